Context: an optimization exercise on an open-source flow, tuned for small area, a short achievable clock period and few clock cycles. The choices shown serve that exercise and are no tape-out recipe.
Where RTL was checked, it was by simulation tests only, not by an equivalence proof against the original.
Runs are listed by start time; runs that overlapped did not see each other's results, and the first one shown may already differ from the original design.
Some runs may be left out. An edit can pass the tests and still lose a function that they never use.
For runs 2 to 7 and 9 to 13, only the layout was checked, not whether the RTL still works.
Power is estimated from default activity; no workload was simulated.

==> design/flow/design.v <==
module qser (
    input  wire        clk,
    input  wire        rst,
    input  wire        req_valid,
    output wire        req_ready,
    input  wire [3:0]  req_op,
    input  wire [1:0]  req_gain,
    input  wire [1:0]  req_pol,
    input  wire [1:0]  req_addr,
    input  wire [1:0]  req_param,
    input  wire [31:0] req_a0,
    input  wire [31:0] req_a1,
    input  wire [31:0] req_a2,
    input  wire [31:0] req_a3,
    input  wire [31:0] req_a4,
    input  wire [15:0] req_r0,
    input  wire [15:0] req_r1,
    output wire        tx_valid,
    output wire [7:0]  tx_data,
    input  wire        tx_ready,
    output wire        rsp_valid,
    output wire [2:0]  rsp_kind,
    output wire [3:0]  rsp_reason
);
    localparam [3:0] OP_DAC_INIT  = 4'h3;
    localparam [3:0] OP_DAC_WRITE = 4'h4;
    localparam [3:0] OP_DDS_TONE  = 4'h5;
    localparam [3:0] OP_DDS_RAMP  = 4'h6;
    localparam [3:0] OP_DDS_LOAD  = 4'h7;
    localparam [3:0] OP_DDS_RESET = 4'h8;
    localparam [3:0] OP_DDS_ROFF  = 4'h9;
    localparam [2:0] K_OK       = 3'd0;
    localparam [2:0] K_RANGE    = 3'd1;
    localparam [2:0] K_RAMP     = 3'd2;
    localparam [2:0] K_GAIN     = 3'd4;
    localparam [2:0] K_PARAM    = 3'd5;
    localparam [2:0] K_REFUSED  = 3'd6;
    localparam [3:0] R_VALUE     = 4'd1;
    localparam [3:0] R_REFERENCE = 4'd2;
    localparam [3:0] R_START     = 4'd1;
    localparam [3:0] R_INC       = 4'd2;
    localparam [3:0] R_DEC       = 4'd3;
    localparam [3:0] R_GAIN      = 4'd1;
    localparam [3:0] R_POLARITY  = 4'd2;
    localparam [3:0] R_ADDRESS   = 4'd3;
    localparam [3:0] R_RAMPPARAM = 4'd4;
    localparam [1:0] P_FREQ  = 2'd0;
    localparam [1:0] P_PHASE = 2'd1;
    localparam [31:0] PHASE_FS = 32'd360000;    
    localparam [31:0] REF_MIN  = 32'd2000000;   
    localparam [31:0] REF_MAX  = 32'd3000000;   
    localparam [2:0] S_IDLE   = 3'd0;
    localparam [2:0] S_CHECK  = 3'd1;
    localparam [2:0] S_PHASE  = 3'd2;
    localparam [2:0] S_DIV    = 3'd3;
    localparam [2:0] S_EMIT   = 3'd4;
    localparam [2:0] S_BCD    = 3'd5;
    localparam [2:0] S_DIGIT  = 3'd6;
    localparam [2:0] S_RSP    = 3'd7;
    reg [2:0]  state;
    reg [3:0]  op;
    reg [1:0]  gain, pol, addr, param;
    reg [31:0] a0, a1, a2, a3, a4;
    reg [15:0] r0, r1;
    reg [2:0]  kind_q;
    reg [3:0]  reason_q;
    reg [31:0] prem;        
    reg [3:0]  pcnt;        
    reg [31:0] phase_red;   
    reg [1:0]  job;         
    reg        div_busy;
    reg [32:0] rem;
    reg [31:0] quo;
    reg [5:0]  dcnt;
    reg [31:0] fld0, fld1, fld2, fld3, fld4, fld5;
    reg [4:0]  tok;         
    reg [31:0] bin;         
    reg [39:0] bcd;         
    reg [5:0]  bcnt;
    reg [3:0]  dig;         
    reg [6:0] kn;
    reg [4:0] kd;
    always @(*) begin
        case (gain)
            2'd0:    begin kn = 7'd2;   kd = 5'd1;  end
            2'd1:    begin kn = 7'd4;   kd = 5'd1;  end
            default: begin kn = 7'd108; kd = 5'd25; end
        endcase
    end
    wire signed [39:0] dac_v   = $signed(a0) * $signed({1'b0, kd});    
    wire signed [39:0] dac_fs  = $signed({1'b0, a1}) * $signed({1'b0, kn});  
    wire               dac_bip = (pol == 2'd1);
    wire               dac_in_range = dac_bip ? (dac_v >= -dac_fs && dac_v <= dac_fs)
                                              : (dac_v >= 0 && dac_v <= dac_fs);
    wire signed [39:0] dac_n   = dac_bip ? (dac_v + dac_fs) : dac_v;
    wire signed [39:0] dac_d   = dac_bip ? (dac_fs + dac_fs) : dac_fs;
    wire [31:0] span = a1 - a0;   
    wire [31:0] ramp_fs = (param == P_PHASE) ? PHASE_FS : a4;
    reg [2:0] chk_kind;
    reg [3:0] chk_reason;
    always @(*) begin
        chk_kind   = K_OK;
        chk_reason = 4'd0;
        case (op)
            OP_DAC_INIT: begin
                if (gain == 2'd3) begin
                    chk_kind = K_GAIN;  chk_reason = R_GAIN;
                end else if (pol[1]) begin
                    chk_kind = K_PARAM; chk_reason = R_POLARITY;
                end
            end
            OP_DAC_WRITE: begin
                if (addr == 2'd3) begin
                    chk_kind = K_PARAM; chk_reason = R_ADDRESS;
                end else if (gain == 2'd3) begin
                    chk_kind = K_GAIN;  chk_reason = R_GAIN;
                end else if (pol[1]) begin
                    chk_kind = K_PARAM; chk_reason = R_POLARITY;
                end else if (a1 < REF_MIN || a1 > REF_MAX) begin
                    chk_kind = K_RANGE; chk_reason = R_REFERENCE;
                end else if (!dac_in_range) begin
                    chk_kind = K_RANGE; chk_reason = R_VALUE;
                end
            end
            OP_DDS_TONE: begin
                if (a1 == 32'd0 || a4 == 32'd0) begin
                    chk_kind = K_RANGE; chk_reason = R_REFERENCE;
                end else if (a0 > a1 || a3 > a4) begin
                    chk_kind = K_RANGE; chk_reason = R_VALUE;
                end
            end
            OP_DDS_RAMP: begin
                if (param == 2'd3) begin
                    chk_kind = K_PARAM; chk_reason = R_RAMPPARAM;
                end else if (a0 >= a1) begin
                    chk_kind = K_RAMP;  chk_reason = R_START;
                end else if (a3 > span) begin
                    chk_kind = K_RAMP;  chk_reason = R_INC;
                end else if (a2 > span) begin
                    chk_kind = K_RAMP;  chk_reason = R_DEC;
                end else if (param != P_PHASE && a4 == 32'd0) begin
                    chk_kind = K_RANGE; chk_reason = R_REFERENCE;
                end else if (a0 > ramp_fs || a1 > ramp_fs || a2 > ramp_fs || a3 > ramp_fs) begin
                    chk_kind = K_RANGE; chk_reason = R_VALUE;
                end
            end
            OP_DDS_LOAD, OP_DDS_RESET, OP_DDS_ROFF: begin
            end
            default: begin
                chk_kind = K_REFUSED; chk_reason = 4'd0;
            end
        endcase
    end
    reg [31:0] job_n, job_d;
    reg [5:0]  job_bits;
    reg        job_last;
    always @(*) begin
        job_n    = 32'd0;
        job_d    = 32'd1;
        job_bits = 6'd1;
        job_last = 1'b1;
        case (op)
            OP_DAC_WRITE: begin
                job_n = dac_n[31:0]; job_d = dac_d[31:0]; job_bits = 6'd14;
            end
            OP_DDS_TONE: begin
                job_last = (job == 2'd2);
                case (job)
                    2'd0:    begin job_n = a0;        job_d = a1;       job_bits = 6'd14; end
                    2'd1:    begin job_n = phase_red; job_d = PHASE_FS; job_bits = 6'd16; end
                    default: begin job_n = a3;        job_d = a4;       job_bits = 6'd32; end
                endcase
            end
            OP_DDS_RAMP: begin
                job_last = (job == 2'd3);
                job_d    = ramp_fs;
                case (param)
                    P_FREQ:  job_bits = 6'd32;
                    P_PHASE: job_bits = 6'd16;
                    default: job_bits = 6'd14;
                endcase
                case (job)
                    2'd0:    job_n = a0;
                    2'd1:    job_n = a1;
                    2'd2:    job_n = a2;
                    default: job_n = a3;
                endcase
            end
            default: begin
            end
        endcase
    end
    wire [31:0] job_max = (job_bits == 6'd32) ? 32'hFFFFFFFF : ((32'd1 << job_bits) - 32'd1);
    wire [32:0] rem2     = {rem[31:0], 1'b0};
    wire        rem_fits = (rem2 >= {1'b0, job_d});
    wire [32:0] rem_next = rem_fits ? (rem2 - {1'b0, job_d}) : rem2;
    task store_word(input [1:0] j, input [31:0] w);
        begin
            case (op)
                OP_DAC_WRITE: fld0 <= {w[29:0], 2'b00};    
                default: begin
                    case (j)
                        2'd0:    fld0 <= w;
                        2'd1:    fld1 <= w;
                        2'd2:    fld2 <= w;
                        default: fld3 <= w;
                    endcase
                end
            endcase
        end
    endtask
    wire [31:0] pstep      = PHASE_FS << pcnt;
    wire        pstep_fits = (prem >= pstep);
    localparam [1:0] T_LIT = 2'd0;
    localparam [1:0] T_FLD = 2'd1;
    localparam [1:0] T_END = 2'd2;
    reg [7:0] pol_code, gain_code, addr_code, param_code;
    always @(*) begin
        pol_code   = pol[0] ? "b" : "u";
        case (gain)
            2'd0:    gain_code = "1";
            2'd1:    gain_code = "2";
            default: gain_code = "3";
        endcase
        case (addr)
            2'd0:    addr_code = "a";
            2'd1:    addr_code = "b";
            default: addr_code = "c";
        endcase
        case (param)
            P_FREQ:  param_code = "f";
            P_PHASE: param_code = "p";
            default: param_code = "a";
        endcase
    end
    reg [1:0] tk_type;
    reg [7:0] tk_byte;
    reg [2:0] tk_fld;
    task lit(input [7:0] b);
        begin tk_type = T_LIT; tk_byte = b; end
    endtask
    task fld(input [2:0] f);
        begin tk_type = T_FLD; tk_fld = f; end
    endtask
    always @(*) begin
        tk_type = T_END;
        tk_byte = 8'h00;
        tk_fld  = 3'd0;
        case (op)
            OP_DAC_INIT:
                case (tok)
                    5'd0: lit("D");
                    5'd1: lit("s");
                    5'd2: lit(pol_code);
                    5'd3: lit(gain_code);
                    5'd4: lit("!");
                    default: ;
                endcase
            OP_DAC_WRITE:
                case (tok)
                    5'd0: lit("D");
                    5'd1: lit("w");
                    5'd2: lit(addr_code);
                    5'd3: fld(3'd0);
                    5'd4: lit("!");
                    default: ;
                endcase
            OP_DDS_TONE:
                case (tok)
                    5'd0: lit("d");
                    5'd1: lit("p");
                    5'd2: fld(3'd0);
                    5'd3: lit(",");
                    5'd4: fld(3'd1);
                    5'd5: lit(",");
                    5'd6: fld(3'd2);
                    5'd7: lit("!");
                    default: ;
                endcase
            OP_DDS_RAMP:
                case (tok)
                    5'd0:  lit("d");
                    5'd1:  lit("o");
                    5'd2:  lit("s");
                    5'd3:  lit(param_code);
                    5'd4:  lit("!");
                    5'd5:  lit("d");
                    5'd6:  lit("o");
                    5'd7:  lit("p");
                    5'd8:  lit(param_code);
                    5'd9:  fld(3'd0);
                    5'd10: lit(",");
                    5'd11: fld(3'd1);
                    5'd12: lit(",");
                    5'd13: fld(3'd2);
                    5'd14: lit(",");
                    5'd15: fld(3'd3);
                    5'd16: lit(",");
                    5'd17: fld(3'd4);
                    5'd18: lit(",");
                    5'd19: fld(3'd5);
                    5'd20: lit("!");
                    default: ;
                endcase
            OP_DDS_LOAD:
                case (tok)
                    5'd0: lit("d");
                    5'd1: lit("l");
                    5'd2: lit("!");
                    default: ;
                endcase
            OP_DDS_RESET:
                case (tok)
                    5'd0: lit("d");
                    5'd1: lit("r");
                    5'd2: lit("!");
                    default: ;
                endcase
            OP_DDS_ROFF:
                case (tok)
                    5'd0: lit("d");
                    5'd1: lit("o");
                    5'd2: lit("x");
                    5'd3: lit("!");
                    default: ;
                endcase
            default: ;
        endcase
    end
    reg [31:0] fld_val;
    always @(*) begin
        case (tk_fld)
            3'd0:    fld_val = fld0;
            3'd1:    fld_val = fld1;
            3'd2:    fld_val = fld2;
            3'd3:    fld_val = fld3;
            3'd4:    fld_val = fld4;
            default: fld_val = fld5;
        endcase
    end
    reg [39:0] bcd_adj;
    integer i;
    always @(*) begin
        for (i = 0; i < 10; i = i + 1) begin
            if (bcd[4*i +: 4] >= 4'd5)
                bcd_adj[4*i +: 4] = bcd[4*i +: 4] + 4'd3;
            else
                bcd_adj[4*i +: 4] = bcd[4*i +: 4];
        end
    end
    wire [39:0] bcd_next = {bcd_adj[38:0], bin[31]};
    reg [3:0] top_dig;
    always @(*) begin
        top_dig = 4'd0;
        for (i = 0; i < 10; i = i + 1)
            if (bcd_next[4*i +: 4] != 4'd0)
                top_dig = i[3:0];
    end
    wire [3:0] cur_digit = bcd[4*dig +: 4];
    always @(posedge clk) begin
        if (rst) begin
            state    <= S_IDLE;
            kind_q   <= K_OK;
            reason_q <= 4'd0;
            div_busy <= 1'b0;
        end else begin
            case (state)
                S_IDLE: begin
                    if (req_valid) begin
                        op    <= req_op;
                        gain  <= req_gain;
                        pol   <= req_pol;
                        addr  <= req_addr;
                        param <= req_param;
                        a0    <= req_a0;
                        a1    <= req_a1;
                        a2    <= req_a2;
                        a3    <= req_a3;
                        a4    <= req_a4;
                        r0    <= req_r0;
                        r1    <= req_r1;
                        state <= S_CHECK;
                    end
                end
                S_CHECK: begin
                    kind_q   <= chk_kind;
                    reason_q <= chk_reason;
                    job      <= 2'd0;
                    div_busy <= 1'b0;
                    tok      <= 5'd0;
                    fld4     <= {16'd0, r0};
                    fld5     <= {16'd0, r1};
                    if (chk_kind != K_OK) begin
                        state <= S_RSP;
                    end else if (op == OP_DDS_TONE) begin
                        prem  <= a2[31] ? (32'd0 - a2) : a2;
                        pcnt  <= 4'd12;
                        state <= S_PHASE;
                    end else if (op == OP_DAC_WRITE || op == OP_DDS_RAMP) begin
                        state <= S_DIV;
                    end else begin
                        state <= S_EMIT;
                    end
                end
                S_PHASE: begin
                    if (pstep_fits)
                        prem <= prem - pstep;
                    if (pcnt == 4'd0) begin
                        if (a2[31] && (pstep_fits ? (prem - pstep) : prem) != 32'd0)
                            phase_red <= PHASE_FS - (pstep_fits ? (prem - pstep) : prem);
                        else
                            phase_red <= pstep_fits ? (prem - pstep) : prem;
                        state <= S_DIV;
                    end else begin
                        pcnt <= pcnt - 4'd1;
                    end
                end
                S_DIV: begin
                    if (!div_busy) begin
                        if (job_n == job_d) begin
                            store_word(job, job_max);
                            if (job_last)
                                state <= S_EMIT;
                            else
                                job <= job + 2'd1;
                        end else begin
                            rem      <= {1'b0, job_n};
                            quo      <= 32'd0;
                            dcnt     <= job_bits;
                            div_busy <= 1'b1;
                        end
                    end else begin
                        rem  <= rem_next;
                        quo  <= {quo[30:0], rem_fits};
                        dcnt <= dcnt - 6'd1;
                        if (dcnt == 6'd1) begin
                            div_busy <= 1'b0;
                            store_word(job, {quo[30:0], rem_fits});
                            if (job_last)
                                state <= S_EMIT;
                            else
                                job <= job + 2'd1;
                        end
                    end
                end
                S_EMIT: begin
                    case (tk_type)
                        T_LIT: begin
                            if (tx_ready)
                                tok <= tok + 5'd1;
                        end
                        T_FLD: begin
                            bin   <= fld_val;
                            bcd   <= 40'd0;
                            bcnt  <= 6'd32;
                            state <= S_BCD;
                        end
                        default: begin
                            state <= S_RSP;
                        end
                    endcase
                end
                S_BCD: begin
                    bcd  <= bcd_next;
                    bin  <= {bin[30:0], 1'b0};
                    bcnt <= bcnt - 6'd1;
                    if (bcnt == 6'd1) begin
                        dig   <= top_dig;
                        state <= S_DIGIT;
                    end
                end
                S_DIGIT: begin
                    if (tx_ready) begin
                        if (dig == 4'd0) begin
                            tok   <= tok + 5'd1;
                            state <= S_EMIT;
                        end else begin
                            dig <= dig - 4'd1;
                        end
                    end
                end
                S_RSP: begin
                    state <= S_IDLE;
                end
                default: state <= S_IDLE;
            endcase
        end
    end
    assign req_ready  = (state == S_IDLE);
    assign tx_valid   = (state == S_EMIT && tk_type == T_LIT) || (state == S_DIGIT);
    assign tx_data    = (state == S_DIGIT) ? {4'h3, cur_digit} : tk_byte;
    assign rsp_valid  = (state == S_RSP);
    assign rsp_kind   = kind_q;
    assign rsp_reason = reason_q;
endmodule
==> design/flow/run.sh <==
#!/bin/bash
# synth_recipe.tcl (not shown) runs the flow's synth.tcl, then flattens the netlist and writes it again
# the make line also repeats each setting of config.mk as NAME=value (left out here)
make -C /OpenROAD-flow-scripts/flow DESIGN_CONFIG=/design/flow/config.mk WORK_HOME=/design/flow/orfs CLKGATE_MAP_FILE= SYNTH_SCRIPT=/design/flow/synth_recipe.tcl finish
==> design/flow/config.mk <==
export PLATFORM = sky130hd
export DESIGN_NAME = qser
export DESIGN_NICKNAME = qser
export VERILOG_FILES = /design/flow/design.v
export SDC_FILE = /design/flow/constraint.sdc
export NUM_CORES = 4
export LEC_CHECK = 0
export CAP_MARGIN = 20
export CORE_MARGIN = 2
export CORE_UTILIZATION = 40
export SLEW_MARGIN = 20
==> design/flow/constraint.sdc <==
create_clock -name core_clock -period 10.0 [get_ports {clk}]
set_input_delay 2.0000 -clock core_clock [delete_from_list [all_inputs] [get_ports {clk}]]
set_output_delay 2.0000 -clock core_clock [all_outputs]
set_load 0.01 [all_outputs]
==> results of run 1 <==
==> routing by layer <==
metal	part of all wire, %	up-vias
li1	-	22047
met1	44	23427
met2	44	2146
met3	8.6	368
met4	4.0	8
met5	0.031	-
==> cell families after synthesis <==
group	after synthesis
other	1
buffers and inverters	654
adder cells (fa/ha/maj)	785
flip-flops	609
AND/OR/NAND/NOR	1757
AO/OA/AOI/OAI	1607
XOR/XNOR	280
multiplexers	136
==> power by group <==
part / leakage [nW] / switching (mW) / internal, mW
registers: 5.54 / 0.374 / 3.18
clock network: 1.28 / 1.24 / 1.72
logic: 18.9 / 7.27 / 4.60
total: 25.7 / 8.88 / 9.49
==> flip-flops by register name (all words and copies together) (netlist names), 6 cells and up, named ones only <==
signal	flops
fld5	16
prem	32
a2	32
dcnt	6
bcnt	6
a1	32
r1	16
a3	32
fld3	32
a0	32
r0	16
phase_red	32
a4	32
rem	32
quo	31
fld1	32
bcd	40
bin	32
fld0	32
fld4	16
fld2	32
==> per-stage QoR <==
| stage | power (mW) | std cells |
|---|---|---|
| 2_1_floorplan | 11.7 | 5830 |
| 3_3_place_gp | 15.0 | 7745 |
| 3_5_place_dp | 15.1 | 7745 |
| 4_1_cts | 18.1 | 7885 |
| 5_1_grt | 19.7 | 7890 |
| 6_report | 18.4 | 7891 |
==> cells in the mapped netlist (all sizes together) (101+ instances only) <==
library cell,count
a21o,157
a21oi,399
and2,143
clkbuf,177
edfxtp,590
fa,108
ha,677
inv,408
mux2i,101
nand2,471
nor2,414
nor3,131
o21ai,368
xnor2,168
xor2,112
==> path summary, 6_finish.rpt <==
path	end	startpoint
max	prem[3]$_DFFE_PP_	gain[1]$_DFFE_PP_
min	fld4[15]$_DFFE_PP_	r0[15]$_DFFE_PP_
max reg2reg	prem[3]$_DFFE_PP_	gain[1]$_DFFE_PP_
min reg2reg	fld4[15]$_DFFE_PP_	r0[15]$_DFFE_PP_
==> what timing repair did <==
item / CTS / global route
endpoints found under the hold margin: 0 / 0
pin swaps: 0 / 3
cloned: 0 / 2
endpoints found under the setup margin: 16 / 37
setup buffers: 0 / 3
resized for setup: 1 / 25
==> area by class of cell <==
type,instances,area [um2]
Multi-Input combinational cell,4567,34500
Fill cell,12861,73100
Tap cell,1781,2230
Clock buffer,83,1910
Clock inverter,57,761
Inverter,412,1550
Sequential cell,609,18100
Antenna cell,1,2.50
Timing Repair Buffer,381,3560
==> summary.md, run 1 <==
| Metric | Value |
|---|---|
| Outcome | timing/DRC/antenna clean |
| Busiest grt layer | met2 |
| YS warnings | 1 |
| CTS max path bufs | 3 |
| Register area share after synthesis | 33.0% |
| CTS tree | built |
| Die Ht | approximately 370 um |
| GPL Wtd Cong | 1.00 |
| Post-Syn Instances | 5829 |
| Largest delay contributor family on the critical path | simple AND/OR/NAND/NOR gates |
| WL/cell | 25.1 um |
| Yosys top cell area share | 32.3% |
| Clock transition at path regs | about 0.060 ns |
| Root Buffer Master | clkbuf_16 |
| Max Fclk | 104 MHz |
| # rows | 135 |
| Max FO, Critical Path | 26 |
| Hold slack | 0.411 ns |
| Port Buffers | 223 |
| Crit-path max cell delay | about 0.54 ns |
| Clock Skew | approximately 0.064 ns |
| Synth unique cells | 109 |
| Most frequent cells in the layout | 673 x ha_1, 590 x edfxtp_1, 470 x nand2_1, 407 x nor2_1, 403 x inv_1 |
| Initial DRC Count | approximately 5300 |
| Hold-fix buffers, CTS | 0 |
| Worst slack, placed | between 0.02 and 0.03 ns |
| DRT Wirelength | 198000 um |
| Compound-cell area share of the yosys netlist | 19.4% |
| Final hold violation count | 0 |
| Vias per cell | 6.08 |
| Avg Inst Size Synth | approximately 9.4 um2 |
| Commonest non-fill, non-tap cell in the layout | ha_1 |
| GR Util All Layers | 27.5% |
| Largest family of logic cells by synthesized area | compound AO/OA/AOI/OAI gates |
| Rel. slew slack | 19.9% |
| Xor and xnor area share after synthesis | 4.50% |
| Max cap viols | 0 |
| Crit share post-route | 96.1% |
| Die area | 140000 um2 |
| Ys async rst share | 0% |
| Post-synth top area cell | edfxtp_1 |
| RSZ-0062 raised after global routing | false |
| Crit path DAT | 10.02 ns |
| Initial Util | 40.4% |
| DP Area | 59700 um2 |
| Final setup viols | 0 |
| Final Instance Area | 62600 um2 |
| Syn Std Cell Area | 54800 um2 |
| DRC viols | 0 |
| Worst Hold Class | flip-flop to flip-flop |
| First-pass GRT wire length | 291000 um |
| Critical path depth | slightly above 40 |
| Adder-cell area share of the yosys netlist | between 15 and 20% |
| Met1 Usage GRT | between 30% and 40% |
| Initial antenna violation count | 9 |
| Layout cell share with drive strength beyond 1 | 7.24% |
| Number of global-route vias before repair | 45999 |
| Simple-Gate Fraction of Synth Area | between 15 and 20% |
| Die width | 374 um |
| Synthesis-stage register bit count | roughly 610 |
| Area growth syn-to-layout | 14.2% |
| Crit. End Element | flip-flop |
| P per Cell Area | 294 nW/um2 |
| Mux share of post-synthesis cell area | under 10% |
| Util after Layout | 46.1% |
| Synth area leaders | edfxtp_1 32%, ha_1 15%, fa_1 3.9%, a21oi_1 3.6%, nand2_1 3.2% |
| Peak supply drop | 221 uV |
| Clock sink count | 609 |
| Core ar. | 136000 um2 |
| Num CTS Buffers | 75 |
| Worst-Skew Late Latency | 0.71 ns |
| 1st-pass router iterations | 8 |
| IO Pins | 226 |
| Congestion Overflow GR | 0 |
| ANT nets after route | 0 |
| Met2 Usage GRT | 42.1% |
| WS Path Type | flip-flop to flip-flop |
| Critical path's slowest cell | or4b_1 |
| Post-DP HPWL | 156000 um |
| H-tree depth | 3 |
| GRT met3 Usage | 4.44% |
| Reg-to-reg setup timing slack | 0.39 ns |
| # nets final | just over 7000 |
| CP Launch Type | flip-flop |
| Final Slew Violations | 0 |
| Worst slew pin tran | 1.20 ns |
| Top_reg_cell synth | edfxtp_1 |
| Largest net degree at the start of global routing | 73 |
| Post-layout min period | 9.61 ns |
| R2R depth | just over 40 |
| Final TNS setup | 0 ns |
| Final WS setup | about 0.39 ns |
| Post-synth EDFFs | 590 |
| Hold Path Stages | 0 |
| Leak | 25.7 nW |
| Worst EP required | between 10 and 15 ns |
| Via Count | 47996 |
| WP buf/inv | 7 |
Testbench counts, summed over its fixed seeds: cycles 330,196.
==> inputs of run 2 (changes only) <==
==> design/flow/design.v (replaced) <==
module qser (
    input  wire        clk,
    input  wire        rst,
    input  wire        req_valid,
    output wire        req_ready,
    input  wire [3:0]  req_op,
    input  wire [1:0]  req_gain,
    input  wire [1:0]  req_pol,
    input  wire [1:0]  req_addr,
    input  wire [1:0]  req_param,
    input  wire [31:0] req_a0,
    input  wire [31:0] req_a1,
    input  wire [31:0] req_a2,
    input  wire [31:0] req_a3,
    input  wire [31:0] req_a4,
    input  wire [15:0] req_r0,
    input  wire [15:0] req_r1,
    output wire        tx_valid,
    output wire [7:0]  tx_data,
    input  wire        tx_ready,
    output wire        rsp_valid,
    output wire [2:0]  rsp_kind,
    output wire [3:0]  rsp_reason
);
    localparam integer S  = 3;           
    localparam integer FD = 1;           
    localparam integer FQD = 4;          
    localparam [3:0] OP_DAC_INIT  = 4'h3;
    localparam [3:0] OP_DAC_WRITE = 4'h4;
    localparam [3:0] OP_DDS_TONE  = 4'h5;
    localparam [3:0] OP_DDS_RAMP  = 4'h6;
    localparam [3:0] OP_DDS_LOAD  = 4'h7;
    localparam [3:0] OP_DDS_RESET = 4'h8;
    localparam [3:0] OP_DDS_ROFF  = 4'h9;
    localparam [31:0] PHASE_FS  = 32'd360000;
    localparam [31:0] PHASE_OFS = 32'd2160000000;   
    localparam [31:0] REF_MIN   = 32'd2000000;
    localparam [31:0] REF_MAX   = 32'd3000000;
    localparam [1:0] J_NORM  = 2'd0;
    localparam [1:0] J_PHASE = 2'd1;
    localparam [1:0] J_DAC   = 2'd2;
    reg        r_v;
    reg [1:0]  r_st;         
    reg [3:0]  r_op;
    reg [1:0]  r_gain, r_pol, r_addr, r_param;
    reg [31:0] r_a0, r_a1, r_a2, r_a3, r_a4;
    reg [15:0] r_r0, r_r1;
    reg [2:0]  r_job;
    reg        r_ovf;
    reg        rsp_v_q;
    reg [2:0]  rsp_k_q;
    reg [3:0]  rsp_r_q;
    reg [2:0]  fq_op [0:FQD-1];
    reg [1:0]  fq_f1 [0:FQD-1];
    reg [1:0]  fq_f2 [0:FQD-1];
    reg [1:0]  fq_rd, fq_wr;
    reg [2:0]  fq_cnt;
    wire       fq_space = (fq_cnt != FQD);
    wire [32:0] span_m_a3 = {1'b0, r_a1} - {1'b0, r_a0} - {1'b0, r_a3};
    wire [32:0] span_m_a2 = {1'b0, r_a1} - {1'b0, r_a0} - {1'b0, r_a2};
    wire [31:0] ramp_fs   = (r_param == 2'd1) ? PHASE_FS : r_a4;
    wire        a0_ge_a1  = (r_a0 >= r_a1);
    wire        a0_eq_a1  = (r_a0 == r_a1);
    reg [2:0] c1_kind;
    reg [3:0] c1_reason;
    always @(*) begin
        c1_kind   = 3'd0;
        c1_reason = 4'd0;
        case (r_op)
            OP_DAC_INIT: begin
                if (r_gain == 2'd3)      begin c1_kind = 3'd4; c1_reason = 4'd1; end
                else if (r_pol[1])       begin c1_kind = 3'd5; c1_reason = 4'd2; end
            end
            OP_DAC_WRITE: begin
                if (r_addr == 2'd3)      begin c1_kind = 3'd5; c1_reason = 4'd3; end
                else if (r_gain == 2'd3) begin c1_kind = 3'd4; c1_reason = 4'd1; end
                else if (r_pol[1])       begin c1_kind = 3'd5; c1_reason = 4'd2; end
                else if (r_a1 < REF_MIN || r_a1 > REF_MAX)
                                         begin c1_kind = 3'd1; c1_reason = 4'd2; end
            end
            OP_DDS_TONE: begin
                if (r_a1 == 32'd0 || r_a4 == 32'd0)
                                         begin c1_kind = 3'd1; c1_reason = 4'd2; end
                else if ((a0_ge_a1 && !a0_eq_a1) || r_a3 > r_a4)
                                         begin c1_kind = 3'd1; c1_reason = 4'd1; end
            end
            OP_DDS_RAMP: begin
                if (r_param == 2'd3)     begin c1_kind = 3'd5; c1_reason = 4'd4; end
                else if (a0_ge_a1)       begin c1_kind = 3'd2; c1_reason = 4'd1; end
                else if (span_m_a3[32])  begin c1_kind = 3'd2; c1_reason = 4'd2; end
                else if (span_m_a2[32])  begin c1_kind = 3'd2; c1_reason = 4'd3; end
                else if (r_param != 2'd1 && r_a4 == 32'd0)
                                         begin c1_kind = 3'd1; c1_reason = 4'd2; end
                else if (r_a0 > ramp_fs || r_a1 > ramp_fs || r_a2 > ramp_fs || r_a3 > ramp_fs)
                                         begin c1_kind = 3'd1; c1_reason = 4'd1; end
            end
            OP_DDS_LOAD, OP_DDS_RESET, OP_DDS_ROFF: ;
            default:                     begin c1_kind = 3'd6; c1_reason = 4'd0; end
        endcase
    end
    wire signed [37:0] dac_v  = (r_gain == 2'd2) ? ($signed(r_a0) * 38'sd25) : $signed(r_a0);
    wire        [28:0] dac_fs = (r_gain == 2'd0) ? {6'd0, r_a1[21:0], 1'b0} :
                                (r_gain == 2'd1) ? {5'd0, r_a1[21:0], 2'b0} :
                                                   (r_a1[21:0] * 29'd108);
    wire        dac_ovf = (dac_v[37:31] != {7{dac_v[31]}});
    wire        dac_bip = r_pol[0];
    wire signed [33:0] c2_v = {{2{r_a0[31]}}, r_a0};
    wire signed [33:0] c2_n = c2_v + (dac_bip ? $signed({5'd0, r_a1[28:0]}) : 34'sd0);
    wire        c2_hi_bad = (c2_v > $signed({5'd0, r_a1[28:0]}));
    wire        c2_bad = r_ovf || c2_n[33] || c2_hi_bad;
    wire [31:0] c2_d = dac_bip ? {r_a1[30:0], 1'b0} : r_a1;
    reg [31:0] jn, jd;
    reg [1:0]  jkind;
    reg [5:0]  jbits;       
    reg        jlast;
    always @(*) begin
        jn = r_a0; jd = r_a1; jkind = J_NORM; jbits = 6'd14; jlast = 1'b1;
        case (r_op)
            OP_DAC_WRITE: begin
                jn = r_a0; jd = r_a1; jkind = J_DAC; jbits = 6'd16;
            end
            OP_DDS_TONE: begin
                jlast = (r_job == 3'd2);
                case (r_job)
                    3'd0:    begin jn = r_a0; jd = r_a1;     jbits = 6'd14; end
                    3'd1:    begin jn = r_a2; jd = PHASE_FS; jkind = J_PHASE; jbits = 6'd16; end
                    default: begin jn = r_a3; jd = r_a4;     jbits = 6'd32; end
                endcase
            end
            default: begin   
                jlast = (r_job == 3'd5);
                jd    = ramp_fs;
                jbits = (r_param == 2'd0) ? 6'd32 : (r_param == 2'd1) ? 6'd16 : 6'd14;
                case (r_job)
                    3'd0:    jn = r_a0;
                    3'd1:    jn = r_a1;
                    3'd2:    jn = r_a2;
                    3'd3:    jn = r_a3;
                    3'd4:    begin jn = {16'd0, r_r0}; jd = 32'd65536; jbits = 6'd16; end
                    default: begin jn = {16'd0, r_r1}; jd = 32'd65536; jbits = 6'd16; end
                endcase
            end
        endcase
    end
    localparam integer ST14 = (14 + S - 1) / S;
    localparam integer ST16 = (16 + S - 1) / S;
    localparam integer ST32 = (32 + S - 1) / S;
    localparam integer STPH = (30 + S - 1) / S;
    localparam integer SH14 = S * ST14 - 14;
    localparam integer SH16 = S * ST16 - 16;
    localparam integer SH32 = S * ST32 - 32;
    reg [4:0]  j_steps;
    reg [31:0] j_rem;
    reg [15:0] j_nlo;
    always @(*) begin
        if (jkind == J_PHASE) begin
            j_steps = STPH;
            j_rem   = jn >> 14;
            j_nlo   = {jn[13:0], 2'b00};
        end else if (jbits == 6'd14) begin
            j_steps = ST14;
            j_rem   = jn >> SH14;
            j_nlo   = jn << (16 - SH14);
        end else if (jbits == 6'd16) begin
            j_steps = ST16;
            j_rem   = jn >> SH16;
            j_nlo   = jn << (16 - SH16);
        end else begin
            j_steps = ST32;
            j_rem   = jn >> SH32;
            j_nlo   = jn << (16 - SH32);
        end
    end
    reg        dv_busy, dv_done;
    reg [4:0]  dv_cnt;
    reg [1:0]  dv_kind;
    reg        dv_sat;
    reg [5:0]  dv_bits;
    reg [31:0] rem;
    reg [15:0] nlo;
    reg [31:0] m1;
    reg [33:0] m3;
    reg [34:0] m5, m7;
    reg [39:0] bcd;
    wire [31+S:0] x = {rem, nlo[15 -: S]};
    wire [34:0] mult [1:7];
    assign mult[1] = {3'd0, m1};
    assign mult[2] = {2'd0, m1, 1'b0};
    assign mult[3] = {1'd0, m3};
    assign mult[4] = {1'd0, m1, 2'b0};
    assign mult[5] = m5;
    assign mult[6] = {m3, 1'b0};
    assign mult[7] = m7;
    reg [S:0]  diffs_sign;
    reg [31:0] rem_nx;
    reg [S-1:0] qd;
    reg [35:0] df;
    integer k;
    always @(*) begin
        qd     = {S{1'b0}};
        rem_nx = x[31:0];
        for (k = 1; k < (1 << S); k = k + 1) begin
            df = {{(36-32-S){1'b0}}, x} - {1'b0, mult[k]};
            if (!df[35]) begin
                qd     = k;
                rem_nx = df[31:0];
            end
        end
    end
    reg [S-1:0] qmask;
    integer i, p;
    always @(*) begin
        for (i = 0; i < S; i = i + 1) begin
            p = S * (dv_cnt - 1) + i;
            case (dv_kind)
                J_DAC:   qmask[i] = (p >= 2) && (p < 16);
                default: qmask[i] = (p < dv_bits);
            endcase
        end
    end
    wire [S-1:0] qbits = (dv_sat ? {S{1'b1}} : qd) & qmask;
    function [39:0] dd_adj(input [39:0] b);
        integer t;
        begin
            for (t = 0; t < 10; t = t + 1)
                dd_adj[4*t +: 4] = (b[4*t +: 4] >= 4'd5) ? (b[4*t +: 4] + 4'd3) : b[4*t +: 4];
        end
    endfunction
    reg [39:0] bcd_nx;
    integer u;
    always @(*) begin
        bcd_nx = bcd;
        for (u = S - 1; u >= 0; u = u - 1)
            bcd_nx = {dd_adj(bcd_nx), qbits[u]} ;
    end
    reg [39:0] fe   [0:FD-1];
    reg [1:0]  fe_cnt;
    wire       fe_space = (fe_cnt != FD);
    wire dv_last  = dv_busy && (dv_cnt == 5'd1);
    wire dv_free  = (!dv_busy && !dv_done) || ((dv_last || dv_done) && fe_space);
    wire dv_take  = dv_free && r_v && (r_st == 2'd2);
    wire fe_push  = (dv_last || dv_done) && fe_space;
    wire [39:0] fe_push_data = dv_done ? bcd : bcd_nx;
    reg        ob_v, sk_v;
    reg [7:0]  ob_d, sk_d;
    reg [4:0]  g_pos;
    reg        g_in;
    reg [3:0]  g_dig;
    wire [2:0] h_op = fq_op[fq_rd];
    wire [1:0] h_f1 = fq_f1[fq_rd];
    wire [1:0] h_f2 = fq_f2[fq_rd];
    localparam [2:0] F_INIT = 3'd0, F_WRITE = 3'd1, F_TONE = 3'd2, F_RAMP = 3'd3,
                     F_LOAD = 3'd4, F_RESET = 3'd5, F_ROFF = 3'd6;
    reg [7:0] c_pol, c_gain, c_addr, c_param;
    always @(*) begin
        c_pol   = h_f1[0] ? "b" : "u";
        c_gain  = (h_f2 == 2'd0) ? "1" : (h_f2 == 2'd1) ? "2" : "3";
        c_addr  = (h_f1 == 2'd0) ? "a" : (h_f1 == 2'd1) ? "b" : "c";
        c_param = (h_f1 == 2'd0) ? "f" : (h_f1 == 2'd1) ? "p" : "a";
    end
    reg       t_fld, t_last;
    reg [7:0] t_byte;
    always @(*) begin
        t_fld = 1'b0; t_last = 1'b0; t_byte = "!";
        case (h_op)
            F_INIT:
                case (g_pos)
                    5'd0: t_byte = "D";
                    5'd1: t_byte = "s";
                    5'd2: t_byte = c_pol;
                    5'd3: t_byte = c_gain;
                    default: t_last = 1'b1;
                endcase
            F_WRITE:
                case (g_pos)
                    5'd0: t_byte = "D";
                    5'd1: t_byte = "w";
                    5'd2: t_byte = c_addr;
                    5'd3: t_fld  = 1'b1;
                    default: t_last = 1'b1;
                endcase
            F_TONE:
                case (g_pos)
                    5'd0: t_byte = "d";
                    5'd1: t_byte = "p";
                    5'd2, 5'd4, 5'd6: t_fld = 1'b1;
                    5'd3, 5'd5: t_byte = ",";
                    default: t_last = 1'b1;
                endcase
            F_RAMP:
                case (g_pos)
                    5'd0, 5'd5: t_byte = "d";
                    5'd1, 5'd6: t_byte = "o";
                    5'd2: t_byte = "s";
                    5'd3, 5'd8: t_byte = c_param;
                    5'd4: t_byte = "!";
                    5'd7: t_byte = "p";
                    5'd9, 5'd11, 5'd13, 5'd15, 5'd17, 5'd19: t_fld = 1'b1;
                    5'd10, 5'd12, 5'd14, 5'd16, 5'd18: t_byte = ",";
                    default: t_last = 1'b1;
                endcase
            F_LOAD:
                case (g_pos)
                    5'd0: t_byte = "d";
                    5'd1: t_byte = "l";
                    default: t_last = 1'b1;
                endcase
            F_RESET:
                case (g_pos)
                    5'd0: t_byte = "d";
                    5'd1: t_byte = "r";
                    default: t_last = 1'b1;
                endcase
            default:
                case (g_pos)
                    5'd0: t_byte = "d";
                    5'd1: t_byte = "o";
                    5'd2: t_byte = "x";
                    default: t_last = 1'b1;
                endcase
        endcase
    end
    wire [39:0] e0 = fe[0];
    reg  [3:0]  e_top;
    integer q;
    always @(*) begin
        e_top = 4'd0;
        for (q = 1; q < 10; q = q + 1)
            if (e0[4*q +: 4] != 4'd0) e_top = q;
    end
    wire [3:0] g_sel   = g_in ? g_dig : e_top;
    wire [3:0] g_digit = e0[4*g_sel +: 4];
    wire g_can   = !sk_v && (fq_cnt != 3'd0);
    wire g_fld_ok = (fe_cnt != 2'd0);
    wire g_push  = g_can && (!t_fld || g_fld_ok);
    wire [7:0] g_byte = t_fld ? {4'h3, g_digit} : t_byte;
    wire g_fdone = g_can && t_fld && g_fld_ok && (g_sel == 4'd0);    
    wire fq_pop  = g_can && !t_fld && t_last;
    wire fe_pop  = g_fdone;
    wire accept = req_valid && !r_v;
    wire fq_push_c1 = r_v && (r_st == 2'd0) && fq_space && (c1_kind == 3'd0) && (r_op != OP_DAC_WRITE);
    wire fq_push_c2 = r_v && (r_st == 2'd1) && !c2_bad;
    wire fq_push = fq_push_c1 || fq_push_c2;
    reg [2:0] fq_new_op;
    always @(*) begin
        case (r_op)
            OP_DAC_INIT:  fq_new_op = F_INIT;
            OP_DAC_WRITE: fq_new_op = F_WRITE;
            OP_DDS_TONE:  fq_new_op = F_TONE;
            OP_DDS_RAMP:  fq_new_op = F_RAMP;
            OP_DDS_LOAD:  fq_new_op = F_LOAD;
            OP_DDS_RESET: fq_new_op = F_RESET;
            default:      fq_new_op = F_ROFF;
        endcase
    end
    wire [1:0] fq_new_f1 = (r_op == OP_DAC_INIT) ? r_pol : (r_op == OP_DAC_WRITE) ? r_addr : r_param;
    always @(posedge clk) begin
        if (rst) begin
            r_v     <= 1'b0;
            rsp_v_q <= 1'b0;
            fq_rd   <= 2'd0;
            fq_wr   <= 2'd0;
            fq_cnt  <= 3'd0;
            dv_busy <= 1'b0;
            dv_done <= 1'b0;
            fe_cnt  <= 2'd0;
            ob_v    <= 1'b0;
            sk_v    <= 1'b0;
            g_pos   <= 5'd0;
            g_in    <= 1'b0;
        end else begin
            rsp_v_q <= 1'b0;
            if (accept) begin
                r_v     <= 1'b1;
                r_st    <= 2'd0;
                r_job   <= 3'd0;
                r_op    <= req_op;
                r_gain  <= req_gain;
                r_pol   <= req_pol;
                r_addr  <= req_addr;
                r_param <= req_param;
                r_a0    <= req_a0;
                r_a1    <= req_a1;
                r_a2    <= req_a2;
                r_a3    <= req_a3;
                r_a4    <= req_a4;
                r_r0    <= req_r0;
                r_r1    <= req_r1;
            end else if (r_v && r_st == 2'd0) begin
                if (fq_space) begin
                    if (c1_kind != 3'd0) begin
                        rsp_v_q <= 1'b1;
                        rsp_k_q <= c1_kind;
                        rsp_r_q <= c1_reason;
                        r_v     <= 1'b0;
                    end else if (r_op == OP_DAC_WRITE) begin
                        r_a0  <= dac_v[31:0];
                        r_a1  <= {3'd0, dac_fs};
                        r_ovf <= dac_ovf;
                        r_st  <= 2'd1;
                    end else begin
                        rsp_v_q <= 1'b1;
                        rsp_k_q <= 3'd0;
                        rsp_r_q <= 4'd0;
                        if (r_op == OP_DDS_TONE) begin
                            r_a2 <= r_a2 + (r_a2[31] ? PHASE_OFS : 32'd0);
                            r_st <= 2'd2;
                        end else if (r_op == OP_DDS_RAMP) begin
                            r_st <= 2'd2;
                        end else begin
                            r_v <= 1'b0;
                        end
                    end
                end
            end else if (r_v && r_st == 2'd1) begin
                rsp_v_q <= 1'b1;
                if (c2_bad) begin
                    rsp_k_q <= 3'd1;
                    rsp_r_q <= 4'd1;
                    r_v     <= 1'b0;
                end else begin
                    rsp_k_q <= 3'd0;
                    rsp_r_q <= 4'd0;
                    r_a0    <= c2_n[31:0];
                    r_a1    <= c2_d;
                    r_st    <= 2'd2;
                end
            end else if (dv_take) begin
                r_job <= r_job + 3'd1;
                if (jlast) r_v <= 1'b0;
            end
            if (fq_push) begin
                fq_op[fq_wr] <= fq_new_op;
                fq_f1[fq_wr] <= fq_new_f1;
                fq_f2[fq_wr] <= r_gain;
                fq_wr <= fq_wr + 2'd1;
            end
            if (fq_pop) fq_rd <= fq_rd + 2'd1;
            fq_cnt <= fq_cnt + (fq_push ? 3'd1 : 3'd0) - (fq_pop ? 3'd1 : 3'd0);
            if (dv_take) begin
                dv_busy <= 1'b1;
                dv_done <= 1'b0;
                dv_cnt  <= j_steps;
                dv_kind <= jkind;
                dv_bits <= jbits;
                dv_sat  <= (jkind != J_PHASE) && (jn == jd);
                rem     <= j_rem;
                nlo     <= j_nlo;
                m1      <= jd;
                m3      <= {2'd0, jd} + {1'd0, jd, 1'b0};
                m5      <= {3'd0, jd} + {1'd0, jd, 2'b0};
                m7      <= {jd, 3'b0} - {3'd0, jd};
                bcd     <= 40'd0;
            end else if (dv_busy) begin
                if (dv_last) begin
                    dv_busy <= 1'b0;
                    dv_done <= !fe_space;
                end
                dv_cnt <= dv_cnt - 5'd1;
                rem    <= rem_nx;
                nlo    <= nlo << S;
                bcd    <= bcd_nx;
            end else if (dv_done && fe_space) begin
                dv_done <= 1'b0;
            end
            if (FD == 1) begin
                if (fe_push) fe[0] <= fe_push_data;
                fe_cnt <= fe_cnt + (fe_push ? 2'd1 : 2'd0) - (fe_pop ? 2'd1 : 2'd0);
            end else begin
                if (fe_pop) fe[0] <= fe[FD-1];
                if (fe_push) begin
                    if (fe_cnt == 2'd0 || (fe_cnt == 2'd1 && fe_pop)) fe[0] <= fe_push_data;
                    else fe[FD-1] <= fe_push_data;
                end
                fe_cnt <= fe_cnt + (fe_push ? 2'd1 : 2'd0) - (fe_pop ? 2'd1 : 2'd0);
            end
            if (g_push) begin
                if (t_fld) begin
                    if (g_sel == 4'd0) begin
                        g_in  <= 1'b0;
                        g_pos <= g_pos + 5'd1;
                    end else begin
                        g_in  <= 1'b1;
                        g_dig <= g_sel - 4'd1;
                    end
                end else if (t_last) begin
                    g_pos <= 5'd0;
                end else begin
                    g_pos <= g_pos + 5'd1;
                end
            end
            if (ob_v && tx_ready) begin
                if (sk_v) begin
                    ob_d <= sk_d;
                    sk_v <= 1'b0;
                end else if (g_push) begin
                    ob_d <= g_byte;
                end else begin
                    ob_v <= 1'b0;
                end
            end else if (!ob_v) begin
                if (g_push) begin
                    ob_v <= 1'b1;
                    ob_d <= g_byte;
                end
            end else if (g_push) begin
                sk_v <= 1'b1;
                sk_d <= g_byte;
            end
        end
    end
    assign req_ready  = !r_v;
    assign tx_valid   = ob_v;
    assign tx_data    = ob_d;
    assign rsp_valid  = rsp_v_q;
    assign rsp_kind   = rsp_k_q;
    assign rsp_reason = rsp_r_q;
endmodule
--- a/design/flow/config.mk
+++ b/design/flow/config.mk
@@ -7,2 +7,3 @@
 export LEC_CHECK = 0
+export ABC_CLOCK_PERIOD_IN_PS = 3000
 export CAP_MARGIN = 20
@@ -10,2 +11,3 @@
 export CORE_UTILIZATION = 40
+export SETUP_SLACK_MARGIN = 5
 export SLEW_MARGIN = 20
==> run 2 against run 1 <==
Synthesized area is 17% higher. Sequential share of layout area is 7.7 points lower. Combinational power is 61% lower. Non-clock buffer count is 305 higher. Utilization is 2.7 points higher. Die area is 17% higher. Sequential power is 19% lower. Clock-buffer cell count is 5 lower. Maximum frequency is 49% higher.
==> summary.md, run 2 <==
| Metric | Value |
|---|---|
| Largest delay contributor family on the critical path | simple AND/OR/NAND/NOR gates (unchanged) |
| Initial antenna violation count | 12 (was 9) |
| Max cap viols | 0 (unchanged) |
| Worst Hold Class | flip-flop to flip-flop (unchanged) |
| Most frequent cells in the layout | 861 x ha_1, 691 x inv_1, 544 x a21oi_1, 531 x edfxtp_1, 512 x nor2_1 (was 673 x ha_1, 590 x edfxtp_1, 470 x nand2_1, 407 x nor2_1, 403 x inv_1) |
| Worst EP required | 10.37 ns (was 10.41 ns) |
| Clock Skew | 0.0760 ns (was 0.0638 ns) |
| Post-synth EDFFs | 531 (was 590) |
| Synthesis-stage register bit count | 554 (was 609) |
| 1st-pass router iterations | 7 (was 8) |
| CTS tree | built (unchanged) |
| Congestion Overflow GR | 0 (unchanged) |
| P per Cell Area | 131 nW/um2 (was 294 nW/um2) |
| DRT Wirelength | 272000 um (was 198000 um) |
| Ys async rst share | 0% (unchanged) |
| Num CTS Buffers | 67 (was 75) |
| Clock transition at path regs | 0.07 ns (was 0.06 ns) |
| Initial Util | 40.3% (was 40.4%) |
| Outcome | timing/DRC/antenna clean (unchanged) |
| H-tree depth | 3 (unchanged) |
| Layout cell share with drive strength beyond 1 | 14.0% (was 7.24%) |
| Initial DRC Count | 6123 (was 5299) |
| Crit. End Element | flip-flop (unchanged) |
| Hold slack | 0.509 ns (was 0.411 ns) |
| Post-layout min period | 6.43 ns (was 9.61 ns) |
| Clock sink count | 554 (was 609) |
| YS warnings | 2 (was 1) |
| Largest registers | bcd: 40 flops, fe: 40 flops |
| Max Fclk | 155 MHz (was 104 MHz) |
| WP buf/inv | 7 (unchanged) |
| RSZ-0062 raised after global routing | true (was false) |
| Leak | 33.2 nW (was 25.7 nW) |
| Critical path's slowest cell | edfxtp_1 (was or4b_1) |
| Crit share post-route | 64.3% (was 96.1%) |
| Yosys top cell area share | 24.9% (was 32.3%) |
| Area growth syn-to-layout | 21.1% (was 14.2%) |
| Synth area leaders | edfxtp_1 25%, ha_1 18%, a21oi_1 4.6%, xnor2_1 4.4%, inv_1 4.4% (was edfxtp_1 32%, ha_1 15%, fa_1 3.9%, a21oi_1 3.6%, nand2_1 3.2%) |
| Max FO, Critical Path | 19 (was 26) |
| Rel. slew slack | 13.2% (was 19.9%) |
| Die area | 163000 um2 (was 140000 um2) |
| Post-synth top area cell | edfxtp_1 (unchanged) |
| Synth cell count leaders | 932 x ha_1, 741 x inv_1, 587 x a21oi_1, 531 x edfxtp_1, 530 x nor2_1 (was 677 x ha_1, 590 x edfxtp_1, 471 x nand2_1, 411 x nor2_1, 404 x inv_1) |
| Root Buffer Master | clkbuf_16 (unchanged) |
| Via Count | 61896 (was 47996) |
| Vias per cell | 6.14 (was 6.08) |
| Register area share after synthesis | 25.7% (was 33.0%) |
| Worst slew pin tran | 1.30 ns (was 1.20 ns) |
| Worst-Skew Late Latency | 0.72 ns (was 0.71 ns) |
| Port Buffers | 224 (was 223) |
| IO Pins | 226 (unchanged) |
| Final setup viols | 0 (unchanged) |
| CTS max path bufs | 3 (unchanged) |
| GR Util All Layers | 32.2% (was 27.5%) |
| Peak supply drop | 136 uV (was 221 uV) |
| Final Instance Area | 77400 um2 (was 62600 um2) |
| First-pass GRT wire length | 391000 um (was 291000 um) |
| CP most frequent cell | buf_6 |
| GPL Wtd Cong | 0.985 (was 1.00) |
| Hold-fix buffers, CTS | 0 (unchanged) |
| Syn Std Cell Area | 63900 um2 (was 54800 um2) |
| DP Area | 69000 um2 (was 59700 um2) |
| Top_reg_cell synth | edfxtp_1 (unchanged) |
| Post-DP HPWL | 208000 um (was 156000 um) |
| Crit-path max cell delay | 0.54 ns (about the same) |
| Post-Syn Instances | 7421 (was 5829) |
| Avg Inst Size Synth | 8.62 um2 (was 9.40 um2) |
| Final hold violation count | 0 (unchanged) |
| CP Launch Type | flip-flop (unchanged) |
| Crit-path cells | nand2b_1 -> buf_4 -> nand2_1 -> ha_1 -> nand4_1 -> nor4_2 -> nand3_1 -> and2_1 -> a221o_1 -> a2111o_1 -> nor3_2 -> o41ai_4 -> nor4bb_4 -> buf_6 -> buf_12 -> buf_6 -> nand4b_1 -> buf_4 -> a21oi_4 -> buf_6 -> buf_12 |
| # nets final | 9173 (was 7039) |
| DRC viols | 0 (unchanged) |
| Die width | 404 um (was 374 um) |
| WS Path Type | flip-flop to flip-flop (unchanged) |
| ANT nets after route | 0 (unchanged) |
| Final TNS setup | 0 ns (unchanged) |
| Final Slew Violations | 0 (unchanged) |
| # rows | 146 (was 135) |
| Core ar. | 159000 um2 (was 136000 um2) |
| Number of global-route vias before repair | 59840 (was 45999) |
| Fillers | 14899 (was 12861) |
| WL/cell | 27.0 um (was 25.1 um) |
| Crit path DAT | 6.80 ns (was 10.02 ns) |
| Most common cell in the netlist | ha_1 (unchanged) |
| Largest net degree at the start of global routing | 117 (was 73) |
| Commonest non-fill, non-tap cell in the layout | ha_1 (unchanged) |
| Synth unique cells | 121 (was 109) |
| Die Ht | 404 um (was 374 um) |
run 2: per-stage QoR:
stage	setup WS, ns	util (%)	cells	power (mW)
floorplan	4.12	-	7421	5.63
global placement	2.56	43.5	9576	6.81
detailed placement	2.63	43.5	9576	6.85
CTS	3.57	47.7	9967	9.91
global route	3.38	48.8	10078	10.7
finish	3.57	48.8	10081	10.2
run 2: final timing paths:
path              slack [ns]                   end                 start  cells past startpoint
hold reg to reg         0.51  dv_done$_SDFFE_PP0P_  dv_done$_SDFFE_PP0P_                      2
hold / removal          0.51  dv_done$_SDFFE_PP0P_  dv_done$_SDFFE_PP0P_                      2
setup reg to reg        3.57    r_a0[28]$_DFFE_PP_  r_param[1]$_DFFE_PP_                     21
setup / recovery        3.57    r_a0[28]$_DFFE_PP_  r_param[1]$_DFFE_PP_                     21
run 2: metal layers:
layer | up-vias | share of wire [%] | track usage [%]
li1 | 28449 | - | -
met1 | 29970 | 41 | 41.4
met2 | 2811 | 45 | 51.9
met3 | 662 | 7.5 | 4.35
met4 | 4 | 6.6 | 18.1
met5 | - | 0.0096 | 0
run 2: logic make-up after synthesis:
family          synth area share (%)
compound gates                  24.3
xor+xnor                        6.45
fa+ha+maj                       20.7
buf+inv                         5.78
flops                           25.7
mux                             2.41
other cells                  0.00587
simple gates                    14.6
run 2: tightest hold or removal path, cell delays in order, from the launching register on:
cell	delay (ns)
dfxtp_2	0.34
o21ai_0	0.07
a211oi_1	0.06
run 2: where the power goes:
part	internal [mW]	switching (mW)	total (mW)
clock	1.49	1.16	2.65
sequential	2.73	0.136	2.87
combinational	1.96	2.71	4.67
run 2: final cells by class:
type | count | area [um2] | share of cell area (%)
Clock buffer | 78 | 1750 | 2.26
Inverter | 742 | 2860 | 3.70
Timing Repair Buffer | 686 | 6550 | 8.46
Clock inverter | 43 | 582 | 0.751
Tap cell | 2072 | 2590 | 3.35
Sequential cell | 554 | 16400 | 21.2
Antenna cell | 3 | 7.51 | 0.00969
Multi-Input combinational cell | 5903 | 46700 | 60.3
run 2: repair_timing:
item,in CTS,in global routing
setup endpoints to repair,262,208
gates resized for setup,392,218
gates cloned,16,0
pin swaps,141,165
setup buffers,254,110
==> inputs of run 3 (changes only) <==
--- a/design/flow/config.mk
+++ b/design/flow/config.mk
@@ -7,3 +7,2 @@
 export LEC_CHECK = 0
-export ABC_CLOCK_PERIOD_IN_PS = 3000
 export CAP_MARGIN = 20
@@ -11,3 +10,2 @@
 export CORE_UTILIZATION = 40
-export SETUP_SLACK_MARGIN = 5
 export SLEW_MARGIN = 20
==> run 3 against run 2 <==
Critical endpoint is now fq_f2[0][1]$_DFFE_PP_. Worst hold slack worse by 0.0013 ns. Clock-buffer cell count up 1. Critical path depth rose by 3. Design area decreased by 8.1%. Critical path type unchanged. Global-route usage is 2.3 points lower. Largest cell class unchanged. Utilization decreased by 4.0 points. Clock skew grew 0.015 ns.
==> summary.md, run 3 <==
| Metric | Value |
|---|---|
| Ys async rst share | 0% (unchanged) |
| H-tree depth | 3 (unchanged) |
| Cell count after placement | 9584 (was 9576) |
| Top_reg_cell synth | edfxtp_1 (unchanged) |
| Die area | 163000 um2 (unchanged) |
| Initial antenna violation count | 12 (unchanged) |
| Synth unique cells | 121 (unchanged) |
| Post-synth EDFFs | 531 (unchanged) |
| Post-synth top area cell | edfxtp_1 (unchanged) |
| Largest net degree at the start of global routing | 72 (was 117) |
| Final Slew Violations | 0 (unchanged) |
| CTS max path bufs | 3 (unchanged) |
| IO Pins | 226 (unchanged) |
| Yosys top cell area share | 24.9% (unchanged) |
| Die Ht | 404 um (unchanged) |
| Area growth syn-to-layout | 11.3% (was 21.1%) |
| Clock sink count | 554 (unchanged) |
| Most frequent cells in the layout | 932 x ha_1, 741 x inv_1, 584 x a21oi_1, 531 x edfxtp_1, 523 x nor2_1 (was 861 x ha_1, 691 x inv_1, 544 x a21oi_1, 531 x edfxtp_1, 512 x nor2_1) |
| Crit path capture | fq_f2[0][1]$_DFFE_PP_ (was r_a0[28]$_DFFE_PP_) |
| Initial DRC Count | 5919 (was 6123) |
| Number of global-route vias before repair | 57982 (was 59840) |
| Post-CTS setup buffers | 0 (was 254) |
| Worst setup startpoint | r_a1[1]$_DFFE_PP_ (was r_param[1]$_DFFE_PP_) |
| CTS tree | built (unchanged) |
| Final hold violation count | 0 (unchanged) |
| Clock transition at path regs | 0.06 ns (was 0.07 ns) |
| Worst EP required | 10.33 ns (was 10.37 ns) |
| Register area share after synthesis | 25.7% (unchanged) |
| Post-Syn Instances | 7421 (unchanged) |
| Post-CTS sizing | 0 (was 392) |
| Avg Inst Size Synth | 8.62 um2 (unchanged) |
| Worst slew pin tran | 1.27 ns (was 1.30 ns) |
| GPL Wtd Cong | 1.03 (was 0.985) |
| Most common cell in the netlist | ha_1 (unchanged) |
| YS warnings | 2 (unchanged) |
| Pwr Total | 9.50 mW (was 10.2 mW) |
| Max cap viols | 0 (unchanged) |
| Leak | 30.7 nW (was 33.2 nW) |
| DRC viols | 0 (unchanged) |
| Crit Reg-Reg Startpoint | r_a1[1]$_DFFE_PP_ (was r_param[1]$_DFFE_PP_) |
| Final TNS setup | 0 ns (unchanged) |
| Synth area leaders | edfxtp_1 25%, ha_1 18%, a21oi_1 4.6%, xnor2_1 4.4%, inv_1 4.4% (unchanged) |
| 1st-pass router iterations | 7 (unchanged) |
| Crit. End Element | flip-flop (unchanged) |
| Hold-fix buffers, CTS | 0 (unchanged) |
| R2R depth | 24 (was 21) |
| Congestion Overflow GR | 0 (unchanged) |
| Vias per cell | 6.13 (was 6.14) |
| Synth cell count leaders | 932 x ha_1, 741 x inv_1, 587 x a21oi_1, 531 x edfxtp_1, 530 x nor2_1 (unchanged) |
| Rel. slew slack | 15.4% (was 13.2%) |
| First-pass GRT wire length | 367000 um (was 391000 um) |
| Num CTS Buffers | 69 (was 67) |
| WL/cell | 25.7 um (was 27.0 um) |
| Largest registers | bcd: 40 flops, fe: 40 flops (unchanged) |
| Synthesis-stage register bit count | 554 (unchanged) |
| R2R Path End | fq_f2[0][1]$_DFFE_PP_ (was r_a0[28]$_DFFE_PP_) |
| Worst-Skew Late Latency | 0.75 ns (was 0.72 ns) |
| GR Util All Layers | 29.9% (was 32.2%) |
| Outcome | timing/DRC/antenna clean (unchanged) |
| Max Fclk | 127 MHz (was 155 MHz) |
| Root Buffer Master | clkbuf_16 (unchanged) |
| Post-layout min period | 7.85 ns (was 6.43 ns) |
| Commonest non-fill, non-tap cell in the layout | ha_1 (unchanged) |
| RSZ-0062 raised after global routing | false (was true) |
| # nets final | 8803 (was 9173) |
| Via Count | 59525 (was 61896) |
| Port Buffers | 224 (unchanged) |
| Fillers | 15537 (was 14899) |
| Crit share post-route | 78.5% (was 64.3%) |
| Crit path DAT | 8.18 ns (was 6.80 ns) |
| Finished Layout Cells | 9714 (was 10081) |
| Hold Path Stages | 2 (unchanged) |
| Reg-to-reg setup timing slack | 2.15 ns (was 3.57 ns) |
| ANT nets after route | 0 (unchanged) |
| Clock Skew | 0.0910 ns (was 0.0760 ns) |
| # rows | 146 (unchanged) |
| Initial Util | 40.3% (unchanged) |
| Syn Std Cell Area | 63900 um2 (unchanged) |
| Layout cell share with drive strength beyond 1 | 4.90% (was 14.0%) |
| Max FO, Critical Path | 9 (was 19) |
| Die width | 404 um (unchanged) |
| Core ar. | 159000 um2 (unchanged) |
| Peak supply drop | 131 uV (was 136 uV) |
| DRT Wirelength | 250000 um (was 272000 um) |
| WS Path Type | flip-flop to flip-flop (unchanged) |
| CP Launch Type | flip-flop (unchanged) |
| Final setup viols | 0 (unchanged) |
| Post-DP HPWL | 200000 um (was 208000 um) |
| Worst Hold Class | flip-flop to flip-flop (unchanged) |
| P per Cell Area | 134 nW/um2 (was 131 nW/um2) |
## run 3: cell counts after synthesis
No cell type changed its count.
## run 3: logic make-up (layout without fill, tap and decap cells)
logic type               Yosys count  count (layout)  share of synthesized area [%]
XOR/XNOR                         469             469                           6.45
AO/OA/AOI/OAI                   2349            2349                           24.3
AND/OR/NAND/NOR                 1930            1930                           14.6
adder cells (fa/ha/maj)         1011            1011                           20.7
multiplexers                     140             140                           2.41
flip-flops                       554             554                           25.7
buffers and inverters            967            1186                           5.78
other                              1               3                        0.00587
## run 3: cell type report
type | instances | area (um2) | area share (%)
Clock buffer | 79 | 1780 | 2.51
Antenna cell | 2 | 5.00 | 0.00703
Timing Repair Buffer | 317 | 2960 | 4.15
Tap cell | 2072 | 2590 | 3.64
Inverter | 742 | 2790 | 3.91
Clock inverter | 48 | 641 | 0.900
Sequential cell | 554 | 16400 | 23.1
Multi-Input combinational cell | 5900 | 44000 | 61.8
## run 3: power by group
| group | leakage, nW | internal (mW) | switching (mW) | total [mW] |
|---|---|---|---|---|
| logic | 24.5 | 1.55 | 2.36 | 3.91 |
| clock network | 1.15 | 1.53 | 1.18 | 2.70 |
| registers | 5.06 | 2.73 | 0.160 | 2.89 |
## run 3: worst max-delay path, cell delays in order, from the launching register on
cell and delay, ns:
edfxtp_1 0.74, inv_1 0.24, fa_1 0.50, nand2b_1 0.20
a211oi_2 0.36, o21ai_4 0.14, o221ai_2 0.47, a311oi_1 0.23
o21bai_1 0.16, a21oi_1 0.11, o21ai_0 0.40, a21o_1 0.19
a21oi_1 0.08, xnor2_1 0.18, ha_1 0.32, nand4_1 0.09
or3_1 0.36, a221o_1 0.32, a21oi_1 0.21, mux2i_1 0.16
o21ai_0 0.24, nor4bb_2 0.31, buf_4 0.28, a32oi_4 0.14
nor3b_1 0.98
## run 3: per-layer routing
metal / GRT usage (%) / share of wire [%]
met1: 38.3 / 41
met2: 48.5 / 45
met3: 3.87 / 7.2
met4: 16.9 / 6.3
met5: 0 / 0.014
## run 3: through the flow
| stage | worst slack [ns] | instance area (um2) | hold slack (ns) | util, % |
|---|---|---|---|---|
| 2_1_floorplan | 1.06 | 63900 | 0.480 | - |
| 3_3_place_gp | 2.53 | 68700 | 0.500 | 43.3 |
| 3_5_place_dp | 2.35 | 68700 | 0.500 | 43.3 |
| 4_1_cts | 2.33 | 71100 | 0.507 | 44.9 |
| 5_1_grt | 1.83 | 71200 | 0.544 | 44.9 |
| 6_report | 2.15 | 71200 | 0.508 | 44.9 |
## run 3: worst min-delay path by stage
stage / start / to / slack, ns
after floorplan: r_gain[1]$_DFFE_PP_ / fq_f2[0][1]$_DFFE_PP_ / 0.48
after global placement: fq_wr[1]$_SDFFE_PP0N_ / fq_wr[1]$_SDFFE_PP0N_ / 0.50
after detailed placement: nlo[8]$_DFFE_PP_ / nlo[11]$_DFFE_PP_ / 0.50
after CTS: nlo[8]$_DFFE_PP_ / nlo[11]$_DFFE_PP_ / 0.51
after global routing: nlo[3]$_SDFFCE_PN0P_ / nlo[6]$_DFFE_PP_ / 0.54
final: nlo[8]$_DFFE_PP_ / nlo[11]$_DFFE_PP_ / 0.51
==> inputs of run 4 (changes only) <==
==> design/flow/design.v (replaced) <==
module qser (
    input  wire        clk,
    input  wire        rst,
    input  wire        req_valid,
    output wire        req_ready,
    input  wire [3:0]  req_op,
    input  wire [1:0]  req_gain,
    input  wire [1:0]  req_pol,
    input  wire [1:0]  req_addr,
    input  wire [1:0]  req_param,
    input  wire [31:0] req_a0,
    input  wire [31:0] req_a1,
    input  wire [31:0] req_a2,
    input  wire [31:0] req_a3,
    input  wire [31:0] req_a4,
    input  wire [15:0] req_r0,
    input  wire [15:0] req_r1,
    output wire        tx_valid,
    output wire [7:0]  tx_data,
    input  wire        tx_ready,
    output wire        rsp_valid,
    output wire [2:0]  rsp_kind,
    output wire [3:0]  rsp_reason
);
    localparam integer S   = 3;          
    localparam integer FQD = 4;          
    localparam [3:0] OP_DAC_INIT  = 4'h3;
    localparam [3:0] OP_DAC_WRITE = 4'h4;
    localparam [3:0] OP_DDS_TONE  = 4'h5;
    localparam [3:0] OP_DDS_RAMP  = 4'h6;
    localparam [3:0] OP_DDS_LOAD  = 4'h7;
    localparam [3:0] OP_DDS_RESET = 4'h8;
    localparam [3:0] OP_DDS_ROFF  = 4'h9;
    localparam [31:0] PHASE_FS  = 32'd360000;
    localparam [31:0] PHASE_OFS = 32'd2160000000;   
    localparam [31:0] REF_MIN   = 32'd2000000;
    localparam [31:0] REF_MAX   = 32'd3000000;
    localparam [2:0] RS_S0 = 3'd0, RS_S1 = 3'd1, RS_S2 = 3'd2, RS_S3 = 3'd3, RS_JOB = 3'd4;
    localparam [1:0] J_NORM  = 2'd0;
    localparam [1:0] J_PHASE = 2'd1;
    localparam [1:0] J_DAC   = 2'd2;
    reg        r_v;
    reg        rdy_q;
    reg [2:0]  r_st;
    reg [3:0]  r_op;
    reg [1:0]  r_gain, r_pol, r_addr, r_param;
    reg [31:0] r_a0, r_a1, r_a2, r_a3, r_a4;
    reg [15:0] r_r0, r_r1;
    reg [2:0]  r_job;
    reg [31:0] r_sp;                     
    reg        f_a, f_b, f_c, f_d;       
    reg        f_ref, f_ovf;             
    reg        rsp_v_q;
    reg [2:0]  rsp_k_q;
    reg [3:0]  rsp_r_q;
    reg [2:0]  fq_op [0:FQD-1];
    reg [1:0]  fq_f1 [0:FQD-1];
    reg [1:0]  fq_f2 [0:FQD-1];
    reg [1:0]  fq_rd, fq_wr;
    reg [2:0]  fq_cnt;
    wire       fq_space = (fq_cnt != FQD);
    wire [31:0] ramp_fs = (r_param == 2'd1) ? PHASE_FS : r_a4;
    wire        dac_g2  = (r_gain == 2'd2);
    wire        dac_bip = r_pol[0];
    wire [33:0] sp_sx   = {{2{r_sp[31]}}, r_sp};
    wire [33:0] a0_sx   = {{2{r_a0[31]}}, r_a0};
    wire [33:0] dac_v   = dac_g2 ? sp_sx : a0_sx;
    wire [33:0] dac_fs  = dac_g2 ? {r_a3, 2'b00} :
                          (r_gain == 2'd1) ? {r_a1, 2'b00} : {1'b0, r_a1, 1'b0};
    reg [33:0] pa, qa, pb, qb;
    reg        ia, ib;
    always @(*) begin
        pa = 34'd0; qa = 34'd0; ia = 1'b0;
        pb = 34'd0; qb = 34'd0; ib = 1'b0;
        case (r_op)
            OP_DDS_TONE: begin
                if (r_st == RS_S0) begin
                    pa = {2'd0, r_a1}; qa = {2'd0, r_a0}; ia = 1'b1;    
                    pb = {2'd0, r_a4}; qb = {2'd0, r_a3}; ib = 1'b1;    
                end else begin
                    pa = {2'd0, r_a2}; qa = r_a2[31] ? {2'd0, PHASE_OFS} : 34'd0;
                end
            end
            OP_DDS_RAMP: begin
                if (r_st == RS_S0) begin
                    pa = {2'd0, r_a1};    qa = {2'd0, r_a0}; ia = 1'b1;  
                    pb = {2'd0, ramp_fs}; qb = {2'd0, r_a1}; ib = 1'b1;  
                end else begin
                    pa = {2'd0, r_sp}; qa = {2'd0, r_a3}; ia = 1'b1;     
                    pb = {2'd0, r_sp}; qb = {2'd0, r_a2}; ib = 1'b1;     
                end
            end
            default: begin   
                if (r_st == RS_S0) begin
                    pa = a0_sx; qa = {a0_sx[31:0], 2'b00};               
                    pb = {2'd0, r_a1}; qb = {r_a1, 2'b00};               
                end else if (r_st == RS_S1) begin
                    pa = sp_sx; qa = {sp_sx[31:0], 2'b00};               
                    pb = {r_a1[28:0], 5'd0}; qb = {2'd0, r_a3}; ib = 1'b1;  
                end else begin
                    pa = dac_v; qa = dac_bip ? dac_fs : 34'd0;           
                    pb = dac_fs; qb = dac_v; ib = 1'b1;                  
                end
            end
        endcase
    end
    wire [33:0] ya, yb;
    qadd #(34) u_alu_a (.a(pa), .b(qa ^ {34{ia}}), .cin(ia), .s(ya), .cout());
    qadd #(34) u_alu_b (.a(pb), .b(qb ^ {34{ib}}), .cin(ib), .s(yb), .cout());
    reg [2:0] dk;
    reg [3:0] dr;
    reg       d_now;      
    always @(*) begin
        dk = 3'd0; dr = 4'd0; d_now = 1'b0;
        case (r_op)
            OP_DAC_INIT: begin
                d_now = 1'b1;
                if (r_gain == 2'd3)      begin dk = 3'd4; dr = 4'd1; end
                else if (r_pol[1])       begin dk = 3'd5; dr = 4'd2; end
            end
            OP_DAC_WRITE: begin
                d_now = (r_st == RS_S3);
                if (r_addr == 2'd3)      begin dk = 3'd5; dr = 4'd3; end
                else if (r_gain == 2'd3) begin dk = 3'd4; dr = 4'd1; end
                else if (r_pol[1])       begin dk = 3'd5; dr = 4'd2; end
                else if (f_ref)          begin dk = 3'd1; dr = 4'd2; end
                else if (f_ovf || f_c || f_d) begin dk = 3'd1; dr = 4'd1; end
            end
            OP_DDS_TONE: begin
                d_now = (r_st == RS_S1);
                if (r_a1 == 32'd0 || r_a4 == 32'd0) begin dk = 3'd1; dr = 4'd2; end
                else if (f_a || f_b)     begin dk = 3'd1; dr = 4'd1; end
            end
            OP_DDS_RAMP: begin
                d_now = (r_st == RS_S2);
                if (r_param == 2'd3)     begin dk = 3'd5; dr = 4'd4; end
                else if (f_a)            begin dk = 3'd2; dr = 4'd1; end
                else if (f_c)            begin dk = 3'd2; dr = 4'd2; end
                else if (f_d)            begin dk = 3'd2; dr = 4'd3; end
                else if (r_param != 2'd1 && r_a4 == 32'd0) begin dk = 3'd1; dr = 4'd2; end
                else if (f_b)            begin dk = 3'd1; dr = 4'd1; end
            end
            OP_DDS_LOAD, OP_DDS_RESET, OP_DDS_ROFF: d_now = 1'b1;
            default: begin d_now = 1'b1; dk = 3'd6; dr = 4'd0; end
        endcase
    end
    reg [31:0] jn, jd;
    reg [1:0]  jkind;
    reg [1:0]  jw;          
    reg        jlast;
    always @(*) begin
        jn = r_a0; jd = r_a1; jkind = J_NORM; jw = 2'd0; jlast = 1'b1;
        case (r_op)
            OP_DAC_WRITE: begin
                jkind = J_DAC; jw = 2'd1;
            end
            OP_DDS_TONE: begin
                jlast = (r_job == 3'd2);
                case (r_job)
                    3'd0:    begin jn = r_a0; jd = r_a1; jw = 2'd0; end
                    3'd1:    begin jn = r_a2; jd = PHASE_FS; jkind = J_PHASE; jw = 2'd1; end
                    default: begin jn = r_a3; jd = r_a4; jw = 2'd2; end
                endcase
            end
            default: begin   
                jlast = (r_job == 3'd5);
                jd    = ramp_fs;
                jw    = (r_param == 2'd0) ? 2'd2 : (r_param == 2'd1) ? 2'd1 : 2'd0;
                case (r_job)
                    3'd0:    jn = r_a0;
                    3'd1:    jn = r_a1;
                    3'd2:    jn = r_a2;
                    3'd3:    jn = r_a3;
                    3'd4:    begin jn = {16'd0, r_r0}; jd = 32'd65536; jw = 2'd1; end
                    default: begin jn = {16'd0, r_r1}; jd = 32'd65536; jw = 2'd1; end
                endcase
            end
        endcase
    end
    reg [3:0]  j_steps;
    reg [31:0] j_rem;
    reg [15:0] j_nlo;
    reg [2:0]  j_mask;
    always @(*) begin
        if (jkind == J_PHASE) begin
            j_steps = 4'd10; j_rem = jn >> 14; j_nlo = {jn[13:0], 2'b00}; j_mask = 3'b000;
        end else if (jw == 2'd1) begin
            j_steps = 4'd6;  j_rem = jn >> 2;  j_nlo = {jn[1:0], 14'd0};  j_mask = 3'b001;
        end else if (jw == 2'd0) begin
            j_steps = 4'd5;  j_rem = jn >> 1;  j_nlo = {jn[0], 15'd0};    j_mask = 3'b011;
        end else begin
            j_steps = 4'd11; j_rem = jn >> 1;  j_nlo = {jn[0], 15'd0};    j_mask = 3'b011;
        end
    end
    reg        dv_busy;     
    reg        dv_first;    
    reg        dv_done;     
    reg [3:0]  dv_cnt;
    reg [1:0]  dv_kind;
    reg        dv_sat;
    reg [2:0]  dv_mask;
    reg [31:0] rem;
    reg [15:0] nlo;
    reg [31:0] m1;          
    reg [33:0] m3;          
    reg [39:0] bcd;
    wire [34:0] x   = {rem, nlo[15:13]};
    wire [34:0] md2 = {2'd0, m1, 1'b0};
    wire [34:0] md4 = {1'd0, m1, 2'b0};
    wire [34:0] md6 = {m3, 1'b0};
    wire [34:0] y2, y4, y6;
    wire        c2, c4, c6;
    qadd #(35) u_s2 (.a(x), .b(~md2), .cin(1'b1), .s(y2), .cout(c2));
    qadd #(35) u_s4 (.a(x), .b(~md4), .cin(1'b1), .s(y4), .cout(c4));
    qadd #(35) u_s6 (.a(x), .b(~md6), .cin(1'b1), .s(y6), .cout(c6));
    reg [1:0]  qh;
    reg [32:0] x1;          
    always @(*) begin
        if (c6)      begin qh = 2'd3; x1 = y6[32:0]; end
        else if (c4) begin qh = 2'd2; x1 = y4[32:0]; end
        else if (c2) begin qh = 2'd1; x1 = y2[32:0]; end
        else         begin qh = 2'd0; x1 = x[32:0];  end
    end
    wire [32:0] y1;
    wire        c1;
    qadd #(33) u_s1 (.a(x1), .b(~{1'b0, m1}), .cin(1'b1), .s(y1), .cout(c1));
    wire [2:0]  qd     = {qh, c1};
    wire [31:0] rem_nx = c1 ? y1[31:0] : x1[31:0];
    wire [2:0] qbits = (dv_sat ? 3'b111 : qd) & dv_mask;
    function [39:0] dd_adj(input [39:0] b);
        integer t;
        begin
            for (t = 0; t < 10; t = t + 1)
                dd_adj[4*t +: 4] = (b[4*t +: 4] >= 4'd5) ? (b[4*t +: 4] + 4'd3) : b[4*t +: 4];
        end
    endfunction
    wire [39:0] bcd_src = dv_first ? 40'd0 : bcd;
    wire [39:0] bcd_a0  = dd_adj(bcd_src);
    wire [39:0] bcd_s1  = {bcd_a0[38:0], qbits[2]};
    wire [39:0] bcd_a1  = dd_adj(bcd_s1);
    wire [39:0] bcd_s2  = {bcd_a1[38:0], qbits[1]};
    wire [39:0] bcd_a2  = dd_adj(bcd_s2);
    wire [39:0] bcd_nx  = {bcd_a2[38:0], qbits[0]};
    reg [2:0] mask_nx;
    always @(*) begin
        mask_nx = 3'b111;
        if (dv_kind == J_PHASE) begin
            if (dv_cnt > 4'd7)       mask_nx = 3'b000;
            else if (dv_cnt == 4'd7) mask_nx = 3'b001;
        end else if (dv_kind == J_DAC && dv_cnt == 4'd2) begin
            mask_nx = 3'b100;
        end
    end
    reg [39:0] fe0, fe1;
    reg [3:0]  ft0, ft1;
    reg [1:0]  fe_cnt;
    wire       fe_space = (fe_cnt != 2'd2);
    reg [3:0] bcd_top;
    integer q;
    always @(*) begin
        bcd_top = 4'd0;
        for (q = 1; q < 10; q = q + 1)
            if (bcd[4*q +: 4] != 4'd0) bcd_top = q;
    end
    wire [33:0] jd3;
    qadd #(34) u_m3 (.a({2'd0, jd}), .b({1'd0, jd, 1'b0}), .cin(1'b0), .s(jd3), .cout());
    wire fe_push = dv_done && fe_space;
    wire dv_step = dv_busy && !(dv_first && dv_done && !fe_space);
    wire dv_last = dv_step && (dv_cnt == 4'd1);
    wire dv_free = !dv_busy || dv_last;
    wire dv_take = dv_free && r_v && (r_st == RS_JOB);
    reg        ob_v, sk_v;
    reg [7:0]  ob_d, sk_d;
    reg [4:0]  g_pos;
    reg        g_in;
    reg [3:0]  g_dig;
    wire [2:0] h_op = fq_op[fq_rd];
    wire [1:0] h_f1 = fq_f1[fq_rd];
    wire [1:0] h_f2 = fq_f2[fq_rd];
    localparam [2:0] F_INIT = 3'd0, F_WRITE = 3'd1, F_TONE = 3'd2, F_RAMP = 3'd3,
                     F_LOAD = 3'd4, F_RESET = 3'd5, F_ROFF = 3'd6;
    reg [7:0] c_pol, c_gain, c_addr, c_param;
    always @(*) begin
        c_pol   = h_f1[0] ? "b" : "u";
        c_gain  = (h_f2 == 2'd0) ? "1" : (h_f2 == 2'd1) ? "2" : "3";
        c_addr  = (h_f1 == 2'd0) ? "a" : (h_f1 == 2'd1) ? "b" : "c";
        c_param = (h_f1 == 2'd0) ? "f" : (h_f1 == 2'd1) ? "p" : "a";
    end
    reg       t_fld, t_last;
    reg [7:0] t_byte;
    always @(*) begin
        t_fld = 1'b0; t_last = 1'b0; t_byte = "!";
        case (h_op)
            F_INIT:
                case (g_pos)
                    5'd0: t_byte = "D";
                    5'd1: t_byte = "s";
                    5'd2: t_byte = c_pol;
                    5'd3: t_byte = c_gain;
                    default: t_last = 1'b1;
                endcase
            F_WRITE:
                case (g_pos)
                    5'd0: t_byte = "D";
                    5'd1: t_byte = "w";
                    5'd2: t_byte = c_addr;
                    5'd3: t_fld  = 1'b1;
                    default: t_last = 1'b1;
                endcase
            F_TONE:
                case (g_pos)
                    5'd0: t_byte = "d";
                    5'd1: t_byte = "p";
                    5'd2, 5'd4, 5'd6: t_fld = 1'b1;
                    5'd3, 5'd5: t_byte = ",";
                    default: t_last = 1'b1;
                endcase
            F_RAMP:
                case (g_pos)
                    5'd0, 5'd5: t_byte = "d";
                    5'd1, 5'd6: t_byte = "o";
                    5'd2: t_byte = "s";
                    5'd3, 5'd8: t_byte = c_param;
                    5'd4: t_byte = "!";
                    5'd7: t_byte = "p";
                    5'd9, 5'd11, 5'd13, 5'd15, 5'd17, 5'd19: t_fld = 1'b1;
                    5'd10, 5'd12, 5'd14, 5'd16, 5'd18: t_byte = ",";
                    default: t_last = 1'b1;
                endcase
            F_LOAD:
                case (g_pos)
                    5'd0: t_byte = "d";
                    5'd1: t_byte = "l";
                    default: t_last = 1'b1;
                endcase
            F_RESET:
                case (g_pos)
                    5'd0: t_byte = "d";
                    5'd1: t_byte = "r";
                    default: t_last = 1'b1;
                endcase
            default:
                case (g_pos)
                    5'd0: t_byte = "d";
                    5'd1: t_byte = "o";
                    5'd2: t_byte = "x";
                    default: t_last = 1'b1;
                endcase
        endcase
    end
    wire [3:0] g_sel   = g_in ? g_dig : ft0;
    wire [3:0] g_digit = fe0[4*g_sel +: 4];
    wire g_can    = !sk_v && (fq_cnt != 3'd0);
    wire g_fld_ok = (fe_cnt != 2'd0);
    wire g_push   = g_can && (!t_fld || g_fld_ok);
    wire [7:0] g_byte = t_fld ? {4'h3, g_digit} : t_byte;
    wire fe_pop   = g_can && t_fld && g_fld_ok && (g_sel == 4'd0);
    wire fq_pop   = g_can && !t_fld && t_last;
    wire accept  = req_valid && rdy_q;
    wire decide  = r_v && (r_st != RS_JOB) && d_now && fq_space;
    wire has_job = (r_op == OP_DAC_WRITE) || (r_op == OP_DDS_TONE) || (r_op == OP_DDS_RAMP);
    wire fq_push = decide && (dk == 3'd0);
    wire r_free  = (decide && (dk != 3'd0 || !has_job)) || (dv_take && jlast);
    reg [2:0] fq_new_op;
    always @(*) begin
        case (r_op)
            OP_DAC_INIT:  fq_new_op = F_INIT;
            OP_DAC_WRITE: fq_new_op = F_WRITE;
            OP_DDS_TONE:  fq_new_op = F_TONE;
            OP_DDS_RAMP:  fq_new_op = F_RAMP;
            OP_DDS_LOAD:  fq_new_op = F_LOAD;
            OP_DDS_RESET: fq_new_op = F_RESET;
            default:      fq_new_op = F_ROFF;
        endcase
    end
    wire [1:0] fq_new_f1 = (r_op == OP_DAC_INIT) ? r_pol : (r_op == OP_DAC_WRITE) ? r_addr : r_param;
    always @(posedge clk) begin
        if (rst) begin
            r_v     <= 1'b0;
            rdy_q   <= 1'b1;
            rsp_v_q <= 1'b0;
            fq_rd   <= 2'd0;
            fq_wr   <= 2'd0;
            fq_cnt  <= 3'd0;
            dv_busy <= 1'b0;
            dv_done <= 1'b0;
            fe_cnt  <= 2'd0;
            ob_v    <= 1'b0;
            sk_v    <= 1'b0;
            g_pos   <= 5'd0;
            g_in    <= 1'b0;
        end else begin
            rsp_v_q <= decide;
            if (decide) begin
                rsp_k_q <= dk;
                rsp_r_q <= dr;
            end
            if (accept) begin
                r_v     <= 1'b1;
                rdy_q   <= 1'b0;
                r_st    <= RS_S0;
                r_job   <= 3'd0;
                r_op    <= req_op;
                r_gain  <= req_gain;
                r_pol   <= req_pol;
                r_addr  <= req_addr;
                r_param <= req_param;
                r_a0    <= req_a0;
                r_a1    <= req_a1;
                r_a2    <= req_a2;
                r_a3    <= req_a3;
                r_a4    <= req_a4;
                r_r0    <= req_r0;
                r_r1    <= req_r1;
            end else begin
                if (r_free) begin
                    r_v   <= 1'b0;
                    rdy_q <= 1'b1;
                end
                if (decide) begin
                    r_st <= RS_JOB;
                end else if (r_v && r_st != RS_JOB && !d_now) begin
                    r_st <= r_st + 3'd1;
                end
                if (dv_take)
                    r_job <= r_job + 3'd1;
                if (r_v) begin
                    case (r_op)
                        OP_DDS_TONE:
                            if (r_st == RS_S0) begin
                                f_a <= ya[33];
                                f_b <= yb[33];
                            end else if (decide) begin
                                r_a2 <= ya[31:0];
                            end
                        OP_DDS_RAMP:
                            if (r_st == RS_S0) begin
                                r_sp <= ya[31:0];
                                f_a  <= ya[33] || (ya[31:0] == 32'd0);
                                f_b  <= yb[33];
                            end else if (r_st == RS_S1) begin
                                f_c <= ya[33];
                                f_d <= yb[33];
                            end
                        OP_DAC_WRITE:
                            if (r_st == RS_S0) begin
                                r_sp  <= ya[31:0];
                                r_a3  <= yb[31:0];
                                f_ref <= (r_a1 < REF_MIN) || (r_a1 > REF_MAX);
                                f_ovf <= (r_a0[31:25] != {7{r_a0[31]}});
                            end else if (r_st == RS_S1) begin
                                r_sp <= ya[31:0];
                                r_a3 <= yb[31:0];
                            end else if (r_st == RS_S2) begin
                                f_c  <= ya[33];
                                f_d  <= yb[33];
                                r_a0 <= ya[31:0];
                                r_a1 <= dac_bip ? dac_fs[32:1] << 2 : dac_fs[31:0];
                            end
                        default: ;
                    endcase
                end
            end
            if (fq_push) begin
                fq_op[fq_wr] <= fq_new_op;
                fq_f1[fq_wr] <= fq_new_f1;
                fq_f2[fq_wr] <= r_gain;
                fq_wr <= fq_wr + 2'd1;
            end
            if (fq_pop) fq_rd <= fq_rd + 2'd1;
            fq_cnt <= fq_cnt + (fq_push ? 3'd1 : 3'd0) - (fq_pop ? 3'd1 : 3'd0);
            if (dv_step) begin
                dv_cnt   <= dv_cnt - 4'd1;
                dv_first <= 1'b0;
                dv_mask  <= mask_nx;
                rem      <= rem_nx;
                nlo      <= nlo << 3;
                bcd      <= bcd_nx;
            end
            if (fe_push) dv_done <= 1'b0;
            if (dv_last) begin
                dv_busy <= 1'b0;
                dv_done <= 1'b1;
            end
            if (dv_take) begin
                dv_busy  <= 1'b1;
                dv_first <= 1'b1;
                dv_cnt   <= j_steps;
                dv_kind  <= jkind;
                dv_sat   <= (jkind != J_PHASE) && (jn == jd);
                dv_mask  <= j_mask;
                rem      <= j_rem;
                nlo      <= j_nlo;
                m1       <= jd;
                m3       <= jd3;
            end
            if (fe_pop) begin
                fe0 <= fe1;
                ft0 <= ft1;
            end
            if (fe_push) begin
                if (fe_cnt == 2'd0 || (fe_cnt == 2'd1 && fe_pop)) begin
                    fe0 <= bcd;
                    ft0 <= bcd_top;
                end else begin
                    fe1 <= bcd;
                    ft1 <= bcd_top;
                end
            end
            fe_cnt <= fe_cnt + (fe_push ? 2'd1 : 2'd0) - (fe_pop ? 2'd1 : 2'd0);
            if (g_push) begin
                if (t_fld) begin
                    if (g_sel == 4'd0) begin
                        g_in  <= 1'b0;
                        g_pos <= g_pos + 5'd1;
                    end else begin
                        g_in  <= 1'b1;
                        g_dig <= g_sel - 4'd1;
                    end
                end else if (t_last) begin
                    g_pos <= 5'd0;
                end else begin
                    g_pos <= g_pos + 5'd1;
                end
            end
            if (ob_v && tx_ready) begin
                if (sk_v) begin
                    ob_d <= sk_d;
                    sk_v <= 1'b0;
                end else if (g_push) begin
                    ob_d <= g_byte;
                end else begin
                    ob_v <= 1'b0;
                end
            end else if (!ob_v) begin
                if (g_push) begin
                    ob_v <= 1'b1;
                    ob_d <= g_byte;
                end
            end else if (g_push) begin
                sk_v <= 1'b1;
                sk_d <= g_byte;
            end
        end
    end
    assign req_ready  = rdy_q;
    assign tx_valid   = ob_v;
    assign tx_data    = ob_d;
    assign rsp_valid  = rsp_v_q;
    assign rsp_kind   = rsp_k_q;
    assign rsp_reason = rsp_r_q;
endmodule
module qadd #(parameter integer W = 32) (
    input  wire [W-1:0] a,
    input  wire [W-1:0] b,
    input  wire         cin,
    output wire [W-1:0] s,
    output wire         cout
);
    localparam integer NB = (W + 3) / 4;
    localparam integer L  = (NB <= 1) ? 1 : $clog2(NB);
    wire [W-1:0] p  = a ^ b;
    wire [W-1:0] g0 = a & b;
    wire [W-1:0] g  = {g0[W-1:1], g0[0] | (p[0] & cin)};
    wire [W-1:0] ig, ip;
    genvar i, l, k;
    generate
        for (i = 0; i < W; i = i + 1) begin : grp
            if (i % 4 == 0) begin : first
                assign ig[i] = g[i];
                assign ip[i] = p[i];
            end else begin : rest
                assign ig[i] = g[i] | (p[i] & ig[i-1]);
                assign ip[i] = p[i] & ip[i-1];
            end
        end
    endgenerate
    wire [NB-1:0] kg [0:L];
    wire [NB-1:0] kp [0:L];
    generate
        for (k = 0; k < NB; k = k + 1) begin : blk
            assign kg[0][k] = ig[(4*k+3 < W) ? 4*k+3 : W-1];
            assign kp[0][k] = ip[(4*k+3 < W) ? 4*k+3 : W-1];
        end
        for (l = 0; l < L; l = l + 1) begin : lvl
            for (k = 0; k < NB; k = k + 1) begin : node
                if (k >= (1 << l)) begin : comb
                    assign kg[l+1][k] = kg[l][k] | (kp[l][k] & kg[l][k - (1 << l)]);
                    assign kp[l+1][k] = kp[l][k] & kp[l][k - (1 << l)];
                end else begin : pass
                    assign kg[l+1][k] = kg[l][k];
                    assign kp[l+1][k] = kp[l][k];
                end
            end
        end
    endgenerate
    wire [W:0] c;
    assign c[0] = cin;
    generate
        for (i = 1; i <= W; i = i + 1) begin : car
            if (i % 4 == 0) begin : edge_c
                assign c[i] = kg[L][i/4 - 1];
            end else if (i < 4) begin : low
                assign c[i] = ig[i-1];
            end else begin : mid
                assign c[i] = ig[i-1] | (ip[i-1] & kg[L][i/4 - 1]);
            end
        end
    endgenerate
    assign s    = p ^ c[W-1:0];
    assign cout = c[W];
endmodule
--- a/design/flow/config.mk
+++ b/design/flow/config.mk
@@ -9,3 +9,4 @@
 export CORE_MARGIN = 2
-export CORE_UTILIZATION = 40
+export CORE_UTILIZATION = 55
+export SETUP_SLACK_MARGIN = 5
 export SLEW_MARGIN = 20
==> run 4 against run 3 <==
Still clean on timing, DRC and antenna. Setup slack gained 1.2 ns. Total power shrank 4.0%. Clock power is essentially flat. Design area shrank 20%. Synthesized area shrank 28%. Synthesized cell count shrank 31%. Clock skew shrank 0.039 ns. Critical endpoint is now f_a$_DFFE_PP_. Highest routed layer is now met4.
==> summary.md, run 4 <==
| Metric | Value |
|---|---|
| Post-Syn Instances | 5088 (was 7421) |
| Port Buffers | 224 (unchanged) |
| Hold-fix buffers, CTS | 0 (unchanged) |
| CP most frequent cell | fa_2 (was a21oi_1) |
| Via Count | 45566 (was 59525) |
| Congestion Overflow GR | 0 (unchanged) |
| Max FO, Critical Path | 4 (was 9) |
| Largest registers | bcd: 40 flops, fe0: 40 flops, fe1: 40 flops (was bcd: 40 flops, fe: 40 flops) |
| Synth area leaders | edfxtp_1 36%, ha_1 8.1%, nand2_1 5.0%, a21oi_1 4.5%, o21ai_0 4.0% (was edfxtp_1 25%, ha_1 18%, a21oi_1 4.6%, xnor2_1 4.4%, inv_1 4.4%) |
| Initial Util | 55.4% (was 40.3%) |
| # rows | 106 (was 146) |
| First-pass GRT wire length | 272000 um (was 367000 um) |
| CP Launch Type | flip-flop (unchanged) |
| Commonest non-fill, non-tap cell in the layout | nand2_1 (was ha_1) |
| Worst slack, placed | 2.25 ns (was 2.35 ns) |
| # nets final | 5995 (was 8803) |
| Core ar. | 83400 um2 (was 159000 um2) |
| Most common cell in the netlist | nand2_1 (was ha_1) |
| Fillers | 6586 (was 15537) |
| CTS tree | built (unchanged) |
| WL/cell | 28.5 um (was 25.7 um) |
| Final Instance Area | 56700 um2 (was 71200 um2) |
| Final hold violation count | 0 (unchanged) |
| Final setup viols | 0 (unchanged) |
| Post-DP HPWL | 126000 um (was 200000 um) |
| Worst EP required | 10.46 ns (was 10.33 ns) |
| DRT Wirelength | 187000 um (was 250000 um) |
| Max cap viols | 0 (unchanged) |
| Syn Std Cell Area | 46200 um2 (was 63900 um2) |
| Hold slack | 0.523 ns (was 0.508 ns) |
| Max Fclk | 150 MHz (was 127 MHz) |
| Root Buffer Master | clkbuf_16 (unchanged) |
| Num CTS Buffers | 68 (was 69) |
| GPL Wtd Cong | 1.04 (was 1.03) |
| Peak supply drop | 151 uV (was 131 uV) |
| DRC viols | 0 (unchanged) |
| Ys async rst share | 0% (unchanged) |
| Synthesis-stage register bit count | 575 (was 554) |
| Final Slew Violations | 0 (unchanged) |
| WS Path Type | flip-flop to flip-flop (unchanged) |
| Area growth syn-to-layout | 22.6% (was 11.3%) |
| Post-layout min period | 6.66 ns (was 7.85 ns) |
| Util after Layout | 67.9% (was 44.9%) |
| Register area share after synthesis | 36.8% (was 25.7%) |
| Die Ht | 294 um (was 404 um) |
| Finished Layout Cells | 6562 (was 9714) |
| YS warnings | 4 (was 2) |
| Final WS setup | 3.34 ns (was 2.15 ns) |
| Final TNS setup | 0 ns (unchanged) |
| Rel. slew slack | 6.05% (was 15.4%) |
| Synth unique cells | 102 (was 121) |
| Clock sink count | 575 (was 554) |
| Register area | 17000 um2 (was 16400 um2) |
| Multi-input gate area | 28900 um2 (was 44000 um2) |
| Worst Hold Class | flip-flop to flip-flop (unchanged) |
| Crit share post-route | 66.6% (was 78.5%) |
| Clock Skew | 0.0524 ns (was 0.0910 ns) |
| Cell count after placement | 6125 (was 9584) |
| Crit. End Element | flip-flop (unchanged) |
| Crit path DAT | 7.12 ns (was 8.18 ns) |
| Synth cell count leaders | 619 x nand2_1, 551 x edfxtp_1, 414 x a21oi_1, 370 x o21ai_0, 341 x nor2_1 (was 932 x ha_1, 741 x inv_1, 587 x a21oi_1, 531 x edfxtp_1, 530 x nor2_1) |
| P per Cell Area | 161 nW/um2 (was 134 nW/um2) |
| H-tree depth | 3 (unchanged) |
| Die width | 294 um (was 404 um) |
| Die area | 86400 um2 (was 163000 um2) |
| Clock transition at path regs | 0.07 ns (was 0.06 ns) |
| Leak | 21.7 nW (was 30.7 nW) |
| Largest net degree at the start of global routing | 87 (was 72) |
| GR Util All Layers | 41.9% (was 29.9%) |
| DP Area | 49500 um2 (was 68700 um2) |
| Pwr Total | 9.12 mW (was 9.50 mW) |
| ANT nets after route | 0 (unchanged) |
| Avg Inst Size Synth | 9.09 um2 (was 8.62 um2) |
| Layout cell share with drive strength beyond 1 | 15.6% (was 4.90%) |
| Crit-path max cell delay | 0.49 ns (was 0.98 ns) |
| Vias per cell | 6.94 (was 6.13) |
| Worst slew pin tran | 1.39 ns (was 1.27 ns) |
| Yosys top cell area share | 35.8% (was 24.9%) |
| RSZ-0062 raised after global routing | true (was false) |
| Outcome | timing/DRC/antenna clean (unchanged) |
| IO Pins | 226 (unchanged) |
| Initial antenna violation count | 5 (was 12) |
| Number of global-route vias before repair | 42143 (was 57982) |
| Top_reg_cell synth | edfxtp_1 (unchanged) |
| Worst-Skew Late Latency | 0.67 ns (was 0.75 ns) |
| Critical path's slowest cell | fa_2 (was nor3b_1) |
| Initial DRC Count | 6766 (was 5919) |
| Largest delay contributor family on the critical path | simple AND/OR/NAND/NOR gates (was compound AO/OA/AOI/OAI gates) |
| CTS max path bufs | 3 (unchanged) |
| Post-synth top area cell | edfxtp_1 (unchanged) |
| 1st-pass router iterations | 13 (was 7) |
| WP buf/inv | 3 (was 2) |
| Post-synth EDFFs | 551 (was 531) |
| Most frequent cells in the layout | 591 x nand2_1, 551 x edfxtp_1, 390 x a21oi_1, 339 x o21ai_0, 318 x nor2_1 (was 932 x ha_1, 741 x inv_1, 584 x a21oi_1, 531 x edfxtp_1, 523 x nor2_1) |
[run 4: final timing paths]
check	start	endpoint	slack, ns	cells past startpoint
setup reg to reg	r_st[0]$_SDFFCE_PN0P_	f_a$_DFFE_PP_	3.34	29
hold / removal	dv_busy$_SDFFE_PP0P_	dv_done$_SDFFE_PP0P_	0.52	2
setup / recovery	r_st[0]$_SDFFCE_PN0P_	f_a$_DFFE_PP_	3.34	29
hold reg to reg	dv_busy$_SDFFE_PP0P_	dv_done$_SDFFE_PP0P_	0.52	2
[run 4: repair_timing]
action,in CTS,in global routing
setup buffers,218,64
resized for setup,249,182
endpoints found under the setup margin,189,169
pin swaps,130,107
cloned,23,2
[run 4: layer usage]
layer	GRT usage (%)	part of all wire, %
met2	60.8	42
met1	54.3	37
met3	13.1	13
met4	26.7	8.1
met5	0	0
[run 4: cells by family after synthesis]
kind of cell    share of synthesized area (%)
compound gates                           24.2
other cells                           0.00811
mux                                      4.50
fa+ha+maj                                10.9
simple gates                             14.7
flops                                    36.8
buf+inv                                  4.81
xor+xnor                                 3.98
[run 4: worst min-delay path: cells and delay by family, from the launching register on]
kind / cells / cell delay (ns)
flops: 1 / 0.32
compound gates: 1 / 0.07
simple gates: 1 / 0.08
[run 4: where the power goes]
group          total (mW)  internal [mW]  switching [mW]
Clock                2.70           1.55            1.15
Sequential           3.17           2.90           0.274
Combinational        3.25           1.41            1.84
[run 4: area by class of cell]
type,instances,area share (%)
Antenna cell,5,0.0221
Clock inverter,46,1.11
Clock buffer,78,3.16
Timing Repair Buffer,602,10.8
Inverter,227,1.53
Sequential cell,575,30.0
Multi-Input combinational cell,3949,50.9
Tap cell,1080,2.38
==> inputs of run 5 (changes only) <==
--- a/design/flow/design.v
+++ b/design/flow/design.v
@@ -37,3 +37,4 @@
     localparam [31:0] REF_MAX   = 32'd3000000;
-    localparam [2:0] RS_S0 = 3'd0, RS_S1 = 3'd1, RS_S2 = 3'd2, RS_S3 = 3'd3, RS_JOB = 3'd4;
+    localparam [2:0] RS_S0 = 3'd0, RS_S1 = 3'd1, RS_S2 = 3'd2, RS_S3 = 3'd3, RS_S4 = 3'd4,
+                     RS_S5 = 3'd5, RS_S6 = 3'd6, RS_JOB = 3'd7;
     localparam [1:0] J_NORM  = 2'd0;
@@ -69,42 +70,33 @@
                           (r_gain == 2'd1) ? {r_a1, 2'b00} : {1'b0, r_a1, 1'b0};
-    reg [33:0] pa, qa, pb, qb;
-    reg        ia, ib;
+    reg [33:0] pa, qa;
+    reg        ia;
     always @(*) begin
         pa = 34'd0; qa = 34'd0; ia = 1'b0;
-        pb = 34'd0; qb = 34'd0; ib = 1'b0;
         case (r_op)
-            OP_DDS_TONE: begin
-                if (r_st == RS_S0) begin
-                    pa = {2'd0, r_a1}; qa = {2'd0, r_a0}; ia = 1'b1;    
-                    pb = {2'd0, r_a4}; qb = {2'd0, r_a3}; ib = 1'b1;    
-                end else begin
-                    pa = {2'd0, r_a2}; qa = r_a2[31] ? {2'd0, PHASE_OFS} : 34'd0;
-                end
-            end
-            OP_DDS_RAMP: begin
-                if (r_st == RS_S0) begin
-                    pa = {2'd0, r_a1};    qa = {2'd0, r_a0}; ia = 1'b1;  
-                    pb = {2'd0, ramp_fs}; qb = {2'd0, r_a1}; ib = 1'b1;  
-                end else begin
-                    pa = {2'd0, r_sp}; qa = {2'd0, r_a3}; ia = 1'b1;     
-                    pb = {2'd0, r_sp}; qb = {2'd0, r_a2}; ib = 1'b1;     
-                end
-            end
-            default: begin   
-                if (r_st == RS_S0) begin
-                    pa = a0_sx; qa = {a0_sx[31:0], 2'b00};               
-                    pb = {2'd0, r_a1}; qb = {r_a1, 2'b00};               
-                end else if (r_st == RS_S1) begin
-                    pa = sp_sx; qa = {sp_sx[31:0], 2'b00};               
-                    pb = {r_a1[28:0], 5'd0}; qb = {2'd0, r_a3}; ib = 1'b1;  
-                end else begin
-                    pa = dac_v; qa = dac_bip ? dac_fs : 34'd0;           
-                    pb = dac_fs; qb = dac_v; ib = 1'b1;                  
-                end
-            end
+            OP_DDS_TONE:
+                case (r_st)
+                    RS_S0:   begin pa = {2'd0, r_a1}; qa = {2'd0, r_a0}; ia = 1'b1; end   
+                    RS_S1:   begin pa = {2'd0, r_a4}; qa = {2'd0, r_a3}; ia = 1'b1; end   
+                    default: begin pa = {2'd0, r_a2}; qa = r_a2[31] ? {2'd0, PHASE_OFS} : 34'd0; end
+                endcase
+            OP_DDS_RAMP:
+                case (r_st)
+                    RS_S0:   begin pa = {2'd0, r_a1};    qa = {2'd0, r_a0}; ia = 1'b1; end   
+                    RS_S1:   begin pa = {2'd0, ramp_fs}; qa = {2'd0, r_a1}; ia = 1'b1; end   
+                    RS_S2:   begin pa = {2'd0, r_sp};    qa = {2'd0, r_a3}; ia = 1'b1; end   
+                    default: begin pa = {2'd0, r_sp};    qa = {2'd0, r_a2}; ia = 1'b1; end   
+                endcase
+            default:   
+                case (r_st)
+                    RS_S0:   begin pa = a0_sx; qa = {a0_sx[31:0], 2'b00}; end                
+                    RS_S1:   begin pa = sp_sx; qa = {sp_sx[31:0], 2'b00}; end                
+                    RS_S2:   begin pa = {2'd0, r_a1}; qa = {r_a1, 2'b00}; end                
+                    RS_S3:   begin pa = {r_a1[28:0], 5'd0}; qa = {2'd0, r_a3}; ia = 1'b1; end  
+                    RS_S4:   begin pa = dac_fs; qa = dac_v; ia = 1'b1; end                   
+                    default: begin pa = dac_v; qa = dac_bip ? dac_fs : 34'd0; end            
+                endcase
         endcase
     end
-    wire [33:0] ya, yb;
+    wire [33:0] ya;
     qadd #(34) u_alu_a (.a(pa), .b(qa ^ {34{ia}}), .cin(ia), .s(ya), .cout());
-    qadd #(34) u_alu_b (.a(pb), .b(qb ^ {34{ib}}), .cin(ib), .s(yb), .cout());
     reg [2:0] dk;
@@ -121,3 +113,3 @@
             OP_DAC_WRITE: begin
-                d_now = (r_st == RS_S3);
+                d_now = (r_st == RS_S6);
                 if (r_addr == 2'd3)      begin dk = 3'd5; dr = 4'd3; end
@@ -129,3 +121,3 @@
             OP_DDS_TONE: begin
-                d_now = (r_st == RS_S1);
+                d_now = (r_st == RS_S2);
                 if (r_a1 == 32'd0 || r_a4 == 32'd0) begin dk = 3'd1; dr = 4'd2; end
@@ -134,3 +126,3 @@
             OP_DDS_RAMP: begin
-                d_now = (r_st == RS_S2);
+                d_now = (r_st == RS_S4);
                 if (r_param == 2'd3)     begin dk = 3'd5; dr = 4'd4; end
@@ -205,25 +197,33 @@
     reg [33:0] m3;          
+    reg [34:0] m5, m7;      
     reg [39:0] bcd;
-    wire [34:0] x   = {rem, nlo[15:13]};
-    wire [34:0] md2 = {2'd0, m1, 1'b0};
-    wire [34:0] md4 = {1'd0, m1, 2'b0};
-    wire [34:0] md6 = {m3, 1'b0};
-    wire [34:0] y2, y4, y6;
-    wire        c2, c4, c6;
-    qadd #(35) u_s2 (.a(x), .b(~md2), .cin(1'b1), .s(y2), .cout(c2));
-    qadd #(35) u_s4 (.a(x), .b(~md4), .cin(1'b1), .s(y4), .cout(c4));
-    qadd #(35) u_s6 (.a(x), .b(~md6), .cin(1'b1), .s(y6), .cout(c6));
-    reg [1:0]  qh;
-    reg [32:0] x1;          
+    wire [34:0] x = {rem, nlo[15:13]};
+    wire [34:0] mult [1:7];
+    assign mult[1] = {3'd0, m1};
+    assign mult[2] = {2'd0, m1, 1'b0};
+    assign mult[3] = {1'd0, m3};
+    assign mult[4] = {1'd0, m1, 2'b0};
+    assign mult[5] = m5;
+    assign mult[6] = {m3, 1'b0};
+    assign mult[7] = m7;
+    wire [34:0] df [1:7];
+    wire [7:1]  ge;
+    genvar gk;
+    generate
+        for (gk = 1; gk < 8; gk = gk + 1) begin : sub
+            qadd #(35) u_sub (.a(x), .b(~mult[gk]), .cin(1'b1), .s(df[gk]), .cout(ge[gk]));
+        end
+    endgenerate
+    reg [2:0]  qd;
+    reg [31:0] rem_nx;
     always @(*) begin
-        if (c6)      begin qh = 2'd3; x1 = y6[32:0]; end
-        else if (c4) begin qh = 2'd2; x1 = y4[32:0]; end
-        else if (c2) begin qh = 2'd1; x1 = y2[32:0]; end
-        else         begin qh = 2'd0; x1 = x[32:0];  end
+        if (ge[7])      begin qd = 3'd7; rem_nx = df[7][31:0]; end
+        else if (ge[6]) begin qd = 3'd6; rem_nx = df[6][31:0]; end
+        else if (ge[5]) begin qd = 3'd5; rem_nx = df[5][31:0]; end
+        else if (ge[4]) begin qd = 3'd4; rem_nx = df[4][31:0]; end
+        else if (ge[3]) begin qd = 3'd3; rem_nx = df[3][31:0]; end
+        else if (ge[2]) begin qd = 3'd2; rem_nx = df[2][31:0]; end
+        else if (ge[1]) begin qd = 3'd1; rem_nx = df[1][31:0]; end
+        else            begin qd = 3'd0; rem_nx = x[31:0];     end
     end
-    wire [32:0] y1;
-    wire        c1;
-    qadd #(33) u_s1 (.a(x1), .b(~{1'b0, m1}), .cin(1'b1), .s(y1), .cout(c1));
-    wire [2:0]  qd     = {qh, c1};
-    wire [31:0] rem_nx = c1 ? y1[31:0] : x1[31:0];
     wire [2:0] qbits = (dv_sat ? 3'b111 : qd) & dv_mask;
@@ -265,3 +265,6 @@
     wire [33:0] jd3;
+    wire [34:0] jd5, jd7;
     qadd #(34) u_m3 (.a({2'd0, jd}), .b({1'd0, jd, 1'b0}), .cin(1'b0), .s(jd3), .cout());
+    qadd #(35) u_m5 (.a({3'd0, jd}), .b({1'd0, jd, 2'b0}), .cin(1'b0), .s(jd5), .cout());
+    qadd #(35) u_m7 (.a({jd, 3'b0}), .b(~{3'd0, jd}), .cin(1'b1), .s(jd7), .cout());
     wire fe_push = dv_done && fe_space;
@@ -397,5 +400,3 @@
             end
-            if (accept) begin
-                r_v     <= 1'b1;
-                rdy_q   <= 1'b0;
+            if (rdy_q) begin
                 r_st    <= RS_S0;
@@ -414,3 +415,7 @@
                 r_r1    <= req_r1;
-            end else begin
+            end
+            if (accept) begin
+                r_v     <= 1'b1;
+                rdy_q   <= 1'b0;
+            end else if (!rdy_q) begin
                 if (r_free) begin
@@ -422,3 +427,6 @@
                 end else if (r_v && r_st != RS_JOB && !d_now) begin
-                    r_st <= r_st + 3'd1;
+                    if (r_op == OP_DAC_WRITE && r_st == RS_S0 && !dac_g2)
+                        r_st <= RS_S4;
+                    else
+                        r_st <= r_st + 3'd1;
                 end
@@ -429,32 +437,34 @@
                         OP_DDS_TONE:
-                            if (r_st == RS_S0) begin
-                                f_a <= ya[33];
-                                f_b <= yb[33];
-                            end else if (decide) begin
-                                r_a2 <= ya[31:0];
-                            end
+                            if (r_st == RS_S0) f_a <= ya[33];
+                            else if (r_st == RS_S1) f_b <= ya[33];
+                            else if (decide) r_a2 <= ya[31:0];
                         OP_DDS_RAMP:
-                            if (r_st == RS_S0) begin
-                                r_sp <= ya[31:0];
-                                f_a  <= ya[33] || (ya[31:0] == 32'd0);
-                                f_b  <= yb[33];
-                            end else if (r_st == RS_S1) begin
-                                f_c <= ya[33];
-                                f_d <= yb[33];
-                            end
+                            case (r_st)
+                                RS_S0: begin
+                                    r_sp <= ya[31:0];
+                                    f_a  <= ya[33] || (ya[31:0] == 32'd0);
+                                end
+                                RS_S1: f_b <= ya[33];
+                                RS_S2: f_c <= ya[33];
+                                RS_S3: f_d <= ya[33];
+                                default: ;
+                            endcase
                         OP_DAC_WRITE:
-                            if (r_st == RS_S0) begin
-                                r_sp  <= ya[31:0];
-                                r_a3  <= yb[31:0];
-                                f_ref <= (r_a1 < REF_MIN) || (r_a1 > REF_MAX);
-                                f_ovf <= (r_a0[31:25] != {7{r_a0[31]}});
-                            end else if (r_st == RS_S1) begin
-                                r_sp <= ya[31:0];
-                                r_a3 <= yb[31:0];
-                            end else if (r_st == RS_S2) begin
-                                f_c  <= ya[33];
-                                f_d  <= yb[33];
-                                r_a0 <= ya[31:0];
-                                r_a1 <= dac_bip ? dac_fs[32:1] << 2 : dac_fs[31:0];
-                            end
+                            case (r_st)
+                                RS_S0: begin
+                                    r_sp  <= ya[31:0];
+                                    f_ref <= (r_a1 < REF_MIN) || (r_a1 > REF_MAX);
+                                    f_ovf <= (r_a0[31:25] != {7{r_a0[31]}});
+                                end
+                                RS_S1: r_sp <= ya[31:0];
+                                RS_S2: r_a3 <= ya[31:0];
+                                RS_S3: r_a3 <= ya[31:0];
+                                RS_S4: f_d  <= ya[33];
+                                RS_S5: begin
+                                    f_c  <= ya[33];
+                                    r_a0 <= ya[31:0];
+                                    r_a1 <= dac_bip ? dac_fs[32:1] << 2 : dac_fs[31:0];
+                                end
+                                default: ;
+                            endcase
                         default: ;
@@ -495,2 +505,4 @@
                 m3       <= jd3;
+                m5       <= jd5;
+                m7       <= jd7;
             end
--- a/design/flow/config.mk
+++ b/design/flow/config.mk
@@ -9,3 +9,3 @@
 export CORE_MARGIN = 2
-export CORE_UTILIZATION = 55
+export CORE_UTILIZATION = 45
 export SETUP_SLACK_MARGIN = 5
==> run 5 against run 4 <==
Clock power up 8.9%. Wire length up 15%. Largest cell class unchanged. Utilization down 14 points. Highest routed layer is now met5. Global-route usage down 8.9 points. Total power up 12%. Die area up 47%. Design area up 18%. Critical path depth unchanged.
==> summary.md, run 5 <==
| Metric | Value |
|---|---|
| Outcome | timing/DRC/antenna clean (unchanged) |
| H-tree depth | 3 (unchanged) |
| First-pass GRT wire length | 318000 um (was 272000 um) |
| Final hold violation count | 0 (unchanged) |
| Initial antenna violation count | 3 (was 5) |
| Worst slew pin tran | 1.17 ns (was 1.39 ns) |
| Util after Layout | 54.4% (was 67.9%) |
| Max FO, Critical Path | 4 (unchanged) |
| Synth cell count leaders | 617 x edfxtp_1, 582 x nand2_1, 545 x a21oi_1, 494 x nor2_1, 445 x o21ai_0 (was 619 x nand2_1, 551 x edfxtp_1, 414 x a21oi_1, 370 x o21ai_0, 341 x nor2_1) |
| Synth area leaders | edfxtp_1 33%, ha_1 9.5%, a21oi_1 4.9%, o21ai_0 4.0%, nand2_1 3.9% (was edfxtp_1 36%, ha_1 8.1%, nand2_1 5.0%, a21oi_1 4.5%, o21ai_0 4.0%) |
| # nets final | 7273 (was 5995) |
| DRC viols | 0 (unchanged) |
| Register area | 19000 um2 (was 17000 um2) |
| Crit Reg-Reg Startpoint | r_st[1]$_DFFE_PN_ (was r_st[0]$_SDFFCE_PN0P_) |
| CTS max path bufs | 3 (unchanged) |
| Busiest grt layer | met2 (unchanged) |
| CP Launch Type | flip-flop (unchanged) |
| Congestion Overflow GR | 0 (unchanged) |
| Final TNS setup | 0 ns (unchanged) |
| Initial Util | 45.3% (was 55.4%) |
| Largest registers | bcd: 40 flops, fe0: 40 flops, fe1: 40 flops (unchanged) |
| Layout cell share with drive strength beyond 1 | 13.3% (was 15.6%) |
| Most common cell in the netlist | edfxtp_1 (was nand2_1) |
| Area growth syn-to-layout | 20.0% (was 22.6%) |
| # rows | 129 (was 106) |
| Hold_sp | dv_busy$_SDFFE_PP0P_ (unchanged) |
| Root Buffer Master | clkbuf_16 (unchanged) |
| Avg Inst Size Synth | 8.98 um2 (was 9.09 um2) |
| Worst EP required | 10.51 ns (was 10.46 ns) |
| Most frequent cells in the layout | 617 x edfxtp_1, 575 x nand2_1, 515 x a21oi_1, 473 x nor2_1, 410 x o21ai_0 (was 591 x nand2_1, 551 x edfxtp_1, 390 x a21oi_1, 339 x o21ai_0, 318 x nor2_1) |
| Synth unique cells | 111 (was 102) |
| Vias per cell | 6.38 (was 6.94) |
| Ys async rst share | 0% (unchanged) |
| Hold slack | 0.491 ns (was 0.523 ns) |
| DRT Wirelength | 216000 um (was 187000 um) |
| Final Slew Violations | 0 (unchanged) |
| RSZ-0062 raised after global routing | true (unchanged) |
| Reg-to-reg setup timing slack | 2.69 ns (was 3.34 ns) |
| Top_reg_cell synth | edfxtp_1 (unchanged) |
| WL/cell | 26.2 um (was 28.5 um) |
| Clock Skew | 0.0378 ns (was 0.0524 ns) |
| Die width | 357 um (was 294 um) |
| Worst-Skew Late Latency | 0.72 ns (was 0.67 ns) |
| YS warnings | 3 (was 4) |
| Post-layout min period | 7.31 ns (was 6.66 ns) |
| Met1 Usage GRT | 45.7% (was 54.3%) |
| P per Cell Area | 152 nW/um2 (was 161 nW/um2) |
| GR Util All Layers | 33.0% (was 41.9%) |
| Final WS setup | 2.69 ns (was 3.34 ns) |
| Number of global-route vias before repair | 49939 (was 42143) |
| Num CTS Buffers | 78 (was 68) |
| 1st-pass router iterations | 8 (was 13) |
| Die Ht | 357 um (was 294 um) |
| Rel. slew slack | 21.5% (was 6.05%) |
| GRT met3 Usage | 5.57% (was 13.1%) |
| Yosys top cell area share | 33.1% (was 35.8%) |
| WP buf/inv | 2 (was 3) |
| Worst Hold Class | flip-flop to flip-flop (unchanged) |
| Core ar. | 123000 um2 (was 83400 um2) |
| Hold Path Stages | 2 (unchanged) |
| ANT nets after route | 0 (unchanged) |
| Max cap viols | 0 (unchanged) |
| WS Path Type | flip-flop to flip-flop (unchanged) |
| GPL Wtd Cong | 1.00 (was 1.04) |
| Post-DP HPWL | 152000 um (was 126000 um) |
| Via Count | 52559 (was 45566) |
| Worst slack, placed | 1.56 ns (was 2.25 ns) |
| Crit share post-route | 73.1% (was 66.6%) |
| Multi-input gate area | 36000 um2 (was 28900 um2) |
| Peak supply drop | 137 uV (was 151 uV) |
| Final setup viols | 0 (unchanged) |
| Leak | 27.0 nW (was 21.7 nW) |
| Crit-path max cell delay | 0.51 ns (was 0.49 ns) |
| Syn Std Cell Area | 56000 um2 (was 46200 um2) |
| Initial DRC Count | 6250 (was 6766) |
| CTS tree | built (unchanged) |
| Post-synth top area cell | edfxtp_1 (unchanged) |
| R2R depth | 29 (unchanged) |
| Clock transition at path regs | 0.06 ns (was 0.07 ns) |
| Post-Syn Instances | 6233 (was 5088) |
| Die area | 127000 um2 (was 86400 um2) |
| Commonest non-fill, non-tap cell in the layout | edfxtp_1 (was nand2_1) |
| R2R Path End | f_a$_DFFE_PP_ (unchanged) |
| Worst Hold Path EP | dv_done$_SDFFE_PP0P_ (unchanged) |
| Pwr Total | 10.2 mW (was 9.12 mW) |
| Max Fclk | 137 MHz (was 150 MHz) |
| Register area share after synthesis | 34.0% (was 36.8%) |
| Largest delay contributor family on the critical path | simple AND/OR/NAND/NOR gates (unchanged) |
| Crit. End Element | flip-flop (unchanged) |
| Crit path DAT | 7.82 ns (was 7.12 ns) |
| Post-synth EDFFs | 617 (was 551) |
| Critical path's slowest cell | or4_1 (was fa_2) |
| Hold-fix buffers, CTS | 0 (unchanged) |
| Port Buffers | 224 (unchanged) |
| Largest net degree at the start of global routing | 135 (was 87) |
| Met2 Usage GRT | 49.8% (was 60.8%) |
| Fillers | 11092 (was 6586) |
| IO Pins | 226 (unchanged) |
| Clock sink count | 641 (was 575) |
| Synthesis-stage register bit count | 641 (was 575) |
-- run 5: cell types whose count changed in the layout (fill, tap and decap cells not counted), moves of 41 or more --
cell      delta
a211oi_1    +54
edfxtp_1    +66
inv_1      +139
fa_1        +41
a21oi_1    +125
o211ai_1    -64
nor2_1     +155
xnor2_1     +43
ha_1       +118
o21ai_0     +71
mux2i_1     +63
xor2_1      +46
-- run 5: area by class of cell --
type	count	share of cell area, %
clock inverter	43	0.851
antenna	1	0.00373
sequential	641	28.3
multi-input combinational	4836	53.6
clock buffer	99	3.02
tap	1637	3.05
inverter	389	2.24
timing repair inverter	1	0.0112
timing repair buffer	593	8.94
-- run 5: worst register-to-register path, delay by kind of cell (launching register included) --
kind	cells	cell delay, ns
AO/OA/AOI/OAI	9	1.51
XOR/XNOR	1	0.16
adder cells (fa/ha/maj)	6	1.94
buffers and inverters	2	0.26
flip-flops	1	0.46
AND/OR/NAND/NOR	11	2.77
-- run 5: cells by family after synthesis --
family	count (synthesis)	share of synthesized area [%]
adder cells (fa/ha/maj)	525	13.1
XOR/XNOR	296	4.63
AO/OA/AOI/OAI	2044	24.0
flip-flops	641	34.0
AND/OR/NAND/NOR	1704	14.1
buffers and inverters	759	5.23
multiplexers	263	4.96
other	1	0.00670
-- run 5: worst max path at each step --
| stage | depth (start not counted) | startpoint | to | slack, ns |
|---|---|---|---|---|
| floorplan | 30 | r_st[1]$_DFFE_PN_ | f_a$_DFFE_PP_ | 2.77 |
| global placement | 27 | r_st[2]$_DFFE_PN_ | f_a$_DFFE_PP_ | 1.59 |
| detailed placement | 27 | r_st[2]$_DFFE_PN_ | f_a$_DFFE_PP_ | 1.56 |
| CTS | 28 | r_st[1]$_DFFE_PN_ | f_a$_DFFE_PP_ | 2.68 |
| global route | 29 | r_st[1]$_DFFE_PN_ | f_a$_DFFE_PP_ | 2.44 |
| finish | 29 | r_st[1]$_DFFE_PN_ | f_a$_DFFE_PP_ | 2.69 |
-- run 5: metal layers --
metal	up-vias	wire, um
met3	639	20100
met1	25251	90700
met2	2807	93200
met4	2	12200
met5	-	12
li1	23860	-
-- run 5: repair_timing --
action                                  4_1_cts  5_1_grt
pin swaps                                   105       92
resized for setup                           306      190
setup buffers                               149      103
endpoints found under the setup margin      302      201
cloned                                       16        2
-- run 5: stage by stage --
stage          cell area (um2)  instances
6_report                 67200       8240
4_1_cts                  65600       8134
3_5_place_dp             60000       7827
3_3_place_gp             60000       7827
2_1_floorplan            56300       6233
5_1_grt                  67200       8239
-- run 5: report_power, final --
| part | switching, mW | total, mW | internal [mW] |
|---|---|---|---|
| clock network | 1.27 | 2.94 | 1.67 |
| logic | 2.19 | 3.84 | 1.65 |
| registers | 0.238 | 3.42 | 3.18 |
==> inputs of run 6 (changes only) <==
--- a/design/flow/design.v
+++ b/design/flow/design.v
@@ -51,3 +51,3 @@
     reg [31:0] r_sp;                     
-    reg        f_a, f_b, f_c, f_d;       
+    reg        f_a, f_b, f_c, f_d, f_z;   
     reg        f_ref, f_ovf;             
@@ -70,31 +70,28 @@
                           (r_gain == 2'd1) ? {r_a1, 2'b00} : {1'b0, r_a1, 1'b0};
-    reg [33:0] pa, qa;
-    reg        ia;
-    always @(*) begin
-        pa = 34'd0; qa = 34'd0; ia = 1'b0;
-        case (r_op)
-            OP_DDS_TONE:
-                case (r_st)
-                    RS_S0:   begin pa = {2'd0, r_a1}; qa = {2'd0, r_a0}; ia = 1'b1; end   
-                    RS_S1:   begin pa = {2'd0, r_a4}; qa = {2'd0, r_a3}; ia = 1'b1; end   
-                    default: begin pa = {2'd0, r_a2}; qa = r_a2[31] ? {2'd0, PHASE_OFS} : 34'd0; end
-                endcase
-            OP_DDS_RAMP:
-                case (r_st)
-                    RS_S0:   begin pa = {2'd0, r_a1};    qa = {2'd0, r_a0}; ia = 1'b1; end   
-                    RS_S1:   begin pa = {2'd0, ramp_fs}; qa = {2'd0, r_a1}; ia = 1'b1; end   
-                    RS_S2:   begin pa = {2'd0, r_sp};    qa = {2'd0, r_a3}; ia = 1'b1; end   
-                    default: begin pa = {2'd0, r_sp};    qa = {2'd0, r_a2}; ia = 1'b1; end   
-                endcase
-            default:   
-                case (r_st)
-                    RS_S0:   begin pa = a0_sx; qa = {a0_sx[31:0], 2'b00}; end                
-                    RS_S1:   begin pa = sp_sx; qa = {sp_sx[31:0], 2'b00}; end                
-                    RS_S2:   begin pa = {2'd0, r_a1}; qa = {r_a1, 2'b00}; end                
-                    RS_S3:   begin pa = {r_a1[28:0], 5'd0}; qa = {2'd0, r_a3}; ia = 1'b1; end  
-                    RS_S4:   begin pa = dac_fs; qa = dac_v; ia = 1'b1; end                   
-                    default: begin pa = dac_v; qa = dac_bip ? dac_fs : 34'd0; end            
-                endcase
-        endcase
-    end
+    localparam integer A_A1A0 = 0, A_A4A3 = 1, A_A2OF = 2, A_FSA1 = 3, A_SPA3 = 4,
+                       A_SPA2 = 5, A_5A0  = 6, A_5SP  = 7, A_5A1  = 8, A_27A1 = 9,
+                       A_FSV  = 10, A_N   = 11;
+    reg [11:0] ak;
+    wire [33:0] pa = ({34{ak[A_A1A0] | ak[A_5A1]}} & {2'd0, r_a1})
+                   | ({34{ak[A_A4A3]}}             & {2'd0, r_a4})
+                   | ({34{ak[A_A2OF]}}             & {2'd0, r_a2})
+                   | ({34{ak[A_FSA1]}}             & {2'd0, ramp_fs})
+                   | ({34{ak[A_SPA3] | ak[A_SPA2]}} & {2'd0, r_sp})
+                   | ({34{ak[A_5A0]}}              & a0_sx)
+                   | ({34{ak[A_5SP]}}              & sp_sx)
+                   | ({34{ak[A_27A1]}}             & {r_a1[28:0], 5'd0})
+                   | ({34{ak[A_FSV]}}              & dac_fs)
+                   | ({34{ak[A_N]}}                & dac_v);
+    wire [33:0] qa = ({34{ak[A_A1A0]}}             & {2'd0, r_a0})
+                   | ({34{ak[A_A4A3] | ak[A_SPA3] | ak[A_27A1]}} & {2'd0, r_a3})
+                   | ({34{ak[A_A2OF] & r_a2[31]}}  & {2'd0, PHASE_OFS})
+                   | ({34{ak[A_FSA1]}}             & {2'd0, r_a1})
+                   | ({34{ak[A_SPA2]}}             & {2'd0, r_a2})
+                   | ({34{ak[A_5A0]}}              & {a0_sx[31:0], 2'b00})
+                   | ({34{ak[A_5SP]}}              & {sp_sx[31:0], 2'b00})
+                   | ({34{ak[A_5A1]}}              & {r_a1, 2'b00})
+                   | ({34{ak[A_FSV]}}              & dac_v)
+                   | ({34{ak[A_N] & dac_bip}}      & dac_fs);
+    wire        ia = ak[A_A1A0] | ak[A_A4A3] | ak[A_FSA1] | ak[A_SPA3] | ak[A_SPA2] |
+                     ak[A_27A1] | ak[A_FSV];
     wire [33:0] ya;
@@ -128,3 +125,3 @@
                 if (r_param == 2'd3)     begin dk = 3'd5; dr = 4'd4; end
-                else if (f_a)            begin dk = 3'd2; dr = 4'd1; end
+                else if (f_a || f_z)     begin dk = 3'd2; dr = 4'd1; end
                 else if (f_c)            begin dk = 3'd2; dr = 4'd2; end
@@ -216,14 +213,9 @@
     endgenerate
-    reg [2:0]  qd;
-    reg [31:0] rem_nx;
-    always @(*) begin
-        if (ge[7])      begin qd = 3'd7; rem_nx = df[7][31:0]; end
-        else if (ge[6]) begin qd = 3'd6; rem_nx = df[6][31:0]; end
-        else if (ge[5]) begin qd = 3'd5; rem_nx = df[5][31:0]; end
-        else if (ge[4]) begin qd = 3'd4; rem_nx = df[4][31:0]; end
-        else if (ge[3]) begin qd = 3'd3; rem_nx = df[3][31:0]; end
-        else if (ge[2]) begin qd = 3'd2; rem_nx = df[2][31:0]; end
-        else if (ge[1]) begin qd = 3'd1; rem_nx = df[1][31:0]; end
-        else            begin qd = 3'd0; rem_nx = x[31:0];     end
-    end
+    wire [7:0]  sel = {ge[7], ge[6:1] & ~ge[7:2], ~ge[1]};
+    wire [2:0]  qd  = {ge[4], ge[6] | (ge[2] & ~ge[4]),
+                       ge[7] | (ge[5] & ~ge[6]) | (ge[3] & ~ge[4]) | (ge[1] & ~ge[2])};
+    wire [31:0] rem_nx = ({32{sel[0]}} & x[31:0])      | ({32{sel[1]}} & df[1][31:0]) |
+                         ({32{sel[2]}} & df[2][31:0])  | ({32{sel[3]}} & df[3][31:0]) |
+                         ({32{sel[4]}} & df[4][31:0])  | ({32{sel[5]}} & df[5][31:0]) |
+                         ({32{sel[6]}} & df[6][31:0])  | ({32{sel[7]}} & df[7][31:0]);
     wire [2:0] qbits = (dv_sat ? 3'b111 : qd) & dv_mask;
@@ -231,5 +223,11 @@
         integer t;
+        reg [3:0] d;
         begin
-            for (t = 0; t < 10; t = t + 1)
-                dd_adj[4*t +: 4] = (b[4*t +: 4] >= 4'd5) ? (b[4*t +: 4] + 4'd3) : b[4*t +: 4];
+            for (t = 0; t < 10; t = t + 1) begin
+                d = b[4*t +: 4];
+                dd_adj[4*t+3] = d[3] | (d[2] & (d[1] | d[0]));
+                dd_adj[4*t+2] = (d[3] & d[0]) | (d[2] & ~d[1] & ~d[0]);
+                dd_adj[4*t+1] = (d[3] & ~d[0]) | (~d[2] & d[1]) | (d[1] & d[0]);
+                dd_adj[4*t+0] = (~d[3] & ~d[2] & d[0]) | (d[2] & d[1] & ~d[0]) | (d[3] & ~d[0]);
+            end
         end
@@ -363,2 +361,45 @@
     wire decide  = r_v && (r_st != RS_JOB) && d_now && fq_space;
+    reg [2:0] st_nx;
+    always @(*) begin
+        st_nx = r_st;
+        if (rdy_q)
+            st_nx = RS_S0;
+        else if (decide)
+            st_nx = RS_JOB;
+        else if (r_v && r_st != RS_JOB && !d_now)
+            st_nx = (r_op == OP_DAC_WRITE && r_st == RS_S0 && !dac_g2) ? RS_S4 : r_st + 3'd1;
+    end
+    wire [3:0] op_nx = rdy_q ? req_op : r_op;
+    reg [11:0] ak_nx;
+    always @(*) begin
+        ak_nx = 12'd0;
+        case (op_nx)
+            OP_DDS_TONE:
+                case (st_nx)
+                    RS_S0: ak_nx[A_A1A0] = 1'b1;
+                    RS_S1: ak_nx[A_A4A3] = 1'b1;
+                    RS_S2: ak_nx[A_A2OF] = 1'b1;
+                    default: ;
+                endcase
+            OP_DDS_RAMP:
+                case (st_nx)
+                    RS_S0: ak_nx[A_A1A0] = 1'b1;
+                    RS_S1: ak_nx[A_FSA1] = 1'b1;
+                    RS_S2: ak_nx[A_SPA3] = 1'b1;
+                    RS_S3: ak_nx[A_SPA2] = 1'b1;
+                    default: ;
+                endcase
+            OP_DAC_WRITE:
+                case (st_nx)
+                    RS_S0: ak_nx[A_5A0]  = 1'b1;
+                    RS_S1: ak_nx[A_5SP]  = 1'b1;
+                    RS_S2: ak_nx[A_5A1]  = 1'b1;
+                    RS_S3: ak_nx[A_27A1] = 1'b1;
+                    RS_S4: ak_nx[A_FSV]  = 1'b1;
+                    RS_S5: ak_nx[A_N]    = 1'b1;
+                    default: ;
+                endcase
+            default: ;
+        endcase
+    end
     wire has_job = (r_op == OP_DAC_WRITE) || (r_op == OP_DDS_TONE) || (r_op == OP_DDS_RAMP);
@@ -400,4 +441,6 @@
             end
+            r_st <= st_nx;
+            ak   <= ak_nx;
+            f_z  <= (r_sp == 32'd0);
             if (rdy_q) begin
-                r_st    <= RS_S0;
                 r_job   <= 3'd0;
@@ -424,10 +467,2 @@
                 end
-                if (decide) begin
-                    r_st <= RS_JOB;
-                end else if (r_v && r_st != RS_JOB && !d_now) begin
-                    if (r_op == OP_DAC_WRITE && r_st == RS_S0 && !dac_g2)
-                        r_st <= RS_S4;
-                    else
-                        r_st <= r_st + 3'd1;
-                end
                 if (dv_take)
@@ -444,3 +479,3 @@
                                     r_sp <= ya[31:0];
-                                    f_a  <= ya[33] || (ya[31:0] == 32'd0);
+                                    f_a  <= ya[33];
                                 end
==> run 6 against run 5 <==
Design area decreased by 6.1%. Wire length decreased by 6.4%. First-iteration DRC count decreased by 8.2%. Total power decreased by 12%. Setup slack improved by 2.0 ns. Sequential power increased by 2%. Maximum frequency increased by 38%. Synthesized area decreased by 4.2%. Clock skew increased by 0.0024 ns. Cell count decreased by 8.1%. Critical path type unchanged.
==> summary.md, run 6 <==
| Metric | Value |
|---|---|
| Ys async rst share | 0% (unchanged) |
| Post-synth top area cell | edfxtp_1 (unchanged) |
| First-pass GRT wire length | 297000 um (was 318000 um) |
| DRT Wirelength | 202000 um (was 216000 um) |
| CTS tree | built (unchanged) |
| Die area | 122000 um2 (was 127000 um2) |
| GR Util All Layers | 32.1% (was 33.0%) |
| Pwr Total | 9.01 mW (was 10.2 mW) |
| Port Buffers | 224 (unchanged) |
| CTS max path bufs | 3 (unchanged) |
| Max FO, Critical Path | 10 (was 4) |
| Core ar. | 118000 um2 (was 123000 um2) |
| Reg-to-reg setup timing slack | 4.72 ns (was 2.69 ns) |
| RSZ-0062 raised after global routing | true (unchanged) |
| GPL Wtd Cong | 0.975 (was 1.00) |
| Die Ht | 349 um (was 357 um) |
| Synth cell count leaders | 630 x edfxtp_1, 542 x nand2_1, 416 x o21ai_0, 372 x a21oi_1, 365 x ha_1 (was 617 x edfxtp_1, 582 x nand2_1, 545 x a21oi_1, 494 x nor2_1, 445 x o21ai_0) |
| Worst Hold Class | flip-flop to flip-flop (unchanged) |
| Synth unique cells | 105 (was 111) |
| Initial Util | 45.4% (was 45.3%) |
| Leak | 24.8 nW (was 27.0 nW) |
| Commonest non-fill, non-tap cell in the layout | edfxtp_1 (unchanged) |
| Worst EP required | 10.42 ns (was 10.51 ns) |
| Area growth syn-to-layout | 17.5% (was 20.0%) |
| Most frequent cells in the layout | 630 x edfxtp_1, 539 x nand2_1, 388 x o21ai_0, 353 x a21oi_1, 344 x ha_1 (was 617 x edfxtp_1, 575 x nand2_1, 515 x a21oi_1, 473 x nor2_1, 410 x o21ai_0) |
| Num CTS Buffers | 78 (unchanged) |
| Via Count | 48885 (was 52559) |
| Die width | 349 um (was 357 um) |
| YS warnings | 3 (unchanged) |
| Congestion Overflow GR | 0 (unchanged) |
| Clock sink count | 654 (was 641) |
| Max cap viols | 0 (unchanged) |
| Post-Syn Instances | 5747 (was 6233) |
| Avg Inst Size Synth | 9.33 um2 (was 8.98 um2) |
| Max Fclk | 189 MHz (was 137 MHz) |
| WS Path Type | flip-flop to flip-flop (unchanged) |
| ANT nets after route | 0 (unchanged) |
| Largest registers | bcd: 40 flops, fe0: 40 flops, fe1: 40 flops (unchanged) |
| Clock transition at path regs | 0.06 ns (about the same) |
| Final setup viols | 0 (unchanged) |
| Final hold violation count | 0 (unchanged) |
| Worst slew pin tran | 1.35 ns (was 1.17 ns) |
| Initial DRC Count | 5738 (was 6250) |
| Largest net degree at the start of global routing | 121 (was 135) |
| Number of global-route vias before repair | 46272 (was 49939) |
| Post-layout min period | 5.28 ns (was 7.31 ns) |
| Hold slack | 0.506 ns (was 0.491 ns) |
| 1st-pass router iterations | 8 (unchanged) |
| Clock Skew | 0.0402 ns (was 0.0378 ns) |
| Initial antenna violation count | 4 (was 3) |
| Crit path DAT | 5.70 ns (was 7.82 ns) |
| P per Cell Area | 143 nW/um2 (was 152 nW/um2) |
| Rel. slew slack | 9.43% (was 21.5%) |
| DRC viols | 0 (unchanged) |
| Post-synth EDFFs | 630 (was 617) |
| IO Pins | 226 (unchanged) |
| Final Slew Violations | 0 (unchanged) |
| Peak supply drop | 132 uV (was 137 uV) |
| Outcome | timing/DRC/antenna clean (unchanged) |
| Final TNS setup | 0 ns (unchanged) |
| Vias per cell | 6.45 (was 6.38) |
| Worst-Skew Late Latency | 0.69 ns (was 0.72 ns) |
| # nets final | 6650 (was 7273) |
| Post-DP HPWL | 146000 um (was 152000 um) |
| Syn Std Cell Area | 53600 um2 (was 56000 um2) |
| H-tree depth | 3 (unchanged) |
| Synthesis-stage register bit count | 654 (was 641) |
| Register area share after synthesis | 36.2% (was 34.0%) |
| Yosys top cell area share | 35.3% (was 33.1%) |
| Crit share post-route | 52.8% (was 73.1%) |
| Most common cell in the netlist | edfxtp_1 (unchanged) |
| Synth area leaders | edfxtp_1 35%, ha_1 8.5%, o21ai_0 3.9%, nand2_1 3.8%, fa_1 3.7% (was edfxtp_1 33%, ha_1 9.5%, a21oi_1 4.9%, o21ai_0 4.0%, nand2_1 3.9%) |
| WL/cell | 26.7 um (was 26.2 um) |
| # rows | 126 (was 129) |
| Crit. End Element | flip-flop (unchanged) |
| Root Buffer Master | clkbuf_16 (unchanged) |
| Layout cell share with drive strength beyond 1 | 12.8% (was 13.3%) |
| Top_reg_cell synth | edfxtp_1 (unchanged) |
| CP Launch Type | flip-flop (unchanged) |
## run 6: logic make-up (layout without fill, tap and decap cells)
kind of cell / Yosys count / count (layout) / share of synthesized area [%]
AOI/OAI and AO/OA: 1865 / 1867 / 23.4
and+or+nand+nor: 1548 / 1551 / 13.7
buffers and inverters: 692 / 979 / 5.05
DFF: 654 / 654 / 36.2
adders and majority gates: 466 / 466 / 12.3
xor gates and xnor gates: 284 / 284 / 4.64
muxes: 237 / 237 / 4.79
other: 1 / 2 / 0.00699
## run 6: path summary, 6_finish.rpt
| check | from | to | cells after the start |
|---|---|---|---|
| worst min-delay path | nlo[9]$_DFFE_PP_ | nlo[12]$_DFFE_PP_ | 2 |
| worst min register to register | nlo[9]$_DFFE_PP_ | nlo[12]$_DFFE_PP_ | 2 |
| worst max-delay path | r_a1[1]$_DFFE_PN_ | r_a3[29]$_DFFE_PN_ | 18 |
| worst max register to register | r_a1[1]$_DFFE_PN_ | r_a3[29]$_DFFE_PN_ | 18 |
## run 6: cell type report
class	count	area, um2
Sequential cell	654	19400
Fill cell	10495	55100
Inverter	345	1310
Tap cell	1536	1920
Multi-Input combinational cell	4406	33100
Antenna cell	1	2.50
Timing Repair Buffer	492	4680
Clock buffer	96	2060
Clock inverter	46	556
## run 6: per-stage QoR
stage	area, um2	std cells	setup WS [ns]	utilization (%)
detailed placement	57400	7255	3.51	48.6
global placement	57400	7255	3.68	48.6
CTS	61800	7516	4.64	52.4
global route	63000	7575	4.53	53.4
floorplan	54000	5747	4.28	-
finish	63000	7576	4.72	53.4
## run 6: power by group
group / switching, mW / total (mW) / internal (mW)
Clock: 1.26 / 2.95 / 1.69
Combinational: 1.49 / 2.58 / 1.08
Sequential: 0.245 / 3.48 / 3.23
## run 6: what timing repair did
action                                  CTS  global route
gates resized for setup                 183           145
cloned                                    9             3
setup buffers                           110            56
hold buffers                              0             0
pin swaps                                67            88
endpoints found under the setup margin  201           126
## run 6: critical path: stages (launching register included)
cell,delay (ns)
edfxtp_1,0.68
a222oi_1,0.54
o2111ai_2,0.19
xor2_1,0.19
fa_2,0.39
fa_2,0.38
fa_2,0.40
a21o_1,0.19
a21oi_4,0.17
nor3_4,0.07
o31ai_4,0.27
a211oi_4,0.16
o211ai_1,0.18
nand2_1,0.10
a31o_2,0.22
fa_2,0.38
xnor2_4,0.18
nor2_1,0.06
a221o_1,0.26
## run 6: metal layers
metal	track usage (%)	vias to the layer above	share of wire, %
met4	16.4	2	6.3
met3	6.51	594	9.9
met1	44.3	23498	42
met5	0	-	0.0044
li1	-	22093	-
met2	47.6	2698	42
==> inputs of run 7 (changes only) <==
==> design/flow/flow/run.sh (new file) <==
#!/bin/bash
set -o pipefail
bash standard.sh finish SETUP_SLACK_MARGIN=6 > standard.log 2>&1
==> design/flow/standard.sh (new file) <==
#!/bin/bash
# synth_recipe.tcl (not shown) runs the flow's synth.tcl, then flattens the netlist and writes it again
# the make line also repeats each setting of config.mk as NAME=value (left out here)
make -C /OpenROAD-flow-scripts/flow DESIGN_CONFIG=/design/flow/config.mk WORK_HOME=/design/flow/orfs CLKGATE_MAP_FILE= SYNTH_SCRIPT=/design/flow/synth_recipe.tcl "${@:-finish}"
removed: design/flow/run.sh
==> run 7 against run 6 <==
Largest cell class unchanged. Non-clock buffer count rose by 239. Highest routed layer unchanged. Clock-buffer cell count fell by 3. Cell count rose by 3.2%.
==> summary.md, run 7 <==
| Metric | Value |
|---|---|
| Largest registers | bcd: 40 flops, fe0: 40 flops, fe1: 40 flops (unchanged) |
| Synthesis-stage register bit count | 654 (unchanged) |
| Top_reg_cell synth | edfxtp_1 (unchanged) |
| Largest net degree at the start of global routing | 153 (was 121) |
| Crit share post-route | 52.7% (was 52.8%) |
| Rel. slew slack | 24.1% (was 9.43%) |
| Layout cell share with drive strength beyond 1 | 20.4% (was 12.8%) |
| Die Ht | 349 um (unchanged) |
| Initial DRC Count | 5910 (was 5738) |
| Cell count after placement | 7255 (unchanged) |
| Die width | 349 um (unchanged) |
| Met1 Usage GRT | 44.6% (was 44.3%) |
| Avg Inst Size Synth | 9.33 um2 (unchanged) |
| Port Buffers | 224 (unchanged) |
| Number of global-route vias before repair | 48063 (was 46272) |
| Clock sink count | 654 (unchanged) |
| Via Count | 50324 (was 48885) |
| Final Instance Area | 67500 um2 (was 63000 um2) |
| Outcome | timing/DRC/antenna clean (unchanged) |
| Commonest non-fill, non-tap cell in the layout | edfxtp_1 (unchanged) |
| Leak | 26.6 nW (was 24.8 nW) |
| GPL Wtd Cong | 0.989 (was 0.975) |
| DRT Wirelength | 209000 um (was 202000 um) |
| WL/cell | 26.8 um (was 26.7 um) |
| Post-synth EDFFs | 630 (unchanged) |
| Final Slew Violations | 0 (unchanged) |
| Initial Util | 45.4% (unchanged) |
| Finished Layout Cells | 7820 (was 7576) |
| Final hold violation count | 0 (unchanged) |
| CTS max path bufs | 3 (unchanged) |
| Crit. End Element | flip-flop (unchanged) |
| Die area | 122000 um2 (unchanged) |
| Area growth syn-to-layout | 25.8% (was 17.5%) |
| Worst slew pin tran | 1.14 ns (was 1.35 ns) |
| GRT met3 Usage | 7.35% (was 6.51%) |
| Worst-Skew Late Latency | 0.69 ns (about the same) |
| GR Util All Layers | 33.3% (was 32.1%) |
| Met2 Usage GRT | 49.9% (was 47.6%) |
| Initial antenna violation count | 7 (was 4) |
| RSZ-0062 raised after global routing | true (unchanged) |
| Syn Std Cell Area | 53600 um2 (unchanged) |
| Hold-fix buffers, CTS | 0 (unchanged) |
| # nets final | 6890 (was 6650) |
| Post-Syn Instances | 5747 (unchanged) |
| DP Area | 57800 um2 (was 57400 um2) |
| Core ar. | 118000 um2 (unchanged) |
| Most frequent cells in the layout | 630 x edfxtp_1, 524 x nand2_1, 342 x buf_4, 328 x ha_1 (was 630 x edfxtp_1, 539 x nand2_1, 388 x o21ai_0, 353 x a21oi_1, 344 x ha_1) |
| Max cap viols | 0 (unchanged) |
| ANT nets after route | 0 (unchanged) |
| Yosys top cell area share | 35.3% (unchanged) |
| Most common cell in the netlist | edfxtp_1 (unchanged) |
| CP Launch Type | flip-flop (unchanged) |
| Crit path DAT | 5.70 ns (about the same) |
| Synth cell count leaders | 630 x edfxtp_1, 542 x nand2_1, 416 x o21ai_0, 372 x a21oi_1, 365 x ha_1 (unchanged) |
| Clock transition at path regs | 0.06 ns (about the same) |
| Clock Skew | 0.0467 ns (was 0.0402 ns) |
| Num CTS Buffers | 78 (unchanged) |
| IO Pins | 226 (unchanged) |
| Final TNS setup | 0 ns (unchanged) |
| Peak supply drop | 133 uV (was 132 uV) |
| Post-DP HPWL | 147000 um (was 146000 um) |
| WS Path Type | flip-flop to flip-flop (unchanged) |
| # rows | 126 (unchanged) |
| Worst Hold Class | flip-flop to flip-flop (unchanged) |
| Synth area leaders | edfxtp_1 35%, ha_1 8.5%, o21ai_0 3.9%, nand2_1 3.8%, fa_1 3.7% (unchanged) |
| Post-synth top area cell | edfxtp_1 (unchanged) |
| Vias per cell | 6.44 (was 6.45) |
| Root Buffer Master | clkbuf_16 (unchanged) |
| Max Fclk | 190 MHz (was 189 MHz) |
| CTS tree | built (unchanged) |
| Final setup viols | 0 (unchanged) |
| Congestion Overflow GR | 0 (unchanged) |
| P per Cell Area | 141 nW/um2 (was 143 nW/um2) |
| Worst EP required | 10.43 ns (was 10.42 ns) |
| 1st-pass router iterations | 10 (was 8) |
| Ys async rst share | 0% (unchanged) |
| H-tree depth | 3 (unchanged) |
| YS warnings | 3 (unchanged) |
| DRC viols | 0 (unchanged) |
| Busiest grt layer | met2 (unchanged) |
| Post-layout min period | 5.27 ns (was 5.28 ns) |
| First-pass GRT wire length | 308000 um (was 297000 um) |
| Register area share after synthesis | 36.2% (unchanged) |
| Synth unique cells | 105 (unchanged) |
| Max FO, Critical Path | 34 (was 10) |
[run 7: where the power goes]
part / internal (mW) / total [mW] / switching [mW]
sequential: 3.23 / 3.46 / 0.225
clock: 1.75 / 3.02 / 1.27
combinational: 1.34 / 3.01 / 1.67
total: 6.33 / 9.49 / 3.16
[run 7: worst max-delay path, cell delays in order, from the launching register on]
cell and delay (ns):
edfxtp_1 0.43, buf_12 0.16, or3_4 0.40, nand2b_2 0.21
buf_12 0.20, xor2_1 0.19, fa_2 0.39, fa_2 0.37
fa_2 0.35, a21o_1 0.19, a21oi_2 0.20, nor3_4 0.09
o31ai_4 0.27, a211oi_4 0.14, buf_4 0.16, buf_6 0.11
o2111a_1 0.24, or3_1 0.36, a21oi_2 0.17, xnor2_2 0.12
o221a_2 0.25
[run 7: kinds of logic (layout without fill, tap and decap cells)]
logic type / Yosys count / after routing / share of synthesized area, %
XOR/XNOR: 284 / 284 / 4.64
buffers and inverters: 692 / 1218 / 5.05
flip-flops: 654 / 654 / 36.2
AND/OR/NAND/NOR: 1548 / 1552 / 13.7
adder cells (fa/ha/maj): 466 / 466 / 12.3
AO/OA/AOI/OAI: 1865 / 1867 / 23.4
multiplexers: 237 / 237 / 4.79
other: 1 / 6 / 0.00699
[run 7: final cells by class]
cell class	instances	area (um2)
Fill cell	10078	50600
Multi-Input combinational cell	4407	35000
Sequential cell	654	19400
Timing Repair Buffer	731	7130
Clock buffer	93	2090
Tap cell	1536	1920
Inverter	345	1330
Clock inverter	49	624
Antenna cell	5	12.5
[run 7: metrics by stage]
| stage | total power [mW] | worst slack, ns | hold WS [ns] | util [%] |
|---|---|---|---|---|
| 2_1_floorplan | 4.94 | 4.28 | 0.424 | - |
| 3_3_place_gp | 5.72 | 3.87 | 0.479 | 49.0 |
| 3_5_place_dp | 5.74 | 3.75 | 0.489 | 49.0 |
| 4_1_cts | 9.24 | 4.69 | 0.501 | 55.5 |
| 5_1_grt | 9.84 | 4.50 | 0.539 | 57.1 |
| 6_report | 9.49 | 4.73 | 0.494 | 57.2 |
[run 7: routing by layer]
metal	part of all wire (%)	routed length [um]	vias to the layer above
li1	-	-	22594
met1	41	85100	24262
met2	43	89400	2754
met3	10	21000	710
met4	6.6	13900	4
met5	0.013	27	-
[run 7: repair_timing]
action | in CTS | in global routing
setup endpoints to repair | 257 | 251
setup buffers | 302 | 97
gates resized for setup | 470 | 264
cloned | 16 | 1
pin swaps | 210 | 189
[run 7: path summary, 6_finish.rpt]
check | start | endpoint | slack [ns] | depth (start not counted)
max | ak[9]$_SDFFCE_PP0N_ | r_a3[30]$_DFFE_PN_ | 4.73 | 20
max reg2reg | ak[9]$_SDFFCE_PP0N_ | r_a3[30]$_DFFE_PN_ | 4.73 | 20
min reg2reg | dv_busy$_SDFFE_PP0P_ | dv_done$_SDFFE_PP0P_ | 0.49 | 2
min | dv_busy$_SDFFE_PP0P_ | dv_done$_SDFFE_PP0P_ | 0.49 | 2
==> inputs of run 8 (changes only) <==
--- a/design/flow/design.v
+++ b/design/flow/design.v
@@ -37,4 +37,3 @@
     localparam [31:0] REF_MAX   = 32'd3000000;
-    localparam [2:0] RS_S0 = 3'd0, RS_S1 = 3'd1, RS_S2 = 3'd2, RS_S3 = 3'd3, RS_S4 = 3'd4,
-                     RS_S5 = 3'd5, RS_S6 = 3'd6, RS_JOB = 3'd7;
+    localparam [2:0] RS_S0 = 3'd0, RS_S1 = 3'd1, RS_S2 = 3'd2, RS_S3 = 3'd3, RS_JOB = 3'd4;
     localparam [1:0] J_NORM  = 2'd0;
@@ -51,3 +50,3 @@
     reg [31:0] r_sp;                     
-    reg        f_a, f_b, f_c, f_d, f_z;   
+    reg        f_a, f_b, f_c, f_d;       
     reg        f_ref, f_ovf;             
@@ -70,30 +69,42 @@
                           (r_gain == 2'd1) ? {r_a1, 2'b00} : {1'b0, r_a1, 1'b0};
-    localparam integer A_A1A0 = 0, A_A4A3 = 1, A_A2OF = 2, A_FSA1 = 3, A_SPA3 = 4,
-                       A_SPA2 = 5, A_5A0  = 6, A_5SP  = 7, A_5A1  = 8, A_27A1 = 9,
-                       A_FSV  = 10, A_N   = 11;
-    reg [11:0] ak;
-    wire [33:0] pa = ({34{ak[A_A1A0] | ak[A_5A1]}} & {2'd0, r_a1})
-                   | ({34{ak[A_A4A3]}}             & {2'd0, r_a4})
-                   | ({34{ak[A_A2OF]}}             & {2'd0, r_a2})
-                   | ({34{ak[A_FSA1]}}             & {2'd0, ramp_fs})
-                   | ({34{ak[A_SPA3] | ak[A_SPA2]}} & {2'd0, r_sp})
-                   | ({34{ak[A_5A0]}}              & a0_sx)
-                   | ({34{ak[A_5SP]}}              & sp_sx)
-                   | ({34{ak[A_27A1]}}             & {r_a1[28:0], 5'd0})
-                   | ({34{ak[A_FSV]}}              & dac_fs)
-                   | ({34{ak[A_N]}}                & dac_v);
-    wire [33:0] qa = ({34{ak[A_A1A0]}}             & {2'd0, r_a0})
-                   | ({34{ak[A_A4A3] | ak[A_SPA3] | ak[A_27A1]}} & {2'd0, r_a3})
-                   | ({34{ak[A_A2OF] & r_a2[31]}}  & {2'd0, PHASE_OFS})
-                   | ({34{ak[A_FSA1]}}             & {2'd0, r_a1})
-                   | ({34{ak[A_SPA2]}}             & {2'd0, r_a2})
-                   | ({34{ak[A_5A0]}}              & {a0_sx[31:0], 2'b00})
-                   | ({34{ak[A_5SP]}}              & {sp_sx[31:0], 2'b00})
-                   | ({34{ak[A_5A1]}}              & {r_a1, 2'b00})
-                   | ({34{ak[A_FSV]}}              & dac_v)
-                   | ({34{ak[A_N] & dac_bip}}      & dac_fs);
-    wire        ia = ak[A_A1A0] | ak[A_A4A3] | ak[A_FSA1] | ak[A_SPA3] | ak[A_SPA2] |
-                     ak[A_27A1] | ak[A_FSV];
-    wire [33:0] ya;
+    reg [33:0] pa, qa, pb, qb;
+    reg        ia, ib;
+    always @(*) begin
+        pa = 34'd0; qa = 34'd0; ia = 1'b0;
+        pb = 34'd0; qb = 34'd0; ib = 1'b0;
+        case (r_op)
+            OP_DDS_TONE: begin
+                if (r_st == RS_S0) begin
+                    pa = {2'd0, r_a1}; qa = {2'd0, r_a0}; ia = 1'b1;    
+                    pb = {2'd0, r_a4}; qb = {2'd0, r_a3}; ib = 1'b1;    
+                end else begin
+                    pa = {2'd0, r_a2}; qa = r_a2[31] ? {2'd0, PHASE_OFS} : 34'd0;
+                end
+            end
+            OP_DDS_RAMP: begin
+                if (r_st == RS_S0) begin
+                    pa = {2'd0, r_a1};    qa = {2'd0, r_a0}; ia = 1'b1;  
+                    pb = {2'd0, ramp_fs}; qb = {2'd0, r_a1}; ib = 1'b1;  
+                end else begin
+                    pa = {2'd0, r_sp}; qa = {2'd0, r_a3}; ia = 1'b1;     
+                    pb = {2'd0, r_sp}; qb = {2'd0, r_a2}; ib = 1'b1;     
+                end
+            end
+            default: begin   
+                if (r_st == RS_S0) begin
+                    pa = a0_sx; qa = {a0_sx[31:0], 2'b00};               
+                    pb = {2'd0, r_a1}; qb = {r_a1, 2'b00};               
+                end else if (r_st == RS_S1) begin
+                    pa = sp_sx; qa = {sp_sx[31:0], 2'b00};               
+                    pb = {r_a1[28:0], 5'd0}; qb = {2'd0, r_a3}; ib = 1'b1;  
+                end else begin
+                    pa = dac_v; qa = dac_bip ? dac_fs : 34'd0;           
+                    pb = dac_fs; qb = dac_v; ib = 1'b1;                  
+                end
+            end
+        endcase
+    end
+    wire [33:0] ya, yb;
     qadd #(34) u_alu_a (.a(pa), .b(qa ^ {34{ia}}), .cin(ia), .s(ya), .cout());
+    qadd #(34) u_alu_b (.a(pb), .b(qb ^ {34{ib}}), .cin(ib), .s(yb), .cout());
     reg [2:0] dk;
@@ -110,3 +121,3 @@
             OP_DAC_WRITE: begin
-                d_now = (r_st == RS_S6);
+                d_now = (r_st == RS_S3);
                 if (r_addr == 2'd3)      begin dk = 3'd5; dr = 4'd3; end
@@ -118,3 +129,3 @@
             OP_DDS_TONE: begin
-                d_now = (r_st == RS_S2);
+                d_now = (r_st == RS_S1);
                 if (r_a1 == 32'd0 || r_a4 == 32'd0) begin dk = 3'd1; dr = 4'd2; end
@@ -123,5 +134,5 @@
             OP_DDS_RAMP: begin
-                d_now = (r_st == RS_S4);
+                d_now = (r_st == RS_S2);
                 if (r_param == 2'd3)     begin dk = 3'd5; dr = 4'd4; end
-                else if (f_a || f_z)     begin dk = 3'd2; dr = 4'd1; end
+                else if (f_a)            begin dk = 3'd2; dr = 4'd1; end
                 else if (f_c)            begin dk = 3'd2; dr = 4'd2; end
@@ -194,28 +205,25 @@
     reg [33:0] m3;          
-    reg [34:0] m5, m7;      
     reg [39:0] bcd;
-    wire [34:0] x = {rem, nlo[15:13]};
-    wire [34:0] mult [1:7];
-    assign mult[1] = {3'd0, m1};
-    assign mult[2] = {2'd0, m1, 1'b0};
-    assign mult[3] = {1'd0, m3};
-    assign mult[4] = {1'd0, m1, 2'b0};
-    assign mult[5] = m5;
-    assign mult[6] = {m3, 1'b0};
-    assign mult[7] = m7;
-    wire [34:0] df [1:7];
-    wire [7:1]  ge;
-    genvar gk;
-    generate
-        for (gk = 1; gk < 8; gk = gk + 1) begin : sub
-            qadd #(35) u_sub (.a(x), .b(~mult[gk]), .cin(1'b1), .s(df[gk]), .cout(ge[gk]));
-        end
-    endgenerate
-    wire [7:0]  sel = {ge[7], ge[6:1] & ~ge[7:2], ~ge[1]};
-    wire [2:0]  qd  = {ge[4], ge[6] | (ge[2] & ~ge[4]),
-                       ge[7] | (ge[5] & ~ge[6]) | (ge[3] & ~ge[4]) | (ge[1] & ~ge[2])};
-    wire [31:0] rem_nx = ({32{sel[0]}} & x[31:0])      | ({32{sel[1]}} & df[1][31:0]) |
-                         ({32{sel[2]}} & df[2][31:0])  | ({32{sel[3]}} & df[3][31:0]) |
-                         ({32{sel[4]}} & df[4][31:0])  | ({32{sel[5]}} & df[5][31:0]) |
-                         ({32{sel[6]}} & df[6][31:0])  | ({32{sel[7]}} & df[7][31:0]);
+    wire [34:0] x   = {rem, nlo[15:13]};
+    wire [34:0] md2 = {2'd0, m1, 1'b0};
+    wire [34:0] md4 = {1'd0, m1, 2'b0};
+    wire [34:0] md6 = {m3, 1'b0};
+    wire [34:0] y2, y4, y6;
+    wire        c2, c4, c6;
+    qadd #(35) u_s2 (.a(x), .b(~md2), .cin(1'b1), .s(y2), .cout(c2));
+    qadd #(35) u_s4 (.a(x), .b(~md4), .cin(1'b1), .s(y4), .cout(c4));
+    qadd #(35) u_s6 (.a(x), .b(~md6), .cin(1'b1), .s(y6), .cout(c6));
+    reg [1:0]  qh;
+    reg [32:0] x1;          
+    always @(*) begin
+        if (c6)      begin qh = 2'd3; x1 = y6[32:0]; end
+        else if (c4) begin qh = 2'd2; x1 = y4[32:0]; end
+        else if (c2) begin qh = 2'd1; x1 = y2[32:0]; end
+        else         begin qh = 2'd0; x1 = x[32:0];  end
+    end
+    wire [32:0] y1;
+    wire        c1;
+    qadd #(33) u_s1 (.a(x1), .b(~{1'b0, m1}), .cin(1'b1), .s(y1), .cout(c1));
+    wire [2:0]  qd     = {qh, c1};
+    wire [31:0] rem_nx = c1 ? y1[31:0] : x1[31:0];
     wire [2:0] qbits = (dv_sat ? 3'b111 : qd) & dv_mask;
@@ -223,11 +231,5 @@
         integer t;
-        reg [3:0] d;
         begin
-            for (t = 0; t < 10; t = t + 1) begin
-                d = b[4*t +: 4];
-                dd_adj[4*t+3] = d[3] | (d[2] & (d[1] | d[0]));
-                dd_adj[4*t+2] = (d[3] & d[0]) | (d[2] & ~d[1] & ~d[0]);
-                dd_adj[4*t+1] = (d[3] & ~d[0]) | (~d[2] & d[1]) | (d[1] & d[0]);
-                dd_adj[4*t+0] = (~d[3] & ~d[2] & d[0]) | (d[2] & d[1] & ~d[0]) | (d[3] & ~d[0]);
-            end
+            for (t = 0; t < 10; t = t + 1)
+                dd_adj[4*t +: 4] = (b[4*t +: 4] >= 4'd5) ? (b[4*t +: 4] + 4'd3) : b[4*t +: 4];
         end
@@ -263,6 +265,3 @@
     wire [33:0] jd3;
-    wire [34:0] jd5, jd7;
     qadd #(34) u_m3 (.a({2'd0, jd}), .b({1'd0, jd, 1'b0}), .cin(1'b0), .s(jd3), .cout());
-    qadd #(35) u_m5 (.a({3'd0, jd}), .b({1'd0, jd, 2'b0}), .cin(1'b0), .s(jd5), .cout());
-    qadd #(35) u_m7 (.a({jd, 3'b0}), .b(~{3'd0, jd}), .cin(1'b1), .s(jd7), .cout());
     wire fe_push = dv_done && fe_space;
@@ -361,45 +360,2 @@
     wire decide  = r_v && (r_st != RS_JOB) && d_now && fq_space;
-    reg [2:0] st_nx;
-    always @(*) begin
-        st_nx = r_st;
-        if (rdy_q)
-            st_nx = RS_S0;
-        else if (decide)
-            st_nx = RS_JOB;
-        else if (r_v && r_st != RS_JOB && !d_now)
-            st_nx = (r_op == OP_DAC_WRITE && r_st == RS_S0 && !dac_g2) ? RS_S4 : r_st + 3'd1;
-    end
-    wire [3:0] op_nx = rdy_q ? req_op : r_op;
-    reg [11:0] ak_nx;
-    always @(*) begin
-        ak_nx = 12'd0;
-        case (op_nx)
-            OP_DDS_TONE:
-                case (st_nx)
-                    RS_S0: ak_nx[A_A1A0] = 1'b1;
-                    RS_S1: ak_nx[A_A4A3] = 1'b1;
-                    RS_S2: ak_nx[A_A2OF] = 1'b1;
-                    default: ;
-                endcase
-            OP_DDS_RAMP:
-                case (st_nx)
-                    RS_S0: ak_nx[A_A1A0] = 1'b1;
-                    RS_S1: ak_nx[A_FSA1] = 1'b1;
-                    RS_S2: ak_nx[A_SPA3] = 1'b1;
-                    RS_S3: ak_nx[A_SPA2] = 1'b1;
-                    default: ;
-                endcase
-            OP_DAC_WRITE:
-                case (st_nx)
-                    RS_S0: ak_nx[A_5A0]  = 1'b1;
-                    RS_S1: ak_nx[A_5SP]  = 1'b1;
-                    RS_S2: ak_nx[A_5A1]  = 1'b1;
-                    RS_S3: ak_nx[A_27A1] = 1'b1;
-                    RS_S4: ak_nx[A_FSV]  = 1'b1;
-                    RS_S5: ak_nx[A_N]    = 1'b1;
-                    default: ;
-                endcase
-            default: ;
-        endcase
-    end
     wire has_job = (r_op == OP_DAC_WRITE) || (r_op == OP_DDS_TONE) || (r_op == OP_DDS_RAMP);
@@ -441,6 +397,6 @@
             end
-            r_st <= st_nx;
-            ak   <= ak_nx;
-            f_z  <= (r_sp == 32'd0);
-            if (rdy_q) begin
+            if (accept) begin
+                r_v     <= 1'b1;
+                rdy_q   <= 1'b0;
+                r_st    <= RS_S0;
                 r_job   <= 3'd0;
@@ -458,7 +414,3 @@
                 r_r1    <= req_r1;
-            end
-            if (accept) begin
-                r_v     <= 1'b1;
-                rdy_q   <= 1'b0;
-            end else if (!rdy_q) begin
+            end else begin
                 if (r_free) begin
@@ -467,2 +419,7 @@
                 end
+                if (decide) begin
+                    r_st <= RS_JOB;
+                end else if (r_v && r_st != RS_JOB && !d_now) begin
+                    r_st <= r_st + 3'd1;
+                end
                 if (dv_take)
@@ -472,34 +429,32 @@
                         OP_DDS_TONE:
-                            if (r_st == RS_S0) f_a <= ya[33];
-                            else if (r_st == RS_S1) f_b <= ya[33];
-                            else if (decide) r_a2 <= ya[31:0];
+                            if (r_st == RS_S0) begin
+                                f_a <= ya[33];
+                                f_b <= yb[33];
+                            end else if (decide) begin
+                                r_a2 <= ya[31:0];
+                            end
                         OP_DDS_RAMP:
-                            case (r_st)
-                                RS_S0: begin
-                                    r_sp <= ya[31:0];
-                                    f_a  <= ya[33];
-                                end
-                                RS_S1: f_b <= ya[33];
-                                RS_S2: f_c <= ya[33];
-                                RS_S3: f_d <= ya[33];
-                                default: ;
-                            endcase
+                            if (r_st == RS_S0) begin
+                                r_sp <= ya[31:0];
+                                f_a  <= ya[33] || (ya[31:0] == 32'd0);
+                                f_b  <= yb[33];
+                            end else if (r_st == RS_S1) begin
+                                f_c <= ya[33];
+                                f_d <= yb[33];
+                            end
                         OP_DAC_WRITE:
-                            case (r_st)
-                                RS_S0: begin
-                                    r_sp  <= ya[31:0];
-                                    f_ref <= (r_a1 < REF_MIN) || (r_a1 > REF_MAX);
-                                    f_ovf <= (r_a0[31:25] != {7{r_a0[31]}});
-                                end
-                                RS_S1: r_sp <= ya[31:0];
-                                RS_S2: r_a3 <= ya[31:0];
-                                RS_S3: r_a3 <= ya[31:0];
-                                RS_S4: f_d  <= ya[33];
-                                RS_S5: begin
-                                    f_c  <= ya[33];
-                                    r_a0 <= ya[31:0];
-                                    r_a1 <= dac_bip ? dac_fs[32:1] << 2 : dac_fs[31:0];
-                                end
-                                default: ;
-                            endcase
+                            if (r_st == RS_S0) begin
+                                r_sp  <= ya[31:0];
+                                r_a3  <= yb[31:0];
+                                f_ref <= (r_a1 < REF_MIN) || (r_a1 > REF_MAX);
+                                f_ovf <= (r_a0[31:25] != {7{r_a0[31]}});
+                            end else if (r_st == RS_S1) begin
+                                r_sp <= ya[31:0];
+                                r_a3 <= yb[31:0];
+                            end else if (r_st == RS_S2) begin
+                                f_c  <= ya[33];
+                                f_d  <= yb[33];
+                                r_a0 <= ya[31:0];
+                                r_a1 <= dac_bip ? dac_fs[32:1] << 2 : dac_fs[31:0];
+                            end
                         default: ;
@@ -540,4 +495,2 @@
                 m3       <= jd3;
-                m5       <= jd5;
-                m7       <= jd7;
             end
@@ -607,3 +560,3 @@
     localparam integer NB = (W + 3) / 4;
-    localparam integer L  = (NB <= 1) ? 1 : $clog2(NB);
+    localparam integer L  = (NB <= 2) ? 1 : (NB <= 4) ? 2 : (NB <= 8) ? 3 : (NB <= 16) ? 4 : 5;
     wire [W-1:0] p  = a ^ b;
==> design/flow/run.sh (new file) <==
#!/bin/bash
# synth_recipe.tcl (not shown) runs the flow's synth.tcl, then flattens the netlist and writes it again
# the make line also repeats each setting of config.mk as NAME=value (left out here)
make -C /OpenROAD-flow-scripts/flow DESIGN_CONFIG=/design/flow/config.mk WORK_HOME=/design/flow/orfs CLKGATE_MAP_FILE= SYNTH_SCRIPT=/design/flow/synth_recipe.tcl finish
--- a/design/flow/config.mk
+++ b/design/flow/config.mk
@@ -9,3 +9,3 @@
 export CORE_MARGIN = 2
-export CORE_UTILIZATION = 45
+export CORE_UTILIZATION = 55
 export SETUP_SLACK_MARGIN = 5
removed: design/flow/flow/run.sh
removed: design/flow/standard.sh
==> run 8 against run 7 <==
Clock skew rose by 0.0057 ns. Largest power group is now combinational cells. Total power fell by 3.8%. Worst hold slack improved by 0.030 ns. Critical endpoint is now f_a$_DFFE_PP_. Register-to-register slack got worse by 1.4 ns.
==> summary.md, run 8 <==
| Metric | Value |
|---|---|
| Outcome | timing/DRC/antenna clean (unchanged) |
| CP most frequent cell | fa_2 (unchanged) |
| Largest registers | bcd: 40 flops, fe0: 40 flops, fe1: 40 flops (unchanged) |
| Vias per cell | 6.94 (was 6.44) |
| Leak | 21.7 nW (was 26.6 nW) |
| ANT nets after route | 0 (unchanged) |
| Critical path's slowest cell | fa_2 (was edfxtp_1) |
| Initial antenna violation count | 5 (was 7) |
| Area growth syn-to-layout | 22.6% (was 25.8%) |
| GR Util All Layers | 41.9% (was 33.3%) |
| WS Path Type | flip-flop to flip-flop (unchanged) |
| Syn Std Cell Area | 46200 um2 (was 53600 um2) |
| Final hold violation count | 0 (unchanged) |
| Post-synth EDFFs | 551 (was 630) |
| Final Slew Violations | 0 (unchanged) |
| Crit path DAT | 7.12 ns (was 5.70 ns) |
| Synth area leaders | edfxtp_1 36%, ha_1 8.1%, nand2_1 5.0%, a21oi_1 4.5%, o21ai_0 4.0% (was edfxtp_1 35%, ha_1 8.5%, o21ai_0 3.9%, nand2_1 3.8%, fa_1 3.7%) |
| Final TNS setup | 0 ns (unchanged) |
| Post-Syn Instances | 5088 (was 5747) |
| Most frequent cells in the layout | 591 x nand2_1, 551 x edfxtp_1, 390 x a21oi_1, 339 x o21ai_0, 318 x nor2_1 (was 630 x edfxtp_1, 524 x nand2_1, 342 x buf_4, 328 x ha_1) |
| Layout cell share with drive strength beyond 1 | 15.6% (was 20.4%) |
| Root Buffer Master | clkbuf_16 (unchanged) |
| Register area share after synthesis | 36.8% (was 36.2%) |
| Register area | 17000 um2 (was 19400 um2) |
| Crit. End Element | flip-flop (unchanged) |
| Worst-Skew Late Latency | 0.67 ns (was 0.69 ns) |
| Post-layout min period | 6.66 ns (was 5.27 ns) |
| Pwr Total | 9.12 mW (was 9.49 mW) |
| Worst Hold Class | flip-flop to flip-flop (unchanged) |
| Synth cell count leaders | 619 x nand2_1, 551 x edfxtp_1, 414 x a21oi_1, 370 x o21ai_0, 341 x nor2_1 (was 630 x edfxtp_1, 542 x nand2_1, 416 x o21ai_0, 372 x a21oi_1, 365 x ha_1) |
| WL/cell | 28.5 um (was 26.8 um) |
| Crit share post-route | 66.6% (was 52.7%) |
| Initial Util | 55.4% (was 45.4%) |
| Top_reg_cell synth | edfxtp_1 (unchanged) |
| Congestion Overflow GR | 0 (unchanged) |
| Initial DRC Count | 6766 (was 5910) |
| Number of global-route vias before repair | 42143 (was 48063) |
| P per Cell Area | 161 nW/um2 (was 141 nW/um2) |
| Max cap viols | 0 (unchanged) |
| First-pass GRT wire length | 272000 um (was 308000 um) |
| Clock transition at path regs | 0.07 ns (was 0.06 ns) |
| Post-synth top area cell | edfxtp_1 (unchanged) |
| Clock Skew | 0.0524 ns (was 0.0467 ns) |
| CTS tree | built (unchanged) |
| RSZ-0062 raised after global routing | true (unchanged) |
| DRT Wirelength | 187000 um (was 209000 um) |
| Die area | 86400 um2 (was 122000 um2) |
| Largest net degree at the start of global routing | 87 (was 153) |
| Rel. slew slack | 6.05% (was 24.1%) |
| DRC viols | 0 (unchanged) |
| Worst EP required | 10.46 ns (was 10.43 ns) |
| Max FO, Critical Path | 4 (was 34) |
| YS warnings | 4 (was 3) |
| 1st-pass router iterations | 13 (was 10) |
| Clock sink count | 575 (was 654) |
| Max Fclk | 150 MHz (was 190 MHz) |
| # nets final | 5995 (was 6890) |
| Via Count | 45566 (was 50324) |
| Core ar. | 83400 um2 (was 118000 um2) |
| Fillers | 6586 (was 10078) |
| Die Ht | 294 um (was 349 um) |
| Multi-input gate area | 28900 um2 (was 35000 um2) |
| Post-DP HPWL | 126000 um (was 147000 um) |
| Num CTS Buffers | 68 (was 78) |
| Crit-path max cell delay | 0.49 ns (was 0.43 ns) |
| H-tree depth | 3 (unchanged) |
| Synthesis-stage register bit count | 575 (was 654) |
| Die width | 294 um (was 349 um) |
| Yosys top cell area share | 35.8% (was 35.3%) |
| IO Pins | 226 (unchanged) |
| # rows | 106 (was 126) |
| Synth unique cells | 102 (was 105) |
| Avg Inst Size Synth | 9.09 um2 (was 9.33 um2) |
| DP Area | 49500 um2 (was 57800 um2) |
| Commonest non-fill, non-tap cell in the layout | nand2_1 (was edfxtp_1) |
| CTS max path bufs | 3 (unchanged) |
| Final Instance Area | 56700 um2 (was 67500 um2) |
| Peak supply drop | 151 uV (was 133 uV) |
| Hold-fix buffers, CTS | 0 (unchanged) |
| GPL Wtd Cong | 1.04 (was 0.989) |
| Most common cell in the netlist | nand2_1 (was edfxtp_1) |
| Port Buffers | 224 (unchanged) |
| CP Launch Type | flip-flop (unchanged) |
| Worst slew pin tran | 1.39 ns (was 1.14 ns) |
| Ys async rst share | 0% (unchanged) |
| Final setup viols | 0 (unchanged) |
==> run 8: through the flow <==
step | instances | worst slack, ns | util, % | hold slack (ns)
6_report | 6562 | 3.34 | 67.9 | 0.523
5_1_grt | 6557 | 3.15 | 67.9 | 0.538
4_1_cts | 6490 | 3.54 | 66.2 | 0.525
3_5_place_dp | 6125 | 2.25 | 59.3 | 0.501
3_3_place_gp | 6125 | 2.38 | 59.3 | 0.498
2_1_floorplan | 5088 | 3.66 | - | 0.454
==> run 8: layer usage <==
layer / up-vias / track usage, % / part of all wire [%]
met3: 885 / 13.1 / 13
met1: 21638 / 54.3 / 37
met2: 3251 / 60.8 / 42
met4: 0 / 26.7 / 8.1
met5: - / 0 / 0
li1: 19792 / - / -
==> run 8: final cells by class <==
cell class	count	share of cell area, %
Sequential cell	575	30.0
Tap cell	1080	2.38
Clock inverter	46	1.11
Antenna cell	5	0.0221
Timing Repair Buffer	602	10.8
Inverter	227	1.53
Multi-Input combinational cell	3949	50.9
Clock buffer	78	3.16
==> run 8: repair_timing <==
item,in CTS,in global routing
endpoints found under the setup margin,189,169
gates resized for setup,249,182
setup buffers,218,64
pin swaps,130,107
cloned,23,2
==> run 8: cells by family (layout without fill, tap and decap cells) <==
logic type	count (synthesis)	in the layout	synth area share, %
and+or+nand+nor	1489	1493	14.7
buffers and inverters	571	953	4.81
xor gates and xnor gates	210	210	3.98
AOI/OAI and AO/OA	1687	1690	24.2
adders and majority gates	364	364	10.9
other	1	6	0.00811
muxes	191	191	4.50
DFF	575	575	36.8
==> run 8: final timing paths <==
path	from	slack, ns	end	cells after the start
setup reg to reg	r_st[0]$_SDFFCE_PN0P_	3.34	f_a$_DFFE_PP_	29
hold reg to reg	dv_busy$_SDFFE_PP0P_	0.52	dv_done$_SDFFE_PP0P_	2
setup / recovery	r_st[0]$_SDFFCE_PN0P_	3.34	f_a$_DFFE_PP_	29
hold / removal	dv_busy$_SDFFE_PP0P_	0.52	dv_done$_SDFFE_PP0P_	2
==> run 8: critical path, delay by kind of cell, from the launching register on <==
kind / cells / cell delay (ns)
compound gates: 10 / 1.78
buf+inv: 3 / 0.44
mux: 1 / 0.28
fa+ha+maj: 5 / 1.74
flops: 1 / 0.41
simple gates: 10 / 1.82
==> run 8: where the power goes <==
part           switching [mW]  total, mW  internal [mW]  leakage (nW)
sequential              0.274       3.17           2.90          5.27
combinational            1.84       3.25           1.41          15.3
clock                    1.15       2.70           1.55          1.16
total                    3.26       9.12           5.86          21.7
Testbench counts for the RTL of run 8, summed over its fixed seeds: cycles 45,355.
==> inputs of run 9 (changes only) <==
--- a/design/flow/design.v
+++ b/design/flow/design.v
@@ -37,3 +37,4 @@
     localparam [31:0] REF_MAX   = 32'd3000000;
-    localparam [2:0] RS_S0 = 3'd0, RS_S1 = 3'd1, RS_S2 = 3'd2, RS_S3 = 3'd3, RS_JOB = 3'd4;
+    localparam [2:0] RS_S0 = 3'd0, RS_S1 = 3'd1, RS_S2 = 3'd2, RS_S3 = 3'd3, RS_S4 = 3'd4,
+                     RS_S5 = 3'd5, RS_S6 = 3'd6, RS_JOB = 3'd7;
     localparam [1:0] J_NORM  = 2'd0;
@@ -50,3 +51,3 @@
     reg [31:0] r_sp;                     
-    reg        f_a, f_b, f_c, f_d;       
+    reg        f_a, f_b, f_c, f_d, f_z;   
     reg        f_ref, f_ovf;             
@@ -69,42 +70,30 @@
                           (r_gain == 2'd1) ? {r_a1, 2'b00} : {1'b0, r_a1, 1'b0};
-    reg [33:0] pa, qa, pb, qb;
-    reg        ia, ib;
-    always @(*) begin
-        pa = 34'd0; qa = 34'd0; ia = 1'b0;
-        pb = 34'd0; qb = 34'd0; ib = 1'b0;
-        case (r_op)
-            OP_DDS_TONE: begin
-                if (r_st == RS_S0) begin
-                    pa = {2'd0, r_a1}; qa = {2'd0, r_a0}; ia = 1'b1;    
-                    pb = {2'd0, r_a4}; qb = {2'd0, r_a3}; ib = 1'b1;    
-                end else begin
-                    pa = {2'd0, r_a2}; qa = r_a2[31] ? {2'd0, PHASE_OFS} : 34'd0;
-                end
-            end
-            OP_DDS_RAMP: begin
-                if (r_st == RS_S0) begin
-                    pa = {2'd0, r_a1};    qa = {2'd0, r_a0}; ia = 1'b1;  
-                    pb = {2'd0, ramp_fs}; qb = {2'd0, r_a1}; ib = 1'b1;  
-                end else begin
-                    pa = {2'd0, r_sp}; qa = {2'd0, r_a3}; ia = 1'b1;     
-                    pb = {2'd0, r_sp}; qb = {2'd0, r_a2}; ib = 1'b1;     
-                end
-            end
-            default: begin   
-                if (r_st == RS_S0) begin
-                    pa = a0_sx; qa = {a0_sx[31:0], 2'b00};               
-                    pb = {2'd0, r_a1}; qb = {r_a1, 2'b00};               
-                end else if (r_st == RS_S1) begin
-                    pa = sp_sx; qa = {sp_sx[31:0], 2'b00};               
-                    pb = {r_a1[28:0], 5'd0}; qb = {2'd0, r_a3}; ib = 1'b1;  
-                end else begin
-                    pa = dac_v; qa = dac_bip ? dac_fs : 34'd0;           
-                    pb = dac_fs; qb = dac_v; ib = 1'b1;                  
-                end
-            end
-        endcase
-    end
-    wire [33:0] ya, yb;
+    localparam integer A_A1A0 = 0, A_A4A3 = 1, A_A2OF = 2, A_FSA1 = 3, A_SPA3 = 4,
+                       A_SPA2 = 5, A_5A0  = 6, A_5SP  = 7, A_5A1  = 8, A_27A1 = 9,
+                       A_FSV  = 10, A_N   = 11;
+    reg [11:0] ak;
+    wire [33:0] pa = ({34{ak[A_A1A0] | ak[A_5A1]}} & {2'd0, r_a1})
+                   | ({34{ak[A_A4A3]}}             & {2'd0, r_a4})
+                   | ({34{ak[A_A2OF]}}             & {2'd0, r_a2})
+                   | ({34{ak[A_FSA1]}}             & {2'd0, ramp_fs})
+                   | ({34{ak[A_SPA3] | ak[A_SPA2]}} & {2'd0, r_sp})
+                   | ({34{ak[A_5A0]}}              & a0_sx)
+                   | ({34{ak[A_5SP]}}              & sp_sx)
+                   | ({34{ak[A_27A1]}}             & {r_a1[28:0], 5'd0})
+                   | ({34{ak[A_FSV]}}              & dac_fs)
+                   | ({34{ak[A_N]}}                & dac_v);
+    wire [33:0] qa = ({34{ak[A_A1A0]}}             & {2'd0, r_a0})
+                   | ({34{ak[A_A4A3] | ak[A_SPA3] | ak[A_27A1]}} & {2'd0, r_a3})
+                   | ({34{ak[A_A2OF] & r_a2[31]}}  & {2'd0, PHASE_OFS})
+                   | ({34{ak[A_FSA1]}}             & {2'd0, r_a1})
+                   | ({34{ak[A_SPA2]}}             & {2'd0, r_a2})
+                   | ({34{ak[A_5A0]}}              & {a0_sx[31:0], 2'b00})
+                   | ({34{ak[A_5SP]}}              & {sp_sx[31:0], 2'b00})
+                   | ({34{ak[A_5A1]}}              & {r_a1, 2'b00})
+                   | ({34{ak[A_FSV]}}              & dac_v)
+                   | ({34{ak[A_N] & dac_bip}}      & dac_fs);
+    wire        ia = ak[A_A1A0] | ak[A_A4A3] | ak[A_FSA1] | ak[A_SPA3] | ak[A_SPA2] |
+                     ak[A_27A1] | ak[A_FSV];
+    wire [33:0] ya;
     qadd #(34) u_alu_a (.a(pa), .b(qa ^ {34{ia}}), .cin(ia), .s(ya), .cout());
-    qadd #(34) u_alu_b (.a(pb), .b(qb ^ {34{ib}}), .cin(ib), .s(yb), .cout());
     reg [2:0] dk;
@@ -121,3 +110,3 @@
             OP_DAC_WRITE: begin
-                d_now = (r_st == RS_S3);
+                d_now = (r_st == RS_S6);
                 if (r_addr == 2'd3)      begin dk = 3'd5; dr = 4'd3; end
@@ -129,3 +118,3 @@
             OP_DDS_TONE: begin
-                d_now = (r_st == RS_S1);
+                d_now = (r_st == RS_S2);
                 if (r_a1 == 32'd0 || r_a4 == 32'd0) begin dk = 3'd1; dr = 4'd2; end
@@ -134,5 +123,5 @@
             OP_DDS_RAMP: begin
-                d_now = (r_st == RS_S2);
+                d_now = (r_st == RS_S4);
                 if (r_param == 2'd3)     begin dk = 3'd5; dr = 4'd4; end
-                else if (f_a)            begin dk = 3'd2; dr = 4'd1; end
+                else if (f_a || f_z)     begin dk = 3'd2; dr = 4'd1; end
                 else if (f_c)            begin dk = 3'd2; dr = 4'd2; end
@@ -146,3 +135,4 @@
     end
-    reg [31:0] jn, jd;
+    reg [5:0]  jn_sel;      
+    reg [3:0]  jd_sel;      
     reg [1:0]  jkind;
@@ -150,14 +140,26 @@
     reg        jlast;
+    wire [31:0] jn = ({32{jn_sel[0]}} & r_a0) | ({32{jn_sel[1]}} & r_a1) |
+                     ({32{jn_sel[2]}} & r_a2) | ({32{jn_sel[3]}} & r_a3) |
+                     ({32{jn_sel[4]}} & {16'd0, r_r0}) | ({32{jn_sel[5]}} & {16'd0, r_r1});
+    wire [31:0] jd = ({32{jd_sel[0]}} & r_a1) | ({32{jd_sel[1]}} & r_a4) |
+                     ({32{jd_sel[2]}} & PHASE_FS) | ({32{jd_sel[3]}} & 32'd65536);
+    reg [5:0] jn_sel_nx;
+    reg [3:0] jd_sel_nx;
+    reg [1:0] jkind_nx, jw_nx;
+    reg       jlast_nx;
+    reg [3:0] jop;
+    reg [1:0] jpar;
+    reg [2:0] jjob;
     always @(*) begin
-        jn = r_a0; jd = r_a1; jkind = J_NORM; jw = 2'd0; jlast = 1'b1;
-        case (r_op)
+        jn_sel_nx = 6'b000001; jd_sel_nx = 4'b0001; jkind_nx = J_NORM; jw_nx = 2'd0; jlast_nx = 1'b1;
+        case (jop)
             OP_DAC_WRITE: begin
-                jkind = J_DAC; jw = 2'd1;
+                jkind_nx = J_DAC; jw_nx = 2'd1;
             end
             OP_DDS_TONE: begin
-                jlast = (r_job == 3'd2);
-                case (r_job)
-                    3'd0:    begin jn = r_a0; jd = r_a1; jw = 2'd0; end
-                    3'd1:    begin jn = r_a2; jd = PHASE_FS; jkind = J_PHASE; jw = 2'd1; end
-                    default: begin jn = r_a3; jd = r_a4; jw = 2'd2; end
+                jlast_nx = (jjob == 3'd2);
+                case (jjob)
+                    3'd0:    begin jn_sel_nx = 6'b000001; jd_sel_nx = 4'b0001; jw_nx = 2'd0; end
+                    3'd1:    begin jn_sel_nx = 6'b000100; jd_sel_nx = 4'b0100; jkind_nx = J_PHASE; jw_nx = 2'd1; end
+                    default: begin jn_sel_nx = 6'b001000; jd_sel_nx = 4'b0010; jw_nx = 2'd2; end
                 endcase
@@ -165,12 +167,12 @@
             default: begin   
-                jlast = (r_job == 3'd5);
-                jd    = ramp_fs;
-                jw    = (r_param == 2'd0) ? 2'd2 : (r_param == 2'd1) ? 2'd1 : 2'd0;
-                case (r_job)
-                    3'd0:    jn = r_a0;
-                    3'd1:    jn = r_a1;
-                    3'd2:    jn = r_a2;
-                    3'd3:    jn = r_a3;
-                    3'd4:    begin jn = {16'd0, r_r0}; jd = 32'd65536; jw = 2'd1; end
-                    default: begin jn = {16'd0, r_r1}; jd = 32'd65536; jw = 2'd1; end
+                jlast_nx  = (jjob == 3'd5);
+                jd_sel_nx = (jpar == 2'd1) ? 4'b0100 : 4'b0010;
+                jw_nx     = (jpar == 2'd0) ? 2'd2 : (jpar == 2'd1) ? 2'd1 : 2'd0;
+                case (jjob)
+                    3'd0:    jn_sel_nx = 6'b000001;
+                    3'd1:    jn_sel_nx = 6'b000010;
+                    3'd2:    jn_sel_nx = 6'b000100;
+                    3'd3:    jn_sel_nx = 6'b001000;
+                    3'd4:    begin jn_sel_nx = 6'b010000; jd_sel_nx = 4'b1000; jw_nx = 2'd1; end
+                    default: begin jn_sel_nx = 6'b100000; jd_sel_nx = 4'b1000; jw_nx = 2'd1; end
                 endcase
@@ -205,25 +207,28 @@
     reg [33:0] m3;          
+    reg [34:0] m5, m7;      
     reg [39:0] bcd;
-    wire [34:0] x   = {rem, nlo[15:13]};
-    wire [34:0] md2 = {2'd0, m1, 1'b0};
-    wire [34:0] md4 = {1'd0, m1, 2'b0};
-    wire [34:0] md6 = {m3, 1'b0};
-    wire [34:0] y2, y4, y6;
-    wire        c2, c4, c6;
-    qadd #(35) u_s2 (.a(x), .b(~md2), .cin(1'b1), .s(y2), .cout(c2));
-    qadd #(35) u_s4 (.a(x), .b(~md4), .cin(1'b1), .s(y4), .cout(c4));
-    qadd #(35) u_s6 (.a(x), .b(~md6), .cin(1'b1), .s(y6), .cout(c6));
-    reg [1:0]  qh;
-    reg [32:0] x1;          
-    always @(*) begin
-        if (c6)      begin qh = 2'd3; x1 = y6[32:0]; end
-        else if (c4) begin qh = 2'd2; x1 = y4[32:0]; end
-        else if (c2) begin qh = 2'd1; x1 = y2[32:0]; end
-        else         begin qh = 2'd0; x1 = x[32:0];  end
-    end
-    wire [32:0] y1;
-    wire        c1;
-    qadd #(33) u_s1 (.a(x1), .b(~{1'b0, m1}), .cin(1'b1), .s(y1), .cout(c1));
-    wire [2:0]  qd     = {qh, c1};
-    wire [31:0] rem_nx = c1 ? y1[31:0] : x1[31:0];
+    wire [34:0] x = {rem, nlo[15:13]};
+    wire [34:0] mult [1:7];
+    assign mult[1] = {3'd0, m1};
+    assign mult[2] = {2'd0, m1, 1'b0};
+    assign mult[3] = {1'd0, m3};
+    assign mult[4] = {1'd0, m1, 2'b0};
+    assign mult[5] = m5;
+    assign mult[6] = {m3, 1'b0};
+    assign mult[7] = m7;
+    wire [34:0] df [1:7];
+    wire [7:1]  ge;
+    genvar gk;
+    generate
+        for (gk = 1; gk < 8; gk = gk + 1) begin : sub
+            qadd #(35) u_sub (.a(x), .b(~mult[gk]), .cin(1'b1), .s(df[gk]), .cout(ge[gk]));
+        end
+    endgenerate
+    wire [7:0]  sel = {ge[7], ge[6:1] & ~ge[7:2], ~ge[1]};
+    wire [2:0]  qd  = {ge[4], ge[6] | (ge[2] & ~ge[4]),
+                       ge[7] | (ge[5] & ~ge[6]) | (ge[3] & ~ge[4]) | (ge[1] & ~ge[2])};
+    wire [31:0] rem_nx = ({32{sel[0]}} & x[31:0])      | ({32{sel[1]}} & df[1][31:0]) |
+                         ({32{sel[2]}} & df[2][31:0])  | ({32{sel[3]}} & df[3][31:0]) |
+                         ({32{sel[4]}} & df[4][31:0])  | ({32{sel[5]}} & df[5][31:0]) |
+                         ({32{sel[6]}} & df[6][31:0])  | ({32{sel[7]}} & df[7][31:0]);
     wire [2:0] qbits = (dv_sat ? 3'b111 : qd) & dv_mask;
@@ -231,5 +236,11 @@
         integer t;
+        reg [3:0] d;
         begin
-            for (t = 0; t < 10; t = t + 1)
-                dd_adj[4*t +: 4] = (b[4*t +: 4] >= 4'd5) ? (b[4*t +: 4] + 4'd3) : b[4*t +: 4];
+            for (t = 0; t < 10; t = t + 1) begin
+                d = b[4*t +: 4];
+                dd_adj[4*t+3] = d[3] | (d[2] & (d[1] | d[0]));
+                dd_adj[4*t+2] = (d[3] & d[0]) | (d[2] & ~d[1] & ~d[0]);
+                dd_adj[4*t+1] = (d[3] & ~d[0]) | (~d[2] & d[1]) | (d[1] & d[0]);
+                dd_adj[4*t+0] = (~d[3] & ~d[2] & d[0]) | (d[2] & d[1] & ~d[0]) | (d[3] & ~d[0]);
+            end
         end
@@ -265,3 +276,6 @@
     wire [33:0] jd3;
+    wire [34:0] jd5, jd7;
     qadd #(34) u_m3 (.a({2'd0, jd}), .b({1'd0, jd, 1'b0}), .cin(1'b0), .s(jd3), .cout());
+    qadd #(35) u_m5 (.a({3'd0, jd}), .b({1'd0, jd, 2'b0}), .cin(1'b0), .s(jd5), .cout());
+    qadd #(35) u_m7 (.a({jd, 3'b0}), .b(~{3'd0, jd}), .cin(1'b1), .s(jd7), .cout());
     wire fe_push = dv_done && fe_space;
@@ -360,2 +374,50 @@
     wire decide  = r_v && (r_st != RS_JOB) && d_now && fq_space;
+    reg [2:0] st_nx;
+    always @(*) begin
+        st_nx = r_st;
+        if (rdy_q)
+            st_nx = RS_S0;
+        else if (decide)
+            st_nx = RS_JOB;
+        else if (r_v && r_st != RS_JOB && !d_now)
+            st_nx = (r_op == OP_DAC_WRITE && r_st == RS_S0 && !dac_g2) ? RS_S4 : r_st + 3'd1;
+    end
+    wire [3:0] op_nx = rdy_q ? req_op : r_op;
+    always @(*) begin
+        jop  = op_nx;
+        jpar = rdy_q ? req_param : r_param;
+        jjob = rdy_q ? 3'd0 : (dv_take ? r_job + 3'd1 : r_job);
+    end
+    reg [11:0] ak_nx;
+    always @(*) begin
+        ak_nx = 12'd0;
+        case (op_nx)
+            OP_DDS_TONE:
+                case (st_nx)
+                    RS_S0: ak_nx[A_A1A0] = 1'b1;
+                    RS_S1: ak_nx[A_A4A3] = 1'b1;
+                    RS_S2: ak_nx[A_A2OF] = 1'b1;
+                    default: ;
+                endcase
+            OP_DDS_RAMP:
+                case (st_nx)
+                    RS_S0: ak_nx[A_A1A0] = 1'b1;
+                    RS_S1: ak_nx[A_FSA1] = 1'b1;
+                    RS_S2: ak_nx[A_SPA3] = 1'b1;
+                    RS_S3: ak_nx[A_SPA2] = 1'b1;
+                    default: ;
+                endcase
+            OP_DAC_WRITE:
+                case (st_nx)
+                    RS_S0: ak_nx[A_5A0]  = 1'b1;
+                    RS_S1: ak_nx[A_5SP]  = 1'b1;
+                    RS_S2: ak_nx[A_5A1]  = 1'b1;
+                    RS_S3: ak_nx[A_27A1] = 1'b1;
+                    RS_S4: ak_nx[A_FSV]  = 1'b1;
+                    RS_S5: ak_nx[A_N]    = 1'b1;
+                    default: ;
+                endcase
+            default: ;
+        endcase
+    end
     wire has_job = (r_op == OP_DAC_WRITE) || (r_op == OP_DDS_TONE) || (r_op == OP_DDS_RAMP);
@@ -397,6 +459,11 @@
             end
-            if (accept) begin
-                r_v     <= 1'b1;
-                rdy_q   <= 1'b0;
-                r_st    <= RS_S0;
+            r_st   <= st_nx;
+            ak     <= ak_nx;
+            jn_sel <= jn_sel_nx;
+            jd_sel <= jd_sel_nx;
+            jkind  <= jkind_nx;
+            jw     <= jw_nx;
+            jlast  <= jlast_nx;
+            f_z  <= (r_sp == 32'd0);
+            if (rdy_q) begin
                 r_job   <= 3'd0;
@@ -414,3 +481,7 @@
                 r_r1    <= req_r1;
-            end else begin
+            end
+            if (accept) begin
+                r_v     <= 1'b1;
+                rdy_q   <= 1'b0;
+            end else if (!rdy_q) begin
                 if (r_free) begin
@@ -419,7 +490,2 @@
                 end
-                if (decide) begin
-                    r_st <= RS_JOB;
-                end else if (r_v && r_st != RS_JOB && !d_now) begin
-                    r_st <= r_st + 3'd1;
-                end
                 if (dv_take)
@@ -429,32 +495,34 @@
                         OP_DDS_TONE:
-                            if (r_st == RS_S0) begin
-                                f_a <= ya[33];
-                                f_b <= yb[33];
-                            end else if (decide) begin
-                                r_a2 <= ya[31:0];
-                            end
+                            if (r_st == RS_S0) f_a <= ya[33];
+                            else if (r_st == RS_S1) f_b <= ya[33];
+                            else if (decide) r_a2 <= ya[31:0];
                         OP_DDS_RAMP:
-                            if (r_st == RS_S0) begin
-                                r_sp <= ya[31:0];
-                                f_a  <= ya[33] || (ya[31:0] == 32'd0);
-                                f_b  <= yb[33];
-                            end else if (r_st == RS_S1) begin
-                                f_c <= ya[33];
-                                f_d <= yb[33];
-                            end
+                            case (r_st)
+                                RS_S0: begin
+                                    r_sp <= ya[31:0];
+                                    f_a  <= ya[33];
+                                end
+                                RS_S1: f_b <= ya[33];
+                                RS_S2: f_c <= ya[33];
+                                RS_S3: f_d <= ya[33];
+                                default: ;
+                            endcase
                         OP_DAC_WRITE:
-                            if (r_st == RS_S0) begin
-                                r_sp  <= ya[31:0];
-                                r_a3  <= yb[31:0];
-                                f_ref <= (r_a1 < REF_MIN) || (r_a1 > REF_MAX);
-                                f_ovf <= (r_a0[31:25] != {7{r_a0[31]}});
-                            end else if (r_st == RS_S1) begin
-                                r_sp <= ya[31:0];
-                                r_a3 <= yb[31:0];
-                            end else if (r_st == RS_S2) begin
-                                f_c  <= ya[33];
-                                f_d  <= yb[33];
-                                r_a0 <= ya[31:0];
-                                r_a1 <= dac_bip ? dac_fs[32:1] << 2 : dac_fs[31:0];
-                            end
+                            case (r_st)
+                                RS_S0: begin
+                                    r_sp  <= ya[31:0];
+                                    f_ref <= (r_a1 < REF_MIN) || (r_a1 > REF_MAX);
+                                    f_ovf <= (r_a0[31:25] != {7{r_a0[31]}});
+                                end
+                                RS_S1: r_sp <= ya[31:0];
+                                RS_S2: r_a3 <= ya[31:0];
+                                RS_S3: r_a3 <= ya[31:0];
+                                RS_S4: f_d  <= ya[33];
+                                RS_S5: begin
+                                    f_c  <= ya[33];
+                                    r_a0 <= ya[31:0];
+                                    r_a1 <= dac_bip ? dac_fs[32:1] << 2 : dac_fs[31:0];
+                                end
+                                default: ;
+                            endcase
                         default: ;
@@ -495,2 +563,4 @@
                 m3       <= jd3;
+                m5       <= jd5;
+                m7       <= jd7;
             end
@@ -559,3 +629,3 @@
 );
-    localparam integer NB = (W + 3) / 4;
+    localparam integer NB = (W + 1) / 2;
     localparam integer L  = (NB <= 2) ? 1 : (NB <= 4) ? 2 : (NB <= 8) ? 3 : (NB <= 16) ? 4 : 5;
@@ -568,3 +638,3 @@
         for (i = 0; i < W; i = i + 1) begin : grp
-            if (i % 4 == 0) begin : first
+            if (i % 2 == 0) begin : first
                 assign ig[i] = g[i];
@@ -581,4 +651,4 @@
         for (k = 0; k < NB; k = k + 1) begin : blk
-            assign kg[0][k] = ig[(4*k+3 < W) ? 4*k+3 : W-1];
-            assign kp[0][k] = ip[(4*k+3 < W) ? 4*k+3 : W-1];
+            assign kg[0][k] = ig[(2*k+1 < W) ? 2*k+1 : W-1];
+            assign kp[0][k] = ip[(2*k+1 < W) ? 2*k+1 : W-1];
         end
@@ -600,8 +670,8 @@
         for (i = 1; i <= W; i = i + 1) begin : car
-            if (i % 4 == 0) begin : edge_c
-                assign c[i] = kg[L][i/4 - 1];
-            end else if (i < 4) begin : low
+            if (i % 2 == 0) begin : edge_c
+                assign c[i] = kg[L][i/2 - 1];
+            end else if (i < 2) begin : low
                 assign c[i] = ig[i-1];
             end else begin : mid
-                assign c[i] = ig[i-1] | (ip[i-1] & kg[L][i/4 - 1]);
+                assign c[i] = ig[i-1] | (ip[i-1] & kg[L][i/2 - 1]);
             end
--- a/design/flow/config.mk
+++ b/design/flow/config.mk
@@ -9,3 +9,3 @@
 export CORE_MARGIN = 2
-export CORE_UTILIZATION = 55
+export CORE_UTILIZATION = 45
 export SETUP_SLACK_MARGIN = 5
==> run 9 against run 8 <==
Still clean. Cell count increased by 11%. Clock skew decreased by 0.025 ns. Global-route usage decreased by 9.4 points. Largest cell class unchanged.
==> summary.md, run 9 <==
| Metric | Value |
|---|---|
| Die Ht | 347 um (was 294 um) |
| YS warnings | 3 (was 4) |
| ANT nets after route | 0 (unchanged) |
| Peak supply drop | 122 uV (was 151 uV) |
| Clock power frac | 33.9% (was 29.6%) |
| Avg Inst Size Synth | 9.72 um2 (was 9.09 um2) |
| Clock sink count | 669 (was 575) |
| Clock transition at path regs | 0.06 ns (was 0.07 ns) |
| Crit. End Element | flip-flop (unchanged) |
| Final Slew Violations | 0 (unchanged) |
| Commonest non-fill, non-tap cell in the layout | edfxtp_1 (was nand2_1) |
| Via Count | 46729 (was 45566) |
| Max cap viols | 0 (unchanged) |
| Post-Syn Instances | 5461 (was 5088) |
| Largest net degree at the start of global routing | 151 (was 87) |
| Hold Path Stages | 2 (unchanged) |
| DRT Wirelength | 202000 um (was 187000 um) |
| Worst Hold Class | flip-flop to flip-flop (unchanged) |
| Switching share of power | 33.4% (was 35.8%) |
| Synth area leaders | edfxtp_1 36%, ha_1 9.0%, fa_1 6.3%, o21ai_0 3.7%, a21oi_1 3.6% (was edfxtp_1 36%, ha_1 8.1%, nand2_1 5.0%, a21oi_1 4.5%, o21ai_0 4.0%) |
| Hold slack | 0.482 ns (was 0.523 ns) |
| H-tree depth | 3 (unchanged) |
| Core ar. | 118000 um2 (was 83400 um2) |
| 1st-pass router iterations | 9 (was 13) |
| CTS tree | built (unchanged) |
| Initial DRC Count | 5306 (was 6766) |
| Area growth syn-to-layout | 15.8% (was 22.6%) |
| Final WS setup | 4.92 ns (was 3.34 ns) |
| DP Area | 56900 um2 (was 49500 um2) |
| Post-synth EDFFs | 645 (was 551) |
| Synth cell count leaders | 645 x edfxtp_1, 493 x nand2_1, 390 x o21ai_0, 380 x ha_1, 378 x a21oi_1 (was 619 x nand2_1, 551 x edfxtp_1, 414 x a21oi_1, 370 x o21ai_0, 341 x nor2_1) |
| Crit-path max cell delay | 0.45 ns (was 0.49 ns) |
| Post-DP HPWL | 143000 um (was 126000 um) |
| Most common cell in the netlist | edfxtp_1 (was nand2_1) |
| IO Pins | 226 (unchanged) |
| P_int | 5.99 mW (was 5.86 mW) |
| Vias per cell | 6.43 (was 6.94) |
| Initial Util | 45.1% (was 55.4%) |
| # nets final | 6416 (was 5995) |
| Outcome | timing/DRC/antenna clean (unchanged) |
| Post-layout min period | 5.08 ns (was 6.66 ns) |
| Max Fclk | 197 MHz (was 150 MHz) |
| Total net switching power | 3.01 mW (was 3.26 mW) |
| Num CTS Buffers | 80 (was 68) |
| Root Buffer Master | clkbuf_16 (unchanged) |
| Pwr Total | 9.00 mW (was 9.12 mW) |
| Largest registers | bcd: 40 flops, fe0: 40 flops, fe1: 40 flops (unchanged) |
| Syn Std Cell Area | 53100 um2 (was 46200 um2) |
| First-pass GRT wire length | 295000 um (was 272000 um) |
| Layout cell share with drive strength beyond 1 | 9.67% (was 15.6%) |
| Die area | 121000 um2 (was 86400 um2) |
| Worst slew pin tran | 1.21 ns (was 1.39 ns) |
| Reg power frac | 39.3% (was 34.8%) |
| GR Util All Layers | 32.5% (was 41.9%) |
| Ys async rst share | 0% (unchanged) |
| Synth unique cells | 101 (was 102) |
| Final TNS setup | 0 ns (unchanged) |
| Worst EP required | 10.43 ns (was 10.46 ns) |
| Initial antenna violation count | 3 (was 5) |
| Post-synth top area cell | edfxtp_1 (unchanged) |
| Number of global-route vias before repair | 44863 (was 42143) |
| Top_reg_cell synth | edfxtp_1 (unchanged) |
| CP most frequent cell | buf_12 (was fa_2) |
| CTS max path bufs | 3 (unchanged) |
| RSZ-0062 raised after global routing | true (unchanged) |
| Worst slack, placed | 3.54 ns (was 2.25 ns) |
| Leak | 23.9 nW (was 21.7 nW) |
| Port Buffers | 224 (unchanged) |
| P per Cell Area | 146 nW/um2 (was 161 nW/um2) |
| Worst-Skew Late Latency | 0.69 ns (was 0.67 ns) |
| Final setup viols | 0 (unchanged) |
| Clock Skew | 0.0279 ns (was 0.0524 ns) |
| Max FO, Critical Path | 9 (was 4) |
| Synthesis-stage register bit count | 669 (was 575) |
| WL/cell | 27.8 um (was 28.5 um) |
| Crit path DAT | 5.51 ns (was 7.12 ns) |
| # rows | 126 (was 106) |
| Logic pwr share | 26.8% (was 35.6%) |
| Crit-path cells | buf_12 -> or2_4 -> buf_12 -> buf_12 -> a22oi_2 -> o2111ai_1 -> a221o_1 -> ha_1 -> a21o_1 -> a21oi_2 -> nor2b_2 -> o41a_1 -> nor4_4 -> a21oi_4 -> a41oi_2 -> nand2b_1 -> a21o_1 -> fa_2 -> xor2_4 -> a222oi_1 -> inv_1 |
| Critical path's slowest cell | edfxtp_1 (was fa_2) |
| Crit share post-route | 50.8% (was 66.6%) |
| GPL Wtd Cong | 0.980 (was 1.04) |
| R2R depth | 21 (was 29) |
| CP Launch Type | flip-flop (unchanged) |
| Final Instance Area | 61500 um2 (was 56700 um2) |
| Most frequent cells in the layout | 645 x edfxtp_1, 488 x nand2_1, 380 x ha_1, 370 x o21ai_0, 370 x a21oi_1 (was 591 x nand2_1, 551 x edfxtp_1, 390 x a21oi_1, 339 x o21ai_0, 318 x nor2_1) |
| WS Path Type | flip-flop to flip-flop (unchanged) |
| DRC viols | 0 (unchanged) |
| Rel. slew slack | 19.2% (was 6.05%) |
| Die width | 347 um (was 294 um) |
| Final hold violation count | 0 (unchanged) |
| Register area share after synthesis | 37.4% (was 36.8%) |
| Congestion Overflow GR | 0 (unchanged) |
| Yosys top cell area share | 36.5% (was 35.8%) |
[run 9: worst paths after layout]
check	start	to	slack [ns]
hold / removal	dv_busy$_SDFFE_PP0P_	dv_done$_SDFFE_PP0P_	0.48
setup reg to reg	ak[0]$_SDFFCE_PN0N_	r_a0[31]$_DFFE_PN_	4.92
hold reg to reg	dv_busy$_SDFFE_PP0P_	dv_done$_SDFFE_PP0P_	0.48
setup / recovery	ak[0]$_SDFFCE_PN0N_	r_a0[31]$_DFFE_PN_	4.92
[run 9: power groups by stage]
stage / registers, mW / logic [mW] / clock network (mW)
finish: 3.54 / 2.41 / 3.05
global route: 3.54 / 2.61 / 3.18
CTS: 3.53 / 2.27 / 3.08
detailed placement: 3.59 / 2.16 / 0
global placement: 3.59 / 2.13 / 0
floorplan: 3.46 / 1.45 / 0
[run 9: area by class of cell]
| type | instances | area [um2] |
|---|---|---|
| clock buffer | 90 | 2060 |
| clock inverter | 58 | 617 |
| fill | 10622 | 56100 |
| tap | 1536 | 1920 |
| sequential | 669 | 19900 |
| timing repair buffer | 431 | 4320 |
| multi-input combinational | 4134 | 31400 |
| inverter | 345 | 1300 |
| antenna | 1 | 2.50 |
[run 9: layer usage]
layer	vias to the layer above	part of all wire, %	global-route usage [%]
met4	4	5.6	15.9
met2	2530	43	49.2
met5	-	0.035	0
met1	22683	42	44.3
met3	595	9.3	6.82
li1	20917	-	-
[run 9: per-stage QoR]
step                      cells  utilization, %
final                      7264            52.3
after CTS                  7208            51.6
after floorplan            5461               -
after global placement     7009            48.4
after detailed placement   7010            48.4
after global routing       7263            52.3
[run 9: what timing repair did]
action,4_1_cts,5_1_grt
pin swaps,22,40
cloned,9,2
setup endpoints to repair,155,95
gates resized for setup,103,79
hold buffers,0,0
setup buffers,41,52
endpoints found under the hold margin,0,0
[run 9: kinds of logic after synthesis]
| family | share of synthesized area [%] |
|---|---|
| AO/OA/AOI/OAI | 22.2 |
| AND/OR/NAND/NOR | 12.2 |
| flip-flops | 37.4 |
| buffers and inverters | 4.80 |
| adder cells (fa/ha/maj) | 15.3 |
| XOR/XNOR | 4.12 |
| multiplexers | 4.04 |
| other | 0.00706 |
[run 9: worst max-delay path, delay by kind of cell (launching register included)]
family	cells	cell delay, ns
AND/OR/NAND/NOR	4	0.69
flip-flops	1	0.45
AO/OA/AOI/OAI	10	2.22
adder cells (fa/ha/maj)	2	0.71
XOR/XNOR	1	0.18
buffers and inverters	4	0.55
==> inputs of run 10 (changes only) <==
--- a/design/flow/design.v
+++ b/design/flow/design.v
@@ -207,28 +207,20 @@
     reg [33:0] m3;          
-    reg [34:0] m5, m7;      
     reg [39:0] bcd;
-    wire [34:0] x = {rem, nlo[15:13]};
-    wire [34:0] mult [1:7];
-    assign mult[1] = {3'd0, m1};
-    assign mult[2] = {2'd0, m1, 1'b0};
-    assign mult[3] = {1'd0, m3};
-    assign mult[4] = {1'd0, m1, 2'b0};
-    assign mult[5] = m5;
-    assign mult[6] = {m3, 1'b0};
-    assign mult[7] = m7;
-    wire [34:0] df [1:7];
-    wire [7:1]  ge;
-    genvar gk;
-    generate
-        for (gk = 1; gk < 8; gk = gk + 1) begin : sub
-            qadd #(35) u_sub (.a(x), .b(~mult[gk]), .cin(1'b1), .s(df[gk]), .cout(ge[gk]));
-        end
-    endgenerate
-    wire [7:0]  sel = {ge[7], ge[6:1] & ~ge[7:2], ~ge[1]};
-    wire [2:0]  qd  = {ge[4], ge[6] | (ge[2] & ~ge[4]),
-                       ge[7] | (ge[5] & ~ge[6]) | (ge[3] & ~ge[4]) | (ge[1] & ~ge[2])};
-    wire [31:0] rem_nx = ({32{sel[0]}} & x[31:0])      | ({32{sel[1]}} & df[1][31:0]) |
-                         ({32{sel[2]}} & df[2][31:0])  | ({32{sel[3]}} & df[3][31:0]) |
-                         ({32{sel[4]}} & df[4][31:0])  | ({32{sel[5]}} & df[5][31:0]) |
-                         ({32{sel[6]}} & df[6][31:0])  | ({32{sel[7]}} & df[7][31:0]);
+    wire [34:0] x   = {rem, nlo[15:13]};
+    wire [34:0] md2 = {2'd0, m1, 1'b0};
+    wire [34:0] md4 = {1'd0, m1, 2'b0};
+    wire [34:0] md6 = {m3, 1'b0};
+    wire [34:0] y2, y4, y6;
+    wire        c2, c4, c6;
+    qadd #(35) u_s2 (.a(x), .b(~md2), .cin(1'b1), .s(y2), .cout(c2));
+    qadd #(35) u_s4 (.a(x), .b(~md4), .cin(1'b1), .s(y4), .cout(c4));
+    qadd #(35) u_s6 (.a(x), .b(~md6), .cin(1'b1), .s(y6), .cout(c6));
+    wire [1:0]  qh = {c4, c6 | (c2 & ~c4)};
+    wire [32:0] x1 = ({33{~c2}}      & x[32:0])  | ({33{c2 & ~c4}} & y2[32:0]) |
+                     ({33{c4 & ~c6}} & y4[32:0]) | ({33{c6}}       & y6[32:0]);    
+    wire [32:0] y1;
+    wire        c1;
+    qadd #(33) u_s1 (.a(x1), .b(~{1'b0, m1}), .cin(1'b1), .s(y1), .cout(c1));
+    wire [2:0]  qd     = {qh, c1};
+    wire [31:0] rem_nx = c1 ? y1[31:0] : x1[31:0];
     wire [2:0] qbits = (dv_sat ? 3'b111 : qd) & dv_mask;
@@ -276,6 +268,3 @@
     wire [33:0] jd3;
-    wire [34:0] jd5, jd7;
     qadd #(34) u_m3 (.a({2'd0, jd}), .b({1'd0, jd, 1'b0}), .cin(1'b0), .s(jd3), .cout());
-    qadd #(35) u_m5 (.a({3'd0, jd}), .b({1'd0, jd, 2'b0}), .cin(1'b0), .s(jd5), .cout());
-    qadd #(35) u_m7 (.a({jd, 3'b0}), .b(~{3'd0, jd}), .cin(1'b1), .s(jd7), .cout());
     wire fe_push = dv_done && fe_space;
@@ -563,4 +552,2 @@
                 m3       <= jd3;
-                m5       <= jd5;
-                m7       <= jd7;
             end
--- a/design/flow/config.mk
+++ b/design/flow/config.mk
@@ -9,3 +9,3 @@
 export CORE_MARGIN = 2
-export CORE_UTILIZATION = 45
+export CORE_UTILIZATION = 55
 export SETUP_SLACK_MARGIN = 5
==> run 10 against run 9 <==
Design area down 16%. Clock skew down 0.00099 ns. Sequential share of layout area up 2.2 points. Critical path depth up 11. Largest power group unchanged. Via count down 16%. Worst hold slack worse by 0.0059 ns. Utilization up 13 points. Synthesized cell count down 17%. Setup slack worse by 1.1 ns. First-iteration DRC count up 10%. Total power down 18%.
==> summary.md, run 10 <==
| Metric | Value |
|---|---|
| # nets final | 5263 (was 6416) |
| # rows | 103 (was 126) |
| Ys async rst share | 0% (unchanged) |
| DP Area | 47000 um2 (was 56900 um2) |
| Avg Inst Size Synth | 9.67 um2 (was 9.72 um2) |
| WL/cell | 26.4 um (was 27.8 um) |
| DRC viols | 0 (unchanged) |
| Final setup viols | 0 (unchanged) |
| RSZ-0062 raised after global routing | true (unchanged) |
| Synthesis-stage register bit count | 603 (was 669) |
| Largest net degree at the start of global routing | 122 (was 151) |
| Crit share post-route | 62.1% (was 50.8%) |
| Final TNS setup | 0 ns (unchanged) |
| Area growth syn-to-layout | 18.3% (was 15.8%) |
| Die Ht | 286 um (was 347 um) |
| Post-synth EDFFs | 579 (was 645) |
| Hold-fix buffers, CTS | 0 (unchanged) |
| Leak | 20.0 nW (was 23.9 nW) |
| Commonest non-fill, non-tap cell in the layout | edfxtp_1 (unchanged) |
| Util after Layout | 65.6% (was 52.3%) |
| WS Path Type | flip-flop to flip-flop (unchanged) |
| Root Buffer Master | clkbuf_16 (unchanged) |
| Final Instance Area | 51800 um2 (was 61500 um2) |
| Clock sink count | 603 (was 669) |
| Crit-path max cell delay | 0.48 ns (was 0.45 ns) |
| Core ar. | 79000 um2 (was 118000 um2) |
| Worst Hold Class | flip-flop to flip-flop (unchanged) |
| Clock transition at path regs | 0.06 ns (about the same) |
| Peak supply drop | 137 uV (was 122 uV) |
| Final Slew Violations | 0 (unchanged) |
| Synth cell count leaders | 579 x edfxtp_1, 461 x nand2_1, 349 x a21oi_1, 279 x nor2_1, 270 x o21ai_0 (was 645 x edfxtp_1, 493 x nand2_1, 390 x o21ai_0, 380 x ha_1, 378 x a21oi_1) |
| 1st-pass router iterations | 8 (was 9) |
| CP most frequent cell | a21o_1 (was buf_12) |
| Hold slack | 0.476 ns (was 0.482 ns) |
| Max FO, Critical Path | 4 (was 9) |
| Initial Util | 55.5% (was 45.1%) |
| Critical path's slowest cell | edfxtp_1 (unchanged) |
| P per Cell Area | 142 nW/um2 (was 146 nW/um2) |
| CP Launch Type | flip-flop (unchanged) |
| Worst slack, placed | 3.56 ns (was 3.54 ns) |
| Total net switching power | 2.27 mW (was 3.01 mW) |
| First-pass GRT wire length | 228000 um (was 295000 um) |
| Crit. End Element | flip-flop (unchanged) |
| Clock power frac | 34.3% (was 33.9%) |
| DRT Wirelength | 154000 um (was 202000 um) |
| Cell count after placement | 5560 (was 7010) |
| Final WS setup | 3.79 ns (was 4.92 ns) |
| Number of global-route vias before repair | 36564 (was 44863) |
| Initial antenna violation count | 4 (was 3) |
| Worst slew pin tran | 1.09 ns (was 1.21 ns) |
| Finished Layout Cells | 5850 (was 7264) |
| Fillers | 6421 (was 10622) |
| Num CTS Buffers | 67 (was 80) |
| Post-layout min period | 6.21 ns (was 5.08 ns) |
| Yosys top cell area share | 39.7% (was 36.5%) |
| Synth unique cells | 98 (was 101) |
| Via Count | 39422 (was 46729) |
| Max cap viols | 0 (unchanged) |
| Outcome | timing/DRC/antenna clean (unchanged) |
| CTS tree | built (unchanged) |
| YS warnings | 4 (was 3) |
| R2R depth | 32 (was 21) |
| Die area | 82000 um2 (was 121000 um2) |
| Rel. slew slack | 26.3% (was 19.2%) |
| P_int | 5.10 mW (was 5.99 mW) |
| Worst-Skew Late Latency | 0.63 ns (was 0.69 ns) |
| ANT nets after route | 0 (unchanged) |
| Logic pwr share | 23.1% (was 26.8%) |
| Register area share after synthesis | 40.8% (was 37.4%) |
| Hold Path Stages | 0 (was 2) |
| Layout cell share with drive strength beyond 1 | 12.2% (was 9.67%) |
| Switching share of power | 30.7% (was 33.4%) |
| Post-synth top area cell | edfxtp_1 (unchanged) |
| GR Util All Layers | 36.5% (was 32.5%) |
| Most common cell in the netlist | edfxtp_1 (unchanged) |
| Post-DP HPWL | 108000 um (was 143000 um) |
| Vias per cell | 6.74 (was 6.43) |
| H-tree depth | 3 (unchanged) |
| IO Pins | 226 (unchanged) |
| CTS max path bufs | 3 (unchanged) |
| Largest registers | bcd: 40 flops, fe0: 40 flops, fe1: 40 flops (unchanged) |
| Most frequent cells in the layout | 579 x edfxtp_1, 450 x nand2_1, 322 x a21oi_1, 264 x nor2_1, 244 x o21ai_0 (was 645 x edfxtp_1, 488 x nand2_1, 380 x ha_1, 370 x o21ai_0, 370 x a21oi_1) |
| Syn Std Cell Area | 43800 um2 (was 53100 um2) |
| Crit path DAT | 6.65 ns (was 5.51 ns) |
| GPL Wtd Cong | 1.00 (was 0.980) |
| Max Fclk | 161 MHz (was 197 MHz) |
| Pwr Total | 7.37 mW (was 9.00 mW) |
| Congestion Overflow GR | 0 (unchanged) |
| Synth area leaders | edfxtp_1 40%, ha_1 6.2%, fa_1 4.2%, a21oi_1 4.0%, nand2_1 3.9% (was edfxtp_1 36%, ha_1 9.0%, fa_1 6.3%, o21ai_0 3.7%, a21oi_1 3.6%) |
| Reg power frac | 42.6% (was 39.3%) |
| Top_reg_cell synth | edfxtp_1 (unchanged) |
| Post-Syn Instances | 4530 (was 5461) |
| Die width | 286 um (was 347 um) |
| Worst EP required | 10.43 ns (about the same) |
| Final hold violation count | 0 (unchanged) |
| Port Buffers | 224 (unchanged) |
| Initial DRC Count | 5844 (was 5306) |
| Clock Skew | 0.0269 ns (was 0.0279 ns) |
-- run 10: changes by cell type after synthesis, sizes merged, moves of 36 or more --
cell    change
a31oi      -37
edfxtp     -66
fa         -75
ha        -162
inv       -147
nand2b     -46
nor2       -40
o21ai      -97
o22ai      +36
xnor2      -54
-- run 10: timing repair --
item,4_1_cts,5_1_grt
cloned,13,2
endpoints found under the hold margin,0,0
setup buffers,105,42
setup endpoints to repair,104,79
pin swaps,92,94
resized for setup,155,94
-- run 10: power by group through the flow --
stage	clock network, mW	logic, mW	registers, mW
2_1_floorplan	0	1.01	3.05
3_3_place_gp	0	1.41	3.18
3_5_place_dp	0	1.43	3.18
4_1_cts	2.56	1.56	3.12
5_1_grt	2.65	1.82	3.14
6_report	2.53	1.70	3.14
-- run 10: critical path, delay by kind of cell (launching register included) --
kind | cells | cell delay [ns]
XOR/XNOR | 1 | 0.14
multiplexers | 1 | 0.07
flip-flops | 1 | 0.48
adder cells (fa/ha/maj) | 4 | 1.36
buffers and inverters | 2 | 0.22
AO/OA/AOI/OAI | 18 | 3.24
AND/OR/NAND/NOR | 6 | 0.51
-- run 10: metal layers --
metal  share of wire, %  GRT usage [%]
met3                 12           9.93
met2                 41           51.3
met4                5.1           16.4
met1                 41           52.5
met5              0.039          0.407
-- run 10: cells by family (layout without fill, tap and decap cells) --
| group | after synthesis | count (layout) | share of synthesized area, % |
|---|---|---|---|
| AOI/OAI and AO/OA | 1510 | 1510 | 23.0 |
| xor gates and xnor gates | 176 | 176 | 3.52 |
| adders and majority gates | 311 | 311 | 10.4 |
| buffers and inverters | 509 | 775 | 4.59 |
| DFF | 603 | 603 | 40.8 |
| muxes | 194 | 194 | 4.67 |
| other | 1 | 3 | 0.00856 |
| and+or+nand+nor | 1226 | 1228 | 13.0 |
-- run 10: cell type report --
class                           count  area (um2)  area share [%]
Timing Repair Buffer              455        4610            8.90
Antenna cell                        2        5.00         0.00965
Inverter                          198         749            1.45
Multi-Input combinational cell   3420       25100            48.3
Clock inverter                     42         464           0.895
Tap cell                         1050        1310            2.53
Sequential cell                   603       17900            34.5
Clock buffer                       80        1770            3.41
-- run 10: worst paths after layout --
path / from / slack [ns] / endpoint
max: nlo[15]$_DFFE_PP_ / 3.79 / rem[28]$_DFFE_PP_
min: jkind[1]$_DFFE_PN_ / 0.48 / dv_kind[1]$_DFFE_PP_
max reg2reg: nlo[15]$_DFFE_PP_ / 3.79 / rem[28]$_DFFE_PP_
min reg2reg: jkind[1]$_DFFE_PN_ / 0.48 / dv_kind[1]$_DFFE_PP_
==> inputs of run 11 (changes only) <==
--- a/design/flow/design.v
+++ b/design/flow/design.v
@@ -44,2 +44,3 @@
     reg        rdy_q;
+    reg        rdy_n;                    
     reg [2:0]  r_st;
@@ -84,7 +85,7 @@
                    | ({34{ak[A_N]}}                & dac_v);
-    wire [33:0] qa = ({34{ak[A_A1A0]}}             & {2'd0, r_a0})
-                   | ({34{ak[A_A4A3] | ak[A_SPA3] | ak[A_27A1]}} & {2'd0, r_a3})
+    wire [33:0] qa = ({34{ak[A_A1A0]}}             & ~{2'd0, r_a0})
+                   | ({34{ak[A_A4A3] | ak[A_SPA3] | ak[A_27A1]}} & ~{2'd0, r_a3})
                    | ({34{ak[A_A2OF] & r_a2[31]}}  & {2'd0, PHASE_OFS})
-                   | ({34{ak[A_FSA1]}}             & {2'd0, r_a1})
-                   | ({34{ak[A_SPA2]}}             & {2'd0, r_a2})
+                   | ({34{ak[A_FSA1]}}             & ~{2'd0, r_a1})
+                   | ({34{ak[A_SPA2]}}             & ~{2'd0, r_a2})
                    | ({34{ak[A_5A0]}}              & {a0_sx[31:0], 2'b00})
@@ -92,3 +93,3 @@
                    | ({34{ak[A_5A1]}}              & {r_a1, 2'b00})
-                   | ({34{ak[A_FSV]}}              & dac_v)
+                   | ({34{ak[A_FSV]}}              & ~dac_v)
                    | ({34{ak[A_N] & dac_bip}}      & dac_fs);
@@ -97,3 +98,3 @@
     wire [33:0] ya;
-    qadd #(34) u_alu_a (.a(pa), .b(qa ^ {34{ia}}), .cin(ia), .s(ya), .cout());
+    qadd #(34) u_alu_a (.a(pa), .b(qa), .cin(ia), .s(ya), .cout());
     reg [2:0] dk;
@@ -207,20 +208,28 @@
     reg [33:0] m3;          
+    reg [34:0] m5, m7;      
     reg [39:0] bcd;
-    wire [34:0] x   = {rem, nlo[15:13]};
-    wire [34:0] md2 = {2'd0, m1, 1'b0};
-    wire [34:0] md4 = {1'd0, m1, 2'b0};
-    wire [34:0] md6 = {m3, 1'b0};
-    wire [34:0] y2, y4, y6;
-    wire        c2, c4, c6;
-    qadd #(35) u_s2 (.a(x), .b(~md2), .cin(1'b1), .s(y2), .cout(c2));
-    qadd #(35) u_s4 (.a(x), .b(~md4), .cin(1'b1), .s(y4), .cout(c4));
-    qadd #(35) u_s6 (.a(x), .b(~md6), .cin(1'b1), .s(y6), .cout(c6));
-    wire [1:0]  qh = {c4, c6 | (c2 & ~c4)};
-    wire [32:0] x1 = ({33{~c2}}      & x[32:0])  | ({33{c2 & ~c4}} & y2[32:0]) |
-                     ({33{c4 & ~c6}} & y4[32:0]) | ({33{c6}}       & y6[32:0]);    
-    wire [32:0] y1;
-    wire        c1;
-    qadd #(33) u_s1 (.a(x1), .b(~{1'b0, m1}), .cin(1'b1), .s(y1), .cout(c1));
-    wire [2:0]  qd     = {qh, c1};
-    wire [31:0] rem_nx = c1 ? y1[31:0] : x1[31:0];
+    wire [34:0] x = {rem, nlo[15:13]};
+    wire [34:0] mult [1:7];
+    assign mult[1] = {3'd0, m1};
+    assign mult[2] = {2'd0, m1, 1'b0};
+    assign mult[3] = {1'd0, m3};
+    assign mult[4] = {1'd0, m1, 2'b0};
+    assign mult[5] = m5;
+    assign mult[6] = {m3, 1'b0};
+    assign mult[7] = m7;
+    wire [34:0] df [1:7];
+    wire [7:1]  ge;
+    genvar gk;
+    generate
+        for (gk = 1; gk < 8; gk = gk + 1) begin : sub
+            qadd #(35) u_sub (.a(x), .b(~mult[gk]), .cin(1'b1), .s(df[gk]), .cout(ge[gk]));
+        end
+    endgenerate
+    wire [7:0]  sel = {ge[7], ge[6:1] & ~ge[7:2], ~ge[1]};
+    wire [2:0]  qd  = {ge[4], ge[6] | (ge[2] & ~ge[4]),
+                       ge[7] | (ge[5] & ~ge[6]) | (ge[3] & ~ge[4]) | (ge[1] & ~ge[2])};
+    wire [31:0] rem_nx = ({32{sel[0]}} & x[31:0])      | ({32{sel[1]}} & df[1][31:0]) |
+                         ({32{sel[2]}} & df[2][31:0])  | ({32{sel[3]}} & df[3][31:0]) |
+                         ({32{sel[4]}} & df[4][31:0])  | ({32{sel[5]}} & df[5][31:0]) |
+                         ({32{sel[6]}} & df[6][31:0])  | ({32{sel[7]}} & df[7][31:0]);
     wire [2:0] qbits = (dv_sat ? 3'b111 : qd) & dv_mask;
@@ -268,3 +277,6 @@
     wire [33:0] jd3;
+    wire [34:0] jd5, jd7;
     qadd #(34) u_m3 (.a({2'd0, jd}), .b({1'd0, jd, 1'b0}), .cin(1'b0), .s(jd3), .cout());
+    qadd #(35) u_m5 (.a({3'd0, jd}), .b({1'd0, jd, 2'b0}), .cin(1'b0), .s(jd5), .cout());
+    qadd #(35) u_m7 (.a({jd, 3'b0}), .b(~{3'd0, jd}), .cin(1'b1), .s(jd7), .cout());
     wire fe_push = dv_done && fe_space;
@@ -428,17 +440,3 @@
     always @(posedge clk) begin
-        if (rst) begin
-            r_v     <= 1'b0;
-            rdy_q   <= 1'b1;
-            rsp_v_q <= 1'b0;
-            fq_rd   <= 2'd0;
-            fq_wr   <= 2'd0;
-            fq_cnt  <= 3'd0;
-            dv_busy <= 1'b0;
-            dv_done <= 1'b0;
-            fe_cnt  <= 2'd0;
-            ob_v    <= 1'b0;
-            sk_v    <= 1'b0;
-            g_pos   <= 5'd0;
-            g_in    <= 1'b0;
-        end else begin
+        begin
             rsp_v_q <= decide;
@@ -474,2 +472,3 @@
                 rdy_q   <= 1'b0;
+                rdy_n   <= 1'b1;
             end else if (!rdy_q) begin
@@ -478,2 +477,3 @@
                     rdy_q <= 1'b1;
+                    rdy_n <= 1'b0;
                 end
@@ -552,2 +552,4 @@
                 m3       <= jd3;
+                m5       <= jd5;
+                m7       <= jd7;
             end
@@ -601,4 +603,20 @@
         end
+        if (rst) begin
+            r_v     <= 1'b0;
+            rdy_q   <= 1'b1;
+            rdy_n   <= 1'b0;
+            rsp_v_q <= 1'b0;
+            fq_rd   <= 2'd0;
+            fq_wr   <= 2'd0;
+            fq_cnt  <= 3'd0;
+            dv_busy <= 1'b0;
+            dv_done <= 1'b0;
+            fe_cnt  <= 2'd0;
+            ob_v    <= 1'b0;
+            sk_v    <= 1'b0;
+            g_pos   <= 5'd0;
+            g_in    <= 1'b0;
+        end
     end
-    assign req_ready  = rdy_q;
+    assign req_ready  = !rdy_n;
     assign tx_valid   = ob_v;
--- a/design/flow/config.mk
+++ b/design/flow/config.mk
@@ -9,3 +9,3 @@
 export CORE_MARGIN = 2
-export CORE_UTILIZATION = 55
+export CORE_UTILIZATION = 45
 export SETUP_SLACK_MARGIN = 5
==> run 11 against run 10 <==
Still clean on timing, DRC and antenna. Via count grew 16%. Worst hold slack lost 0.0078 ns. Wire length grew 25%. Combinational power grew 46%. Critical path depth shrank 12. Setup slack gained 1.2 ns. Register-to-register slack gained 1.2 ns. Clock power grew 28%. Sequential share of layout area shrank 4.0 points. Critical endpoint is now r_a0[31]$_DFF_P_.
==> summary.md, run 11 <==
| Metric | Value |
|---|---|
| R2R Path End | r_a0[31]$_DFF_P_ (was rem[28]$_DFFE_PP_) |
| Final hold violation count | 0 (unchanged) |
| Fillers | 10228 (was 6421) |
| Busiest grt layer | met2 (was met1) |
| GR Util All Layers | 32.9% (was 36.5%) |
| Hold slack | 0.468 ns (was 0.476 ns) |
| Commonest non-fill, non-tap cell in the layout | nand2_1 (was edfxtp_1) |
| Core ar. | 111000 um2 (was 79000 um2) |
| Met2 Usage GRT | 47.7% (was 51.3%) |
| DRC viols | 0 (unchanged) |
| Register area | 17700 um2 (was 17900 um2) |
| WS Path Type | flip-flop to flip-flop (unchanged) |
| Worst EP required | 10.56 ns (was 10.43 ns) |
| Num CTS Buffers | 82 (was 67) |
| Clock transition at path regs | 0.06 ns (about the same) |
| Worst slew pin tran | 1.15 ns (was 1.09 ns) |
| Initial antenna violation count | 7 (was 4) |
| Final TNS setup | 0 ns (unchanged) |
| Synthesis-stage register bit count | 669 (was 603) |
| Layout cell share with drive strength beyond 1 | 8.76% (was 12.2%) |
| Multi-input gate area | 30600 um2 (was 25100 um2) |
| Final Slew Violations | 0 (unchanged) |
| Hold-fix buffers, CTS | 0 (unchanged) |
| CP Launch Type | flip-flop (unchanged) |
| Largest net degree at the start of global routing | 89 (was 122) |
| Rel. slew slack | 23.4% (was 26.3%) |
| Clock sink count | 669 (was 603) |
| P per Cell Area | 159 nW/um2 (was 142 nW/um2) |
| IO Pins | 226 (unchanged) |
| R2R depth | 20 (was 32) |
| Initial DRC Count | 5291 (was 5844) |
| H-tree depth | 3 (unchanged) |
| Post-synth top area cell | edfxtp_1 (unchanged) |
| Peak supply drop | 156 uV (was 137 uV) |
| Ys async rst share | 0% (unchanged) |
| Die Ht | 338 um (was 286 um) |
| WL/cell | 27.2 um (was 26.4 um) |
| First-pass GRT wire length | 286000 um (was 228000 um) |
| Synth unique cells | 91 (was 98) |
| Post-synth EDFFs | 432 (was 579) |
| Max Fclk | 201 MHz (was 161 MHz) |
| CTS tree | built (unchanged) |
| ANT nets after route | 0 (unchanged) |
| GRT met3 Usage | 7.59% (was 9.93%) |
| Crit path DAT | 5.54 ns (was 6.65 ns) |
| # nets final | 6327 (was 5263) |
| Top_reg_cell synth | edfxtp_1 (unchanged) |
| Post-Syn Instances | 5412 (was 4530) |
| CTS max path bufs | 3 (unchanged) |
| Die area | 115000 um2 (was 82000 um2) |
| Worst-Skew Late Latency | 0.69 ns (was 0.63 ns) |
| Finished Layout Cells | 7129 (was 5850) |
| Met1 Usage GRT | 46.2% (was 52.5%) |
| Hold Path Stages | 0 (unchanged) |
| # rows | 122 (was 103) |
| Crit share post-route | 49.8% (was 62.1%) |
| Post-DP HPWL | 141000 um (was 108000 um) |
| Root Buffer Master | clkbuf_16 (unchanged) |
| Reg-to-reg setup timing slack | 5.02 ns (was 3.79 ns) |
| Post-layout min period | 4.98 ns (was 6.21 ns) |
| Hold_sp | jkind[1]$_DFF_P_ (was jkind[1]$_DFFE_PN_) |
| Register area share after synthesis | 35.2% (was 40.8%) |
| Synth area leaders | edfxtp_1 26%, ha_1 9.4%, dfxtp_1 9.4%, fa_1 6.7%, o21ai_0 3.9% (was edfxtp_1 40%, ha_1 6.2%, fa_1 4.2%, a21oi_1 4.0%, nand2_1 3.9%) |
| Most frequent cells in the layout | 486 x nand2_1, 432 x edfxtp_1, 384 x a21oi_1, 379 x o21ai_0, 376 x ha_1 (was 579 x edfxtp_1, 450 x nand2_1, 322 x a21oi_1, 264 x nor2_1, 244 x o21ai_0) |
| Leak | 23.6 nW (was 20.0 nW) |
| Crit. End Element | flip-flop (unchanged) |
| Number of global-route vias before repair | 43172 (was 36564) |
| Initial Util | 45.4% (was 55.5%) |
| Max FO, Critical Path | 25 (was 4) |
| Final setup viols | 0 (unchanged) |
| Most common cell in the netlist | nand2_1 (was edfxtp_1) |
| Syn Std Cell Area | 50300 um2 (was 43800 um2) |
| Outcome | timing/DRC/antenna clean (unchanged) |
| Largest registers | bcd: 40 flops, fe0: 40 flops, fe1: 40 flops (unchanged) |
| Area growth syn-to-layout | 15.6% (was 18.3%) |
| 1st-pass router iterations | 9 (was 8) |
| YS warnings | 3 (was 4) |
| Via Count | 45578 (was 39422) |
| Synth cell count leaders | 489 x nand2_1, 432 x edfxtp_1, 393 x o21ai_0, 392 x a21oi_1, 380 x ha_1 (was 579 x edfxtp_1, 461 x nand2_1, 349 x a21oi_1, 279 x nor2_1, 270 x o21ai_0) |
| Yosys top cell area share | 25.8% (was 39.7%) |
| Vias per cell | 6.39 (was 6.74) |
| DRT Wirelength | 194000 um (was 154000 um) |
| GPL Wtd Cong | 1.00 (about the same) |
| Clock Skew | 0.0455 ns (was 0.0269 ns) |
| Congestion Overflow GR | 0 (unchanged) |
| Worst Hold Path EP | dv_kind[1]$_DFFE_PP_ (unchanged) |
| Worst Hold Class | flip-flop to flip-flop (unchanged) |
| Avg Inst Size Synth | 9.30 um2 (was 9.67 um2) |
| Port Buffers | 224 (unchanged) |
| Cell count after placement | 6927 (was 5560) |
| Crit Reg-Reg Startpoint | ak[3]$_SDFF_PN0_ (was nlo[15]$_DFFE_PP_) |
| Max cap viols | 0 (unchanged) |
| Die width | 338 um (was 286 um) |
| RSZ-0062 raised after global routing | true (unchanged) |
[run 11: cell count changes after synthesis, sizes merged, moves of 44 or more]
| cell | delta |
|---|---|
| edfxtp | -147 |
| inv | +176 |
| nor2 | +56 |
| ha | +162 |
| dfxtp | +213 |
| o21ai | +94 |
| fa | +76 |
| a22oi | -44 |
[run 11: logic make-up after synthesis]
kind of cell	count (synthesis)	synth area share (%)
buffers and inverters	673	5.11
AND/OR/NAND/NOR	1343	12.3
multiplexers	182	3.87
flip-flops	669	35.2
XOR/XNOR	217	3.78
other	1	0.00745
AO/OA/AOI/OAI	1777	23.5
adder cells (fa/ha/maj)	550	16.2
[run 11: metal layers]
layer  vias to the layer above  part of all wire, %
met5                         -                0.012
met4                         4                  5.3
met3                       504                   10
met2                      2531                   42
met1                     22088                   43
li1                      20451                    -
[run 11: where the power goes]
| part | internal (mW) | leakage, nW | switching, mW |
|---|---|---|---|
| clock network | 1.90 | 1.41 | 1.34 |
| registers | 3.22 | 5.95 | 0.300 |
| logic | 1.01 | 16.3 | 1.48 |
| total | 6.13 | 23.6 | 3.12 |
[run 11: timing repair]
action	in CTS	in global routing
setup buffers	24	15
endpoints found under the setup margin	134	121
cloned	7	1
pin swaps	12	16
gates resized for setup	80	88
[run 11: metrics by stage]
| stage | total power, mW | utilization [%] | setup WS (ns) | cell area [um2] |
|---|---|---|---|---|
| 4_1_cts | 9.19 | 52.1 | 5.00 | 57800 |
| 3_5_place_dp | 5.90 | 48.9 | 3.50 | 54200 |
| 5_1_grt | 9.63 | 52.5 | 4.86 | 58200 |
| 6_report | 9.25 | 52.5 | 5.02 | 58200 |
| 3_3_place_gp | 5.87 | 48.9 | 3.59 | 54100 |
| 2_1_floorplan | 5.00 | - | 5.02 | 50400 |
[run 11: critical path, cell delays in order, from the launching register on]
cell and delay [ns]:
dfxtp_1 0.36, buf_8 0.25, clkinvlp_2 0.64, o22ai_1 0.37, a21oi_1 0.06, o211ai_1 0.15
a221o_1 0.15, ha_1 0.27, and4_1 0.25, nand2_1 0.10, o2bb2ai_2 0.11, a211oi_2 0.33
o41ai_4 0.13, a21o_1 0.22, nand2_2 0.10, a21oi_4 0.07, a31o_2 0.28, fa_2 0.41
xor2_2 0.21, a222oi_1 0.31, inv_1 0.06
[run 11: layout make-up]
type / count / share of cell area [%]
antenna: 1 / 0.00430
tap: 1488 / 3.20
sequential: 669 / 30.5
clock buffer: 101 / 3.84
clock inverter: 52 / 1.13
timing repair inverter: 1 / 0.00860
inverter: 378 / 2.49
multi-input combinational: 4071 / 52.6
timing repair buffer: 368 / 6.21
[run 11: worst max path at each step]
stage	startpoint	endpoint	slack (ns)	depth (start not counted)
final	ak[3]$_SDFF_PN0_	r_a0[31]$_DFF_P_	5.02	20
after floorplan	dv_first$_SDFFE_PP1P_	rem[16]$_DFFE_PP_	5.02	10
after global routing	r_gain[0]$_DFFE_PP_	r_a0[31]$_DFF_P_	4.86	21
after detailed placement	ak[0]$_SDFF_PN0_	r_a3[30]$_DFF_P_	3.50	20
after CTS	r_a4[14]$_DFFE_PP_	m3[31]$_DFFE_PP_	5.00	15
after global placement	ak[0]$_SDFF_PN0_	r_a0[31]$_DFF_P_	3.59	21
==> inputs of run 12 (changes only) <==
==> design/flow/flow/run.sh (new file) <==
#!/bin/bash
set -o pipefail
bash standard.sh finish SETUP_SLACK_MARGIN=6 > standard.log 2>&1
==> design/flow/standard.sh (new file) <==
#!/bin/bash
# synth_recipe.tcl (not shown) runs the flow's synth.tcl, then flattens the netlist and writes it again
# the make line also repeats each setting of config.mk as NAME=value (left out here)
make -C /OpenROAD-flow-scripts/flow DESIGN_CONFIG=/design/flow/config.mk WORK_HOME=/design/flow/orfs CLKGATE_MAP_FILE= SYNTH_SCRIPT=/design/flow/synth_recipe.tcl "${@:-finish}"
removed: design/flow/run.sh
==> run 12 against run 11 <==
Flip-flop and latch count unchanged. Critical path depth up 1. Sequential share of layout area down 3.1 points. Largest power group unchanged. Combinational power up 24%. First-iteration DRC count up 26%. Clock power about the same. Design area up 11%. Critical endpoint is now r_a3[15]$_DFF_P_. Still clean on timing, DRC and antenna. Wire length up 7.6%. Utilization up 6.0 points. Total power up 6.2%.
==> summary.md, run 12 <==
| Metric | Value |
|---|---|
| Via Count | 48449 (was 45578) |
| WS Path Type | flip-flop to flip-flop (unchanged) |
| Hold-fix buffers, CTS | 0 (unchanged) |
| # nets final | 6703 (was 6327) |
| Hold slack | 0.491 ns (was 0.468 ns) |
| Number of global-route vias before repair | 45337 (was 43172) |
| Top_reg_cell synth | edfxtp_1 (unchanged) |
| R2R Path End | r_a3[15]$_DFF_P_ (was r_a0[31]$_DFF_P_) |
| Port Buffers | 224 (unchanged) |
| Cell count after placement | 6914 (was 6927) |
| 1st-pass router iterations | 8 (was 9) |
| Crit-path cells | buf_12 -> a22oi_1 -> nand3_1 -> a21oi_1 -> nand3_2 -> ha_4 -> or4_4 -> o211ai_1 -> buf_4 -> buf_4 -> buf_6 -> buf_6 -> a21oi_2 -> or2_4 -> buf_6 -> a21o_1 -> a21o_1 -> fa_2 -> xnor2_4 -> nor2_1 -> a221o_1 (was buf_8 -> clkinvlp_2 -> o22ai_1 -> a21oi_1 -> o211ai_1 -> a221o_1 -> ha_1 -> and4_1 -> nand2_1 -> o2bb2ai_2 -> a211oi_2 -> o41ai_4 -> a21o_1 -> nand2_2 -> a21oi_4 -> a31o_2 -> fa_2 -> xor2_2 -> a222oi_1 -> inv_1) |
| Root Buffer Master | clkbuf_16 (unchanged) |
| Leak | 26.3 nW (was 23.6 nW) |
| Most frequent cells in the layout | 470 x nand2_1, 432 x edfxtp_1, 348 x a21oi_1, 343 x buf_4, 338 x inv_1 (was 486 x nand2_1, 432 x edfxtp_1, 384 x a21oi_1, 379 x o21ai_0, 376 x ha_1) |
| Largest net degree at the start of global routing | 138 (was 89) |
| Clock transition at path regs | 0.06 ns (about the same) |
| Rel. slew slack | 10.7% (was 23.4%) |
| Ys async rst share | 0% (unchanged) |
| Initial antenna violation count | 17 (was 7) |
| Simple-Gate Fraction of Synth Area | 12.3% (unchanged) |
| ANT nets after route | 0 (unchanged) |
| Max FO, Critical Path | 35 (was 25) |
| Yosys top cell area share | 25.8% (unchanged) |
| WP buf/inv | 6 (was 3) |
| Worst-Skew Late Latency | 0.71 ns (was 0.69 ns) |
| Num CTS Buffers | 83 (was 82) |
| Outcome | timing/DRC/antenna clean (unchanged) |
| Largest registers | bcd: 40 flops, fe0: 40 flops, fe1: 40 flops (unchanged) |
| Hold Path Stages | 2 (was 0) |
| Die Ht | 338 um (unchanged) |
| Crit-path max cell delay | 0.52 ns (was 0.64 ns) |
| Most common cell in the netlist | nand2_1 (unchanged) |
| RSZ-0062 raised after global routing | true (unchanged) |
| Register area share after synthesis | 35.2% (unchanged) |
| P per Cell Area | 152 nW/um2 (was 159 nW/um2) |
| Worst slack, placed | 3.89 ns (was 3.50 ns) |
| Crit path DAT | 5.34 ns (was 5.54 ns) |
| CTS tree | built (unchanged) |
| Final TNS setup | 0 ns (unchanged) |
| Vias per cell | 6.45 (was 6.39) |
| # rows | 122 (unchanged) |
| Die width | 338 um (unchanged) |
| Congestion Overflow GR | 0 (unchanged) |
| Final setup viols | 0 (unchanged) |
| Die area | 115000 um2 (unchanged) |
| Post-synth EDFFs | 432 (unchanged) |
| Crit Reg-Reg Startpoint | ak[6]$_SDFF_PN0_ (was ak[3]$_SDFF_PN0_) |
| Largest delay contributor family on the critical path | compound AO/OA/AOI/OAI gates (unchanged) |
| Xor and xnor area share after synthesis | 3.78% (unchanged) |
| CTS max path bufs | 3 (unchanged) |
| Crit share post-route | 48.1% (was 49.8%) |
| Synthesis-stage register bit count | 669 (unchanged) |
| Post-layout min period | 4.81 ns (was 4.98 ns) |
| First-pass GRT wire length | 300000 um (was 286000 um) |
| DRC viols | 0 (unchanged) |
| Critical path's slowest cell | a22oi_1 (was clkinvlp_2) |
| Compound-cell area share of the yosys netlist | 23.5% (unchanged) |
| Worst Hold Class | flip-flop to flip-flop (unchanged) |
| Hold_sp | r_a1[2]$_DFF_P_ (was jkind[1]$_DFF_P_) |
| Max cap viols | 0 (unchanged) |
| GR Util All Layers | 34.6% (was 32.9%) |
| Final WS setup | 5.19 ns (was 5.02 ns) |
| Adder-cell area share of the yosys netlist | 16.2% (unchanged) |
| Synth cell count leaders | 489 x nand2_1, 432 x edfxtp_1, 393 x o21ai_0, 392 x a21oi_1, 380 x ha_1 (unchanged) |
| Clock Skew | 0.0682 ns (was 0.0455 ns) |
| Post-DP HPWL | 142000 um (was 141000 um) |
| Worst Hold Path EP | r_a1[2]$_DFF_P_ (was dv_kind[1]$_DFFE_PP_) |
| Initial Util | 45.4% (unchanged) |
| Syn Std Cell Area | 50300 um2 (unchanged) |
| CP Launch Type | flip-flop (unchanged) |
| Clock sink count | 669 (unchanged) |
| Synth area leaders | edfxtp_1 26%, ha_1 9.4%, dfxtp_1 9.4%, fa_1 6.7%, o21ai_0 3.9% (unchanged) |
| Core ar. | 111000 um2 (unchanged) |
| WL/cell | 27.7 um (was 27.2 um) |
| Worst slew pin tran | 1.34 ns (was 1.15 ns) |
| Peak supply drop | 149 uV (was 156 uV) |
| Largest family of logic cells by synthesized area | compound AO/OA/AOI/OAI gates (unchanged) |
| Commonest non-fill, non-tap cell in the layout | nand2_1 (unchanged) |
| DRT Wirelength | 208000 um (was 194000 um) |
| Area growth syn-to-layout | 28.8% (was 15.6%) |
| Worst EP required | 10.53 ns (was 10.56 ns) |
| Crit. End Element | flip-flop (unchanged) |
| GPL Wtd Cong | 0.968 (was 1.00) |
| IO Pins | 226 (unchanged) |
| Final hold violation count | 0 (unchanged) |
| H-tree depth | 3 (unchanged) |
| CP most frequent cell | buf_6 |
| Post-Syn Instances | 5412 (unchanged) |
| YS warnings | 3 (unchanged) |
| Synth unique cells | 91 (unchanged) |
| Util after Layout | 58.5% (was 52.5%) |
| Layout cell share with drive strength beyond 1 | 20.8% (was 8.76%) |
| Final Slew Violations | 0 (unchanged) |
| Mux share of post-synthesis cell area | 3.87% (unchanged) |
| R2R depth | 21 (was 20) |
| Reg-to-reg setup timing slack | 5.19 ns (was 5.02 ns) |
| Post-synth top area cell | edfxtp_1 (unchanged) |
| Finished Layout Cells | 7515 (was 7129) |
| Initial DRC Count | 6665 (was 5291) |
| Avg Inst Size Synth | 9.30 um2 (unchanged) |
| Max Fclk | 208 MHz (was 201 MHz) |
-- run 12: cell count changes in the layout (fill, tap and decap cells not counted), sizes merged --
cell	before	now
buf	140	501
clkbuf	102	126
inv	381	372
diode	1	9
bufinv	11	5
bufbuf	3	8
or2	42	46
clkinv	29	27
nand2b	81	82
-- run 12: cell type report --
cell class | count | area [um2]
clock buffers | 123 | 2520
fillers | 9578 | 46000
well taps | 1488 | 1860
diodes | 9 | 22.5
clock inverters | 33 | 434
multi-input cells | 4076 | 33200
repair inverters | 3 | 21.3
inverters | 378 | 1510
repair buffers | 736 | 7460
flip-flops and latches | 669 | 17800
-- run 12: how the worst max path moves through the flow --
stage / to / startpoint / cells after the start
after detailed placement: r_a3[30]$_DFF_P_ / r_gain[1]$_DFFE_PP_ / 20
after CTS: r_a0[31]$_DFF_P_ / r_gain[1]$_DFFE_PP_ / 23
after floorplan: r_a2[30]$_DFF_P_ / r_gain[0]$_DFFE_PP_ / 22
after global routing: r_a2[30]$_DFF_P_ / r_gain[0]$_DFFE_PP_ / 22
final: r_a3[15]$_DFF_P_ / ak[6]$_SDFF_PN0_ / 21
after global placement: r_a2[30]$_DFF_P_ / r_gain[1]$_DFFE_PP_ / 20
-- run 12: where the power goes --
part | internal, mW | switching [mW]
Clock | 1.88 | 1.35
Sequential | 3.22 | 0.290
Combinational | 1.36 | 1.73
-- run 12: cell families after synthesis --
group / count (synthesis)
AO/OA/AOI/OAI: 1777
XOR/XNOR: 217
adder cells (fa/ha/maj): 550
buffers and inverters: 673
flip-flops: 669
multiplexers: 182
other: 1
AND/OR/NAND/NOR: 1343
-- run 12: through the flow --
step	cell area, um2	total power [mW]
final	64800	9.83
after global routing	64800	10.2
after CTS	61900	9.52
after detailed placement	54300	5.92
after global placement	54300	5.89
after floorplan	50600	5.04
-- run 12: worst register-to-register path, cell delays in order (launching register included) --
cell and delay (ns):
dfxtp_1 0.33, buf_12 0.18, a22oi_1 0.58, nand3_1 0.21, a21oi_1 0.21, nand3_2 0.14, ha_4 0.20, or4_4 0.48
o211ai_1 0.18, buf_4 0.16, buf_4 0.11, buf_6 0.08, buf_6 0.08, a21oi_2 0.04, or2_4 0.24, buf_6 0.12
a21o_1 0.14, a21o_1 0.19, fa_2 0.43, xnor2_4 0.24, nor2_1 0.06, a221o_1 0.26
-- run 12: what timing repair did --
action,CTS,global route
pin swaps,193,207
resized for setup,540,301
cloned,21,4
setup endpoints to repair,385,308
setup buffers,243,166
-- run 12: routing by layer --
| layer | global-route usage [%] | vias up | routed length [um] |
|---|---|---|---|
| met4 | 17.1 | 8 | 12800 |
| met1 | 47.1 | 23442 | 82600 |
| met3 | 8.37 | 738 | 25100 |
| met5 | 0 | - | 59 |
| met2 | 51.4 | 3055 | 88000 |
| li1 | - | 21206 | - |
==> inputs of run 13 (changes only) <==
--- a/design/flow/design.v
+++ b/design/flow/design.v
@@ -68,5 +68,3 @@
     wire [33:0] a0_sx   = {{2{r_a0[31]}}, r_a0};
-    wire [33:0] dac_v   = dac_g2 ? sp_sx : a0_sx;
-    wire [33:0] dac_fs  = dac_g2 ? {r_a3, 2'b00} :
-                          (r_gain == 2'd1) ? {r_a1, 2'b00} : {1'b0, r_a1, 1'b0};
+    wire [33:0] dac_fs  = {2'd0, r_a3};
     localparam integer A_A1A0 = 0, A_A4A3 = 1, A_A2OF = 2, A_FSA1 = 3, A_SPA3 = 4,
@@ -84,3 +82,3 @@
                    | ({34{ak[A_FSV]}}              & dac_fs)
-                   | ({34{ak[A_N]}}                & dac_v);
+                   | ({34{ak[A_N]}}                & sp_sx);
     wire [33:0] qa = ({34{ak[A_A1A0]}}             & ~{2'd0, r_a0})
@@ -93,3 +91,3 @@
                    | ({34{ak[A_5A1]}}              & {r_a1, 2'b00})
-                   | ({34{ak[A_FSV]}}              & ~dac_v)
+                   | ({34{ak[A_FSV]}}              & ~sp_sx)
                    | ({34{ak[A_N] & dac_bip}}      & dac_fs);
@@ -184,3 +182,3 @@
     reg [31:0] j_rem;
-    reg [15:0] j_nlo;
+    reg [2:0]  j_xlo;
     reg [2:0]  j_mask;
@@ -188,9 +186,9 @@
         if (jkind == J_PHASE) begin
-            j_steps = 4'd10; j_rem = jn >> 14; j_nlo = {jn[13:0], 2'b00}; j_mask = 3'b000;
+            j_steps = 4'd10; j_rem = jn >> 14; j_xlo = jn[13:11];      j_mask = 3'b000;
         end else if (jw == 2'd1) begin
-            j_steps = 4'd6;  j_rem = jn >> 2;  j_nlo = {jn[1:0], 14'd0};  j_mask = 3'b001;
+            j_steps = 4'd6;  j_rem = jn >> 2;  j_xlo = {jn[1:0], 1'b0}; j_mask = 3'b001;
         end else if (jw == 2'd0) begin
-            j_steps = 4'd5;  j_rem = jn >> 1;  j_nlo = {jn[0], 15'd0};    j_mask = 3'b011;
+            j_steps = 4'd5;  j_rem = jn >> 1;  j_xlo = {jn[0], 2'b00};    j_mask = 3'b011;
         end else begin
-            j_steps = 4'd11; j_rem = jn >> 1;  j_nlo = {jn[0], 15'd0};    j_mask = 3'b011;
+            j_steps = 4'd11; j_rem = jn >> 1;  j_xlo = {jn[0], 2'b00};    j_mask = 3'b011;
         end
@@ -205,31 +203,23 @@
     reg [31:0] rem;
-    reg [15:0] nlo;
+    reg [2:0]  xlo;         
     reg [31:0] m1;          
     reg [33:0] m3;          
-    reg [34:0] m5, m7;      
     reg [39:0] bcd;
-    wire [34:0] x = {rem, nlo[15:13]};
-    wire [34:0] mult [1:7];
-    assign mult[1] = {3'd0, m1};
-    assign mult[2] = {2'd0, m1, 1'b0};
-    assign mult[3] = {1'd0, m3};
-    assign mult[4] = {1'd0, m1, 2'b0};
-    assign mult[5] = m5;
-    assign mult[6] = {m3, 1'b0};
-    assign mult[7] = m7;
-    wire [34:0] df [1:7];
-    wire [7:1]  ge;
-    genvar gk;
-    generate
-        for (gk = 1; gk < 8; gk = gk + 1) begin : sub
-            qadd #(35) u_sub (.a(x), .b(~mult[gk]), .cin(1'b1), .s(df[gk]), .cout(ge[gk]));
-        end
-    endgenerate
-    wire [7:0]  sel = {ge[7], ge[6:1] & ~ge[7:2], ~ge[1]};
-    wire [2:0]  qd  = {ge[4], ge[6] | (ge[2] & ~ge[4]),
-                       ge[7] | (ge[5] & ~ge[6]) | (ge[3] & ~ge[4]) | (ge[1] & ~ge[2])};
-    wire [31:0] rem_nx = ({32{sel[0]}} & x[31:0])      | ({32{sel[1]}} & df[1][31:0]) |
-                         ({32{sel[2]}} & df[2][31:0])  | ({32{sel[3]}} & df[3][31:0]) |
-                         ({32{sel[4]}} & df[4][31:0])  | ({32{sel[5]}} & df[5][31:0]) |
-                         ({32{sel[6]}} & df[6][31:0])  | ({32{sel[7]}} & df[7][31:0]);
+    wire [34:0] x   = {rem, xlo};
+    wire [34:0] md2 = {2'd0, m1, 1'b0};
+    wire [34:0] md4 = {1'd0, m1, 2'b0};
+    wire [34:0] md6 = {m3, 1'b0};
+    wire [34:0] y2, y4, y6;
+    wire        c2, c4, c6;
+    qadd #(35) u_s2 (.a(x), .b(~md2), .cin(1'b1), .s(y2), .cout(c2));
+    qadd #(35) u_s4 (.a(x), .b(~md4), .cin(1'b1), .s(y4), .cout(c4));
+    qadd #(35) u_s6 (.a(x), .b(~md6), .cin(1'b1), .s(y6), .cout(c6));
+    wire [1:0]  qh = {c4, c6 | (c2 & ~c4)};
+    wire [32:0] x1 = ({33{~c2}}      & x[32:0])  | ({33{c2 & ~c4}} & y2[32:0]) |
+                     ({33{c4 & ~c6}} & y4[32:0]) | ({33{c6}}       & y6[32:0]);    
+    wire [32:0] y1;
+    wire        c1;
+    qadd #(33) u_s1 (.a(x1), .b(~{1'b0, m1}), .cin(1'b1), .s(y1), .cout(c1));
+    wire [2:0]  qd     = {qh, c1};
+    wire [31:0] rem_nx = c1 ? y1[31:0] : x1[31:0];
     wire [2:0] qbits = (dv_sat ? 3'b111 : qd) & dv_mask;
@@ -255,2 +245,14 @@
     wire [39:0] bcd_nx  = {bcd_a2[38:0], qbits[0]};
+    reg [2:0] xlo_nx;
+    always @(*) begin
+        xlo_nx = 3'b000;
+        if (dv_kind == J_PHASE)
+            case (dv_cnt)
+                4'd10:   xlo_nx = r_a2[10:8];
+                4'd9:    xlo_nx = r_a2[7:5];
+                4'd8:    xlo_nx = r_a2[4:2];
+                4'd7:    xlo_nx = {r_a2[1:0], 1'b0};
+                default: xlo_nx = 3'b000;
+            endcase
+    end
     reg [2:0] mask_nx;
@@ -277,6 +279,3 @@
     wire [33:0] jd3;
-    wire [34:0] jd5, jd7;
     qadd #(34) u_m3 (.a({2'd0, jd}), .b({1'd0, jd, 1'b0}), .cin(1'b0), .s(jd3), .cout());
-    qadd #(35) u_m5 (.a({3'd0, jd}), .b({1'd0, jd, 2'b0}), .cin(1'b0), .s(jd5), .cout());
-    qadd #(35) u_m7 (.a({jd, 3'b0}), .b(~{3'd0, jd}), .cin(1'b1), .s(jd7), .cout());
     wire fe_push = dv_done && fe_space;
@@ -501,3 +500,8 @@
                                 RS_S0: begin
-                                    r_sp  <= ya[31:0];
+                                    if (dac_g2) begin
+                                        r_sp <= ya[31:0];
+                                    end else begin
+                                        r_sp <= r_a0;
+                                        r_a3 <= r_gain[0] ? {r_a1[29:0], 2'b00} : {r_a1[30:0], 1'b0};
+                                    end
                                     f_ref <= (r_a1 < REF_MIN) || (r_a1 > REF_MAX);
@@ -507,3 +511,3 @@
                                 RS_S2: r_a3 <= ya[31:0];
-                                RS_S3: r_a3 <= ya[31:0];
+                                RS_S3: r_a3 <= {ya[29:0], 2'b00};
                                 RS_S4: f_d  <= ya[33];
@@ -512,3 +516,3 @@
                                     r_a0 <= ya[31:0];
-                                    r_a1 <= dac_bip ? dac_fs[32:1] << 2 : dac_fs[31:0];
+                                    r_a1 <= dac_bip ? {r_a3[30:0], 1'b0} : r_a3;
                                 end
@@ -533,3 +537,3 @@
                 rem      <= rem_nx;
-                nlo      <= nlo << 3;
+                xlo      <= xlo_nx;
                 bcd      <= bcd_nx;
@@ -549,7 +553,5 @@
                 rem      <= j_rem;
-                nlo      <= j_nlo;
+                xlo      <= j_xlo;
                 m1       <= jd;
                 m3       <= jd3;
-                m5       <= jd5;
-                m7       <= jd7;
             end
==> design/flow/run.sh (new file) <==
#!/bin/bash
# synth_recipe.tcl (not shown) runs the flow's synth.tcl, then flattens the netlist and writes it again
# the make line also repeats each setting of config.mk as NAME=value (left out here)
make -C /OpenROAD-flow-scripts/flow DESIGN_CONFIG=/design/flow/config.mk WORK_HOME=/design/flow/orfs CLKGATE_MAP_FILE= SYNTH_SCRIPT=/design/flow/synth_recipe.tcl finish
--- a/design/flow/config.mk
+++ b/design/flow/config.mk
@@ -9,3 +9,3 @@
 export CORE_MARGIN = 2
-export CORE_UTILIZATION = 45
+export CORE_UTILIZATION = 50
 export SETUP_SLACK_MARGIN = 5
removed: design/flow/flow/run.sh
removed: design/flow/standard.sh
==> run 13 against run 12 <==
Still clean. Total power down 20%. Combinational power fell by 33%. Global-route usage rose by 1.7 points. Critical path depth up 8. Non-clock buffer count shrank 267. Clock power fell by 16%. First-iteration DRC count fell by 19%. Critical endpoint is now rem[5]$_DFFE_PP_.
==> summary.md, run 13 <==
| Metric | Value |
|---|---|
| Outcome | timing/DRC/antenna clean (unchanged) |
| Util after Layout | 61.1% (was 58.5%) |
| Num CTS Buffers | 71 (was 83) |
| WS Path Type | flip-flop to flip-flop (unchanged) |
| Fillers | 7061 (was 9578) |
| Syn Std Cell Area | 41400 um2 (was 50300 um2) |
| Worst Hold Class | flip-flop to flip-flop (unchanged) |
| Avg Inst Size Synth | 9.08 um2 (was 9.30 um2) |
| Initial antenna violation count | 4 (was 17) |
| Initial Util | 50.5% (was 45.4%) |
| Logic pwr share | 26.2% (was 31.4%) |
| First-pass GRT wire length | 235000 um (was 300000 um) |
| Most common cell in the netlist | nand2_1 (unchanged) |
| Crit. End Element | flip-flop (unchanged) |
| Worst slew pin tran | 1.22 ns (was 1.34 ns) |
| # rows | 105 (was 122) |
| Core ar. | 82100 um2 (was 111000 um2) |
| GR Util All Layers | 36.3% (was 34.6%) |
| DRC viols | 0 (unchanged) |
| Post-synth top area cell | edfxtp_1 (unchanged) |
| DRT Wirelength | 160000 um (was 208000 um) |
| Rel. slew slack | 18.9% (was 10.7%) |
| Largest net degree at the start of global routing | 97 (was 138) |
| Vias per cell | 6.57 (was 6.45) |
| CP most frequent cell | buf_4 (was buf_6) |
| Cell count after placement | 5619 (was 6914) |
| 1st-pass router iterations | 11 (was 8) |
| Finished Layout Cells | 5936 (was 7515) |
| Port Buffers | 224 (unchanged) |
| R2R Path End | rem[5]$_DFFE_PP_ (was r_a3[15]$_DFF_P_) |
| Reg power frac | 39.5% (was 35.7%) |
| Reg-to-reg setup timing slack | 3.90 ns (was 5.19 ns) |
| Via Count | 38987 (was 48449) |
| # nets final | 5326 (was 6703) |
| Root Buffer Master | clkbuf_16 (unchanged) |
| CTS tree | built (unchanged) |
| Post-layout min period | 6.10 ns (was 4.81 ns) |
| Crit Reg-Reg Startpoint | rem[6]$_DFFE_PP_ (was ak[6]$_SDFF_PN0_) |
| Synth cell count leaders | 509 x nand2_1, 357 x a21oi_1, 355 x edfxtp_1, 326 x nor2_1, 305 x o21ai_0 (was 489 x nand2_1, 432 x edfxtp_1, 393 x o21ai_0, 392 x a21oi_1, 380 x ha_1) |
| Leak | 20.0 nW (was 26.3 nW) |
| Synth area leaders | edfxtp_1 26%, dfxtp_1 11%, ha_1 6.6%, nand2_1 4.6%, fa_1 4.5% (was edfxtp_1 26%, ha_1 9.4%, dfxtp_1 9.4%, fa_1 6.7%, o21ai_0 3.9%) |
| Final TNS setup | 0 ns (unchanged) |
| Worst-Skew Late Latency | 0.64 ns (was 0.71 ns) |
| Hold slack | 0.460 ns (was 0.491 ns) |
| Crit path DAT | 6.55 ns (was 5.34 ns) |
| Synth unique cells | 95 (was 91) |
| Crit-path max cell delay | 0.46 ns (was 0.52 ns) |
| CP Launch Type | flip-flop (unchanged) |
| Critical path's slowest cell | edfxtp_1 (was a22oi_1) |
| WL/cell | 27.0 um (was 27.7 um) |
| H-tree depth | 3 (unchanged) |
| P per Cell Area | 157 nW/um2 (was 152 nW/um2) |
| Max Fclk | 164 MHz (was 208 MHz) |
| ANT nets after route | 0 (unchanged) |
| Worst setup startpoint | rem[6]$_DFFE_PP_ (was ak[6]$_SDFF_PN0_) |
| Final setup viols | 0 (unchanged) |
| Crit share post-route | 61.0% (was 48.1%) |
| Final hold violation count | 0 (unchanged) |
| Ys async rst share | 0% (unchanged) |
| Post-synth EDFFs | 355 (was 432) |
| R2R depth | 29 (was 21) |
| Synthesis-stage register bit count | 592 (was 669) |
| Initial DRC Count | 5375 (was 6665) |
| Layout cell share with drive strength beyond 1 | 14.1% (was 20.8%) |
| RSZ-0062 raised after global routing | true (unchanged) |
| Total net switching power | 2.66 mW (was 3.37 mW) |
| Post-DP HPWL | 110000 um (was 142000 um) |
| CTS max path bufs | 3 (unchanged) |
| Yosys top cell area share | 25.7% (was 25.8%) |
| Clock power frac | 34.3% (was 32.8%) |
| Area growth syn-to-layout | 21.1% (was 28.8%) |
| Hold-fix buffers, CTS | 0 (unchanged) |
| Max FO, Critical Path | 8 (was 35) |
| Die Ht | 292 um (was 338 um) |
| YS warnings | 4 (was 3) |
| Top_reg_cell synth | edfxtp_1 (unchanged) |
| Die area | 85200 um2 (was 115000 um2) |
| Clock transition at path regs | 0.07 ns (was 0.06 ns) |
| Peak supply drop | 125 uV (was 149 uV) |
| P_int | 5.22 mW (was 6.46 mW) |
| Final Slew Violations | 0 (unchanged) |
| Crit path capture | rem[5]$_DFFE_PP_ (was r_a3[15]$_DFF_P_) |
| Worst slack, placed | 2.89 ns (was 3.89 ns) |
| Congestion Overflow GR | 0 (unchanged) |
| Die width | 292 um (was 338 um) |
| Switching share of power | 33.8% (was 34.3%) |
| Post-Syn Instances | 4566 (was 5412) |
| Register area share after synthesis | 37.2% (was 35.2%) |
| Largest registers | bcd: 40 flops, fe0: 40 flops, fe1: 40 flops (unchanged) |
| GPL Wtd Cong | 0.991 (was 0.968) |
| Max cap viols | 0 (unchanged) |
| Most frequent cells in the layout | 502 x nand2_1, 355 x edfxtp_1, 339 x a21oi_1, 314 x nor2_1, 286 x o21ai_0 (was 470 x nand2_1, 432 x edfxtp_1, 348 x a21oi_1, 343 x buf_4, 338 x inv_1) |
| IO Pins | 226 (unchanged) |
| Clock sink count | 592 (was 669) |
| Final WS setup | 3.90 ns (was 5.19 ns) |
| Number of global-route vias before repair | 36415 (was 45337) |
| Commonest non-fill, non-tap cell in the layout | nand2_1 (unchanged) |
| Clock Skew | 0.0335 ns (was 0.0682 ns) |
| Worst EP required | 10.45 ns (was 10.53 ns) |
## run 13: cell count changes in the layout (fill, tap and decap cells not counted), sizes merged, moves of 35 or more
| cell | before | now |
|---|---|---|
| a211oi | 70 | 110 |
| xnor2 | 115 | 51 |
| o21ai | 398 | 312 |
| a22oi | 169 | 115 |
| edfxtp | 432 | 355 |
| inv | 372 | 218 |
| ha | 380 | 218 |
| fa | 168 | 93 |
| a221oi | 80 | 27 |
| buf | 501 | 239 |
| o211ai | 60 | 25 |
## run 13: worst max-delay path: cells and delay by family (launching register included)
kind,cells,cell delay [ns]
compound gates,16,3.12
flops,1,0.46
fa+ha+maj,2,0.57
buf+inv,8,1.21
simple gates,3,0.55
## run 13: layout make-up
class / count / area, um2 / area share (%)
inverter: 217 / 833 / 1.66
clock inverter: 40 / 463 / 0.922
tap: 1070 / 1340 / 2.67
clock buffer: 91 / 1960 / 3.91
antenna: 1 / 2.50 / 0.00499
multi-input combinational: 3456 / 25400 / 50.6
sequential: 592 / 15400 / 30.8
timing repair buffer: 469 / 4770 / 9.50
## run 13: cell families after synthesis
kind of cell,synth area share (%)
AO/OA/AOI/OAI,23.5
AND/OR/NAND/NOR,15.4
flip-flops,37.2
buffers and inverters,5.00
adder cells (fa/ha/maj),11.1
multiplexers,4.80
XOR/XNOR,3.02
other,0.00905
## run 13: routing by layer
metal | share of wire [%] | global-route usage [%]
met5 | 0.020 | 0
met4 | 6.3 | 17.8
met3 | 10 | 7.64
met2 | 43 | 55.8
met1 | 40 | 48.6
## run 13: per-stage QoR
step           area [um2]  power, mW
2_1_floorplan       41600       4.24
3_3_place_gp        44500       4.99
3_5_place_dp        44500       5.00
4_1_cts             49100       7.77
5_1_grt             50200       8.17
6_report            50200       7.88
## run 13: worst min-delay path by stage
stage	cells after the start	startpoint	end
finish	0	jkind[0]$_DFF_P_	dv_kind[0]$_DFFE_PP_
global route	0	jkind[1]$_DFF_P_	dv_kind[1]$_DFFE_PP_
CTS	0	jkind[0]$_DFF_P_	dv_kind[0]$_DFFE_PP_
detailed placement	0	jkind[0]$_DFF_P_	dv_kind[0]$_DFFE_PP_
global placement	0	jkind[0]$_DFF_P_	dv_kind[0]$_DFFE_PP_
floorplan	0	jkind[1]$_DFF_P_	dv_kind[1]$_DFFE_PP_
## run 13: power by group through the flow
stage | Sequential [mW] | Clock [mW] | Combinational (mW)
after CTS | 3.08 | 2.74 | 1.95
after global routing | 3.11 | 2.83 | 2.23
after global placement | 3.14 | 0 | 1.85
after floorplan | 2.97 | 0 | 1.27
after detailed placement | 3.13 | 0 | 1.87
final | 3.11 | 2.70 | 2.07
## run 13: what timing repair did
action | 4_1_cts | 5_1_grt
endpoints found under the setup margin | 127 | 68
setup buffers | 108 | 59
resized for setup | 205 | 118
gates cloned | 15 | 3
hold endpoints to repair | 0 | 0
pin swaps | 68 | 72
==> inputs of run 14 (changes only) <==
--- a/design/flow/design.v
+++ b/design/flow/design.v
@@ -206,20 +206,28 @@
     reg [33:0] m3;          
+    reg [34:0] m5, m7;      
     reg [39:0] bcd;
-    wire [34:0] x   = {rem, xlo};
-    wire [34:0] md2 = {2'd0, m1, 1'b0};
-    wire [34:0] md4 = {1'd0, m1, 2'b0};
-    wire [34:0] md6 = {m3, 1'b0};
-    wire [34:0] y2, y4, y6;
-    wire        c2, c4, c6;
-    qadd #(35) u_s2 (.a(x), .b(~md2), .cin(1'b1), .s(y2), .cout(c2));
-    qadd #(35) u_s4 (.a(x), .b(~md4), .cin(1'b1), .s(y4), .cout(c4));
-    qadd #(35) u_s6 (.a(x), .b(~md6), .cin(1'b1), .s(y6), .cout(c6));
-    wire [1:0]  qh = {c4, c6 | (c2 & ~c4)};
-    wire [32:0] x1 = ({33{~c2}}      & x[32:0])  | ({33{c2 & ~c4}} & y2[32:0]) |
-                     ({33{c4 & ~c6}} & y4[32:0]) | ({33{c6}}       & y6[32:0]);    
-    wire [32:0] y1;
-    wire        c1;
-    qadd #(33) u_s1 (.a(x1), .b(~{1'b0, m1}), .cin(1'b1), .s(y1), .cout(c1));
-    wire [2:0]  qd     = {qh, c1};
-    wire [31:0] rem_nx = c1 ? y1[31:0] : x1[31:0];
+    wire [34:0] x = {rem, xlo};
+    wire [34:0] mult [1:7];
+    assign mult[1] = {3'd0, m1};
+    assign mult[2] = {2'd0, m1, 1'b0};
+    assign mult[3] = {1'd0, m3};
+    assign mult[4] = {1'd0, m1, 2'b0};
+    assign mult[5] = m5;
+    assign mult[6] = {m3, 1'b0};
+    assign mult[7] = m7;
+    wire [34:0] df [1:7];
+    wire [7:1]  ge;
+    genvar gk;
+    generate
+        for (gk = 1; gk < 8; gk = gk + 1) begin : sub
+            qadd #(35) u_sub (.a(x), .b(~mult[gk]), .cin(1'b1), .s(df[gk]), .cout(ge[gk]));
+        end
+    endgenerate
+    wire [7:0]  sel = {ge[7], ge[6:1] & ~ge[7:2], ~ge[1]};
+    wire [2:0]  qd  = {ge[4], ge[6] | (ge[2] & ~ge[4]),
+                       ge[7] | (ge[5] & ~ge[6]) | (ge[3] & ~ge[4]) | (ge[1] & ~ge[2])};
+    wire [31:0] rem_nx = ({32{sel[0]}} & x[31:0])      | ({32{sel[1]}} & df[1][31:0]) |
+                         ({32{sel[2]}} & df[2][31:0])  | ({32{sel[3]}} & df[3][31:0]) |
+                         ({32{sel[4]}} & df[4][31:0])  | ({32{sel[5]}} & df[5][31:0]) |
+                         ({32{sel[6]}} & df[6][31:0])  | ({32{sel[7]}} & df[7][31:0]);
     wire [2:0] qbits = (dv_sat ? 3'b111 : qd) & dv_mask;
@@ -279,3 +287,6 @@
     wire [33:0] jd3;
+    wire [34:0] jd5, jd7;
     qadd #(34) u_m3 (.a({2'd0, jd}), .b({1'd0, jd, 1'b0}), .cin(1'b0), .s(jd3), .cout());
+    qadd #(35) u_m5 (.a({3'd0, jd}), .b({1'd0, jd, 2'b0}), .cin(1'b0), .s(jd5), .cout());
+    qadd #(35) u_m7 (.a({jd, 3'b0}), .b(~{3'd0, jd}), .cin(1'b1), .s(jd7), .cout());
     wire fe_push = dv_done && fe_space;
@@ -285,4 +296,4 @@
     wire dv_take = dv_free && r_v && (r_st == RS_JOB);
-    reg        ob_v, sk_v;
-    reg [7:0]  ob_d, sk_d;
+    reg        ob_v;
+    reg [7:0]  ob_d;
     reg [4:0]  g_pos;
@@ -366,3 +377,3 @@
     wire [3:0] g_digit = fe0[4*g_sel +: 4];
-    wire g_can    = !sk_v && (fq_cnt != 3'd0);
+    wire g_can    = (!ob_v || tx_ready) && (fq_cnt != 3'd0);
     wire g_fld_ok = (fe_cnt != 2'd0);
@@ -556,2 +567,4 @@
                 m3       <= jd3;
+                m5       <= jd5;
+                m7       <= jd7;
             end
@@ -586,19 +599,7 @@
             end
-            if (ob_v && tx_ready) begin
-                if (sk_v) begin
-                    ob_d <= sk_d;
-                    sk_v <= 1'b0;
-                end else if (g_push) begin
-                    ob_d <= g_byte;
-                end else begin
-                    ob_v <= 1'b0;
-                end
-            end else if (!ob_v) begin
-                if (g_push) begin
-                    ob_v <= 1'b1;
-                    ob_d <= g_byte;
-                end
-            end else if (g_push) begin
-                sk_v <= 1'b1;
-                sk_d <= g_byte;
+            if (g_push) begin
+                ob_v <= 1'b1;
+                ob_d <= g_byte;
+            end else if (tx_ready) begin
+                ob_v <= 1'b0;
             end
@@ -617,3 +618,2 @@
             ob_v    <= 1'b0;
-            sk_v    <= 1'b0;
             g_pos   <= 5'd0;
--- a/design/flow/config.mk
+++ b/design/flow/config.mk
@@ -9,3 +9,3 @@
 export CORE_MARGIN = 2
-export CORE_UTILIZATION = 50
+export CORE_UTILIZATION = 45
 export SETUP_SLACK_MARGIN = 5
==> run 14 against run 13 <==
Largest cell class unchanged. Clock skew rose by 0.020 ns. Still clean on timing, DRC and antenna. Cell count rose by 20%. Clock-buffer cell count rose by 12. Total power rose by 8.6%.
==> summary.md, run 14 <==
| Metric | Value |
|---|---|
| Outcome | timing/DRC/antenna clean (unchanged) |
| Worst slew pin tran | 1.21 ns (was 1.22 ns) |
| DRC viols | 0 (unchanged) |
| Synth area leaders | edfxtp_1 25%, ha_1 9.6%, dfxtp_1 9.5%, fa_1 6.8%, a21oi_1 5.2% (was edfxtp_1 26%, dfxtp_1 11%, ha_1 6.6%, nand2_1 4.6%, fa_1 4.5%) |
| 1st-pass router iterations | 9 (was 11) |
| Number of global-route vias before repair | 42060 (was 36415) |
| WL/cell | 26.9 um (was 27.0 um) |
| Register area | 17100 um2 (was 15400 um2) |
| Register area share after synthesis | 34.5% (was 37.2%) |
| H-tree depth | 3 (unchanged) |
| Syn Std Cell Area | 49700 um2 (was 41400 um2) |
| Crit path DAT | 5.58 ns (was 6.55 ns) |
| Max cap viols | 0 (unchanged) |
| Num CTS Buffers | 78 (was 71) |
| Post-layout min period | 5.07 ns (was 6.10 ns) |
| Post-DP HPWL | 143000 um (was 110000 um) |
| Rel. slew slack | 19.0% (was 18.9%) |
| Peak supply drop | 122 uV (was 125 uV) |
| Root Buffer Master | clkbuf_16 (unchanged) |
| Pwr Total | 8.56 mW (was 7.88 mW) |
| P per Cell Area | 150 nW/um2 (was 157 nW/um2) |
| Worst Hold Class | flip-flop to flip-flop (unchanged) |
| Yosys top cell area share | 25.0% (was 25.7%) |
| Synth cell count leaders | 516 x a21oi_1, 501 x nand2_1, 449 x nor2_1, 413 x edfxtp_1, 380 x ha_1 (was 509 x nand2_1, 357 x a21oi_1, 355 x edfxtp_1, 326 x nor2_1, 305 x o21ai_0) |
| GR Util All Layers | 33.1% (was 36.3%) |
| Synthesis-stage register bit count | 649 (was 592) |
| Area growth syn-to-layout | 15.0% (was 21.1%) |
| Core ar. | 109000 um2 (was 82100 um2) |
| Multi-input gate area | 30500 um2 (was 25400 um2) |
| Max FO, Critical Path | 7 (was 8) |
| CTS max path bufs | 3 (unchanged) |
| WS Path Type | flip-flop to flip-flop (unchanged) |
| Vias per cell | 6.30 (was 6.57) |
| Post-Syn Instances | 5461 (was 4566) |
| Most frequent cells in the layout | 506 x a21oi_1, 496 x nand2_1, 445 x nor2_1, 413 x edfxtp_1, 377 x ha_1 (was 502 x nand2_1, 355 x edfxtp_1, 339 x a21oi_1, 314 x nor2_1, 286 x o21ai_0) |
| Cell count after placement | 6940 (was 5619) |
| Die area | 113000 um2 (was 85200 um2) |
| Ys async rst share | 0% (unchanged) |
| Clock sink count | 649 (was 592) |
| DRT Wirelength | 192000 um (was 160000 um) |
| Top_reg_cell synth | edfxtp_1 (unchanged) |
| Leak | 23.0 nW (was 20.0 nW) |
| RSZ-0062 raised after global routing | true (unchanged) |
| Commonest non-fill, non-tap cell in the layout | a21oi_1 (was nand2_1) |
| Worst-Skew Late Latency | 0.70 ns (was 0.64 ns) |
| Post-synth EDFFs | 413 (was 355) |
| First-pass GRT wire length | 279000 um (was 235000 um) |
| ANT nets after route | 0 (unchanged) |
| Crit. End Element | flip-flop (unchanged) |
| DP Area | 53300 um2 (was 44500 um2) |
| Final hold violation count | 0 (unchanged) |
| Worst slack, placed | 3.99 ns (was 2.89 ns) |
| Final setup viols | 0 (unchanged) |
| Max Fclk | 197 MHz (was 164 MHz) |
| Final WS setup | 4.93 ns (was 3.90 ns) |
| Post-synth top area cell | edfxtp_1 (unchanged) |
| CP Launch Type | flip-flop (unchanged) |
| CTS tree | built (unchanged) |
| Final TNS setup | 0 ns (unchanged) |
| Crit share post-route | 50.7% (was 61.0%) |
| YS warnings | 3 (was 4) |
| Die Ht | 336 um (was 292 um) |
| Hold-fix buffers, CTS | 0 (unchanged) |
| Via Count | 44925 (was 38987) |
| Largest registers | bcd: 40 flops, fe0: 40 flops, fe1: 40 flops (unchanged) |
| Initial DRC Count | 5406 (was 5375) |
| Congestion Overflow GR | 0 (unchanged) |
| Die width | 336 um (was 292 um) |
| Most common cell in the netlist | a21oi_1 (was nand2_1) |
| Fillers | 10098 (was 7061) |
| Worst EP required | 10.51 ns (was 10.45 ns) |
| Final Slew Violations | 0 (unchanged) |
| Finished Layout Cells | 7130 (was 5936) |
| Clock transition at path regs | 0.06 ns (was 0.07 ns) |
| GPL Wtd Cong | 0.997 (was 0.991) |
| # rows | 121 (was 105) |
| Final Instance Area | 57100 um2 (was 50200 um2) |
| # nets final | 6344 (was 5326) |
| Synth unique cells | 87 (was 95) |
| Largest net degree at the start of global routing | 91 (was 97) |
| Clock Skew | 0.0534 ns (was 0.0335 ns) |
| Initial Util | 45.5% (was 50.5%) |
| Port Buffers | 223 (was 224) |
| IO Pins | 226 (unchanged) |
| Avg Inst Size Synth | 9.09 um2 (was 9.08 um2) |
| Layout cell share with drive strength beyond 1 | 8.46% (was 14.1%) |
| Initial antenna violation count | 4 (unchanged) |
## run 14: cell count changes in the layout (fill, tap and decap cells not counted), moves of 29 or more
| cell | before | now |
|---|---|---|
| a211oi_1 | 105 | 58 |
| a21oi_1 | 339 | 506 |
| a221oi_1 | 23 | 52 |
| a22o_1 | 52 | 18 |
| a31oi_1 | 17 | 74 |
| buf_4 | 188 | 111 |
| edfxtp_1 | 355 | 413 |
| fa_1 | 79 | 161 |
| ha_1 | 190 | 377 |
| inv_1 | 201 | 365 |
| nor2_1 | 314 | 445 |
| nor2b_1 | 78 | 35 |
| xnor2_1 | 45 | 108 |
## run 14: metrics by stage
step                util (%)  hold slack [ns]
floorplan                  -            0.422
finish                  52.3            0.489
detailed placement      48.8            0.476
global placement        48.8            0.468
CTS                     51.7            0.488
global route            52.3            0.513
## run 14: worst paths after layout
path	start	cells after the start	slack, ns	end
max reg2reg	ak[5]$_SDFF_PN0_	18	4.93	r_a3[29]$_DFF_P_
min reg2reg	dv_busy$_SDFFE_PP0P_	2	0.49	dv_done$_SDFFE_PP0P_
max	ak[5]$_SDFF_PN0_	18	4.93	r_a3[29]$_DFF_P_
min	dv_busy$_SDFFE_PP0P_	2	0.49	dv_done$_SDFFE_PP0P_
## run 14: area by class of cell
type / instances / share of cell area [%]
Clock buffer: 103 / 3.80
Tap cell: 1476 / 3.24
Antenna cell: 1 / 0.00438
Inverter: 376 / 2.50
Clock inverter: 42 / 0.945
Multi-Input combinational cell: 4129 / 53.5
Timing Repair Buffer: 354 / 5.97
Sequential cell: 649 / 30.0
## run 14: cells by family (layout without fill, tap and decap cells)
family                     after synthesis  count (layout)  synth area share (%)
AOI/OAI and AO/OA                     1710            1710                  22.5
and+or+nand+nor                       1444            1446                  13.2
buffers and inverters                  686             875                  5.23
DFF                                    649             649                  34.5
adders and majority gates              549             549                  16.4
xor gates and xnor gates               219             219                  3.86
muxes                                  203             203                  4.39
other                                    1               3               0.00755
## run 14: worst max-delay path, cell delays in order, from the launching register on
cell and delay [ns]:
dfxtp_2 0.41, or3_4 0.46, or2_4 0.31, buf_4 0.18, a221o_1 0.32, ha_1 0.43
nand3_1 0.20, a211oi_4 0.27, o2111ai_4 0.23, a41oi_4 0.29, a221oi_4 0.12, o21ai_2 0.20
inv_1 0.09, fa_1 0.43, xnor2_1 0.24, a222oi_1 0.32, nor2_1 0.10, a211oi_2 0.19
a21oi_1 0.06
## run 14: metal layers
layer	global-route usage [%]	part of all wire, %	vias up
met5	0	0	-
met3	7.55	10	467
met4	14.7	5.0	0
li1	-	-	20406
met1	45.2	42	21654
met2	50.1	43	2398
## run 14: power by group
| part | switching (mW) | internal [mW] |
|---|---|---|
| clock network | 1.27 | 1.76 |
| logic | 1.29 | 0.880 |
| registers | 0.293 | 3.07 |
| total | 2.85 | 5.71 |
## run 14: repair_timing
action	CTS	global route
cloned	4	1
gates resized for setup	56	83
setup buffers	15	23
endpoints found under the setup margin	119	85
pin swaps	18	50
Testbench counts for the RTL of run 14, summed over its fixed seeds: cycles 45,453.
==> inputs of run 15 (changes only) <==
--- a/design/flow/config.mk
+++ b/design/flow/config.mk
@@ -9,3 +9,3 @@
 export CORE_MARGIN = 2
-export CORE_UTILIZATION = 45
+export CORE_UTILIZATION = 55
 export SETUP_SLACK_MARGIN = 5
==> run 15 against run 14 <==
Still clean. Global-route usage rose by 5.6 points. Synthesized area unchanged. Register-to-register slack better by 0.09 ns. Worst hold slack worse by 0.011 ns. Maximum frequency up 1.9%. Combinational power shrank 4%. Total power fell by 0.80%. Flip-flop and latch count unchanged. Largest power group unchanged.
==> summary.md, run 15 <==
| Metric | Value |
|---|---|
| Congestion Overflow GR | 0 (unchanged) |
| Max cap viols | 0 (unchanged) |
| ANT nets after route | 0 (unchanged) |
| Worst Hold Class | flip-flop to flip-flop (unchanged) |
| Hold_sp | jkind[0]$_DFF_P_ (was dv_busy$_SDFFE_PP0P_) |
| Root Buffer Master | clkbuf_16 (unchanged) |
| Initial DRC Count | 5625 (was 5406) |
| Critical path's slowest cell | a31oi_1 (was or3_4) |
| Post-layout min period | 4.98 ns (was 5.07 ns) |
| Largest registers | bcd: 40 flops, fe0: 40 flops, fe1: 40 flops (unchanged) |
| Commonest non-fill, non-tap cell in the layout | a21oi_1 (unchanged) |
| Peak supply drop | 136 uV (was 122 uV) |
| Largest net degree at the start of global routing | 101 (was 91) |
| Ys async rst share | 0% (unchanged) |
| # rows | 110 (was 121) |
| Post-Syn Instances | 5461 (unchanged) |
| Synth unique cells | 87 (unchanged) |
| Worst EP required | 10.39 ns (was 10.51 ns) |
| WL/cell | 27.0 um (was 26.9 um) |
| Worst Hold Path EP | dv_kind[0]$_DFFE_PP_ (was dv_done$_SDFFE_PP0P_) |
| Register area share after synthesis | 34.5% (unchanged) |
| Leak | 22.8 nW (was 23.0 nW) |
| R2R depth | 14 (was 18) |
| Port Buffers | 223 (unchanged) |
| Hold-fix buffers, CTS | 0 (unchanged) |
| Area growth syn-to-layout | 13.5% (was 15.0%) |
| Via Count | 45065 (was 44925) |
| Switching share of power | 32.5% (was 33.3%) |
| Reg power frac | 39.7% (was 39.3%) |
| Clock transition at path regs | 0.06 ns (about the same) |
| Die area | 92700 um2 (was 113000 um2) |
| Crit. End Element | flip-flop (unchanged) |
| Die width | 304 um (was 336 um) |
| Final hold violation count | 0 (unchanged) |
| RSZ-0062 raised after global routing | true (unchanged) |
| P_int | 5.73 mW (was 5.71 mW) |
| Largest delay contributor family on the critical path | compound AO/OA/AOI/OAI gates (unchanged) |
| CP Launch Type | flip-flop (unchanged) |
| Max FO, Critical Path | 18 (was 7) |
| Post-DP HPWL | 137000 um (was 143000 um) |
| Worst-Skew Late Latency | 0.67 ns (was 0.70 ns) |
| GR Util All Layers | 38.8% (was 33.1%) |
| Syn Std Cell Area | 49700 um2 (unchanged) |
| Vias per cell | 6.62 (was 6.30) |
| Synth area leaders | edfxtp_1 25%, ha_1 9.6%, dfxtp_1 9.5%, fa_1 6.8%, a21oi_1 5.2% (unchanged) |
| Clock power frac | 35.7% (was 35.3%) |
| Die Ht | 304 um (was 336 um) |
| First-pass GRT wire length | 272000 um (was 279000 um) |
| Max Fclk | 201 MHz (was 197 MHz) |
| Rel. slew slack | 16.3% (was 19.0%) |
| WS Path Type | flip-flop to flip-flop (unchanged) |
| # nets final | 6317 (was 6344) |
| Final TNS setup | 0 ns (unchanged) |
| Avg Inst Size Synth | 9.09 um2 (unchanged) |
| CTS max path bufs | 3 (unchanged) |
| Hold Path Stages | 0 (was 2) |
| R2R Path End | rem[19]$_DFFE_PP_ (was r_a3[29]$_DFF_P_) |
| Final Slew Violations | 0 (unchanged) |
| Core ar. | 89700 um2 (was 109000 um2) |
| Initial Util | 55.3% (was 45.5%) |
| Reg-to-reg setup timing slack | 5.02 ns (was 4.93 ns) |
| Crit path DAT | 5.37 ns (was 5.58 ns) |
| Num CTS Buffers | 79 (was 78) |
| DRT Wirelength | 184000 um (was 192000 um) |
| Final Instance Area | 56300 um2 (was 57100 um2) |
| Outcome | timing/DRC/antenna clean (unchanged) |
| H-tree depth | 3 (unchanged) |
| 1st-pass router iterations | 8 (was 9) |
| WP buf/inv | 3 (was 2) |
| DRC viols | 0 (unchanged) |
| Crit-path max cell delay | 0.78 ns (was 0.46 ns) |
| Yosys top cell area share | 25.0% (unchanged) |
| Synth cell count leaders | 516 x a21oi_1, 501 x nand2_1, 449 x nor2_1, 413 x edfxtp_1, 380 x ha_1 (unchanged) |
| Final setup viols | 0 (unchanged) |
| Layout cell share with drive strength beyond 1 | 7.82% (was 8.46%) |
| Top_reg_cell synth | edfxtp_1 (unchanged) |
| DP Area | 52800 um2 (was 53300 um2) |
| IO Pins | 226 (unchanged) |
| Initial antenna violation count | 7 (was 4) |
| Worst slew pin tran | 1.26 ns (was 1.21 ns) |
| Clock sink count | 649 (unchanged) |
| Hold slack | 0.477 ns (was 0.489 ns) |
| Number of global-route vias before repair | 42120 (was 42060) |
| CTS tree | built (unchanged) |
| P per Cell Area | 151 nW/um2 (was 150 nW/um2) |
| Synthesis-stage register bit count | 649 (unchanged) |
| Crit share post-route | 49.8% (was 50.7%) |
| Clock Skew | 0.0311 ns (was 0.0534 ns) |
| Post-synth top area cell | edfxtp_1 (unchanged) |
| Pwr Total | 8.49 mW (was 8.56 mW) |
| GPL Wtd Cong | 1.02 (was 0.997) |
| Crit Reg-Reg Startpoint | m1[0]$_DFFE_PP_ (was ak[5]$_SDFF_PN0_) |
| Logic pwr share | 24.7% (was 25.3%) |
| YS warnings | 3 (unchanged) |
| Total net switching power | 2.76 mW (was 2.85 mW) |
| Most frequent cells in the layout | 510 x a21oi_1, 496 x nand2_1, 446 x nor2_1, 413 x edfxtp_1, 377 x ha_1 (was 506 x a21oi_1, 496 x nand2_1, 445 x nor2_1, 413 x edfxtp_1, 377 x ha_1) |
| Crit-path cells | ha_1 -> inv_1 -> fa_1 -> a211oi_1 -> nor2_1 -> a21oi_1 -> o31ai_2 -> a31oi_1 -> a31o_2 -> buf_4 -> nor2_1 -> buf_4 -> a2111oi_0 -> a31oi_1 (was or3_4 -> or2_4 -> buf_4 -> a221o_1 -> ha_1 -> nand3_1 -> a211oi_4 -> o2111ai_4 -> a41oi_4 -> a221oi_4 -> o21ai_2 -> inv_1 -> fa_1 -> xnor2_1 -> a222oi_1 -> nor2_1 -> a211oi_2 -> a21oi_1) |
| Post-synth EDFFs | 413 (unchanged) |
| Most common cell in the netlist | a21oi_1 (unchanged) |
==> run 15: cell counts after synthesis <==
No cell type changed its count.
==> run 15: logic make-up after synthesis <==
kind of cell | Yosys count | synth area share, %
AO/OA/AOI/OAI | 1710 | 22.5
AND/OR/NAND/NOR | 1444 | 13.2
buffers and inverters | 686 | 5.23
flip-flops | 649 | 34.5
adder cells (fa/ha/maj) | 549 | 16.4
XOR/XNOR | 219 | 3.86
multiplexers | 203 | 4.39
other | 1 | 0.00755
==> run 15: area by class of cell <==
type / instances / area, um2
fillers: 7748 / 33400
flip-flops and latches: 649 / 17200
clock inverters: 34 / 390
inverters: 376 / 1440
clock buffers: 112 / 2300
well taps: 1176 / 1470
diodes: 1 / 2.50
multi-input cells: 4129 / 30500
repair buffers: 326 / 3120
==> run 15: power by group through the flow <==
stage / Combinational, mW / Clock (mW) / Sequential [mW]
after floorplan: 1.40 / 0 / 3.21
after global placement: 1.95 / 0 / 3.39
after detailed placement: 1.98 / 0 / 3.39
after CTS: 2.01 / 3.05 / 3.34
after global routing: 2.29 / 3.14 / 3.36
final: 2.09 / 3.03 / 3.37
==> run 15: metrics by stage <==
| stage | std cells | setup WS (ns) | util, % |
|---|---|---|---|
| finish | 6803 | 5.02 | 62.8 |
| global route | 6802 | 4.94 | 62.8 |
| CTS | 6777 | 4.96 | 62.1 |
| detailed placement | 6624 | 3.46 | 58.9 |
| global placement | 6623 | 3.47 | 58.9 |
| floorplan | 5462 | 5.12 | - |
==> run 15: worst max-delay path by stage <==
stage,endpoint,cells past startpoint,slack [ns],start
2_1_floorplan,r_a3[31]$_DFF_P_,20,5.12,ak[5]$_SDFF_PN0_
4_1_cts,r_a3[29]$_DFF_P_,20,4.96,ak[2]$_SDFF_PN0_
5_1_grt,m7[30]$_DFFE_PP_,16,4.94,jd_sel[2]$_DFF_P_
3_3_place_gp,r_a3[29]$_DFF_P_,19,3.47,ak[3]$_SDFF_PN0_
6_report,rem[19]$_DFFE_PP_,14,5.02,m1[0]$_DFFE_PP_
3_5_place_dp,r_a3[29]$_DFF_P_,19,3.46,ak[3]$_SDFF_PN0_
==> run 15: timing repair <==
item / in CTS / in global routing
gates resized for setup: 45 / 82
setup buffers: 5 / 21
setup endpoints to repair: 165 / 125
pin swaps: 5 / 25
gates cloned: 2 / 0
==> run 15: per-layer routing <==
layer  share of wire [%]  global-route usage [%]  vias to the layer above
met2                  42                    57.4                     2601
met3                  11                    10.1                      634
met1                  41                    53.2                    21467
met4                 5.5                    17.9                       14
li1                    -                       -                    20349
met5               0.082                       0                        -
==> inputs of run 16 (changes only) <==
--- a/design/flow/config.mk
+++ b/design/flow/config.mk
@@ -9,3 +9,3 @@
 export CORE_MARGIN = 2
-export CORE_UTILIZATION = 55
+export CORE_UTILIZATION = 62
 export SETUP_SLACK_MARGIN = 5
==> run 16 against run 15 <==
Maximum frequency grew 0.88%. Clock power shrank 3%. Critical path depth shrank 2. Design area shrank 0.56%. Critical endpoint is now rem[7]$_DFFE_PP_. Clock skew grew 0.0056 ns. Largest power group unchanged. Synthesized area is the same. Critical path type unchanged.
==> summary.md, run 16 <==
| Metric | Value |
|---|---|
| Hold-fix buffers, CTS | 0 (unchanged) |
| Clock sink count | 649 (unchanged) |
| Core ar. | 79100 um2 (was 89700 um2) |
| Max FO, Critical Path | 18 (unchanged) |
| RSZ-0062 raised after global routing | true (unchanged) |
| Final TNS setup | 0 ns (unchanged) |
| Worst slew pin tran | 1.24 ns (was 1.26 ns) |
| GPL Wtd Cong | 1.07 (was 1.02) |
| H-tree depth | 3 (unchanged) |
| Commonest non-fill, non-tap cell in the layout | a21oi_1 (unchanged) |
| Clock Skew | 0.0367 ns (was 0.0311 ns) |
| Peak supply drop | 131 uV (was 136 uV) |
| Num CTS Buffers | 76 (was 79) |
| WL/cell | 27.5 um (was 27.0 um) |
| Yosys top cell area share | 25.0% (unchanged) |
| Root Buffer Master | clkbuf_16 (unchanged) |
| Initial Util | 62.8% (was 55.3%) |
| Final WS setup | 5.07 ns (was 5.02 ns) |
| Outcome | timing/DRC/antenna clean (unchanged) |
| Pwr Total | 8.45 mW (was 8.49 mW) |
| DRC viols | 0 (unchanged) |
| Final Slew Violations | 0 (unchanged) |
| GR Util All Layers | 43.8% (was 38.8%) |
| Congestion Overflow GR | 0 (unchanged) |
| Vias per cell | 6.93 (was 6.62) |
| Max cap viols | 0 (unchanged) |
| 1st-pass router iterations | 17 (was 8) |
| Largest registers | bcd: 40 flops, fe0: 40 flops, fe1: 40 flops (unchanged) |
| CP Launch Type | flip-flop (unchanged) |
| Final setup viols | 0 (unchanged) |
| Initial antenna violation count | 13 (was 7) |
| Layout cell share with drive strength beyond 1 | 7.83% (was 7.82%) |
| Post-Syn Instances | 5461 (unchanged) |
| ANT nets after route | 0 (unchanged) |
| Worst slack, placed | 4.17 ns (was 3.46 ns) |
| Cell count after placement | 6496 (was 6624) |
| Post-layout min period | 4.93 ns (was 4.98 ns) |
| Post-synth EDFFs | 413 (unchanged) |
| Port Buffers | 223 (unchanged) |
| Post-DP HPWL | 135000 um (was 137000 um) |
| Die Ht | 287 um (was 304 um) |
| P per Cell Area | 151 nW/um2 (about the same) |
| Largest net degree at the start of global routing | 101 (unchanged) |
| Die area | 82400 um2 (was 92700 um2) |
| Leak | 22.7 nW (was 22.8 nW) |
| Final hold violation count | 0 (unchanged) |
| Post-synth top area cell | edfxtp_1 (unchanged) |
| Final Instance Area | 56000 um2 (was 56300 um2) |
| CTS max path bufs | 3 (unchanged) |
| Avg Inst Size Synth | 9.09 um2 (unchanged) |
| Max Fclk | 203 MHz (was 201 MHz) |
| Crit. End Element | flip-flop (unchanged) |
| Rel. slew slack | 17.5% (was 16.3%) |
| CTS tree | built (unchanged) |
| Crit path DAT | 5.41 ns (was 5.37 ns) |
| Top_reg_cell synth | edfxtp_1 (unchanged) |
| Finished Layout Cells | 6673 (was 6803) |
| Synth unique cells | 87 (unchanged) |
| Ys async rst share | 0% (unchanged) |
| WS Path Type | flip-flop to flip-flop (unchanged) |
| Synth area leaders | edfxtp_1 25%, ha_1 9.6%, dfxtp_1 9.5%, fa_1 6.8%, a21oi_1 5.2% (unchanged) |
| Clock transition at path regs | 0.06 ns (about the same) |
| Area growth syn-to-layout | 12.8% (was 13.5%) |
| DP Area | 52700 um2 (was 52800 um2) |
| # rows | 103 (was 110) |
| Util after Layout | 70.8% (was 62.8%) |
| YS warnings | 3 (unchanged) |
| Initial DRC Count | 6769 (was 5625) |
| Worst-Skew Late Latency | 0.66 ns (was 0.67 ns) |
| Worst Hold Class | flip-flop to flip-flop (unchanged) |
| Die width | 287 um (was 304 um) |
| First-pass GRT wire length | 273000 um (was 272000 um) |
| Register area share after synthesis | 34.5% (unchanged) |
| Syn Std Cell Area | 49700 um2 (unchanged) |
| Crit share post-route | 49.3% (was 49.8%) |
| Synth cell count leaders | 516 x a21oi_1, 501 x nand2_1, 449 x nor2_1, 413 x edfxtp_1, 380 x ha_1 (unchanged) |
| IO Pins | 226 (unchanged) |
| Via Count | 46252 (was 45065) |
| Hold slack | 0.466 ns (was 0.477 ns) |
| Most frequent cells in the layout | 510 x a21oi_1, 498 x nand2_1, 445 x nor2_1, 413 x edfxtp_1, 378 x ha_1 (was 510 x a21oi_1, 496 x nand2_1, 446 x nor2_1, 413 x edfxtp_1, 377 x ha_1) |
| # nets final | 6315 (was 6317) |
| Synthesis-stage register bit count | 649 (unchanged) |
| DRT Wirelength | 183000 um (was 184000 um) |
| Number of global-route vias before repair | 44036 (was 42120) |
| Worst EP required | 10.48 ns (was 10.39 ns) |
| Most common cell in the netlist | a21oi_1 (unchanged) |
run 16: cell counts after synthesis:
No cell type changed its count.
run 16: timing repair:
item,in CTS,in global routing
setup endpoints to repair,109,63
resized for setup,50,57
pin swaps,8,32
setup buffers,10,20
cloned,2,1
run 16: logic make-up after synthesis:
family	synth area share, %
flip-flops	34.5
buffers and inverters	5.23
adder cells (fa/ha/maj)	16.4
AND/OR/NAND/NOR	13.2
multiplexers	4.39
AO/OA/AOI/OAI	22.5
XOR/XNOR	3.86
other	0.00755
run 16: worst paths after layout:
| path | startpoint | end | slack, ns | cells after the start |
|---|---|---|---|---|
| worst min-delay path | jkind[0]$_DFF_P_ | dv_kind[0]$_DFFE_PP_ | 0.47 | 0 |
| worst max register to register | rem[18]$_DFFE_PP_ | rem[7]$_DFFE_PP_ | 5.07 | 12 |
| worst max-delay path | rem[18]$_DFFE_PP_ | rem[7]$_DFFE_PP_ | 5.07 | 12 |
| worst min register to register | jkind[0]$_DFF_P_ | dv_kind[0]$_DFFE_PP_ | 0.47 | 0 |
run 16: critical path, stage by stage, from the launching register on:
cell and delay [ns]:
edfxtp_1 0.56, ha_1 0.43, nand4_1 0.17, nor2_1 0.39
nand2_1 0.12, a311oi_1 0.81, nor3_4 0.14, o21ai_1 0.73
nand2_2 0.41, buf_4 0.36, o22ai_1 0.26, a221oi_1 0.10
a32oi_1 0.26
run 16: final cells by class:
type / instances / area (um2)
clock buffers: 95 / 2030
clock inverters: 46 / 559
inverters: 376 / 1430
multi-input cells: 4129 / 30400
well taps: 1050 / 1310
fillers: 6169 / 23100
repair buffers: 327 / 3130
flip-flops and latches: 649 / 17100
diodes: 1 / 2.50
run 16: per-layer routing:
metal	share of wire (%)	routed length, um	vias up	global-route usage [%]
met1	38	69000	21879	57.7
met5	0.063	115	-	0
met3	13	24000	765	12.9
li1	-	-	20367	-
met4	6.5	11900	16	23.3
met2	43	78300	3225	65.3
run 16: power by group:
part	switching [mW]	total [mW]	leakage, nW	internal (mW)
sequential	0.298	3.37	5.76	3.07
combinational	1.28	2.13	15.7	0.855
clock	1.24	2.94	1.27	1.70
==> inputs of run 17 (changes only) <==
--- a/design/flow/config.mk
+++ b/design/flow/config.mk
@@ -7,6 +7,6 @@
 export LEC_CHECK = 0
-export CAP_MARGIN = 20
+export CAP_MARGIN = 10
 export CORE_MARGIN = 2
-export CORE_UTILIZATION = 62
+export CORE_UTILIZATION = 55
 export SETUP_SLACK_MARGIN = 5
-export SLEW_MARGIN = 20
+export SLEW_MARGIN = 10
==> run 17 against run 16 <==
Design area is 0.57% higher. Still clean. Cell count is 2.0% higher. Clock-buffer cell count is 16 higher. Clock skew is 0.010 ns lower. Largest cell class unchanged. Global-route usage is 5.1 points lower. Synthesized cell count stayed put. Highest routed layer unchanged. Die area is 13% higher. Clock power is 3% higher.
==> summary.md, run 17 <==
| Metric | Value |
|---|---|
| Outcome | timing/DRC/antenna clean (unchanged) |
| Core ar. | 89700 um2 (was 79100 um2) |
| Yosys top cell area share | 25.0% (unchanged) |
| Die area | 92700 um2 (was 82400 um2) |
| IO Pins | 226 (unchanged) |
| Worst slew pin tran | 1.47 ns (was 1.24 ns) |
| Crit path DAT | 5.23 ns (was 5.41 ns) |
| Worst Hold Class | flip-flop to flip-flop (unchanged) |
| Die Ht | 304 um (was 287 um) |
| Synth unique cells | 87 (unchanged) |
| Number of global-route vias before repair | 41909 (was 44036) |
| Initial DRC Count | 5576 (was 6769) |
| Port Buffers | 223 (unchanged) |
| Mux share of post-synthesis cell area | 4.39% (unchanged) |
| Commonest non-fill, non-tap cell in the layout | a21oi_1 (unchanged) |
| Rel. slew slack | 2.28% (was 17.5%) |
| Register area | 17200 um2 (was 17100 um2) |
| Post-layout min period | 4.85 ns (was 4.93 ns) |
| Register area share after synthesis | 34.5% (unchanged) |
| Worst slack, placed | 3.42 ns (was 4.17 ns) |
| H-tree depth | 3 (unchanged) |
| YS warnings | 3 (unchanged) |
| Largest registers | bcd: 40 flops, fe0: 40 flops, fe1: 40 flops (unchanged) |
| Compound-cell area share of the yosys netlist | 22.5% (unchanged) |
| Synthesis-stage register bit count | 649 (unchanged) |
| Final WS setup | 5.15 ns (was 5.07 ns) |
| # nets final | 6318 (was 6315) |
| Post-Syn Instances | 5461 (unchanged) |
| Worst-Skew Late Latency | 0.66 ns (about the same) |
| Peak supply drop | 148 uV (was 131 uV) |
| Clock Skew | 0.0267 ns (was 0.0367 ns) |
| 1st-pass router iterations | 10 (was 17) |
| Post-synth top area cell | edfxtp_1 (unchanged) |
| Root Buffer Master | clkbuf_16 (unchanged) |
| WL/cell | 27.1 um (was 27.5 um) |
| # rows | 110 (was 103) |
| P per Cell Area | 151 nW/um2 (about the same) |
| CP Launch Type | flip-flop (unchanged) |
| Worst EP required | 10.38 ns (was 10.48 ns) |
| Clock transition at path regs | 0.06 ns (about the same) |
| CTS max path bufs | 3 (unchanged) |
| ANT nets after route | 0 (unchanged) |
| Largest net degree at the start of global routing | 101 (unchanged) |
| Pwr Total | 8.50 mW (was 8.45 mW) |
| Largest family of logic cells by synthesized area | compound AO/OA/AOI/OAI gates (unchanged) |
| Syn Std Cell Area | 49700 um2 (unchanged) |
| Final hold violation count | 0 (unchanged) |
| Simple-Gate Fraction of Synth Area | 13.2% (unchanged) |
| Layout cell share with drive strength beyond 1 | 7.66% (was 7.83%) |
| Final setup viols | 0 (unchanged) |
| WS Path Type | flip-flop to flip-flop (unchanged) |
| Max FO, Critical Path | 31 (was 18) |
| DRT Wirelength | 184000 um (was 183000 um) |
| Congestion Overflow GR | 0 (unchanged) |
| Avg Inst Size Synth | 9.09 um2 (unchanged) |
| Clock sink count | 649 (unchanged) |
| Post-synth EDFFs | 413 (unchanged) |
| Via Count | 45181 (was 46252) |
| Hold-fix buffers, CTS | 0 (unchanged) |
| Max Fclk | 206 MHz (was 203 MHz) |
| Top_reg_cell synth | edfxtp_1 (unchanged) |
| Adder-cell area share of the yosys netlist | 16.4% (unchanged) |
| Util after Layout | 62.8% (was 70.8%) |
| Num CTS Buffers | 78 (was 76) |
| Finished Layout Cells | 6805 (was 6673) |
| Post-DP HPWL | 137000 um (was 135000 um) |
| GR Util All Layers | 38.7% (was 43.8%) |
| Die width | 304 um (was 287 um) |
| CTS tree | built (unchanged) |
| Ys async rst share | 0% (unchanged) |
| Cell count after placement | 6623 (was 6496) |
| Xor and xnor area share after synthesis | 3.86% (unchanged) |
| DRC viols | 0 (unchanged) |
| Initial Util | 55.3% (was 62.8%) |
| DP Area | 52800 um2 (was 52700 um2) |
| Leak | 22.8 nW (was 22.7 nW) |
| Crit share post-route | 48.5% (was 49.3%) |
| Area growth syn-to-layout | 13.5% (was 12.8%) |
| GPL Wtd Cong | 1.02 (was 1.07) |
| Final Instance Area | 56400 um2 (was 56000 um2) |
| Most common cell in the netlist | a21oi_1 (unchanged) |
| Synth cell count leaders | 516 x a21oi_1, 501 x nand2_1, 449 x nor2_1, 413 x edfxtp_1, 380 x ha_1 (unchanged) |
| Hold slack | 0.476 ns (was 0.466 ns) |
| RSZ-0062 raised after global routing | true (unchanged) |
| Crit. End Element | flip-flop (unchanged) |
| Max cap viols | 0 (unchanged) |
| First-pass GRT wire length | 272000 um (was 273000 um) |
| Multi-input gate area | 30400 um2 (about the same) |
| Synth area leaders | edfxtp_1 25%, ha_1 9.6%, dfxtp_1 9.5%, fa_1 6.8%, a21oi_1 5.2% (unchanged) |
| Most frequent cells in the layout | 510 x a21oi_1, 496 x nand2_1, 446 x nor2_1, 413 x edfxtp_1, 379 x ha_1 (was 510 x a21oi_1, 498 x nand2_1, 445 x nor2_1, 413 x edfxtp_1, 378 x ha_1) |
| Final TNS setup | 0 ns (unchanged) |
| Initial antenna violation count | 9 (was 13) |
| Final Slew Violations | 0 (unchanged) |
| Vias per cell | 6.64 (was 6.93) |
| Fillers | 7754 (was 6169) |
==> run 17: cell counts after synthesis <==
Identical to the previous run, type by type.
==> run 17: worst paths after layout <==
check                         from                    to  slack [ns]  depth (start not counted)
setup / recovery   m1[0]$_DFFE_PP_     rem[27]$_DFFE_PP_        5.15                         14
hold / removal    jkind[0]$_DFF_P_  dv_kind[0]$_DFFE_PP_        0.48                          0
setup reg to reg   m1[0]$_DFFE_PP_     rem[27]$_DFFE_PP_        5.15                         14
hold reg to reg   jkind[0]$_DFF_P_  dv_kind[0]$_DFFE_PP_        0.48                          0
==> run 17: final cells by class <==
cell class | instances | share of cell area, %
Inverter | 376 | 2.55
Multi-Input combinational cell | 4129 | 54.0
Tap cell | 1176 | 2.61
Clock inverter | 35 | 0.826
Antenna cell | 1 | 0.00444
Clock buffer | 111 | 3.96
Sequential cell | 649 | 30.4
Timing Repair Buffer | 328 | 5.62
==> run 17: layer usage <==
metal | track usage [%] | wire length, um | part of all wire, %
met1 | 53.6 | 75900 | 41
met5 | 0 | 84 | 0.046
met2 | 57.8 | 78600 | 43
met3 | 9.11 | 20400 | 11
met4 | 17.0 | 9250 | 5.0
==> run 17: critical path, cell delays in order (launching register included) <==
cell	delay [ns]
edfxtp_1	0.46
ha_1	0.24
inv_1	0.10
fa_1	0.30
a211oi_1	0.10
nor2_1	0.21
a21oi_1	0.18
o31ai_2	0.53
a31oi_1	0.43
a31o_2	0.35
buf_4	0.24
nand2_4	0.45
o22ai_1	0.12
a2111oi_0	0.66
a31oi_1	0.15
==> run 17: kinds of logic after synthesis <==
logic type,Yosys count
adders and majority gates,549
and+or+nand+nor,1444
other,1
buffers and inverters,686
muxes,203
AOI/OAI and AO/OA,1710
DFF,649
xor gates and xnor gates,219
==> run 17: where the power goes <==
part,switching (mW),internal (mW),total [mW],leakage (nW)
logic,1.25,0.857,2.10,15.8
clock network,1.22,1.80,3.02,1.31
registers,0.296,3.07,3.37,5.77
==> run 17: repair_timing <==
action,4_1_cts,5_1_grt
endpoints found under the setup margin,166,109
resized for setup,48,79
cloned,2,1
setup buffers,8,23
pin swaps,4,25
==> inputs of run 18 (changes only) <==
--- a/design/flow/config.mk
+++ b/design/flow/config.mk
@@ -7,3 +7,3 @@
 export LEC_CHECK = 0
-export CAP_MARGIN = 10
+export CAP_MARGIN = 8
 export CORE_MARGIN = 2
@@ -11,2 +11,2 @@
 export SETUP_SLACK_MARGIN = 5
-export SLEW_MARGIN = 10
+export SLEW_MARGIN = 8
==> run 18 against run 17 <==
Worst hold slack did not move. Sequential power hardly changed. Critical path depth did not move. Setup slack unchanged. Critical path type unchanged. Maximum frequency did not move. First-iteration DRC count did not move. Non-clock buffer count did not move.
==> summary.md, run 18 <==
| Metric | Value |
|---|---|
| Outcome | timing/DRC/antenna clean (unchanged) |
| Initial antenna violation count | 9 (unchanged) |
| Clock power frac | 35.6% (about the same) |
| Logic pwr share | 24.8% (about the same) |
| Register area | 17200 um2 (unchanged) |
| Most common cell in the netlist | a21oi_1 (unchanged) |
| CP Launch Type | flip-flop (unchanged) |
| Reg power frac | 39.7% (about the same) |
| Post-layout min period | 4.85 ns (unchanged) |
| Final Instance Area | 56400 um2 (unchanged) |
| CTS tree | built (unchanged) |
| Synthesis-stage register bit count | 649 (unchanged) |
| Register area share after synthesis | 34.5% (unchanged) |
| Finished Layout Cells | 6805 (unchanged) |
| Final Slew Violations | 0 (unchanged) |
| Initial DRC Count | 5576 (unchanged) |
| Port Buffers | 223 (unchanged) |
| DP Area | 52800 um2 (unchanged) |
| Crit share post-route | 48.5% (unchanged) |
| Worst slew pin tran | 1.47 ns (unchanged) |
| WS Path Type | flip-flop to flip-flop (unchanged) |
| Max cap viols | 0 (unchanged) |
| Area growth syn-to-layout | 13.5% (unchanged) |
| Clock sink count | 649 (unchanged) |
| DRT Wirelength | 184000 um (unchanged) |
| Top_reg_cell synth | edfxtp_1 (unchanged) |
| Synth cell count leaders | 516 x a21oi_1, 501 x nand2_1, 449 x nor2_1, 413 x edfxtp_1, 380 x ha_1 (unchanged) |
| Post-Syn Instances | 5461 (unchanged) |
| Crit path DAT | 5.23 ns (about the same) |
| Leak | 22.8 nW (unchanged) |
| P_int | 5.73 mW (unchanged) |
| Core ar. | 89700 um2 (unchanged) |
| Max Fclk | 206 MHz (unchanged) |
| Largest registers | bcd: 40 flops, fe0: 40 flops, fe1: 40 flops (unchanged) |
| Clock transition at path regs | 0.06 ns (about the same) |
| GPL Wtd Cong | 1.02 (unchanged) |
| Hold-fix buffers, CTS | 0 (unchanged) |
| Die Ht | 304 um (unchanged) |
| Final setup viols | 0 (unchanged) |
| Worst-Skew Late Latency | 0.66 ns (about the same) |
| Initial Util | 55.3% (unchanged) |
| Multi-input gate area | 30400 um2 (unchanged) |
| Congestion Overflow GR | 0 (unchanged) |
| IO Pins | 226 (unchanged) |
| H-tree depth | 3 (unchanged) |
| Synth area leaders | edfxtp_1 25%, ha_1 9.6%, dfxtp_1 9.5%, fa_1 6.8%, a21oi_1 5.2% (unchanged) |
| Clock Skew | 0.0267 ns (unchanged) |
| Peak supply drop | 148 uV (unchanged) |
| Total net switching power | 2.77 mW (unchanged) |
| Most frequent cells in the layout | 510 x a21oi_1, 496 x nand2_1, 446 x nor2_1, 413 x edfxtp_1, 379 x ha_1 (unchanged) |
| 1st-pass router iterations | 10 (unchanged) |
| Post-DP HPWL | 137000 um (unchanged) |
| Final TNS setup | 0 ns (unchanged) |
| # nets final | 6318 (unchanged) |
| YS warnings | 3 (unchanged) |
| WL/cell | 27.1 um (unchanged) |
| RSZ-0062 raised after global routing | true (unchanged) |
| Rel. slew slack | 2.28% (unchanged) |
| Syn Std Cell Area | 49700 um2 (unchanged) |
| ANT nets after route | 0 (unchanged) |
| Largest net degree at the start of global routing | 101 (unchanged) |
| Post-synth top area cell | edfxtp_1 (unchanged) |
| Vias per cell | 6.64 (unchanged) |
| Fillers | 7754 (unchanged) |
| DRC viols | 0 (unchanged) |
| Via Count | 45181 (unchanged) |
| Synth unique cells | 87 (unchanged) |
| Post-synth EDFFs | 413 (unchanged) |
| Final hold violation count | 0 (unchanged) |
| # rows | 110 (unchanged) |
| Die width | 304 um (unchanged) |
| GR Util All Layers | 38.7% (unchanged) |
| Crit. End Element | flip-flop (unchanged) |
| Max FO, Critical Path | 31 (unchanged) |
| P per Cell Area | 151 nW/um2 (unchanged) |
| Die area | 92700 um2 (unchanged) |
| Switching share of power | 32.6% (unchanged) |
| Num CTS Buffers | 78 (unchanged) |
| First-pass GRT wire length | 272000 um (unchanged) |
| Avg Inst Size Synth | 9.09 um2 (unchanged) |
| Root Buffer Master | clkbuf_16 (unchanged) |
| Number of global-route vias before repair | 41909 (unchanged) |
| Worst Hold Class | flip-flop to flip-flop (unchanged) |
| Cell count after placement | 6623 (unchanged) |
| Layout cell share with drive strength beyond 1 | 7.66% (unchanged) |
| Commonest non-fill, non-tap cell in the layout | a21oi_1 (unchanged) |
| CTS max path bufs | 3 (unchanged) |
| Yosys top cell area share | 25.0% (unchanged) |
| Ys async rst share | 0% (unchanged) |
| Util after Layout | 62.8% (unchanged) |
| Worst EP required | 10.38 ns (about the same) |
## run 18: cell counts after synthesis
Identical to the previous run, type by type.
## run 18: what timing repair did
action | 4_1_cts | 5_1_grt
endpoints found under the hold margin | 0 | 0
gates resized for setup | 48 | 79
setup buffers | 8 | 23
cloned | 2 | 1
setup endpoints to repair | 166 | 109
pin swaps | 4 | 25
## run 18: final timing paths
check	slack (ns)	cells after the start	to	from
worst max-delay path	5.15	14	rem[27]$_DFFE_PP_	m1[0]$_DFFE_PP_
worst min-delay path	0.48	0	dv_kind[0]$_DFFE_PP_	jkind[0]$_DFF_P_
worst max register to register	5.15	14	rem[27]$_DFFE_PP_	m1[0]$_DFFE_PP_
worst min register to register	0.48	0	dv_kind[0]$_DFFE_PP_	jkind[0]$_DFF_P_
## run 18: per-stage QoR
| stage | hold slack (ns) | power (mW) | setup slack, ns |
|---|---|---|---|
| detailed placement | 0.461 | 5.38 | 3.42 |
| global route | 0.483 | 8.80 | 4.88 |
| floorplan | 0.422 | 4.61 | 5.12 |
| global placement | 0.440 | 5.34 | 3.47 |
| finish | 0.476 | 8.50 | 5.15 |
| CTS | 0.476 | 8.40 | 4.95 |
## run 18: kinds of logic (layout without fill, tap and decap cells)
| logic type | count (synthesis) | count (layout) | share of synthesized area (%) |
|---|---|---|---|
| and+or+nand+nor | 1444 | 1446 | 13.2 |
| muxes | 203 | 203 | 4.39 |
| xor gates and xnor gates | 219 | 219 | 3.86 |
| AOI/OAI and AO/OA | 1710 | 1710 | 22.5 |
| other | 1 | 3 | 0.00755 |
| DFF | 649 | 649 | 34.5 |
| buffers and inverters | 686 | 850 | 5.23 |
| adders and majority gates | 549 | 549 | 16.4 |
## run 18: area by class of cell
cell class	count	share of cell area, %
repair buffers	328	5.62
clock inverters	35	0.826
flip-flops and latches	649	30.4
well taps	1176	2.61
multi-input cells	4129	54.0
diodes	1	0.00444
inverters	376	2.55
clock buffers	111	3.96
## run 18: critical path, stage by stage (launching register included)
cell	delay (ns)
edfxtp_1	0.46
ha_1	0.24
inv_1	0.10
fa_1	0.30
a211oi_1	0.10
nor2_1	0.21
a21oi_1	0.18
o31ai_2	0.53
a31oi_1	0.43
a31o_2	0.35
buf_4	0.24
nand2_4	0.45
o22ai_1	0.12
a2111oi_0	0.66
a31oi_1	0.15
## run 18: metal layers
| layer | vias up | routed length (um) | share of wire (%) | GRT usage [%] |
|---|---|---|---|---|
| met5 | - | 84 | 0.046 | 0 |
| met4 | 12 | 9250 | 5.0 | 17.0 |
| met3 | 553 | 20400 | 11 | 9.11 |
| met2 | 2677 | 78600 | 43 | 57.8 |
| met1 | 21579 | 75900 | 41 | 53.6 |
| li1 | 20360 | - | - | - |
## run 18: power by group through the flow
| stage | logic (mW) | clock network [mW] | registers [mW] |
|---|---|---|---|
| 2_1_floorplan | 1.40 | 0 | 3.21 |
| 3_3_place_gp | 1.95 | 0 | 3.39 |
| 3_5_place_dp | 1.98 | 0 | 3.39 |
| 4_1_cts | 2.01 | 3.05 | 3.34 |
| 5_1_grt | 2.29 | 3.15 | 3.36 |
| 6_report | 2.10 | 3.02 | 3.37 |

[re-timing with driven ports]
No port has a modelled driver above. Below, the same layouts with a new extraction and two added sets of constraints.
Step 1, drivers: a clkbuf_16 drives clk and a buf_2 each remaining input, both assumed.
Step 2 also shifts input and output timing later by t, the mid clock arrival at the registers, as if the neighbouring blocks saw the same clock.
a / b / c = ideal ports / drivers / drivers and shift; a / b = the first two.
run | t (ns) | slack for setup (ns) | worst setup path at the end | worst register clock-pin slew, ns | pins driven straight from the clock port
run 1 | 0.768 | 0.391 / 0.391 / 0.391 | register to register | 0.07 / 0.07 | 1
run 2 | 0.779 | 3.566 / 3.566 / 3.566 | register to register | 0.08 / 0.08 | 1
run 3 | 0.786 | 2.150 / 2.150 / 2.150 | register to register | 0.08 / 0.08 | 1
run 4 | 0.722 | 3.337 / 3.337 / 3.337 | register to register | 0.07 / 0.07 | 1
run 5 | 0.784 | 2.689 / 2.689 / 2.689 | register to register | 0.07 / 0.07 | 1
run 6 | 0.745 | 4.721 / 4.721 / 4.721 | register to register | 0.07 / 0.07 | 1
run 7 | 0.742 | 4.727 / 4.727 / 4.727 | register to register | 0.07 / 0.07 | 1
run 8 | 0.722 | 3.337 / 3.337 / 3.337 | register to register | 0.07 / 0.07 | 1
run 9 | 0.760 | 4.918 / 4.918 / 4.918 | register to register | 0.07 / 0.07 | 1
run 10 | 0.692 | 3.788 / 3.788 / 3.788 | register to register | 0.07 / 0.07 | 1
run 11 | 0.748 | 5.022 / 5.022 / 5.022 | register to register | 0.07 / 0.07 | 1
run 12 | 0.761 | 5.187 / 5.187 / 5.187 | register to register | 0.07 / 0.07 | 1
run 13 | 0.700 | 3.899 / 3.899 / 3.899 | register to register | 0.07 / 0.07 | 1
run 14 | 0.753 | 4.930 / 4.930 / 4.930 | register to register | 0.07 / 0.07 | 1
run 15 | 0.736 | 5.024 / 5.024 / 4.968 | input to register | 0.07 / 0.07 | 1
run 16 | 0.720 | 5.067 / 5.067 / 4.929 | input to register | 0.07 / 0.07 | 1
run 17 | 0.728 | 5.150 / 5.150 / 4.987 | input to register | 0.07 / 0.07 | 1
run 18 | 0.728 | 5.150 / 5.150 / 4.987 | input to register | 0.07 / 0.07 | 1
After both steps setup and hold are still met in every run listed.
